This design comes from an exercise in tuning for small area, a short achievable clock period and few clock cycles on the open sky130 flow, not from production work.
At most, simulation tests tie the RTL to the original design; equivalence was not proved.
The runs stand in the order in which they began. Some may have run side by side, so a run need not build on the results above it, and the first need not be the original design.
The series may have gaps, and a smaller design here may also do less where the tests do not look.
Function not checked in runs 5 to 7, 13, 17, 18, 20 and 27: the RTL went through the layout flow alone.
Power is estimated from default activity; no workload was simulated.

File: design/flow/run.sh
#!/bin/bash
# synth_recipe.tcl (not shown) runs the flow's synth.tcl, then flattens the netlist and writes it again
# the make line also repeats each setting of config.mk as NAME=value (left out here)
make -C /OpenROAD-flow-scripts/flow DESIGN_CONFIG=/design/flow/config.mk WORK_HOME=/design/flow/orfs CLKGATE_MAP_FILE= SYNTH_SCRIPT=/design/flow/synth_recipe.tcl finish
File: design/flow/config.mk
export PLATFORM = sky130hd
export DESIGN_NAME = xvcd_enc
export DESIGN_NICKNAME = xvcd_enc
export VERILOG_FILES = /design/flow/design.v
export SDC_FILE = /design/flow/constraint.sdc
export NUM_CORES = 4
export LEC_CHECK = 0
export CAP_MARGIN = 20
export CORE_MARGIN = 2
export CORE_UTILIZATION = 40
export PLACE_DENSITY = 0.6
export SLEW_MARGIN = 20
File: design/flow/constraint.sdc
create_clock -name core_clock -period 10.0 [get_ports {clk}]
set_input_delay 2.0000 -clock core_clock [delete_from_list [all_inputs] [get_ports {clk}]]
set_output_delay 2.0000 -clock core_clock [all_outputs]
set_load 0.01 [all_outputs]
File: design/flow/design.v
module xvcd_enc (
    input  wire        clk,
    input  wire        rst,         
    input  wire        start,
    input  wire [15:0] n_bits,
    input  wire [15:0] tx_cap,
    output wire        busy,
    output reg  [12:0] mem_addr,
    input  wire [7:0]  mem_tms,
    input  wire [7:0]  mem_tdi,
    output reg         out_valid,
    output reg  [7:0]  out_data,
    output reg         out_sob,
    input  wire        out_ready
);
    localparam [7:0] OP_TMS_RUN  = 8'h6B;
    localparam [7:0] OP_TDI_RUN  = 8'h3B;
    localparam [7:0] OP_BYTE_RUN = 8'h39;
    localparam [3:0] S_IDLE   = 4'd0,
                     S_RD0    = 4'd1,    
                     S_RD1    = 4'd2,    
                     S_DEC    = 4'd3,    
                     S_SCANA  = 4'd4,    
                     S_SCANB  = 4'd5,    
                     S_HDR    = 4'd6,    
                     S_DRD    = 4'd7,    
                     S_DLD    = 4'd8,    
                     S_DOUT   = 4'd9,    
                     S_SEL    = 4'd10,   
                     S_BHDR   = 4'd11,   
                     S_SCANC  = 4'd12;   
    reg  [3:0]  state;
    reg  [15:0] n_r;
    reg  [15:0] cap_r;
    reg  [15:0] pos;
    reg  [15:0] cb_len;
    reg  [7:0]  tms0, tdi0;
    reg  [12:0] k;           
    reg  [12:0] m;           
    reg         bytes_mode;
    reg  [3:0]  used_bits;   
    reg  [7:0]  hdr1, hdr2;  
    reg  [7:0]  hdr0;
    reg  [1:0]  hidx;
    reg         sob_pend;
    assign busy = (state != S_IDLE);
    wire [12:0] b        = pos[15:3];
    wire [2:0]  off      = pos[2:0];
    wire [15:0] remain   = n_r - pos;
    wire [12:0] whole    = remain[15:3];
    wire [15:0] cap_m3   = cap_r - 16'd3;
    wire [15:0] limit    = (cap_m3 < {3'b0, whole}) ? cap_m3 : {3'b0, whole};
    wire [3:0]  to_bound = 4'd8 - {1'b0, off};
    wire [3:0]  w        = (remain < {12'd0, to_bound}) ? remain[3:0] : to_bound;
    wire [7:0]  t = tms0 >> off;
    wire [7:0]  d = tdi0 >> off;
    reg  [3:0]  run_len;
    integer j;
    reg         go;
    always @(*) begin
        run_len = 4'd1;
        go = 1'b1;
        for (j = 1; j < 8; j = j + 1) begin
            if (go && (j < w)) begin
                if (t[0]) begin
                    if (j < 7 && t[j] && (d[j] == d[0])) run_len = run_len + 4'd1;
                    else go = 1'b0;
                end else begin
                    if (!t[j]) run_len = run_len + 4'd1;
                    else go = 1'b0;
                end
            end else begin
                go = 1'b0;
            end
        end
    end
    wire [12:0] k_m1 = k - 13'd1;
    wire [7:0] run_mask = (8'd1 << run_len) - 8'd1;
    wire [7:0] tms_payload = {d[0], 7'd0} | run_mask;
    wire [7:0] tdi_payload = d & run_mask;
    wire use_bytes = (off == 3'd0) && (remain >= 16'd16) &&
                     (tms0 == 8'h00) && (mem_tms == 8'h00);
    always @(posedge clk) begin
        if (rst) begin
            state     <= S_IDLE;
            out_valid <= 1'b0;
            out_sob   <= 1'b0;
            out_data  <= 8'h00;
            mem_addr  <= 13'd0;
            pos       <= 16'd0;
            cb_len    <= 16'd0;
            sob_pend  <= 1'b0;
        end else begin
            case (state)
            S_IDLE: begin
                if (start) begin
                    n_r      <= n_bits;
                    cap_r    <= tx_cap;
                    pos      <= 16'd0;
                    cb_len   <= 16'd0;
                    sob_pend <= 1'b1;
                    if (n_bits != 16'd0) state <= S_RD0;
                end
            end
            S_RD0: begin
                mem_addr <= b;
                state    <= S_RD1;
            end
            S_RD1: begin
                mem_addr <= b + 13'd1;
                state    <= S_DEC;
            end
            S_DEC: begin
                tms0  <= mem_tms;
                tdi0  <= mem_tdi;
                state <= S_SEL;
            end
            S_SEL: begin
                if (use_bytes) begin
                    bytes_mode <= 1'b1;
                    k          <= 13'd0;
                    state      <= S_SCANA;
                end else begin
                    bytes_mode <= 1'b0;
                    used_bits  <= run_len;
                    hdr0       <= t[0] ? OP_TMS_RUN : OP_TDI_RUN;
                    hdr1       <= {4'd0, run_len - 4'd1};
                    hdr2       <= t[0] ? tms_payload : tdi_payload;
                    hidx       <= 2'd0;
                    if ({1'b0, cb_len} + 17'd3 > {1'b0, cap_r}) begin
                        sob_pend <= 1'b1;
                        cb_len   <= 16'd3;
                    end else begin
                        cb_len   <= cb_len + 16'd3;
                    end
                    state      <= S_HDR;
                end
            end
            S_SCANA: begin
                if ({3'b0, k} < limit) begin
                    mem_addr <= b + k;
                    state    <= S_SCANB;
                end else begin
                    state    <= S_BHDR;
                end
            end
            S_SCANB: begin
                state <= S_SCANC;
            end
            S_SCANC: begin
                if (mem_tms == 8'h00) begin
                    k     <= k + 13'd1;
                    state <= S_SCANA;
                end else begin
                    state <= S_BHDR;
                end
            end
            S_BHDR: begin
                hdr0 <= OP_BYTE_RUN;
                hdr1 <= k_m1[7:0];
                hdr2 <= {3'd0, k_m1[12:8]};
                hidx <= 2'd0;
                m    <= 13'd0;
                if ({1'b0, cb_len} + 17'd3 + {4'b0, k} > {1'b0, cap_r}) begin
                    sob_pend <= 1'b1;
                    cb_len   <= 16'd3 + {3'b0, k};
                end else begin
                    cb_len   <= cb_len + 16'd3 + {3'b0, k};
                end
                state <= S_HDR;
            end
            S_HDR: begin
                if (!out_valid) begin
                    out_valid <= 1'b1;
                    out_sob   <= sob_pend && (hidx == 2'd0);
                    out_data  <= (hidx == 2'd0) ? hdr0 : (hidx == 2'd1) ? hdr1 : hdr2;
                end else if (out_ready) begin
                    out_valid <= 1'b0;
                    out_sob   <= 1'b0;
                    sob_pend  <= 1'b0;
                    if (hidx == 2'd2) begin
                        if (bytes_mode) begin
                            state <= S_DRD;
                        end else begin
                            pos <= pos + {12'd0, used_bits};
                            if (pos + {12'd0, used_bits} == n_r) state <= S_IDLE;
                            else state <= S_RD0;
                        end
                    end else begin
                        hidx <= hidx + 2'd1;
                    end
                end
            end
            S_DRD: begin
                mem_addr <= b + m;
                state    <= S_DLD;
            end
            S_DLD: begin
                state <= S_DOUT;
            end
            S_DOUT: begin
                if (!out_valid) begin
                    out_valid <= 1'b1;
                    out_sob   <= 1'b0;
                    out_data  <= mem_tdi;
                end else if (out_ready) begin
                    out_valid <= 1'b0;
                    if (m + 13'd1 == k) begin
                        pos <= pos + {k, 3'b000};
                        if (pos + {k, 3'b000} == n_r) state <= S_IDLE;
                        else state <= S_RD0;
                    end else begin
                        m     <= m + 13'd1;
                        state <= S_DRD;
                    end
                end
            end
            default: state <= S_IDLE;
            endcase
        end
    end
endmodule
==> metrics.csv, run 1 <==
stage,metric,value,unit
outcome,status,"complete, no violations",
worst_setup_path,Worst EP arrival,9.61,ns
worst_setup_path,max incr delay on CP,0.62,ns
routing,Routed wire per std cell,21.07,µm
hold_path,Worst Hold Class,flop to flop,
power_and_ir_drop,Comb power frac,29.5,%
worst_setup_path,Worst R2R End,hdr2[6],
power_and_ir_drop,maximum vdd drop,0.1327,mV
die,Core ar.,36700,µm²
synthesis,post-synthesis cell area,14940,µm²
power_and_ir_drop,Final Power,2.017,mW
synthesis,Yosys reg bits,160,
timing,relative slew slack,31.72,%
timing,max frequency,107.3,MHz
synthesis,Unique masters post-synth,88,
die,die area,38900,µm²
synthesis,Synth Warn #,1,
hold_path,Hold Crit Start,out_data[5],
timing,Final Worst Setup Slack,0.6777,ns
timing,Sum Neg Setup Slack,0,ns
hold_path,Hold Path End,out_data[5],
power_and_ir_drop,Internal Power,1.311,mW
power_and_ir_drop,Psw,0.7057,mW
die,Initial Util,40.70,%
global_route,largest net degree at the start of global routing,55,
worst_setup_path,Top delay family on crit path,compound AO/OA/AOI/OAI gates,
routing,drt initial violations,1151,
finish,most frequent cells in the layout,"nor2_1, ha_1, nand2_1",
flow_run,Max-cap violations,0,
finish,share of cells above drive strength 1,6.721,%
clock_network,Skew-Pair Late Insertion Delay,0.46,ns
synthesis,Gate Count Post-Synth,1767,
timing,"Slew Viols, Final",0,
timing,final setup violation count,0,
timing,RSZ-0062 raised after global routing,no,
worst_setup_path,crit path launch,pos[9],
synthesis,sequential-to-total area share from yosys stat,28.15,%
clock_network,Root Buffer,clkbuf_16,
finish,Filler Cell Count,3594,
die,die height,197.2,µm
finish,P&R area growth vs syn,13.16,%
placement,DP HPWL,37870,µm
die,# IOs,76,
timing,crit share post-route,93.22,%
worst_setup_path,Critical path buffers and inverters,6,
worst_setup_path,WP depth,41,
worst_setup_path,critical path type,flop to flop,
worst_setup_path,Slowest cell on crit path,or4_4,
die,die width,197.2,µm
worst_setup_path,Reg2Reg Depth,41,
timing,hold slack,0.4636,ns
power_and_ir_drop,clock power share,32.7,%
finish,"most common cell after layout, fill and taps aside",nor2_1,
finish,NumNets Final,2027,
routing,Vias,13620,
timing,Layout Skew,0.01531,ns
global_route,initial antenna violation count,1,
routing,Routed Antenna Nets,0,
routing,Avg Vias per Cell,5.887,
power_and_ir_drop,Reg power frac,37.8,%
global_route,GR Overflow Total,0,
routing,WL final,48730,µm
synthesis,async set-reset flop share out of synthesis,0,%
die,row count,70,
routing,DR DRC count,0,
global_route,vias in the first global route,13170,
clock_network,H-tree depth,4,
power_and_ir_drop,Pleak,6.710,nW
clock_network,CTS tree,done,
clock_network,CTS Sinks,160,
synthesis,syn_nets,1962,
timing,Worst Tran Pin Value,1.010,ns
hold_path,Worst Hold Depth,2,
synthesis,number of flops mapped to enable cells by yosys,100,
synthesis,syn avg cell area,8.453,µm²
clock_network,CTS Buf Count,17,
placement,Placement Setup Slack,0.5513,ns
worst_setup_path,FF-to-FF setup slack,0.68,ns
timing,Fin. Hold Viols,0,
placement,Final GP Congestion,0.9288,
routing,Pre-antenna DRT Iters,5,
finish,Antenna diodes,0,
worst_setup_path,R2R Path Start,pos[9],
worst_setup_path,CP endpoint kind,flop,
worst_setup_path,Critical Path Fanout Max,14,
power_and_ir_drop,Switching Fraction,34.99,%
worst_setup_path,worst path required time,10.29,ns
worst_setup_path,startpoint types,flop,
placement,Port Buffer Count,75,
synthesis,Synth Flop Type,edfxtp_1,
global_route,total global-route track usage,25.18,%
clock_network,clk slew on worst S/H paths,0.07,ns
clock_network,CTS max path bufs,2,
timing,Final min period,9.322,ns
worst_setup_path,CP dominant cell by count,ha_1,
power_and_ir_drop,Power Density,119.3,nW/µm²
global_route,first-pass GRT wire length,74870,µm
## cell type report
type                    count  area, µm²  share of cell area, %
multi-input cells        1432      10090                  59.69
well taps                 468      585.6                  3.464
flip-flops and latches    160       4207                  24.89
inverters                 105      394.1                  2.332
repair buffers            116       1054                  6.233
clock inverters            12      95.09                 0.5626
clock buffers              20      479.2                  2.835
## cells by family (layout without fill, tap and decap cells)
logic type / count (synthesis) / in the layout / synth area share, %
mux: 74 / 74 / 5.596
fa+ha+maj: 143 / 143 / 12.23
flops: 160 / 160 / 28.15
compound gates: 451 / 451 / 19.96
buf+inv: 175 / 253 / 4.582
simple gates: 600 / 600 / 19.77
xor+xnor: 164 / 164 / 9.717
## worst max path at each step
stage,endpoint,slack [ns]
after floorplan,hdr2[6],0.99
after global placement,hdr2[6],0.71
after detailed placement,hdr2[6],0.55
after CTS,hdr2[6],0.56
after global routing,hdr2[6],0.02
final,hdr2[6],0.68
## Yosys cell counts (all sizes together), types with 7 or more instances
cell | instances | area (µm²)
a21oi | 100 | 504.2
a211oi | 20 | 150.1
and3 | 29 | 181.4
buf | 10 | 63.80
xnor2 | 98 | 865.8
o211ai | 17 | 132.6
nor3 | 38 | 201.5
nand3b | 7 | 52.55
a31oi | 15 | 93.84
o21ai | 114 | 570.6
mux2i | 61 | 610.6
a22oi | 13 | 102.6
nand4 | 29 | 181.4
or4 | 7 | 56.30
nor2b | 23 | 151.4
nand2 | 130 | 488.0
a22o | 22 | 192.7
a21boi | 14 | 112.6
o22ai | 9 | 56.30
xor2 | 66 | 585.6
o21a | 23 | 173.9
edfxtp | 100 | 3003
a21o | 22 | 165.2
clkbuf | 60 | 226.5
dfxtp | 60 | 1201
and2 | 14 | 87.58
nand3 | 53 | 265.3
nor2 | 181 | 681.9
nor4 | 22 | 143.9
ha | 138 | 1727
or2 | 7 | 43.79
inv | 102 | 382.9
or3 | 19 | 118.9
mux4 | 7 | 157.7
o21bai | 8 | 60.06
nand2b | 23 | 143.9
o31ai | 12 | 90.09
## through the flow
| stage | area [µm²] | cells | utilization (%) |
|---|---|---|---|
| 2_1_floorplan | 14940 | 1767 | - |
| 3_3_place_gp | 16290 | 2279 | 44.40 |
| 3_5_place_dp | 16300 | 2279 | 44.43 |
| 4_1_cts | 16880 | 2311 | 45.99 |
| 5_1_grt | 16900 | 2313 | 46.06 |
| 6_report | 16900 | 2313 | 46.06 |
## power groups by stage
stage                     sequential [mW]  clock [mW]  combinational [mW]
after floorplan                     0.761           0               0.387
after global placement              0.776           0               0.575
after detailed placement            0.776           0               0.579
after CTS                           0.762       0.671               0.583
after global routing                0.766       0.696               0.649
final                               0.762       0.660               0.595
## layer usage
| layer | track usage [%] | vias up | wire (µm) |
|---|---|---|---|
| li1 | - | 6595 | - |
| met1 | 31.69 | 6527 | 21090 |
| met2 | 43.36 | 400 | 23390 |
| met3 | 3.090 | 94 | 2391 |
| met4 | 10.89 | 0 | 1860 |
| met5 | 0 | - | 0 |
## tightest hold or removal path: stages (launching register included)
cell     delay [ns]
dfxtp_1        0.31
nand2_1        0.05
a21oi_1        0.05
## registers in the layout, summed over array words and instances, names as in the netlist, 13 cells and up
name,cells
cap_r,16
cb_len,16
k,13
m,13
mem_addr,13
n_r,16
pos,16
## repair_timing
| item | CTS | global route |
|---|---|---|
| setup endpoints to repair | 0 | 2 |
| hold buffers | 0 | 0 |
| setup buffers | 0 | 2 |
| resized for setup | 0 | 4 |
Testbench counts, summed over its fixed seeds: cycles 137,487.
==> run 2, diff against run 1 <==
==> design/flow/design.v (replaced) <==
module xvcd_enc (
    input  wire        clk,
    input  wire        rst,         
    input  wire        start,
    input  wire [15:0] n_bits,
    input  wire [15:0] tx_cap,
    output wire        busy,
    output reg  [12:0] mem_addr,
    input  wire [7:0]  mem_tms,
    input  wire [7:0]  mem_tdi,
    output reg         out_valid,
    output reg  [7:0]  out_data,
    output reg         out_sob,
    input  wire        out_ready
);
    localparam [7:0] OP_TMS_RUN  = 8'h6B;
    localparam [7:0] OP_TDI_RUN  = 8'h3B;
    localparam [7:0] OP_BYTE_RUN = 8'h39;
    localparam [3:0] S_IDLE = 4'd0,
                     S_LD0  = 4'd1,    
                     S_LD1  = 4'd2,    
                     S_LD2  = 4'd3,    
                     S_OP   = 4'd4,    
                     S_H1   = 4'd5,    
                     S_H2   = 4'd6,    
                     S_SCAN = 4'd7,    
                     S_BH0  = 4'd8,    
                     S_BH1  = 4'd9,    
                     S_BH2  = 4'd10,   
                     S_DATA = 4'd11;   
    reg  [3:0]  state;
    reg  [12:0] b;           
    reg  [2:0]  off;         
    reg  [12:0] wl;          
    reg  [2:0]  nr;          
    reg  [15:0] capm3;       
    reg  [16:0] rm;          
    reg  [7:0]  cur_tms, cur_tdi, nxt_tms, nxt_tdi;
    reg  [12:0] k;
    reg  [2:0]  lm1;         
    reg         k1;          
    reg         sob_pend;
    reg         dvalid;
    assign busy = (state != S_IDLE) || out_valid;
    wire ld = !out_valid || out_ready;
    wire [2:0] wend = (wl == 13'd0) ? (nr - 3'd1) : 3'd7;
    wire [3:0] w    = {1'b0, wend} - {1'b0, off} + 4'd1;
    wire [7:0] t    = cur_tms >> off;
    wire [7:0] d    = cur_tdi >> off;
    reg  [2:0] run_m1;
    integer j;
    reg     go;
    always @(*) begin
        run_m1 = 3'd0;
        go = 1'b1;
        for (j = 1; j < 8; j = j + 1) begin
            if (go && (j < w) && (t[0] ? (j < 7 && t[j] && (d[j] == d[0])) : !t[j]))
                run_m1 = run_m1 + 3'd1;
            else
                go = 1'b0;
        end
    end
    wire [7:0] run_mask    = (8'd2 << lm1) - 8'd1;
    wire [7:0] tms_payload = {d[0], 7'd0} | run_mask;
    wire [7:0] tdi_payload = d & run_mask;
    wire byte_mode = (off == 3'd0) && (wl[12:1] != 12'd0) &&
                     (cur_tms == 8'h00) && (nxt_tms == 8'h00);
    wire [3:0] off_sum = {1'b0, off} + {1'b0, lm1} + 4'd1;
    wire       crossb   = off_sum[3];
    wire       bit_done = crossb ? (wl == 13'd1 && nr == 3'd0)
                                : (wl == 13'd0 && off_sum[2:0] == nr);
    wire at_lim = (k == wl) || ({3'd0, k} == capm3);
    wire stop   = at_lim || (mem_tms != 8'h00);
    reg        of_v;
    reg [7:0]  of_d;
    reg        of_s;
    always @(*) begin
        of_v = 1'b0;
        of_d = 8'h00;
        of_s = 1'b0;
        case (state)
        S_OP: begin
            of_v = !byte_mode;
            of_d = t[0] ? OP_TMS_RUN : OP_TDI_RUN;
            of_s = rm[16];
        end
        S_H1: begin
            of_v = 1'b1;
            of_d = {5'd0, lm1};
        end
        S_H2: begin
            of_v = 1'b1;
            of_d = t[0] ? tms_payload : tdi_payload;
        end
        S_BH0: begin
            of_v = 1'b1;
            of_d = OP_BYTE_RUN;
            of_s = sob_pend;
        end
        S_BH1: begin
            of_v = 1'b1;
            of_d = k[7:0];
        end
        S_BH2: begin
            of_v = 1'b1;
            of_d = {3'd0, k[12:8]};
        end
        S_DATA: begin
            of_v = dvalid;
            of_d = mem_tdi;
        end
        default: ;
        endcase
    end
    wire take = ld && of_v;
    always @(posedge clk) begin
        if (rst) begin
            state     <= S_IDLE;
            out_valid <= 1'b0;
        end else begin
            if (ld) begin
                out_valid <= of_v;
                out_data  <= of_d;
                out_sob   <= of_s;
            end
            if (take)
                rm <= (of_s ? {1'b0, capm3} : rm) - 17'd1;
            case (state)
            S_IDLE: begin
                if (start && !out_valid) begin
                    wl       <= n_bits[15:3];
                    nr       <= n_bits[2:0];
                    capm3    <= tx_cap - 16'd3;
                    rm       <= 17'h1FFFD;    
                    b        <= 13'd0;
                    off      <= 3'd0;
                    mem_addr <= 13'd0;
                    if (n_bits != 16'd0) state <= S_LD0;
                end
            end
            S_LD0: begin
                mem_addr <= 13'd1;
                state    <= S_LD1;
            end
            S_LD1: begin
                cur_tms  <= mem_tms;
                cur_tdi  <= mem_tdi;
                mem_addr <= 13'd2;
                state    <= S_LD2;
            end
            S_LD2: begin
                nxt_tms <= mem_tms;
                nxt_tdi <= mem_tdi;
                state   <= S_OP;
            end
            S_OP: begin
                if (byte_mode) begin
                    k1       <= (capm3 == 16'd1);
                    k        <= (capm3 == 16'd1) ? 13'd1 : 13'd2;
                    mem_addr <= mem_addr + 13'd1;
                    state    <= S_SCAN;
                end else if (ld) begin
                    lm1   <= run_m1;
                    state <= S_H1;
                end
            end
            S_H1: begin
                if (ld) state <= S_H2;
            end
            S_H2: begin
                if (ld) begin
                    off <= off_sum[2:0];
                    if (crossb) begin
                        cur_tms  <= nxt_tms;
                        cur_tdi  <= nxt_tdi;
                        nxt_tms  <= mem_tms;
                        nxt_tdi  <= mem_tdi;
                        b        <= b + 13'd1;
                        wl       <= wl - 13'd1;
                        mem_addr <= mem_addr + 13'd1;
                    end
                    state <= bit_done ? S_IDLE : S_OP;
                end
            end
            S_SCAN: begin
                sob_pend <= rm[16] || (rm[15:0] < {3'd0, k});
                if (stop) begin
                    if (k1) begin
                        cur_tms <= nxt_tms;
                        cur_tdi <= nxt_tdi;
                        nxt_tms <= mem_tms;
                        nxt_tdi <= mem_tdi;
                    end else begin
                        cur_tms <= mem_tms;
                        cur_tdi <= mem_tdi;
                    end
                    state <= S_BH0;
                end else begin
                    k        <= k + 13'd1;
                    mem_addr <= mem_addr + 13'd1;
                end
            end
            S_BH0: begin
                if (!k1) begin
                    nxt_tms <= mem_tms;
                    nxt_tdi <= mem_tdi;
                end
                if (ld) begin
                    k     <= k - 13'd1;
                    state <= S_BH1;
                end
            end
            S_BH1: begin
                mem_addr <= b;
                if (ld) state <= S_BH2;
            end
            S_BH2: begin
                if (ld) begin
                    mem_addr <= b + 13'd1;
                    dvalid   <= 1'b1;
                    state    <= S_DATA;
                end
            end
            S_DATA: begin
                if (dvalid && ld) begin
                    b        <= b + 13'd1;
                    wl       <= wl - 13'd1;
                    k        <= k - 13'd1;
                    mem_addr <= mem_addr + ((k == 13'd0) ? 13'd2 : 13'd1);
                    if (k == 13'd0)
                        state <= (wl == 13'd1 && nr == 3'd0) ? S_IDLE : S_OP;
                end else if (dvalid) begin
                    mem_addr <= b;
                    dvalid   <= 1'b0;
                end else begin
                    mem_addr <= mem_addr + 13'd1;
                    dvalid   <= 1'b1;
                end
            end
            default: state <= S_IDLE;
            endcase
        end
    end
endmodule
==> run 2 against run 1 <==
  * Register-to-register slack better by 1.4 ns
  * Count of clock-buffer cells in the layout shrank 3
  * Final cell count fell by 32%
  * Synthesized cell count decreased by 34%
  * Highest routed layer unchanged
  * Sequential power is essentially flat
  * Worst hold slack improved by 0.12 ns
  * Sequential cell count fell by 17
  * Utilization increased by 1.0 points
  * Critical endpoint is now lm1[2]
  * Design area shrank 25%
==> metrics.csv, run 2 <==
stage,metric,value,unit,change
timing,Fin. Hold Viols,0,,unchanged
power_and_ir_drop,Pleak,4.418,nW,-34%
timing,Worst Tran Pin Value,1.047,ns,+0.03734 ns
routing,Pre-antenna DRT Iters,6,,+1
die,Initial Util,40.63,%,-0.074 points
placement,Final GP Congestion,0.8880,,-4.4%
clock_network,clk slew on worst S/H paths,0.06,ns,about the same
finish,Largest Register,rm,,
global_route,initial antenna violation count,0,,-1
global_route,total global-route track usage,21.51,%,-3.7 points
clock_network,CTS max path bufs,2,,unchanged
synthesis,adder-cell share of the synthesized area,6.004,%,-6.2 points
worst_setup_path,R2R Path Start,wl[7],,
synthesis,Synth Warn #,1,,unchanged
clock_network,Post CTS Setup Buffer Count,0,,unchanged
clock_network,CTS Sinks,143,,-11%
die,die height,169.2,µm,-14%
synthesis,sequential-to-total area share from yosys stat,38.87,%,+11 points
routing,drt initial violations,868,,-25%
clock_network,cts hold-fix bufs,0,,unchanged
power_and_ir_drop,Power Density,140.9,nW/µm²,+18%
finish,most frequent cells in the layout,"edfxtp_1, nor2_1, nand2_1",,
die,Core ar.,26880,µm²,-27%
flow_run,Max-cap violations,0,,unchanged
synthesis,synth top area cells,"edfxtp_1, ha_1, mux2_2, xor2_1, nor2_1",,
clock_network,post-CTS sizing,0,,unchanged
die,die area,28640,µm²,-26%
routing,Routed Antenna Nets,0,,unchanged
hold_path,Hold Crit Start,nxt_tdi[6],,
worst_setup_path,Slowest cell on crit path,or4_1,,
finish,share of cells above drive strength 1,10.24,%,+3.5 points
worst_setup_path,startpoint types,flop,,
placement,Port Buffer Count,75,,unchanged
synthesis,Synth Flop Type,edfxtp_1,,
synthesis,async set-reset flop share out of synthesis,0,%,unchanged
finish,fin cells,1571,,-32%
outcome,status,"complete, no violations",,
worst_setup_path,worst path required time,10.17,ns,-0.12 ns
clock_network,CTS Buf Count,17,,unchanged
clock_network,Skew-Pair Late Insertion Delay,0.44,ns,-0.02 ns
synthesis,cell taking the most area after synthesis,edfxtp_1,,
routing,Avg Vias per Cell,5.880,,-0.11%
synthesis,syn avg cell area,9.429,µm²,+12%
timing,crit share post-route,79.23,%,-14 points
hold_path,Hold Path End,cur_tdi[6],,
routing,Vias,9238,,-32%
global_route,first-pass GRT wire length,48210,µm,-36%
placement,Placement Setup Slack,2.056,ns,+1.505 ns
global_route,vias in the first global route,8833,,-33%
timing,Layout Skew,0.008076,ns,-0.007232 ns
worst_setup_path,max incr delay on CP,0.60,ns,-0.02 ns
synthesis,area share of the largest cell type after synthesis,37.95,%,+18 points
synthesis,Simple-Gate Fraction of Synth Area,18.51,%,-1.3 points
timing,final setup violation count,0,,unchanged
die,row count,60,,-14%
finish,NumNets Final,1319,,-35%
timing,Sum Neg Setup Slack,0,ns,unchanged
routing,WL final,30650,µm,-37%
synthesis,post-synthesis compound-gate area fraction,16.37,%,-3.6 points
timing,relative slew slack,29.93,%,-1.8 points
finish,number of flip-flops in the largest register,17,,
worst_setup_path,Worst EP arrival,8.10,ns,-1.51 ns
worst_setup_path,Critical Path Fanout Max,6,,-8
power_and_ir_drop,Final Power,1.784,mW,-12%
placement,DP HPWL,22460,µm,-41%
worst_setup_path,critical path type,flop to flop,,
worst_setup_path,CP endpoint kind,flop,,
timing,Final min period,7.923,ns,-1.399 ns
hold_path,Worst Hold Class,flop to flop,,
timing,max frequency,126.2,MHz,+18%
routing,DR DRC count,0,,unchanged
synthesis,Unique masters post-synth,81,,-8.0%
finish,area of the multi-input gates,6325,µm²,-37%
synthesis,mux cell area share after synthesis,8.571,%,+3.0 points
worst_setup_path,FF-to-FF setup slack,2.08,ns,+1.40 ns
timing,Final Worst Setup Slack,2.077,ns,+1.399 ns
clock_network,CTS tree,done,,
clock_network,H-tree depth,4,,unchanged
die,# IOs,76,,unchanged
worst_setup_path,Worst R2R End,lm1[2],,
synthesis,XOR/XNOR Fraction of Synth Area,8.182,%,-1.5 points
power_and_ir_drop,Internal Power,1.240,mW,-5.4%
synthesis,syn_nets,1260,,-36%
finish,FF+latch area,4244,µm²,+0.89%
hold_path,Worst Hold Depth,1,,-1
synthesis,synth cell count leaders,"edfxtp_1, nor2_1, nand2_1, a21oi_1, o21ai_0",,
power_and_ir_drop,Comb power frac,20.0,%,-9.5 points
finish,P&R area growth vs syn,15.92,%,
worst_setup_path,Reg2Reg Depth,35,,-15%
synthesis,"count leader, synth",edfxtp_1,,
finish,"most common cell after layout, fill and taps aside",edfxtp_1,,
worst_setup_path,CP dominant cell by count,ha_1,,
finish,Top Registers,"rm x17, capm3 x16",,
synthesis,Yosys reg bits,143,,-11%
synthesis,Gate Count Post-Synth,1158,,-34%
die,die width,169.2,µm,-14%
synthesis,largest family of logic cells by synthesized area,simple AND/OR/NAND/NOR gates,,
finish,Antenna diodes,0,,unchanged
routing,Routed wire per std cell,19.51,µm,-7.4%
power_and_ir_drop,maximum vdd drop,0.1169,mV,-12%
timing,RSZ-0062 raised after global routing,no,,
global_route,GR Overflow Total,0,,unchanged
global_route,largest net degree at the start of global routing,40,,-27%
power_and_ir_drop,Switching Fraction,30.47,%,-4.5 points
synthesis,number of flops mapped to enable cells by yosys,138,,+38%
timing,hold slack,0.5799,ns,+0.1163 ns
placement,placed cells,1539,,-32%
power_and_ir_drop,Psw,0.5435,mW,-23%
power_and_ir_drop,clock power share,37.2,%,+4.5 points
power_and_ir_drop,Reg power frac,42.8,%,+5.0 points
synthesis,post-synthesis cell area,10920,µm²,-27%
worst_setup_path,crit path launch,wl[7],,
clock_network,Root Buffer,clkbuf_16,,
finish,Filler Cell Count,2575,,-28%
timing,"Slew Viols, Final",0,,unchanged
## run 2: cell count changes after synthesis, moves of 41 or more
cell | previous run | this run
nor2_1 | 180 | 117
xnor2_1 | 97 | 49
ha_1 | 138 | 46
inv_1 | 100 | 40
dfxtp_1 | 60 | 5
nand2_1 | 130 | 89
## run 2: kinds of logic after synthesis
group	count (synthesis)
compound gates	280
xor+xnor	102
fa+ha+maj	50
buf+inv	98
flops	143
mux	77
simple gates	408
## run 2: power by group through the flow
| stage | combinational (mW) | clock, mW | sequential (mW) |
|---|---|---|---|
| floorplan | 0.237 | 0 | 0.757 |
| global placement | 0.348 | 0 | 0.774 |
| detailed placement | 0.353 | 0 | 0.775 |
| CTS | 0.355 | 0.674 | 0.762 |
| global route | 0.393 | 0.694 | 0.770 |
| finish | 0.356 | 0.664 | 0.763 |
## run 2: area by class of cell
type | instances | share of cell area [%]
Multi-Input combinational cell | 917 | 49.97
Sequential cell | 143 | 33.53
Timing Repair Buffer | 95 | 7.117
Tap cell | 341 | 3.371
Clock buffer | 17 | 3.361
Clock inverter | 15 | 1.374
Inverter | 43 | 1.275
## run 2: worst max path at each step
stage | cells past startpoint | end
2_1_floorplan | 35 | lm1[2]
3_3_place_gp | 35 | lm1[2]
3_5_place_dp | 35 | lm1[2]
4_1_cts | 35 | lm1[2]
5_1_grt | 35 | lm1[2]
6_report | 35 | lm1[2]
## run 2: critical path: cells and delay by family, from the launching register on
family,cells,cell delay (ns)
buffers and inverters,3,0.23
adder cells (fa/ha/maj),8,2.06
AO/OA/AOI/OAI,5,1.15
AND/OR/NAND/NOR,12,2.29
XOR/XNOR,4,0.64
multiplexers,3,0.83
flip-flops,1,0.48
## run 2: routing by layer
metal | up-vias | routed length [µm] | GRT usage (%)
met4 | 0 | 871 | 7.804
met3 | 48 | 1601 | 3.405
met2 | 270 | 14300 | 35.10
li1 | 4468 | - | -
met1 | 4452 | 13870 | 28.96
met5 | - | 0 | 0
## run 2: stage by stage
step / util (%) / area, µm²
after floorplan: - / 10920
after detailed placement: 44.87 / 12060
final: 47.10 / 12660
after global routing: 47.10 / 12660
after CTS: 47.10 / 12660
after global placement: 44.87 / 12060
Testbench counts for the RTL of run 2, summed over its fixed seeds: cycles 41,218.
==> run 3, diff against run 2 <==
==> design/flow/design.v (replaced) <==
module xvcd_enc (
    input  wire        clk,
    input  wire        rst,         
    input  wire        start,
    input  wire [15:0] n_bits,
    input  wire [15:0] tx_cap,
    output wire        busy,
    output reg  [12:0] mem_addr,
    input  wire [7:0]  mem_tms,
    input  wire [7:0]  mem_tdi,
    output reg         out_valid,
    output reg  [7:0]  out_data,
    output reg         out_sob,
    input  wire        out_ready
);
    localparam [7:0] OP_TMS_RUN  = 8'h6B;
    localparam [7:0] OP_TDI_RUN  = 8'h3B;
    localparam [7:0] OP_BYTE_RUN = 8'h39;
    localparam [3:0] S_IDLE = 4'd0,
                     S_LD0  = 4'd1,    
                     S_LD1  = 4'd2,    
                     S_OP   = 4'd3,    
                     S_H1   = 4'd4,    
                     S_H2   = 4'd5,    
                     S_SCAN = 4'd6,    
                     S_BH0  = 4'd7,    
                     S_BH1  = 4'd8,    
                     S_BH2  = 4'd9,    
                     S_DATA = 4'd10;   
    reg  [3:0]  state;
    reg  [12:0] wl;          
    reg  [2:0]  nr;          
    reg  [3:0]  wc;          
    reg  [15:0] capm4;       
    reg  [16:0] rm;          
    reg  [7:0]  cur_tms, cur_tdi, nxt_tms, nxt_tdi;
    reg  [12:0] k;           
    reg  [2:0]  lm1;         
    reg         k1;          
    reg         ldn;         
    reg         sob_pend;
    reg         dvalid;
    assign busy = (state != S_IDLE) || out_valid;
    wire ld = !out_valid || out_ready;
    wire t0 = cur_tms[0];
    wire d0 = cur_tdi[0];
    reg  [7:1] c;
    integer j;
    always @(*) begin
        for (j = 1; j < 8; j = j + 1)
            c[j] = (j < wc) && (t0 ? (j < 7 && cur_tms[j] && (cur_tdi[j] == d0))
                                   : !cur_tms[j]);
    end
    reg [2:0] run_m1;
    always @(*) begin
        casez (c)
        7'b??????0: run_m1 = 3'd0;
        7'b?????01: run_m1 = 3'd1;
        7'b????011: run_m1 = 3'd2;
        7'b???0111: run_m1 = 3'd3;
        7'b??01111: run_m1 = 3'd4;
        7'b?011111: run_m1 = 3'd5;
        7'b0111111: run_m1 = 3'd6;
        default:    run_m1 = 3'd7;
        endcase
    end
    reg [7:0] run_mask;
    always @(*) begin
        for (j = 0; j < 8; j = j + 1)
            run_mask[j] = (j <= lm1);
    end
    wire [7:0] tms_payload = {d0, 7'd0} | run_mask;
    wire [7:0] tdi_payload = cur_tdi & run_mask;
    wire nxt_zero  = ldn ? (mem_tms == 8'h00) : (nxt_tms == 8'h00);
    wire byte_mode = wc[3] && (wl[12:1] != 12'd0) && (cur_tms == 8'h00) && nxt_zero;
    wire cap4      = (capm4 == 16'd0);
    wire [3:0] L      = {1'b0, lm1} + 4'd1;
    wire       wend   = (wc == L);                  
    wire       bit_done = wend && ((wl == 13'd0) || (wl == 13'd1 && nr == 3'd0));
    wire wl_end = (wl == 13'd1);
    wire at_lim = wl_end || ({3'd0, k} == capm4);
    wire stop   = at_lim || (mem_tms != 8'h00);
    reg        of_v;
    reg [7:0]  of_d;
    reg        of_s;
    always @(*) begin
        of_v = 1'b0;
        of_d = 8'h00;
        of_s = 1'b0;
        case (state)
        S_OP: begin
            of_v = !byte_mode;
            of_d = t0 ? OP_TMS_RUN : OP_TDI_RUN;
            of_s = rm[16];
        end
        S_H1: begin
            of_v = 1'b1;
            of_d = {5'd0, lm1};
        end
        S_H2: begin
            of_v = 1'b1;
            of_d = t0 ? tms_payload : tdi_payload;
        end
        S_BH0: begin
            of_v = 1'b1;
            of_d = OP_BYTE_RUN;
            of_s = sob_pend;
        end
        S_BH1: begin
            of_v = 1'b1;
            of_d = k[7:0];
        end
        S_BH2: begin
            of_v = 1'b1;
            of_d = {3'd0, k[12:8]};
        end
        S_DATA: begin
            of_v = dvalid;
            of_d = mem_tdi;
        end
        default: ;
        endcase
    end
    wire take = ld && of_v;
    always @(posedge clk) begin
        if (rst) begin
            state     <= S_IDLE;
            out_valid <= 1'b0;
        end else begin
            if (ld) begin
                out_valid <= of_v;
                out_data  <= of_d;
                out_sob   <= of_s;
            end
            if (take)
                rm <= of_s ? {1'b0, capm4} : rm - 17'd1;
            case (state)
            S_IDLE: begin
                if (start && !out_valid) begin
                    wl       <= n_bits[15:3];
                    nr       <= n_bits[2:0];
                    capm4    <= {tx_cap[15:2] - 14'd1, tx_cap[1:0]};
                    rm       <= 17'h1FFFD;    
                    mem_addr <= 13'd0;
                    if (n_bits != 16'd0) state <= S_LD0;
                end
            end
            S_LD0: begin
                mem_addr <= mem_addr + 13'd1;
                state    <= S_LD1;
            end
            S_LD1: begin
                cur_tms  <= mem_tms;
                cur_tdi  <= mem_tdi;
                wc       <= (wl == 13'd0) ? {1'b0, nr} : 4'd8;
                mem_addr <= mem_addr + 13'd1;
                ldn      <= 1'b1;
                state    <= S_OP;
            end
            S_OP: begin
                if (ldn) begin
                    nxt_tms <= mem_tms;
                    nxt_tdi <= mem_tdi;
                end
                if (byte_mode) begin
                    ldn   <= 1'b0;
                    k1    <= cap4;
                    k     <= cap4 ? 13'd0 : 13'd1;
                    if (!cap4) begin
                        mem_addr <= mem_addr + 13'd1;
                        wl       <= wl - 13'd1;
                    end
                    state <= S_SCAN;
                end else if (ld) begin
                    ldn   <= 1'b0;
                    lm1   <= run_m1;
                    state <= S_H1;
                end
            end
            S_H1: begin
                if (ld) state <= S_H2;
            end
            S_H2: begin
                if (ld) begin
                    if (wend) begin
                        cur_tms  <= nxt_tms;
                        cur_tdi  <= nxt_tdi;
                        nxt_tms  <= mem_tms;
                        nxt_tdi  <= mem_tdi;
                        wl       <= wl - 13'd1;
                        wc       <= wl_end ? {1'b0, nr} : 4'd8;
                        mem_addr <= mem_addr + 13'd1;
                    end else begin
                        cur_tms  <= cur_tms >> L;
                        cur_tdi  <= cur_tdi >> L;
                        wc       <= wc - L;
                    end
                    state <= bit_done ? S_IDLE : S_OP;
                end
            end
            S_SCAN: begin
                sob_pend <= rm[16] || (rm[15:0] <= {3'd0, k});
                wl       <= wl - 13'd1;
                if (stop) begin
                    if (k1) begin
                        cur_tms <= nxt_tms;
                        cur_tdi <= nxt_tdi;
                        nxt_tms <= mem_tms;
                        nxt_tdi <= mem_tdi;
                    end else begin
                        cur_tms <= mem_tms;
                        cur_tdi <= mem_tdi;
                    end
                    wc    <= wl_end ? {1'b0, nr} : 4'd8;
                    state <= S_BH0;
                end else begin
                    k        <= k + 13'd1;
                    mem_addr <= mem_addr + 13'd1;
                end
            end
            S_BH0: begin
                if (!k1) begin
                    nxt_tms <= mem_tms;
                    nxt_tdi <= mem_tdi;
                end
                if (ld) begin
                    mem_addr <= mem_addr + ~k;    
                    state    <= S_BH1;
                end
            end
            S_BH1: begin
                if (ld) begin
                    mem_addr <= mem_addr - 13'd1;  
                    state    <= S_BH2;
                end
            end
            S_BH2: begin
                if (ld) begin
                    mem_addr <= mem_addr + 13'd1;
                    k        <= ~k;
                    dvalid   <= 1'b1;
                    state    <= S_DATA;
                end
            end
            S_DATA: begin
                if (dvalid && ld) begin
                    k        <= k + 13'd1;
                    mem_addr <= mem_addr + ((&k) ? 13'd2 : 13'd1);
                    if (&k)
                        state <= (wl == 13'd0 && nr == 3'd0) ? S_IDLE : S_OP;
                end else if (dvalid) begin
                    mem_addr <= mem_addr - 13'd1;
                    dvalid   <= 1'b0;
                end else begin
                    mem_addr <= mem_addr + 13'd1;
                    dvalid   <= 1'b1;
                end
            end
            default: state <= S_IDLE;
            endcase
        end
    end
endmodule
==> run 3 against run 2 <==
  * Combinational power rose to 2.7 times the previous value
  * Critical path depth down 29
  * Power is 45% higher
  * Design area is 7.2% lower
  * Synthesized cell count is 6.6% lower
  * Non-clock buffer count is 9 lower
  * Sequential cell count down 11
  * Via count fell by 2.6%
  * Maximum frequency increased by 62%
  * Setup slack improved by 3.0 ns
  * Sequential power up 28%
  * Critical endpoint is now mem_addr[7]
==> metrics.csv, run 3 <==
stage,metric,value,unit,change
global_route,initial antenna violation count,0,,unchanged
synthesis,async set-reset flop share out of synthesis,0,%,unchanged
global_route,vias in the first global route,8619,,-2.4%
placement,DP HPWL,21820,µm,-2.8%
global_route,total global-route track usage,22.83,%,+1.3 points
finish,"most common cell after layout, fill and taps aside",edfxtp_1,,
synthesis,sequential-to-total area share from yosys stat,38.53,%,-0.34 points
clock_network,Skew-Pair Late Insertion Delay,0.43,ns,about the same
synthesis,syn_nets,1178,,-6.5%
clock_network,cts hold-fix bufs,0,,unchanged
die,Initial Util,40.57,%,-0.054 points
clock_network,H-tree depth,4,,unchanged
synthesis,post-synthesis cell area,10160,µm²,-7.0%
worst_setup_path,Critical Path Fanout Max,21,,+15
die,die width,163.4,µm,-3.5%
routing,Avg Vias per Cell,6.132,,+4.3%
synthesis,number of flops mapped to enable cells by yosys,127,,-8.0%
synthesis,synth top area cells,"edfxtp_1, ha_1, nor2_1, a21oi_1, xnor2_1",,
power_and_ir_drop,maximum vdd drop,0.1114,mV,-4.7%
clock_network,CTS Sinks,132,,-7.7%
placement,Placement Setup Slack,4.382,ns,+2.326 ns
die,die area,26690,µm²,-6.8%
placement,Final GP Congestion,0.9461,,+6.5%
clock_network,CTS max path bufs,2,,unchanged
finish,P&R area growth vs syn,15.64,%,
worst_setup_path,critical path type,input pin to flop,,
finish,number of flip-flops in the largest register,17,,unchanged
outcome,status,"complete, no violations",,
finish,most frequent cells in the layout,"edfxtp_1, nor2_1, nand2_1",,
die,Core ar.,25040,µm²,-6.8%
routing,WL final,29890,µm,-2.5%
synthesis,syn avg cell area,9.397,µm²,-0.34%
power_and_ir_drop,Power Density,220.7,nW/µm²,+57%
finish,share of cells above drive strength 1,9.227,%,-1.0 points
routing,Vias,9002,,-2.6%
flow_run,Max-cap violations,0,,unchanged
global_route,GR Overflow Total,0,,unchanged
clock_network,clk slew on worst S/H paths,0.06,ns,about the same
finish,Final Util,46.92,%,-0.17 points
die,# IOs,76,,unchanged
worst_setup_path,CP endpoint kind,flop,,
synthesis,area share of the largest cell type after synthesis,37.54,%,-0.41 points
clock_network,Post CTS Setup Buffer Count,0,,unchanged
routing,Routed wire per std cell,20.36,µm,+4.4%
clock_network,Root Buffer,clkbuf_16,,
timing,Final min period,4.903,ns,-3.020 ns
synthesis,cell taking the most area after synthesis,edfxtp_1,,
power_and_ir_drop,Pleak,3.962,nW,-10%
clock_network,CTS Buf Count,17,,unchanged
timing,"Slew Viols, Final",0,,unchanged
hold_path,Worst Hold Class,flop to flop,,
timing,Worst Tran Pin Value,1.055,ns,+0.007262 ns
worst_setup_path,worst path required time,10.12,ns,-0.05 ns
routing,Routed Antenna Nets,0,,unchanged
timing,RSZ-0062 raised after global routing,no,,
synthesis,synth cell count leaders,"edfxtp_1, nor2_1, nand2_1, a21oi_1, o21ai_0",,
global_route,largest net degree at the start of global routing,36,,-10%
timing,final setup violation count,0,,unchanged
finish,NumNets Final,1222,,-7.4%
global_route,first-pass GRT wire length,47550,µm,-1.4%
worst_setup_path,Worst EP arrival,5.02,ns,-3.08 ns
clock_network,CTS tree,done,,
timing,Layout Skew,0.01195,ns,+0.003870 ns
routing,drt initial violations,815,,-6.1%
routing,DR DRC count,0,,unchanged
finish,Largest Register,rm,,
finish,Top Registers,"rm x17, capm4 x16",,
placement,Port Buffer Count,75,,unchanged
timing,max frequency,204.0,MHz,+62%
synthesis,"count leader, synth",edfxtp_1,,
clock_network,post-CTS sizing,0,,unchanged
die,row count,58,,-3.3%
synthesis,Synth Warn #,1,,unchanged
synthesis,Synth Flop Type,edfxtp_1,,
worst_setup_path,startpoint types,input pin,,
timing,Sum Neg Setup Slack,0,ns,unchanged
die,die height,163.4,µm,-3.5%
timing,Final Worst Setup Slack,5.097,ns,+3.020 ns
synthesis,Yosys reg bits,132,,-7.7%
synthesis,Unique masters post-synth,92,,+14%
routing,Pre-antenna DRT Iters,6,,unchanged
timing,crit share post-route,49.03,%,-30 points
timing,relative slew slack,29.70,%,-0.23 points
finish,Antenna diodes,0,,unchanged
timing,Fin. Hold Viols,0,,unchanged
synthesis,Gate Count Post-Synth,1081,,-6.6%
[run 3: cell count changes in the layout (fill, tap and decap cells not counted), sizes merged, moves of 11 or more]
cell    delta
a211oi    +14
o21ai     -20
nor2      -12
xor2      -23
o221ai    +13
edfxtp    -11
a221o     +14
mux2      -28
[run 3: routing by layer]
| layer | wire length, µm | vias up | GRT usage [%] |
|---|---|---|---|
| met4 | 489 | 0 | 6.677 |
| li1 | - | 4262 | - |
| met1 | 13810 | 4333 | 33.21 |
| met3 | 2381 | 31 | 4.749 |
| met5 | 0 | - | 0 |
| met2 | 13210 | 376 | 34.10 |
[run 3: area by class of cell]
| class | instances | area (µm²) |
|---|---|---|
| Clock buffer | 17 | 425.4 |
| Clock inverter | 15 | 163.9 |
| Fill cell | 2421 | 13290 |
| Inverter | 40 | 150.1 |
| Multi-Input combinational cell | 848 | 5848 |
| Sequential cell | 132 | 3914 |
| Tap cell | 330 | 412.9 |
| Timing Repair Buffer | 86 | 833.3 |
[run 3: kinds of logic (layout without fill, tap and decap cells)]
logic type / count (synthesis) / count (layout) / synth area share (%)
xor+xnor: 70 / 70 / 6.035
flops: 132 / 132 / 38.53
fa+ha+maj: 45 / 45 / 5.764
compound gates: 313 / 313 / 21.63
buf+inv: 101 / 158 / 4.311
simple gates: 382 / 382 / 19.28
mux: 38 / 38 / 4.459
[run 3: report_power, final]
group          switching [mW]  total, mW  internal (mW)
logic                   0.549      0.975          0.425
clock network           0.255      0.644          0.389
registers               0.211      0.974          0.763
total                    1.02       2.59           1.58
[run 3: worst paths after layout]
kind | cells after the start | endpoint | startpoint | slack (ns)
min reg2reg | 1 | cur_tdi[2] | nxt_tdi[2] | 0.58
min | 1 | cur_tdi[2] | nxt_tdi[2] | 0.58
max | 6 | mem_addr[7] | rst | 5.10
max reg2reg | 10 | mem_addr[7] | lm1[0] | 5.70
[run 3: metrics by stage]
stage               cells  total power [mW]  area (µm²)  hold WS (ns)
floorplan            1081             1.620       10160        0.5296
detailed placement   1435             1.936       11140        0.5653
CTS                  1467             2.581       11730        0.5780
global placement     1435             1.925       11140        0.5529
finish               1468             2.593       11750        0.5827
global route         1468             2.748       11750        0.6042
[run 3: worst max-delay path: stages]
cell and delay [ns]:
clkdlybuf4s50_1 0.72, inv_1 0.79, nand2_1 0.21, a221o_1 0.40
a2111oi_4 0.57, buf_4 0.31
Testbench counts for the RTL of run 3, summed over its fixed seeds: cycles 40,898.
==> run 4, diff against run 3 <==
--- a/design/flow/design.v
+++ b/design/flow/design.v
@@ -122,13 +122,38 @@
         endcase
     end
     wire take = ld && of_v;
+    reg [3:0] state_nx;
+    always @(*) begin
+        state_nx = state;
+        case (state)
+        S_IDLE: if (start && !out_valid && n_bits != 16'd0) state_nx = S_LD0;
+        S_LD0:  state_nx = S_LD1;
+        S_LD1:  state_nx = S_OP;
+        S_OP:   if (byte_mode) state_nx = S_SCAN;
+                else if (ld) state_nx = S_H1;
+        S_H1:   if (ld) state_nx = S_H2;
+        S_H2:   if (ld) state_nx = bit_done ? S_IDLE : S_OP;
+        S_SCAN: if (stop) state_nx = S_BH0;
+        S_BH0:  if (ld) state_nx = S_BH1;
+        S_BH1:  if (ld) state_nx = S_BH2;
+        S_BH2:  if (ld) state_nx = S_DATA;
+        S_DATA: if (dvalid && ld && (&k))
+                    state_nx = (wl == 13'd0 && nr == 3'd0) ? S_IDLE : S_OP;
+        default: state_nx = S_IDLE;
+        endcase
+    end
     always @(posedge clk) begin
         if (rst) begin
             state     <= S_IDLE;
             out_valid <= 1'b0;
         end else begin
+            state <= state_nx;
+            if (ld) out_valid <= of_v;
+        end
+    end
+    always @(posedge clk) begin
+        begin
             if (ld) begin
-                out_valid <= of_v;
                 out_data  <= of_d;
                 out_sob   <= of_s;
             end
@@ -142,12 +167,10 @@
                     capm4    <= {tx_cap[15:2] - 14'd1, tx_cap[1:0]};
                     rm       <= 17'h1FFFD;    
                     mem_addr <= 13'd0;
-                    if (n_bits != 16'd0) state <= S_LD0;
                 end
             end
             S_LD0: begin
                 mem_addr <= mem_addr + 13'd1;
-                state    <= S_LD1;
             end
             S_LD1: begin
                 cur_tms  <= mem_tms;
@@ -155,7 +178,6 @@
                 wc       <= (wl == 13'd0) ? {1'b0, nr} : 4'd8;
                 mem_addr <= mem_addr + 13'd1;
                 ldn      <= 1'b1;
-                state    <= S_OP;
             end
             S_OP: begin
                 if (ldn) begin
@@ -170,15 +192,10 @@
                         mem_addr <= mem_addr + 13'd1;
                         wl       <= wl - 13'd1;
                     end
-                    state <= S_SCAN;
                 end else if (ld) begin
                     ldn   <= 1'b0;
                     lm1   <= run_m1;
-                    state <= S_H1;
-                end
-            end
-            S_H1: begin
-                if (ld) state <= S_H2;
+                end
             end
             S_H2: begin
                 if (ld) begin
@@ -195,7 +212,6 @@
                         cur_tdi  <= cur_tdi >> L;
                         wc       <= wc - L;
                     end
-                    state <= bit_done ? S_IDLE : S_OP;
                 end
             end
             S_SCAN: begin
@@ -212,7 +228,6 @@
                         cur_tdi <= mem_tdi;
                     end
                     wc    <= wl_end ? {1'b0, nr} : 4'd8;
-                    state <= S_BH0;
                 end else begin
                     k        <= k + 13'd1;
                     mem_addr <= mem_addr + 13'd1;
@@ -225,13 +240,11 @@
                 end
                 if (ld) begin
                     mem_addr <= mem_addr + ~k;    
-                    state    <= S_BH1;
                 end
             end
             S_BH1: begin
                 if (ld) begin
                     mem_addr <= mem_addr - 13'd1;  
-                    state    <= S_BH2;
                 end
             end
             S_BH2: begin
@@ -239,15 +252,12 @@
                     mem_addr <= mem_addr + 13'd1;
                     k        <= ~k;
                     dvalid   <= 1'b1;
-                    state    <= S_DATA;
                 end
             end
             S_DATA: begin
                 if (dvalid && ld) begin
                     k        <= k + 13'd1;
                     mem_addr <= mem_addr + ((&k) ? 13'd2 : 13'd1);
-                    if (&k)
-                        state <= (wl == 13'd0 && nr == 3'd0) ? S_IDLE : S_OP;
                 end else if (dvalid) begin
                     mem_addr <= mem_addr - 13'd1;
                     dvalid   <= 1'b0;
@@ -256,7 +266,7 @@
                     dvalid   <= 1'b1;
                 end
             end
-            default: state <= S_IDLE;
+            default: ;
             endcase
         end
     end
==> run 4 against run 3 <==
  * Still clean
  * Sequential power up 8%
  * Maximum frequency up 9.2%
  * Synthesized cell count up 1.7%
  * Sequential cell count unchanged
  * Largest cell class unchanged
  * Highest routed layer unchanged
==> metrics.csv, run 4 <==
stage,metric,value,unit,change
timing,RSZ-0062 raised after global routing,no,,
synthesis,cell taking the most area after synthesis,edfxtp_1,,
finish,FF+latch area,3744,µm²,-4.3%
finish,NumNets Final,1242,,+1.6%
routing,WL final,28810,µm,-3.6%
routing,DR DRC count,0,,unchanged
power_and_ir_drop,Pleak,3.969,nW,+0.18%
placement,"Cell Area, Placed",10860,µm²,-2.6%
power_and_ir_drop,Power Density,257.2,nW/µm²,+17%
timing,Layout Skew,0.01016,ns,-0.001784 ns
synthesis,Synth Warn #,1,,unchanged
clock_network,Root Buffer,clkbuf_16,,
routing,Routed wire per std cell,19.44,µm,-4.5%
clock_network,cts hold-fix bufs,0,,unchanged
timing,hold slack,0.5153,ns,-0.06742 ns
finish,Filler Cell Count,2282,,-5.7%
synthesis,syn avg cell area,8.923,µm²,-5.0%
timing,Worst Tran Pin Value,1.016,ns,-0.03821 ns
power_and_ir_drop,Final Power,2.968,mW,+14%
global_route,largest net degree at the start of global routing,37,,+2.8%
clock_network,clk slew on worst S/H paths,0.06,ns,about the same
synthesis,Yosys reg bits,132,,unchanged
worst_setup_path,critical path type,input pin to flop,,
flow_run,Max-cap violations,0,,unchanged
clock_network,CTS Buf Count,17,,unchanged
finish,most frequent cells in the layout,"edfxtp_1, nand2_1, nor2_1",,
clock_network,Post CTS Setup Buffer Count,0,,unchanged
die,row count,57,,-1.7%
synthesis,Unique masters post-synth,73,,-21%
synthesis,synth cell count leaders,"edfxtp_1, nand2_1, nor2_1, o21ai_0, a21oi_1",,
timing,Final min period,4.488,ns,-0.4145 ns
clock_network,H-tree depth,4,,unchanged
timing,Fin. Hold Viols,0,,unchanged
worst_setup_path,Worst EP arrival,4.69,ns,-0.33 ns
synthesis,area share of the largest cell type after synthesis,33.68,%,-3.9 points
timing,max frequency,222.8,MHz,+9.2%
finish,Antenna diodes,0,,unchanged
synthesis,"count leader, synth",edfxtp_1,,
global_route,vias in the first global route,8439,,-2.1%
routing,drt initial violations,867,,+6.4%
worst_setup_path,Critical Path Fanout Max,23,,+9.5%
worst_setup_path,worst path required time,10.20,ns,+0.08 ns
outcome,status,"complete, no violations",,
die,die height,160.6,µm,-1.7%
finish,Largest Register,rm,,
placement,Port Buffer Count,75,,unchanged
synthesis,synth top area cells,"edfxtp_1, ha_1, dfxtp_1, xnor2_1, o21ai_0",,
power_and_ir_drop,maximum vdd drop,0.08737,mV,-22%
synthesis,Gate Count Post-Synth,1099,,+1.7%
synthesis,Synth Flop Type,edfxtp_1,,
placement,DP HPWL,20740,µm,-4.9%
synthesis,sequential-to-total area share from yosys stat,38.17,%,-0.35 points
routing,Routed Antenna Nets,0,,unchanged
worst_setup_path,CP endpoint kind,flop,,
clock_network,Skew-Pair Late Insertion Delay,0.42,ns,about the same
synthesis,async set-reset flop share out of synthesis,0,%,unchanged
worst_setup_path,startpoint types,input pin,,
global_route,first-pass GRT wire length,46250,µm,-2.7%
placement,Final GP Congestion,0.8609,,-9.0%
die,die area,25790,µm²,-3.4%
clock_network,CTS Sinks,132,,unchanged
global_route,total global-route track usage,22.52,%,-0.31 points
finish,share of cells above drive strength 1,7.427,%,-1.8 points
routing,Pre-antenna DRT Iters,6,,unchanged
clock_network,CTS max path bufs,2,,unchanged
finish,number of flip-flops in the largest register,17,,unchanged
finish,area of the multi-input gates,5659,µm²,-3.2%
finish,fin cells,1482,,+0.95%
synthesis,post-synthesis cell area,9807,µm²,-3.5%
die,Core ar.,24180,µm²,-3.4%
die,# IOs,76,,unchanged
synthesis,syn_nets,1196,,+1.5%
timing,"Slew Viols, Final",0,,unchanged
routing,Vias,8997,,-0.056%
timing,Sum Neg Setup Slack,0,ns,unchanged
finish,Top Registers,"rm x17, capm4 x16",,
finish,P&R area growth vs syn,17.70,%,
clock_network,post-CTS sizing,0,,unchanged
finish,Final Cell Area,11540,µm²,-1.7%
die,Initial Util,40.56,%,about the same
placement,placed cells,1450,,+1.0%
timing,crit share post-route,44.88,%,-4.1 points
hold_path,Worst Hold Class,flop to flop,,
die,die width,160.6,µm,-1.7%
timing,final setup violation count,0,,unchanged
global_route,GR Overflow Total,0,,unchanged
finish,"most common cell after layout, fill and taps aside",edfxtp_1,,
global_route,initial antenna violation count,0,,unchanged
synthesis,number of flops mapped to enable cells by yosys,110,,-13%
clock_network,CTS tree,done,,
worst_setup_path,Reg2Reg Depth,13,,+3
routing,Avg Vias per Cell,6.071,,-1.0%
hold_path,Worst Hold Depth,2,,+1
timing,relative slew slack,31.67,%,+2.0 points
-- run 4: final cells by class --
class | instances | area share [%]
well taps | 324 | 3.512
inverters | 46 | 1.496
repair buffers | 92 | 7.610
clock buffers | 23 | 4.520
multi-input cells | 856 | 49.03
flip-flops and latches | 132 | 32.43
clock inverters | 9 | 1.398
-- run 4: path summary, 6_finish.rpt --
kind / startpoint / endpoint / slack (ns)
max reg2reg: k[0] / mem_addr[11] / 6.04
max: out_ready / mem_addr[3] / 5.51
min: rm[8] / rm[8] / 0.52
min reg2reg: rm[8] / rm[8] / 0.52
-- run 4: worst max-delay path, cell delays in order --
cell and delay, ns:
clkdlybuf4s50_1 0.39, nor2b_1 0.12, buf_4 0.24, inv_1 0.43
o31ai_1 0.98, a22oi_1 0.20, nand2_1 0.11, o21ai_0 0.08
o311ai_0 0.12
-- run 4: metal layers --
layer	up-vias	routed length, µm	track usage, %	part of all wire [%]
met5	-	0	0	0
met4	0	363	5.856	1.3
met3	27	1724	3.357	6.0
met2	331	13370	35.78	46
met1	4329	13350	32.20	46
li1	4310	-	-	-
-- run 4: stage by stage --
stage               worst slack [ns]  utilization [%]
finish                         5.512            47.74
global route                   5.241            47.74
CTS                            5.528            47.74
detailed placement             5.070            44.92
global placement               5.207            44.92
floorplan                      5.395                -
-- run 4: logic make-up (layout without fill, tap and decap cells) --
| logic type | after synthesis | after routing | share of synthesized area, % |
|---|---|---|---|
| flops | 132 | 132 | 38.17 |
| simple gates | 387 | 387 | 19.46 |
| buf+inv | 111 | 170 | 4.300 |
| compound gates | 327 | 327 | 22.57 |
| mux | 31 | 31 | 3.636 |
| xor+xnor | 66 | 66 | 5.894 |
| fa+ha+maj | 45 | 45 | 5.971 |
-- run 4: report_power, final --
group	internal (mW)	switching, mW	leakage, nW
logic	0.510	0.690	2.38
clock network	0.471	0.249	0.333
registers	0.822	0.227	1.26
Testbench counts for the RTL of run 4, summed over its fixed seeds: cycles 40,898.
==> run 5, diff against run 4 <==
==> design/flow/design.v (replaced) <==
module xvcd_enc (
    input  wire        clk,
    input  wire        rst,         
    input  wire        start,
    input  wire [15:0] n_bits,
    input  wire [15:0] tx_cap,
    output wire        busy,
    output reg  [12:0] mem_addr,
    input  wire [7:0]  mem_tms,
    input  wire [7:0]  mem_tdi,
    output reg         out_valid,
    output reg  [7:0]  out_data,
    output reg         out_sob,
    input  wire        out_ready
);
    localparam [7:0] OP_TMS_RUN  = 8'h6B;
    localparam [7:0] OP_TDI_RUN  = 8'h3B;
    localparam [7:0] OP_BYTE_RUN = 8'h39;
    localparam [3:0] S_IDLE = 4'd0,
                     S_LD0  = 4'd1,    
                     S_LD1  = 4'd2,    
                     S_OP   = 4'd3,    
                     S_H1   = 4'd4,    
                     S_H2   = 4'd5,    
                     S_SCAN = 4'd6,    
                     S_BH0  = 4'd7,    
                     S_BH1  = 4'd8,    
                     S_BH2  = 4'd9,    
                     S_DATA = 4'd10;   
    reg  [3:0]  state;
    reg  [12:0] wl;          
    reg  [2:0]  nrm;         
    reg  [2:0]  wcm;         
    reg  [15:0] capm4;       
    reg  [16:0] rm;          
    reg  [7:0]  cur_tms, cur_tdi;
    reg  [12:0] k;           
    reg  [2:0]  lm1;         
    reg         nb;          
    reg         sob_pend;
    reg         dvalid;
    assign busy = (state != S_IDLE) || out_valid;
    wire ld = !out_valid || out_ready;
    wire t0 = cur_tms[0];
    wire d0 = cur_tdi[0];
    reg  [7:1] c;
    integer j;
    always @(*) begin
        for (j = 1; j < 8; j = j + 1)
            c[j] = (j <= wcm) && (t0 ? (j < 7 && cur_tms[j] && (cur_tdi[j] == d0))
                                     : !cur_tms[j]);
    end
    reg [2:0] run_m1;
    always @(*) begin
        casez (c)
        7'b??????0: run_m1 = 3'd0;
        7'b?????01: run_m1 = 3'd1;
        7'b????011: run_m1 = 3'd2;
        7'b???0111: run_m1 = 3'd3;
        7'b??01111: run_m1 = 3'd4;
        7'b?011111: run_m1 = 3'd5;
        7'b0111111: run_m1 = 3'd6;
        default:    run_m1 = 3'd7;
        endcase
    end
    reg [7:0] run_mask;
    always @(*) begin
        for (j = 0; j < 8; j = j + 1)
            run_mask[j] = (j <= lm1);
    end
    wire [7:0] tms_payload = {d0, 7'd0} | run_mask;
    wire [7:0] tdi_payload = cur_tdi & run_mask;
    wire byte_cand = !nb && (&wcm) && (wl[12:1] != 12'd0) && (cur_tms == 8'h00);
    wire [3:0] L        = {1'b0, lm1} + 4'd1;
    wire       wend     = (wcm == lm1);             
    wire       nr0      = (&nrm);                   
    wire       bit_done = wend && ((wl == 13'd0) || (wl == 13'd1 && nr0));
    wire wl_end = (wl == 13'd1);
    wire tms_nz = (mem_tms != 8'h00);
    wire at_lim = wl_end || ({3'd0, k} == capm4);
    wire abort  = (k == 13'd0) && tms_nz;           
    wire stop   = at_lim || tms_nz;
    reg        of_v;
    reg [7:0]  of_d;
    reg        of_s;
    always @(*) begin
        of_v = 1'b0;
        of_d = 8'h00;
        of_s = 1'b0;
        case (state)
        S_OP: begin
            of_v = !byte_cand;
            of_d = t0 ? OP_TMS_RUN : OP_TDI_RUN;
            of_s = rm[16];
        end
        S_H1: begin
            of_v = 1'b1;
            of_d = {5'd0, lm1};
        end
        S_H2: begin
            of_v = 1'b1;
            of_d = t0 ? tms_payload : tdi_payload;
        end
        S_BH0: begin
            of_v = 1'b1;
            of_d = OP_BYTE_RUN;
            of_s = sob_pend;
        end
        S_BH1: begin
            of_v = 1'b1;
            of_d = k[7:0];
        end
        S_BH2: begin
            of_v = 1'b1;
            of_d = {3'd0, k[12:8]};
        end
        S_DATA: begin
            of_v = dvalid;
            of_d = mem_tdi;
        end
        default: ;
        endcase
    end
    wire take = ld && of_v;
    reg        a_k, a_neg, a_one;
    always @(*) begin
        a_k = 1'b0; a_neg = 1'b0; a_one = 1'b0;
        case (state)
        S_LD0:  a_one = 1'b1;
        S_OP:   a_one = byte_cand;
        S_H2:   a_one = ld && wend;
        S_SCAN: begin
            a_one = !stop;
            a_neg = abort;
        end
        S_BH0:  a_k   = ld;                       
        S_BH1:  a_neg = ld;                       
        S_BH2:  a_one = ld;
        S_DATA: begin
            a_neg = dvalid && !ld;
            a_one = !dvalid || ld;
        end
        default: ;
        endcase
    end
    wire [12:0] a_op = a_k ? ~k : {{12{a_neg}}, a_neg | a_one};
    reg [3:0] state_nx;
    always @(*) begin
        state_nx = state;
        case (state)
        S_IDLE: if (start && !out_valid && n_bits != 16'd0) state_nx = S_LD0;
        S_LD0:  state_nx = S_LD1;
        S_LD1:  state_nx = S_OP;
        S_OP:   if (byte_cand) state_nx = S_SCAN;
                else if (ld) state_nx = S_H1;
        S_H1:   if (ld) state_nx = S_H2;
        S_H2:   if (ld) state_nx = bit_done ? S_IDLE : S_OP;
        S_SCAN: if (abort) state_nx = S_OP;
                else if (stop) state_nx = S_BH0;
        S_BH0:  if (ld) state_nx = S_BH1;
        S_BH1:  if (ld) state_nx = S_BH2;
        S_BH2:  if (ld) state_nx = S_DATA;
        S_DATA: if (dvalid && ld && (&k))
                    state_nx = (wl == 13'd0 && nr0) ? S_IDLE : S_OP;
        default: state_nx = S_IDLE;
        endcase
    end
    always @(posedge clk) begin
        if (rst) begin
            state     <= S_IDLE;
            out_valid <= 1'b0;
        end else begin
            state <= state_nx;
            if (ld) out_valid <= of_v;
        end
    end
    always @(posedge clk) begin
        if (ld) begin
            out_data <= of_d;
            out_sob  <= of_s;
        end
        if (take)
            rm <= of_s ? {1'b0, capm4} : rm - 17'd1;
        if (state == S_IDLE)
            mem_addr <= 13'd0;
        else
            mem_addr <= mem_addr + a_op;
        case (state)
        S_IDLE: begin
            wl    <= n_bits[15:3];
            nrm   <= n_bits[2:0] - 3'd1;
            capm4 <= {tx_cap[15:2] - 14'd1, tx_cap[1:0]};
            rm    <= 17'h1FFFD;    
            nb    <= 1'b0;
        end
        S_LD1: begin
            cur_tms <= mem_tms;
            cur_tdi <= mem_tdi;
            wcm     <= (wl == 13'd0) ? nrm : 3'd7;
        end
        S_OP: begin
            if (byte_cand) begin
                k <= 13'd0;
            end else if (ld) begin
                nb  <= 1'b0;
                lm1 <= run_m1;
            end
        end
        S_H2: begin
            if (ld) begin
                if (wend) begin
                    cur_tms <= mem_tms;
                    cur_tdi <= mem_tdi;
                    wl      <= wl - 13'd1;
                    wcm     <= wl_end ? nrm : 3'd7;
                end else begin
                    cur_tms <= cur_tms >> L;
                    cur_tdi <= cur_tdi >> L;
                    wcm     <= wcm + ~lm1;
                end
            end
        end
        S_SCAN: begin
            sob_pend <= rm[16] || (rm[15:0] <= {3'd0, k});
            if (abort) begin
                nb <= 1'b1;
            end else begin
                wl <= wl - 13'd1;
                if (stop) begin
                    cur_tms <= mem_tms;
                    cur_tdi <= mem_tdi;
                    wcm     <= wl_end ? nrm : 3'd7;
                end else begin
                    k <= k + 13'd1;
                end
            end
        end
        S_BH2: begin
            if (ld) begin
                k      <= ~k;
                dvalid <= 1'b1;
            end
        end
        S_DATA: begin
            if (dvalid && ld) k <= k + 13'd1;
            dvalid <= !dvalid || ld;
        end
        default: ;
        endcase
    end
endmodule
--- a/design/flow/config.mk
+++ b/design/flow/config.mk
@@ -8,5 +8,6 @@
 export CAP_MARGIN = 20
 export CORE_MARGIN = 2
 export CORE_UTILIZATION = 40
+export CTS_BUF_LIST = sky130_fd_sc_hd__clkbuf_4
 export PLACE_DENSITY = 0.6
 export SLEW_MARGIN = 20
==> run 5 against run 4 <==
  * First-iteration DRC count decreased by 27%
  * Via count down 24%
  * Global-route usage decreased by 1.3 points
  * Utilization decreased by 0.13 points
  * Largest power group is now registers
==> metrics.csv, run 5 <==
stage,metric,value,unit,change
outcome,status,"complete, no violations",,
power_and_ir_drop,Pleak,3.248,nW,-18%
synthesis,post-synthesis cell area,7717,µm²,-21%
power_and_ir_drop,Comb power frac,39.0,%,-1.4 points
clock_network,CTS Buf Count,17,,unchanged
clock_network,cts hold-fix bufs,0,,unchanged
routing,Pre-antenna DRT Iters,5,,-1
placement,DP HPWL,15280,µm,-26%
global_route,first-pass GRT wire length,33790,µm,-27%
finish,most frequent cells in the layout,"nand2_1, nor2_1, edfxtp_1",,
finish,number of flip-flops in the largest register,17,,unchanged
worst_setup_path,Reg2Reg Depth,17,,+4
synthesis,post-synthesis compound-gate area fraction,20.87,%,-1.7 points
synthesis,Synth Flop Type,edfxtp_1,,
worst_setup_path,critical path type,input pin to flop,,
timing,crit share post-route,55.55,%,+11 points
worst_setup_path,Critical Path Fanout Max,20,,-13%
hold_path,Worst Hold Depth,2,,unchanged
timing,"Slew Viols, Final",0,,unchanged
timing,Final min period,5.555,ns,+1.066 ns
placement,Final GP Congestion,0.8980,,+4.3%
die,Initial Util,40.98,%,+0.42 points
finish,NumNets Final,1021,,-18%
clock_network,clk slew on worst S/H paths,0.11,ns,+0.05 ns
global_route,initial antenna violation count,1,,+1
power_and_ir_drop,Internal Power,1.112,mW,-38%
routing,WL final,21160,µm,-27%
clock_network,post-CTS sizing,0,,unchanged
worst_setup_path,Slowest cell on crit path,nor2_1,,
synthesis,XOR/XNOR Fraction of Synth Area,6.242,%,+0.35 points
clock_network,Skew-Pair Late Insertion Delay,0.58,ns,+0.16 ns
synthesis,mux cell area share after synthesis,2.124,%,-1.5 points
global_route,vias in the first global route,6370,,-25%
finish,Filler Cell Count,1820,,-20%
timing,max frequency,180.0,MHz,-19%
routing,Routed Antenna Nets,0,,unchanged
worst_setup_path,critical-path cell list,clkdlybuf4s50_1 > nor2b_1 > inv_1 > nand2_1 > nor2_1 > a21oi_1 > ha_1 > fa_1 > a211oi_1 > o21a_1 > o31ai_1 > a21o_1 > a21oi_1 > xnor2_1 > nor2_1,,
synthesis,adder-cell share of the synthesized area,6.193,%,+0.22 points
die,# IOs,76,,unchanged
finish,Largest Register,rm,,
clock_network,Post CTS Setup Buffer Count,0,,unchanged
finish,Top Registers,"rm x17, capm4 x16",,
placement,placed cells,1173,,-19%
synthesis,syn avg cell area,8.800,µm²,-1.4%
synthesis,"count leader, synth",nor2_1,,
timing,final setup violation count,0,,unchanged
clock_network,CTS Sinks,114,,-14%
die,Core ar.,18830,µm²,-22%
global_route,largest net degree at the start of global routing,39,,+5.4%
synthesis,Synth Warn #,1,,unchanged
synthesis,Unique masters post-synth,73,,unchanged
power_and_ir_drop,clock power share,17.0,%,-7.3 points
timing,Sum Neg Setup Slack,0,ns,unchanged
routing,drt initial violations,630,,-27%
finish,P&R area growth vs syn,16.18,%,
worst_setup_path,worst path required time,10.45,ns,+0.25 ns
worst_setup_path,startpoint types,input pin,,
routing,Avg Vias per Cell,5.682,,-6.4%
timing,Layout Skew,0.01693,ns,+0.006768 ns
hold_path,Worst Hold Class,flop to flop,,
synthesis,syn_nets,966,,-19%
clock_network,Root Buffer,clkbuf_4,,
clock_network,CTS tree,done,,
die,die width,142.9,µm,-11%
synthesis,largest family of logic cells by synthesized area,compound AO/OA/AOI/OAI gates,,
routing,Vias,6852,,-24%
clock_network,H-tree depth,4,,unchanged
power_and_ir_drop,Power Density,211.9,nW/µm²,-18%
die,row count,50,,-12%
placement,Port Buffer Count,75,,unchanged
synthesis,Gate Count Post-Synth,877,,-20%
global_route,GR Overflow Total,0,,unchanged
synthesis,cell taking the most area after synthesis,edfxtp_1,,
worst_setup_path,max incr delay on CP,0.74,ns,-0.24 ns
finish,fin cells,1206,,-19%
synthesis,async set-reset flop share out of synthesis,0,%,unchanged
synthesis,synth cell count leaders,"nor2_1, nand2_1, edfxtp_1, a21oi_1, clkbuf_1",,
global_route,total global-route track usage,21.26,%,-1.3 points
synthesis,sequential-to-total area share from yosys stat,39.82,%,+1.6 points
synthesis,number of flops mapped to enable cells by yosys,79,,-28%
die,die height,142.9,µm,-11%
routing,Routed wire per std cell,17.55,µm,-9.7%
synthesis,area share of the largest cell type after synthesis,30.74,%,-2.9 points
finish,share of cells above drive strength 1,7.407,%,-0.019 points
timing,RSZ-0062 raised after global routing,no,,
synthesis,synth top area cells,"edfxtp_1, dfxtp_1, ha_1, a21oi_1, xnor2_1",,
routing,DR DRC count,0,,unchanged
synthesis,Yosys reg bits,114,,-14%
clock_network,CTS max path bufs,2,,unchanged
power_and_ir_drop,Switching Fraction,41.49,%,+2.2 points
worst_setup_path,Worst EP arrival,6.01,ns,+1.32 ns
flow_run,Max-cap violations,0,,unchanged
power_and_ir_drop,Reg power frac,43.9,%,+8.6 points
die,die area,20420,µm²,-21%
timing,Fin. Hold Viols,0,,unchanged
power_and_ir_drop,maximum vdd drop,0.09789,mV,+12%
timing,Worst Tran Pin Value,0.9236,ns,-0.09273 ns
worst_setup_path,CP endpoint kind,flop,,
synthesis,Simple-Gate Fraction of Synth Area,20.33,%,+0.87 points
timing,relative slew slack,38.20,%,+6.5 points
power_and_ir_drop,Psw,0.7883,mW,-32%
## run 5: cell families after synthesis
logic type	count (synthesis)
adders and majority gates	37
muxes	12
buffers and inverters	91
xor gates and xnor gates	55
and+or+nand+nor	317
DFF	114
AOI/OAI and AO/OA	251
## run 5: final cells by class
type                       count  area (µm²)  area share (%)
tap                          260       325.3           3.628
multi-input combinational    672        4319           48.17
inverter                      40       150.1           1.675
timing repair buffer          87       840.8           9.378
sequential                   114        3073           34.27
clock buffer                  19       142.6           1.591
antenna                        1       2.502         0.02791
clock inverter                13       112.6           1.256
## run 5: stage by stage
stage	setup slack, ns	hold slack (ns)	utilization (%)	cell area, µm²	power, mW
after detailed placement	3.821	0.4947	46.23	8706	1.581
after CTS	4.449	0.5201	47.59	8961	1.907
after floorplan	4.943	0.4699	-	7717	1.307
after global routing	4.030	0.5574	47.61	8966	2.031
final	4.445	0.5160	47.61	8966	1.900
after global placement	3.905	0.4982	46.23	8706	1.579
## run 5: worst paths after layout
path / from / to / slack [ns]
worst min register to register: rm[15] / rm[15] / 0.52
worst max-delay path: out_ready / mem_addr[12] / 4.45
worst min-delay path: rm[15] / rm[15] / 0.52
worst max register to register: lm1[1] / mem_addr[12] / 5.55
## run 5: worst max-delay path: cells and delay by family
kind	cells	cell delay, ns
AND/OR/NAND/NOR	4	1.03
XOR/XNOR	1	0.14
adder cells (fa/ha/maj)	2	0.69
buffers and inverters	2	1.02
AO/OA/AOI/OAI	6	1.13
## run 5: metal layers
layer | share of wire (%) | vias up | GRT usage [%]
met3 | 6.1 | 35 | 4.427
met2 | 45 | 227 | 33.22
met4 | 2.1 | 0 | 7.452
met5 | 0 | - | 0
li1 | - | 3375 | -
met1 | 47 | 3215 | 29.23
## run 5: power by group through the flow
| stage | clock network (mW) | logic [mW] | registers [mW] |
|---|---|---|---|
| finish | 0.324 | 0.741 | 0.835 |
| global route | 0.352 | 0.824 | 0.855 |
| CTS | 0.332 | 0.742 | 0.833 |
| detailed placement | 0 | 0.738 | 0.844 |
| global placement | 0 | 0.736 | 0.842 |
| floorplan | 0 | 0.525 | 0.782 |
==> run 6, diff against run 5 <==
--- a/design/flow/config.mk
+++ b/design/flow/config.mk
@@ -7,7 +7,8 @@
 export LEC_CHECK = 0
 export CAP_MARGIN = 20
 export CORE_MARGIN = 2
-export CORE_UTILIZATION = 40
+export CORE_UTILIZATION = 60
 export CTS_BUF_LIST = sky130_fd_sc_hd__clkbuf_4
-export PLACE_DENSITY = 0.6
+export CTS_CLUSTER_SIZE = 30
+export PLACE_DENSITY = 0.7
 export SLEW_MARGIN = 20
==> run 6 against run 5 <==
  * First-iteration DRC count is 5.6% higher
  * Largest cell class unchanged
  * Synthesized cell count is the same
  * Register-to-register slack got worse by 0.27 ns
  * Routed wire length fell by 5.6%
  * Worst hold slack improved by 0.036 ns
  * Setup slack worse by 0.061 ns
  * Sequential cell count is the same
  * Still clean on timing, DRC and antenna
==> metrics.csv, run 6 <==
stage,metric,value,unit,change
outcome,status,"complete, no violations",,
global_route,initial antenna violation count,0,,-1
synthesis,Unique masters post-synth,73,,unchanged
power_and_ir_drop,Final Power,1.896,mW,-0.24%
synthesis,adder-cell share of the synthesized area,6.193,%,unchanged
timing,hold slack,0.5520,ns,+0.03599 ns
finish,fin cells,1113,,-7.7%
timing,Final min period,5.615,ns,+0.06082 ns
finish,P&R area growth vs syn,14.54,%,
power_and_ir_drop,Internal Power,1.124,mW,+1.1%
worst_setup_path,Worst EP arrival,6.06,ns,+0.05 ns
worst_setup_path,max incr delay on CP,0.80,ns,+0.06 ns
power_and_ir_drop,Power Density,214.4,nW/µm²,+1.2%
clock_network,CTS Buf Count,17,,unchanged
synthesis,Simple-Gate Fraction of Synth Area,20.33,%,unchanged
power_and_ir_drop,clock power share,17.7,%,+0.7 points
synthesis,"count leader, synth",nor2_1,,
hold_path,Worst Hold Class,flop to flop,,
hold_path,Hold Crit Start,rm[15],,
die,die area,13790,µm²,-32%
synthesis,async set-reset flop share out of synthesis,0,%,unchanged
die,# IOs,76,,unchanged
placement,"Cell Area, Placed",8567,µm²,-1.6%
global_route,largest net degree at the start of global routing,39,,unchanged
synthesis,Yosys reg bits,114,,unchanged
synthesis,syn avg cell area,8.800,µm²,unchanged
placement,Port Buffer Count,75,,unchanged
routing,DR DRC count,0,,unchanged
synthesis,cell taking the most area after synthesis,edfxtp_1,,
timing,final setup violation count,0,,unchanged
timing,relative slew slack,31.61,%,-6.6 points
finish,share of cells above drive strength 1,6.695,%,-0.71 points
timing,max frequency,178.1,MHz,-1.1%
synthesis,XOR/XNOR Fraction of Synth Area,6.242,%,unchanged
finish,most frequent cells in the layout,"nand2_1, nor2_1, edfxtp_1",,
timing,RSZ-0062 raised after global routing,no,,
power_and_ir_drop,maximum vdd drop,0.2049,mV,+110%
worst_setup_path,CP endpoint kind,flop,,
finish,area of the multi-input gates,4320,µm²,about the same
timing,Final Worst Setup Slack,4.385,ns,-0.06082 ns
finish,Largest Register,rm,,
clock_network,CTS Sinks,114,,unchanged
finish,number of flip-flops in the largest register,17,,unchanged
flow_run,Max-cap violations,0,,unchanged
power_and_ir_drop,Pleak,3.226,nW,-0.68%
finish,Top Registers,"rm x17, capm4 x16",,
finish,Filler Cell Count,1033,,-43%
global_route,GR Overflow Total,0,,unchanged
worst_setup_path,startpoint types,input pin,,
power_and_ir_drop,Comb power frac,38.0,%,-1.0 points
routing,Routed wire per std cell,17.94,µm,+2.2%
clock_network,Root Buffer,clkbuf_4,,
routing,Pre-antenna DRT Iters,7,,+2
clock_network,H-tree depth,4,,unchanged
worst_setup_path,Critical Path Fanout Max,4,,-80%
placement,Placement Setup Slack,3.862,ns,+0.04075 ns
synthesis,sequential-to-total area share from yosys stat,39.82,%,unchanged
placement,placed cells,1081,,-7.8%
worst_setup_path,worst path required time,10.44,ns,about the same
finish,Final Cell Area,8840,µm²,-1.4%
worst_setup_path,critical-path cell list,clkdlybuf4s50_1 > nor4_1 > nand3_1 > a211oi_1 > nor3_1 > a21oi_1 > ha_1 > fa_1 > a211oi_1 > o21a_1 > o31ai_1 > a21o_1 > a21oi_1 > xnor2_1 > nor2_1,,
clock_network,CTS max path bufs,2,,unchanged
routing,Vias,6944,,+1.3%
power_and_ir_drop,Switching Fraction,40.71,%,-0.77 points
timing,Fin. Hold Viols,0,,unchanged
routing,Met1 Routed Length,8121,µm,-18%
finish,Antenna diodes,0,,-1
die,die width,117.4,µm,-18%
routing,met2 wire len,10010,µm,+4.7%
synthesis,synth top area cells,"edfxtp_1, dfxtp_1, ha_1, a21oi_1, xnor2_1",,
routing,drt initial violations,665,,+5.6%
synthesis,number of flops mapped to enable cells by yosys,79,,unchanged
routing,highest metal used,met4,,
hold_path,Worst Hold Depth,2,,unchanged
routing,WL final,19970,µm,-5.6%
synthesis,post-synthesis cell area,7717,µm²,unchanged
worst_setup_path,Reg2Reg Depth,16,,-1
timing,"Slew Viols, Final",0,,unchanged
timing,Sum Neg Setup Slack,0,ns,unchanged
die,Initial Util,61.40,%,+20 points
synthesis,largest family of logic cells by synthesized area,compound AO/OA/AOI/OAI gates,,
global_route,first-pass GRT wire length,33200,µm,-1.8%
finish,FF+latch area,3073,µm²,unchanged
synthesis,Synth Warn #,1,,unchanged
synthesis,synth cell count leaders,"nor2_1, nand2_1, edfxtp_1, a21oi_1, clkbuf_1",,
worst_setup_path,Slowest cell on crit path,nor4_1,,
synthesis,Synth Flop Type,edfxtp_1,,
power_and_ir_drop,Reg power frac,44.3,%,+0.4 points
synthesis,Gate Count Post-Synth,877,,unchanged
placement,Final GP Congestion,0.9375,,+4.4%
timing,Worst Tran Pin Value,1.012,ns,+0.08802 ns
worst_setup_path,critical path type,input pin to flop,,
clock_network,CTS tree,done,,
routing,wire length on met3,1387,µm,+7.9%
clock_network,post-CTS sizing,0,,unchanged
power_and_ir_drop,Psw,0.7718,mW,-2.1%
clock_network,Post CTS Setup Buffer Count,0,,unchanged
die,Core ar.,12570,µm²,-33%
hold_path,Hold Path End,rm[15],,
synthesis,syn_nets,966,,unchanged
worst_setup_path,R2R Path Start,state[0],,
finish,Final Util,70.33,%,+23 points
worst_setup_path,Worst R2R End,mem_addr[12],,
worst_setup_path,FF-to-FF setup slack,5.28,ns,-0.27 ns
die,row count,41,,-18%
routing,Routed Antenna Nets,0,,unchanged
global_route,total global-route track usage,29.73,%,+8.5 points
timing,crit share post-route,56.15,%,+0.61 points
finish,NumNets Final,1017,,-0.39%
synthesis,mux cell area share after synthesis,2.124,%,unchanged
timing,Layout Skew,0.01952,ns,+0.002590 ns
die,die height,117.4,µm,-18%
placement,DP HPWL,14480,µm,-5.2%
synthesis,area share of the largest cell type after synthesis,30.74,%,unchanged
clock_network,Skew-Pair Late Insertion Delay,0.57,ns,about the same
clock_network,cts hold-fix bufs,0,,unchanged
clock_network,clk slew on worst S/H paths,0.10,ns,about the same
synthesis,post-synthesis compound-gate area fraction,20.87,%,unchanged
global_route,vias in the first global route,6794,,+6.7%
routing,Avg Vias per Cell,6.239,,+9.8%
run 6: worst max path at each step:
stage,start,end,cells past startpoint
after floorplan,out_ready,mem_addr[12],15
after global placement,mem_tms[4],mem_addr[12],15
after detailed placement,mem_tms[0],mem_addr[12],15
after CTS,mem_tms[0],mem_addr[12],15
after global routing,out_ready,mem_addr[12],15
final,mem_tms[0],mem_addr[12],15
run 6: critical path, delay by kind of cell:
| family | cells | cell delay (ns) |
|---|---|---|
| XOR/XNOR | 1 | 0.14 |
| AND/OR/NAND/NOR | 4 | 1.21 |
| buffers and inverters | 1 | 0.42 |
| adder cells (fa/ha/maj) | 2 | 0.47 |
| AO/OA/AOI/OAI | 7 | 1.82 |
run 6: logic make-up after synthesis:
| logic type | after synthesis |
|---|---|
| adders and majority gates | 37 |
| xor gates and xnor gates | 55 |
| buffers and inverters | 91 |
| muxes | 12 |
| AOI/OAI and AO/OA | 251 |
| DFF | 114 |
| and+or+nand+nor | 317 |
run 6: final cells by class:
cell class	instances	share of cell area, %
Multi-Input combinational cell	672	48.87
Sequential cell	114	34.76
Timing Repair Buffer	83	9.172
Tap cell	172	2.435
Inverter	40	1.699
Clock inverter	15	1.614
Clock buffer	17	1.444
run 6: per-layer routing:
metal,track usage (%),vias to the layer above
li1,-,3368
met3,6.663,48
met5,0,-
met2,50.29,286
met4,11.90,0
met1,36.97,3242
run 6: power by group through the flow:
| stage | registers [mW] | clock network (mW) | logic, mW |
|---|---|---|---|
| after CTS | 0.836 | 0.340 | 0.721 |
| after global placement | 0.843 | 0 | 0.687 |
| final | 0.839 | 0.336 | 0.721 |
| after global routing | 0.859 | 0.358 | 0.795 |
| after floorplan | 0.782 | 0 | 0.525 |
| after detailed placement | 0.846 | 0 | 0.717 |
==> run 7, diff against run 6 <==
--- a/design/flow/design.v
+++ b/design/flow/design.v
@@ -39,8 +39,12 @@
     reg         nb;          
     reg         sob_pend;
     reg         dvalid;
-    assign busy = (state != S_IDLE) || out_valid;
-    wire ld = !out_valid || out_ready;
+    reg         s_valid;     
+    reg  [7:0]  s_data;
+    reg         s_sob;
+    assign busy = (state != S_IDLE) || out_valid || s_valid;
+    wire ld  = !s_valid;
+    wire ldo = !out_valid || out_ready;
     wire t0 = cur_tms[0];
     wire d0 = cur_tdi[0];
     reg  [7:1] c;
@@ -148,7 +152,7 @@
     always @(*) begin
         state_nx = state;
         case (state)
-        S_IDLE: if (start && !out_valid && n_bits != 16'd0) state_nx = S_LD0;
+        S_IDLE: if (start && !busy && n_bits != 16'd0) state_nx = S_LD0;
         S_LD0:  state_nx = S_LD1;
         S_LD1:  state_nx = S_OP;
         S_OP:   if (byte_cand) state_nx = S_SCAN;
@@ -169,15 +173,25 @@
         if (rst) begin
             state     <= S_IDLE;
             out_valid <= 1'b0;
+            s_valid   <= 1'b0;
         end else begin
             state <= state_nx;
-            if (ld) out_valid <= of_v;
+            if (ldo) begin
+                out_valid <= s_valid || of_v;
+                s_valid   <= 1'b0;
+            end else if (!s_valid) begin
+                s_valid   <= of_v;
+            end
         end
     end
     always @(posedge clk) begin
-        if (ld) begin
-            out_data <= of_d;
-            out_sob  <= of_s;
+        if (ldo) begin
+            out_data <= s_valid ? s_data : of_d;
+            out_sob  <= s_valid ? s_sob  : of_s;
+        end
+        if (!s_valid) begin
+            s_data <= of_d;
+            s_sob  <= of_s;
         end
         if (take)
             rm <= of_s ? {1'b0, capm4} : rm - 17'd1;
--- a/design/flow/config.mk
+++ b/design/flow/config.mk
@@ -7,8 +7,7 @@
 export LEC_CHECK = 0
 export CAP_MARGIN = 20
 export CORE_MARGIN = 2
-export CORE_UTILIZATION = 60
+export CORE_UTILIZATION = 40
 export CTS_BUF_LIST = sky130_fd_sc_hd__clkbuf_4
-export CTS_CLUSTER_SIZE = 30
-export PLACE_DENSITY = 0.7
+export PLACE_DENSITY = 0.6
 export SLEW_MARGIN = 20
==> run 7 against run 6 <==
  * Still clean on timing, DRC and antenna
  * Worst hold slack got worse by 0.092 ns
  * Power decreased by 7.5%
  * Combinational power decreased by 23%
  * Design area increased by 7.7%
  * Highest routed layer unchanged
==> metrics.csv, run 7 <==
stage,metric,value,unit,change
outcome,status,"complete, no violations",,
synthesis,Synth Warn #,1,,unchanged
finish,"most common cell after layout, fill and taps aside",nor2_1,,
clock_network,CTS Buf Count,17,,unchanged
global_route,first-pass GRT wire length,36490,µm,+9.9%
timing,relative slew slack,24.58,%,-7.0 points
synthesis,number of flops mapped to enable cells by yosys,79,,unchanged
timing,crit share post-route,59.76,%,+3.6 points
finish,FF+latch area,3273,µm²,+6.5%
clock_network,CTS Sinks,124,,+8.8%
worst_setup_path,Critical Path Fanout Max,13,,+9
synthesis,mux cell area share after synthesis,2.768,%,+0.64 points
global_route,initial antenna violation count,0,,unchanged
power_and_ir_drop,Pleak,3.478,nW,+7.8%
worst_setup_path,critical path type,input pin to flop,,
hold_path,Worst Hold Class,flop to flop,,
timing,"Slew Viols, Final",0,,unchanged
global_route,largest net degree at the start of global routing,45,,+15%
synthesis,cell taking the most area after synthesis,edfxtp_1,,
synthesis,"count leader, synth",nor2_1,,
power_and_ir_drop,Switching Fraction,38.13,%,-2.6 points
synthesis,area share of the largest cell type after synthesis,28.68,%,-2.1 points
timing,Final min period,5.976,ns,+0.3604 ns
finish,most frequent cells in the layout,"nor2_1, edfxtp_1, a21oi_1, clkdlybuf4s50_1, nand2_1",,
synthesis,Unique masters post-synth,79,,+8.2%
timing,Fin. Hold Viols,0,,unchanged
timing,Layout Skew,0.01841,ns,-0.001106 ns
clock_network,cts hold-fix bufs,0,,unchanged
timing,max frequency,167.3,MHz,-6.0%
clock_network,Skew-Pair Late Insertion Delay,0.55,ns,-0.02 ns
synthesis,async set-reset flop share out of synthesis,0,%,unchanged
worst_setup_path,Top delay family on crit path,compound AO/OA/AOI/OAI gates,,
finish,NumNets Final,1060,,+4.2%
clock_network,CTS tree,done,,
die,Core ar.,20230,µm²,+61%
power_and_ir_drop,Comb power frac,31.7,%,-6.3 points
synthesis,Yosys reg bits,124,,+8.8%
routing,Pre-antenna DRT Iters,5,,-2
clock_network,Root Buffer,clkbuf_4,,
finish,Filler Cell Count,1976,,+91%
clock_network,H-tree depth,4,,unchanged
die,die width,147.8,µm,+26%
clock_network,post-CTS sizing,0,,unchanged
routing,WL final,22470,µm,+13%
flow_run,Max-cap violations,0,,unchanged
finish,share of cells above drive strength 1,6.504,%,-0.19 points
hold_path,Worst Hold Depth,2,,unchanged
synthesis,Synth Flop Type,edfxtp_1,,
synthesis,Gate Count Post-Synth,920,,+4.9%
routing,Routed wire per std cell,17.92,µm,-0.11%
timing,final setup violation count,0,,unchanged
finish,number of flip-flops in the largest register,17,,unchanged
power_and_ir_drop,Power Density,184.3,nW/µm²,-14%
finish,Largest Register,rm,,
synthesis,synth top area cells,"edfxtp_1, dfxtp_1, ha_1, nor2_1, a21oi_1",,
finish,fin cells,1254,,+13%
finish,P&R area growth vs syn,15.05,%,
worst_setup_path,CP endpoint kind,flop,,
clock_network,clk slew on worst S/H paths,0.12,ns,+0.02 ns
finish,area of the multi-input gates,4662,µm²,+7.9%
placement,placed cells,1222,,+13%
die,# IOs,76,,unchanged
timing,RSZ-0062 raised after global routing,no,,
worst_setup_path,Slowest cell on crit path,a211oi_2,,
worst_setup_path,Reg2Reg Depth,13,,-3
synthesis,largest family of logic cells by synthesized area,compound AO/OA/AOI/OAI gates,,
die,die area,21840,µm²,+58%
synthesis,sequential-to-total area share from yosys stat,39.57,%,-0.25 points
synthesis,syn_nets,1009,,+4.5%
finish,Top Registers,"rm x17, capm4 x16",,
routing,DR DRC count,0,,unchanged
placement,Final GP Congestion,0.8662,,-7.6%
clock_network,CTS max path bufs,2,,unchanged
worst_setup_path,max incr delay on CP,0.79,ns,about the same
finish,Antenna diodes,0,,unchanged
global_route,GR Overflow Total,0,,unchanged
placement,Port Buffer Count,75,,unchanged
power_and_ir_drop,Internal Power,1.085,mW,-3.4%
worst_setup_path,critical-path cell list,clkdlybuf4s50_1 > nor4_2 > a2111oi_4 > a211oi_2 > o2111ai_1 > o31a_1 > ha_1 > fa_1 > a21o_1 > a41oi_1 > nand3_1 > a41oi_1 > xor2_1 > nor2_1,,
routing,drt initial violations,584,,-12%
global_route,vias in the first global route,6891,,+1.4%
power_and_ir_drop,Reg power frac,47.4,%,+3.1 points
timing,Sum Neg Setup Slack,0,ns,unchanged
routing,Routed Antenna Nets,0,,unchanged
worst_setup_path,Worst EP arrival,6.41,ns,+0.35 ns
worst_setup_path,WP depth,14,,-1
timing,Worst Tran Pin Value,1.131,ns,+0.1197 ns
synthesis,Simple-Gate Fraction of Synth Area,20.60,%,+0.27 points
synthesis,post-synthesis cell area,8272,µm²,+7.2%
clock_network,Post CTS Setup Buffer Count,0,,unchanged
synthesis,XOR/XNOR Fraction of Synth Area,5.930,%,-0.31 points
routing,Vias,7267,,+4.7%
power_and_ir_drop,clock power share,20.9,%,+3.2 points
placement,DP HPWL,16110,µm,+11%
synthesis,adder-cell share of the synthesized area,5.778,%,-0.42 points
worst_setup_path,worst path required time,10.43,ns,about the same
power_and_ir_drop,maximum vdd drop,0.08498,mV,-59%
worst_setup_path,Critical path buffers and inverters,1,,unchanged
global_route,total global-route track usage,20.94,%,-8.8 points
synthesis,post-synthesis compound-gate area fraction,21.03,%,+0.16 points
synthesis,synth cell count leaders,"nor2_1, edfxtp_1, a21oi_1, nand2_1",,
die,Initial Util,40.88,%,-21 points
routing,Avg Vias per Cell,5.795,,-7.1%
power_and_ir_drop,Psw,0.6689,mW,-13%
worst_setup_path,startpoint types,input pin,,
synthesis,syn avg cell area,8.991,µm²,+2.2%
worst_setup_path,CP dominant cell by count,a41oi_1,,
die,die height,147.8,µm,+26%
die,row count,52,,+27%
[run 7: cell count changes in the layout (fill, tap and decap cells not counted), sizes merged, moves of 10 or more]
cell   previous run  this run
nor2             85       108
nor3             24        42
nand2            84        67
mux2i             4        15
o22ai            17         6
dfxtp            35        45
[run 7: power groups by stage]
stage	clock [mW]	combinational [mW]	sequential (mW)
floorplan	0	0.416	0.781
global placement	0	0.558	0.841
detailed placement	0	0.561	0.840
CTS	0.376	0.562	0.829
global route	0.396	0.620	0.847
finish	0.367	0.556	0.831
[run 7: worst paths after layout]
| check | start | to | slack [ns] |
|---|---|---|---|
| min reg2reg | s_data[3] | s_data[3] | 0.46 |
| min | s_data[3] | s_data[3] | 0.46 |
| max reg2reg | state[0] | mem_addr[12] | 5.31 |
| max | mem_tms[4] | mem_addr[12] | 4.02 |
[run 7: cell type report]
cell class | count | area share [%]
multi-input combinational | 707 | 48.99
clock inverter | 15 | 1.630
tap | 270 | 3.550
clock buffer | 17 | 1.341
timing repair buffer | 85 | 8.677
sequential | 124 | 34.39
inverter | 36 | 1.420
[run 7: logic make-up after synthesis]
logic type / count (synthesis)
flops: 124
simple gates: 338
buf+inv: 89
mux: 21
fa+ha+maj: 37
xor+xnor: 56
compound gates: 255
[run 7: per-stage QoR]
| stage | worst slack [ns] | utilization [%] | area, µm² | hold WS, ns | power, mW |
|---|---|---|---|---|---|
| floorplan | 4.872 | - | 8272 | 0.4184 | 1.197 |
| global placement | 3.597 | 45.62 | 9231 | 0.4356 | 1.399 |
| detailed placement | 3.471 | 45.63 | 9234 | 0.4393 | 1.401 |
| CTS | 4.074 | 47.03 | 9517 | 0.4635 | 1.768 |
| global route | 3.763 | 47.03 | 9517 | 0.4916 | 1.863 |
| finish | 4.024 | 47.03 | 9517 | 0.4598 | 1.754 |
[run 7: routing by layer]
metal,up-vias,wire length [µm],global-route usage [%]
li1,3536,-,-
met1,3492,10130,28.40
met2,217,10780,34.67
met3,22,1229,3.580
met4,0,337,5.625
met5,-,0,0
[run 7: worst reg2reg max path, stage by stage, from the launching register on]
cell	delay [ns]
dfxtp_1	0.88
nand4bb_1	0.40
inv_1	0.23
a211oi_2	0.76
o2111ai_1	0.20
o31a_1	0.37
ha_1	0.21
fa_1	0.41
a21o_1	0.19
a41oi_1	0.26
nand3_1	0.19
a41oi_1	0.29
xor2_1	0.16
nor2_1	0.05
==> run 8, diff against run 7 <==
--- a/design/flow/design.v
+++ b/design/flow/design.v
@@ -4,7 +4,7 @@
     input  wire        start,
     input  wire [15:0] n_bits,
     input  wire [15:0] tx_cap,
-    output wire        busy,
+    output reg         busy,
     output reg  [12:0] mem_addr,
     input  wire [7:0]  mem_tms,
     input  wire [7:0]  mem_tdi,
@@ -37,12 +37,14 @@
     reg  [12:0] k;           
     reg  [2:0]  lm1;         
     reg         nb;          
+    reg         fx;          
+    reg         wend_r;      
+    reg         done_r;      
     reg         sob_pend;
     reg         dvalid;
     reg         s_valid;     
     reg  [7:0]  s_data;
     reg         s_sob;
-    assign busy = (state != S_IDLE) || out_valid || s_valid;
     wire ld  = !s_valid;
     wire ldo = !out_valid || out_ready;
     wire t0 = cur_tms[0];
@@ -76,8 +78,8 @@
     wire [7:0] tdi_payload = cur_tdi & run_mask;
     wire byte_cand = !nb && (&wcm) && (wl[12:1] != 12'd0) && (cur_tms == 8'h00);
     wire [3:0] L        = {1'b0, lm1} + 4'd1;
-    wire       wend     = (wcm == lm1);             
     wire       nr0      = (&nrm);                   
+    wire       wend     = (wcm == run_m1);          
     wire       bit_done = wend && ((wl == 13'd0) || (wl == 13'd1 && nr0));
     wire wl_end = (wl == 13'd1);
     wire tms_nz = (mem_tms != 8'h00);
@@ -126,19 +128,19 @@
         endcase
     end
     wire take = ld && of_v;
-    reg        a_k, a_neg, a_one;
-    always @(*) begin
-        a_k = 1'b0; a_neg = 1'b0; a_one = 1'b0;
+    reg        a_k, a_neg, a_neg2, a_one;
+    always @(*) begin
+        a_k = 1'b0; a_neg = 1'b0; a_neg2 = 1'b0; a_one = 1'b0;
         case (state)
         S_LD0:  a_one = 1'b1;
-        S_OP:   a_one = byte_cand;
-        S_H2:   a_one = ld && wend;
-        S_SCAN: begin
-            a_one = !stop;
-            a_neg = abort;
-        end
-        S_BH0:  a_k   = ld;                       
-        S_BH1:  a_neg = ld;                       
+        S_OP: begin
+            a_one  = byte_cand;
+            a_neg2 = fx;                          
+        end
+        S_H2:   a_one = ld && wend_r;
+        S_SCAN: a_one = 1'b1;
+        S_BH0:  a_k    = ld;                      
+        S_BH1:  a_neg2 = ld;                      
         S_BH2:  a_one = ld;
         S_DATA: begin
             a_neg = dvalid && !ld;
@@ -147,7 +149,7 @@
         default: ;
         endcase
     end
-    wire [12:0] a_op = a_k ? ~k : {{12{a_neg}}, a_neg | a_one};
+    wire [12:0] a_op = a_k ? ~k : {{12{a_neg | a_neg2}}, a_neg | a_one};
     reg [3:0] state_nx;
     always @(*) begin
         state_nx = state;
@@ -158,7 +160,7 @@
         S_OP:   if (byte_cand) state_nx = S_SCAN;
                 else if (ld) state_nx = S_H1;
         S_H1:   if (ld) state_nx = S_H2;
-        S_H2:   if (ld) state_nx = bit_done ? S_IDLE : S_OP;
+        S_H2:   if (ld) state_nx = done_r ? S_IDLE : S_OP;
         S_SCAN: if (abort) state_nx = S_OP;
                 else if (stop) state_nx = S_BH0;
         S_BH0:  if (ld) state_nx = S_BH1;
@@ -174,8 +176,10 @@
             state     <= S_IDLE;
             out_valid <= 1'b0;
             s_valid   <= 1'b0;
+            busy      <= 1'b0;
         end else begin
             state <= state_nx;
+            busy  <= (state_nx != S_IDLE) || !ldo || s_valid || of_v;
             if (ldo) begin
                 out_valid <= s_valid || of_v;
                 s_valid   <= 1'b0;
@@ -206,6 +210,7 @@
             capm4 <= {tx_cap[15:2] - 14'd1, tx_cap[1:0]};
             rm    <= 17'h1FFFD;    
             nb    <= 1'b0;
+            fx    <= 1'b0;
         end
         S_LD1: begin
             cur_tms <= mem_tms;
@@ -213,16 +218,19 @@
             wcm     <= (wl == 13'd0) ? nrm : 3'd7;
         end
         S_OP: begin
+            fx <= 1'b0;
             if (byte_cand) begin
                 k <= 13'd0;
             end else if (ld) begin
-                nb  <= 1'b0;
-                lm1 <= run_m1;
+                nb     <= 1'b0;
+                lm1    <= run_m1;
+                wend_r <= wend;
+                done_r <= bit_done;
             end
         end
         S_H2: begin
             if (ld) begin
-                if (wend) begin
+                if (wend_r) begin
                     cur_tms <= mem_tms;
                     cur_tdi <= mem_tdi;
                     wl      <= wl - 13'd1;
@@ -236,17 +244,17 @@
         end
         S_SCAN: begin
             sob_pend <= rm[16] || (rm[15:0] <= {3'd0, k});
+            wcm <= wl_end ? nrm : 3'd7;
+            if (k != 13'd0 || !tms_nz) begin
+                cur_tms <= mem_tms;
+                cur_tdi <= mem_tdi;
+            end
             if (abort) begin
                 nb <= 1'b1;
+                fx <= 1'b1;
             end else begin
                 wl <= wl - 13'd1;
-                if (stop) begin
-                    cur_tms <= mem_tms;
-                    cur_tdi <= mem_tdi;
-                    wcm     <= wl_end ? nrm : 3'd7;
-                end else begin
-                    k <= k + 13'd1;
-                end
+                if (!stop) k <= k + 13'd1;
             end
         end
         S_BH2: begin
==> design/flow/flow/run.sh (new file) <==
#!/bin/bash
set -o pipefail
cp standard.sh standard.sh.log
export BUFFER_PORTS_ARGS="-buffer_cell sky130_fd_sc_hd__buf_2"
bash standard.sh > standard_run.log 2>&1
==> design/flow/standard.sh (new file) <==
#!/bin/bash
# synth_recipe.tcl (not shown) runs the flow's synth.tcl, then flattens the netlist and writes it again
# the make line also repeats each setting of config.mk as NAME=value (left out here)
make -C /OpenROAD-flow-scripts/flow DESIGN_CONFIG=/design/flow/config.mk WORK_HOME=/design/flow/orfs CLKGATE_MAP_FILE= SYNTH_SCRIPT=/design/flow/synth_recipe.tcl "${@:-finish}"
--- a/design/flow/config.mk
+++ b/design/flow/config.mk
@@ -8,6 +8,5 @@
 export CAP_MARGIN = 20
 export CORE_MARGIN = 2
 export CORE_UTILIZATION = 40
-export CTS_BUF_LIST = sky130_fd_sc_hd__clkbuf_4
 export PLACE_DENSITY = 0.6
 export SLEW_MARGIN = 20
removed: design/flow/run.sh
==> run 8 against run 7 <==
  * Sequential share of layout area up 1.6 points
  * Non-clock buffer count down 1
  * Critical endpoint is now mem_addr[10]
  * Final cell count up 1.7%
  * Still clean
  * Highest routed layer unchanged
==> metrics.csv, run 8 <==
stage,metric,value,unit,change
outcome,status,"complete, no violations",,
worst_setup_path,worst path required time,10.29,ns,-0.14 ns
finish,FF+latch area,3383,µm²,+3.4%
clock_network,CTS max path bufs,2,,unchanged
timing,"Slew Viols, Final",0,,unchanged
clock_network,cts hold-fix bufs,0,,unchanged
synthesis,async set-reset flop share out of synthesis,0,%,unchanged
timing,Layout Skew,0.01267,ns,-0.005739 ns
power_and_ir_drop,Final Power,1.761,mW,+0.37%
synthesis,Synth Flop Type,edfxtp_1,,
finish,most frequent cells in the layout,"nor2_1, a21oi_1, nand2_1",,
synthesis,Gate Count Post-Synth,945,,+2.7%
clock_network,CTS Sinks,128,,+3.2%
routing,WL final,22680,µm,+0.93%
global_route,largest net degree at the start of global routing,38,,-16%
finish,Top Registers,"rm x17, capm4 x16",,
clock_network,clk slew on worst S/H paths,0.06,ns,-0.06 ns
clock_network,Root Buffer,clkbuf_16,,
die,Core ar.,20360,µm²,+0.64%
finish,Filler Cell Count,1967,,-0.46%
synthesis,sequential-to-total area share from yosys stat,40.39,%,+0.82 points
hold_path,Worst Hold Class,flop to flop,,
timing,Worst Tran Pin Value,1.024,ns,-0.1078 ns
routing,Vias,7301,,+0.47%
clock_network,CTS Buf Count,17,,unchanged
worst_setup_path,critical path type,flop to flop,,
worst_setup_path,startpoint types,flop,,
synthesis,area share of the largest cell type after synthesis,29.40,%,+0.72 points
finish,number of flip-flops in the largest register,17,,unchanged
clock_network,Skew-Pair Late Insertion Delay,0.44,ns,-0.11 ns
die,# IOs,76,,unchanged
timing,max frequency,242.4,MHz,+45%
finish,NumNets Final,1080,,+1.9%
timing,Fin. Hold Viols,0,,unchanged
clock_network,H-tree depth,4,,unchanged
synthesis,synth top area cells,"edfxtp_1, dfxtp_1, a21oi_1, ha_1, nor2_1",,
die,row count,52,,unchanged
power_and_ir_drop,Pleak,3.622,nW,+4.2%
timing,crit share post-route,41.25,%,-19 points
synthesis,Unique masters post-synth,77,,-2.5%
clock_network,CTS tree,done,,
finish,"most common cell after layout, fill and taps aside",nor2_1,,
placement,DP HPWL,16290,µm,+1.1%
die,die width,148.7,µm,+0.61%
global_route,GR peak layer,met2,,
global_route,met2 usage,33.15,%,-1.5 points
global_route,met1 usage,28.91,%,+0.51 points
placement,Final GP Congestion,0.9025,,+4.2%
synthesis,post-synthesis cell area,8376,µm²,+1.3%
synthesis,syn_nets,1033,,+2.4%
timing,hold slack,0.4581,ns,-0.001683 ns
global_route,total global-route track usage,21.00,%,+0.064 points
routing,DR DRC count,0,,unchanged
finish,area of the multi-input gates,4529,µm²,-2.8%
worst_setup_path,Worst EP arrival,4.42,ns,-1.99 ns
synthesis,Yosys reg bits,128,,+3.2%
worst_setup_path,FF-to-FF setup slack,5.87,ns,+0.56 ns
routing,Routed wire per std cell,17.79,µm,-0.73%
die,die height,148.7,µm,+0.61%
die,Initial Util,41.13,%,+0.25 points
power_and_ir_drop,maximum vdd drop,0.1113,mV,+31%
routing,Avg Vias per Cell,5.726,,-1.2%
finish,P&R area growth vs syn,12.28,%,
worst_setup_path,CP endpoint kind,flop,,
die,die area,22110,µm²,+1.2%
timing,RSZ-0062 raised after global routing,no,,
synthesis,number of flops mapped to enable cells by yosys,82,,+3.8%
routing,Pre-antenna DRT Iters,5,,unchanged
synthesis,"count leader, synth",nor2_1,,
global_route,initial antenna violation count,0,,unchanged
placement,Port Buffer Count,75,,unchanged
timing,relative slew slack,31.51,%,+6.9 points
clock_network,Post CTS Setup Buffer Count,0,,unchanged
routing,Routed Antenna Nets,0,,unchanged
flow_run,Max-cap violations,0,,unchanged
power_and_ir_drop,Power Density,187.2,nW/µm²,+1.6%
finish,share of cells above drive strength 1,14.43,%,+7.9 points
timing,Sum Neg Setup Slack,0,ns,unchanged
timing,final setup violation count,0,,unchanged
synthesis,cell taking the most area after synthesis,edfxtp_1,,
global_route,first-pass GRT wire length,36400,µm,-0.27%
synthesis,Synth Warn #,1,,unchanged
global_route,vias in the first global route,6838,,-0.77%
worst_setup_path,Critical Path Fanout Max,21,,+8
clock_network,post-CTS sizing,0,,unchanged
finish,Largest Register,rm,,
global_route,GR Overflow Total,0,,unchanged
timing,Final min period,4.125,ns,-1.851 ns
synthesis,synth cell count leaders,"nor2_1, a21oi_1, nand2_1, edfxtp_1, dfxtp_1",,
synthesis,syn avg cell area,8.863,µm²,-1.4%
routing,drt initial violations,581,,-0.51%
global_route,M3 GR Usage,4.877,%,+1.3 points
finish,Antenna diodes,0,,unchanged
==> run 8: cell types whose count changed after synthesis, sizes merged, moves of 9 or more <==
cell	before	now
o21ai	46	58
a21oi	76	96
o22ai	6	15
o32a	11	1
a21o	16	7
nand2	67	86
==> run 8: stage by stage <==
stage / worst slack [ns] / util [%] / cells / cell area [µm²]
6_report: 5.875 / 46.18 / 1275 / 9404
5_1_grt: 5.539 / 46.18 / 1275 / 9404
4_1_cts: 5.894 / 46.12 / 1274 / 9393
3_5_place_dp: 5.684 / 43.35 / 1242 / 8828
3_3_place_gp: 5.750 / 43.35 / 1242 / 8828
2_1_floorplan: 6.094 / - / 945 / 8376
==> run 8: kinds of logic after synthesis <==
group	after synthesis	share of synthesized area, %
adders and majority gates	36	5.557
xor gates and xnor gates	54	5.647
AOI/OAI and AO/OA	264	19.59
DFF	128	40.39
muxes	22	3.152
and+or+nand+nor	347	20.14
buffers and inverters	94	5.527
==> run 8: final cells by class <==
class / count / area share, %
Clock buffer: 18 / 4.564
Clock inverter: 14 / 1.437
Inverter: 38 / 1.517
Multi-Input combinational cell: 723 / 48.16
Sequential cell: 128 / 35.98
Tap cell: 270 / 3.592
Timing Repair Buffer: 84 / 4.750
==> run 8: path summary, 6_finish.rpt <==
path,start,depth (start not counted),endpoint
setup / recovery,state[2],12,mem_addr[10]
hold / removal,s_data[3],2,s_data[3]
setup reg to reg,state[2],12,mem_addr[10]
hold reg to reg,s_data[3],2,s_data[3]
==> run 8: where the power goes <==
part           internal [mW]  total (mW)  switching [mW]  leakage, nW
Combinational          0.141       0.384           0.243         2.17
Sequential             0.678       0.777          0.0988         1.19
Clock                  0.345       0.599           0.255        0.263
Total                   1.16        1.76           0.597         3.62
==> run 8: layer usage <==
| metal | share of wire [%] | vias up |
|---|---|---|
| li1 | - | 3560 |
| met3 | 6.7 | 30 |
| met1 | 46 | 3452 |
| met5 | 0 | - |
| met4 | 1.8 | 0 |
| met2 | 46 | 259 |
==> run 8: worst max-delay path, cell delays in order, from the launching register on <==
cell      delay [ns]
dfxtp_1         0.78
nand2b_1        0.30
nor2_1          0.19
a21oi_1         0.82
a21oi_1         0.17
fa_1            0.51
a211oi_1        0.30
o21bai_1        0.15
a31o_2          0.27
nand4_1         0.10
and3b_1         0.18
xor2_1          0.15
nor2_1          0.05
Testbench counts for the RTL of run 8, summed over its fixed seeds: cycles 41,513.
==> run 9, diff against run 8 <==
--- a/design/flow/config.mk
+++ b/design/flow/config.mk
@@ -8,5 +8,6 @@
 export CAP_MARGIN = 20
 export CORE_MARGIN = 2
 export CORE_UTILIZATION = 40
+export CTS_BUF_LIST = sky130_fd_sc_hd__clkbuf_8
 export PLACE_DENSITY = 0.6
 export SLEW_MARGIN = 20
==> run 9 against run 8 <==
  * Still clean
  * Worst hold slack improved by 0.0026 ns
  * Routed wire length down 0.92%
  * Setup slack got worse by 0.013 ns
  * Sequential share of layout area rose by 0.75 points
  * Synthesized area unchanged
  * Highest routed layer unchanged
==> metrics.csv, run 9 <==
stage,metric,value,unit,change
global_route,largest net degree at the start of global routing,38,,unchanged
die,die height,148.7,µm,unchanged
synthesis,mux cell area share after synthesis,3.152,%,unchanged
worst_setup_path,Worst R2R End,mem_addr[10],,
synthesis,largest family of logic cells by synthesized area,simple AND/OR/NAND/NOR gates,,
clock_network,Skew-Pair Late Insertion Delay,0.47,ns,+0.03 ns
finish,NumNets Final,1080,,unchanged
die,Initial Util,41.13,%,unchanged
die,die width,148.7,µm,unchanged
synthesis,post-synthesis cell area,8376,µm²,unchanged
finish,Final Cell Area,9213,µm²,-2.0%
clock_network,CTS tree,done,,
synthesis,async set-reset flop share out of synthesis,0,%,unchanged
synthesis,syn avg cell area,8.863,µm²,unchanged
timing,relative slew slack,31.92,%,+0.41 points
synthesis,synth cell count leaders,"nor2_1, a21oi_1, nand2_1, edfxtp_1, dfxtp_1",,
timing,Final Worst Setup Slack,5.862,ns,-0.01325 ns
placement,"Cell Area, Placed",8828,µm²,unchanged
global_route,vias in the first global route,6823,,-0.22%
worst_setup_path,CP endpoint kind,flop,,
synthesis,"count leader, synth",nor2_1,,
finish,most frequent cells in the layout,"nor2_1, a21oi_1, nand2_1",,
synthesis,Yosys reg bits,128,,unchanged
timing,"Slew Viols, Final",0,,unchanged
synthesis,Synth Warn #,1,,unchanged
synthesis,adder-cell share of the synthesized area,5.557,%,unchanged
timing,final setup violation count,0,,unchanged
placement,Port Buffer Count,75,,unchanged
power_and_ir_drop,Pleak,3.539,nW,-2.3%
worst_setup_path,FF-to-FF setup slack,5.86,ns,about the same
worst_setup_path,Reg2Reg Depth,12,,unchanged
hold_path,Hold Crit Start,s_data[3],,
finish,Largest Register,rm,,
die,# IOs,76,,unchanged
power_and_ir_drop,Final Power,1.590,mW,-9.7%
hold_path,Hold Path End,s_data[3],,
synthesis,number of flops mapped to enable cells by yosys,82,,unchanged
worst_setup_path,worst path required time,10.32,ns,+0.03 ns
timing,Layout Skew,0.01943,ns,+0.006758 ns
finish,Filler Cell Count,1990,,+1.2%
routing,WL final,22480,µm,-0.92%
clock_network,clk slew on worst S/H paths,0.08,ns,+0.02 ns
global_route,first-pass GRT wire length,36310,µm,-0.25%
routing,Vias,7256,,-0.62%
finish,number of flip-flops in the largest register,17,,unchanged
synthesis,Simple-Gate Fraction of Synth Area,20.14,%,unchanged
routing,Routed Antenna Nets,0,,unchanged
clock_network,Post CTS Setup Buffer Count,0,,unchanged
die,row count,52,,unchanged
timing,Worst Tran Pin Value,1.017,ns,-0.006102 ns
clock_network,H-tree depth,4,,unchanged
synthesis,synth top area cells,"edfxtp_1, dfxtp_1, a21oi_1, ha_1, nor2_1",,
placement,DP HPWL,16290,µm,unchanged
routing,Avg Vias per Cell,5.691,,-0.62%
routing,Pre-antenna DRT Iters,8,,+3
clock_network,post-CTS sizing,0,,unchanged
die,die area,22110,µm²,unchanged
worst_setup_path,startpoint types,flop,,
finish,"most common cell after layout, fill and taps aside",nor2_1,,
timing,crit share post-route,41.38,%,+0.13 points
die,Core ar.,20360,µm²,unchanged
clock_network,Root Buffer,clkbuf_8,,
synthesis,Gate Count Post-Synth,945,,unchanged
routing,drt initial violations,601,,+3.4%
synthesis,cell taking the most area after synthesis,edfxtp_1,,
timing,Final min period,4.138,ns,+0.01325 ns
placement,Final GP Congestion,0.9025,,unchanged
placement,Placement Setup Slack,5.684,ns,unchanged
timing,Sum Neg Setup Slack,0,ns,unchanged
worst_setup_path,Critical Path Fanout Max,21,,unchanged
synthesis,sequential-to-total area share from yosys stat,40.39,%,unchanged
global_route,GR Overflow Total,0,,unchanged
outcome,status,"complete, no violations",,
timing,max frequency,241.6,MHz,-0.32%
synthesis,Unique masters post-synth,77,,unchanged
synthesis,area share of the largest cell type after synthesis,29.40,%,unchanged
synthesis,syn_nets,1033,,unchanged
timing,Fin. Hold Viols,0,,unchanged
power_and_ir_drop,Power Density,172.6,nW/µm²,-7.8%
clock_network,CTS max path bufs,2,,unchanged
finish,Antenna diodes,0,,unchanged
routing,Routed wire per std cell,17.63,µm,-0.92%
clock_network,cts hold-fix bufs,0,,unchanged
synthesis,post-synthesis compound-gate area fraction,19.58,%,unchanged
clock_network,CTS Sinks,128,,unchanged
clock_network,CTS Buf Count,17,,unchanged
synthesis,Synth Flop Type,edfxtp_1,,
flow_run,Max-cap violations,0,,unchanged
worst_setup_path,R2R Path Start,state[2],,
global_route,initial antenna violation count,0,,unchanged
hold_path,Worst Hold Class,flop to flop,,
worst_setup_path,critical path type,flop to flop,,
timing,hold slack,0.4607,ns,+0.002610 ns
worst_setup_path,Worst EP arrival,4.46,ns,+0.04 ns
finish,Top Registers,"rm x17, capm4 x16",,
routing,DR DRC count,0,,unchanged
finish,P&R area growth vs syn,9.994,%,
hold_path,Worst Hold Depth,2,,unchanged
finish,share of cells above drive strength 1,14.43,%,unchanged
power_and_ir_drop,maximum vdd drop,0.08301,mV,-25%
synthesis,XOR/XNOR Fraction of Synth Area,5.647,%,unchanged
timing,RSZ-0062 raised after global routing,no,,
global_route,total global-route track usage,20.87,%,-0.13 points
run 9: cell count changes in the layout (fill, tap and decap cells not counted), sizes merged:
| cell | change |
|---|---|
| clkbuf | -1 |
| inv | +1 |
run 9: worst max-delay path by stage:
stage | slack (ns) | depth (start not counted) | startpoint | end
detailed placement | 5.68 | 6 | mem_tms[4] | k[0]
floorplan | 6.09 | 5 | mem_tms[4] | cur_tdi[0]
global route | 5.53 | 12 | state[2] | mem_addr[10]
CTS | 5.91 | 12 | state[2] | mem_addr[10]
global placement | 5.75 | 6 | mem_tms[4] | k[0]
finish | 5.86 | 12 | state[2] | mem_addr[10]
run 9: through the flow:
stage | instances | util [%]
3_3_place_gp | 1242 | 43.35
6_report | 1275 | 45.24
4_1_cts | 1274 | 45.18
2_1_floorplan | 945 | -
3_5_place_dp | 1242 | 43.35
5_1_grt | 1275 | 45.24
run 9: per-layer routing:
| metal | wire length, µm | global-route usage (%) | vias to the layer above |
|---|---|---|---|
| met5 | 0 | 0 | - |
| met2 | 10130 | 32.71 | 242 |
| li1 | - | - | 3556 |
| met4 | 337 | 5.429 | 0 |
| met3 | 1559 | 4.908 | 31 |
| met1 | 10440 | 29.13 | 3427 |
run 9: power by group:
group / internal [mW] / switching, mW
Sequential: 0.677 / 0.0988
Clock: 0.198 / 0.232
Combinational: 0.141 / 0.243
run 9: cell families after synthesis:
group | after synthesis
adder cells (fa/ha/maj) | 36
AND/OR/NAND/NOR | 347
AO/OA/AOI/OAI | 264
buffers and inverters | 94
multiplexers | 22
flip-flops | 128
XOR/XNOR | 54
run 9: layout make-up:
type	instances	area (µm²)	share of cell area (%)
Multi-Input combinational cell	723	4529	49.16
Tap cell	270	337.8	3.667
Inverter	38	142.6	1.548
Timing Repair Buffer	84	446.7	4.849
Clock buffer	17	234.0	2.540
Clock inverter	15	138.9	1.508
Sequential cell	128	3383	36.72
run 9: critical path, cell delays in order, from the launching register on:
cell	delay, ns
dfxtp_1	0.79
nand2b_1	0.30
nor2_1	0.20
a21oi_1	0.82
a21oi_1	0.17
fa_1	0.50
a211oi_1	0.30
o21bai_1	0.15
a31o_2	0.27
nand4_1	0.10
and3b_1	0.18
xor2_1	0.15
nor2_1	0.05
==> run 10, diff against run 9 <==
==> design/flow/flow/run.sh (replaced) <==
#!/bin/bash
set -o pipefail
cp standard.sh standard.sh.log
export BUFFER_PORTS_ARGS="-buffer_cell sky130_fd_sc_hd__buf_2"
export SETUP_SLACK_MARGIN=6.8
bash standard.sh > standard_run.log 2>&1
==> run 10 against run 9 <==
  * Still clean on timing, DRC and antenna
  * Via count increased by 2.0%
  * Critical path type unchanged
  * Maximum frequency grew 19%
  * Largest cell class unchanged
  * Sequential power barely moved
  * Non-clock buffer count increased by 29
==> metrics.csv, run 10 <==
stage,metric,value,unit,change
outcome,status,"complete, no violations",,
synthesis,mux cell area share after synthesis,3.152,%,unchanged
routing,DR DRC count,0,,unchanged
routing,drt initial violations,616,,+2.5%
hold_path,Worst Hold Class,flop to flop,,
synthesis,XOR/XNOR Fraction of Synth Area,5.647,%,unchanged
finish,most frequent cells in the layout,"nor2_1, a21oi_1, nand2_1",,
synthesis,Yosys reg bits,128,,unchanged
synthesis,synth cell count leaders,"nor2_1, a21oi_1, nand2_1, edfxtp_1, dfxtp_1",,
global_route,largest net degree at the start of global routing,37,,-2.6%
timing,Fin. Hold Viols,0,,unchanged
synthesis,number of flops mapped to enable cells by yosys,82,,unchanged
finish,share of cells above drive strength 1,20.21,%,+5.8 points
synthesis,synth top area cells,"edfxtp_1, dfxtp_1, a21oi_1, ha_1, nor2_1",,
worst_setup_path,critical path type,flop to flop,,
die,die height,148.7,µm,unchanged
timing,RSZ-0062 raised after global routing,yes,,
synthesis,async set-reset flop share out of synthesis,0,%,unchanged
clock_network,CTS Sinks,128,,unchanged
synthesis,cell taking the most area after synthesis,edfxtp_1,,
worst_setup_path,Reg2Reg Depth,15,,+3
synthesis,Unique masters post-synth,77,,unchanged
finish,"most common cell after layout, fill and taps aside",nor2_1,,
synthesis,post-synthesis compound-gate area fraction,19.58,%,unchanged
power_and_ir_drop,Power Density,176.7,nW/µm²,+2.4%
placement,Final GP Congestion,0.9571,,+6.0%
finish,Final Cell Area,9769,µm²,+6.0%
worst_setup_path,worst setup path end,mem_addr[10],,
timing,final setup violation count,0,,unchanged
die,Core ar.,20360,µm²,unchanged
synthesis,sequential-to-total area share from yosys stat,40.39,%,unchanged
worst_setup_path,worst path required time,10.34,ns,+0.02 ns
power_and_ir_drop,maximum vdd drop,0.09434,mV,+14%
worst_setup_path,R2R Path Start,wl[9],,
worst_setup_path,Worst R2R End,mem_addr[10],,
timing,Final min period,3.488,ns,-0.6502 ns
worst_setup_path,startpoint types,flop,,
worst_setup_path,Worst EP arrival,3.83,ns,-0.63 ns
clock_network,Root Buffer,clkbuf_8,,
finish,Antenna diodes,0,,unchanged
worst_setup_path,crit path launch,wl[9],,
routing,Avg Vias per Cell,5.677,,-0.24%
clock_network,clk slew on worst S/H paths,0.09,ns,about the same
clock_network,H-tree depth,4,,unchanged
placement,"Cell Area, Placed",8921,µm²,+1.0%
synthesis,largest family of logic cells by synthesized area,simple AND/OR/NAND/NOR gates,,
routing,WL final,23440,µm,+4.3%
power_and_ir_drop,Pleak,3.762,nW,+6.3%
global_route,initial antenna violation count,0,,unchanged
worst_setup_path,Critical Path Fanout Max,2,,-90%
clock_network,CTS max path bufs,2,,unchanged
finish,Largest Register,rm,,
finish,P&R area growth vs syn,16.64,%,
placement,Port Buffer Count,75,,unchanged
finish,NumNets Final,1109,,+2.7%
worst_setup_path,CP endpoint kind,flop,,
routing,Vias,7403,,+2.0%
global_route,first-pass GRT wire length,37540,µm,+3.4%
global_route,GR Overflow Total,0,,unchanged
flow_run,Max-cap violations,0,,unchanged
timing,max frequency,286.7,MHz,+19%
synthesis,post-synthesis cell area,8376,µm²,unchanged
die,die width,148.7,µm,unchanged
synthesis,Synth Warn #,1,,unchanged
synthesis,Simple-Gate Fraction of Synth Area,20.14,%,unchanged
routing,Pre-antenna DRT Iters,4,,-4
clock_network,CTS Buf Count,17,,unchanged
synthesis,adder-cell share of the synthesized area,5.557,%,unchanged
synthesis,Synth Flop Type,edfxtp_1,,
synthesis,syn_nets,1033,,unchanged
timing,Layout Skew,0.01331,ns,-0.006125 ns
clock_network,CTS tree,done,,
die,# IOs,76,,unchanged
die,row count,52,,unchanged
routing,Routed Antenna Nets,0,,unchanged
synthesis,Gate Count Post-Synth,945,,unchanged
timing,"Slew Viols, Final",0,,unchanged
synthesis,syn avg cell area,8.863,µm²,unchanged
timing,hold slack,0.4570,ns,-0.003669 ns
timing,Worst Tran Pin Value,1.051,ns,+0.03323 ns
die,die area,22110,µm²,unchanged
timing,Sum Neg Setup Slack,0,ns,unchanged
timing,crit share post-route,34.88,%,-6.5 points
clock_network,cts hold-fix bufs,0,,unchanged
global_route,total global-route track usage,21.66,%,+0.79 points
die,Initial Util,41.13,%,unchanged
placement,DP HPWL,16540,µm,+1.6%
clock_network,Skew-Pair Late Insertion Delay,0.46,ns,about the same
synthesis,area share of the largest cell type after synthesis,29.40,%,unchanged
finish,Top Registers,"rm x17, capm4 x16",,
finish,number of flip-flops in the largest register,17,,unchanged
synthesis,"count leader, synth",nor2_1,,
global_route,vias in the first global route,6958,,+2.0%
timing,relative slew slack,29.31,%,-2.6 points
routing,Routed wire per std cell,17.97,µm,+2.0%
worst_setup_path,FF-to-FF setup slack,6.51,ns,+0.65 ns
==> run 10: cell types whose count changed in the layout (fill, tap and decap cells not counted), moves of 4 or more <==
cell and change:
a211oi_1 -4, a21oi_1 -4, buf_6 +5, nor2_1 -5, buf_2 -6, buf_4 +28, a211oi_2 +4
==> run 10: timing repair <==
action,4_1_cts,5_1_grt
resized for setup,24,7
setup buffers,26,6
endpoints found under the setup margin,51,24
pin swaps,19,13
hold endpoints to repair,0,0
==> run 10: final cells by class <==
cell class	instances	area, µm²
Timing Repair Buffer	113	723.2
Clock inverter	15	196.4
Tap cell	270	337.8
Clock buffer	17	234.0
Fill cell	1932	10600
Sequential cell	128	3386
Inverter	38	147.6
Multi-Input combinational cell	723	4745
==> run 10: metal layers <==
layer	share of wire, %	vias up	GRT usage, %
met5	0	-	0
met3	6.1	38	4.294
met1	46	3496	31.09
li1	-	3622	-
met4	2.3	0	6.762
met2	46	247	32.96
==> run 10: how the worst min path moves through the flow <==
stage | slack, ns | endpoint | depth (start not counted) | from
global route | 0.49 | s_data[2] | 2 | s_data[2]
finish | 0.46 | s_data[2] | 2 | s_data[2]
CTS | 0.46 | s_data[2] | 2 | s_data[2]
detailed placement | 0.45 | s_data[2] | 2 | s_data[2]
floorplan | 0.42 | s_data[0] | 1 | s_data[0]
global placement | 0.44 | s_data[3] | 2 | s_data[3]
==> run 10: logic make-up (layout without fill, tap and decap cells) <==
kind of cell,after synthesis,after routing
and+or+nand+nor,347,347
AOI/OAI and AO/OA,264,264
DFF,128,128
buffers and inverters,94,183
xor gates and xnor gates,54,54
adders and majority gates,36,36
muxes,22,22
==> run 10: power by group <==
group	internal, mW	switching (mW)
registers	0.677	0.100
logic	0.187	0.265
clock network	0.254	0.242
==> run 10: critical path, stage by stage (launching register included) <==
cell and delay, ns:
edfxtp_1 0.44, nor4_4 0.33, and4b_2 0.31, nor2_2 0.05
o211ai_1 0.16, a21oi_1 0.11, or3_4 0.41, ha_4 0.18
fa_2 0.36, a211oi_2 0.21, o21bai_1 0.11, a31o_2 0.22
nand4_1 0.10, and3b_1 0.18, xor2_1 0.14, nor2_1 0.05
==> run 10: metrics by stage <==
step	utilization, %	instances	total power, mW	worst slack (ns)
final	47.97	1304	1.726	6.512
after global routing	47.97	1304	1.818	6.326
after CTS	47.57	1298	1.723	6.553
after detailed placement	43.81	1240	1.174	6.122
after global placement	43.81	1240	1.176	6.138
after floorplan	-	945	1.041	6.418
==> run 11, diff against run 10 <==
==> design/flow/design.v (replaced) <==
module xvcd_enc (
    input  wire        clk,
    input  wire        rst,         
    input  wire        start,
    input  wire [15:0] n_bits,
    input  wire [15:0] tx_cap,
    output reg         busy,
    output reg  [12:0] mem_addr,
    input  wire [7:0]  mem_tms,
    input  wire [7:0]  mem_tdi,
    output reg         out_valid,
    output reg  [7:0]  out_data,
    output reg         out_sob,
    input  wire        out_ready
);
    localparam [7:0] OP_TMS_RUN  = 8'h6B;
    localparam [7:0] OP_TDI_RUN  = 8'h3B;
    localparam [7:0] OP_BYTE_RUN = 8'h39;
    localparam       S_IDLE = 0,
                     S_LD0  = 1,    
                     S_LD1  = 2,    
                     S_OP   = 3,    
                     S_H1   = 4,    
                     S_H2   = 5,    
                     S_SCAN = 6,    
                     S_BH0  = 7,    
                     S_BH1  = 8,    
                     S_BH2  = 9,    
                     S_DATA = 10;   
    reg  [10:0] st;
    reg  [12:0] wl;          
    reg  [2:0]  nrm;         
    reg  [2:0]  wcm;         
    reg  [15:0] capm4;       
    reg  [16:0] rm;          
    reg  [7:0]  cur_tms, cur_tdi;
    reg  [12:0] k;           
    reg  [2:0]  lm1;         
    reg         nb;          
    reg         fx;          
    reg         wend_r;      
    reg         done_r;      
    reg         sob_pend;
    reg         dvalid;
    reg         s_valid;     
    reg  [7:0]  s_data;
    reg         s_sob;
    wire ld  = !s_valid;
    wire ldo = !out_valid || out_ready;
    wire t0 = cur_tms[0];
    wire d0 = cur_tdi[0];
    reg  [7:1] c;
    integer j;
    always @(*) begin
        for (j = 1; j < 8; j = j + 1)
            c[j] = (j <= wcm) && (t0 ? (j < 7 && cur_tms[j] && (cur_tdi[j] == d0))
                                     : !cur_tms[j]);
    end
    reg [2:0] run_m1;
    always @(*) begin
        casez (c)
        7'b??????0: run_m1 = 3'd0;
        7'b?????01: run_m1 = 3'd1;
        7'b????011: run_m1 = 3'd2;
        7'b???0111: run_m1 = 3'd3;
        7'b??01111: run_m1 = 3'd4;
        7'b?011111: run_m1 = 3'd5;
        7'b0111111: run_m1 = 3'd6;
        default:    run_m1 = 3'd7;
        endcase
    end
    reg [7:0] run_mask;
    always @(*) begin
        for (j = 0; j < 8; j = j + 1)
            run_mask[j] = (j <= lm1);
    end
    wire [7:0] tms_payload = {d0, 7'd0} | run_mask;
    wire [7:0] tdi_payload = cur_tdi & run_mask;
    wire byte_cand = !nb && (&wcm) && (wl[12:1] != 12'd0) && (cur_tms == 8'h00);
    wire [3:0] L        = {1'b0, lm1} + 4'd1;
    wire       nr0      = (&nrm);                   
    wire       wend     = (wcm == run_m1);          
    wire       bit_done = wend && ((wl == 13'd0) || (wl == 13'd1 && nr0));
    wire wl_end = (wl == 13'd1);
    wire tms_nz = (mem_tms != 8'h00);
    wire at_lim = wl_end || ({3'd0, k} == capm4);
    wire abort  = (k == 13'd0) && tms_nz;           
    wire stop   = at_lim || tms_nz;
    wire       of_v = (st[S_OP] && !byte_cand) || st[S_H1] || st[S_H2] ||
                      st[S_BH0] || st[S_BH1] || st[S_BH2] || (st[S_DATA] && dvalid);
    wire       of_s = (st[S_OP] && rm[16]) || (st[S_BH0] && sob_pend);
    wire [7:0] of_d = ({8{st[S_OP]}}   & (t0 ? OP_TMS_RUN : OP_TDI_RUN)) |
                      ({8{st[S_H1]}}   & {5'd0, lm1}) |
                      ({8{st[S_H2]}}   & (t0 ? tms_payload : tdi_payload)) |
                      ({8{st[S_BH0]}}  & OP_BYTE_RUN) |
                      ({8{st[S_BH1]}}  & k[7:0]) |
                      ({8{st[S_BH2]}}  & {3'd0, k[12:8]}) |
                      ({8{st[S_DATA]}} & mem_tdi);
    wire take = ld && of_v;
    wire a_one  = st[S_LD0] || (st[S_OP] && byte_cand) || (st[S_H2] && ld && wend_r) ||
                  st[S_SCAN] || (st[S_BH2] && ld) || (st[S_DATA] && (!dvalid || ld));
    wire a_neg  = st[S_DATA] && dvalid && !ld;
    wire a_neg2 = (st[S_OP] && fx) ||             
                  (st[S_BH1] && ld);              
    wire a_k    = st[S_BH0] && ld;                
    wire [12:0] a_op = a_k ? ~k : {{12{a_neg | a_neg2}}, a_neg | a_one};
    wire go    = start && !busy && (n_bits != 16'd0);
    wire dlast = st[S_DATA] && dvalid && ld && (&k);
    wire fin   = (wl == 13'd0) && nr0;
    wire [10:0] st_nx;
    assign st_nx[S_IDLE] = (st[S_IDLE] && !go) || (st[S_H2] && ld && done_r) || (dlast && fin);
    assign st_nx[S_LD0]  = st[S_IDLE] && go;
    assign st_nx[S_LD1]  = st[S_LD0];
    assign st_nx[S_OP]   = st[S_LD1] || (st[S_OP] && !byte_cand && !ld) ||
                           (st[S_H2] && ld && !done_r) || (st[S_SCAN] && abort) ||
                           (dlast && !fin);
    assign st_nx[S_H1]   = (st[S_OP] && !byte_cand && ld) || (st[S_H1] && !ld);
    assign st_nx[S_H2]   = (st[S_H1] && ld) || (st[S_H2] && !ld);
    assign st_nx[S_SCAN] = (st[S_OP] && byte_cand) || (st[S_SCAN] && !stop);
    assign st_nx[S_BH0]  = (st[S_SCAN] && stop && !abort) || (st[S_BH0] && !ld);
    assign st_nx[S_BH1]  = (st[S_BH0] && ld) || (st[S_BH1] && !ld);
    assign st_nx[S_BH2]  = (st[S_BH1] && ld) || (st[S_BH2] && !ld);
    assign st_nx[S_DATA] = (st[S_BH2] && ld) || (st[S_DATA] && !dlast);
    always @(posedge clk) begin
        if (rst) begin
            st        <= 11'd1 << S_IDLE;
            out_valid <= 1'b0;
            s_valid   <= 1'b0;
            busy      <= 1'b0;
        end else begin
            st    <= st_nx;
            busy  <= !st_nx[S_IDLE] || !ldo || s_valid || of_v;
            if (ldo) begin
                out_valid <= s_valid || of_v;
                s_valid   <= 1'b0;
            end else if (!s_valid) begin
                s_valid   <= of_v;
            end
        end
    end
    always @(posedge clk) begin
        if (ldo) begin
            out_data <= s_valid ? s_data : of_d;
            out_sob  <= s_valid ? s_sob  : of_s;
        end
        if (!s_valid) begin
            s_data <= of_d;
            s_sob  <= of_s;
        end
        if (take)
            rm <= of_s ? {1'b0, capm4} : rm - 17'd1;
        if (st[S_IDLE])
            mem_addr <= 13'd0;
        else
            mem_addr <= mem_addr + a_op;
        if (st[S_IDLE]) begin
            wl    <= n_bits[15:3];
            nrm   <= n_bits[2:0] - 3'd1;
            capm4 <= {tx_cap[15:2] - 14'd1, tx_cap[1:0]};
            rm    <= 17'h1FFFD;    
            nb    <= 1'b0;
            fx    <= 1'b0;
        end
        if (st[S_LD1]) begin
            cur_tms <= mem_tms;
            cur_tdi <= mem_tdi;
            wcm     <= (wl == 13'd0) ? nrm : 3'd7;
        end
        if (st[S_OP]) begin
            fx <= 1'b0;
            if (byte_cand) begin
                k <= 13'd0;
            end else if (ld) begin
                nb     <= 1'b0;
                lm1    <= run_m1;
                wend_r <= wend;
                done_r <= bit_done;
            end
        end
        if (st[S_H2]) begin
            if (ld) begin
                if (wend_r) begin
                    cur_tms <= mem_tms;
                    cur_tdi <= mem_tdi;
                    wl      <= wl - 13'd1;
                    wcm     <= wl_end ? nrm : 3'd7;
                end else begin
                    cur_tms <= cur_tms >> L;
                    cur_tdi <= cur_tdi >> L;
                    wcm     <= wcm + ~lm1;
                end
            end
        end
        if (st[S_SCAN]) begin
            sob_pend <= rm[16] || (rm[15:0] <= {3'd0, k});
            wcm <= wl_end ? nrm : 3'd7;
            if (k != 13'd0 || !tms_nz) begin
                cur_tms <= mem_tms;
                cur_tdi <= mem_tdi;
            end
            if (abort) begin
                nb <= 1'b1;
                fx <= 1'b1;
            end else begin
                wl <= wl - 13'd1;
                if (!stop) k <= k + 13'd1;
            end
        end
        if (st[S_BH2]) begin
            if (ld) begin
                k      <= ~k;
                dvalid <= 1'b1;
            end
        end
        if (st[S_DATA]) begin
            if (dvalid && ld) k <= k + 13'd1;
            dvalid <= !dvalid || ld;
        end
    end
endmodule
==> design/flow/flow/run.sh (replaced) <==
#!/bin/bash
set -o pipefail
cp standard.sh standard.sh.log
export BUFFER_PORTS_ARGS="-buffer_cell sky130_fd_sc_hd__buf_2"
export SETUP_SLACK_MARGIN=7.4
bash standard.sh > standard_run.log 2>&1
==> run 11 against run 10 <==
  * Setup slack improved by 0.30 ns
  * Count of clock-buffer cells in the layout increased by 4
  * Non-clock buffer count increased by 20
  * Synthesized area decreased by 3.9%
  * Final cell count increased by 2.1%
  * Global-route usage increased by 0.97 points
  * Sequential cell count increased by 7
  * Critical path type is now input pin to flop
  * Largest power group unchanged
==> metrics.csv, run 11 <==
stage,metric,value,unit,change
worst_setup_path,R2R Path Start,wl[11],,
synthesis,Synth Warn #,1,,unchanged
synthesis,number of flops mapped to enable cells by yosys,35,,-57%
global_route,total global-route track usage,22.63,%,+0.97 points
clock_network,H-tree depth,4,,unchanged
power_and_ir_drop,Pleak,4.148,nW,+10%
die,die area,21270,µm²,-3.8%
synthesis,synth top area cells,"dfxtp_1, edfxtp_1, ha_1, nor2_1, a21oi_1",,
die,die height,145.8,µm,-1.9%
die,Core ar.,19590,µm²,-3.8%
die,die width,145.8,µm,-1.9%
worst_setup_path,crit path launch,mem_tms[0],,
clock_network,clk slew on worst S/H paths,0.08,ns,about the same
synthesis,Yosys reg bits,135,,+5.5%
worst_setup_path,startpoint types,input pin,,
finish,share of cells above drive strength 1,31.30,%,+11 points
worst_setup_path,Critical Path Fanout Max,8,,+6
power_and_ir_drop,Power Density,143.1,nW/µm²,-19%
timing,Fin. Hold Viols,0,,unchanged
die,row count,51,,-1.9%
power_and_ir_drop,maximum vdd drop,0.09112,mV,-3.4%
routing,Vias,7763,,+4.9%
routing,Routed Antenna Nets,0,,unchanged
synthesis,syn_nets,1042,,+0.87%
clock_network,CTS Sinks,135,,+5.5%
finish,Filler Cell Count,1785,,-7.6%
finish,Antenna diodes,0,,unchanged
clock_network,Skew-Pair Late Insertion Delay,0.46,ns,about the same
synthesis,synth cell count leaders,"dfxtp_1, nor2_1, nand2_1, a21oi_1, o21ai_0",,
synthesis,Gate Count Post-Synth,955,,+1.1%
timing,Sum Neg Setup Slack,0,ns,unchanged
routing,WL final,24140,µm,+3.0%
placement,Final GP Congestion,0.9522,,-0.51%
routing,drt initial violations,644,,+4.5%
finish,most frequent cells in the layout,"nor2_1, nand2_1, dfxtp_1",,
timing,relative slew slack,42.50,%,+13 points
synthesis,cell taking the most area after synthesis,dfxtp_1,,
timing,RSZ-0062 raised after global routing,yes,,
timing,final setup violation count,0,,unchanged
clock_network,CTS Buf Count,17,,unchanged
timing,Worst Tran Pin Value,0.8624,ns,-0.1882 ns
finish,Top Registers,"rm x17, capm4 x16",,
finish,Largest Register,rm,,
synthesis,sequential-to-total area share from yosys stat,37.94,%,-2.5 points
routing,Avg Vias per Cell,5.828,,+2.7%
placement,Port Buffer Count,75,,unchanged
synthesis,area share of the largest cell type after synthesis,24.88,%,-4.5 points
timing,crit share post-route,31.93,%,-3.0 points
timing,max frequency,313.2,MHz,+9.2%
global_route,initial antenna violation count,0,,unchanged
timing,hold slack,0.4577,ns,+0.0006590 ns
synthesis,Synth Flop Type,dfxtp_1,,
synthesis,"count leader, synth",dfxtp_1,,
flow_run,Max-cap violations,0,,unchanged
worst_setup_path,critical path type,input pin to flop,,
clock_network,Root Buffer,clkbuf_8,,
global_route,largest net degree at the start of global routing,52,,+41%
power_and_ir_drop,Final Power,1.512,mW,-12%
synthesis,async set-reset flop share out of synthesis,0,%,unchanged
synthesis,syn avg cell area,8.427,µm²,-4.9%
finish,"most common cell after layout, fill and taps aside",nor2_1,,
die,Initial Util,41.08,%,-0.047 points
routing,Routed wire per std cell,18.12,µm,+0.82%
synthesis,post-synthesis cell area,8048,µm²,-3.9%
finish,NumNets Final,1141,,+2.9%
timing,"Slew Viols, Final",0,,unchanged
global_route,GR Overflow Total,0,,unchanged
global_route,vias in the first global route,7278,,+4.6%
timing,Final min period,3.193,ns,-0.2952 ns
finish,P&R area growth vs syn,31.27,%,
timing,Layout Skew,0.01673,ns,+0.003422 ns
clock_network,CTS tree,done,,
die,# IOs,76,,unchanged
clock_network,CTS max path bufs,2,,unchanged
global_route,first-pass GRT wire length,39000,µm,+3.9%
placement,DP HPWL,16100,µm,-2.7%
routing,DR DRC count,0,,unchanged
hold_path,Worst Hold Class,flop to flop,,
finish,number of flip-flops in the largest register,17,,unchanged
routing,Pre-antenna DRT Iters,7,,+3
worst_setup_path,CP endpoint kind,flop,,
outcome,status,"complete, no violations",,
worst_setup_path,Worst EP arrival,3.57,ns,-0.26 ns
synthesis,Unique masters post-synth,74,,-3.9%
worst_setup_path,worst path required time,10.38,ns,+0.04 ns
hold_path,Hold Crit Start,s_data[6],,
## run 11: cell count changes after synthesis, moves of 11 or more
cell	change
edfxtp_1	-47
a21oi_1	-29
xnor2_1	-18
dfxtp_1	+54
inv_1	+11
buf_2	+11
nor2_1	-11
o21ai_0	+13
## run 11: final cells by class
cell class / instances / area [µm²] / area share, %
repair buffers: 133 / 1119 / 10.59
well taps: 265 / 331.6 / 3.139
clock buffers: 21 / 289.0 / 2.736
clock inverters: 11 / 130.1 / 1.232
multi-input cells: 722 / 5369 / 50.82
flip-flops and latches: 135 / 3123 / 29.56
inverters: 45 / 202.7 / 1.919
## run 11: metal layers
layer  wire length [µm]  share of wire, %  vias to the layer above  global-route usage (%)
met1              11410                47                     3722                   33.24
met4                333               1.4                        0                   5.784
li1                   -                 -                     3712                       -
met5                  0                 0                        -                       0
met3               1597               6.6                       31                   4.044
met2              10800                45                      298                   34.27
## run 11: repair_timing
item                                    4_1_cts  5_1_grt
setup buffers                                37       17
cloned                                        3        1
hold buffers                                  0        0
endpoints found under the setup margin      112       93
resized for setup                           140       87
pin swaps                                    56       56
endpoints found under the hold margin         0        0
## run 11: worst paths after layout
kind                      end  slack (ns)  cells after the start
hold / removal      s_data[6]        0.46                      1
setup / recovery        wl[9]        6.81                     10
hold reg to reg     s_data[6]        0.46                      1
setup reg to reg  mem_addr[6]        6.96                     13
## run 11: kinds of logic (layout without fill, tap and decap cells)
group	after synthesis	after routing	share of synthesized area, %
multiplexers	18	18	2.954
adder cells (fa/ha/maj)	35	35	5.628
XOR/XNOR	45	45	4.897
flip-flops	135	135	37.94
AO/OA/AOI/OAI	270	271	22.34
buffers and inverters	102	210	5.302
AND/OR/NAND/NOR	350	353	20.94
## run 11: report_power, final
group	leakage (nW)	switching, mW	total [mW]	internal (mW)
logic	2.72	0.156	0.306	0.150
registers	1.20	0.105	0.724	0.619
clock network	0.226	0.213	0.482	0.269
total	4.15	0.474	1.51	1.04
## run 11: worst max-delay path, stage by stage
cell and delay [ns]:
buf_8 0.10, nor4_4 0.34, buf_4 0.18, a2111oi_4 0.07, buf_4 0.17, o21a_4 0.27, buf_6 0.15, nor3_2 0.14
a21oi_1 0.05, o21ai_1 0.09
## run 11: metrics by stage
| step | setup slack, ns | utilization [%] | cell area (µm²) | instances |
|---|---|---|---|---|
| floorplan | 6.750 | - | 8347 | 955 |
| global placement | 5.956 | 44.96 | 8807 | 1242 |
| detailed placement | 5.914 | 44.96 | 8807 | 1242 |
| CTS | 6.895 | 51.50 | 10090 | 1314 |
| global route | 6.752 | 53.92 | 10560 | 1332 |
| finish | 6.807 | 53.92 | 10560 | 1332 |
Testbench counts for the RTL of run 11, summed over its fixed seeds: cycles 41,513.
==> run 12, diff against run 11 <==
==> design/flow/flow/run.sh (replaced) <==
#!/bin/bash
set -o pipefail
cp standard.sh standard.sh.log
export BUFFER_PORTS_ARGS="-buffer_cell sky130_fd_sc_hd__buf_2"
export SETUP_SLACK_MARGIN=7.1
bash standard.sh > standard_run.log 2>&1
==> run 12 against run 11 <==
  * Non-clock buffer count down 5
  * Sequential cell count stayed put
  * Worst hold slack improved by 0.0024 ns
  * Critical path type unchanged
  * Synthesized cell count is the same
  * Clock skew is essentially flat
  * Highest routed layer unchanged
  * Global-route usage down 0.35 points
  * First-iteration DRC count rose by 2.6%
==> metrics.csv, run 12 <==
stage,metric,value,unit,change
die,Core ar.,19590,µm²,unchanged
synthesis,post-synthesis cell area,8048,µm²,unchanged
clock_network,H-tree depth,4,,unchanged
synthesis,Simple-Gate Fraction of Synth Area,20.94,%,unchanged
worst_setup_path,Slowest cell on crit path,a2111oi_4,,
timing,Fin. Hold Viols,0,,unchanged
worst_setup_path,CP endpoint kind,flop,,
finish,P&R area growth vs syn,26.40,%,
finish,Top Registers,"rm x17, capm4 x16",,
synthesis,largest family of logic cells by synthesized area,compound AO/OA/AOI/OAI gates,,
die,# IOs,76,,unchanged
power_and_ir_drop,clock power share,31.5,%,-0.4 points
synthesis,cell taking the most area after synthesis,dfxtp_1,,
finish,most frequent cells in the layout,"nor2_1, nand2_1, dfxtp_1",,
worst_setup_path,max incr delay on CP,0.36,ns,+0.02 ns
finish,"most common cell after layout, fill and taps aside",nor2_1,,
worst_setup_path,FF-to-FF setup slack,6.92,ns,-0.04 ns
finish,Largest Register,rm,,
finish,NumNets Final,1136,,-0.44%
timing,relative slew slack,32.04,%,-10 points
timing,"Slew Viols, Final",0,,unchanged
synthesis,synth cell count leaders,"dfxtp_1, nor2_1, nand2_1, a21oi_1, o21ai_0",,
power_and_ir_drop,Switching Fraction,31.89,%,+0.55 points
worst_setup_path,Top delay family on crit path,compound AO/OA/AOI/OAI gates,,
clock_network,Root Buffer,clkbuf_8,,
synthesis,number of flops mapped to enable cells by yosys,35,,unchanged
clock_network,CTS Sinks,135,,unchanged
routing,Routed wire per std cell,18.04,µm,-0.47%
finish,number of flip-flops in the largest register,17,,unchanged
worst_setup_path,startpoint types,input pin,,
synthesis,async set-reset flop share out of synthesis,0,%,unchanged
synthesis,Gate Count Post-Synth,955,,unchanged
worst_setup_path,Critical Path Fanout Max,7,,-1
synthesis,syn avg cell area,8.427,µm²,unchanged
synthesis,XOR/XNOR Fraction of Synth Area,4.897,%,unchanged
flow_run,Max-cap violations,0,,unchanged
worst_setup_path,critical path type,input pin to flop,,
die,row count,51,,unchanged
power_and_ir_drop,Psw,0.4716,mW,-0.48%
worst_setup_path,worst path required time,10.36,ns,-0.02 ns
synthesis,synth top area cells,"dfxtp_1, edfxtp_1, ha_1, nor2_1, a21oi_1",,
power_and_ir_drop,Power Density,145.4,nW/µm²,+1.6%
placement,DP HPWL,15920,µm,-1.1%
power_and_ir_drop,Reg power frac,49.0,%,+1.1 points
worst_setup_path,Worst EP arrival,3.48,ns,-0.09 ns
finish,share of cells above drive strength 1,27.21,%,-4.1 points
clock_network,Skew-Pair Late Insertion Delay,0.46,ns,about the same
power_and_ir_drop,maximum vdd drop,0.08304,mV,-8.9%
die,die area,21270,µm²,unchanged
global_route,GR Overflow Total,0,,unchanged
finish,Final Util,51.93,%,-2.0 points
routing,Vias,7586,,-2.3%
routing,WL final,23930,µm,-0.84%
clock_network,CTS Buf Count,17,,unchanged
timing,Worst Tran Pin Value,1.013,ns,+0.1507 ns
global_route,initial antenna violation count,0,,unchanged
clock_network,CTS tree,done,,
worst_setup_path,Critical path buffers and inverters,4,,unchanged
synthesis,area share of the largest cell type after synthesis,24.88,%,unchanged
routing,Pre-antenna DRT Iters,7,,unchanged
synthesis,Yosys reg bits,135,,unchanged
worst_setup_path,critical-path cell list,buf_8 > nor4_4 > buf_4 > a2111oi_4 > buf_4 > o21a_4 > nand2_8 > buf_6 > a21oi_2 > nor2_1,,
routing,DR DRC count,0,,unchanged
synthesis,Synth Warn #,1,,unchanged
clock_network,clk slew on worst S/H paths,0.08,ns,about the same
global_route,vias in the first global route,7083,,-2.7%
placement,Final GP Congestion,0.9384,,-1.4%
power_and_ir_drop,Internal Power,1.007,mW,-3.0%
placement,Port Buffer Count,75,,unchanged
die,die width,145.8,µm,unchanged
synthesis,adder-cell share of the synthesized area,5.628,%,unchanged
global_route,largest net degree at the start of global routing,52,,unchanged
synthesis,post-synthesis compound-gate area fraction,22.34,%,unchanged
global_route,total global-route track usage,22.28,%,-0.35 points
die,die height,145.8,µm,unchanged
finish,area of the multi-input gates,5120,µm²,-4.6%
global_route,first-pass GRT wire length,38310,µm,-1.8%
timing,max frequency,320.0,MHz,+2.2%
synthesis,Synth Flop Type,dfxtp_1,,
finish,FF+latch area,3097,µm²,-0.84%
routing,drt initial violations,661,,+2.6%
timing,final setup violation count,0,,unchanged
timing,Final min period,3.125,ns,-0.06762 ns
clock_network,CTS max path bufs,2,,unchanged
finish,Antenna diodes,0,,unchanged
power_and_ir_drop,Pleak,4.033,nW,-2.8%
synthesis,syn_nets,1042,,unchanged
timing,crit share post-route,31.25,%,-0.68 points
hold_path,Worst Hold Class,flop to flop,,
power_and_ir_drop,Comb power frac,19.5,%,-0.7 points
routing,Routed Antenna Nets,0,,unchanged
finish,Filler Cell Count,1822,,+2.1%
clock_network,cts hold-fix bufs,0,,unchanged
synthesis,Unique masters post-synth,74,,unchanged
timing,RSZ-0062 raised after global routing,yes,,
synthesis,"count leader, synth",dfxtp_1,,
synthesis,sequential-to-total area share from yosys stat,37.94,%,unchanged
die,Initial Util,41.08,%,unchanged
routing,Avg Vias per Cell,5.717,,-1.9%
timing,Layout Skew,0.01636,ns,-0.0003728 ns
synthesis,mux cell area share after synthesis,2.954,%,unchanged
worst_setup_path,CP dominant cell by count,buf_4,,
timing,Sum Neg Setup Slack,0,ns,unchanged
outcome,status,"complete, no violations",,
## run 12: cell counts after synthesis
No cell type changed its count.
## run 12: kinds of logic (layout without fill, tap and decap cells)
| group | after synthesis | after routing |
|---|---|---|
| simple gates | 350 | 353 |
| compound gates | 270 | 271 |
| flops | 135 | 135 |
| buf+inv | 102 | 205 |
| xor+xnor | 45 | 45 |
| fa+ha+maj | 35 | 35 |
| mux | 18 | 18 |
## run 12: metrics by stage
step | hold slack, ns | std cells | power [mW] | instance area, µm² | setup WS (ns)
CTS | 0.4602 | 1304 | 1.468 | 9724 | 6.966
global route | 0.4812 | 1327 | 1.545 | 10170 | 6.804
global placement | 0.4404 | 1242 | 0.9864 | 8695 | 5.944
floorplan | 0.4225 | 955 | 0.8994 | 8229 | 6.750
finish | 0.4600 | 1327 | 1.479 | 10170 | 6.875
detailed placement | 0.4427 | 1242 | 0.9879 | 8695 | 5.879
## run 12: layer usage
| metal | GRT usage (%) | up-vias | part of all wire (%) |
|---|---|---|---|
| li1 | - | 3702 | - |
| met1 | 31.86 | 3567 | 47 |
| met2 | 33.58 | 282 | 44 |
| met3 | 4.483 | 35 | 7.0 |
| met4 | 7.402 | 0 | 1.7 |
| met5 | 0 | - | 0 |
## run 12: power groups by stage
stage | Combinational, mW | Sequential (mW) | Clock, mW
6_report | 0.288 | 0.724 | 0.466
4_1_cts | 0.274 | 0.720 | 0.474
5_1_grt | 0.320 | 0.733 | 0.493
3_5_place_dp | 0.259 | 0.729 | 0
2_1_floorplan | 0.228 | 0.671 | 0
3_3_place_gp | 0.256 | 0.730 | 0
## run 12: final cells by class
| type | count | share of cell area (%) |
|---|---|---|
| Multi-Input combinational cell | 722 | 50.33 |
| Sequential cell | 135 | 30.44 |
| Clock buffer | 18 | 2.435 |
| Tap cell | 265 | 3.260 |
| Timing Repair Buffer | 128 | 10.44 |
| Inverter | 45 | 1.685 |
| Clock inverter | 14 | 1.402 |
## run 12: repair_timing
item	in CTS	in global routing
setup buffers	27	20
setup endpoints to repair	79	79
cloned	3	3
pin swaps	38	30
gates resized for setup	112	64
## run 12: final timing paths
check / from / to / depth (start not counted)
worst min register to register: s_data[6] / s_data[6] / 1
worst max register to register: wl[7] / mem_addr[12] / 13
worst max-delay path: mem_tms[1] / wl[8] / 10
worst min-delay path: s_data[6] / s_data[6] / 1
==> run 13, diff against run 12 <==
--- a/design/flow/design.v
+++ b/design/flow/design.v
@@ -29,9 +29,10 @@
                      S_DATA = 10;   
     reg  [10:0] st;
     reg  [12:0] wl;          
+    reg         ge2;         
     reg  [2:0]  nrm;         
     reg  [2:0]  wcm;         
-    reg  [15:0] capm4;       
+    reg  [15:0] cap;         
     reg  [16:0] rm;          
     reg  [7:0]  cur_tms, cur_tdi;
     reg  [12:0] k;           
@@ -76,15 +77,19 @@
     end
     wire [7:0] tms_payload = {d0, 7'd0} | run_mask;
     wire [7:0] tdi_payload = cur_tdi & run_mask;
-    wire byte_cand = !nb && (&wcm) && (wl[12:1] != 12'd0) && (cur_tms == 8'h00);
+    wire byte_cand = !nb && (&wcm) && ge2 && (cur_tms == 8'h00);
     wire [3:0] L        = {1'b0, lm1} + 4'd1;
     wire       nr0      = (&nrm);                   
     wire       wend     = (wcm == run_m1);          
     wire       bit_done = wend && ((wl == 13'd0) || (wl == 13'd1 && nr0));
+    wire [15:0] capm4 = {cap[15:2] - 14'd1, cap[1:0]};
     wire wl_end = (wl == 13'd1);
+    wire k0     = (k == 13'd0);
+    wire ge3    = (wl[12:2] != 11'd0) || (&wl[1:0]);    
+    wire wl_lim = !k0 && (wl == 13'd2);             
     wire tms_nz = (mem_tms != 8'h00);
-    wire at_lim = wl_end || ({3'd0, k} == capm4);
-    wire abort  = (k == 13'd0) && tms_nz;           
+    wire at_lim = wl_lim || ({3'd0, k} == capm4);
+    wire abort  = k0 && tms_nz;                     
     wire stop   = at_lim || tms_nz;
     wire       of_v = (st[S_OP] && !byte_cand) || st[S_H1] || st[S_H2] ||
                       st[S_BH0] || st[S_BH1] || st[S_BH2] || (st[S_DATA] && dvalid);
@@ -93,15 +98,15 @@
                       ({8{st[S_H1]}}   & {5'd0, lm1}) |
                       ({8{st[S_H2]}}   & (t0 ? tms_payload : tdi_payload)) |
                       ({8{st[S_BH0]}}  & OP_BYTE_RUN) |
-                      ({8{st[S_BH1]}}  & k[7:0]) |
-                      ({8{st[S_BH2]}}  & {3'd0, k[12:8]}) |
+                      ({8{st[S_BH1]}}  & ~k[7:0]) |
+                      ({8{st[S_BH2]}}  & {3'd0, ~k[12:8]}) |
                       ({8{st[S_DATA]}} & mem_tdi);
     wire take = ld && of_v;
     wire a_one  = st[S_LD0] || (st[S_OP] && byte_cand) || (st[S_H2] && ld && wend_r) ||
                   st[S_SCAN] || (st[S_BH2] && ld) || (st[S_DATA] && (!dvalid || ld));
-    wire a_neg  = st[S_DATA] && dvalid && !ld;
-    wire a_neg2 = (st[S_OP] && fx) ||             
+    wire a_neg  = (st[S_DATA] && dvalid && !ld) ||
                   (st[S_BH1] && ld);              
+    wire a_neg2 = st[S_OP] && fx;                 
     wire a_k    = st[S_BH0] && ld;                
     wire [12:0] a_op = a_k ? ~k : {{12{a_neg | a_neg2}}, a_neg | a_one};
     wire go    = start && !busy && (n_bits != 16'd0);
@@ -153,10 +158,15 @@
             mem_addr <= 13'd0;
         else
             mem_addr <= mem_addr + a_op;
+        if (st[S_OP] && byte_cand)
+            k <= 13'd0;
+        else if (st[S_SCAN] || (st[S_BH0] && ld) || (st[S_DATA] && dvalid && ld))
+            k <= (st[S_BH0] ? ~k : k) + 13'd1;
         if (st[S_IDLE]) begin
             wl    <= n_bits[15:3];
             nrm   <= n_bits[2:0] - 3'd1;
-            capm4 <= {tx_cap[15:2] - 14'd1, tx_cap[1:0]};
+            cap   <= tx_cap;
+            ge2   <= (n_bits[15:4] != 12'd0);
             rm    <= 17'h1FFFD;    
             nb    <= 1'b0;
             fx    <= 1'b0;
@@ -168,9 +178,7 @@
         end
         if (st[S_OP]) begin
             fx <= 1'b0;
-            if (byte_cand) begin
-                k <= 13'd0;
-            end else if (ld) begin
+            if (!byte_cand && ld) begin
                 nb     <= 1'b0;
                 lm1    <= run_m1;
                 wend_r <= wend;
@@ -183,6 +191,7 @@
                     cur_tms <= mem_tms;
                     cur_tdi <= mem_tdi;
                     wl      <= wl - 13'd1;
+                    ge2     <= ge3;
                     wcm     <= wl_end ? nrm : 3'd7;
                 end else begin
                     cur_tms <= cur_tms >> L;
@@ -193,27 +202,30 @@
         end
         if (st[S_SCAN]) begin
             sob_pend <= rm[16] || (rm[15:0] <= {3'd0, k});
-            wcm <= wl_end ? nrm : 3'd7;
-            if (k != 13'd0 || !tms_nz) begin
+            wcm <= wl_lim ? nrm : 3'd7;
+            if (!k0 || !tms_nz) begin
                 cur_tms <= mem_tms;
                 cur_tdi <= mem_tdi;
+            end
+            if (!k0) begin
+                wl  <= wl - 13'd1;
+                ge2 <= ge3;
             end
             if (abort) begin
                 nb <= 1'b1;
                 fx <= 1'b1;
-            end else begin
-                wl <= wl - 13'd1;
-                if (!stop) k <= k + 13'd1;
+            end
+        end
+        if (st[S_BH0]) begin
+            if (ld) begin
+                wl  <= wl - 13'd1;
+                ge2 <= ge3;
             end
         end
         if (st[S_BH2]) begin
-            if (ld) begin
-                k      <= ~k;
-                dvalid <= 1'b1;
-            end
+            if (ld) dvalid <= 1'b1;
         end
         if (st[S_DATA]) begin
-            if (dvalid && ld) k <= k + 13'd1;
             dvalid <= !dvalid || ld;
         end
     end
==> design/flow/flow/run.sh (replaced) <==
#!/bin/bash
set -o pipefail
cp standard.sh standard.sh.log
export BUFFER_PORTS_ARGS="-buffer_cell sky130_fd_sc_hd__buf_2"
export SETUP_SLACK_MARGIN=6.8
bash standard.sh > standard_run.log 2>&1
==> run 13 against run 12 <==
  * Still clean
  * Clock power is 5.8% lower
  * Sequential share of layout area is 1.8 points higher
  * Via count is 5.4% higher
  * Combinational power is 9.4% lower
  * Critical path type unchanged
  * Largest cell class unchanged
  * Highest routed layer unchanged
==> metrics.csv, run 13 <==
stage,metric,value,unit,change
timing,Final min period,3.112,ns,-0.01348 ns
worst_setup_path,Slowest cell on crit path,nor4_2,,
die,# IOs,76,,unchanged
die,Core ar.,21020,µm²,+7.3%
synthesis,Simple-Gate Fraction of Synth Area,19.29,%,-1.6 points
routing,met2 wire len,10860,µm,+1.9%
routing,DR DRC count,0,,unchanged
power_and_ir_drop,Comb power frac,18.6,%,-0.9 points
timing,Fin. Hold Viols,0,,unchanged
placement,DP HPWL,17270,µm,+8.5%
timing,relative slew slack,38.88,%,+6.8 points
timing,"Slew Viols, Final",0,,unchanged
synthesis,sequential-to-total area share from yosys stat,35.82,%,-2.1 points
worst_setup_path,R2R Path Start,cur_tms[7],,
clock_network,CTS tree,done,,
worst_setup_path,Worst EP arrival,3.50,ns,+0.02 ns
power_and_ir_drop,Reg power frac,50.1,%,+1.1 points
timing,final setup violation count,0,,unchanged
finish,Top Registers,"rm x17, cap x16",,
power_and_ir_drop,clock power share,31.3,%,-0.2 points
worst_setup_path,critical path type,input pin to flop,,
worst_setup_path,worst path required time,10.39,ns,+0.03 ns
power_and_ir_drop,Internal Power,0.9597,mW,-4.7%
synthesis,XOR/XNOR Fraction of Synth Area,5.629,%,+0.73 points
finish,Final Util,45.80,%,-6.1 points
timing,max frequency,321.3,MHz,+0.43%
power_and_ir_drop,Switching Fraction,31.60,%,-0.29 points
routing,highest metal used,met4,,
placement,Port Buffer Count,75,,unchanged
timing,hold slack,0.4617,ns,+0.001649 ns
clock_network,clk slew on worst S/H paths,0.08,ns,about the same
routing,Met1 Routed Length,11390,µm,+1.8%
synthesis,syn_nets,1103,,+5.9%
outcome,status,"complete, no violations",,
clock_network,CTS Sinks,136,,+0.74%
worst_setup_path,Reg2Reg Depth,14,,+1
finish,Final Cell Area,9628,µm²,-5.4%
synthesis,number of flops mapped to enable cells by yosys,35,,unchanged
synthesis,Unique masters post-synth,87,,+18%
clock_network,CTS max path bufs,2,,unchanged
global_route,total global-route track usage,21.51,%,-0.77 points
global_route,largest net degree at the start of global routing,47,,-9.6%
worst_setup_path,critical-path cell list,buf_2 > nor4_2 > and2_1 > o31ai_4 > buf_4 > nor4_1 > o2bb2ai_1,,
global_route,vias in the first global route,7102,,+0.27%
global_route,initial antenna violation count,0,,unchanged
hold_path,Worst Hold Depth,1,,unchanged
die,die area,22640,µm²,+6.4%
power_and_ir_drop,maximum vdd drop,0.08762,mV,+5.5%
routing,Pre-antenna DRT Iters,5,,-2
timing,Worst Tran Pin Value,0.9168,ns,-0.09632 ns
worst_setup_path,CP endpoint kind,flop,,
power_and_ir_drop,Psw,0.4434,mW,-6.0%
synthesis,largest family of logic cells by synthesized area,compound AO/OA/AOI/OAI gates,,
finish,share of cells above drive strength 1,17.10,%,-10 points
synthesis,area share of the largest cell type after synthesis,23.57,%,-1.3 points
routing,Vias,7996,,+5.4%
clock_network,CTS Buf Count,17,,unchanged
timing,crit share post-route,31.12,%,-0.13 points
routing,Routed wire per std cell,18.01,µm,-0.13%
routing,WL final,24330,µm,+1.7%
hold_path,Hold Path End,wl[5],,
synthesis,cell taking the most area after synthesis,dfxtp_1,,
synthesis,syn avg cell area,8.469,µm²,+0.50%
synthesis,post-synthesis cell area,8579,µm²,+6.6%
clock_network,Root Buffer,clkbuf_8,,
synthesis,synth top area cells,"dfxtp_1, edfxtp_1, ha_1, o21ai_0, a21oi_1",,
power_and_ir_drop,Pleak,3.681,nW,-8.7%
die,die height,150.5,µm,+3.2%
worst_setup_path,startpoint types,input pin,,
routing,drt initial violations,897,,+36%
synthesis,synth cell count leaders,"dfxtp_1, o21ai_0, nor2_1, a21oi_1, nand2_1",,
synthesis,Yosys reg bits,136,,+0.74%
routing,wire length on met3,1621,µm,-3.3%
synthesis,Synth Flop Type,dfxtp_1,,
die,row count,53,,+3.9%
synthesis,Gate Count Post-Synth,1013,,+6.1%
timing,RSZ-0062 raised after global routing,no,,
hold_path,Worst Hold Class,flop to flop,,
clock_network,H-tree depth,4,,unchanged
global_route,GR Overflow Total,0,,unchanged
worst_setup_path,max incr delay on CP,0.36,ns,about the same
worst_setup_path,FF-to-FF setup slack,6.97,ns,+0.05 ns
global_route,first-pass GRT wire length,38160,µm,-0.39%
finish,Filler Cell Count,2097,,+15%
synthesis,post-synthesis compound-gate area fraction,24.92,%,+2.6 points
routing,Routed Antenna Nets,0,,unchanged
worst_setup_path,Top delay family on crit path,simple AND/OR/NAND/NOR gates,,
flow_run,Max-cap violations,0,,unchanged
timing,Sum Neg Setup Slack,0,ns,unchanged
die,Initial Util,40.81,%,-0.27 points
power_and_ir_drop,Power Density,145.7,nW/µm²,+0.26%
placement,"Cell Area, Placed",9047,µm²,+4.1%
finish,P&R area growth vs syn,12.22,%,
worst_setup_path,Worst R2R End,mem_addr[12],,
finish,Antenna diodes,0,,unchanged
synthesis,"count leader, synth",dfxtp_1,,
worst_setup_path,Critical path buffers and inverters,2,,-2
synthesis,Synth Warn #,1,,unchanged
clock_network,Skew-Pair Late Insertion Delay,0.47,ns,about the same
finish,NumNets Final,1153,,+1.5%
timing,Layout Skew,0.01497,ns,-0.001381 ns
placement,Final GP Congestion,0.8806,,-6.2%
worst_setup_path,Critical Path Fanout Max,4,,-3
finish,most frequent cells in the layout,"o21ai_0, dfxtp_1, nor2_1",,
synthesis,async set-reset flop share out of synthesis,0,%,unchanged
synthesis,adder-cell share of the synthesized area,5.717,%,+0.089 points
synthesis,mux cell area share after synthesis,3.092,%,+0.14 points
die,die width,150.5,µm,+3.2%
finish,Largest Register,rm,,
routing,Avg Vias per Cell,5.919,,+3.5%
finish,number of flip-flops in the largest register,17,,unchanged
clock_network,cts hold-fix bufs,0,,unchanged
hold_path,Hold Crit Start,wl[5],,
run 13: worst register-to-register path, cell delays in order (launching register included):
cell and delay [ns]:
dfxtp_4 0.40, nand4b_1 0.15, nand4b_1 0.20, nor2_1 0.09
buf_6 0.14, nor3_1 0.17, a21oi_1 0.07, ha_2 0.21
fa_2 0.35, a21o_1 0.21, a21oi_4 0.16, o21a_1 0.20
nor3_1 0.08, or4_1 0.47, o21ai_0 0.07
run 13: through the flow:
step | std cells | power [mW] | setup slack, ns
after floorplan | 1013 | 0.8783 | 6.844
after CTS | 1337 | 1.396 | 6.736
after detailed placement | 1303 | 0.9589 | 5.660
after global placement | 1303 | 0.9567 | 5.817
after global routing | 1351 | 1.476 | 6.761
final | 1351 | 1.403 | 6.888
run 13: routing by layer:
metal	up-vias	global-route usage, %
met2	287	31.80
li1	3857	-
met4	0	8.113
met1	3821	30.78
met5	-	0
met3	31	4.424
run 13: layout make-up:
| type | instances | area, µm² | area share (%) |
|---|---|---|---|
| Clock buffer | 18 | 247.7 | 2.573 |
| Clock inverter | 14 | 117.6 | 1.222 |
| Inverter | 49 | 185.2 | 1.923 |
| Multi-Input combinational cell | 763 | 5095 | 52.92 |
| Sequential cell | 136 | 3102 | 32.22 |
| Tap cell | 275 | 344.1 | 3.574 |
| Timing Repair Buffer | 96 | 536.8 | 5.575 |
run 13: worst max-delay path by stage:
stage                         to  slack (ns)        from  cells past startpoint
floorplan             cur_tdi[4]        6.84  mem_tms[0]                      6
global placement    mem_addr[12]        5.82       st[7]                     11
detailed placement  mem_addr[12]        5.66       st[7]                     11
CTS                 mem_addr[12]        6.74        flop                     13
global route         mem_addr[9]        6.76        flop                     11
finish                     st[7]        6.89  mem_tms[6]                      7
run 13: logic make-up (layout without fill, tap and decap cells):
logic type / Yosys count / in the layout
compound gates: 325 / 325
fa+ha+maj: 38 / 38
buf+inv: 114 / 177
xor+xnor: 52 / 52
mux: 22 / 22
simple gates: 326 / 326
flops: 136 / 136
run 13: repair_timing:
item / in CTS / in global routing
gates cloned: 0 / 0
gates resized for setup: 11 / 22
setup buffers: 2 / 14
pin swaps: 3 / 11
setup endpoints to repair: 35 / 17
run 13: power groups by stage:
stage	sequential, mW	clock (mW)	combinational (mW)
finish	0.703	0.439	0.261
global route	0.712	0.473	0.290
CTS	0.698	0.447	0.251
detailed placement	0.710	0	0.249
global placement	0.711	0	0.246
floorplan	0.665	0	0.214
==> run 14, diff against run 13 <==
==> design/flow/design.v: back to that of run 11 <==
==> run 14 against run 13 <==
  * Sequential share of layout area increased by 0.85 points
  * Setup slack got worse by 0.084 ns
  * Maximum frequency is 2.6% lower
  * Largest cell class unchanged
==> metrics.csv, run 14 <==
stage,metric,value,unit,change
routing,DR DRC count,0,,unchanged
finish,FF+latch area,3077,µm²,-0.81%
clock_network,CTS Buf Count,17,,unchanged
power_and_ir_drop,Pleak,3.706,nW,+0.67%
finish,fin cells,1291,,-4.4%
global_route,total global-route track usage,21.19,%,-0.32 points
finish,Filler Cell Count,1949,,-7.1%
routing,Avg Vias per Cell,5.680,,-4.0%
synthesis,"count leader, synth",dfxtp_1,,
synthesis,sequential-to-total area share from yosys stat,37.94,%,+2.1 points
placement,Port Buffer Count,75,,unchanged
finish,P&R area growth vs syn,15.62,%,
timing,max frequency,312.9,MHz,-2.6%
finish,Final Cell Area,9305,µm²,-3.4%
global_route,first-pass GRT wire length,36580,µm,-4.1%
timing,final setup violation count,0,,unchanged
finish,number of flip-flops in the largest register,17,,unchanged
synthesis,number of flops mapped to enable cells by yosys,35,,unchanged
synthesis,Synth Warn #,1,,unchanged
clock_network,clk slew on worst S/H paths,0.08,ns,about the same
placement,DP HPWL,15990,µm,-7.4%
clock_network,cts hold-fix bufs,0,,unchanged
worst_setup_path,critical-path cell list,buf_2 > nor4_4 > and2_2 > nand3_2 > inv_1 > a21oi_2 > o21ai_0 > a31oi_1,,
synthesis,Yosys reg bits,135,,-0.74%
worst_setup_path,max incr delay on CP,0.36,ns,about the same
placement,placed cells,1244,,-4.5%
finish,"most common cell after layout, fill and taps aside",nor2_1,,
finish,Top Registers,"rm x17, capm4 x16",,
global_route,vias in the first global route,6938,,-2.3%
finish,most frequent cells in the layout,"nor2_1, dfxtp_1, nand2_1",,
global_route,largest net degree at the start of global routing,52,,+11%
synthesis,Unique masters post-synth,74,,-15%
finish,Final Util,47.50,%,+1.7 points
power_and_ir_drop,maximum vdd drop,0.08197,mV,-6.4%
die,die width,145.8,µm,-3.1%
timing,hold slack,0.4680,ns,+0.006354 ns
finish,area of the multi-input gates,4772,µm²,-6.3%
routing,WL final,22560,µm,-7.3%
finish,NumNets Final,1100,,-4.6%
placement,Placement Setup Slack,5.890,ns,+0.2298 ns
synthesis,Gate Count Post-Synth,955,,-5.7%
power_and_ir_drop,Power Density,159.7,nW/µm²,+9.6%
die,# IOs,76,,unchanged
timing,relative slew slack,38.94,%,+0.066 points
die,Initial Util,41.08,%,+0.27 points
timing,RSZ-0062 raised after global routing,yes,,
clock_network,Root Buffer,clkbuf_8,,
synthesis,Synth Flop Type,dfxtp_1,,
power_and_ir_drop,Final Power,1.486,mW,+5.9%
routing,drt initial violations,585,,-35%
worst_setup_path,critical path type,input pin to flop,,
routing,Pre-antenna DRT Iters,6,,+1
routing,Routed Antenna Nets,0,,unchanged
routing,Routed wire per std cell,17.48,µm,-3.0%
timing,"Slew Viols, Final",0,,unchanged
synthesis,syn avg cell area,8.427,µm²,-0.50%
worst_setup_path,worst path required time,10.32,ns,-0.07 ns
timing,Fin. Hold Viols,0,,unchanged
worst_setup_path,Critical Path Fanout Max,6,,+2
clock_network,CTS max path bufs,2,,unchanged
hold_path,Worst Hold Class,flop to flop,,
synthesis,synth cell count leaders,"dfxtp_1, nor2_1, nand2_1, a21oi_1, o21ai_0",,
synthesis,cell taking the most area after synthesis,dfxtp_1,,
timing,Sum Neg Setup Slack,0,ns,unchanged
placement,"Cell Area, Placed",8632,µm²,-4.6%
clock_network,Skew-Pair Late Insertion Delay,0.46,ns,about the same
synthesis,post-synthesis cell area,8048,µm²,-6.2%
synthesis,area share of the largest cell type after synthesis,24.88,%,+1.3 points
clock_network,CTS tree,done,,
die,die area,21270,µm²,-6.0%
worst_setup_path,Critical path buffers and inverters,2,,unchanged
flow_run,Max-cap violations,0,,unchanged
global_route,GR Overflow Total,0,,unchanged
worst_setup_path,CP endpoint kind,flop,,
timing,Final min period,3.195,ns,+0.08359 ns
finish,Largest Register,rm,,
timing,Final Worst Setup Slack,6.805,ns,-0.08359 ns
worst_setup_path,startpoint types,input pin,,
synthesis,syn_nets,1042,,-5.5%
synthesis,synth top area cells,"dfxtp_1, edfxtp_1, ha_1, nor2_1, a21oi_1",,
finish,share of cells above drive strength 1,18.62,%,+1.5 points
worst_setup_path,Top delay family on crit path,simple AND/OR/NAND/NOR gates,,
worst_setup_path,Worst EP arrival,3.51,ns,about the same
finish,Antenna diodes,0,,unchanged
timing,crit share post-route,31.95,%,+0.84 points
worst_setup_path,Slowest cell on crit path,nor4_4,,
synthesis,async set-reset flop share out of synthesis,0,%,unchanged
timing,Layout Skew,0.01518,ns,+0.0002072 ns
placement,Final GP Congestion,0.9347,,+6.1%
clock_network,H-tree depth,4,,unchanged
outcome,status,"complete, no violations",,
die,row count,51,,-3.8%
global_route,initial antenna violation count,0,,unchanged
die,Core ar.,19590,µm²,-6.8%
die,die height,145.8,µm,-3.1%
clock_network,CTS Sinks,135,,-0.74%
timing,Worst Tran Pin Value,0.9158,ns,-0.0009889 ns
routing,Vias,7333,,-8.3%
## run 14: cell count changes after synthesis, moves of 14 or more
cell     delta
a21oi_1    -14
nand2_1    +14
nor2_1     +17
o21ai_0    -33
xnor2_1    -17
## run 14: worst reg2reg max path, stage by stage, from the launching register on
cell and delay, ns:
dfxtp_2 0.37, nor4_4 0.31, and3_4 0.23, a311o_2 0.21
nor2_4 0.06, a2bb2oi_2 0.14, ha_2 0.23, fa_2 0.39
a211o_1 0.31, a21oi_2 0.18, o311a_1 0.21, buf_4 0.13
xor2_1 0.14, nor2_1 0.05
## run 14: metal layers
metal	wire, µm	part of all wire [%]	global-route usage (%)
met5	0	0	0
met3	1413	6.3	3.511
met1	10830	48	31.29
met4	340	1.5	6.275
met2	9980	44	31.70
## run 14: layout make-up
class | count | share of cell area [%]
Inverter | 45 | 1.815
Clock inverter | 14 | 1.963
Multi-Input combinational cell | 719 | 51.28
Clock buffer | 18 | 2.662
Tap cell | 265 | 3.563
Sequential cell | 135 | 33.06
Timing Repair Buffer | 95 | 5.647
## run 14: cell families (layout without fill, tap and decap cells)
| family | count (synthesis) | count (layout) | share of synthesized area (%) |
|---|---|---|---|
| AOI/OAI and AO/OA | 270 | 270 | 22.34 |
| xor gates and xnor gates | 45 | 45 | 4.897 |
| adders and majority gates | 35 | 35 | 5.628 |
| buffers and inverters | 102 | 172 | 5.302 |
| DFF | 135 | 135 | 37.94 |
| muxes | 18 | 18 | 2.954 |
| and+or+nand+nor | 350 | 351 | 20.94 |
## run 14: path summary, 6_finish.rpt
kind,start,end,slack (ns),depth (start not counted)
worst max-delay path,mem_tms[0],k[10],6.80,8
worst min register to register,st[1],st[2],0.47,1
worst min-delay path,st[1],st[2],0.47,1
worst max register to register,wl[9],mem_addr[10],6.91,13
## run 14: what timing repair did
item                       in CTS  in global routing
setup buffers                   3                 11
setup endpoints to repair      38                 45
cloned                          0                  1
pin swaps                       3                 17
resized for setup              17                 23
## run 14: where the power goes
group / internal (mW) / leakage [nW] / total (mW) / switching, mW
clock network: 0.276 / 0.223 / 0.498 / 0.222
logic: 0.130 / 2.29 / 0.266 / 0.135
registers: 0.618 / 1.19 / 0.723 / 0.105
total: 1.02 / 3.71 / 1.49 / 0.462
Testbench counts for the RTL of run 14, summed over its fixed seeds: cycles 41,513.
==> run 15, diff against run 14 <==
==> design/flow/flow/run.sh (replaced) <==
#!/bin/bash
set -o pipefail
cp standard.sh standard.sh.log
export BUFFER_PORTS_ARGS="-buffer_cell sky130_fd_sc_hd__buf_2"
export SETUP_SLACK_MARGIN=6.8
export CTS_ARGS="-sink_clustering_enable -repair_clock_nets -buf_list sky130_fd_sc_hd__clkbuf_8 -dont_use_dummy_load"
bash standard.sh > standard_run.log 2>&1
==> run 15 against run 14 <==
  * Global-route usage decreased by 0.17 points
  * Combinational power about the same
  * Count of clock-buffer cells in the layout decreased by 1
  * Clock skew increased by 0.010 ns
  * Via count decreased by 0.41%
  * Non-clock buffer count decreased by 5
  * Power decreased by 11%
  * Sequential cell count unchanged
  * Critical path depth unchanged
  * Clock power decreased by 33%
  * Sequential share of layout area increased by 0.84 points
==> metrics.csv, run 15 <==
stage,metric,value,unit,change
outcome,status,"complete, no violations",,
worst_setup_path,Worst R2R End,mem_addr[10],,
finish,Largest Register,rm,,
worst_setup_path,Reg2Reg Depth,13,,unchanged
worst_setup_path,worst path required time,10.29,ns,-0.03 ns
finish,fin cells,1271,,-1.5%
synthesis,Synth Warn #,1,,unchanged
worst_setup_path,FF-to-FF setup slack,6.92,ns,about the same
synthesis,sequential-to-total area share from yosys stat,37.94,%,unchanged
routing,WL final,22440,µm,-0.56%
worst_setup_path,max incr delay on CP,0.35,ns,about the same
finish,share of cells above drive strength 1,16.70,%,-1.9 points
finish,most frequent cells in the layout,"nor2_1, dfxtp_1, nand2_1",,
routing,Pre-antenna DRT Iters,6,,unchanged
timing,Fin. Hold Viols,0,,unchanged
power_and_ir_drop,Pleak,3.578,nW,-3.5%
worst_setup_path,Critical path buffers and inverters,2,,unchanged
die,row count,51,,unchanged
hold_path,Worst Hold Class,flop to flop,,
finish,NumNets Final,1095,,-0.45%
die,Core ar.,19590,µm²,unchanged
worst_setup_path,crit path launch,mem_tms[0],,
routing,Routed Antenna Nets,0,,unchanged
synthesis,post-synthesis cell area,8048,µm²,unchanged
finish,P&R area growth vs syn,12.50,%,
synthesis,cell taking the most area after synthesis,dfxtp_1,,
clock_network,CTS Buf Count,17,,unchanged
synthesis,"count leader, synth",dfxtp_1,,
clock_network,clk slew on worst S/H paths,0.06,ns,-0.02 ns
synthesis,async set-reset flop share out of synthesis,0,%,unchanged
die,Initial Util,41.08,%,unchanged
routing,Routed wire per std cell,17.65,µm,+1.0%
clock_network,H-tree depth,4,,unchanged
timing,hold slack,0.4655,ns,-0.002486 ns
synthesis,synth top area cells,"dfxtp_1, edfxtp_1, ha_1, nor2_1, a21oi_1",,
synthesis,Gate Count Post-Synth,955,,unchanged
power_and_ir_drop,maximum vdd drop,0.07864,mV,-4.1%
synthesis,Yosys reg bits,135,,unchanged
global_route,vias in the first global route,6877,,-0.88%
global_route,GR Overflow Total,0,,unchanged
synthesis,area share of the largest cell type after synthesis,24.88,%,unchanged
clock_network,CTS Sinks,135,,unchanged
global_route,met1 usage,31.44,%,+0.16 points
timing,Sum Neg Setup Slack,0,ns,unchanged
placement,DP HPWL,15990,µm,unchanged
clock_network,CTS tree,done,,
timing,relative slew slack,39.15,%,+0.21 points
clock_network,Root Buffer,clkbuf_8,,
routing,Avg Vias per Cell,5.746,,+1.2%
finish,Top Registers,"rm x17, capm4 x16",,
timing,crit share post-route,32.02,%,+0.064 points
synthesis,syn avg cell area,8.427,µm²,unchanged
timing,RSZ-0062 raised after global routing,yes,,
worst_setup_path,Critical Path Fanout Max,6,,unchanged
synthesis,syn_nets,1042,,unchanged
timing,Final min period,3.202,ns,+0.006400 ns
synthesis,number of flops mapped to enable cells by yosys,35,,unchanged
routing,DR DRC count,0,,unchanged
global_route,M3 GR Usage,3.448,%,-0.063 points
die,die height,145.8,µm,unchanged
finish,"most common cell after layout, fill and taps aside",nor2_1,,
worst_setup_path,WP depth,8,,unchanged
timing,final setup violation count,0,,unchanged
die,# IOs,76,,unchanged
worst_setup_path,Worst EP arrival,3.50,ns,about the same
finish,Antenna diodes,0,,unchanged
global_route,largest net degree at the start of global routing,52,,unchanged
timing,"Slew Viols, Final",0,,unchanged
synthesis,Unique masters post-synth,74,,unchanged
routing,drt initial violations,540,,-7.7%
power_and_ir_drop,Power Density,145.7,nW/µm²,-8.8%
clock_network,cts hold-fix bufs,0,,unchanged
routing,Vias,7303,,-0.41%
placement,Final GP Congestion,0.9347,,unchanged
clock_network,CTS max path bufs,2,,unchanged
worst_setup_path,Slowest cell on crit path,nor4_4,,
global_route,GR peak layer,met1,,
timing,Worst Tran Pin Value,0.9127,ns,-0.003099 ns
finish,Final Util,46.22,%,-1.3 points
worst_setup_path,startpoint types,input pin,,
timing,max frequency,312.3,MHz,-0.20%
flow_run,Max-cap violations,0,,unchanged
die,die width,145.8,µm,unchanged
global_route,initial antenna violation count,0,,unchanged
worst_setup_path,worst setup path end,k[10],,
global_route,met2 usage,31.16,%,-0.54 points
global_route,total global-route track usage,21.02,%,-0.17 points
placement,placed cells,1244,,unchanged
die,die area,21270,µm²,unchanged
synthesis,Synth Flop Type,dfxtp_1,,
worst_setup_path,critical-path cell list,buf_2 > nor4_4 > and2_2 > nand3_2 > inv_1 > a21oi_2 > o21ai_0 > a31oi_1,,
placement,Port Buffer Count,75,,unchanged
timing,Layout Skew,0.02557,ns,+0.01039 ns
worst_setup_path,CP endpoint kind,flop,,
global_route,first-pass GRT wire length,36310,µm,-0.74%
clock_network,Skew-Pair Late Insertion Delay,0.45,ns,about the same
worst_setup_path,critical path type,input pin to flop,,
worst_setup_path,Top delay family on crit path,simple AND/OR/NAND/NOR gates,,
worst_setup_path,R2R Path Start,wl[11],,
synthesis,synth cell count leaders,"dfxtp_1, nor2_1, nand2_1, a21oi_1, o21ai_0",,
finish,number of flip-flops in the largest register,17,,unchanged
run 15: worst min-delay path by stage:
stage / start / slack, ns / cells past startpoint / endpoint
2_1_floorplan: s_data[2] / 0.42 / 1 / s_data[2]
3_3_place_gp: s_data[2] / 0.43 / 1 / s_data[2]
3_5_place_dp: s_data[6] / 0.45 / 1 / s_data[6]
4_1_cts: s_data[5] / 0.47 / 1 / s_data[5]
5_1_grt: st[1] / 0.49 / 1 / st[2]
6_report: s_data[5] / 0.47 / 1 / s_data[5]
run 15: cell type report:
type / count / area, µm²
Clock buffer: 17 / 234.0
Fill cell: 1967 / 10540
Inverter: 45 / 168.9
Multi-Input combinational cell: 719 / 4762
Sequential cell: 135 / 3069
Tap cell: 265 / 331.6
Timing Repair Buffer: 90 / 488.0
run 15: power by group:
| part | total, mW | switching [mW] | internal (mW) |
|---|---|---|---|
| Sequential | 0.723 | 0.105 | 0.618 |
| Clock | 0.334 | 0.184 | 0.149 |
| Combinational | 0.263 | 0.135 | 0.128 |
run 15: cell families after synthesis:
kind of cell	Yosys count	share of synthesized area (%)
AOI/OAI and AO/OA	270	22.34
xor gates and xnor gates	45	4.897
adders and majority gates	35	5.628
buffers and inverters	102	5.302
DFF	135	37.94
muxes	18	2.954
and+or+nand+nor	350	20.94
run 15: worst reg2reg max path: stages, from the launching register on:
cell and delay [ns]:
dfxtp_1 0.36, nor4_4 0.34, and3_4 0.24, a311o_2 0.21
nor2_4 0.05, a2bb2oi_2 0.17, ha_2 0.21, fa_2 0.36
a211o_1 0.32, a21oi_2 0.16, o311a_1 0.21, buf_4 0.12
xor2_1 0.14, nor2_1 0.05
run 15: stage by stage:
stage,setup slack (ns),cell area [µm²],total power [mW]
after floorplan,6.754,8138,0.8967
after global placement,5.970,8632,0.9830
after detailed placement,5.890,8632,0.9834
after CTS,6.757,8966,1.320
after global routing,6.714,9054,1.390
final,6.798,9054,1.319
run 15: metal layers:
layer,share of wire [%],up-vias
met5,0,-
met4,1.3,0
met3,7.3,25
met2,44,272
met1,48,3406
li1,-,3600
run 15: what timing repair did:
item                                   4_1_cts  5_1_grt
setup buffers                                3        6
pin swaps                                    3        7
gates resized for setup                     19       15
gates cloned                                 1        0
endpoints found under the hold margin        0        0
setup endpoints to repair                   41       46
==> run 16, diff against run 15 <==
==> design/flow/flow/run.sh (replaced) <==
#!/bin/bash
set -o pipefail
cp standard.sh standard.sh.log
export BUFFER_PORTS_ARGS="-buffer_cell sky130_fd_sc_hd__buf_2"
export SETUP_SLACK_MARGIN=6.8
export CTS_ARGS="-sink_clustering_enable -repair_clock_nets -buf_list sky130_fd_sc_hd__clkbuf_8 -dont_use_dummy_load -sink_clustering_size 30 -sink_clustering_max_diameter 80"
bash standard.sh > standard_run.log 2>&1
--- a/design/flow/config.mk
+++ b/design/flow/config.mk
@@ -7,7 +7,7 @@
 export LEC_CHECK = 0
 export CAP_MARGIN = 20
 export CORE_MARGIN = 2
-export CORE_UTILIZATION = 40
+export CORE_UTILIZATION = 55
 export CTS_BUF_LIST = sky130_fd_sc_hd__clkbuf_8
-export PLACE_DENSITY = 0.6
+export PLACE_DENSITY = 0.7
 export SLEW_MARGIN = 20
==> run 16 against run 15 <==
  * Critical path depth unchanged
  * Maximum frequency decreased by 0.58%
  * Largest power group unchanged
  * Combinational power about the same
  * Sequential power about the same
==> metrics.csv, run 16 <==
stage,metric,value,unit,change
synthesis,number of flops mapped to enable cells by yosys,35,,unchanged
synthesis,"count leader, synth",dfxtp_1,,
global_route,total global-route track usage,27.74,%,+6.7 points
power_and_ir_drop,maximum vdd drop,0.09413,mV,+20%
finish,fin cells,1188,,-6.5%
clock_network,CTS tree,done,,
worst_setup_path,R2R Path Start,wl[9],,
worst_setup_path,Worst EP arrival,3.53,ns,+0.03 ns
outcome,status,"complete, no violations",,
worst_setup_path,CP endpoint kind,flop,,
finish,Filler Cell Count,1298,,-34%
finish,Final Util,61.98,%,+16 points
timing,RSZ-0062 raised after global routing,yes,,
global_route,vias in the first global route,6739,,-2.0%
finish,Top Registers,"rm x17, capm4 x16",,
power_and_ir_drop,Comb power frac,20.2,%,+0.3 points
die,row count,44,,-14%
synthesis,cell taking the most area after synthesis,dfxtp_1,,
synthesis,Synth Flop Type,dfxtp_1,,
power_and_ir_drop,Pleak,3.583,nW,+0.15%
synthesis,Yosys reg bits,135,,unchanged
worst_setup_path,FF-to-FF setup slack,6.91,ns,about the same
worst_setup_path,worst path required time,10.31,ns,+0.02 ns
routing,Routed wire per std cell,18.15,µm,+2.8%
global_route,initial antenna violation count,0,,unchanged
timing,Final min period,3.220,ns,+0.01858 ns
clock_network,CTS Sinks,135,,unchanged
hold_path,Worst Hold Depth,1,,unchanged
timing,max frequency,310.5,MHz,-0.58%
synthesis,syn_nets,1042,,unchanged
worst_setup_path,Worst R2R End,mem_addr[12],,
placement,placed cells,1162,,-6.6%
routing,Pre-antenna DRT Iters,6,,unchanged
finish,Largest Register,rm,,
finish,most frequent cells in the layout,"nor2_1, dfxtp_1, nand2_1",,
power_and_ir_drop,clock power share,24.9,%,-0.4 points
finish,Antenna diodes,0,,unchanged
routing,DR DRC count,0,,unchanged
clock_network,Root Buffer,clkbuf_8,,
clock_network,CTS max path bufs,2,,unchanged
power_and_ir_drop,Switching Fraction,32.14,%,about the same
routing,Avg Vias per Cell,6.201,,+7.9%
timing,Sum Neg Setup Slack,0,ns,unchanged
die,Initial Util,55.79,%,+15 points
placement,Final GP Congestion,0.9001,,-3.7%
hold_path,Hold Crit Start,s_data[2],,
worst_setup_path,startpoint types,input pin,,
global_route,first-pass GRT wire length,34970,µm,-3.7%
routing,drt initial violations,817,,+51%
synthesis,synth cell count leaders,"dfxtp_1, nor2_1, nand2_1, a21oi_1, o21ai_0",,
power_and_ir_drop,Internal Power,0.8958,mW,about the same
clock_network,clk slew on worst S/H paths,0.07,ns,about the same
finish,P&R area growth vs syn,11.09,%,
clock_network,cts hold-fix bufs,0,,unchanged
hold_path,Worst Hold Class,flop to flop,,
finish,"most common cell after layout, fill and taps aside",nor2_1,,
clock_network,CTS Buf Count,17,,unchanged
routing,WL final,21560,µm,-3.9%
power_and_ir_drop,Psw,0.4243,mW,+0.15%
synthesis,sequential-to-total area share from yosys stat,37.94,%,unchanged
worst_setup_path,Reg2Reg Depth,13,,unchanged
routing,Routed Antenna Nets,0,,unchanged
synthesis,Synth Warn #,1,,unchanged
worst_setup_path,critical path type,input pin to flop,,
synthesis,syn avg cell area,8.427,µm²,unchanged
die,die width,125.0,µm,-14%
timing,final setup violation count,0,,unchanged
die,die height,125.0,µm,-14%
flow_run,Max-cap violations,0,,unchanged
timing,hold slack,0.4707,ns,+0.005173 ns
placement,Port Buffer Count,75,,unchanged
timing,"Slew Viols, Final",0,,unchanged
power_and_ir_drop,Reg power frac,54.9,%,about the same
die,# IOs,76,,unchanged
global_route,GR Overflow Total,0,,unchanged
synthesis,Gate Count Post-Synth,955,,unchanged
synthesis,Unique masters post-synth,74,,unchanged
finish,share of cells above drive strength 1,16.73,%,+0.033 points
clock_network,Skew-Pair Late Insertion Delay,0.45,ns,about the same
synthesis,area share of the largest cell type after synthesis,24.88,%,unchanged
global_route,largest net degree at the start of global routing,51,,-1.9%
die,die area,15620,µm²,-27%
synthesis,post-synthesis cell area,8048,µm²,unchanged
timing,relative slew slack,39.66,%,+0.51 points
clock_network,H-tree depth,4,,unchanged
finish,number of flip-flops in the largest register,17,,unchanged
timing,Worst Tran Pin Value,0.9050,ns,-0.007721 ns
die,Core ar.,14420,µm²,-26%
timing,crit share post-route,32.20,%,+0.19 points
placement,DP HPWL,15500,µm,-3.1%
synthesis,synth top area cells,"dfxtp_1, edfxtp_1, ha_1, nor2_1, a21oi_1",,
timing,Layout Skew,0.02360,ns,-0.001971 ns
worst_setup_path,Critical Path Fanout Max,10,,+4
power_and_ir_drop,Power Density,147.7,nW/µm²,+1.3%
routing,Vias,7367,,+0.88%
synthesis,async set-reset flop share out of synthesis,0,%,unchanged
finish,NumNets Final,1093,,-0.18%
timing,Fin. Hold Viols,0,,unchanged
hold_path,Hold Path End,s_data[2],,
## run 16: cell counts after synthesis
Identical to the previous run, type by type.
## run 16: per-layer routing
layer	vias to the layer above	wire length (µm)	GRT usage, %
met5	-	0	0
met2	314	9227	40.44
li1	3599	-	-
met1	3422	10110	40.55
met4	0	373	8.627
met3	32	1849	7.060
## run 16: cell families (layout without fill, tap and decap cells)
family | Yosys count | after routing | share of synthesized area [%]
adders and majority gates | 35 | 35 | 5.628
xor gates and xnor gates | 45 | 45 | 4.897
AOI/OAI and AO/OA | 270 | 270 | 22.34
DFF | 135 | 135 | 37.94
and+or+nand+nor | 350 | 350 | 20.94
muxes | 18 | 18 | 2.954
buffers and inverters | 102 | 151 | 5.302
## run 16: metrics by stage
stage                     setup slack [ns]  cell area [µm²]  power [mW]
after global routing                 6.733             8940       1.389
after CTS                            6.626             8833       1.317
after detailed placement             5.927             8523      0.9872
final                                6.780             8940       1.320
after global placement               6.002             8523      0.9839
after floorplan                      6.754             8138      0.8967
## run 16: what timing repair did
item,4_1_cts,5_1_grt
gates resized for setup,16,18
endpoints found under the setup margin,38,46
setup buffers,2,7
pin swaps,3,3
## run 16: worst max path at each step
stage	start	end	slack (ns)	cells after the start
after floorplan	mem_tms[3]	wl[4]	6.75	9
after global placement	mem_tms[5]	cur_tms[2]	6.00	8
after detailed placement	mem_tms[5]	cur_tdi[2]	5.93	8
after CTS	wcm[1]	mem_addr[12]	6.63	13
after global routing	mem_tms[4]	cur_tdi[2]	6.73	8
final	mem_tms[4]	k[4]	6.78	8
## run 16: final cells by class
type                    count  area [µm²]  area share, %
repair buffers             89       480.5          5.374
multi-input cells         718        4756          53.20
well taps                 184       230.2          2.575
inverters                  45       168.9          1.889
clock buffers              17       234.0          2.617
flip-flops and latches    135        3070          34.35
## run 16: worst max-delay path: stages
cell	delay, ns
buf_2	0.12
nor4_4	0.34
and2_2	0.27
nand3_2	0.16
inv_1	0.12
a21oi_1	0.14
nand2_2	0.22
a32oi_1	0.15
## run 16: power groups by stage
stage	combinational, mW	clock (mW)	sequential (mW)
3_3_place_gp	0.256	0	0.728
6_report	0.266	0.329	0.725
2_1_floorplan	0.227	0	0.670
4_1_cts	0.262	0.336	0.719
5_1_grt	0.300	0.356	0.733
3_5_place_dp	0.260	0	0.728
==> run 17, diff against run 16 <==
--- a/design/flow/design.v
+++ b/design/flow/design.v
@@ -26,18 +26,19 @@
                      S_BH0  = 7,    
                      S_BH1  = 8,    
                      S_BH2  = 9,    
-                     S_DATA = 10;   
-    reg  [10:0] st;
+                     S_DATA = 10,   
+                     S_AB   = 11;   
+    reg  [11:0] st;
     reg  [12:0] wl;          
+    reg         ge2;         
     reg  [2:0]  nrm;         
     reg  [2:0]  wcm;         
-    reg  [15:0] capm4;       
+    reg  [15:0] cap;         
     reg  [16:0] rm;          
     reg  [7:0]  cur_tms, cur_tdi;
     reg  [12:0] k;           
     reg  [2:0]  lm1;         
     reg         nb;          
-    reg         fx;          
     reg         wend_r;      
     reg         done_r;      
     reg         sob_pend;
@@ -76,15 +77,19 @@
     end
     wire [7:0] tms_payload = {d0, 7'd0} | run_mask;
     wire [7:0] tdi_payload = cur_tdi & run_mask;
-    wire byte_cand = !nb && (&wcm) && (wl[12:1] != 12'd0) && (cur_tms == 8'h00);
+    wire byte_cand = !nb && (&wcm) && ge2 && (cur_tms == 8'h00);
     wire [3:0] L        = {1'b0, lm1} + 4'd1;
     wire       nr0      = (&nrm);                   
     wire       wend     = (wcm == run_m1);          
     wire       bit_done = wend && ((wl == 13'd0) || (wl == 13'd1 && nr0));
+    wire [15:0] capm4 = {cap[15:2] - 14'd1, cap[1:0]};
     wire wl_end = (wl == 13'd1);
+    wire k0     = (k == 13'd0);
+    wire ge3    = (wl[12:2] != 11'd0) || (&wl[1:0]);    
+    wire wl_lim = !k0 && (wl == 13'd2);             
     wire tms_nz = (mem_tms != 8'h00);
-    wire at_lim = wl_end || ({3'd0, k} == capm4);
-    wire abort  = (k == 13'd0) && tms_nz;           
+    wire at_lim = wl_lim || ({3'd0, k} == capm4);
+    wire abort  = k0 && tms_nz;                     
     wire stop   = at_lim || tms_nz;
     wire       of_v = (st[S_OP] && !byte_cand) || st[S_H1] || st[S_H2] ||
                       st[S_BH0] || st[S_BH1] || st[S_BH2] || (st[S_DATA] && dvalid);
@@ -93,26 +98,26 @@
                       ({8{st[S_H1]}}   & {5'd0, lm1}) |
                       ({8{st[S_H2]}}   & (t0 ? tms_payload : tdi_payload)) |
                       ({8{st[S_BH0]}}  & OP_BYTE_RUN) |
-                      ({8{st[S_BH1]}}  & k[7:0]) |
-                      ({8{st[S_BH2]}}  & {3'd0, k[12:8]}) |
+                      ({8{st[S_BH1]}}  & ~k[7:0]) |
+                      ({8{st[S_BH2]}}  & {3'd0, ~k[12:8]}) |
                       ({8{st[S_DATA]}} & mem_tdi);
     wire take = ld && of_v;
     wire a_one  = st[S_LD0] || (st[S_OP] && byte_cand) || (st[S_H2] && ld && wend_r) ||
                   st[S_SCAN] || (st[S_BH2] && ld) || (st[S_DATA] && (!dvalid || ld));
-    wire a_neg  = st[S_DATA] && dvalid && !ld;
-    wire a_neg2 = (st[S_OP] && fx) ||             
+    wire a_neg  = (st[S_DATA] && dvalid && !ld) ||
                   (st[S_BH1] && ld);              
+    wire a_neg3 = st[S_AB];                       
     wire a_k    = st[S_BH0] && ld;                
-    wire [12:0] a_op = a_k ? ~k : {{12{a_neg | a_neg2}}, a_neg | a_one};
+    wire [12:0] a_op = a_k ? ~k : {{11{a_neg | a_neg3}}, a_neg, a_neg | a_neg3 | a_one};
     wire go    = start && !busy && (n_bits != 16'd0);
     wire dlast = st[S_DATA] && dvalid && ld && (&k);
     wire fin   = (wl == 13'd0) && nr0;
-    wire [10:0] st_nx;
+    wire [11:0] st_nx;
     assign st_nx[S_IDLE] = (st[S_IDLE] && !go) || (st[S_H2] && ld && done_r) || (dlast && fin);
-    assign st_nx[S_LD0]  = st[S_IDLE] && go;
+    assign st_nx[S_LD0]  = (st[S_IDLE] && go) || st[S_AB];
     assign st_nx[S_LD1]  = st[S_LD0];
     assign st_nx[S_OP]   = st[S_LD1] || (st[S_OP] && !byte_cand && !ld) ||
-                           (st[S_H2] && ld && !done_r) || (st[S_SCAN] && abort) ||
+                           (st[S_H2] && ld && !done_r) ||
                            (dlast && !fin);
     assign st_nx[S_H1]   = (st[S_OP] && !byte_cand && ld) || (st[S_H1] && !ld);
     assign st_nx[S_H2]   = (st[S_H1] && ld) || (st[S_H2] && !ld);
@@ -121,9 +126,10 @@
     assign st_nx[S_BH1]  = (st[S_BH0] && ld) || (st[S_BH1] && !ld);
     assign st_nx[S_BH2]  = (st[S_BH1] && ld) || (st[S_BH2] && !ld);
     assign st_nx[S_DATA] = (st[S_BH2] && ld) || (st[S_DATA] && !dlast);
+    assign st_nx[S_AB]   = st[S_SCAN] && abort;
     always @(posedge clk) begin
         if (rst) begin
-            st        <= 11'd1 << S_IDLE;
+            st        <= 12'd1 << S_IDLE;
             out_valid <= 1'b0;
             s_valid   <= 1'b0;
             busy      <= 1'b0;
@@ -153,13 +159,17 @@
             mem_addr <= 13'd0;
         else
             mem_addr <= mem_addr + a_op;
+        if (st[S_OP] && byte_cand)
+            k <= 13'd0;
+        else if (st[S_SCAN] || (st[S_BH0] && ld) || (st[S_DATA] && dvalid && ld))
+            k <= (st[S_BH0] ? ~k : k) + 13'd1;
         if (st[S_IDLE]) begin
             wl    <= n_bits[15:3];
             nrm   <= n_bits[2:0] - 3'd1;
-            capm4 <= {tx_cap[15:2] - 14'd1, tx_cap[1:0]};
+            cap   <= tx_cap;
+            ge2   <= (n_bits[15:4] != 12'd0);
             rm    <= 17'h1FFFD;    
             nb    <= 1'b0;
-            fx    <= 1'b0;
         end
         if (st[S_LD1]) begin
             cur_tms <= mem_tms;
@@ -167,10 +177,7 @@
             wcm     <= (wl == 13'd0) ? nrm : 3'd7;
         end
         if (st[S_OP]) begin
-            fx <= 1'b0;
-            if (byte_cand) begin
-                k <= 13'd0;
-            end else if (ld) begin
+            if (!byte_cand && ld) begin
                 nb     <= 1'b0;
                 lm1    <= run_m1;
                 wend_r <= wend;
@@ -183,6 +190,7 @@
                     cur_tms <= mem_tms;
                     cur_tdi <= mem_tdi;
                     wl      <= wl - 13'd1;
+                    ge2     <= ge3;
                     wcm     <= wl_end ? nrm : 3'd7;
                 end else begin
                     cur_tms <= cur_tms >> L;
@@ -193,27 +201,25 @@
         end
         if (st[S_SCAN]) begin
             sob_pend <= rm[16] || (rm[15:0] <= {3'd0, k});
-            wcm <= wl_end ? nrm : 3'd7;
-            if (k != 13'd0 || !tms_nz) begin
-                cur_tms <= mem_tms;
-                cur_tdi <= mem_tdi;
-            end
-            if (abort) begin
-                nb <= 1'b1;
-                fx <= 1'b1;
-            end else begin
-                wl <= wl - 13'd1;
-                if (!stop) k <= k + 13'd1;
+            wcm     <= wl_lim ? nrm : 3'd7;
+            cur_tms <= mem_tms;
+            cur_tdi <= mem_tdi;
+            if (!k0) begin
+                wl  <= wl - 13'd1;
+                ge2 <= ge3;
+            end
+            if (abort) nb <= 1'b1;
+        end
+        if (st[S_BH0]) begin
+            if (ld) begin
+                wl  <= wl - 13'd1;
+                ge2 <= ge3;
             end
         end
         if (st[S_BH2]) begin
-            if (ld) begin
-                k      <= ~k;
-                dvalid <= 1'b1;
-            end
+            if (ld) dvalid <= 1'b1;
         end
         if (st[S_DATA]) begin
-            if (dvalid && ld) k <= k + 13'd1;
             dvalid <= !dvalid || ld;
         end
     end
==> design/flow/flow/run.sh (replaced) <==
#!/bin/bash
set -o pipefail
cp standard.sh standard.sh.log
export BUFFER_PORTS_ARGS="-buffer_cell sky130_fd_sc_hd__buf_1"
export SETUP_SLACK_MARGIN=7.2
export CTS_ARGS="-sink_clustering_enable -repair_clock_nets -buf_list sky130_fd_sc_hd__clkbuf_8 -dont_use_dummy_load"
bash standard.sh > standard_run.log 2>&1
--- a/design/flow/config.mk
+++ b/design/flow/config.mk
@@ -7,7 +7,7 @@
 export LEC_CHECK = 0
 export CAP_MARGIN = 20
 export CORE_MARGIN = 2
-export CORE_UTILIZATION = 55
+export CORE_UTILIZATION = 40
 export CTS_BUF_LIST = sky130_fd_sc_hd__clkbuf_8
-export PLACE_DENSITY = 0.7
+export PLACE_DENSITY = 0.6
 export SLEW_MARGIN = 20
==> run 17 against run 16 <==
  * Still clean on timing, DRC and antenna
  * Final cell count increased by 12%
  * Synthesized cell count increased by 4.4%
  * Critical path depth decreased by 2
  * Routed wire length increased by 12%
  * Largest cell class unchanged
  * Largest power group unchanged
==> metrics.csv, run 17 <==
stage,metric,value,unit,change
timing,Worst Tran Pin Value,1.097,ns,+0.1925 ns
synthesis,syn avg cell area,8.455,µm²,+0.33%
placement,placed cells,1289,,+11%
global_route,first-pass GRT wire length,38820,µm,+11%
worst_setup_path,Worst EP arrival,3.52,ns,about the same
routing,Routed wire per std cell,18.14,µm,about the same
finish,share of cells above drive strength 1,15.73,%,-1.0 points
clock_network,CTS max path bufs,2,,unchanged
clock_network,CTS Buf Count,17,,unchanged
worst_setup_path,CP endpoint kind,flop,,
die,die area,22250,µm²,+42%
global_route,vias in the first global route,7200,,+6.8%
synthesis,synth top area cells,"dfxtp_1, edfxtp_1, a21oi_1, ha_1, o21ai_0",,
finish,most frequent cells in the layout,"a21oi_1, nor2_1, dfxtp_1",,
clock_network,Skew-Pair Late Insertion Delay,0.45,ns,about the same
routing,Avg Vias per Cell,5.859,,-5.5%
synthesis,Gate Count Post-Synth,997,,+4.4%
synthesis,"count leader, synth",dfxtp_1,,
timing,RSZ-0062 raised after global routing,yes,,
outcome,status,"complete, no violations",,
die,Core ar.,20820,µm²,+44%
synthesis,cell taking the most area after synthesis,dfxtp_1,,
flow_run,Max-cap violations,0,,unchanged
global_route,total global-route track usage,22.02,%,-5.7 points
synthesis,area share of the largest cell type after synthesis,23.99,%,-0.89 points
clock_network,CTS tree,done,,
finish,Antenna diodes,0,,unchanged
worst_setup_path,Top delay family on crit path,simple AND/OR/NAND/NOR gates,,
die,row count,53,,+20%
finish,Largest Register,rm,,
die,# IOs,76,,unchanged
global_route,largest net degree at the start of global routing,49,,-3.9%
timing,Sum Neg Setup Slack,0,ns,unchanged
synthesis,Synth Flop Type,dfxtp_1,,
synthesis,post-synthesis cell area,8429,µm²,+4.7%
routing,Vias,7792,,+5.8%
worst_setup_path,Critical path buffers and inverters,1,,-1
timing,Final min period,3.180,ns,-0.03998 ns
worst_setup_path,startpoint types,input pin,,
finish,P&R area growth vs syn,15.64,%,
routing,DR DRC count,0,,unchanged
timing,Layout Skew,0.03921,ns,+0.01562 ns
worst_setup_path,CP dominant cell by count,or4_4,,
global_route,GR Overflow Total,0,,unchanged
hold_path,Worst Hold Class,flop to flop,,
timing,relative slew slack,26.56,%,-13 points
synthesis,Synth Warn #,1,,unchanged
synthesis,sequential-to-total area share from yosys stat,36.46,%,-1.5 points
synthesis,async set-reset flop share out of synthesis,0,%,unchanged
die,die height,149.2,µm,+19%
synthesis,Unique masters post-synth,80,,+8.1%
timing,Fin. Hold Viols,0,,unchanged
power_and_ir_drop,maximum vdd drop,0.07841,mV,-17%
placement,Port Buffer Count,75,,unchanged
worst_setup_path,worst path required time,10.34,ns,+0.03 ns
clock_network,Root Buffer,clkbuf_8,,
clock_network,CTS Sinks,136,,+0.74%
synthesis,syn_nets,1087,,+4.3%
global_route,initial antenna violation count,0,,unchanged
finish,NumNets Final,1147,,+4.9%
finish,Top Registers,"rm x17, cap x16",,
worst_setup_path,Slowest cell on crit path,or4_4,,
routing,drt initial violations,595,,-27%
placement,Final GP Congestion,0.8481,,-5.8%
synthesis,Yosys reg bits,136,,+0.74%
routing,Routed Antenna Nets,0,,unchanged
timing,crit share post-route,31.80,%,-0.40 points
power_and_ir_drop,Power Density,135.1,nW/µm²,-8.5%
finish,Final Util,46.82,%,-15 points
routing,WL final,24120,µm,+12%
finish,"most common cell after layout, fill and taps aside",a21oi_1,,
timing,final setup violation count,0,,unchanged
timing,"Slew Viols, Final",0,,unchanged
die,Initial Util,40.48,%,-15 points
die,die width,149.2,µm,+19%
clock_network,H-tree depth,4,,unchanged
synthesis,synth cell count leaders,"dfxtp_1, a21oi_1, nor2_1, o21ai_0, nand2_1",,
synthesis,number of flops mapped to enable cells by yosys,35,,unchanged
routing,Pre-antenna DRT Iters,7,,+1
finish,number of flip-flops in the largest register,17,,unchanged
timing,max frequency,314.4,MHz,+1.3%
finish,fin cells,1330,,+12%
power_and_ir_drop,Pleak,3.565,nW,-0.51%
placement,DP HPWL,17100,µm,+10%
clock_network,clk slew on worst S/H paths,0.08,ns,about the same
worst_setup_path,critical-path cell list,buf_1 > or4_4 > nor2_4 > nor2_2 > or4_4 > o32ai_2,,
worst_setup_path,Critical Path Fanout Max,2,,-8
worst_setup_path,max incr delay on CP,0.56,ns,+0.22 ns
worst_setup_path,critical path type,input pin to flop,,
run 17: per-layer routing:
| metal | routed length [µm] | vias up | track usage, % |
|---|---|---|---|
| met1 | 11550 | 3721 | 32.15 |
| met4 | 335 | 0 | 6.333 |
| met5 | 0 | - | 0 |
| li1 | - | 3804 | - |
| met3 | 1419 | 25 | 3.945 |
| met2 | 10820 | 242 | 33.23 |
run 17: power by group:
group | internal (mW) | total (mW) | leakage, nW | switching (mW)
clock | 0.149 | 0.335 | 0.122 | 0.185
sequential | 0.615 | 0.713 | 1.20 | 0.0974
combinational | 0.131 | 0.270 | 2.24 | 0.139
run 17: layout make-up:
type	count	area (µm²)
fill	2078	11070
multi-input combinational	752	5202
sequential	136	3113
timing repair buffer	106	679.4
tap	275	344.1
clock buffer	17	234.0
inverter	44	175.2
run 17: logic make-up (layout without fill, tap and decap cells):
kind of cell	after synthesis	in the layout	share of synthesized area [%]
multiplexers	27	27	3.740
buffers and inverters	109	167	4.928
AO/OA/AOI/OAI	303	303	23.16
adder cells (fa/ha/maj)	38	38	5.819
XOR/XNOR	48	48	5.314
AND/OR/NAND/NOR	336	336	20.59
flip-flops	136	136	36.46
run 17: repair_timing:
action / 4_1_cts / 5_1_grt
resized for setup: 89 / 36
pin swaps: 17 / 19
endpoints found under the setup margin: 43 / 39
gates cloned: 0 / 0
setup buffers: 17 / 7
hold buffers: 0 / 0
run 17: worst paths after layout:
check | startpoint | to | slack [ns] | cells past startpoint
worst min-delay path | s_data[7] | s_data[7] | 0.47 | 1
worst max register to register | st[7] | mem_addr[12] | 6.95 | 14
worst max-delay path | mem_tms[5] | st[7] | 6.82 | 6
worst min register to register | s_data[7] | s_data[7] | 0.47 | 1
run 17: worst reg2reg max path: cells and delay by family (launching register included):
kind / cells / cell delay (ns)
AO/OA/AOI/OAI: 7 / 1.19
adder cells (fa/ha/maj): 2 / 0.57
flip-flops: 1 / 0.32
AND/OR/NAND/NOR: 4 / 0.68
buffers and inverters: 1 / 0.16
run 17: per-stage QoR:
step	area (µm²)	total power [mW]	hold slack, ns	setup slack (ns)
final	9748	1.317	0.4667	6.820
after global routing	9748	1.394	0.4948	6.841
after CTS	9592	1.325	0.4696	6.875
after detailed placement	8929	0.9772	0.4396	6.157
after global placement	8929	0.9774	0.4430	6.240
after floorplan	8506	0.8960	0.4225	6.551
==> run 18, diff against run 17 <==
==> design/flow/flow/run.sh (replaced) <==
#!/bin/bash
set -o pipefail
cp standard.sh standard.sh.log
export BUFFER_PORTS_ARGS="-buffer_cell sky130_fd_sc_hd__buf_1"
export SETUP_SLACK_MARGIN=6.8
export CTS_ARGS="-sink_clustering_enable -repair_clock_nets -buf_list sky130_fd_sc_hd__clkbuf_8 -dont_use_dummy_load"
bash standard.sh > standard_run.log 2>&1
==> run 18 against run 17 <==
  * Still clean
  * Die area did not move
  * Power about the same
  * Final cell count is 1.4% lower
  * Setup slack improved by 0.047 ns
  * Synthesized area is the same
  * Global-route usage fell by 0.33 points
  * Critical path depth is the same
  * Worst hold slack worse by 0.0055 ns
  * Sequential power fell by 2%
  * Count of clock-buffer cells in the layout unchanged
  * Critical path type unchanged
==> metrics.csv, run 18 <==
stage,metric,value,unit,change
outcome,status,"complete, no violations",,
placement,"Cell Area, Placed",8853,µm²,-0.84%
worst_setup_path,worst path required time,10.37,ns,+0.03 ns
clock_network,CTS Sinks,136,,unchanged
synthesis,number of flops mapped to enable cells by yosys,35,,unchanged
power_and_ir_drop,Reg power frac,53.2,%,-0.9 points
synthesis,Gate Count Post-Synth,997,,unchanged
timing,Final Worst Setup Slack,6.866,ns,+0.04655 ns
global_route,GR Overflow Total,0,,unchanged
finish,Final Util,44.27,%,-2.5 points
finish,Largest Register,rm,,
worst_setup_path,critical path type,input pin to flop,,
finish,P&R area growth vs syn,9.351,%,
synthesis,cell taking the most area after synthesis,dfxtp_1,,
power_and_ir_drop,Internal Power,0.8888,mW,-0.74%
die,die area,22250,µm²,unchanged
timing,"Slew Viols, Final",0,,unchanged
power_and_ir_drop,Comb power frac,20.6,%,about the same
power_and_ir_drop,Final Power,1.316,mW,about the same
hold_path,Worst Hold Class,flop to flop,,
placement,Placement Setup Slack,5.919,ns,-0.2383 ns
synthesis,syn avg cell area,8.455,µm²,unchanged
clock_network,Skew-Pair Late Insertion Delay,0.47,ns,+0.02 ns
routing,DR DRC count,0,,unchanged
routing,Avg Vias per Cell,5.886,,+0.46%
synthesis,area share of the largest cell type after synthesis,23.99,%,unchanged
finish,Top Registers,"rm x17, cap x16",,
routing,drt initial violations,642,,+7.9%
routing,wire length on met3,1523,µm,+7.3%
routing,Met1 Routed Length,11390,µm,-1.4%
power_and_ir_drop,Power Density,142.8,nW/µm²,+5.7%
synthesis,post-synthesis cell area,8429,µm²,unchanged
synthesis,sequential-to-total area share from yosys stat,36.46,%,unchanged
clock_network,CTS Buf Count,17,,unchanged
finish,Antenna diodes,0,,unchanged
timing,max frequency,319.1,MHz,+1.5%
placement,Final GP Congestion,0.8857,,+4.4%
global_route,first-pass GRT wire length,38170,µm,-1.7%
synthesis,Synth Flop Type,dfxtp_1,,
routing,highest metal used,met4,,
routing,Vias,7716,,-0.98%
power_and_ir_drop,Pleak,3.271,nW,-8.2%
worst_setup_path,Critical Path Fanout Max,2,,unchanged
power_and_ir_drop,maximum vdd drop,0.08118,mV,+3.5%
timing,Layout Skew,0.03495,ns,-0.004264 ns
routing,Routed Antenna Nets,0,,unchanged
placement,Port Buffer Count,75,,unchanged
timing,crit share post-route,31.34,%,-0.47 points
synthesis,"count leader, synth",dfxtp_1,,
synthesis,Unique masters post-synth,80,,unchanged
clock_network,H-tree depth,4,,unchanged
global_route,initial antenna violation count,0,,unchanged
finish,most frequent cells in the layout,"dfxtp_1, a21oi_1, nor2_1",,
synthesis,Synth Warn #,1,,unchanged
global_route,vias in the first global route,7117,,-1.2%
worst_setup_path,startpoint types,input pin,,
synthesis,synth top area cells,"dfxtp_1, edfxtp_1, a21oi_1, ha_1, o21ai_0",,
timing,Sum Neg Setup Slack,0,ns,unchanged
routing,Pre-antenna DRT Iters,7,,unchanged
finish,Final Cell Area,9218,µm²,-5.4%
routing,met2 wire len,10330,µm,-4.5%
synthesis,synth cell count leaders,"dfxtp_1, a21oi_1, nor2_1, o21ai_0, nand2_1",,
clock_network,Root Buffer,clkbuf_8,,
die,# IOs,76,,unchanged
global_route,total global-route track usage,21.69,%,-0.33 points
power_and_ir_drop,clock power share,26.1,%,+0.7 points
routing,Routed wire per std cell,18.00,µm,-0.73%
timing,Fin. Hold Viols,0,,unchanged
worst_setup_path,CP endpoint kind,flop,,
placement,DP HPWL,16970,µm,-0.71%
clock_network,clk slew on worst S/H paths,0.07,ns,about the same
flow_run,Max-cap violations,0,,unchanged
finish,number of flip-flops in the largest register,17,,unchanged
timing,Worst Tran Pin Value,0.9741,ns,-0.1234 ns
finish,"most common cell after layout, fill and taps aside",dfxtp_1,,
die,Core ar.,20820,µm²,unchanged
timing,relative slew slack,35.06,%,+8.5 points
die,die width,149.2,µm,unchanged
clock_network,CTS max path bufs,2,,unchanged
finish,share of cells above drive strength 1,7.143,%,-8.6 points
die,Initial Util,40.48,%,unchanged
power_and_ir_drop,Switching Fraction,32.48,%,+0.47 points
synthesis,Yosys reg bits,136,,unchanged
finish,NumNets Final,1128,,-1.7%
die,row count,53,,unchanged
timing,RSZ-0062 raised after global routing,no,,
routing,WL final,23600,µm,-2.1%
worst_setup_path,Worst EP arrival,3.50,ns,-0.02 ns
synthesis,async set-reset flop share out of synthesis,0,%,unchanged
clock_network,CTS tree,done,,
die,die height,149.2,µm,unchanged
synthesis,syn_nets,1087,,unchanged
global_route,largest net degree at the start of global routing,49,,unchanged
timing,Final min period,3.134,ns,-0.04655 ns
timing,final setup violation count,0,,unchanged
clock_network,cts hold-fix bufs,0,,unchanged
power_and_ir_drop,Psw,0.4276,mW,+1.4%
[run 18: changes by cell type in the layout (fill, tap and decap cells not counted), moves of 13 or more]
cell,previous run,this run
buf_1,44,75
buf_4,29,12
buf_6,17,0
dfxtp_1,77,94
dfxtp_2,20,5
clkbuf_2,13,0
[run 18: final timing paths]
check / from / endpoint / slack, ns / depth (start not counted)
setup / recovery: mem_tms[2] / st[7] / 6.87 / 6
hold reg to reg: s_data[7] / s_data[7] / 0.46 / 1
hold / removal: s_data[7] / s_data[7] / 0.46 / 1
setup reg to reg: s_valid / mem_addr[12] / 7.03 / 13
[run 18: final cells by class]
cell class                      instances  area (µm²)
Fill cell                            2120       11600
Multi-Input combinational cell        752        5016
Sequential cell                       136        3087
Timing Repair Buffer                   87       371.6
Tap cell                              275       344.1
Clock buffer                           17       234.0
Inverter                               44       165.2
[run 18: what timing repair did]
item / in CTS / in global routing
pin swaps: 3 / 4
setup endpoints to repair: 11 / 5
hold endpoints to repair: 0 / 0
gates resized for setup: 16 / 9
cloned: 0 / 0
setup buffers: 2 / 4
[run 18: power groups by stage]
stage                     registers, mW  logic (mW)  clock network (mW)
after global routing              0.710       0.304               0.377
after global placement            0.710       0.265                   0
final                             0.701       0.272               0.344
after CTS                         0.699       0.268               0.353
after detailed placement          0.710       0.266                   0
after floorplan                   0.661       0.232                   0
[run 18: critical path, stage by stage]
cell and delay, ns:
buf_1 0.08, or4_4 0.55, nor2_4 0.17, nor2_1 0.08, or4_1 0.42, o32ai_2 0.19
[run 18: logic make-up (layout without fill, tap and decap cells)]
kind of cell             after synthesis  after routing  synth area share (%)
AND/OR/NAND/NOR                      336            336                 20.59
flip-flops                           136            136                 36.46
XOR/XNOR                              48             48                 5.314
AO/OA/AOI/OAI                        303            303                 23.16
buffers and inverters                109            148                 4.928
adder cells (fa/ha/maj)               38             38                 5.819
multiplexers                          27             27                 3.740
[run 18: metal layers]
| metal | track usage [%] | vias to the layer above |
|---|---|---|
| li1 | - | 3762 |
| met1 | 31.14 | 3662 |
| met2 | 32.76 | 262 |
| met3 | 4.220 | 30 |
| met4 | 6.905 | 0 |
| met5 | 0 | - |
[run 18: through the flow]
step           hold slack [ns]  cells
2_1_floorplan           0.4225    997
3_3_place_gp            0.4408   1288
3_5_place_dp            0.4386   1288
4_1_cts                 0.4629   1307
5_1_grt                 0.4794   1311
6_report                0.4613   1311
==> run 19, diff against run 18 <==
==> design/flow/design.v: back to that of run 11 <==
==> run 19 against run 18 <==
  * Maximum frequency fell by 1.3%
  * Final cell count fell by 2.7%
  * Die area fell by 4.4%
  * Largest cell class unchanged
  * Largest power group unchanged
  * Highest routed layer unchanged
==> metrics.csv, run 19 <==
stage,metric,value,unit,change
synthesis,Gate Count Post-Synth,955,,-4.2%
worst_setup_path,crit path launch,mem_tms[6],,
timing,Layout Skew,0.02439,ns,-0.01056 ns
finish,Final Util,46.34,%,+2.1 points
worst_setup_path,startpoint types,input pin,,
timing,crit share post-route,31.76,%,+0.42 points
synthesis,Yosys reg bits,135,,-0.74%
finish,Antenna diodes,0,,unchanged
worst_setup_path,Worst R2R End,mem_addr[12],,
die,Core ar.,19590,µm²,-5.9%
synthesis,syn avg cell area,8.427,µm²,-0.33%
worst_setup_path,critical-path cell list,clkbuf_2 > nor4_4 > and2_4 > and4_1 > o21ai_1 > nand2_2 > buf_4 > nand2_1 > a31oi_1,,
finish,share of cells above drive strength 1,10.59,%,+3.5 points
synthesis,cell taking the most area after synthesis,dfxtp_1,,
power_and_ir_drop,Comb power frac,20.0,%,-0.6 points
routing,DR DRC count,0,,unchanged
timing,Worst Tran Pin Value,1.051,ns,+0.07734 ns
clock_network,cts hold-fix bufs,0,,unchanged
routing,Vias,7342,,-4.8%
synthesis,async set-reset flop share out of synthesis,0,%,unchanged
worst_setup_path,worst setup path end,k[7],,
synthesis,sequential-to-total area share from yosys stat,37.94,%,+1.5 points
power_and_ir_drop,Power Density,145.1,nW/µm²,+1.6%
worst_setup_path,Critical path buffers and inverters,2,,+1
placement,"Cell Area, Placed",8523,µm²,-3.7%
clock_network,clk slew on worst S/H paths,0.06,ns,about the same
timing,RSZ-0062 raised after global routing,yes,,
worst_setup_path,Top delay family on crit path,simple AND/OR/NAND/NOR gates,,
global_route,initial antenna violation count,0,,unchanged
clock_network,CTS max path bufs,2,,unchanged
placement,Final GP Congestion,0.9507,,+7.3%
power_and_ir_drop,Pleak,3.391,nW,+3.6%
die,die area,21270,µm²,-4.4%
placement,DP HPWL,15930,µm,-6.2%
timing,max frequency,314.9,MHz,-1.3%
worst_setup_path,max incr delay on CP,0.37,ns,-0.18 ns
worst_setup_path,WP depth,9,,+3
finish,NumNets Final,1099,,-2.6%
synthesis,synth cell count leaders,"dfxtp_1, nor2_1, nand2_1, a21oi_1, o21ai_0",,
synthesis,Synth Warn #,1,,unchanged
synthesis,Unique masters post-synth,74,,-7.5%
timing,Final min period,3.176,ns,+0.04192 ns
finish,most frequent cells in the layout,"nor2_1, dfxtp_1, nand2_1",,
timing,Sum Neg Setup Slack,0,ns,unchanged
synthesis,post-synthesis cell area,8048,µm²,-4.5%
routing,drt initial violations,590,,-8.1%
power_and_ir_drop,Psw,0.4231,mW,-1.1%
timing,Fin. Hold Viols,0,,unchanged
power_and_ir_drop,Reg power frac,54.7,%,+1.5 points
worst_setup_path,CP endpoint kind,flop,,
die,die height,145.8,µm,-2.2%
power_and_ir_drop,clock power share,25.3,%,-0.8 points
power_and_ir_drop,Switching Fraction,32.13,%,-0.36 points
global_route,vias in the first global route,6841,,-3.9%
power_and_ir_drop,maximum vdd drop,0.07619,mV,-6.1%
timing,final setup violation count,0,,unchanged
synthesis,Synth Flop Type,dfxtp_1,,
die,# IOs,76,,unchanged
clock_network,CTS tree,done,,
synthesis,"count leader, synth",dfxtp_1,,
die,row count,51,,-3.8%
worst_setup_path,Slowest cell on crit path,nor4_4,,
global_route,total global-route track usage,21.19,%,-0.50 points
outcome,status,"complete, no violations",,
timing,relative slew slack,29.83,%,-5.2 points
global_route,first-pass GRT wire length,36480,µm,-4.4%
placement,Port Buffer Count,75,,unchanged
timing,hold slack,0.4541,ns,-0.007210 ns
clock_network,Root Buffer,clkbuf_8,,
worst_setup_path,worst path required time,10.37,ns,about the same
routing,Avg Vias per Cell,5.758,,-2.2%
synthesis,synth top area cells,"dfxtp_1, edfxtp_1, ha_1, nor2_1, a21oi_1",,
clock_network,CTS Sinks,135,,-0.74%
worst_setup_path,Reg2Reg Depth,13,,unchanged
synthesis,syn_nets,1042,,-4.1%
hold_path,Worst Hold Class,flop to flop,,
global_route,largest net degree at the start of global routing,52,,+6.1%
routing,Routed Antenna Nets,0,,unchanged
die,Initial Util,41.08,%,+0.60 points
finish,Largest Register,rm,,
synthesis,number of flops mapped to enable cells by yosys,35,,unchanged
global_route,GR Overflow Total,0,,unchanged
die,die width,145.8,µm,-2.2%
finish,Final Cell Area,9079,µm²,-1.5%
clock_network,Skew-Pair Late Insertion Delay,0.45,ns,-0.02 ns
worst_setup_path,critical path type,input pin to flop,,
worst_setup_path,R2R Path Start,wl[10],,
routing,Pre-antenna DRT Iters,8,,+1
power_and_ir_drop,Internal Power,0.8938,mW,+0.56%
clock_network,H-tree depth,4,,unchanged
finish,P&R area growth vs syn,12.81,%,
finish,"most common cell after layout, fill and taps aside",nor2_1,,
finish,Top Registers,"rm x17, capm4 x16",,
worst_setup_path,Critical Path Fanout Max,8,,+6
routing,WL final,22450,µm,-4.9%
finish,number of flip-flops in the largest register,17,,unchanged
worst_setup_path,FF-to-FF setup slack,6.87,ns,-0.16 ns
routing,Routed wire per std cell,17.61,µm,-2.2%
clock_network,CTS Buf Count,17,,unchanged
timing,"Slew Viols, Final",0,,unchanged
synthesis,area share of the largest cell type after synthesis,24.88,%,+0.89 points
worst_setup_path,Worst EP arrival,3.55,ns,+0.05 ns
flow_run,Max-cap violations,0,,unchanged
run 19: changes by cell type after synthesis, moves of 11 or more:
cell / before / now
a211oi_1: 6 / 17
nand3_1: 16 / 31
nand2_1: 72 / 85
clkbuf_1: 57 / 38
xor2_1: 10 / 32
o21ai_0: 77 / 55
xnor2_1: 36 / 13
a21oi_1: 92 / 65
run 19: metal layers:
metal | up-vias | track usage (%) | wire [µm]
met5 | - | 0 | 0
met4 | 0 | 6.373 | 318
met3 | 25 | 4.483 | 1575
met2 | 275 | 31.34 | 9815
met1 | 3428 | 30.92 | 10740
li1 | 3614 | - | -
run 19: area by class of cell:
type	count	area, µm²
inverter	45	168.9
fill	1970	10510
multi-input combinational	719	4811
sequential	135	3074
clock buffer	17	234.0
tap	265	331.6
timing repair buffer	94	459.2
run 19: how the worst min path moves through the flow:
stage,startpoint,end,cells after the start
after detailed placement,s_data[6],s_data[6],1
after global placement,s_data[2],s_data[2],1
after global routing,s_data[2],s_data[2],1
final,s_data[6],s_data[6],1
after CTS,s_data[6],s_data[6],1
after floorplan,s_data[2],s_data[2],1
run 19: logic make-up after synthesis:
logic type,after synthesis,synth area share (%)
AND/OR/NAND/NOR,350,20.94
AO/OA/AOI/OAI,270,22.34
flip-flops,135,37.94
buffers and inverters,102,5.302
XOR/XNOR,45,4.897
adder cells (fa/ha/maj),35,5.628
multiplexers,18,2.954
run 19: metrics by stage:
step	instances	power, mW	setup slack (ns)
3_5_place_dp	1242	0.9811	5.826
6_report	1275	1.317	6.824
4_1_cts	1262	1.321	6.756
2_1_floorplan	955	0.8967	6.754
5_1_grt	1275	1.394	6.764
3_3_place_gp	1242	0.9806	5.910
run 19: repair_timing:
action | 4_1_cts | 5_1_grt
pin swaps | 4 | 15
gates cloned | 1 | 0
gates resized for setup | 22 | 44
endpoints found under the setup margin | 47 | 47
setup buffers | 2 | 13
run 19: power groups by stage:
stage / logic, mW / registers, mW / clock network, mW
6_report: 0.263 / 0.721 / 0.333
5_1_grt: 0.299 / 0.731 / 0.364
4_1_cts: 0.259 / 0.717 / 0.346
3_5_place_dp: 0.255 / 0.726 / 0
3_3_place_gp: 0.254 / 0.727 / 0
2_1_floorplan: 0.227 / 0.670 / 0
Testbench counts for the RTL of run 19, summed over its fixed seeds: cycles 41,513.
==> run 20, diff against run 19 <==
==> design/flow/design.v: back to that of run 17 <==
==> design/flow/flow/run.sh (replaced) <==
#!/bin/bash
set -o pipefail
cp standard.sh standard.sh.log
export BUFFER_PORTS_ARGS="-buffer_cell sky130_fd_sc_hd__buf_1"
export SETUP_SLACK_MARGIN=7.0
export CTS_ARGS="-sink_clustering_enable -repair_clock_nets -buf_list sky130_fd_sc_hd__clkbuf_8 -dont_use_dummy_load"
bash standard.sh > standard_run.log 2>&1
==> run 20 against run 19 <==
  * Global-route usage up 0.56 points
  * Clock skew rose by 0.0098 ns
  * Clock power rose by 2%
  * Critical endpoint is now st[7]
  * Register-to-register slack gained 0.27 ns
  * Non-clock buffer count up 3
  * Count of clock-buffer cells in the layout stayed put
  * Sequential cell count up 1
  * Synthesized area rose by 4.7%
  * Via count up 6.2%
  * Design area increased by 3.5%
  * Routed wire length up 6.1%
  * Maximum frequency up 1.0%
==> metrics.csv, run 20 <==
stage,metric,value,unit,change
timing,Fin. Hold Viols,0,,unchanged
synthesis,Synth Flop Type,dfxtp_1,,
hold_path,Hold Path End,s_data[1],,
global_route,first-pass GRT wire length,38430,µm,+5.3%
die,die width,149.2,µm,+2.3%
worst_setup_path,Worst R2R End,mem_addr[12],,
global_route,GR Overflow Total,0,,unchanged
synthesis,syn avg cell area,8.455,µm²,+0.33%
synthesis,number of flops mapped to enable cells by yosys,35,,unchanged
worst_setup_path,R2R Path Start,s_valid,,
routing,Avg Vias per Cell,5.903,,+2.5%
power_and_ir_drop,maximum vdd drop,0.07554,mV,-0.85%
die,# IOs,76,,unchanged
placement,DP HPWL,16910,µm,+6.2%
worst_setup_path,FF-to-FF setup slack,7.14,ns,+0.27 ns
clock_network,clk slew on worst S/H paths,0.08,ns,+0.02 ns
power_and_ir_drop,Pleak,3.409,nW,+0.55%
die,row count,53,,+3.9%
worst_setup_path,Critical Path Fanout Max,2,,-6
die,Initial Util,40.48,%,-0.60 points
timing,hold slack,0.4676,ns,+0.01354 ns
power_and_ir_drop,Power Density,140.4,nW/µm²,-3.2%
clock_network,CTS Sinks,136,,+0.74%
finish,share of cells above drive strength 1,11.47,%,+0.88 points
routing,Vias,7798,,+6.2%
synthesis,cell taking the most area after synthesis,dfxtp_1,,
die,die area,22250,µm²,+4.6%
finish,P&R area growth vs syn,11.52,%,
finish,Top Registers,"rm x17, cap x16",,
placement,Port Buffer Count,75,,unchanged
placement,placed cells,1286,,+3.5%
synthesis,async set-reset flop share out of synthesis,0,%,unchanged
timing,Sum Neg Setup Slack,0,ns,unchanged
synthesis,sequential-to-total area share from yosys stat,36.46,%,-1.5 points
timing,"Slew Viols, Final",0,,unchanged
worst_setup_path,critical path type,input pin to flop,,
timing,RSZ-0062 raised after global routing,yes,,
synthesis,Yosys reg bits,136,,+0.74%
finish,"most common cell after layout, fill and taps aside",a21oi_1,,
finish,Final Util,45.14,%,-1.2 points
timing,Layout Skew,0.03421,ns,+0.009818 ns
synthesis,Synth Warn #,1,,unchanged
worst_setup_path,startpoint types,input pin,,
synthesis,synth top area cells,"dfxtp_1, edfxtp_1, a21oi_1, ha_1, o21ai_0",,
worst_setup_path,worst path required time,10.34,ns,-0.03 ns
placement,Placement Setup Slack,5.951,ns,+0.1243 ns
hold_path,Worst Hold Depth,2,,+1
worst_setup_path,Worst EP arrival,3.48,ns,-0.07 ns
synthesis,syn_nets,1087,,+4.3%
timing,Final min period,3.143,ns,-0.03274 ns
timing,crit share post-route,31.43,%,-0.33 points
routing,Routed Antenna Nets,0,,unchanged
hold_path,Worst Hold Class,flop to flop,,
clock_network,CTS Buf Count,17,,unchanged
routing,DR DRC count,0,,unchanged
finish,number of flip-flops in the largest register,17,,unchanged
global_route,largest net degree at the start of global routing,50,,-3.8%
routing,WL final,23820,µm,+6.1%
clock_network,CTS max path bufs,2,,unchanged
synthesis,"count leader, synth",dfxtp_1,,
clock_network,Root Buffer,clkbuf_8,,
global_route,initial antenna violation count,0,,unchanged
finish,fin cells,1321,,+3.6%
finish,NumNets Final,1138,,+3.5%
finish,Final Cell Area,9400,µm²,+3.5%
placement,"Cell Area, Placed",8861,µm²,+4.0%
global_route,vias in the first global route,7199,,+5.2%
die,Core ar.,20820,µm²,+6.3%
clock_network,Skew-Pair Late Insertion Delay,0.45,ns,about the same
synthesis,Unique masters post-synth,80,,+8.1%
worst_setup_path,Reg2Reg Depth,13,,unchanged
flow_run,Max-cap violations,0,,unchanged
finish,Antenna diodes,0,,unchanged
placement,Final GP Congestion,0.8808,,-7.4%
global_route,total global-route track usage,21.75,%,+0.56 points
synthesis,area share of the largest cell type after synthesis,23.99,%,-0.89 points
finish,Filler Cell Count,2076,,+5.4%
hold_path,Hold Crit Start,s_data[1],,
clock_network,CTS tree,done,,
synthesis,post-synthesis cell area,8429,µm²,+4.7%
die,die height,149.2,µm,+2.3%
outcome,status,"complete, no violations",,
routing,Routed wire per std cell,18.03,µm,+2.4%
finish,most frequent cells in the layout,"a21oi_1, nor2_1, dfxtp_1",,
timing,relative slew slack,36.14,%,+6.3 points
timing,Final Worst Setup Slack,6.857,ns,+0.03274 ns
timing,final setup violation count,0,,unchanged
clock_network,H-tree depth,4,,unchanged
timing,Worst Tran Pin Value,0.9579,ns,-0.09356 ns
routing,Pre-antenna DRT Iters,8,,unchanged
power_and_ir_drop,Final Power,1.319,mW,+0.20%
timing,max frequency,318.2,MHz,+1.0%
finish,Largest Register,rm,,
worst_setup_path,CP endpoint kind,flop,,
synthesis,synth cell count leaders,"dfxtp_1, a21oi_1, nor2_1, o21ai_0, nand2_1",,
routing,drt initial violations,770,,+31%
synthesis,Gate Count Post-Synth,997,,+4.4%
==> run 20: cell count changes in the layout (fill, tap and decap cells not counted), sizes merged, moves of 11 or more <==
cell,before,now
xor2,32,10
nor2,101,90
o21ai,62,77
clkbuf,18,31
nand3,31,16
a21oi,67,92
nand2,87,72
xnor2,13,36
a211oi,17,6
==> run 20: metal layers <==
metal / up-vias / share of wire, % / global-route usage (%)
met3: 36 / 7.1 / 3.884
met1: 3687 / 47 / 31.97
li1: 3785 / - / -
met2: 290 / 44 / 32.42
met5: - / 0 / 0
met4: 0 / 2.0 / 6.571
==> run 20: repair_timing <==
action / in CTS / in global routing
gates resized for setup: 21 / 47
setup buffers: 6 / 12
hold buffers: 0 / 0
setup endpoints to repair: 15 / 27
pin swaps: 5 / 13
==> run 20: cell type report <==
cell class	count	area, µm²	share of cell area, %
clock buffers	17	234.0	2.489
inverters	44	165.2	1.757
multi-input cells	752	5064	53.87
flip-flops and latches	136	3110	33.09
well taps	275	344.1	3.660
repair buffers	97	483.0	5.138
==> run 20: cells by family (layout without fill, tap and decap cells) <==
| group | after synthesis | after routing | synth area share (%) |
|---|---|---|---|
| flops | 136 | 136 | 36.46 |
| buf+inv | 109 | 158 | 4.928 |
| fa+ha+maj | 38 | 38 | 5.819 |
| simple gates | 336 | 336 | 20.59 |
| mux | 27 | 27 | 3.740 |
| xor+xnor | 48 | 48 | 5.314 |
| compound gates | 303 | 303 | 23.16 |
==> run 20: worst max path at each step <==
stage / from / to / slack (ns) / depth (start not counted)
2_1_floorplan: mem_tms[2] / st[7] / 6.55 / 5
3_3_place_gp: s_valid / mem_addr[12] / 6.05 / 13
3_5_place_dp: s_valid / mem_addr[12] / 5.95 / 13
4_1_cts: mem_tms[4] / st[7] / 6.88 / 6
5_1_grt: mem_tms[7] / st[7] / 6.85 / 6
6_report: mem_tms[7] / st[7] / 6.86 / 6
==> run 20: critical path: stages <==
cell and delay [ns]:
buf_6 0.09, or4_4 0.55, nor2_4 0.18, nor2_2 0.06, or4_1 0.41, o32ai_2 0.20
==> run 20: power breakdown <==
group          switching [mW]  leakage, nW  internal (mW)
sequential             0.0971         1.20          0.616
clock                   0.191        0.122          0.150
combinational           0.139         2.09          0.128
==> run 21, diff against run 20 <==
==> design/flow/design.v: back to that of run 11 <==
==> design/flow/flow/run.sh (replaced) <==
#!/bin/bash
set -o pipefail
cp standard.sh standard.sh.log
export BUFFER_PORTS_ARGS="-buffer_cell sky130_fd_sc_hd__buf_1"
export SETUP_SLACK_MARGIN=6.8
export RECOVER_POWER=50
export CTS_ARGS="-sink_clustering_enable -repair_clock_nets -buf_list sky130_fd_sc_hd__clkbuf_8 -dont_use_dummy_load"
bash standard.sh > standard_run.log 2>&1
==> run 21 against run 20 <==
  * Now fails the layout checks on capacitance limit, slew limit
  * Die area decreased by 4.4%
  * Power down 0.23%
  * First-iteration DRC count fell by 19%
  * Utilization rose by 0.98 points
  * Sequential power increased by 1%
  * Routed wire length shrank 5.7%
  * Setup slack worse by 1.5 ns
  * Non-clock buffer count shrank 3
==> metrics.csv, run 21 <==
stage,metric,value,unit,change
die,die area,21270,µm²,-4.4%
synthesis,async set-reset flop share out of synthesis,0,%,unchanged
finish,NumNets Final,1099,,-3.4%
synthesis,Unique masters post-synth,74,,-7.5%
routing,met2 wire len,9828,µm,-5.3%
timing,relative slew slack,-71.06,%,-110 points
synthesis,number of flops mapped to enable cells by yosys,35,,unchanged
routing,Routed Antenna Nets,0,,unchanged
finish,Largest Register,rm,,
finish,FF+latch area,3073,µm²,-1.2%
clock_network,CTS Sinks,135,,-0.74%
worst_setup_path,critical path type,flop to flop,,
power_and_ir_drop,Switching Fraction,32.14,%,-0.19 points
timing,Sum Neg Setup Slack,0,ns,unchanged
worst_setup_path,Critical Path Fanout Max,51,,+49
finish,most frequent cells in the layout,"nor2_1, dfxtp_1, nand2_1",,
global_route,first-pass GRT wire length,36480,µm,-5.1%
die,Initial Util,41.08,%,+0.60 points
clock_network,CTS max path bufs,2,,unchanged
hold_path,Hold Path End,s_data[6],,
timing,Layout Skew,0.02631,ns,-0.007899 ns
clock_network,Skew-Pair Late Insertion Delay,0.45,ns,about the same
finish,share of cells above drive strength 1,9.604,%,-1.9 points
die,row count,51,,-3.8%
worst_setup_path,R2R Path Start,st[0],,
clock_network,H-tree depth,4,,unchanged
timing,RSZ-0062 raised after global routing,yes,,
worst_setup_path,startpoint types,flop,,
synthesis,area share of the largest cell type after synthesis,24.88,%,+0.89 points
finish,area of the multi-input gates,4777,µm²,-5.7%
clock_network,Root Buffer,clkbuf_8,,
worst_setup_path,worst path required time,10.33,ns,about the same
power_and_ir_drop,Internal Power,0.8934,mW,about the same
clock_network,CTS tree,done,,
hold_path,Worst Hold Class,flop to flop,,
power_and_ir_drop,Final Power,1.316,mW,-0.23%
timing,Worst Tran Pin Value,2.566,ns,+1.608 ns
routing,Routed wire per std cell,17.63,µm,-2.3%
hold_path,Worst Hold Depth,1,,-1
power_and_ir_drop,Pleak,3.383,nW,-0.77%
finish,"most common cell after layout, fill and taps aside",nor2_1,,
routing,WL final,22470,µm,-5.7%
finish,Top Registers,"rm x17, capm4 x16",,
placement,Port Buffer Count,75,,unchanged
power_and_ir_drop,clock power share,25.3,%,-0.5 points
power_and_ir_drop,Comb power frac,19.9,%,-0.3 points
routing,wire length on met3,1576,µm,-7.1%
global_route,GR Overflow Total,0,,unchanged
outcome,status,"complete, but fails checks",,
routing,Met1 Routed Length,10820,µm,-3.9%
placement,Placement Setup Slack,5.826,ns,-0.1243 ns
placement,Final GP Congestion,0.9507,,+7.9%
die,die width,145.8,µm,-2.2%
synthesis,syn avg cell area,8.427,µm²,-0.33%
power_and_ir_drop,Psw,0.4231,mW,-0.83%
synthesis,post-synthesis cell area,8048,µm²,-4.5%
timing,final setup violation count,0,,unchanged
power_and_ir_drop,Power Density,145.7,nW/µm²,+3.8%
synthesis,Synth Flop Type,dfxtp_1,,
routing,highest metal used,met4,,
routing,DR DRC count,0,,unchanged
worst_setup_path,CP endpoint kind,flop,,
hold_path,Hold Crit Start,s_data[6],,
worst_setup_path,Reg2Reg Depth,5,,-8
routing,drt initial violations,621,,-19%
routing,Pre-antenna DRT Iters,5,,-3
finish,Antenna diodes,0,,unchanged
power_and_ir_drop,maximum vdd drop,0.07662,mV,+1.4%
timing,max frequency,216.6,MHz,-32%
worst_setup_path,FF-to-FF setup slack,5.38,ns,-1.76 ns
clock_network,clk slew on worst S/H paths,0.08,ns,about the same
synthesis,sequential-to-total area share from yosys stat,37.94,%,+1.5 points
timing,Fin. Hold Viols,0,,unchanged
synthesis,cell taking the most area after synthesis,dfxtp_1,,
synthesis,"count leader, synth",dfxtp_1,,
synthesis,syn_nets,1042,,-4.1%
synthesis,Yosys reg bits,135,,-0.74%
power_and_ir_drop,Reg power frac,54.7,%,+0.7 points
placement,"Cell Area, Placed",8523,µm²,-3.8%
die,Core ar.,19590,µm²,-5.9%
timing,Final Worst Setup Slack,5.382,ns,-1.475 ns
routing,Vias,7319,,-6.1%
clock_network,CTS Buf Count,17,,unchanged
timing,"Slew Viols, Final",79,,+79
worst_setup_path,Worst EP arrival,4.95,ns,+1.47 ns
synthesis,Synth Warn #,1,,unchanged
placement,DP HPWL,15930,µm,-5.8%
finish,P&R area growth vs syn,12.28,%,
die,# IOs,76,,unchanged
timing,crit share post-route,46.18,%,+15 points
synthesis,synth top area cells,"dfxtp_1, edfxtp_1, ha_1, nor2_1, a21oi_1",,
finish,number of flip-flops in the largest register,17,,unchanged
outcome,checks failing in the layout checks,"capacitance limit, slew limit",,
routing,Avg Vias per Cell,5.740,,-2.8%
global_route,largest net degree at the start of global routing,52,,+4.0%
finish,Filler Cell Count,1978,,-4.7%
worst_setup_path,Worst R2R End,wl[9],,
timing,hold slack,0.4539,ns,-0.01371 ns
synthesis,synth cell count leaders,"dfxtp_1, nor2_1, nand2_1, a21oi_1, o21ai_0",,
finish,Final Cell Area,9036,µm²,-3.9%
global_route,vias in the first global route,6841,,-5.0%
global_route,total global-route track usage,21.19,%,-0.56 points
timing,Final min period,4.618,ns,+1.475 ns
flow_run,Max-cap violations,2,,+2
die,die height,145.8,µm,-2.2%
global_route,initial antenna violation count,0,,unchanged
synthesis,Gate Count Post-Synth,955,,-4.2%
-- run 21: cell types whose count changed in the layout (fill, tap and decap cells not counted), sizes merged, moves of 11 or more --
cell / change
nand3: +15
xor2: +22
nor2: +11
o21ai: -15
xnor2: -23
a21oi: -25
a211oi: +11
nand2: +15
-- run 21: critical path: stages (launching register included) --
cell,delay [ns]
dfxtp_2,0.31
clkbuf_1,1.80
clkinv_1,1.60
nand2_4,0.45
a21boi_1,0.23
o21ai_1,0.07
-- run 21: logic make-up (layout without fill, tap and decap cells) --
| kind of cell | count (synthesis) | in the layout | synth area share (%) |
|---|---|---|---|
| adder cells (fa/ha/maj) | 35 | 35 | 5.628 |
| buffers and inverters | 102 | 156 | 5.302 |
| XOR/XNOR | 45 | 45 | 4.897 |
| AND/OR/NAND/NOR | 350 | 351 | 20.94 |
| flip-flops | 135 | 135 | 37.94 |
| multiplexers | 18 | 18 | 2.954 |
| AO/OA/AOI/OAI | 270 | 270 | 22.34 |
-- run 21: worst max path at each step --
stage,startpoint,to,slack (ns),cells after the start
final,st[0],wl[9],5.38,5
after global routing,st[0],wl[2],4.88,5
after CTS,wl[11],mem_addr[12],6.76,13
after detailed placement,mem_tms[5],cur_tdi[2],5.83,8
after global placement,mem_tms[4],cur_tms[1],5.91,8
after floorplan,mem_tms[3],wl[4],6.75,9
-- run 21: area by class of cell --
cell class,count,share of cell area [%]
sequential,135,34.01
inverter,45,1.869
multi-input combinational,719,52.87
timing repair buffer,94,4.999
tap,265,3.669
clock buffer,17,2.589
-- run 21: power groups by stage --
stage	registers [mW]	logic, mW	clock network, mW
finish	0.721	0.262	0.334
global route	0.730	0.298	0.364
CTS	0.717	0.259	0.346
detailed placement	0.726	0.255	0
global placement	0.727	0.254	0
floorplan	0.670	0.227	0
-- run 21: timing repair --
item                       4_1_cts  5_1_grt
pin swaps                        4       15
resized for setup               22       44
setup buffers                    2       13
cloned                           1        0
hold buffers                     0        0
setup endpoints to repair       47       47
-- run 21: per-stage QoR --
stage / cells / util, %
2_1_floorplan: 955 / -
3_3_place_gp: 1242 / 43.51
4_1_cts: 1262 / 45.23
5_1_grt: 1275 / 46.13
6_report: 1275 / 46.13
3_5_place_dp: 1242 / 43.51
-- run 21: routing by layer --
metal,GRT usage [%],vias to the layer above
met5,0,-
met4,6.373,0
met3,4.483,19
met2,31.34,254
met1,30.92,3435
li1,-,3611
Testbench counts for the RTL of run 21, summed over its fixed seeds: cycles 41,513.
==> run 22, diff against run 21 <==
==> design/flow/flow/run.sh (replaced) <==
#!/bin/bash
set -o pipefail
cp standard.sh standard.sh.log
export BUFFER_PORTS_ARGS="-buffer_cell sky130_fd_sc_hd__buf_1"
export SETUP_SLACK_MARGIN=6.8
export RECOVER_POWER=100
export CTS_ARGS="-sink_clustering_enable -repair_clock_nets -buf_list sky130_fd_sc_hd__clkbuf_8 -dont_use_dummy_load"
bash standard.sh > standard_run.log 2>&1
==> run 22 against run 21 <==
  * The layout still fails its checks (capacitance limit, slew limit)
  * Routed wire length about the same
  * Register-to-register slack worse by 0.19 ns
  * Power shrank 0.40%
  * Critical path depth unchanged
  * Sequential power barely moved
  * Design area is 2.1% lower
  * Final cell count unchanged
  * Maximum frequency down 3.9%
  * Utilization fell by 0.96 points
  * Largest power group unchanged
==> metrics.csv, run 22 <==
stage,metric,value,unit,change
global_route,GR Overflow Total,0,,unchanged
timing,Sum Neg Setup Slack,0,ns,unchanged
worst_setup_path,Critical Path Fanout Max,51,,unchanged
timing,max frequency,208.2,MHz,-3.9%
worst_setup_path,CP endpoint kind,flop,,
power_and_ir_drop,Comb power frac,19.7,%,-0.2 points
clock_network,clk slew on worst S/H paths,0.08,ns,about the same
placement,Placement Setup Slack,5.826,ns,unchanged
power_and_ir_drop,clock power share,25.4,%,about the same
worst_setup_path,worst path required time,10.33,ns,about the same
routing,Routed wire per std cell,17.63,µm,about the same
timing,final setup violation count,0,,unchanged
routing,Vias,7351,,+0.44%
clock_network,H-tree depth,4,,unchanged
finish,most frequent cells in the layout,"nor2_1, dfxtp_1, nand2_1",,
worst_setup_path,R2R Path Start,st[0],,
power_and_ir_drop,Internal Power,0.8916,mW,-0.20%
die,die height,145.8,µm,unchanged
finish,Final Cell Area,8847,µm²,-2.1%
global_route,largest net degree at the start of global routing,52,,unchanged
power_and_ir_drop,Reg power frac,54.9,%,+0.2 points
synthesis,cell taking the most area after synthesis,dfxtp_1,,
synthesis,syn avg cell area,8.427,µm²,unchanged
timing,crit share post-route,48.03,%,+1.9 points
synthesis,number of flops mapped to enable cells by yosys,35,,unchanged
power_and_ir_drop,Switching Fraction,32.00,%,-0.14 points
placement,Final GP Congestion,0.9507,,unchanged
finish,number of flip-flops in the largest register,17,,unchanged
die,row count,51,,unchanged
routing,drt initial violations,626,,+0.81%
synthesis,post-synthesis cell area,8048,µm²,unchanged
worst_setup_path,FF-to-FF setup slack,5.20,ns,-0.19 ns
outcome,status,"complete, but fails checks",,
clock_network,Root Buffer,clkbuf_8,,
die,Core ar.,19590,µm²,unchanged
finish,P&R area growth vs syn,9.935,%,
die,die area,21270,µm²,unchanged
synthesis,Yosys reg bits,135,,unchanged
clock_network,CTS Buf Count,17,,unchanged
synthesis,Unique masters post-synth,74,,unchanged
synthesis,sequential-to-total area share from yosys stat,37.94,%,unchanged
finish,Final Util,45.16,%,-0.96 points
worst_setup_path,Worst R2R End,wl[9],,
synthesis,"count leader, synth",dfxtp_1,,
placement,DP HPWL,15930,µm,unchanged
synthesis,synth top area cells,"dfxtp_1, edfxtp_1, ha_1, nor2_1, a21oi_1",,
die,Initial Util,41.08,%,unchanged
clock_network,CTS tree,done,,
timing,Fin. Hold Viols,0,,unchanged
finish,Largest Register,rm,,
power_and_ir_drop,Psw,0.4196,mW,-0.83%
timing,"Slew Viols, Final",79,,unchanged
synthesis,synth cell count leaders,"dfxtp_1, nor2_1, nand2_1, a21oi_1, o21ai_0",,
worst_setup_path,startpoint types,flop,,
timing,Final min period,4.803,ns,+0.1856 ns
flow_run,Max-cap violations,2,,unchanged
finish,Top Registers,"rm x17, capm4 x16",,
finish,NumNets Final,1099,,unchanged
clock_network,CTS Sinks,135,,unchanged
hold_path,Worst Hold Depth,1,,unchanged
placement,"Cell Area, Placed",8523,µm²,unchanged
timing,Final Worst Setup Slack,5.197,ns,-0.1856 ns
routing,DR DRC count,0,,unchanged
hold_path,Hold Path End,s_data[2],,
power_and_ir_drop,Power Density,148.2,nW/µm²,+1.7%
finish,Antenna diodes,0,,unchanged
synthesis,Synth Flop Type,dfxtp_1,,
routing,WL final,22480,µm,about the same
placement,Port Buffer Count,75,,unchanged
global_route,total global-route track usage,21.19,%,unchanged
hold_path,Hold Crit Start,s_data[2],,
clock_network,cts hold-fix bufs,0,,unchanged
power_and_ir_drop,Pleak,3.345,nW,-1.1%
outcome,checks failing in the layout checks,"capacitance limit, slew limit",,
timing,Layout Skew,0.02462,ns,-0.001693 ns
finish,share of cells above drive strength 1,7.327,%,-2.3 points
worst_setup_path,Reg2Reg Depth,5,,unchanged
global_route,vias in the first global route,6841,,unchanged
synthesis,syn_nets,1042,,unchanged
global_route,initial antenna violation count,0,,unchanged
worst_setup_path,Worst EP arrival,5.13,ns,+0.18 ns
routing,Pre-antenna DRT Iters,7,,+2
timing,Worst Tran Pin Value,2.551,ns,-0.01507 ns
finish,"most common cell after layout, fill and taps aside",nor2_1,,
power_and_ir_drop,maximum vdd drop,0.07665,mV,about the same
synthesis,Synth Warn #,1,,unchanged
worst_setup_path,critical path type,flop to flop,,
synthesis,async set-reset flop share out of synthesis,0,%,unchanged
routing,Avg Vias per Cell,5.765,,+0.44%
global_route,first-pass GRT wire length,36480,µm,unchanged
clock_network,CTS max path bufs,2,,unchanged
clock_network,Skew-Pair Late Insertion Delay,0.45,ns,about the same
timing,relative slew slack,-70.05,%,+1.0 points
timing,RSZ-0062 raised after global routing,yes,,
synthesis,area share of the largest cell type after synthesis,24.88,%,unchanged
routing,Routed Antenna Nets,0,,unchanged
synthesis,Gate Count Post-Synth,955,,unchanged
die,# IOs,76,,unchanged
die,die width,145.8,µm,unchanged
hold_path,Worst Hold Class,flop to flop,,
run 22: cell counts after synthesis:
No cell type changed its count.
run 22: kinds of logic (layout without fill, tap and decap cells):
group / Yosys count / count (layout) / synth area share [%]
and+or+nand+nor: 350 / 351 / 20.94
AOI/OAI and AO/OA: 270 / 270 / 22.34
DFF: 135 / 135 / 37.94
buffers and inverters: 102 / 156 / 5.302
xor gates and xnor gates: 45 / 45 / 4.897
adders and majority gates: 35 / 35 / 5.628
muxes: 18 / 18 / 2.954
run 22: worst max-delay path: stages (launching register included):
cell	delay [ns]
dfxtp_2	0.31
clkbuf_1	1.79
clkinv_1	1.55
nand2_1	0.65
a21boi_0	0.27
o21ai_1	0.08
run 22: per-layer routing:
layer	track usage, %	vias up	wire length (µm)
met3	4.483	19	1696
met5	0	-	0
met4	6.373	0	246
li1	-	3609	-
met1	30.92	3450	10700
met2	31.34	273	9846
run 22: area by class of cell:
class,count,area [µm²]
clock buffer,17,234.0
fill,2007,10740
inverter,45,168.9
multi-input combinational,719,4607
sequential,135,3073
tap,265,331.6
timing repair buffer,94,432.9
run 22: per-stage QoR:
step	std cells	power (mW)	hold WS, ns
global route	1275	1.388	0.4788
global placement	1242	0.9806	0.4343
finish	1275	1.311	0.4600
CTS	1262	1.321	0.4644
detailed placement	1242	0.9811	0.4524
floorplan	955	0.8967	0.4225
run 22: repair_timing:
item	CTS	global route
pin swaps	4	15
setup buffers	2	13
endpoints found under the setup margin	47	47
gates cloned	1	0
resized for setup	22	44
run 22: how the worst max path moves through the flow:
stage          startpoint           end  slack [ns]  cells past startpoint
4_1_cts            wl[11]  mem_addr[12]        6.76                     13
3_5_place_dp   mem_tms[5]    cur_tdi[2]        5.83                      8
2_1_floorplan  mem_tms[3]         wl[4]        6.75                      9
6_report            st[0]         wl[9]        5.20                      5
5_1_grt             st[0]         wl[9]        4.64                      5
3_3_place_gp   mem_tms[4]    cur_tms[1]        5.91                      8
run 22: power groups by stage:
stage / Sequential [mW] / Clock (mW) / Combinational, mW
after floorplan: 0.670 / 0 / 0.227
after global placement: 0.727 / 0 / 0.254
after detailed placement: 0.726 / 0 / 0.255
after CTS: 0.717 / 0.346 / 0.259
after global routing: 0.730 / 0.364 / 0.293
final: 0.720 / 0.333 / 0.258
==> run 23, diff against run 22 <==
==> design/flow/flow/run.sh (replaced) <==
#!/bin/bash
set -o pipefail
cp standard.sh standard.sh.log
export BUFFER_PORTS_ARGS="-buffer_cell sky130_fd_sc_hd__buf_1"
export SETUP_SLACK_MARGIN=6.8
export CTS_ARGS="-sink_clustering_enable -repair_clock_nets -buf_list sky130_fd_sc_hd__clkbuf_8 -dont_use_dummy_load"
bash standard.sh > standard_run.log 2>&1
--- a/design/flow/config.mk
+++ b/design/flow/config.mk
@@ -11,3 +11,4 @@
 export CTS_BUF_LIST = sky130_fd_sc_hd__clkbuf_8
 export PLACE_DENSITY = 0.6
 export SLEW_MARGIN = 20
+export TNS_END_PERCENT = 20
==> run 23 against run 22 <==
  * The run now finishes clean
  * Synthesized cell count did not move
  * Setup slack improved by 1.6 ns
  * Critical endpoint is now k[5]
  * Clock skew fell by 0.0048 ns
  * First-iteration DRC count fell by 8.5%
  * Worst hold slack got worse by 0.0025 ns
  * Sequential cell count did not move
  * Synthesized area did not move
==> metrics.csv, run 23 <==
stage,metric,value,unit,change
placement,placed cells,1244,,+0.16%
worst_setup_path,Top delay family on crit path,simple AND/OR/NAND/NOR gates,,
synthesis,cell taking the most area after synthesis,dfxtp_1,,
worst_setup_path,startpoint types,input pin,,
finish,Top Registers,"rm x17, capm4 x16",,
worst_setup_path,max incr delay on CP,0.37,ns,-1.42 ns
finish,Largest Register,rm,,
die,# IOs,76,,unchanged
finish,P&R area growth vs syn,10.95,%,
finish,number of flip-flops in the largest register,17,,unchanged
worst_setup_path,critical path type,input pin to flop,,
finish,Final Cell Area,8929,µm²,+0.92%
power_and_ir_drop,Power Density,147.1,nW/µm²,-0.76%
clock_network,H-tree depth,4,,unchanged
finish,most frequent cells in the layout,"nor2_1, dfxtp_1, nand2_1",,
routing,DR DRC count,0,,unchanged
die,die height,145.8,µm,unchanged
global_route,total global-route track usage,20.58,%,-0.61 points
worst_setup_path,CP endpoint kind,flop,,
clock_network,CTS max path bufs,2,,unchanged
worst_setup_path,critical-path cell list,buf_1 > nor4_4 > and2_2 > and4_1 > o21ai_0 > nand2_2 > o21ai_0 > a31oi_1,,
finish,Antenna diodes,0,,unchanged
timing,Layout Skew,0.01981,ns,-0.004809 ns
die,row count,51,,unchanged
global_route,largest net degree at the start of global routing,52,,unchanged
flow_run,Max-cap violations,0,,-2
finish,share of cells above drive strength 1,8.964,%,+1.6 points
worst_setup_path,Critical path buffers and inverters,1,,-1
outcome,status,"complete, no violations",,
worst_setup_path,Worst R2R End,mem_addr[12],,
finish,Final Util,45.58,%,+0.42 points
routing,Avg Vias per Cell,5.715,,-0.88%
global_route,initial antenna violation count,0,,unchanged
placement,DP HPWL,15850,µm,-0.45%
synthesis,Gate Count Post-Synth,955,,unchanged
placement,Port Buffer Count,75,,unchanged
timing,Final min period,3.204,ns,-1.600 ns
hold_path,Worst Hold Class,flop to flop,,
worst_setup_path,Critical Path Fanout Max,9,,-82%
worst_setup_path,R2R Path Start,cur_tms[0],,
timing,RSZ-0062 raised after global routing,yes,,
finish,Filler Cell Count,1982,,-1.2%
finish,"most common cell after layout, fill and taps aside",nor2_1,,
power_and_ir_drop,maximum vdd drop,0.08080,mV,+5.4%
timing,"Slew Viols, Final",0,,-100%
synthesis,"count leader, synth",dfxtp_1,,
finish,FF+latch area,3065,µm²,-0.24%
placement,"Cell Area, Placed",8522,µm²,about the same
hold_path,Hold Crit Start,s_data[6],,
routing,Pre-antenna DRT Iters,6,,-1
synthesis,Synth Flop Type,dfxtp_1,,
die,die width,145.8,µm,unchanged
timing,crit share post-route,32.04,%,-16 points
worst_setup_path,Worst EP arrival,3.55,ns,-1.58 ns
timing,Fin. Hold Viols,0,,unchanged
synthesis,Synth Warn #,1,,unchanged
synthesis,Yosys reg bits,135,,unchanged
synthesis,sequential-to-total area share from yosys stat,37.94,%,unchanged
synthesis,adder-cell share of the synthesized area,5.628,%,unchanged
worst_setup_path,FF-to-FF setup slack,6.85,ns,+1.65 ns
power_and_ir_drop,Final Power,1.313,mW,+0.15%
worst_setup_path,CP dominant cell by count,o21ai_0,,
synthesis,syn_nets,1042,,unchanged
timing,Final Worst Setup Slack,6.796,ns,+1.600 ns
synthesis,syn avg cell area,8.427,µm²,unchanged
clock_network,CTS Sinks,135,,unchanged
die,die area,21270,µm²,unchanged
synthesis,largest family of logic cells by synthesized area,compound AO/OA/AOI/OAI gates,,
hold_path,Worst Hold Depth,1,,unchanged
synthesis,area share of the largest cell type after synthesis,24.88,%,unchanged
clock_network,clk slew on worst S/H paths,0.06,ns,-0.02 ns
synthesis,async set-reset flop share out of synthesis,0,%,unchanged
timing,Sum Neg Setup Slack,0,ns,unchanged
routing,drt initial violations,573,,-8.5%
clock_network,Root Buffer,clkbuf_8,,
placement,Placement Setup Slack,5.854,ns,+0.02742 ns
global_route,GR Overflow Total,0,,unchanged
timing,relative slew slack,34.26,%,+100 points
clock_network,CTS tree,done,,
routing,Routed wire per std cell,17.45,µm,-1.1%
worst_setup_path,worst path required time,10.35,ns,+0.02 ns
synthesis,post-synthesis cell area,8048,µm²,unchanged
die,Core ar.,19590,µm²,unchanged
finish,fin cells,1269,,-0.47%
worst_setup_path,Slowest cell on crit path,nor4_4,,
synthesis,XOR/XNOR Fraction of Synth Area,4.897,%,unchanged
timing,hold slack,0.4575,ns,-0.002489 ns
clock_network,Skew-Pair Late Insertion Delay,0.44,ns,about the same
synthesis,Simple-Gate Fraction of Synth Area,20.94,%,unchanged
routing,WL final,22140,µm,-1.5%
die,Initial Util,41.08,%,unchanged
finish,NumNets Final,1093,,-0.55%
global_route,first-pass GRT wire length,35520,µm,-2.6%
worst_setup_path,Reg2Reg Depth,13,,+8
routing,Vias,7252,,-1.3%
finish,area of the multi-input gates,4750,µm²,+3.1%
timing,Worst Tran Pin Value,0.9850,ns,-1.566 ns
synthesis,synth cell count leaders,"dfxtp_1, nor2_1, nand2_1, a21oi_1, o21ai_0",,
synthesis,number of flops mapped to enable cells by yosys,35,,unchanged
global_route,vias in the first global route,6648,,-2.8%
synthesis,post-synthesis compound-gate area fraction,22.34,%,unchanged
power_and_ir_drop,Pleak,3.339,nW,-0.16%
routing,Routed Antenna Nets,0,,unchanged
hold_path,Hold Path End,s_data[6],,
synthesis,Unique masters post-synth,74,,unchanged
placement,Final GP Congestion,0.9505,,about the same
timing,final setup violation count,0,,unchanged
clock_network,CTS Buf Count,17,,unchanged
synthesis,synth top area cells,"dfxtp_1, edfxtp_1, ha_1, nor2_1, a21oi_1",,
synthesis,mux cell area share after synthesis,2.954,%,unchanged
timing,max frequency,312.1,MHz,+50%
==> run 23: changes by cell type in the layout (fill, tap and decap cells not counted), moves of 3 or more <==
cell	delta
a21oi_1	-4
a21oi_2	+3
buf_1	+6
buf_6	-3
clkbuf_1	-6
nand2_1	-4
nand2_2	+3
nor4_1	-4
nor4_4	+3
==> run 23: what timing repair did <==
item	4_1_cts	5_1_grt
pin swaps	1	13
resized for setup	12	20
hold buffers	0	0
gates cloned	0	1
setup buffers	2	5
endpoints found under the setup margin	45	47
==> run 23: cells by family (layout without fill, tap and decap cells) <==
logic type                 after synthesis  count (layout)
adders and majority gates               35              35
DFF                                    135             135
xor gates and xnor gates                45              45
and+or+nand+nor                        350             351
buffers and inverters                  102             150
muxes                                   18              18
AOI/OAI and AO/OA                      270             270
==> run 23: worst reg2reg max path, cell delays in order (launching register included) <==
cell and delay, ns:
dfxtp_2 0.45, nor2_1 0.15, nand3_1 0.16, a311o_2 0.45, nor2_2 0.17, a2bb2oi_2 0.21, ha_1 0.23, fa_2 0.24
a211o_1 0.18, a21oi_2 0.08, o311a_1 0.32, a21oi_1 0.19, xnor2_1 0.14, nor2_1 0.05
==> run 23: area by class of cell <==
type	instances	area share, %
clock buffer	17	2.621
inverter	45	1.892
multi-input combinational	719	53.20
sequential	135	34.33
tap	265	3.714
timing repair buffer	88	4.246
==> run 23: metal layers <==
metal	routed length, µm	vias up	GRT usage [%]
met4	238	0	4.755
met1	10650	3388	30.05
met3	1550	16	4.639
met5	0	-	0
li1	-	3597	-
met2	9701	251	30.90
==> run 23: worst max path at each step <==
stage | startpoint | endpoint | cells after the start | slack [ns]
after floorplan | tx_cap[10] | capm4[15] | 4 | 6.75
after global placement | mem_tms[4] | cur_tms[1] | 8 | 5.90
after detailed placement | mem_tms[4] | cur_tms[1] | 8 | 5.85
after CTS | mem_tms[3] | k[5] | 8 | 6.68
after global routing | wcm[1] | mem_addr[12] | 13 | 6.66
final | mem_tms[0] | k[5] | 8 | 6.80
==> run 23: power breakdown <==
part           internal (mW)  switching (mW)  leakage, nW
sequential             0.617           0.102         1.19
clock                  0.150           0.183        0.122
combinational          0.125           0.137         2.03
==> run 24, diff against run 23 <==
==> design/flow/flow/run.sh (replaced) <==
#!/bin/bash
set -o pipefail
cp standard.sh standard.sh.log
export BUFFER_PORTS_ARGS="-buffer_cell sky130_fd_sc_hd__buf_1"
export SETUP_SLACK_MARGIN=6.9
export CTS_ARGS="-sink_clustering_enable -repair_clock_nets -buf_list sky130_fd_sc_hd__clkbuf_8 -dont_use_dummy_load"
bash standard.sh > standard_run.log 2>&1
--- a/design/flow/config.mk
+++ b/design/flow/config.mk
@@ -11,4 +11,3 @@
 export CTS_BUF_LIST = sky130_fd_sc_hd__clkbuf_8
 export PLACE_DENSITY = 0.6
 export SLEW_MARGIN = 20
-export TNS_END_PERCENT = 20
==> run 24 against run 23 <==
  * Design area is 3.8% higher
  * Clock power is 2% higher
  * Critical endpoint is now k[8]
  * Via count is 0.97% higher
  * Synthesized cell count stayed put
  * Utilization is 1.7 points higher
  * Die area stayed put
  * Sequential power is 0.8% higher
  * Clock skew is 0.0018 ns lower
==> metrics.csv, run 24 <==
stage,metric,value,unit,change
outcome,status,"complete, no violations",,
global_route,initial antenna violation count,0,,unchanged
placement,Final GP Congestion,0.8818,,-7.2%
finish,Top Registers,"rm x17, capm4 x16",,
synthesis,Synth Warn #,1,,unchanged
power_and_ir_drop,Reg power frac,54.5,%,-0.3 points
worst_setup_path,CP endpoint kind,flop,,
routing,Pre-antenna DRT Iters,6,,unchanged
finish,P&R area growth vs syn,15.14,%,
finish,"most common cell after layout, fill and taps aside",nor2_1,,
power_and_ir_drop,Psw,0.4320,mW,+2.5%
placement,Placement Setup Slack,5.825,ns,-0.02888 ns
global_route,GR Overflow Total,0,,unchanged
routing,Avg Vias per Cell,5.707,,-0.14%
synthesis,async set-reset flop share out of synthesis,0,%,unchanged
global_route,M3 GR Usage,4.420,%,-0.22 points
synthesis,number of flops mapped to enable cells by yosys,35,,unchanged
die,Core ar.,19590,µm²,unchanged
flow_run,Max-cap violations,0,,unchanged
clock_network,CTS Sinks,135,,unchanged
global_route,total global-route track usage,21.05,%,+0.48 points
finish,Antenna diodes,0,,unchanged
placement,DP HPWL,15800,µm,-0.36%
synthesis,mux cell area share after synthesis,2.954,%,unchanged
timing,relative slew slack,32.67,%,-1.6 points
timing,Final Worst Setup Slack,6.842,ns,+0.04583 ns
finish,area of the multi-input gates,4915,µm²,+3.5%
clock_network,CTS max path bufs,2,,unchanged
timing,Fin. Hold Viols,0,,unchanged
timing,crit share post-route,31.58,%,-0.46 points
clock_network,Root Buffer,clkbuf_8,,
clock_network,clk slew on worst S/H paths,0.06,ns,about the same
clock_network,Skew-Pair Late Insertion Delay,0.46,ns,+0.02 ns
worst_setup_path,R2R Path Start,wcm[2],,
die,# IOs,76,,unchanged
routing,drt initial violations,556,,-3.0%
power_and_ir_drop,clock power share,25.6,%,+0.3 points
global_route,met1 usage,31.31,%,+1.3 points
synthesis,sequential-to-total area share from yosys stat,37.94,%,unchanged
clock_network,H-tree depth,4,,unchanged
global_route,vias in the first global route,6680,,+0.48%
clock_network,cts hold-fix bufs,0,,unchanged
synthesis,cell taking the most area after synthesis,dfxtp_1,,
power_and_ir_drop,Pleak,3.476,nW,+4.1%
clock_network,CTS tree,done,,
finish,FF+latch area,3077,µm²,+0.37%
synthesis,synth cell count leaders,"dfxtp_1, nor2_1, nand2_1, a21oi_1, o21ai_0",,
timing,Worst Tran Pin Value,1.009,ns,+0.02380 ns
timing,RSZ-0062 raised after global routing,yes,,
finish,NumNets Final,1107,,+1.3%
worst_setup_path,FF-to-FF setup slack,6.99,ns,+0.14 ns
worst_setup_path,Worst R2R End,mem_addr[12],,
global_route,GR peak layer,met1,,
worst_setup_path,worst path required time,10.37,ns,+0.02 ns
synthesis,Unique masters post-synth,74,,unchanged
die,Initial Util,41.08,%,unchanged
routing,DR DRC count,0,,unchanged
timing,Sum Neg Setup Slack,0,ns,unchanged
timing,max frequency,316.7,MHz,+1.5%
synthesis,"count leader, synth",dfxtp_1,,
die,row count,51,,unchanged
worst_setup_path,Critical Path Fanout Max,8,,-1
hold_path,Worst Hold Class,flop to flop,,
placement,Port Buffer Count,75,,unchanged
synthesis,syn_nets,1042,,unchanged
timing,Final min period,3.158,ns,-0.04583 ns
timing,Layout Skew,0.01802,ns,-0.001791 ns
synthesis,Yosys reg bits,135,,unchanged
worst_setup_path,Worst EP arrival,3.53,ns,-0.02 ns
worst_setup_path,Reg2Reg Depth,13,,unchanged
power_and_ir_drop,Switching Fraction,32.51,%,+0.41 points
timing,final setup violation count,0,,unchanged
synthesis,Simple-Gate Fraction of Synth Area,20.94,%,unchanged
clock_network,CTS Buf Count,17,,unchanged
synthesis,Synth Flop Type,dfxtp_1,,
synthesis,adder-cell share of the synthesized area,5.628,%,unchanged
finish,Filler Cell Count,1963,,-0.96%
hold_path,Hold Crit Start,s_data[6],,
hold_path,Hold Path End,s_data[6],,
die,die area,21270,µm²,unchanged
finish,number of flip-flops in the largest register,17,,unchanged
routing,Routed wire per std cell,17.62,µm,+0.97%
synthesis,XOR/XNOR Fraction of Synth Area,4.897,%,unchanged
die,die width,145.8,µm,unchanged
synthesis,area share of the largest cell type after synthesis,24.88,%,unchanged
global_route,first-pass GRT wire length,36040,µm,+1.5%
synthesis,largest family of logic cells by synthesized area,compound AO/OA/AOI/OAI gates,,
timing,"Slew Viols, Final",0,,unchanged
global_route,largest net degree at the start of global routing,52,,unchanged
power_and_ir_drop,maximum vdd drop,0.08363,mV,+3.5%
routing,WL final,22600,µm,+2.1%
routing,Vias,7322,,+0.97%
routing,Routed Antenna Nets,0,,unchanged
worst_setup_path,startpoint types,input pin,,
synthesis,syn avg cell area,8.427,µm²,unchanged
synthesis,post-synthesis cell area,8048,µm²,unchanged
finish,Largest Register,rm,,
die,die height,145.8,µm,unchanged
power_and_ir_drop,Comb power frac,19.9,%,about the same
synthesis,post-synthesis compound-gate area fraction,22.34,%,unchanged
synthesis,synth top area cells,"dfxtp_1, edfxtp_1, ha_1, nor2_1, a21oi_1",,
worst_setup_path,critical path type,input pin to flop,,
power_and_ir_drop,Power Density,143.4,nW/µm²,-2.5%
global_route,met2 usage,30.54,%,-0.35 points
finish,most frequent cells in the layout,"nor2_1, dfxtp_1, nand2_1",,
power_and_ir_drop,Internal Power,0.8970,mW,+0.59%
finish,share of cells above drive strength 1,13.06,%,+4.1 points
synthesis,Gate Count Post-Synth,955,,unchanged
hold_path,Worst Hold Depth,1,,unchanged
-- run 24: cell counts after synthesis --
No cell type changed its count.
-- run 24: metal layers --
layer | part of all wire, % | vias to the layer above
li1 | - | 3637
met1 | 49 | 3405
met2 | 43 | 248
met3 | 5.8 | 32
met4 | 1.8 | 0
met5 | 0 | -
-- run 24: timing repair --
item,4_1_cts,5_1_grt
gates cloned,1,1
pin swaps,7,24
endpoints found under the setup margin,55,34
setup buffers,6,18
resized for setup,28,62
-- run 24: critical path, stage by stage --
cell and delay [ns]:
buf_6 0.10, nor4_4 0.41, and2_4 0.25, nand3_4 0.13
o21ai_4 0.34, nand4_1 0.13, a32oi_1 0.17
-- run 24: logic make-up (layout without fill, tap and decap cells) --
family                     count (synthesis)  in the layout
and+or+nand+nor                          350            352
buffers and inverters                    102            163
muxes                                     18             18
adders and majority gates                 35             35
xor gates and xnor gates                  45             45
DFF                                      135            135
AOI/OAI and AO/OA                        270            270
-- run 24: through the flow --
stage	area, µm²	power [mW]	hold WS (ns)	std cells	utilization (%)
final	9266	1.329	0.4664	1283	47.30
after global routing	9266	1.405	0.4833	1283	47.30
after CTS	8936	1.323	0.4687	1264	45.62
after detailed placement	8554	0.9810	0.4446	1240	43.67
after global placement	8554	0.9805	0.4365	1240	43.67
after floorplan	8193	0.8978	0.4225	955	-
-- run 24: power groups by stage --
stage	clock, mW	combinational (mW)	sequential [mW]
5_1_grt	0.373	0.300	0.732
3_5_place_dp	0	0.253	0.728
6_report	0.340	0.265	0.725
2_1_floorplan	0	0.228	0.670
4_1_cts	0.347	0.256	0.719
3_3_place_gp	0	0.250	0.730
-- run 24: layout make-up --
cell class              count  area share, %
multi-input cells         720          53.04
flip-flops and latches    135          33.20
repair buffers            101          5.833
well taps                 265          3.578
clock buffers              17          2.525
inverters                  45          1.823
-- run 24: how the worst max path moves through the flow --
stage | slack, ns | depth (start not counted) | from | to
detailed placement | 5.82 | 8 | mem_tms[5] | cur_tms[2]
CTS | 6.88 | 8 | mem_tms[5] | cur_tms[0]
finish | 6.84 | 7 | mem_tms[6] | k[8]
global placement | 5.90 | 8 | mem_tms[5] | cur_tms[2]
global route | 6.82 | 7 | mem_tms[6] | k[7]
floorplan | 6.75 | 9 | mem_tms[3] | wl[4]
==> run 25, diff against run 24 <==
==> design/flow/flow/run.sh (replaced) <==
#!/bin/bash
set -o pipefail
cp standard.sh standard.sh.log
export BUFFER_PORTS_ARGS="-buffer_cell sky130_fd_sc_hd__buf_1"
export SETUP_SLACK_MARGIN=7.0
export CTS_ARGS="-sink_clustering_enable -repair_clock_nets -buf_list sky130_fd_sc_hd__clkbuf_8 -dont_use_dummy_load"
bash standard.sh > standard_run.log 2>&1
--- a/design/flow/config.mk
+++ b/design/flow/config.mk
@@ -11,3 +11,4 @@
 export CTS_BUF_LIST = sky130_fd_sc_hd__clkbuf_8
 export PLACE_DENSITY = 0.6
 export SLEW_MARGIN = 20
+export TNS_END_PERCENT = 0
==> run 25 against run 24 <==
  * Still clean on timing, DRC and antenna
  * Synthesized area stayed put
  * Routed wire length is 0.10% lower
  * Maximum frequency is 0.62% higher
  * Utilization is 0.87 points lower
  * Sequential power is 0.6% lower
  * Sequential cell count stayed put
  * Clock skew is 0.0063 ns higher
  * Critical endpoint is now cur_tms[2]
  * Largest cell class unchanged
  * Largest power group unchanged
==> metrics.csv, run 25 <==
stage,metric,value,unit,change
die,Core ar.,19590,µm²,unchanged
synthesis,cell taking the most area after synthesis,dfxtp_1,,
synthesis,Gate Count Post-Synth,955,,unchanged
clock_network,CTS max path bufs,2,,unchanged
global_route,vias in the first global route,6837,,+2.4%
synthesis,synth cell count leaders,"dfxtp_1, nor2_1, nand2_1, a21oi_1, o21ai_0",,
synthesis,async set-reset flop share out of synthesis,0,%,unchanged
placement,DP HPWL,16060,µm,+1.6%
routing,Pre-antenna DRT Iters,5,,-1
synthesis,post-synthesis compound-gate area fraction,22.34,%,unchanged
synthesis,Simple-Gate Fraction of Synth Area,20.94,%,unchanged
finish,Antenna diodes,0,,unchanged
synthesis,syn avg cell area,8.427,µm²,unchanged
finish,Largest Register,rm,,
finish,FF+latch area,3065,µm²,-0.37%
worst_setup_path,Critical Path Fanout Max,9,,+1
synthesis,post-synthesis cell area,8048,µm²,unchanged
global_route,largest net degree at the start of global routing,52,,unchanged
synthesis,number of flops mapped to enable cells by yosys,35,,unchanged
clock_network,CTS Sinks,135,,unchanged
placement,Final GP Congestion,0.9280,,+5.2%
timing,final setup violation count,0,,unchanged
clock_network,clk slew on worst S/H paths,0.06,ns,about the same
die,Initial Util,41.08,%,unchanged
finish,area of the multi-input gates,4811,µm²,-2.1%
die,row count,51,,unchanged
synthesis,area share of the largest cell type after synthesis,24.88,%,unchanged
placement,"Cell Area, Placed",8517,µm²,-0.44%
routing,drt initial violations,579,,+4.1%
timing,max frequency,318.6,MHz,+0.62%
placement,Placement Setup Slack,5.766,ns,-0.05910 ns
worst_setup_path,worst path required time,10.37,ns,about the same
clock_network,CTS Buf Count,17,,unchanged
finish,number of flip-flops in the largest register,17,,unchanged
power_and_ir_drop,Pleak,3.401,nW,-2.2%
global_route,GR Overflow Total,0,,unchanged
clock_network,Skew-Pair Late Insertion Delay,0.46,ns,about the same
die,die width,145.8,µm,unchanged
timing,Final Worst Setup Slack,6.862,ns,+0.01933 ns
hold_path,Worst Hold Class,flop to flop,,
synthesis,mux cell area share after synthesis,2.954,%,unchanged
power_and_ir_drop,Final Power,1.326,mW,-0.26%
worst_setup_path,CP endpoint kind,flop,,
routing,Vias,7353,,+0.42%
timing,Fin. Hold Viols,0,,unchanged
finish,"most common cell after layout, fill and taps aside",nor2_1,,
clock_network,H-tree depth,4,,unchanged
timing,"Slew Viols, Final",0,,unchanged
timing,hold slack,0.4608,ns,-0.005601 ns
finish,P&R area growth vs syn,13.03,%,
synthesis,Synth Warn #,1,,unchanged
finish,share of cells above drive strength 1,10.96,%,-2.1 points
synthesis,XOR/XNOR Fraction of Synth Area,4.897,%,unchanged
routing,Avg Vias per Cell,5.754,,+0.82%
timing,RSZ-0062 raised after global routing,yes,,
clock_network,CTS tree,done,,
die,die height,145.8,µm,unchanged
finish,Top Registers,"rm x17, capm4 x16",,
synthesis,Yosys reg bits,135,,unchanged
finish,NumNets Final,1102,,-0.45%
flow_run,Max-cap violations,0,,unchanged
power_and_ir_drop,maximum vdd drop,0.07689,mV,-8.1%
placement,placed cells,1244,,+0.32%
finish,Filler Cell Count,1988,,+1.3%
synthesis,Synth Flop Type,dfxtp_1,,
global_route,first-pass GRT wire length,36890,µm,+2.4%
synthesis,adder-cell share of the synthesized area,5.628,%,unchanged
synthesis,sequential-to-total area share from yosys stat,37.94,%,unchanged
worst_setup_path,Worst EP arrival,3.51,ns,-0.02 ns
timing,Sum Neg Setup Slack,0,ns,unchanged
clock_network,Root Buffer,clkbuf_8,,
timing,Final min period,3.138,ns,-0.01933 ns
finish,Final Cell Area,9096,µm²,-1.8%
die,die area,21270,µm²,unchanged
power_and_ir_drop,Power Density,145.7,nW/µm²,+1.6%
global_route,initial antenna violation count,0,,unchanged
routing,WL final,22580,µm,-0.10%
timing,crit share post-route,31.38,%,-0.19 points
die,# IOs,76,,unchanged
routing,Routed Antenna Nets,0,,unchanged
global_route,total global-route track usage,21.43,%,+0.38 points
worst_setup_path,critical path type,input pin to flop,,
worst_setup_path,startpoint types,input pin,,
placement,Port Buffer Count,75,,unchanged
synthesis,Unique masters post-synth,74,,unchanged
timing,Layout Skew,0.02435,ns,+0.006327 ns
finish,Final Util,46.43,%,-0.87 points
finish,most frequent cells in the layout,"nor2_1, dfxtp_1, nand2_1",,
finish,fin cells,1278,,-0.39%
synthesis,synth top area cells,"dfxtp_1, edfxtp_1, ha_1, nor2_1, a21oi_1",,
synthesis,syn_nets,1042,,unchanged
timing,Worst Tran Pin Value,0.9936,ns,-0.01526 ns
routing,Routed wire per std cell,17.67,µm,+0.29%
timing,relative slew slack,33.69,%,+1.0 points
synthesis,largest family of logic cells by synthesized area,compound AO/OA/AOI/OAI gates,,
outcome,status,"complete, no violations",,
synthesis,"count leader, synth",dfxtp_1,,
clock_network,cts hold-fix bufs,0,,unchanged
routing,DR DRC count,0,,unchanged
## run 25: cells by family (layout without fill, tap and decap cells)
kind of cell    count (synthesis)  count (layout)
fa+ha+maj                      35              35
buf+inv                       102             159
simple gates                  350             351
xor+xnor                       45              45
mux                            18              18
flops                         135             135
compound gates                270             270
## run 25: path summary, 6_finish.rpt
path,endpoint,cells after the start,slack [ns],start
worst max-delay path,cur_tms[2],9,6.86,mem_tms[1]
worst min-delay path,s_data[2],1,0.46,s_data[2]
worst max register to register,mem_addr[12],13,6.87,wl[6]
worst min register to register,s_data[2],1,0.46,s_data[2]
## run 25: worst max-delay path: stages
cell and delay (ns):
buf_2 0.12, nor4_4 0.06, buf_4 0.14, a2111oi_4 0.39
nand2b_4 0.24, nand2_8 0.09, a21oi_4 0.28, nor2_1 0.07
a21oi_1 0.12
## run 25: where the power goes
group	switching, mW	total, mW	internal [mW]
sequential	0.104	0.721	0.617
combinational	0.138	0.265	0.127
clock	0.189	0.339	0.149
total	0.432	1.33	0.894
## run 25: routing by layer
metal  up-vias  share of wire (%)  GRT usage (%)
li1       3620                  -              -
met1      3496                 50          31.77
met2       212                 44          31.77
met3        25                5.3          4.514
met4         0                1.1          5.147
met5         -                  0              0
## run 25: area by class of cell
| cell class | count | share of cell area, % |
|---|---|---|
| Clock buffer | 17 | 2.572 |
| Inverter | 45 | 1.857 |
| Multi-Input combinational cell | 719 | 52.89 |
| Sequential cell | 135 | 33.70 |
| Tap cell | 265 | 3.645 |
| Timing Repair Buffer | 97 | 5.337 |
## run 25: what timing repair did
item	CTS	global route
setup endpoints to repair	57	69
setup buffers	13	3
cloned	1	0
pin swaps	19	17
resized for setup	49	13
==> run 26, diff against run 25 <==
==> design/flow/flow/run.sh (replaced) <==
#!/bin/bash
set -o pipefail
cp standard.sh standard.sh.log
export BUFFER_PORTS_ARGS="-buffer_cell sky130_fd_sc_hd__buf_1"
export SETUP_SLACK_MARGIN=6.8
export CTS_ARGS="-sink_clustering_enable -repair_clock_nets -buf_list sky130_fd_sc_hd__clkbuf_8 -dont_use_dummy_load"
bash standard.sh > standard_run.log 2>&1
==> run 26 against run 25 <==
  * Synthesized cell count did not move
  * Routed wire length is 0.51% lower
  * Synthesized area stayed put
  * Via count shrank 0.76%
  * Combinational power shrank 2%
  * Critical path type unchanged
==> metrics.csv, run 26 <==
stage,metric,value,unit,change
power_and_ir_drop,Power Density,148.7,nW/µm²,+2.1%
hold_path,Worst Hold Class,flop to flop,,
global_route,met2 usage,31.25,%,-0.52 points
global_route,GR peak layer,met1,,
clock_network,Skew-Pair Late Insertion Delay,0.46,ns,about the same
worst_setup_path,Top delay family on crit path,compound AO/OA/AOI/OAI gates,,
clock_network,CTS Buf Count,17,,unchanged
routing,Avg Vias per Cell,5.764,,+0.18%
power_and_ir_drop,Internal Power,0.8912,mW,-0.31%
synthesis,syn_nets,1042,,unchanged
global_route,met1 usage,31.70,%,-0.078 points
die,die height,145.8,µm,unchanged
synthesis,area share of the largest cell type after synthesis,24.88,%,unchanged
clock_network,clk slew on worst S/H paths,0.06,ns,about the same
synthesis,synth top area cells,"dfxtp_1, edfxtp_1, ha_1, nor2_1, a21oi_1",,
finish,"most common cell after layout, fill and taps aside",nor2_1,,
timing,relative slew slack,31.96,%,-1.7 points
finish,most frequent cells in the layout,"nor2_1, dfxtp_1, nand2_1",,
outcome,status,"complete, no violations",,
die,Core ar.,19590,µm²,unchanged
worst_setup_path,Critical path buffers and inverters,1,,-1
power_and_ir_drop,maximum vdd drop,0.07694,mV,about the same
finish,share of cells above drive strength 1,8.092,%,-2.9 points
finish,Largest Register,rm,,
finish,P&R area growth vs syn,10.34,%,
placement,Port Buffer Count,75,,unchanged
finish,NumNets Final,1090,,-1.1%
die,die width,145.8,µm,unchanged
die,row count,51,,unchanged
worst_setup_path,critical path type,input pin to flop,,
timing,crit share post-route,32.09,%,+0.71 points
finish,Top Registers,"rm x17, capm4 x16",,
timing,Fin. Hold Viols,0,,unchanged
synthesis,synth cell count leaders,"dfxtp_1, nor2_1, nand2_1, a21oi_1, o21ai_0",,
timing,Layout Skew,0.02245,ns,-0.001896 ns
worst_setup_path,Worst EP arrival,3.58,ns,+0.07 ns
worst_setup_path,critical-path cell list,buf_1 > nor4_4 > a2111oi_2 > nand2b_4 > nand2_4 > a21oi_4 > nor2_1 > a21oi_1,,
synthesis,Unique masters post-synth,74,,unchanged
worst_setup_path,Slowest cell on crit path,a2111oi_2,,
finish,number of flip-flops in the largest register,17,,unchanged
clock_network,CTS tree,done,,
timing,Worst Tran Pin Value,1.019,ns,+0.02591 ns
clock_network,H-tree depth,4,,unchanged
finish,Filler Cell Count,2002,,+0.70%
synthesis,Gate Count Post-Synth,955,,unchanged
global_route,first-pass GRT wire length,36530,µm,-0.97%
power_and_ir_drop,Switching Fraction,32.53,%,about the same
global_route,GR Overflow Total,0,,unchanged
synthesis,sequential-to-total area share from yosys stat,37.94,%,unchanged
routing,drt initial violations,619,,+6.9%
routing,Vias,7297,,-0.76%
routing,Routed wire per std cell,17.74,µm,+0.43%
worst_setup_path,CP endpoint kind,flop,,
worst_setup_path,startpoint types,input pin,,
global_route,M3 GR Usage,4.545,%,+0.031 points
synthesis,number of flops mapped to enable cells by yosys,35,,unchanged
clock_network,Root Buffer,clkbuf_8,,
synthesis,syn avg cell area,8.427,µm²,unchanged
power_and_ir_drop,Psw,0.4297,mW,-0.44%
worst_setup_path,worst path required time,10.37,ns,about the same
synthesis,post-synthesis cell area,8048,µm²,unchanged
global_route,initial antenna violation count,0,,unchanged
synthesis,Synth Flop Type,dfxtp_1,,
finish,FF+latch area,3062,µm²,-0.12%
die,die area,21270,µm²,unchanged
synthesis,Synth Warn #,1,,unchanged
timing,max frequency,311.6,MHz,-2.2%
placement,Final GP Congestion,0.9280,,unchanged
power_and_ir_drop,Final Power,1.321,mW,-0.35%
power_and_ir_drop,Reg power frac,54.7,%,+0.3 points
synthesis,cell taking the most area after synthesis,dfxtp_1,,
global_route,total global-route track usage,21.25,%,-0.18 points
synthesis,Yosys reg bits,135,,unchanged
timing,Final min period,3.209,ns,+0.07059 ns
routing,WL final,22470,µm,-0.51%
power_and_ir_drop,Comb power frac,19.7,%,-0.3 points
clock_network,CTS Sinks,135,,unchanged
timing,final setup violation count,0,,unchanged
power_and_ir_drop,Pleak,3.305,nW,-2.8%
synthesis,"count leader, synth",dfxtp_1,,
global_route,vias in the first global route,6738,,-1.4%
routing,Pre-antenna DRT Iters,6,,+1
timing,RSZ-0062 raised after global routing,yes,,
global_route,largest net degree at the start of global routing,52,,unchanged
finish,Antenna diodes,0,,unchanged
synthesis,async set-reset flop share out of synthesis,0,%,unchanged
worst_setup_path,Critical Path Fanout Max,11,,+2
clock_network,cts hold-fix bufs,0,,unchanged
worst_setup_path,max incr delay on CP,0.51,ns,+0.12 ns
die,# IOs,76,,unchanged
clock_network,CTS max path bufs,2,,unchanged
power_and_ir_drop,clock power share,25.6,%,about the same
timing,Sum Neg Setup Slack,0,ns,unchanged
routing,Routed Antenna Nets,0,,unchanged
finish,area of the multi-input gates,4727,µm²,-1.7%
timing,"Slew Viols, Final",0,,unchanged
routing,DR DRC count,0,,unchanged
flow_run,Max-cap violations,0,,unchanged
placement,DP HPWL,16060,µm,unchanged
die,Initial Util,41.08,%,unchanged
-- run 26: cell counts after synthesis --
Identical to the previous run, type by type.
-- run 26: cells by family (layout without fill, tap and decap cells) --
family	after synthesis	in the layout	synth area share, %
buf+inv	102	147	5.302
flops	135	135	37.94
mux	18	18	2.954
compound gates	270	270	22.34
fa+ha+maj	35	35	5.628
xor+xnor	45	45	4.897
simple gates	350	351	20.94
-- run 26: worst paths after layout --
path                                  from            to  slack, ns  depth (start not counted)
worst max register to register       wl[7]  mem_addr[12]       6.85                         13
worst max-delay path            mem_tms[5]    cur_tms[2]       6.79                          8
worst min register to register   s_data[2]     s_data[2]       0.46                          1
worst min-delay path             s_data[2]     s_data[2]       0.46                          1
-- run 26: cell type report --
cell class              count  area share, %
multi-input cells         719          53.23
flip-flops and latches    135          34.48
repair buffers             85          4.016
well taps                 265          3.734
clock buffers              17          2.635
inverters                  45          1.902
-- run 26: worst reg2reg max path: cells and delay by family, from the launching register on --
family                   cells  cell delay (ns)
AO/OA/AOI/OAI                6             1.19
XOR/XNOR                     1             0.16
adder cells (fa/ha/maj)      2             0.57
flip-flops                   1             0.35
AND/OR/NAND/NOR              4             0.75
-- run 26: timing repair --
item | in CTS | in global routing
gates resized for setup | 12 | 16
setup buffers | 2 | 2
gates cloned | 0 | 1
setup endpoints to repair | 45 | 47
pin swaps | 3 | 6
-- run 26: through the flow --
step | cells | utilization (%) | setup slack, ns | hold WS, ns | instance area (µm²)
after global placement | 1244 | 43.48 | 5.890 | 0.4378 | 8517
final | 1266 | 45.33 | 6.791 | 0.4608 | 8880
after CTS | 1263 | 45.00 | 6.679 | 0.4665 | 8815
after global routing | 1266 | 45.33 | 6.704 | 0.4890 | 8880
after detailed placement | 1244 | 43.48 | 5.766 | 0.4451 | 8517
after floorplan | 955 | - | 6.748 | 0.4225 | 8110
-- run 26: metal layers --
layer  vias up  part of all wire (%)
met3        19                   6.8
met4         0                  0.87
met2       230                    43
met1      3458                    49
met5         -                     0
li1       3590                     -
-- run 26: power groups by stage --
stage | logic, mW | registers, mW | clock network, mW
detailed placement | 0.256 | 0.727 | 0
floorplan | 0.226 | 0.670 | 0
global route | 0.295 | 0.730 | 0.369
finish | 0.260 | 0.722 | 0.338
CTS | 0.259 | 0.718 | 0.346
global placement | 0.253 | 0.728 | 0
==> run 27, diff against run 26 <==
==> design/flow/design.v: back to that of run 17 <==
==> design/flow/flow/run.sh (replaced) <==
#!/bin/bash
set -o pipefail
cp standard.sh standard.sh.log
export BUFFER_PORTS_ARGS="-buffer_cell sky130_fd_sc_hd__buf_1"
export SETUP_SLACK_MARGIN=7.0
export CTS_ARGS="-sink_clustering_enable -repair_clock_nets -buf_list sky130_fd_sc_hd__clkbuf_8 -dont_use_dummy_load"
bash standard.sh > standard_run.log 2>&1
==> run 27 against run 26 <==
  * Still clean
  * Power fell by 0.36%
  * Count of clock-buffer cells in the layout unchanged
  * Sequential power shrank 2.9%
  * Clock skew up 0.012 ns
  * Synthesized area up 4.7%
  * Register-to-register slack better by 0.20 ns
  * Routed wire length up 5.0%
  * Largest power group unchanged
  * Highest routed layer unchanged
==> metrics.csv, run 27 <==
stage,metric,value,unit,change
outcome,status,"complete, no violations",,
finish,P&R area growth vs syn,9.440,%,
worst_setup_path,CP endpoint kind,flop,,
timing,Final min period,3.118,ns,-0.09096 ns
timing,Worst Tran Pin Value,0.9702,ns,-0.04926 ns
finish,"most common cell after layout, fill and taps aside",dfxtp_1,,
clock_network,CTS Buf Count,17,,unchanged
worst_setup_path,startpoint types,input pin,,
global_route,GR Overflow Total,0,,unchanged
die,Core ar.,20820,µm²,+6.3%
routing,WL final,23600,µm,+5.0%
die,die area,22250,µm²,+4.6%
timing,RSZ-0062 raised after global routing,yes,,
worst_setup_path,critical path type,input pin to flop,,
synthesis,synth top area cells,"dfxtp_1, edfxtp_1, a21oi_1, ha_1, o21ai_0",,
clock_network,cts hold-fix bufs,0,,unchanged
routing,Routed Antenna Nets,0,,unchanged
routing,Routed wire per std cell,18.00,µm,+1.4%
finish,Largest Register,rm,,
clock_network,Skew-Pair Late Insertion Delay,0.47,ns,about the same
timing,relative slew slack,35.32,%,+3.4 points
power_and_ir_drop,maximum vdd drop,0.08084,mV,+5.1%
power_and_ir_drop,Pleak,3.273,nW,-0.98%
synthesis,Simple-Gate Fraction of Synth Area,20.59,%,-0.35 points
finish,fin cells,1311,,+3.6%
routing,Avg Vias per Cell,5.845,,+1.4%
routing,drt initial violations,652,,+5.3%
placement,Port Buffer Count,75,,unchanged
timing,Sum Neg Setup Slack,0,ns,unchanged
worst_setup_path,Critical Path Fanout Max,2,,-9
clock_network,Root Buffer,clkbuf_8,,
synthesis,Synth Flop Type,dfxtp_1,,
finish,NumNets Final,1128,,+3.5%
synthesis,post-synthesis cell area,8429,µm²,+4.7%
global_route,total global-route track usage,21.74,%,+0.49 points
timing,Fin. Hold Viols,0,,unchanged
synthesis,XOR/XNOR Fraction of Synth Area,5.314,%,+0.42 points
timing,Layout Skew,0.03462,ns,+0.01217 ns
synthesis,area share of the largest cell type after synthesis,23.99,%,-0.89 points
flow_run,Max-cap violations,0,,unchanged
placement,Final GP Congestion,0.8857,,-4.6%
finish,share of cells above drive strength 1,7.336,%,-0.76 points
synthesis,post-synthesis compound-gate area fraction,23.16,%,+0.81 points
routing,DR DRC count,0,,unchanged
synthesis,largest family of logic cells by synthesized area,compound AO/OA/AOI/OAI gates,,
synthesis,syn_nets,1087,,+4.3%
timing,max frequency,320.7,MHz,+2.9%
die,row count,53,,+3.9%
clock_network,H-tree depth,4,,unchanged
die,# IOs,76,,unchanged
synthesis,sequential-to-total area share from yosys stat,36.46,%,-1.5 points
timing,final setup violation count,0,,unchanged
global_route,largest net degree at the start of global routing,49,,-5.8%
synthesis,adder-cell share of the synthesized area,5.819,%,+0.19 points
timing,"Slew Viols, Final",0,,unchanged
finish,Top Registers,"rm x17, cap x16",,
synthesis,synth cell count leaders,"dfxtp_1, a21oi_1, nor2_1, o21ai_0, nand2_1",,
routing,Vias,7663,,+5.0%
clock_network,CTS max path bufs,2,,unchanged
timing,crit share post-route,31.18,%,-0.91 points
die,Initial Util,40.48,%,-0.60 points
clock_network,clk slew on worst S/H paths,0.07,ns,about the same
global_route,initial antenna violation count,0,,unchanged
clock_network,CTS tree,done,,
global_route,first-pass GRT wire length,38270,µm,+4.8%
finish,Antenna diodes,0,,unchanged
synthesis,mux cell area share after synthesis,3.741,%,+0.79 points
clock_network,CTS Sinks,136,,+0.74%
routing,Pre-antenna DRT Iters,5,,-1
synthesis,number of flops mapped to enable cells by yosys,35,,unchanged
hold_path,Worst Hold Class,flop to flop,,
die,die height,149.2,µm,+2.3%
die,die width,149.2,µm,+2.3%
worst_setup_path,worst path required time,10.36,ns,about the same
timing,hold slack,0.4591,ns,-0.001634 ns
power_and_ir_drop,Power Density,142.7,nW/µm²,-4.1%
synthesis,Unique masters post-synth,80,,+8.1%
worst_setup_path,Worst EP arrival,3.48,ns,-0.10 ns
finish,number of flip-flops in the largest register,17,,unchanged
placement,DP HPWL,16970,µm,+5.7%
synthesis,Synth Warn #,1,,unchanged
synthesis,Gate Count Post-Synth,997,,+4.4%
synthesis,"count leader, synth",dfxtp_1,,
placement,placed cells,1288,,+3.5%
global_route,vias in the first global route,7137,,+5.9%
finish,Final Util,44.30,%,-1.0 points
synthesis,async set-reset flop share out of synthesis,0,%,unchanged
synthesis,syn avg cell area,8.455,µm²,+0.33%
finish,most frequent cells in the layout,"dfxtp_1, a21oi_1, nor2_1",,
synthesis,Yosys reg bits,136,,+0.74%
synthesis,cell taking the most area after synthesis,dfxtp_1,,
[run 27: routing by layer]
metal  GRT usage, %  up-vias  share of wire [%]
met3          4.220       25                7.6
li1               -     3762                  -
met2          32.83      277                 44
met5              0        -                  0
met1          31.24     3599                 47
met4          6.905        0                1.5
[run 27: final cells by class]
class | instances | area (µm²)
Clock buffer | 17 | 234.0
Fill cell | 2112 | 11600
Multi-Input combinational cell | 752 | 5019
Timing Repair Buffer | 87 | 371.6
Sequential cell | 136 | 3092
Tap cell | 275 | 344.1
Inverter | 44 | 165.2
[run 27: worst paths after layout]
kind	from	end	slack, ns	cells after the start
setup / recovery	mem_tms[2]	st[7]	6.88	6
hold / removal	s_data[7]	s_data[7]	0.46	1
setup reg to reg	s_valid	mem_addr[12]	7.05	13
hold reg to reg	s_data[7]	s_data[7]	0.46	1
[run 27: what timing repair did]
item                                    in CTS  in global routing
endpoints found under the setup margin      25                 26
resized for setup                           20                  8
pin swaps                                    5                  2
setup buffers                                4                  2
[run 27: cell families after synthesis]
family	count (synthesis)
simple gates	336
compound gates	303
flops	136
buf+inv	109
xor+xnor	48
fa+ha+maj	38
mux	27
[run 27: through the flow]
stage | power (mW) | setup slack [ns] | instance area, µm²
after detailed placement | 0.9765 | 5.919 | 8853
final | 1.316 | 6.882 | 9225
after global placement | 0.9748 | 5.997 | 8853
after floorplan | 0.8934 | 6.528 | 8432
after CTS | 1.319 | 6.898 | 9186
after global routing | 1.391 | 6.852 | 9225
[run 27: worst max-delay path, cell delays in order]
cell     delay [ns]
buf_1          0.09
or4_4          0.55
nor2_4         0.18
nor2_2         0.06
or4_1          0.41
o32ai_2        0.19
[run 27: power by group]
| group | switching (mW) | internal [mW] | leakage, nW | total (mW) |
|---|---|---|---|---|
| Sequential | 0.0868 | 0.614 | 1.19 | 0.701 |
| Clock | 0.195 | 0.149 | 0.122 | 0.344 |
| Combinational | 0.146 | 0.125 | 1.96 | 0.271 |
| Total | 0.427 | 0.889 | 3.27 | 1.32 |
==> run 28, diff against run 27 <==
==> design/flow/design.v: back to that of run 11 <==
==> design/flow/flow/run.sh (replaced) <==
#!/bin/bash
set -o pipefail
cp standard.sh standard.sh.log
export BUFFER_PORTS_ARGS="-buffer_cell sky130_fd_sc_hd__buf_1"
export SETUP_SLACK_MARGIN=6.8
export CTS_ARGS="-sink_clustering_enable -repair_clock_nets -buf_list sky130_fd_sc_hd__clkbuf_8 -dont_use_dummy_load"
bash standard.sh > standard_run.log 2>&1
--- a/design/flow/config.mk
+++ b/design/flow/config.mk
@@ -7,8 +7,8 @@
 export LEC_CHECK = 0
 export CAP_MARGIN = 20
 export CORE_MARGIN = 2
-export CORE_UTILIZATION = 40
+export CORE_UTILIZATION = 50
 export CTS_BUF_LIST = sky130_fd_sc_hd__clkbuf_8
-export PLACE_DENSITY = 0.6
+export PLACE_DENSITY = 0.7
 export SLEW_MARGIN = 20
 export TNS_END_PERCENT = 0
==> run 28 against run 27 <==
  * Still clean on timing, DRC and antenna
  * Sequential cell count shrank 1
  * Via count shrank 4.2%
  * Count of clock-buffer cells in the layout is the same
  * Final cell count shrank 7.2%
  * Non-clock buffer count shrank 3
  * Routed wire length shrank 10%
  * Clock power shrank 4%
  * Sequential share of layout area grew 1.2 points
  * Setup slack lost 0.14 ns
==> metrics.csv, run 28 <==
stage,metric,value,unit,change
synthesis,synth top area cells,"dfxtp_1, edfxtp_1, ha_1, nor2_1, a21oi_1",,
finish,share of cells above drive strength 1,8.100,%,+0.76 points
worst_setup_path,Critical Path Fanout Max,6,,+4
hold_path,Worst Hold Class,flop to flop,,
global_route,first-pass GRT wire length,33570,µm,-12%
global_route,M3 GR Usage,5.741,%,+1.5 points
worst_setup_path,CP endpoint kind,flop,,
clock_network,cts hold-fix bufs,0,,unchanged
timing,Worst Tran Pin Value,0.8913,ns,-0.07889 ns
clock_network,CTS Buf Count,17,,unchanged
placement,Final GP Congestion,0.9659,,+9.1%
finish,NumNets Final,1089,,-3.5%
die,row count,46,,-13%
routing,Pre-antenna DRT Iters,7,,+2
finish,number of flip-flops in the largest register,17,,unchanged
worst_setup_path,Worst EP arrival,3.54,ns,+0.06 ns
synthesis,area share of the largest cell type after synthesis,24.88,%,+0.89 points
timing,"Slew Viols, Final",0,,unchanged
clock_network,Skew-Pair Late Insertion Delay,0.45,ns,-0.02 ns
finish,Final Util,55.79,%,+11 points
timing,Layout Skew,0.02882,ns,-0.005797 ns
global_route,initial antenna violation count,0,,unchanged
synthesis,Synth Warn #,1,,unchanged
synthesis,number of flops mapped to enable cells by yosys,35,,unchanged
synthesis,async set-reset flop share out of synthesis,0,%,unchanged
routing,Avg Vias per Cell,6.035,,+3.3%
placement,"Cell Area, Placed",8433,µm²,-4.7%
synthesis,synth cell count leaders,"dfxtp_1, nor2_1, nand2_1, a21oi_1, o21ai_0",,
routing,Routed Antenna Nets,0,,unchanged
hold_path,Worst Hold Depth,1,,unchanged
die,die height,130.9,µm,-12%
timing,RSZ-0062 raised after global routing,yes,,
timing,Fin. Hold Viols,0,,unchanged
synthesis,syn_nets,1042,,-4.1%
synthesis,sequential-to-total area share from yosys stat,37.94,%,+1.5 points
timing,final setup violation count,0,,unchanged
synthesis,Yosys reg bits,135,,-0.74%
die,# IOs,76,,unchanged
die,Core ar.,15830,µm²,-24%
power_and_ir_drop,Final Power,1.308,mW,-0.62%
placement,Placement Setup Slack,5.861,ns,-0.05761 ns
outcome,status,"complete, no violations",,
routing,Routed wire per std cell,17.44,µm,-3.1%
clock_network,CTS Sinks,135,,-0.74%
global_route,total global-route track usage,25.04,%,+3.3 points
placement,Port Buffer Count,75,,unchanged
worst_setup_path,critical path type,input pin to flop,,
timing,hold slack,0.4623,ns,+0.003175 ns
synthesis,cell taking the most area after synthesis,dfxtp_1,,
finish,Final Cell Area,8830,µm²,-4.3%
timing,Final min period,3.255,ns,+0.1372 ns
routing,drt initial violations,631,,-3.2%
clock_network,H-tree depth,4,,unchanged
clock_network,CTS tree,done,,
power_and_ir_drop,Power Density,148.1,nW/µm²,+3.8%
routing,DR DRC count,0,,unchanged
placement,DP HPWL,15200,µm,-10%
synthesis,Gate Count Post-Synth,955,,-4.2%
hold_path,Hold Path End,s_data[6],,
timing,Sum Neg Setup Slack,0,ns,unchanged
global_route,met2 usage,36.21,%,+3.4 points
worst_setup_path,startpoint types,input pin,,
power_and_ir_drop,Pleak,3.312,nW,+1.2%
synthesis,Unique masters post-synth,74,,-7.5%
finish,most frequent cells in the layout,"nor2_1, dfxtp_1, nand2_1",,
flow_run,Max-cap violations,0,,unchanged
timing,max frequency,307.2,MHz,-4.2%
worst_setup_path,R2R Path Start,wl[7],,
worst_setup_path,worst path required time,10.29,ns,-0.07 ns
synthesis,post-synthesis cell area,8048,µm²,-4.5%
finish,Top Registers,"rm x17, capm4 x16",,
synthesis,syn avg cell area,8.427,µm²,-0.33%
power_and_ir_drop,maximum vdd drop,0.1170,mV,+45%
global_route,vias in the first global route,6494,,-9.0%
finish,Antenna diodes,0,,unchanged
finish,P&R area growth vs syn,9.717,%,
hold_path,Hold Crit Start,s_data[6],,
routing,Vias,7339,,-4.2%
timing,Final Worst Setup Slack,6.745,ns,-0.1372 ns
clock_network,CTS max path bufs,2,,unchanged
die,die width,130.9,µm,-12%
finish,Largest Register,rm,,
finish,"most common cell after layout, fill and taps aside",nor2_1,,
clock_network,clk slew on worst S/H paths,0.05,ns,-0.02 ns
placement,placed cells,1192,,-7.5%
timing,relative slew slack,40.58,%,+5.3 points
global_route,GR Overflow Total,0,,unchanged
worst_setup_path,FF-to-FF setup slack,6.78,ns,-0.27 ns
synthesis,Synth Flop Type,dfxtp_1,,
finish,fin cells,1216,,-7.2%
timing,crit share post-route,32.55,%,+1.4 points
worst_setup_path,Worst R2R End,mem_addr[12],,
worst_setup_path,Reg2Reg Depth,13,,unchanged
global_route,largest net degree at the start of global routing,52,,+6.1%
global_route,GR peak layer,met1,,
die,Initial Util,50.85,%,+10 points
clock_network,Root Buffer,clkbuf_8,,
die,die area,17130,µm²,-23%
global_route,met1 usage,37.56,%,+6.3 points
routing,WL final,21200,µm,-10%
synthesis,"count leader, synth",dfxtp_1,,
## run 28: repair_timing
action	CTS	global route
pin swaps	0	6
gates resized for setup	7	24
endpoints found under the setup margin	48	47
setup buffers	0	6
endpoints found under the hold margin	0	0
gates cloned	0	1
## run 28: logic make-up after synthesis
kind of cell,after synthesis,share of synthesized area (%)
xor+xnor,45,4.897
buf+inv,102,5.302
simple gates,350,20.94
mux,18,2.954
flops,135,37.94
compound gates,270,22.34
fa+ha+maj,35,5.628
## run 28: cell type report
cell class	count	area [µm²]
Tap cell	216	270.3
Multi-Input combinational cell	719	4740
Fill cell	1479	6998
Clock buffer	17	234.0
Sequential cell	135	3068
Timing Repair Buffer	84	349.1
Inverter	45	168.9
## run 28: worst max-delay path by stage
stage | startpoint | slack [ns] | cells after the start | endpoint
after floorplan | tx_cap[10] | 6.75 | 4 | capm4[15]
after global placement | mem_tms[4] | 5.93 | 8 | cur_tms[2]
after detailed placement | mem_tms[4] | 5.86 | 8 | cur_tms[2]
after CTS | wl[5] | 6.59 | 13 | mem_addr[12]
after global routing | mem_tms[4] | 6.66 | 8 | cur_tms[2]
final | mem_tms[3] | 6.74 | 8 | k[4]
## run 28: layer usage
metal | part of all wire [%] | vias up | wire length [µm]
li1 | - | 3595 | -
met1 | 48 | 3413 | 10090
met2 | 43 | 303 | 9205
met3 | 7.8 | 28 | 1644
met4 | 1.2 | 0 | 257
met5 | 0 | - | 0
## run 28: where the power goes
group / switching (mW) / total [mW] / internal, mW
clock network: 0.180 / 0.329 / 0.149
logic: 0.132 / 0.257 / 0.125
registers: 0.104 / 0.722 / 0.617
## run 28: critical path: stages
cell     delay, ns
buf_1         0.11
nor4_4        0.36
and2_2        0.26
nand3_2       0.17
inv_1         0.15
a21oi_2       0.11
nand2_1       0.24
a32oi_1       0.14
Testbench counts for the RTL of run 28, summed over its fixed seeds: cycles 41,513.
==> run 29, diff against run 28 <==
--- a/design/flow/config.mk
+++ b/design/flow/config.mk
@@ -7,8 +7,9 @@
 export LEC_CHECK = 0
 export CAP_MARGIN = 20
 export CORE_MARGIN = 2
-export CORE_UTILIZATION = 50
+export CORE_UTILIZATION = 40
 export CTS_BUF_LIST = sky130_fd_sc_hd__clkbuf_8
-export PLACE_DENSITY = 0.7
+export GPL_ROUTABILITY_DRIVEN = 0
+export PLACE_DENSITY = 0.6
 export SLEW_MARGIN = 20
 export TNS_END_PERCENT = 0
==> run 29 against run 28 <==
  * Synthesized area unchanged
  * Count of clock-buffer cells in the layout unchanged
  * Sequential share of layout area decreased by 0.27 points
  * Clock skew decreased by 0.0064 ns
  * Global-route usage decreased by 3.8 points
  * Non-clock buffer count increased by 1
  * Utilization decreased by 10 points
  * First-iteration DRC count decreased by 1.9%
  * Sequential power about the same
  * Critical path depth unchanged
  * Design area increased by 0.57%
  * Critical endpoint is now cur_tms[2]
  * Largest power group unchanged
==> metrics.csv, run 29 <==
stage,metric,value,unit,change
power_and_ir_drop,clock power share,25.6,%,+0.4 points
die,die width,145.8,µm,+11%
synthesis,adder-cell share of the synthesized area,5.628,%,unchanged
finish,area of the multi-input gates,4727,µm²,-0.26%
clock_network,CTS max path bufs,2,,unchanged
die,Core ar.,19590,µm²,+24%
timing,Final min period,3.209,ns,-0.04629 ns
synthesis,Simple-Gate Fraction of Synth Area,20.94,%,unchanged
global_route,GR Overflow Total,0,,unchanged
synthesis,area share of the largest cell type after synthesis,24.88,%,unchanged
synthesis,XOR/XNOR Fraction of Synth Area,4.897,%,unchanged
power_and_ir_drop,Reg power frac,54.7,%,-0.5 points
routing,Avg Vias per Cell,5.764,,-4.5%
routing,WL final,22470,µm,+6.0%
worst_setup_path,critical path type,input pin to flop,,
finish,Antenna diodes,0,,unchanged
timing,Worst Tran Pin Value,1.019,ns,+0.1282 ns
placement,Port Buffer Count,75,,unchanged
synthesis,sequential-to-total area share from yosys stat,37.94,%,unchanged
timing,relative slew slack,31.96,%,-8.6 points
timing,final setup violation count,0,,unchanged
synthesis,syn_nets,1042,,unchanged
routing,met2 wire len,9747,µm,+5.9%
synthesis,syn avg cell area,8.427,µm²,unchanged
global_route,vias in the first global route,6738,,+3.8%
power_and_ir_drop,Power Density,148.7,nW/µm²,+0.41%
synthesis,number of flops mapped to enable cells by yosys,35,,unchanged
finish,NumNets Final,1090,,+0.092%
routing,Met1 Routed Length,10990,µm,+8.9%
timing,max frequency,311.6,MHz,+1.4%
worst_setup_path,CP endpoint kind,flop,,
routing,DR DRC count,0,,unchanged
synthesis,async set-reset flop share out of synthesis,0,%,unchanged
power_and_ir_drop,Psw,0.4297,mW,+3.1%
clock_network,CTS tree,done,,
die,Initial Util,41.08,%,-9.8 points
timing,RSZ-0062 raised after global routing,yes,,
synthesis,post-synthesis cell area,8048,µm²,unchanged
power_and_ir_drop,Switching Fraction,32.53,%,+0.68 points
global_route,largest net degree at the start of global routing,52,,unchanged
placement,DP HPWL,16060,µm,+5.6%
power_and_ir_drop,Pleak,3.305,nW,-0.22%
outcome,status,"complete, no violations",,
global_route,initial antenna violation count,0,,unchanged
timing,crit share post-route,32.09,%,-0.46 points
timing,Final Worst Setup Slack,6.791,ns,+0.04629 ns
die,# IOs,76,,unchanged
routing,highest metal used,met4,,
finish,most frequent cells in the layout,"nor2_1, dfxtp_1, nand2_1",,
hold_path,Hold Path End,s_data[2],,
finish,share of cells above drive strength 1,8.092,%,about the same
worst_setup_path,Worst R2R End,mem_addr[12],,
routing,Vias,7297,,-0.57%
synthesis,Synth Flop Type,dfxtp_1,,
finish,Top Registers,"rm x17, capm4 x16",,
flow_run,Max-cap violations,0,,unchanged
synthesis,cell taking the most area after synthesis,dfxtp_1,,
worst_setup_path,worst path required time,10.37,ns,+0.08 ns
power_and_ir_drop,maximum vdd drop,0.07694,mV,-34%
synthesis,largest family of logic cells by synthesized area,compound AO/OA/AOI/OAI gates,,
synthesis,mux cell area share after synthesis,2.954,%,unchanged
worst_setup_path,startpoint types,input pin,,
placement,Placement Setup Slack,5.766,ns,-0.09545 ns
synthesis,synth top area cells,"dfxtp_1, edfxtp_1, ha_1, nor2_1, a21oi_1",,
synthesis,Gate Count Post-Synth,955,,unchanged
timing,Fin. Hold Viols,0,,unchanged
worst_setup_path,Critical Path Fanout Max,11,,+5
worst_setup_path,FF-to-FF setup slack,6.85,ns,+0.07 ns
worst_setup_path,R2R Path Start,wl[7],,
routing,Pre-antenna DRT Iters,6,,-1
synthesis,Synth Warn #,1,,unchanged
worst_setup_path,Reg2Reg Depth,13,,unchanged
power_and_ir_drop,Comb power frac,19.7,%,about the same
clock_network,CTS Buf Count,17,,unchanged
timing,Sum Neg Setup Slack,0,ns,unchanged
synthesis,post-synthesis compound-gate area fraction,22.34,%,unchanged
synthesis,"count leader, synth",dfxtp_1,,
routing,wire length on met3,1528,µm,-7.1%
hold_path,Worst Hold Depth,1,,unchanged
synthesis,Unique masters post-synth,74,,unchanged
clock_network,CTS Sinks,135,,unchanged
clock_network,cts hold-fix bufs,0,,unchanged
hold_path,Worst Hold Class,flop to flop,,
routing,Routed Antenna Nets,0,,unchanged
clock_network,Root Buffer,clkbuf_8,,
hold_path,Hold Crit Start,s_data[2],,
die,die height,145.8,µm,+11%
routing,Routed wire per std cell,17.74,µm,+1.8%
global_route,first-pass GRT wire length,36530,µm,+8.8%
global_route,total global-route track usage,21.25,%,-3.8 points
die,row count,51,,+11%
finish,FF+latch area,3062,µm²,-0.20%
finish,Largest Register,rm,,
routing,drt initial violations,619,,-1.9%
clock_network,clk slew on worst S/H paths,0.06,ns,about the same
finish,Filler Cell Count,2002,,+35%
timing,"Slew Viols, Final",0,,unchanged
power_and_ir_drop,Internal Power,0.8912,mW,about the same
synthesis,synth cell count leaders,"dfxtp_1, nor2_1, nand2_1, a21oi_1, o21ai_0",,
clock_network,H-tree depth,4,,unchanged
worst_setup_path,Worst EP arrival,3.58,ns,+0.04 ns
clock_network,Skew-Pair Late Insertion Delay,0.46,ns,about the same
synthesis,Yosys reg bits,135,,unchanged
die,die area,21270,µm²,+24%
timing,Layout Skew,0.02245,ns,-0.006369 ns
finish,P&R area growth vs syn,10.34,%,
finish,"most common cell after layout, fill and taps aside",nor2_1,,
finish,number of flip-flops in the largest register,17,,unchanged
==> run 29: worst max path at each step <==
stage / start / slack, ns / to
3_5_place_dp: mem_tms[5] / 5.77 / cur_tms[1]
5_1_grt: mem_tms[5] / 6.70 / cur_tms[1]
2_1_floorplan: tx_cap[10] / 6.75 / capm4[15]
6_report: mem_tms[5] / 6.79 / cur_tms[2]
3_3_place_gp: mem_tms[5] / 5.89 / cur_tms[1]
4_1_cts: mem_tms[3] / 6.68 / k[5]
==> run 29: power by group through the flow <==
stage	Clock, mW	Sequential [mW]	Combinational [mW]
after global placement	0	0.728	0.253
after floorplan	0	0.670	0.226
after CTS	0.346	0.718	0.259
final	0.338	0.722	0.260
after global routing	0.369	0.730	0.295
after detailed placement	0	0.727	0.256
==> run 29: critical path, stage by stage <==
cell and delay (ns):
buf_1 0.15, nor4_4 0.08, a2111oi_2 0.51, nand2b_4 0.24
nand2_4 0.12, a21oi_4 0.28, nor2_1 0.07, a21oi_1 0.12
==> run 29: kinds of logic (layout without fill, tap and decap cells) <==
kind of cell / after synthesis / in the layout
xor+xnor: 45 / 45
buf+inv: 102 / 147
flops: 135 / 135
fa+ha+maj: 35 / 35
mux: 18 / 18
simple gates: 350 / 351
compound gates: 270 / 270
==> run 29: layout make-up <==
type | count | area share (%)
inverters | 45 | 1.902
repair buffers | 85 | 4.016
well taps | 265 | 3.734
flip-flops and latches | 135 | 34.48
clock buffers | 17 | 2.635
multi-input cells | 719 | 53.23
==> run 29: repair_timing <==
action                                 4_1_cts  5_1_grt
pin swaps                                    3        6
endpoints found under the hold margin        0        0
setup endpoints to repair                   45       47
setup buffers                                2        2
gates resized for setup                     12       16
gates cloned                                 0        1
==> run 29: stage by stage <==
step	hold slack [ns]	instances	total power, mW	instance area (µm²)	utilization, %
after detailed placement	0.4451	1244	0.9826	8517	43.48
after global placement	0.4378	1244	0.9813	8517	43.48
final	0.4608	1266	1.321	8880	45.33
after CTS	0.4665	1263	1.323	8815	45.00
after global routing	0.4890	1266	1.394	8880	45.33
after floorplan	0.4225	955	0.8958	8110	-
==> run 29: routing by layer <==
metal / track usage, % / vias to the layer above
li1: - / 3590
met1: 31.70 / 3458
met2: 31.25 / 230
met3: 4.545 / 19
met4: 5.049 / 0
met5: 0 / -

re-timing with driven ports:
Ports are ideal in the flow. The routed layouts listed here were re-timed in OpenROAD. Step 1 (the two cells are an assumption about what drives the block):
set clk [get_ports {clk}]
set_driving_cell -lib_cell sky130_fd_sc_hd__clkbuf_16 $clk
set_driving_cell -lib_cell sky130_fd_sc_hd__buf_2 [delete_from_list [all_inputs] $clk]
Step 2 adds t to the input delays and takes it off the output delays; t is the mean of the earliest and latest rising clock arrival at the registers after step 1. Input paths then give back, and output paths get back, about the clock's delay inside the block. Slacks: ideal ports / drivers / drivers and shift; pairs: ideal ports / drivers.
run | shift t [ns] | slack for setup (ns) | worst setup path after step 2 | clock arrival spread, ns | cell pins on the clock port's net
run 1 | 0.504 | 0.678 / 0.678 / 0.678 | register to register | 0.015 / 0.015 | 1
run 2 | 0.481 | 2.077 / 2.077 / 2.077 | register to register | 0.008 / 0.008 | 1
run 3 | 0.468 | 5.097 / 5.123 / 4.655 | input to register | 0.012 / 0.012 | 1
run 4 | 0.467 | 5.512 / 5.538 / 5.071 | input to register | 0.010 / 0.010 | 1
run 5 | 0.609 | 4.445 / 4.461 / 3.852 | input to register | 0.017 / 0.017 | 1
run 6 | 0.598 | 4.385 / 4.395 / 3.797 | input to register | 0.019 / 0.020 | 1
run 7 | 0.581 | 4.024 / 4.036 / 3.455 | input to register | 0.021 / 0.020 | 1
run 8 | 0.477 | 5.875 / 5.875 / 5.651 | input to register | 0.014 / 0.013 | 1
run 9 | 0.504 | 5.862 / 5.862 / 5.674 | input to register | 0.019 / 0.020 | 1
run 10 | 0.499 | 6.512 / 6.512 / 6.128 | input to register | 0.015 / 0.015 | 1
run 11 | 0.491 | 6.807 / 6.810 / 6.319 | input to register | 0.017 / 0.017 | 1
run 12 | 0.496 | 6.875 / 6.859 / 6.363 | input to register | 0.017 / 0.016 | 1
run 13 | 0.502 | 6.888 / 6.906 / 6.403 | input to register | 0.015 / 0.015 | 1
run 14 | 0.493 | 6.805 / 6.824 / 6.330 | input to register | 0.016 / 0.017 | 1
run 15 | 0.479 | 6.798 / 6.818 / 6.340 | input to register | 0.026 / 0.025 | 1
run 16 | 0.478 | 6.780 / 6.800 / 6.322 | input to register | 0.023 / 0.023 | 1
run 17 | 0.471 | 6.820 / 6.838 / 6.367 | input to register | 0.039 / 0.039 | 1
run 18 | 0.496 | 6.866 / 6.887 / 6.390 | input to register | 0.035 / 0.035 | 1
run 19 | 0.480 | 6.824 / 6.844 / 6.364 | input to register | 0.026 / 0.026 | 1
run 20 | 0.475 | 6.857 / 6.866 / 6.391 | input to register | 0.034 / 0.034 | 1
run 21 | 0.479 | 5.382 / 5.382 / 5.382 | register to register | 0.027 / 0.027 | 1
run 22 | 0.479 | 5.197 / 5.197 / 5.197 | register to register | 0.026 / 0.026 | 1
run 23 | 0.476 | 6.796 / 6.815 / 6.339 | input to register | 0.022 / 0.023 | 1
run 24 | 0.485 | 6.842 / 6.847 / 6.362 | input to register | 0.018 / 0.018 | 1
run 25 | 0.486 | 6.862 / 6.865 / 6.394 | input to register | 0.026 / 0.026 | 1
run 26 | 0.484 | 6.791 / 6.806 / 6.322 | input to register | 0.025 / 0.024 | 1
run 27 | 0.495 | 6.882 / 6.900 / 6.410 | input to register | 0.035 / 0.035 | 1
run 28 | 0.476 | 6.745 / 6.761 / 6.286 | input to register | 0.029 / 0.029 | 1
run 29 | 0.484 | 6.791 / 6.806 / 6.322 | input to register | 0.025 / 0.024 | 1
The setup slack of run 5, which loses most, moves by +0.016 ns with the drivers and by -0.593 ns with both steps.
